What follows belongs to an exercise in optimizing a design on an open flow for small area, a short achievable clock period and few clock cycles; a production flow would make more cautious choices. Where RTL was checked, it was by simulation tests only, not by an equivalence proof against the original. Runs are listed by start time; runs that overlapped did not see each other's results, and the first one shown may already differ from the original design. Not every run is shown, and edits may drop behaviour that the tests do not exercise. No functional check of the RTL was part of runs 5 to 7, 11 to 18, 20, 23 to 25, 33, 34, 37, 38 and 47 to 51.

$ cat flow/run.sh
#!/bin/bash
# synth_recipe.tcl (not shown) runs the flow's synth.tcl, then flattens the netlist and writes it again
# the make line also repeats each setting of config.mk as NAME=value (left out here)
make -C /OpenROAD-flow-scripts/flow DESIGN_CONFIG=/design/flow/config.mk WORK_HOME=/design/flow/orfs CLKGATE_MAP_FILE= SYNTH_SCRIPT=/design/flow/synth_recipe.tcl finish
$ cat flow/config.mk
export PLATFORM = sky130hd
export DESIGN_NAME = pft_lzd
export DESIGN_NICKNAME = pft_lzd
export VERILOG_FILES = /design/flow/design.v
export SDC_FILE = /design/flow/constraint.sdc
export NUM_CORES = 8
export LEC_CHECK = 0
export CAP_MARGIN = 20
export CORE_MARGIN = 2
export CORE_UTILIZATION = 35
export SLEW_MARGIN = 20
$ cat flow/constraint.sdc
create_clock -name core_clock -period 12.0 [get_ports {clk}]
set_input_delay 2.4000 -clock core_clock [delete_from_list [all_inputs] [get_ports {clk}]]
set_output_delay 2.4000 -clock core_clock [all_outputs]
set_load 0.01 [all_outputs]
$ cat flow/design.v
module pft_lzd (
    input  wire        clk,
    input  wire        rst,           
    input  wire [7:0]  reg_addr,      
    input  wire        reg_we,
    input  wire [31:0] reg_wdata,
    output reg  [31:0] reg_rdata,
    output wire        irq,
    output reg         buf_en,
    output reg         buf_we,
    output reg  [16:0] buf_addr,
    output reg  [7:0]  buf_wdata,
    input  wire [7:0]  buf_rdata,
    output reg         out_re,
    output reg  [24:0] out_raddr,
    input  wire [7:0]  out_rdata,
    output reg         out_we,
    output reg  [24:0] out_waddr,
    output reg  [7:0]  out_wdata
);
    localparam [31:0] OUT_CAP   = 32'h0200_0000;
    localparam [31:0] BUF_CAP   = 32'h0002_0000;
    localparam [31:0] STREAM_ST = 32'h0000_0200;
    localparam [31:0] SIG_OFF   = 32'h0000_01F6;
    localparam [7:0] F_ALIGN   = 8'd2;
    localparam [7:0] F_OOB     = 8'd3;
    localparam [7:0] F_CSUM    = 8'd4;
    localparam [7:0] F_NOSIG   = 8'd5;
    localparam [7:0] F_OVERSZ  = 8'd6;
    localparam [7:0] F_INCOMPL = 8'd7;
    localparam [7:0] F_ZEROOFF = 8'd8;
    localparam [7:0] F_NOTRL   = 8'd9;
    localparam [7:0] F_OUTCAP  = 8'd10;
    localparam [7:0] F_OFFBEF  = 8'd11;
    localparam [7:0] F_ILLCMD  = 8'd12;
    localparam [5:0]
        S_IDLE    = 6'd0,
        S_CMD     = 6'd1,
        S_CK_LEN  = 6'd2,
        S_CK_RD   = 6'd3,
        S_CK_ACC  = 6'd4,
        S_CK_END  = 6'd5,
        S_SG      = 6'd6,
        S_SG_RD0  = 6'd7,
        S_SG_RD1  = 6'd8,
        S_SG_CHK  = 6'd9,
        S_HD      = 6'd10,
        S_HD_RD0  = 6'd11,
        S_HD_RD1  = 6'd12,
        S_HD_CHK  = 6'd13,
        S_RW      = 6'd14,
        S_RW_RD   = 6'd15,
        S_RW_WR   = 6'd16,
        S_TR_RD0  = 6'd17,
        S_TR_RD1  = 6'd18,
        S_TR_CHK  = 6'd19,
        S_TK      = 6'd20,
        S_TK_M0   = 6'd21,
        S_TK_M1   = 6'd22,
        S_TK_M2   = 6'd23,
        S_TK_T    = 6'd24,
        S_TK_L0   = 6'd25,
        S_TK_L1   = 6'd26,
        S_TK_C0   = 6'd27,
        S_TK_C1   = 6'd28,
        S_TK_C2   = 6'd29,
        S_TK_E0   = 6'd30,
        S_TK_E1   = 6'd31,
        S_TK_CCHK = 6'd32,
        S_TK_CRD  = 6'd33,
        S_TK_CWR  = 6'd34,
        S_TK_END  = 6'd35,
        S_XI      = 6'd36,
        S_XI_RD   = 6'd37,
        S_XI_ACC  = 6'd38,
        S_XI_KEY  = 6'd39,
        S_XC      = 6'd40,
        S_XB_RD   = 6'd41,
        S_XB_WR   = 6'd42,
        S_XB_NEXT = 6'd43;
    reg  [5:0]  state;
    reg  [1:0]  ctrl_op;
    reg         ctrl_endian;
    reg         ctrl_ie;
    reg         st_done;
    reg         st_err;
    reg  [7:0]  err_code;
    reg  [31:0] buf_len;
    reg  [7:0]  model;
    reg  [31:0] xbase, xivoff, xstart, xlen;
    reg  [31:0] ic, oc;
    reg  [31:0] err_in, err_out, err_val;
    reg  [31:0] key [0:31];
    reg  [31:0] bstart;
    reg  [15:0] blen;
    reg  [31:0] bend;
    reg  [15:0] rawn;
    reg  [15:0] mask;
    reg  [15:0] sel;
    reg  [31:0] tp;         
    reg  [15:0] tm;         
    reg  [15:0] ts;         
    reg  [31:0] tt;         
    reg  [31:0] tlen;       
    reg  [10:0] toff;       
    reg  [7:0]  hi;         
    reg  [31:0] cnt;        
    reg  [31:0] sum;        
    reg  [31:0] addr;       
    reg  [7:0]  ivb [0:15];
    wire busy = (state != S_IDLE);
    assign irq = ctrl_ie & (st_done | st_err);
    wire [15:0] rd16     = {hi, buf_rdata};
    reg  [15:0] hd_len;
    reg         hd_oversz;
    always @* begin
        hd_len    = rd16;
        hd_oversz = 1'b0;
        if (rd16 == 16'hE000) begin
            if (model == 8'd1)      hd_len = 16'hC002;
            else if (model == 8'd2) hd_len = 16'h6000;
            else                    hd_oversz = 1'b1;
        end else if (rd16 > 16'h8000) begin
            hd_oversz = 1'b1;
        end
    end
    wire [33:0] hd_b     = {2'b0, ic} + 34'd2;
    wire        hd_nofit = (hd_b + {18'b0, hd_len} + 34'd6) > {2'b0, buf_len};
    wire        hd_raw1  = (model == 8'd1) && (hd_len == 16'hC002);
    wire        hd_raw2  = (model == 8'd2) && (hd_len == 16'h6000);
    reg  [31:0] iv [0:3];
    integer j;
    always @* begin
        for (j = 0; j < 4; j = j + 1) begin
            if (ctrl_endian)
                iv[j] = {ivb[4*j], ivb[4*j+1], ivb[4*j+2], ivb[4*j+3]};
            else
                iv[j] = {ivb[4*j+3], ivb[4*j+2], ivb[4*j+1], ivb[4*j]};
        end
    end
    wire [31:0] tmp0 = iv[0] + ~iv[2];
    wire [31:0] tmp1 = iv[1] + ~iv[3];
    wire [31:0] tmpv [0:3];
    assign tmpv[0] = tmp0;
    assign tmpv[1] = tmp1;
    assign tmpv[2] = ~tmp0;
    assign tmpv[3] = ~tmp1;
    wire [31:0] x_rel   = ic - xbase;
    wire [31:0] x_mword = key[cnt[6:2]] - x_rel;
    reg  [7:0]  x_mbyte;
    always @* begin
        case (ctrl_endian ? ~cnt[1:0] : cnt[1:0])
            2'd0: x_mbyte = x_mword[7:0];
            2'd1: x_mbyte = x_mword[15:8];
            2'd2: x_mbyte = x_mword[23:16];
            default: x_mbyte = x_mword[31:24];
        endcase
    end
    wire [33:0] xi_a   = {2'b0, xbase} + {2'b0, xivoff};
    wire [33:0] xc_s   = {2'b0, xbase} + {2'b0, xstart};
    wire [33:0] xc_end = xc_s + {2'b0, xlen};
    always @* begin
        buf_en    = 1'b0;
        buf_we    = 1'b0;
        buf_addr  = 17'd0;
        buf_wdata = 8'd0;
        out_re    = 1'b0;
        out_raddr = 25'd0;
        out_we    = 1'b0;
        out_waddr = 25'd0;
        out_wdata = 8'd0;
        case (state)
            S_CK_RD: begin buf_en = 1'b1; buf_addr = addr[16:0]; end
            S_SG_RD0: begin buf_en = 1'b1; buf_addr = SIG_OFF[16:0]; end
            S_SG_RD1: begin buf_en = 1'b1; buf_addr = SIG_OFF[16:0] + 17'd1; end
            S_HD_RD0: begin buf_en = 1'b1; buf_addr = ic[16:0]; end
            S_HD_RD1: begin buf_en = 1'b1; buf_addr = ic[16:0] + 17'd1; end
            S_RW_RD:  begin buf_en = 1'b1; buf_addr = bstart[16:0] + cnt[16:0]; end
            S_RW_WR: begin
                out_we    = 1'b1;
                out_waddr = oc[24:0];
                out_wdata = buf_rdata;
            end
            S_TR_RD0: begin buf_en = 1'b1; buf_addr = bend[16:0]; end
            S_TR_RD1: begin buf_en = 1'b1; buf_addr = bend[16:0] + 17'd1; end
            S_TK_M0:  begin buf_en = 1'b1; buf_addr = tp[16:0]; end
            S_TK_M1:  begin buf_en = 1'b1; buf_addr = tp[16:0] + 17'd1; end
            S_TK_L0:  begin buf_en = 1'b1; buf_addr = tp[16:0]; end
            S_TK_L1: begin
                if (oc + 32'd1 <= OUT_CAP) begin
                    out_we    = 1'b1;
                    out_waddr = oc[24:0];
                    out_wdata = buf_rdata;
                end
            end
            S_TK_C0:  begin buf_en = 1'b1; buf_addr = tp[16:0]; end
            S_TK_C1:  begin buf_en = 1'b1; buf_addr = tp[16:0] + 17'd1; end
            S_TK_E0: begin
                if (tp + 32'd1 <= bend) begin
                    buf_en   = 1'b1;
                    buf_addr = tp[16:0];
                end
            end
            S_TK_CRD: begin
                out_re    = 1'b1;
                out_raddr = oc[24:0] - {14'd0, toff};
            end
            S_TK_CWR: begin
                out_we    = 1'b1;
                out_waddr = oc[24:0];
                out_wdata = out_rdata;
            end
            S_XI_RD:  begin buf_en = 1'b1; buf_addr = addr[16:0] + cnt[16:0]; end
            S_XB_RD:  begin buf_en = 1'b1; buf_addr = ic[16:0] + cnt[16:0]; end
            S_XB_WR: begin
                buf_en    = 1'b1;
                buf_we    = 1'b1;
                buf_addr  = ic[16:0] + cnt[16:0];
                buf_wdata = buf_rdata ^ x_mbyte;
            end
            default: ;
        endcase
    end
    always @* begin
        reg_rdata = 32'd0;
        if (reg_addr[7]) begin
            reg_rdata = key[reg_addr[6:2]];
        end else begin
            case (reg_addr[6:2])
                5'h00: reg_rdata = {27'd0, ctrl_ie, ctrl_endian, ctrl_op, 1'b0};
                5'h01: reg_rdata = {16'd0, err_code, 5'd0, st_err, st_done, busy};
                5'h02: reg_rdata = buf_len;
                5'h03: reg_rdata = {24'd0, model};
                5'h04: reg_rdata = xbase;
                5'h05: reg_rdata = xivoff;
                5'h06: reg_rdata = xstart;
                5'h07: reg_rdata = xlen;
                5'h08: reg_rdata = oc;
                5'h09: reg_rdata = ic;
                5'h0A: reg_rdata = err_in;
                5'h0B: reg_rdata = err_out;
                5'h0C: reg_rdata = err_val;
                5'h0D: reg_rdata = OUT_CAP;
                5'h0E: reg_rdata = BUF_CAP;
                default: reg_rdata = 32'd0;
            endcase
        end
    end
    integer k;
    task fault;
        input [7:0]  code;
        input [31:0] fin;
        input [31:0] fval;
        begin
            st_err   <= 1'b1;
            err_code <= code;
            err_in   <= fin;
            err_val  <= fval;
            err_out  <= oc;
            state    <= S_IDLE;
        end
    endtask
    task complete;
        begin
            st_done <= 1'b1;
            state   <= S_IDLE;
        end
    endtask
    always @(posedge clk) begin
        if (rst) begin
            state       <= S_IDLE;
            ctrl_op     <= 2'd0;
            ctrl_endian <= 1'b0;
            ctrl_ie     <= 1'b0;
            st_done     <= 1'b0;
            st_err      <= 1'b0;
            err_code    <= 8'd0;
            buf_len     <= 32'd0;
            model       <= 8'd0;
            xbase       <= 32'd0;
            xivoff      <= 32'd0;
            xstart      <= 32'd0;
            xlen        <= 32'd0;
            ic          <= 32'd0;
            oc          <= 32'd0;
            err_in      <= 32'd0;
            err_out     <= 32'd0;
            err_val     <= 32'd0;
            for (k = 0; k < 32; k = k + 1) key[k] <= 32'd0;
            bstart      <= 32'd0;
            blen        <= 16'd0;
            bend        <= 32'd0;
            rawn        <= 16'd0;
            mask        <= 16'd0;
            sel         <= 16'd0;
            tp          <= 32'd0;
            tm          <= 16'd0;
            ts          <= 16'd0;
            tt          <= 32'd0;
            tlen        <= 32'd0;
            toff        <= 11'd0;
            hi          <= 8'd0;
            cnt         <= 32'd0;
            sum         <= 32'd0;
            addr        <= 32'd0;
            for (k = 0; k < 16; k = k + 1) ivb[k] <= 8'd0;
        end else begin
            if (reg_we) begin
                case (reg_addr)
                    8'h00: begin
                        ctrl_ie <= reg_wdata[4];
                        if (!busy) begin
                            ctrl_op     <= reg_wdata[2:1];
                            ctrl_endian <= reg_wdata[3];
                            if (reg_wdata[0]) begin
                                st_done  <= 1'b0;
                                st_err   <= 1'b0;
                                err_code <= 8'd0;
                                err_in   <= 32'd0;
                                err_out  <= 32'd0;
                                err_val  <= 32'd0;
                                ic       <= 32'd0;
                                oc       <= 32'd0;
                                state    <= S_CMD;
                            end
                        end
                    end
                    8'h04: begin
                        if (reg_wdata[1]) st_done <= 1'b0;
                        if (reg_wdata[2]) begin
                            st_err   <= 1'b0;
                            err_code <= 8'd0;
                        end
                    end
                    8'h08: if (!busy) buf_len <= reg_wdata;
                    8'h0C: if (!busy) model   <= reg_wdata[7:0];
                    8'h10: if (!busy) xbase   <= reg_wdata;
                    8'h14: if (!busy) xivoff  <= reg_wdata;
                    8'h18: if (!busy) xstart  <= reg_wdata;
                    8'h1C: if (!busy) xlen    <= reg_wdata;
                    default: ;
                endcase
            end
            case (state)
                S_IDLE: ;
                S_CMD: begin
                    if (ctrl_op == 2'd3)
                        fault(F_ILLCMD, 32'd0, 32'd3);
                    else if (buf_len > BUF_CAP)
                        fault(F_OOB, buf_len, 32'd0);
                    else if (ctrl_op == 2'd0)
                        state <= S_CK_LEN;
                    else
                        state <= S_XI;
                end
                S_CK_LEN: begin
                    sum  <= 32'd0;
                    addr <= 32'd0;
                    if (buf_len[1:0] != 2'd0)
                        fault(F_CSUM, buf_len, {30'd0, buf_len[1:0]});
                    else if (buf_len == 32'd0)
                        state <= S_CK_END;
                    else
                        state <= S_CK_RD;
                end
                S_CK_RD: state <= S_CK_ACC;
                S_CK_ACC: begin
                    sum  <= sum + ({24'd0, buf_rdata} << {addr[1:0], 3'b000});
                    addr <= addr + 32'd1;
                    if (addr + 32'd1 == buf_len) state <= S_CK_END;
                    else                         state <= S_CK_RD;
                end
                S_CK_END: begin
                    if (sum != 32'd0) fault(F_CSUM, 32'd0, sum);
                    else              state <= S_SG;
                end
                S_SG: begin
                    if (SIG_OFF + 32'd2 > buf_len) fault(F_OOB, SIG_OFF, 32'd2);
                    else                           state <= S_SG_RD0;
                end
                S_SG_RD0: state <= S_SG_RD1;
                S_SG_RD1: begin
                    hi    <= buf_rdata;
                    state <= S_SG_CHK;
                end
                S_SG_CHK: begin
                    if (rd16 == 16'd0) begin
                        fault(F_NOSIG, SIG_OFF, 32'd0);
                    end else begin
                        ic    <= STREAM_ST;
                        state <= S_HD;
                    end
                end
                S_HD: begin
                    if ({2'b0, ic} + 34'd2 > {2'b0, buf_len}) fault(F_OOB, ic, 32'd2);
                    else                                      state <= S_HD_RD0;
                end
                S_HD_RD0: state <= S_HD_RD1;
                S_HD_RD1: begin
                    hi    <= buf_rdata;
                    state <= S_HD_CHK;
                end
                S_HD_CHK: begin
                    if (rd16 == 16'd0) begin
                        ic <= ic + 32'd2;
                        complete();
                    end else if (hd_oversz) begin
                        fault(F_OVERSZ, ic, {16'd0, rd16});
                    end else if (hd_nofit) begin
                        fault(F_INCOMPL, ic, {16'd0, hd_len});
                    end else if (hd_raw1 || hd_raw2) begin
                        bstart <= hd_b[31:0];
                        blen   <= hd_len;
                        ic     <= hd_b[31:0];
                        rawn   <= hd_raw1 ? (hd_len - 16'd2) : hd_len;
                        state  <= S_RW;
                    end else if (hd_len < 16'd2) begin
                        fault(F_NOTRL, ic, {16'd0, hd_len});
                    end else begin
                        bstart <= hd_b[31:0];
                        blen   <= hd_len;
                        ic     <= hd_b[31:0];
                        bend   <= hd_b[31:0] + {16'd0, hd_len} - 32'd2;
                        mask   <= 16'd0;
                        sel    <= 16'd0;
                        state  <= (hd_len == 16'd2) ? S_TR_RD0 : S_TK;
                    end
                end
                S_RW: begin
                    cnt <= 32'd0;
                    if (oc + {16'd0, rawn} > OUT_CAP)
                        fault(F_OUTCAP, bstart, {16'd0, rawn});
                    else
                        state <= S_RW_RD;
                end
                S_RW_RD: state <= S_RW_WR;
                S_RW_WR: begin
                    oc  <= oc + 32'd1;
                    cnt <= cnt + 32'd1;
                    if (cnt + 32'd1 == {16'd0, rawn}) begin
                        ic    <= bstart + {16'd0, blen};
                        state <= S_HD;
                    end else begin
                        state <= S_RW_RD;
                    end
                end
                S_TR_RD0: state <= S_TR_RD1;
                S_TR_RD1: begin
                    hi    <= buf_rdata;
                    state <= S_TR_CHK;
                end
                S_TR_CHK: begin
                    if (rd16 != 16'd0) begin
                        fault(F_NOTRL, bend, {16'd0, rd16});
                    end else begin
                        ic    <= bend + 32'd2;
                        state <= S_HD;
                    end
                end
                S_TK: begin
                    tp <= ic;
                    tm <= mask;
                    ts <= sel;
                    if (sel == 16'd0) begin
                        if (ic + 32'd2 > bend) fault(F_INCOMPL, ic, {16'd0, blen});
                        else                   state <= S_TK_M0;
                    end else begin
                        state <= S_TK_T;
                    end
                end
                S_TK_M0: state <= S_TK_M1;
                S_TK_M1: begin
                    hi    <= buf_rdata;
                    state <= S_TK_M2;
                end
                S_TK_M2: begin
                    tm    <= rd16;
                    ts    <= 16'h8000;
                    tp    <= tp + 32'd2;
                    state <= S_TK_T;
                end
                S_TK_T: begin
                    tt <= tp;
                    if ((tm & ts) == 16'd0) begin
                        if (tp + 32'd1 > bend) fault(F_INCOMPL, tp, {16'd0, blen});
                        else                   state <= S_TK_L0;
                    end else begin
                        if (tp + 32'd2 > bend) fault(F_INCOMPL, tp, {16'd0, blen});
                        else                   state <= S_TK_C0;
                    end
                end
                S_TK_L0: state <= S_TK_L1;
                S_TK_L1: begin
                    if (oc + 32'd1 > OUT_CAP) begin
                        fault(F_OUTCAP, tt, 32'd1);
                    end else begin
                        oc    <= oc + 32'd1;
                        tp    <= tp + 32'd1;
                        state <= S_TK_END;
                    end
                end
                S_TK_C0: state <= S_TK_C1;
                S_TK_C1: begin
                    hi    <= buf_rdata;
                    state <= S_TK_C2;
                end
                S_TK_C2: begin
                    toff <= {hi[7:5], buf_rdata};
                    tlen <= {27'd0, hi[4:0]} + 32'd3;
                    tp   <= tp + 32'd2;
                    if (hi[4:0] == 5'd7) state <= S_TK_E0;
                    else                 state <= S_TK_CCHK;
                end
                S_TK_E0: begin
                    if (tp + 32'd1 > bend) fault(F_INCOMPL, tp, {16'd0, blen});
                    else                   state <= S_TK_E1;
                end
                S_TK_E1: begin
                    tlen <= tlen + {24'd0, buf_rdata};
                    tp   <= tp + 32'd1;
                    if (buf_rdata == 8'hFF) state <= S_TK_E0;
                    else                    state <= S_TK_CCHK;
                end
                S_TK_CCHK: begin
                    cnt <= 32'd0;
                    if (toff == 11'd0)
                        fault(F_ZEROOFF, tt, tlen);
                    else if ({21'd0, toff} > oc)
                        fault(F_OFFBEF, tt, {21'd0, toff});
                    else if (oc + tlen > OUT_CAP)
                        fault(F_OUTCAP, tt, tlen);
                    else
                        state <= S_TK_CRD;
                end
                S_TK_CRD: state <= S_TK_CWR;
                S_TK_CWR: begin
                    oc  <= oc + 32'd1;
                    cnt <= cnt + 32'd1;
                    if (cnt + 32'd1 == tlen) state <= S_TK_END;
                    else                     state <= S_TK_CRD;
                end
                S_TK_END: begin
                    ic    <= tp;
                    mask  <= tm;
                    sel   <= ts >> 1;
                    state <= (tp == bend) ? S_TR_RD0 : S_TK;
                end
                S_XI: begin
                    cnt  <= 32'd0;
                    addr <= xi_a[31:0];
                    if (xi_a + 34'd16 > {2'b0, buf_len}) fault(F_OOB, xi_a[31:0], 32'd16);
                    else                                 state <= S_XI_RD;
                end
                S_XI_RD: state <= S_XI_ACC;
                S_XI_ACC: begin
                    ivb[cnt[3:0]] <= buf_rdata;
                    cnt <= cnt + 32'd1;
                    if (cnt[3:0] == 4'd15) state <= S_XI_KEY;
                    else                   state <= S_XI_RD;
                end
                S_XI_KEY: begin
                    for (k = 0; k < 16; k = k + 1) begin
                        key[(k % 4) + 8 * (k / 4)]     <= tmpv[k % 4] + iv[k / 4] - 32'd1;
                        key[(k % 4) + 8 * (k / 4) + 4] <= tmpv[k % 4] - iv[k / 4] - 32'd1;
                    end
                    if (ctrl_op == 2'd2) complete();
                    else                 state <= S_XC;
                end
                S_XC: begin
                    cnt <= 32'd0;
                    if (xstart[6:0] != 7'd0 || xlen[6:0] != 7'd0) begin
                        fault(F_ALIGN, xstart, xlen);
                    end else if (xlen == 32'd0) begin
                        complete();
                    end else if (xc_end > {2'b0, buf_len}) begin
                        fault(F_OOB, xc_s[31:0], xlen);
                    end else begin
                        ic    <= xc_s[31:0];
                        state <= S_XB_RD;
                    end
                end
                S_XB_RD: state <= S_XB_WR;
                S_XB_WR: begin
                    cnt <= cnt + 32'd1;
                    if (cnt[6:0] == 7'd127) state <= S_XB_NEXT;
                    else                    state <= S_XB_RD;
                end
                S_XB_NEXT: begin
                    cnt <= 32'd0;
                    ic  <= ic + 32'h80;
                    if ({2'b0, ic} + 34'h80 == xc_end) complete();
                    else                               state <= S_XB_RD;
                end
                default: state <= S_IDLE;
            endcase
        end
    end
endmodule
==> results by group, run 1 <==
Logic synthesis
  • Yosys top cell by area: dfxtp_1
  • Syn Nets: around 25000
  • Top-count cell post-synth: nand2_1
  • Cells after Synth: 22960
  • EDFF count, synth: approximately 130
  • Ys flop type: dfxtp_1
  • Mapped Avg Cell Area: approximately 7.6 sq um
  • Post-Synthesis Cell Area: approximately 0.18 sq mm
  • Share of flip-flops with an asynchronous set or reset: 0
  • Yosys reg bits: approximately 1800
  • Post-synthesis cell type count: ~110
  • Post-synthesis sequential area ratio: 0.2171
  • Synth top area cells: dfxtp_1 (20%), ha_1 (13%), a21oi_1 (6.0%)
  • Synth top area share: 0.1952
  • Syn. warnings: 3
  • Synth top cells by count: nand2_1 (2539), a21oi_1 (2101), ha_1 (1879)

Global route
  • Number of global-route vias before repair: 184400
  • Gr usage total: 0.4476
  • Largest net degree at the start of global routing: between 200 and 250
  • First-pass GRT wire length: between 1500 and 2000 mm
  • Global route overflow: 0
  • Initial antenna violation count: around 140

Critical path
  • Critical Path Sink Type: output pin
  • Crit Path Category: flop to output pin
  • Worst-path fanout max: 25
  • Worst-path cell chain: nand3_2 > nor2_4 > buf_4 > a221oi_1 > nand4_1 > o32ai_1 > buf_4 > fa_1 > inv_1 > ha_1 > a21oi_1 > nand2_1 > a21oi_1 > o211ai_1 > a31o_2 > o41ai_1 > o21ai_0 > o41a_1 > o21ai_0 > a21oi_1 > xnor2_2 > nor2_2 > buf_4 > clkdlybuf4s50_1
  • CP max-delay cell: buf_4
  • Setup slack, reg-to-reg: 1320 ps
  • CP Buf/Inv Count: 5
  • CP arrival: ~9400 ps
  • Critical Path RT: 9600 ps
  • CP delay by family, top: compound AO/OA/AOI/OAI gates
  • CP peak stage delay: 730 ps
  • Type of origin of the critical path: flop

Detailed routing
  • DR pass1 iterations: 13
  • Via count: ~200k
  • Routed WL: 1187 mm
  • Mean routed wirelength per cell: approximately 40 um
  • Via density per instance: between 6 and 7
  • Antenna viol nets, final: 0
  • Met3 wire length: between 150 and 200 mm
  • Met1 wire length: 430.8 mm
  • DR top layer: met5
  • DRT iter0 DRCs: between 30000 and 40000
  • Residual DRC: 0
  • WL met2: 479.0 mm

Timing
  • F_max: about 85 MHz
  • Max-Slew Margin vs Limit: 0.07382
  • Final hold violation count: 0
  • Setup repair after global routing missed its margin: no
  • Slew Viols, Final: 0
  • Slew @ Worst Pin: 1377 ps
  • Fin crit period: around 12000 ps
  • Final setup viols: 0
  • Tcrit/Tclk final: 0.9805
  • Clock Skew: around 96 ps
  • Setup_tns: 0 ps

Clocking
  • Maximum clock path buffer count: 4
  • Sink Count: 1838
  • Worst-Skew Late Latency: about 1000 ps
  • Num CTS Buffers: about 260
  • CTS tree: done
  • CTS Hold Bufs: 0
  • Clock slew at reported path FFs: approximately 60 ps
  • H-Tree Depth: 5
  • Root Buffer: clkbuf_16

Run status
  • Outcome: timing/DRC/antenna clean

Floorplan
  • Full die area: ~0.51 sq mm
  • Die width: 711.8 um
  • Core area: ~0.50 sq mm
  • Initial Utilization: 0.3518
  • Rows: 259
  • Die height: roughly 710 um
  • IO Count: 179

Placed design
  • Final GP Congestion: between 1 and 1.5
  • DP HPWL: roughly 940 mm
  • IO Port Bufs: about 180

Cells and area
  • Area grow syn2layout: 13.17%
  • Fillers: between 50000 and 60000
  • Final nets: between 20000 and 30000
  • Util after Layout: 0.3981
  • Share of cells above drive strength 1: 0.07868

Hold path
  • Min-delay worst type: flop to flop

Job
  • Max-cap violation count: 0
cells in the final DEF, fill, tap and decap left out, types with 173 or more instances in the layout:
cell type,instances
a31oi_1,230
inv_1,1535
nand2b_1,189
a22o_1,346
nor3_1,551
nand3_1,553
o21ai_0,1017
a21o_1,338
nor2_1,1742
a21oi_1,2096
fa_1,310
ha_1,1879
nand2_1,2529
nor2b_1,174
a211oi_1,468
dfxtp_1,1706
a221oi_1,444
mux2i_1,230
a22oi_1,570
nand4_1,342
clkdlybuf4s50_1,174
xor2_1,354
and3_1,173
clkbuf_16,268
xnor2_1,1172
buf_4,902
metrics by stage:
step / hold WS, ps / area (sq um) / setup slack [ps] / std cells
after floorplan: 432.9 / 175300 / 2836 / 22960
after global placement: 438.8 / 188700 / 87.60 / 29360
after detailed placement: 446.2 / 188900 / 274.0 / 29370
after CTS: 451.7 / 197900 / 59.82 / 29830
after global routing: 465.4 / 198200 / 47.52 / 29850
final: 452.3 / 198400 / 234.5 / 29950
final timing paths:
kind	start	endpoint	cells past startpoint
worst max-delay path	cnt[5]$_SDFFE_PP0P_	buf_wdata[1]	24
worst min register to register	xlen[20]$_SDFFE_PP0P_	xlen[20]$_SDFFE_PP0P_	2
worst max register to register	ctrl_endian$_SDFFE_PP0P_	key[1][31]$_SDFFE_PP0P_	34
worst min-delay path	xlen[20]$_SDFFE_PP0P_	xlen[20]$_SDFFE_PP0P_	2
state kept, by name, indices dropped and copies added, names as in the netlist, 32 cells and up:
signal / cells
ivb: 128
err_in: 32
sum: 32
key: 992
addr: 32
bstart: 32
tp: 32
xbase: 32
xstart: 32
xivoff: 32
tlen: 32
ic: 32
buf_len: 32
err_out: 32
xlen: 32
tt: 32
oc: 32
bend: 32
cnt: 32
err_val: 32
layout make-up:
class | count | area, sq um | area share
Sequential cell | 1838 | 38080 | 0.1919
Timing Repair Buffer | 1108 | 9089 | 0.04580
Clock inverter | 105 | 1501 | 0.007566
Antenna cell | 116 | 290.3 | 0.001463
Multi-Input combinational cell | 18220 | 127800 | 0.6441
Tap cell | 6655 | 8327 | 0.04196
Clock buffer | 355 | 7493 | 0.03776
Inverter | 1555 | 5839 | 0.02943
worst register-to-register path, delay by kind of cell, from the launching register on:
kind,cells,cell delay [ps]
buffers and inverters,7,1600
xor gates and xnor gates,2,920
adders and majority gates,4,1700
muxes,1,330
and+or+nand+nor,4,1120
DFF,1,810
AOI/OAI and AO/OA,16,4040
per-layer routing:
layer  vias up  global-route usage
li1      82900                   -
met1     97030              0.5225
met2     14720              0.6457
met3      4657              0.1661
met4        58              0.3827
met5         -           0.0008484
timing repair:
item | in CTS | in global routing
setup endpoints to repair | 0 | 4
resized for setup | 0 | 11
setup buffers | 0 | 0
kinds of logic (layout without fill, tap and decap cells):
logic type	count (synthesis)	after routing	synth area share
AND/OR/NAND/NOR	7128	7128	0.1868
AO/OA/AOI/OAI	7046	7046	0.2682
other	0	116	0
buffers and inverters	2904	3123	0.06225
flip-flops	1838	1838	0.2171
XOR/XNOR	1545	1545	0.07765
multiplexers	313	313	0.01849
adder cells (fa/ha/maj)	2189	2189	0.1695
Testbench counts, summed over its fixed seeds: cycles 856,009.
Power of run 1 is not shown: the default activity estimate is doubtful for this run.
==> inputs of run 2 (changes only) <==
==> flow/design.v (replaced) <==
module pft_lzd (
    input  wire        clk,
    input  wire        rst,           
    input  wire [7:0]  reg_addr,      
    input  wire        reg_we,
    input  wire [31:0] reg_wdata,
    output reg  [31:0] reg_rdata,
    output wire        irq,
    output reg         buf_en,
    output reg         buf_we,
    output reg  [16:0] buf_addr,
    output reg  [7:0]  buf_wdata,
    input  wire [7:0]  buf_rdata,
    output reg         out_re,
    output reg  [24:0] out_raddr,
    input  wire [7:0]  out_rdata,
    output reg         out_we,
    output reg  [24:0] out_waddr,
    output reg  [7:0]  out_wdata
);
    localparam [3:0] F_ALIGN   = 4'd2;
    localparam [3:0] F_OOB     = 4'd3;
    localparam [3:0] F_CSUM    = 4'd4;
    localparam [3:0] F_NOSIG   = 4'd5;
    localparam [3:0] F_OVERSZ  = 4'd6;
    localparam [3:0] F_INCOMPL = 4'd7;
    localparam [3:0] F_ZEROOFF = 4'd8;
    localparam [3:0] F_NOTRL   = 4'd9;
    localparam [3:0] F_OUTCAP  = 4'd10;
    localparam [3:0] F_OFFBEF  = 4'd11;
    localparam [3:0] F_ILLCMD  = 4'd12;
    localparam [4:0]
        S_IDLE  = 5'd0,
        S_CMD   = 5'd1,    
        S_CK    = 5'd2,    
        S_CKE   = 5'd3,    
        S_HDR   = 5'd4,    
        S_HDR1  = 5'd5,    
        S_HDRC  = 5'd6,    
        S_RAWC  = 5'd7,    
        S_RAW   = 5'd8,    
        S_RSKIP = 5'd9,    
        S_TOK   = 5'd10,   
        S_MSK1  = 5'd11,   
        S_CP1   = 5'd12,   
        S_EXT   = 5'd13,   
        S_CPC   = 5'd14,   
        S_CPY   = 5'd15,   
        S_TRL   = 5'd16,   
        S_TRL1  = 5'd17,   
        S_IV    = 5'd18,   
        S_XC    = 5'd19,   
        S_XR    = 5'd20,   
        S_XW    = 5'd21;   
    reg  [4:0]  state;
    reg  [1:0]  ctrl_op;
    reg         ctrl_endian;
    reg         ctrl_ie;
    reg         st_done;
    reg         st_err;
    reg  [3:0]  err_code;     
    reg         errf;         
    reg  [31:0] buf_len;
    reg  [7:0]  model;
    reg  [31:0] xbase, xivoff, xstart, xlen;
    reg  [17:0] ic;           
    reg  [25:0] oc;           
    reg  [31:0] err_in, err_val;
    reg  [31:0] iv0, iv1, iv2, iv3;    
    reg         kv;           
    reg  [17:0] sp;           
    reg  [31:0] acc;          
    reg  [22:0] cnt;          
    reg  [7:0]  s0;           
    reg  [15:0] blen;         
    reg  [14:0] rem;          
    reg  [15:0] mask;
    reg  [3:0]  sel;
    reg         gv;           
    reg         mflag;        
    reg  [10:0] offm1;        
    reg  [7:0]  hb;           
    reg         hv;           
    reg  [7:0]  last;         
    reg         sig_nz;       
    wire busy = (state != S_IDLE);
    assign irq = ctrl_ie & (st_done | st_err);
    wire [7:0] sbyte = hv ? hb : buf_rdata;
    reg pop;
    always @* begin
        case (state)
            S_HDR, S_HDR1, S_TRL, S_TRL1, S_TOK, S_MSK1, S_CP1, S_EXT, S_RAW, S_RSKIP:
                pop = 1'b1;
            default:
                pop = 1'b0;
        endcase
    end
    wire stream = (state >= S_CKE) && (state <= S_TRL1);
    wire [31:0] x_diff  = {14'd0, ic} - xbase;           
    wire [6:0]  x_b     = x_diff[6:0];                   
    wire [4:0]  kidx    = busy ? x_b[6:2] : reg_addr[6:2];
    wire [31:0] k_lo    = kidx[0] ? iv1 : iv0;
    wire [31:0] k_hi    = kidx[0] ? iv3 : iv2;
    wire [31:0] k_a     = kidx[1] ? k_hi : k_lo;
    wire [31:0] k_b     = kidx[1] ? k_lo : k_hi;
    reg  [31:0] k_c;
    always @* begin
        case (kidx[4:3])
            2'd0: k_c = iv0;
            2'd1: k_c = iv1;
            2'd2: k_c = iv2;
            default: k_c = iv3;
        endcase
    end
    wire [31:0] k_cs    = kidx[2] ? ~k_c : k_c;
    wire [31:0] k_const = kidx[2] ? {31'd0, kidx[1]} : (kidx[1] ? 32'd0 : 32'hFFFF_FFFF);
    wire [31:0] key_w   = k_a + ~k_b + k_cs + k_const;
    wire [31:0] x_mw    = key_w - {x_diff[31:7], 7'd0};
    reg  [7:0]  x_mbyte;
    always @* begin
        case (ctrl_endian ? ~x_b[1:0] : x_b[1:0])
            2'd0: x_mbyte = acc[7:0];
            2'd1: x_mbyte = acc[15:8];
            2'd2: x_mbyte = acc[23:16];
            default: x_mbyte = acc[31:24];
        endcase
    end
    wire [32:0] xi_a   = {1'b0, xbase} + {1'b0, xivoff};
    wire [32:0] xc_s   = {1'b0, xbase} + {1'b0, xstart};
    wire [33:0] xc_end = {1'b0, xc_s} + {2'b0, xlen};
    wire        rem0     = (rem == 15'd0);
    wire        rem_lt2  = (rem[14:1] == 14'd0);
    reg  [15:0] hd_len;
    reg         hd_oversz;
    always @* begin
        hd_len    = blen;
        hd_oversz = 1'b0;
        if (blen == 16'hE000) begin
            if (model == 8'd1)      hd_len = 16'hC002;
            else if (model == 8'd2) hd_len = 16'h6000;
            else                    hd_oversz = 1'b1;
        end else if (blen > 16'h8000) begin
            hd_oversz = 1'b1;
        end
    end
    wire        hd_nofit = ({14'd0, sp} + {16'd0, hd_len} + 32'd6) > buf_len;
    wire        hd_raw1  = (model == 8'd1) && (hd_len == 16'hC002);
    wire        hd_raw2  = (model == 8'd2) && (hd_len == 16'h6000);
    wire [17:0] t_pos    = ic + {16'd0, mflag, 1'b0};    
    wire [26:0] oc_plus  = {1'b0, oc} + {4'd0, cnt};
    wire        ck_last  = (sp + 18'd1 == buf_len[17:0]);
    always @* begin
        buf_en    = 1'b0;
        buf_we    = 1'b0;
        buf_addr  = sp[16:0] + 17'd1;
        buf_wdata = buf_rdata ^ x_mbyte;
        out_re    = 1'b0;
        out_raddr = oc[24:0] + {14'h3FFF, ~offm1} + {24'd0, state == S_CPY};
        out_we    = 1'b0;
        out_waddr = oc[24:0];
        out_wdata = sbyte;
        case (state)
            S_CMD: begin
                buf_en = 1'b1;
                if (ctrl_op != 2'd0) buf_addr = xi_a[16:0];
            end
            S_CK: begin
                buf_en = 1'b1;
                if (ck_last) buf_addr = 17'h200;
            end
            S_IV: buf_en = (cnt[3:0] != 4'd15);
            S_TOK: begin
                buf_en = 1'b1;
                out_we = gv & ~mask[15] & ~rem0 & ~oc[25];
            end
            S_RAW: begin
                buf_en = 1'b1;
                out_we = 1'b1;
            end
            S_CPC: out_re = 1'b1;
            S_CPY: begin
                out_re    = 1'b1;
                out_we    = 1'b1;
                out_wdata = (offm1 == 11'd0) ? last : out_rdata;
            end
            S_XR: begin
                buf_en   = 1'b1;
                buf_addr = ic[16:0];
            end
            S_XW: begin
                buf_en   = 1'b1;
                buf_we   = 1'b1;
                buf_addr = ic[16:0];
            end
            default: buf_en = pop;
        endcase
    end
    always @* begin
        reg_rdata = 32'd0;
        if (reg_addr[7]) begin
            if (kv) reg_rdata = key_w;
        end else begin
            case (reg_addr[6:2])
                5'h00: reg_rdata = {27'd0, ctrl_ie, ctrl_endian, ctrl_op, 1'b0};
                5'h01: reg_rdata = {16'd0, 4'd0, st_err ? err_code : 4'd0, 5'd0, st_err, st_done, busy};
                5'h02: reg_rdata = buf_len;
                5'h03: reg_rdata = {24'd0, model};
                5'h04: reg_rdata = xbase;
                5'h05: reg_rdata = xivoff;
                5'h06: reg_rdata = xstart;
                5'h07: reg_rdata = xlen;
                5'h08: reg_rdata = {6'd0, oc};
                5'h09: reg_rdata = {14'd0, ic};
                5'h0A: reg_rdata = errf ? err_in : 32'd0;
                5'h0B: reg_rdata = errf ? {6'd0, oc} : 32'd0;
                5'h0C: reg_rdata = errf ? err_val : 32'd0;
                5'h0D: reg_rdata = 32'h0200_0000;
                5'h0E: reg_rdata = 32'h0002_0000;
                default: reg_rdata = 32'd0;
            endcase
        end
    end
    task fault;
        input [3:0]  code;
        input [31:0] fin;
        input [31:0] fval;
        begin
            st_err   <= 1'b1;
            errf     <= 1'b1;
            err_code <= code;
            err_in   <= fin;
            err_val  <= fval;
            state    <= S_IDLE;
        end
    endtask
    task complete;
        begin
            st_done <= 1'b1;
            state   <= S_IDLE;
        end
    endtask
    always @(posedge clk) begin
        if (rst) begin
            state       <= S_IDLE;
            ctrl_op     <= 2'd0;
            ctrl_endian <= 1'b0;
            ctrl_ie     <= 1'b0;
            st_done     <= 1'b0;
            st_err      <= 1'b0;
            errf        <= 1'b0;
            buf_len     <= 32'd0;
            model       <= 8'd0;
            xbase       <= 32'd0;
            xivoff      <= 32'd0;
            xstart      <= 32'd0;
            xlen        <= 32'd0;
            ic          <= 18'd0;
            oc          <= 26'd0;
            kv          <= 1'b0;
        end else begin
            if (reg_we) begin
                case (reg_addr)
                    8'h00: begin
                        ctrl_ie <= reg_wdata[4];
                        if (!busy) begin
                            ctrl_op     <= reg_wdata[2:1];
                            ctrl_endian <= reg_wdata[3];
                            if (reg_wdata[0]) begin
                                st_done  <= 1'b0;
                                st_err   <= 1'b0;
                                errf     <= 1'b0;
                                ic       <= 18'd0;
                                oc       <= 26'd0;
                                state    <= S_CMD;
                            end
                        end
                    end
                    8'h04: begin
                        if (reg_wdata[1]) st_done <= 1'b0;
                        if (reg_wdata[2]) st_err  <= 1'b0;
                    end
                    8'h08: if (!busy) buf_len <= reg_wdata;
                    8'h0C: if (!busy) model   <= reg_wdata[7:0];
                    8'h10: if (!busy) xbase   <= reg_wdata;
                    8'h14: if (!busy) xivoff  <= reg_wdata;
                    8'h18: if (!busy) xstart  <= reg_wdata;
                    8'h1C: if (!busy) xlen    <= reg_wdata;
                    default: ;
                endcase
            end
            case (state)
                S_IDLE: ;
                S_CMD: begin
                    if (ctrl_op == 2'd3)
                        fault(F_ILLCMD, 32'd0, 32'd3);
                    else if (buf_len > 32'h0002_0000)
                        fault(F_OOB, buf_len, 32'd0);
                    else if (ctrl_op == 2'd0) begin
                        if (buf_len[1:0] != 2'd0)
                            fault(F_CSUM, buf_len, {30'd0, buf_len[1:0]});
                        else if (buf_len == 32'd0)
                            fault(F_OOB, 32'h1F6, 32'd2);
                        else
                            state <= S_CK;
                    end else begin
                        if ({1'b0, xi_a} + 34'd16 > {2'b0, buf_len})
                            fault(F_OOB, xi_a[31:0], 32'd16);
                        else
                            state <= S_IV;
                    end
                end
                S_CK: if (ck_last) state <= S_CKE;
                S_CKE: begin
                    if (acc != 32'd0)
                        fault(F_CSUM, 32'd0, acc);
                    else if (buf_len < 32'h1F8)
                        fault(F_OOB, 32'h1F6, 32'd2);
                    else if (!sig_nz)
                        fault(F_NOSIG, 32'h1F6, 32'd0);
                    else begin
                        ic    <= 18'h200;
                        state <= S_HDR;
                    end
                end
                S_HDR: begin
                    if ({14'd0, sp} + 32'd2 > buf_len) fault(F_OOB, {14'd0, ic}, 32'd2);
                    else                               state <= S_HDR1;
                end
                S_HDR1: state <= S_HDRC;
                S_HDRC: begin
                    if (blen == 16'd0) begin
                        ic <= sp;
                        complete();
                    end else if (hd_oversz) begin
                        fault(F_OVERSZ, {14'd0, ic}, {16'd0, blen});
                    end else if (hd_nofit) begin
                        fault(F_INCOMPL, {14'd0, ic}, {16'd0, hd_len});
                    end else if (hd_raw1 || hd_raw2) begin
                        ic    <= sp;
                        state <= S_RAWC;
                    end else if (hd_len < 16'd2) begin
                        fault(F_NOTRL, {14'd0, ic}, {16'd0, hd_len});
                    end else begin
                        ic    <= sp;
                        state <= (hd_len == 16'd2) ? S_TRL : S_TOK;
                    end
                end
                S_RAWC: begin
                    if (oc_plus > 27'h200_0000)
                        fault(F_OUTCAP, {14'd0, ic}, {9'd0, cnt});
                    else
                        state <= S_RAW;
                end
                S_RAW: begin
                    oc <= oc + 26'd1;
                    if (cnt == 23'd1) begin
                        if (rem0) begin
                            ic    <= sp + 18'd1;
                            state <= S_HDR;
                        end else begin
                            state <= S_RSKIP;
                        end
                    end
                end
                S_RSKIP: begin
                    if (rem == 15'd1) begin
                        ic    <= sp + 18'd1;
                        state <= S_HDR;
                    end
                end
                S_TOK: begin
                    if (!gv) begin
                        if (rem_lt2) fault(F_INCOMPL, {14'd0, sp}, {16'd0, blen});
                        else         state <= S_MSK1;
                    end else if (!mask[15]) begin
                        if (rem0)
                            fault(F_INCOMPL, {14'd0, sp}, {16'd0, blen});
                        else if (oc[25])
                            fault(F_OUTCAP, {14'd0, sp}, 32'd1);
                        else begin
                            oc    <= oc + 26'd1;
                            ic    <= sp + 18'd1;
                            state <= (rem == 15'd1) ? S_TRL : S_TOK;
                        end
                    end else begin
                        if (rem_lt2) fault(F_INCOMPL, {14'd0, sp}, {16'd0, blen});
                        else         state <= S_CP1;
                    end
                end
                S_MSK1: state <= S_TOK;
                S_CP1:  state <= (s0[4:0] == 5'd7) ? S_EXT : S_CPC;
                S_EXT: begin
                    if (rem0)                 fault(F_INCOMPL, {14'd0, sp}, {16'd0, blen});
                    else if (sbyte != 8'hFF)  state <= S_CPC;
                end
                S_CPC: begin
                    if (offm1 == 11'h7FF)
                        fault(F_ZEROOFF, {14'd0, t_pos}, {9'd0, cnt});
                    else if ((oc[25:11] == 15'd0) && (offm1 >= oc[10:0]))
                        fault(F_OFFBEF, {14'd0, t_pos}, {21'd0, offm1 + 11'd1});
                    else if (oc_plus > 27'h200_0000)
                        fault(F_OUTCAP, {14'd0, t_pos}, {9'd0, cnt});
                    else
                        state <= S_CPY;
                end
                S_CPY: begin
                    oc <= oc + 26'd1;
                    if (cnt == 23'd1) begin
                        ic    <= sp;
                        state <= rem0 ? S_TRL : S_TOK;
                    end
                end
                S_TRL: state <= S_TRL1;
                S_TRL1: begin
                    if ({s0, sbyte} != 16'd0) begin
                        fault(F_NOTRL, {14'd0, ic}, {16'd0, s0, sbyte});
                    end else begin
                        ic    <= sp + 18'd1;
                        state <= S_HDR;
                    end
                end
                S_IV: begin
                    if (cnt[3:0] == 4'd15) begin
                        kv <= 1'b1;
                        if (ctrl_op == 2'd2) complete();
                        else                 state <= S_XC;
                    end
                end
                S_XC: begin
                    if (xstart[6:0] != 7'd0 || xlen[6:0] != 7'd0)
                        fault(F_ALIGN, xstart, xlen);
                    else if (xlen == 32'd0)
                        complete();
                    else if (xc_end > {2'b0, buf_len})
                        fault(F_OOB, xc_s[31:0], xlen);
                    else begin
                        ic    <= xc_s[17:0];
                        state <= S_XR;
                    end
                end
                S_XR: state <= S_XW;
                S_XW: begin
                    ic <= ic + 18'd1;
                    if (cnt == 23'd1) complete();
                    else              state <= S_XR;
                end
                default: state <= S_IDLE;
            endcase
        end
    end
    always @(posedge clk) begin
        hb <= sbyte;
        if (out_we) last <= out_wdata;
        if (stream) begin
            hv <= ~pop;
            if (pop) sp <= sp + 18'd1;
        end
        case (state)
            S_IDLE: sp <= 18'h3FFFF;        
            S_CMD: begin
                acc    <= 32'd0;
                sig_nz <= 1'b0;
                cnt    <= 23'd0;
                sp     <= (ctrl_op == 2'd0) ? 18'd0 : xi_a[17:0];
            end
            S_CK: begin
                hv  <= 1'b0;
                acc <= acc + ({24'd0, buf_rdata} << {sp[1:0], 3'b000});
                if ((sp[17:1] == 17'h000FB) && (buf_rdata != 8'd0)) sig_nz <= 1'b1;
                sp  <= ck_last ? 18'h200 : sp + 18'd1;
            end
            S_HDR:  s0   <= sbyte;
            S_HDR1: blen <= {s0, sbyte};
            S_HDRC: begin
                blen  <= hd_len;
                cnt   <= {7'd0, hd_raw1 ? (hd_len - 16'd2) : hd_len};
                rem   <= (hd_raw1 || hd_raw2) ? (hd_raw1 ? 15'd2 : 15'd0) : (hd_len[14:0] - 15'd2);
                gv    <= 1'b0;
                mflag <= 1'b0;
            end
            S_RAW:   cnt <= cnt - 23'd1;
            S_RSKIP: rem <= rem - 15'd1;
            S_TOK: begin
                s0  <= sbyte;
                rem <= rem - 15'd1;
                if (!gv) begin
                    mflag <= 1'b1;
                end else begin
                    mask <= {mask[14:0], 1'b0};
                    sel  <= sel + 4'd1;
                    gv   <= (sel != 4'd15);
                    if (!mask[15]) mflag <= 1'b0;
                end
            end
            S_MSK1: begin
                mask <= {s0, sbyte};
                sel  <= 4'd0;
                gv   <= 1'b1;
                rem  <= rem - 15'd1;
            end
            S_CP1: begin
                offm1 <= {s0[7:5], sbyte} - 11'd1;
                cnt   <= {18'd0, s0[4:0]} + 23'd3;
                rem   <= rem - 15'd1;
            end
            S_EXT: begin
                cnt <= cnt + {15'd0, sbyte};
                rem <= rem - 15'd1;
            end
            S_CPY: begin
                cnt <= cnt - 23'd1;
                if (cnt == 23'd1) mflag <= 1'b0;
            end
            S_TRL: s0 <= sbyte;
            S_IV: begin
                sp  <= sp + 18'd1;
                cnt <= cnt + 23'd1;
                if (ctrl_endian) iv3 <= {iv3[23:0], buf_rdata};
                else             iv3 <= {buf_rdata, iv3[31:8]};
                if (cnt[1:0] == 2'd3 && cnt[3:2] != 2'd3) begin
                    iv2 <= ctrl_endian ? {iv3[23:0], buf_rdata} : {buf_rdata, iv3[31:8]};
                    iv1 <= iv2;
                    iv0 <= iv1;
                end
            end
            S_XC: cnt <= {5'd0, xlen[17:0]};
            S_XR: if (x_b[1:0] == 2'd0) acc <= x_mw;
            S_XW: cnt <= cnt - 23'd1;
            default: ;
        endcase
    end
endmodule
==> run 2 against run 1 <==
Highest routed layer unchanged. Design area shrank 70%. Maximum frequency up 1.9%. Largest cell class unchanged. Die area shrank 70%. Synthesized area down 70%. Sequential share of layout area up 6.1 points. Wire length shrank 78%. Hold slack better by 19 ps. Utilization rose by 0.24 points. Register-to-register slack about the same. Still clean. First-iteration DRC count down 72%. Critical path type is now input port to output pin. Sequential cell count shrank 1253.
==> results by group, run 2 <==
Timing
  • Slew @ Worst Pin: between 1000 and 1500 ps
  • Final hold violation count: 0
  • F_max: slightly below 90 MHz
  • Max-Slew Margin vs Limit: 0.1501
  • Setup repair after global routing missed its margin: no
  • Slew Viols, Final: 0
  • Fin crit period: roughly 12000 ps
  • Clock Skew: ~33 ps
  • Final setup viols: 0
  • Tcrit/Tclk final: 0.9619
  • Setup_tns: 0 ps
  • Worst hold slack: 471.2 ps

Critical path
  • Crit Path Category: input port to output pin
  • CP delay by family, top: compound AO/OA/AOI/OAI gates
  • Critical Path RT: 9600 ps
  • Worst-path fanout max: 5
  • Worst r2r src: xbase[1]$_SDFFE_PP0P_
  • R2R depth: 39
  • CP arrival: 9140 ps
  • CP peak stage delay: ~560 ps
  • CP Buf/Inv Count: 3
  • CP max-delay cell: clkdlybuf4s50_1
  • RR Endpoint: err_in[23]$_DFFE_PP_
  • Type of origin of the critical path: input port
  • CP Depth: 25
  • Critical Path Sink Type: output pin
  • Setup slack, reg-to-reg: ~1300 ps

Logic synthesis
  • Post-Synthesis Cell Area: around 0.053 sq mm
  • Yosys reg bits: around 600
  • EDFF count, synth: 350
  • Cells after Synth: about 6200
  • Yosys top cell by area: edfxtp_1
  • Syn. warnings: 1
  • Top-count cell post-synth: nand2_1
  • Ys flop type: edfxtp_1
  • Synth top area cells: edfxtp_1 (20%), ha_1 (9.7%), dfxtp_1 (8.9%)
  • Synth top area share: 0.1984
  • Syn Nets: approximately 6800
  • Post-synthesis sequential area ratio: 0.2872
  • Share of flip-flops with an asynchronous set or reset: 0
  • Synth top cells by count: nand2_1 (785), a21oi_1 (579), ha_1 (411)
  • Mapped Avg Cell Area: between 8 and 9 sq um
  • Post-synthesis cell type count: between 100 and 150

Floorplan
  • Die width: around 390 um
  • IO Count: between 150 and 200
  • Full die area: between 0.15 and 0.2 sq mm
  • Rows: approximately 140
  • Initial Utilization: 0.3528
  • Die height: 393.0 um
  • Core area: between 0.15 and 0.2 sq mm

Clocking
  • Root Buffer: clkbuf_16
  • Num CTS Buffers: 77
  • Sink Count: approximately 590
  • Clock slew at reported path FFs: 60 ps
  • Worst-Skew Late Latency: between 700 and 800 ps
  • CTS tree: done
  • Maximum clock path buffer count: 3
  • H-Tree Depth: 3
  • Post-CTS Setup Bufs: 0

Cells and area
  • Util after Layout: 0.4005
  • Fillers: 15220
  • Share of cells above drive strength 1: 0.08874
  • Commonest non-fill, non-tap cell in the layout: nand2_1
  • Area grow syn2layout: 13.52%
  • Most frequent cells in the layout: nand2_1 (783), a21oi_1 (577), ha_1 (411), nor2_1 (375), edfxtp_1 (350)
  • Layout Cells excl Fill: 8390
  • Final nets: 6849

Detailed routing
  • DR pass1 iterations: 12
  • Routed WL: around 270 mm
  • Mean routed wirelength per cell: 31.62 um
  • Residual DRC: 0
  • Via density per instance: 6.438
  • Antenna viol nets, final: 0
  • Via count: around 54000
  • DRT iter0 DRCs: approximately 8400

Global route
  • Initial antenna violation count: 27
  • Largest net degree at the start of global routing: between 80 and 90
  • Gr usage total: 0.3334
  • First-pass GRT wire length: 371.3 mm
  • Number of global-route vias before repair: ~50000
  • Global route overflow: 0

Placed design
  • Placed Cells: 8239
  • IO Port Bufs: ~180
  • DP HPWL: ~200 mm
  • Final GP Congestion: between 1 and 1.5

Run status
  • Outcome: timing/DRC/antenna clean

Job
  • Max-cap violation count: 0

Hold path
  • Hold path start: model[7]$_SDFFE_PP0P_
  • Hold path endpoint: model[7]$_SDFFE_PP0P_
  • Hold path depth: 2
  • Min-delay worst type: flop to flop
[run 2: per-layer routing]
metal	vias up	global-route usage	part of all wire
met5	-	0	0.00052
met4	24	0.1722	0.063
met3	852	0.09700	0.12
met2	3659	0.4830	0.41
met1	26230	0.4470	0.40
li1	23240	-	-
[run 2: repair_timing]
item / CTS / global route
hold buffers: 0 / 0
hold endpoints to repair: 0 / 0
setup endpoints to repair: 0 / 8
resized for setup: 0 / 7
[run 2: metrics by stage]
step | setup slack, ps | instance area (sq um)
2_1_floorplan | 398.6 | 52970
3_3_place_gp | 233.0 | 57340
3_5_place_dp | 153.0 | 57350
4_1_cts | 130.8 | 60020
5_1_grt | 0.2656 | 60110
6_report | 457.4 | 60130
[run 2: kinds of logic after synthesis]
family	Yosys count	share of synthesized area
AO/OA/AOI/OAI	1847	0.2292
XOR/XNOR	439	0.07285
adder cells (fa/ha/maj)	484	0.1247
buffers and inverters	690	0.05166
flip-flops	585	0.2872
multiplexers	283	0.06475
AND/OR/NAND/NOR	1921	0.1696
[run 2: how the worst max path moves through the flow]
| stage | start | endpoint |
|---|---|---|
| 2_1_floorplan | reg_addr[3] | reg_rdata[27] |
| 3_3_place_gp | reg_addr[5] | reg_rdata[27] |
| 3_5_place_dp | reg_addr[5] | reg_rdata[30] |
| 4_1_cts | reg_addr[5] | reg_rdata[27] |
| 5_1_grt | reg_addr[5] | reg_rdata[27] |
| 6_report | reg_addr[5] | reg_rdata[27] |
[run 2: worst min-delay path, cell delays in order, from the launching register on]
cell and delay (ps):
dfxtp_1 320, nand2_1 60, a21oi_1 50
[run 2: area by class of cell]
class                   count  area, sq um  share of cell area
flip-flops and latches    585        15220              0.2530
well taps                2016         2522             0.04195
repair buffers            383         3339             0.05554
diodes                      7        17.52           0.0002913
clock buffers             109         2296             0.03818
inverters                 285         1070             0.01779
multi-input cells        4974        35300              0.5870
clock inverters            31        374.1            0.006222
Testbench counts for the RTL of run 2, summed over its fixed seeds: cycles 434,464.
Power of run 2 is not shown: the default activity estimate is doubtful for this run.
==> inputs of run 3 (changes only) <==
--- a/flow/config.mk
+++ b/flow/config.mk
@@ -7,2 +7,3 @@
 export LEC_CHECK = 0
+export ABC_CLOCK_PERIOD_IN_PS = 7000
 export CAP_MARGIN = 20
@@ -10,2 +11,3 @@
 export CORE_UTILIZATION = 35
+export SETUP_SLACK_MARGIN = 4
 export SLEW_MARGIN = 20
==> run 3 against run 2 <==
Setup slack better by 1400 ps. Via count is 2.0% higher. Maximum frequency is 14% higher. Die area stayed put. Wire length is 0.70% higher. Critical path depth is 1 higher. Global-route usage is 0.23 points lower. Hold slack better by 3.6 ps. Count of clock-buffer cells in the layout is 15 lower. Final cell count is 2.0% higher. Clock skew is 19 ps higher. Highest routed layer unchanged.
==> results by group, run 3 <==
Run status
  • Outcome: timing/DRC/antenna clean

Cells and area
  • Share of cells above drive strength 1: 0.1600
  • Area grow syn2layout: 20.63%
  • Commonest non-fill, non-tap cell in the layout: nand2_1
  • Most frequent cells in the layout: nand2_1 (772), a21oi_1 (529), ha_1 (388), nor2_1 (355), edfxtp_1 (350)
  • Final nets: 7015
  • Final Cell Area: 0.06390 sq mm
  • Layout Cells excl Fill: around 8600
  • Util after Layout: 0.4256

Logic synthesis
  • Synth top area cells: edfxtp_1 (20%), ha_1 (9.7%), dfxtp_1 (8.9%)
  • Ys flop type: edfxtp_1
  • Syn Nets: approximately 6800
  • Yosys top cell by area: edfxtp_1
  • EDFF count, synth: 350
  • Yosys reg bits: ~590
  • Post-synthesis sequential area ratio: 0.2872
  • Top-count cell post-synth: nand2_1
  • Post-synthesis cell type count: approximately 100
  • Share of flip-flops with an asynchronous set or reset: 0
  • Synth top area share: 0.1984
  • Post-Synthesis Cell Area: between 0.05 and 0.06 sq mm
  • Synth top cells by count: nand2_1 (785), a21oi_1 (579), ha_1 (411)
  • Mapped Avg Cell Area: around 8.5 sq um
  • Cells after Synth: between 6000 and 7000
  • Syn. warnings: 1

Timing
  • Clock Skew: approximately 53 ps
  • F_max: roughly 99 MHz
  • Worst Slack Setup Final: 1874 ps
  • Final hold violation count: 0
  • Fin crit period: just over 10000 ps
  • Setup_tns: 0 ps
  • Worst hold slack: 474.8 ps
  • Slew Viols, Final: 0
  • Slew @ Worst Pin: ~1300 ps
  • Setup repair after global routing missed its margin: yes
  • Max-Slew Margin vs Limit: 0.1327
  • Final setup viols: 0
  • Tcrit/Tclk final: 0.8439

Critical path
  • Critical Path RT: roughly 9600 ps
  • Crit Path Category: input port to output pin
  • CP delay by family, top: compound AO/OA/AOI/OAI gates
  • Worst-path fanout max: 4
  • CP Depth: 26
  • CP Buf/Inv Count: 5
  • CP arrival: between 7000 and 8000 ps
  • CP max-delay cell: mux4_2
  • Type of origin of the critical path: input port
  • R2R depth: 45
  • CP peak stage delay: approximately 540 ps
  • Critical Path Sink Type: output pin

Placed design
  • DP HPWL: 197.9 mm
  • Placed Cells: 8206
  • IO Port Bufs: 178
  • Dpl cell area: 0.05735 sq mm
  • Pre-CTS setup slack: ~630 ps
  • Final GP Congestion: 1.068

Global route
  • Global route overflow: 0
  • First-pass GRT wire length: roughly 370 mm
  • Gr usage total: 0.3311
  • Initial antenna violation count: 24
  • Largest net degree at the start of global routing: 90
  • Number of global-route vias before repair: 50600

Floorplan
  • Die width: ~390 um
  • Rows: ~140
  • Core area: between 0.15 and 0.2 sq mm
  • Initial Utilization: 0.3528
  • Die height: slightly below 400 um
  • Full die area: 0.1545 sq mm
  • IO Count: approximately 180

Detailed routing
  • Mean routed wirelength per cell: about 31 um
  • Via count: 55110
  • Antenna viol nets, final: 0
  • DRT iter0 DRCs: around 8600
  • Routed WL: between 200 and 300 mm
  • Via density per instance: approximately 6.4
  • DR pass1 iterations: 10
  • Residual DRC: 0

Clocking
  • Post-CTS Setup Bufs: 113
  • CTS Hold Bufs: 0
  • # resized after CTS: between 300 and 400
  • CTS tree: done
  • Clock slew at reported path FFs: ~60 ps
  • Worst-Skew Late Latency: between 700 and 800 ps
  • Num CTS Buffers: 78
  • Root Buffer: clkbuf_16
  • H-Tree Depth: 3
  • Sink Count: a little under 600
  • Maximum clock path buffer count: 3

Hold path
  • Min-delay worst type: flop to flop
  • Hold path depth: 0

Job
  • Max-cap violation count: 0
==> run 3: cell count changes in the layout (fill, tap and decap cells not counted), moves of 26 or more <==
| cell | before | now |
|---|---|---|
| a21oi_1 | 577 | 529 |
| o21ai_0 | 307 | 261 |
| clkdlybuf4s50_1 | 177 | 140 |
| xor2_1 | 193 | 166 |
| buf_4 | 199 | 295 |
| o21ai_2 | 3 | 29 |
| a21oi_2 | 2 | 42 |
| buf_6 | 3 | 57 |
==> run 3: worst paths after layout <==
path	startpoint	endpoint	slack (ps)
worst max-delay path	reg_addr[5]	reg_rdata[30]	1870
worst max register to register	ic[0]$_SDFF_PP0_	acc[28]$_DFFE_PP_	2830
worst min-delay path	iv1[23]$_DFFE_PP_	iv0[23]$_DFFE_PP_	470
worst min register to register	iv1[23]$_DFFE_PP_	iv0[23]$_DFFE_PP_	470
==> run 3: kinds of logic (layout without fill, tap and decap cells) <==
group | count (synthesis) | in the layout | share of synthesized area
simple gates | 1921 | 1923 | 0.1696
compound gates | 1847 | 1847 | 0.2292
buf+inv | 690 | 971 | 0.05166
flops | 585 | 585 | 0.2872
fa+ha+maj | 484 | 484 | 0.1247
xor+xnor | 439 | 439 | 0.07285
mux | 283 | 283 | 0.06475
other cells | 0 | 10 | 0
==> run 3: metal layers <==
metal | vias up | GRT usage | wire (um) | share of wire
met5 | - | 0 | 329 | 0.0012
met4 | 12 | 0.1801 | 18540 | 0.069
met3 | 818 | 0.08993 | 34330 | 0.13
met2 | 3868 | 0.4844 | 109900 | 0.41
met1 | 26840 | 0.4406 | 104000 | 0.39
li1 | 23570 | - | - | -
==> run 3: worst register-to-register path: cells and delay by family, from the launching register on <==
kind / cells / cell delay (ps)
adder cells (fa/ha/maj): 7 / 2310
XOR/XNOR: 3 / 610
AND/OR/NAND/NOR: 5 / 950
flip-flops: 1 / 320
multiplexers: 1 / 330
AO/OA/AOI/OAI: 19 / 3100
buffers and inverters: 10 / 1220
==> run 3: layout make-up <==
| class | instances | area, sq um |
|---|---|---|
| repair buffers | 546 | 5159 |
| multi-input cells | 4976 | 37270 |
| fillers | 14840 | 86230 |
| inverters | 285 | 1089 |
| clock buffers | 94 | 2146 |
| well taps | 2016 | 2522 |
| clock inverters | 46 | 465.4 |
| flip-flops and latches | 585 | 15220 |
| diodes | 10 | 25.02 |
Power of run 3 is not shown: the default activity estimate is doubtful for this run.
==> inputs of run 4 (changes only) <==
--- a/flow/config.mk
+++ b/flow/config.mk
@@ -7,3 +7,2 @@
 export LEC_CHECK = 0
-export ABC_CLOCK_PERIOD_IN_PS = 7000
 export CAP_MARGIN = 20
==> run 4 against run 3 <==
Setup slack unchanged. First-iteration DRC count unchanged. Count of clock-buffer cells in the layout unchanged. Synthesized area unchanged. Wire length unchanged. Sequential cell count unchanged. Critical endpoint unchanged. Highest routed layer unchanged.
==> results by group, run 4 <==
Logic synthesis
  • Cells after Synth: 6249
  • Top-count cell post-synth: nand2_1
  • Post-synthesis cell type count: roughly 100
  • Synth top area share: 0.1984
  • Ys flop type: edfxtp_1
  • Synth top area cells: edfxtp_1 (20%), ha_1 (9.7%), dfxtp_1 (8.9%)
  • Syn. warnings: 1
  • Synth top cells by count: nand2_1 (785), a21oi_1 (579), ha_1 (411)
  • Share of flip-flops with an asynchronous set or reset: 0
  • Post-Synthesis Cell Area: 0.05297 sq mm
  • Syn Nets: approximately 6800
  • EDFF count, synth: 350
  • Yosys top cell by area: edfxtp_1
  • Yosys reg bits: between 500 and 600
  • Mapped Avg Cell Area: roughly 8.5 sq um
  • Post-synthesis sequential area ratio: 0.2872

Detailed routing
  • Residual DRC: 0
  • Antenna viol nets, final: 0
  • Via count: 55110
  • DRT iter0 DRCs: around 8600
  • Via density per instance: ~6.4
  • DR pass1 iterations: 10
  • Routed WL: 267.1 mm
  • Mean routed wirelength per cell: approximately 31 um

Critical path
  • Critical Path RT: 9600 ps
  • Worst-path fanout max: 4
  • Type of origin of the critical path: input port
  • Worst r2r src: ic[0]$_SDFF_PP0_
  • Crit Path Category: input port to output pin
  • Critical Path Sink Type: output pin
  • Setup slack, reg-to-reg: between 2000 and 3000 ps
  • R2R depth: 45
  • RR Endpoint: acc[28]$_DFFE_PP_
  • CP arrival: 7730 ps

Timing
  • Final hold violation count: 0
  • Max-Slew Margin vs Limit: 0.1327
  • Worst hold slack: ~470 ps
  • Slew Viols, Final: 0
  • F_max: 98.75 MHz
  • Fin crit period: 10130 ps
  • Final setup viols: 0
  • Tcrit/Tclk final: 0.8439
  • Setup_tns: 0 ps
  • Clock Skew: between 50 and 60 ps
  • Setup repair after global routing missed its margin: yes
  • Slew @ Worst Pin: approximately 1300 ps

Hold path
  • Min-delay worst type: flop to flop
  • Hold path endpoint: iv0[23]$_DFFE_PP_
  • Hold path depth: 0
  • Hold path start: iv1[23]$_DFFE_PP_

Global route
  • Gr usage total: 0.3311
  • Number of global-route vias before repair: between 50000 and 60000
  • Global route overflow: 0
  • Initial antenna violation count: 24
  • Largest net degree at the start of global routing: 90
  • Global Route met1 Usage: 0.4406
  • Grt met2 use: 0.4844
  • Gr busiest metal: met2
  • GRT met3 Usage: 0.08993
  • First-pass GRT wire length: 371.0 mm

Cells and area
  • Most frequent cells in the layout: nand2_1 (772), a21oi_1 (529), ha_1 (388), nor2_1 (355), edfxtp_1 (350)
  • Layout Cells excl Fill: between 8000 and 9000
  • Commonest non-fill, non-tap cell in the layout: nand2_1
  • Area grow syn2layout: 20.63%
  • Final nets: 7015
  • Util after Layout: 0.4256
  • Fillers: ~15000
  • Share of cells above drive strength 1: 0.1600

Clocking
  • Sink Count: around 600
  • Maximum clock path buffer count: 3
  • H-Tree Depth: 3
  • Root Buffer: clkbuf_16
  • Clock slew at reported path FFs: ~60 ps
  • Num CTS Buffers: between 70 and 80
  • CTS tree: done
  • Worst-Skew Late Latency: between 700 and 800 ps

Placed design
  • Placed Cells: 8206
  • Final GP Congestion: between 1 and 1.5
  • IO Port Bufs: ~180
  • DP HPWL: roughly 200 mm

Floorplan
  • Core area: approximately 0.15 sq mm
  • IO Count: ~180
  • Full die area: between 0.15 and 0.2 sq mm
  • Die width: roughly 400 um
  • Initial Utilization: 0.3528
  • Rows: approximately 140
  • Die height: slightly below 400 um

Job
  • Max-cap violation count: 0

Run status
  • Outcome: timing/DRC/antenna clean
run 4: cell counts after synthesis:
No cell type changed its count.
run 4: cell families after synthesis:
logic type,synth area share
flops,0.2872
compound gates,0.2292
mux,0.06475
xor+xnor,0.07285
buf+inv,0.05166
fa+ha+maj,0.1247
simple gates,0.1696
run 4: worst max-delay path by stage:
stage | start | to | slack (ps) | cells past startpoint
2_1_floorplan | reg_addr[3] | reg_rdata[30] | 1880 | 24
3_3_place_gp | reg_addr[5] | reg_rdata[27] | 740 | 25
3_5_place_dp | reg_addr[5] | reg_rdata[27] | 630 | 25
4_1_cts | reg_addr[5] | reg_rdata[21] | 1870 | 23
5_1_grt | ic[0]$_SDFF_PP0_ | reg_rdata[19] | 1670 | 34
6_report | reg_addr[5] | reg_rdata[30] | 1870 | 26
run 4: cell type report:
| cell class | count | area, sq um | share of cell area |
|---|---|---|---|
| repair buffers | 546 | 5159 | 0.08073 |
| diodes | 10 | 25.02 | 0.0003916 |
| clock inverters | 46 | 465.4 | 0.007284 |
| well taps | 2016 | 2522 | 0.03948 |
| multi-input cells | 4976 | 37270 | 0.5832 |
| inverters | 285 | 1089 | 0.01704 |
| clock buffers | 94 | 2146 | 0.03358 |
| flip-flops and latches | 585 | 15220 | 0.2382 |
run 4: repair_timing:
item	in CTS	in global routing
pin swaps	114	177
hold buffers	0	0
gates resized for setup	310	280
endpoints found under the setup margin	161	171
setup buffers	113	74
cloned	7	8
run 4: critical path, cell delays in order:
cell and delay, ps:
buf_12 120, nor2_4 90, a21o_4 180, mux4_2 540
xor2_2 170, fa_1 480, fa_1 540, inv_2 50
ha_4 250, a21o_1 140, a21oi_4 70, o21bai_1 180
a21oi_2 90, o21bai_2 180, a211oi_2 90, buf_4 160
a211oi_4 290, a41o_1 260, a41oi_2 140, a211o_1 360
buf_6 130, o211ai_1 140, a31oi_1 120, xnor2_1 240
a31o_2 200, buf_6 100
run 4: routing by layer:
layer,vias up,part of all wire
li1,23570,-
met1,26840,0.39
met2,3868,0.41
met3,818,0.13
met4,12,0.069
met5,-,0.0012
run 4: metrics by stage:
step | cell area [sq um] | setup slack [ps]
2_1_floorplan | 53280 | 1885
3_3_place_gp | 57350 | 740.8
3_5_place_dp | 57350 | 628.3
4_1_cts | 61940 | 1874
5_1_grt | 63870 | 1668
6_report | 63900 | 1874
Power of run 4 is not shown: the default activity estimate is doubtful for this run.
==> inputs of run 5 (changes only) <==
==> flow/design.v (replaced) <==
module pft_lzd (
    input  wire        clk,
    input  wire        rst,           
    input  wire [7:0]  reg_addr,      
    input  wire        reg_we,
    input  wire [31:0] reg_wdata,
    output reg  [31:0] reg_rdata,
    output wire        irq,
    output reg         buf_en,
    output reg         buf_we,
    output reg  [16:0] buf_addr,
    output reg  [7:0]  buf_wdata,
    input  wire [7:0]  buf_rdata,
    output reg         out_re,
    output reg  [24:0] out_raddr,
    input  wire [7:0]  out_rdata,
    output reg         out_we,
    output reg  [24:0] out_waddr,
    output reg  [7:0]  out_wdata
);
    localparam [3:0] F_ALIGN   = 4'd2;
    localparam [3:0] F_OOB     = 4'd3;
    localparam [3:0] F_CSUM    = 4'd4;
    localparam [3:0] F_NOSIG   = 4'd5;
    localparam [3:0] F_OVERSZ  = 4'd6;
    localparam [3:0] F_INCOMPL = 4'd7;
    localparam [3:0] F_ZEROOFF = 4'd8;
    localparam [3:0] F_NOTRL   = 4'd9;
    localparam [3:0] F_OUTCAP  = 4'd10;
    localparam [3:0] F_OFFBEF  = 4'd11;
    localparam [3:0] F_ILLCMD  = 4'd12;
    localparam [4:0]
        S_IDLE  = 5'd0,
        S_CMD   = 5'd1,    
        S_CK    = 5'd2,    
        S_CKE   = 5'd3,    
        S_HDR   = 5'd4,    
        S_HDR1  = 5'd5,    
        S_HDRC  = 5'd6,    
        S_RAWC  = 5'd7,    
        S_RAW   = 5'd8,    
        S_RSKIP = 5'd9,    
        S_TOK   = 5'd10,   
        S_MSK1  = 5'd11,   
        S_CP1   = 5'd12,   
        S_EXT   = 5'd13,   
        S_CPC   = 5'd14,   
        S_CPY   = 5'd15,   
        S_TRL   = 5'd16,   
        S_TRL1  = 5'd17,   
        S_IV    = 5'd18,   
        S_XC    = 5'd19,   
        S_XR    = 5'd20,   
        S_XW    = 5'd21;   
    reg  [4:0]  state;
    reg  [1:0]  ctrl_op;
    reg         ctrl_endian;
    reg         ctrl_ie;
    reg         st_done;
    reg         st_err;
    reg  [3:0]  err_code;     
    reg         errf;         
    reg  [31:0] buf_len;
    reg  [7:0]  model;
    reg  [31:0] xbase, xivoff, xstart, xlen;
    reg  [17:0] ic;           
    reg  [25:0] oc;           
    reg  [31:0] err_in;
    reg  [31:0] iv0, iv1, iv2, iv3;    
    reg         kv;           
    reg  [17:0] sp;           
    reg  [31:0] acc;          
    reg         ckc;          
    reg  [22:0] cnt;          
    reg  [7:0]  s0;           
    reg  [15:0] blen;         
    reg  [15:0] rem;          
    reg  [16:0] mask;         
    reg         mflag;        
    reg  [10:0] offm1;        
    reg  [7:0]  hb;           
    reg         hv;           
    reg  [7:0]  last;         
    reg         sig_nz;       
    wire busy = (state != S_IDLE);
    assign irq = ctrl_ie & (st_done | st_err);
    wire [7:0] sbyte = hv ? hb : buf_rdata;
    reg pop;                  
    always @* begin
        case (state)
            S_HDR, S_HDR1, S_TRL, S_TRL1, S_TOK, S_MSK1, S_CP1, S_EXT, S_RAW, S_RSKIP:
                pop = 1'b1;
            default:
                pop = 1'b0;
        endcase
    end
    wire stream = (state >= S_CKE) && (state <= S_TRL1);
    wire [31:0] x_diff  = {14'd0, ic} - xbase;           
    wire [6:0]  x_b     = ic[6:0] - xbase[6:0];          
    wire [4:0]  kidx    = busy ? x_b[6:2] : reg_addr[6:2];
    wire [31:0] tmp0    = iv0 + ~iv2;
    wire [31:0] tmp1    = iv1 + ~iv3;
    wire [31:0] k_t     = (kidx[0] ? tmp1 : tmp0) ^ {32{kidx[1]}};
    reg  [31:0] k_c;
    always @* begin
        case (kidx[4:3])
            2'd0: k_c = iv0;
            2'd1: k_c = iv1;
            2'd2: k_c = iv2;
            default: k_c = iv3;
        endcase
    end
    wire [31:0] k_x     = kidx[2] ? k_t : ~(k_t ^ k_c);
    wire [31:0] k_y     = kidx[2] ? ~k_c : {k_t[30:0] | k_c[30:0], 1'b0};
    wire [31:0] key_w   = k_x + k_y;
    wire [31:0] x_mw    = key_w - {x_diff[31:7], 7'd0};
    reg  [7:0]  x_mbyte;
    always @* begin
        case (ctrl_endian ? ~x_b[1:0] : x_b[1:0])
            2'd0: x_mbyte = acc[7:0];
            2'd1: x_mbyte = acc[15:8];
            2'd2: x_mbyte = acc[23:16];
            default: x_mbyte = acc[31:24];
        endcase
    end
    wire [32:0] xsum    = {1'b0, xbase} + {1'b0, (state == S_CMD) ? xivoff : xstart};
    wire [18:0] xend    = {1'b0, xsum[17:0]} + ((state == S_CMD) ? 19'd16 : {1'b0, xlen[17:0]});
    wire        x_oob   = (xsum[32:18] != 15'd0) || ((state != S_CMD) && (xlen[31:18] != 14'd0)) ||
                          (xend > {1'b0, buf_len[17:0]});
    wire [17:0] sp_inc  = sp + 18'd1;
    wire        ck_last = (sp_inc == buf_len[17:0]);
    wire [8:0]  ck_sum  = {1'b0, acc[7:0]} + {1'b0, buf_rdata} + {8'd0, ckc & (sp[1:0] != 2'd0)};
    wire [7:0]  ck_lane = ck_sum[7:0];
    wire        ck_cout = ck_sum[8];
    wire [25:0] oc_inc  = oc + 26'd1;
    wire [26:0] oc_plus = {1'b0, oc} + {4'd0, cnt};
    wire        oc_over = (oc_plus > 27'h200_0000);
    reg  [15:0] hd_len;
    reg         hd_oversz;
    always @* begin
        hd_len    = blen;
        hd_oversz = 1'b0;
        if (blen == 16'hE000) begin
            if (model == 8'd1)      hd_len = 16'hC002;
            else if (model == 8'd2) hd_len = 16'h6000;
            else                    hd_oversz = 1'b1;
        end else if (blen > 16'h8000) begin
            hd_oversz = 1'b1;
        end
    end
    wire        hd_nofit = ({1'b0, sp} + {3'd0, hd_len} + 19'd6) > {1'b0, buf_len[17:0]};
    wire        hd_raw1  = (model == 8'd1) && (blen == 16'hE000);
    wire        hd_raw2  = (model == 8'd2) && ((blen == 16'hE000) || (blen == 16'h6000));
    wire        rem0     = (rem == 16'd2);             
    wire        rem_lt2  = (rem[15:2] == 14'd0);       
    wire        rem1     = (rem == 16'd3);             
    wire        gv       = (mask[15:0] != 16'd0);      
    wire [17:0] t_pos    = ic + {16'd0, mflag, 1'b0};  
    wire [10:0] cp_off   = {s0[7:5], sbyte};
    wire [22:0] cp_len   = {18'd0, s0[4:0]} + 23'd3;
    wire        cp_ext   = (s0[4:0] == 5'd7);
    reg  [4:0]  nstate;
    reg         flt;
    reg  [3:0]  fcode;
    reg  [31:0] fin, fval;
    reg         fin_done;
    always @* begin
        nstate   = state;
        flt      = 1'b0;
        fcode    = 4'd0;
        fin      = 32'd0;
        fval     = 32'd0;
        fin_done = 1'b0;
        case (state)
            S_CMD: begin
                if (ctrl_op == 2'd3) begin
                    flt = 1'b1; fcode = F_ILLCMD; fin = 32'd0; fval = 32'd3;
                end else if ((buf_len[31:18] != 14'd0) || (buf_len[17] && (buf_len[16:0] != 17'd0))) begin
                    flt = 1'b1; fcode = F_OOB; fin = buf_len; fval = 32'd0;
                end else if (ctrl_op == 2'd0) begin
                    if (buf_len[1:0] != 2'd0) begin
                        flt = 1'b1; fcode = F_CSUM; fin = buf_len; fval = {30'd0, buf_len[1:0]};
                    end else if (buf_len[17:0] == 18'd0) begin
                        flt = 1'b1; fcode = F_OOB; fin = 32'h1F6; fval = 32'd2;
                    end else begin
                        nstate = S_CK;
                    end
                end else begin
                    if (x_oob) begin
                        flt = 1'b1; fcode = F_OOB; fin = xsum[31:0]; fval = 32'd16;
                    end else begin
                        nstate = S_IV;
                    end
                end
            end
            S_CK: if (ck_last) nstate = S_CKE;
            S_CKE: begin
                if (acc != 32'd0) begin
                    flt = 1'b1; fcode = F_CSUM; fin = 32'd0; fval = acc;
                end else if (buf_len[17:0] < 18'h1F8) begin
                    flt = 1'b1; fcode = F_OOB; fin = 32'h1F6; fval = 32'd2;
                end else if (!sig_nz) begin
                    flt = 1'b1; fcode = F_NOSIG; fin = 32'h1F6; fval = 32'd0;
                end else begin
                    nstate = S_HDR;
                end
            end
            S_HDR: begin
                if (({1'b0, sp} + 19'd2) > {1'b0, buf_len[17:0]}) begin
                    flt = 1'b1; fcode = F_OOB; fin = {14'd0, ic}; fval = 32'd2;
                end else begin
                    nstate = S_HDR1;
                end
            end
            S_HDR1: nstate = S_HDRC;
            S_HDRC: begin
                if (blen == 16'd0) begin
                    fin_done = 1'b1;
                end else if (hd_oversz) begin
                    flt = 1'b1; fcode = F_OVERSZ; fin = {14'd0, ic}; fval = {16'd0, blen};
                end else if (hd_nofit) begin
                    flt = 1'b1; fcode = F_INCOMPL; fin = {14'd0, ic}; fval = {16'd0, hd_len};
                end else if (hd_raw1 || hd_raw2) begin
                    nstate = S_RAWC;
                end else if (hd_len < 16'd2) begin
                    flt = 1'b1; fcode = F_NOTRL; fin = {14'd0, ic}; fval = {16'd0, hd_len};
                end else begin
                    nstate = (hd_len == 16'd2) ? S_TRL : S_TOK;
                end
            end
            S_RAWC: begin
                if (oc_over) begin
                    flt = 1'b1; fcode = F_OUTCAP; fin = {14'd0, ic}; fval = {9'd0, cnt};
                end else begin
                    nstate = S_RAW;
                end
            end
            S_RAW:   if (cnt == 23'd1) nstate = rem0 ? S_HDR : S_RSKIP;
            S_RSKIP: if (rem1) nstate = S_HDR;
            S_TOK: begin
                if (!gv) begin
                    if (rem_lt2) begin
                        flt = 1'b1; fcode = F_INCOMPL; fin = {14'd0, sp}; fval = {16'd0, blen};
                    end else begin
                        nstate = S_MSK1;
                    end
                end else if (!mask[16]) begin
                    if (rem0) begin
                        flt = 1'b1; fcode = F_INCOMPL; fin = {14'd0, sp}; fval = {16'd0, blen};
                    end else if (oc[25]) begin
                        flt = 1'b1; fcode = F_OUTCAP; fin = {14'd0, sp}; fval = 32'd1;
                    end else begin
                        nstate = rem1 ? S_TRL : S_TOK;
                    end
                end else begin
                    if (rem_lt2) begin
                        flt = 1'b1; fcode = F_INCOMPL; fin = {14'd0, sp}; fval = {16'd0, blen};
                    end else begin
                        nstate = S_CP1;
                    end
                end
            end
            S_MSK1: nstate = S_TOK;
            S_CP1: begin
                if (cp_ext) begin
                    nstate = S_EXT;
                end else if (cp_off == 11'd0) begin
                    flt = 1'b1; fcode = F_ZEROOFF; fin = {14'd0, t_pos}; fval = {9'd0, cp_len};
                end else if ((oc[25:11] == 15'd0) && (cp_off > oc[10:0])) begin
                    flt = 1'b1; fcode = F_OFFBEF; fin = {14'd0, t_pos}; fval = {21'd0, cp_off};
                end else if (({1'b0, oc} + {4'd0, cp_len}) > 27'h200_0000) begin
                    flt = 1'b1; fcode = F_OUTCAP; fin = {14'd0, t_pos}; fval = {9'd0, cp_len};
                end else begin
                    nstate = S_CPY;
                end
            end
            S_EXT: begin
                if (rem0) begin
                    flt = 1'b1; fcode = F_INCOMPL; fin = {14'd0, sp}; fval = {16'd0, blen};
                end else if (sbyte != 8'hFF) begin
                    nstate = S_CPC;
                end
            end
            S_CPC: begin
                if (offm1 == 11'h7FF) begin
                    flt = 1'b1; fcode = F_ZEROOFF; fin = {14'd0, t_pos}; fval = {9'd0, cnt};
                end else if ((oc[25:11] == 15'd0) && (offm1 >= oc[10:0])) begin
                    flt = 1'b1; fcode = F_OFFBEF; fin = {14'd0, t_pos}; fval = {21'd0, offm1 + 11'd1};
                end else if (oc_over) begin
                    flt = 1'b1; fcode = F_OUTCAP; fin = {14'd0, t_pos}; fval = {9'd0, cnt};
                end else begin
                    nstate = S_CPY;
                end
            end
            S_CPY: if (cnt == 23'd1) nstate = rem0 ? S_TRL : S_TOK;
            S_TRL: nstate = S_TRL1;
            S_TRL1: begin
                if ({s0, sbyte} != 16'd0) begin
                    flt = 1'b1; fcode = F_NOTRL; fin = {14'd0, ic}; fval = {16'd0, s0, sbyte};
                end else begin
                    nstate = S_HDR;
                end
            end
            S_IV: begin
                if (cnt[3:0] == 4'd0) begin
                    if (ctrl_op == 2'd2) fin_done = 1'b1;
                    else                 nstate = S_XC;
                end
            end
            S_XC: begin
                if (xstart[6:0] != 7'd0 || xlen[6:0] != 7'd0) begin
                    flt = 1'b1; fcode = F_ALIGN; fin = xstart; fval = xlen;
                end else if (xlen == 32'd0) begin
                    fin_done = 1'b1;
                end else if (x_oob) begin
                    flt = 1'b1; fcode = F_OOB; fin = xsum[31:0]; fval = xlen;
                end else begin
                    nstate = S_XR;
                end
            end
            S_XR: nstate = S_XW;
            S_XW: if (cnt == 23'd1) fin_done = 1'b1; else nstate = S_XR;
            default: nstate = S_IDLE;
        endcase
        if (flt || fin_done) nstate = S_IDLE;
    end
    always @* begin
        buf_en    = 1'b0;
        buf_we    = 1'b0;
        buf_addr  = sp_inc[16:0];
        buf_wdata = buf_rdata ^ x_mbyte;
        out_re    = 1'b0;
        out_raddr = oc[24:0] + {14'h3FFF, ~((state == S_CP1) ? cp_off : offm1)} +
                    {24'd0, state != S_CPC};
        out_we    = 1'b0;
        out_waddr = oc[24:0];
        out_wdata = sbyte;
        case (state)
            S_CMD: begin
                buf_en = 1'b1;
                if (ctrl_op != 2'd0) buf_addr = xsum[16:0];
            end
            S_CK: begin
                buf_en = 1'b1;
                if (ck_last) buf_addr = 17'h200;
            end
            S_IV: buf_en = (cnt[3:0] != 4'd0);
            S_TOK: begin
                buf_en = 1'b1;
                out_we = gv & ~mask[16] & ~rem0 & ~oc[25];
            end
            S_RAW: begin
                buf_en = 1'b1;
                out_we = 1'b1;
            end
            S_CP1: begin
                buf_en = 1'b1;
                out_re = 1'b1;
            end
            S_CPC: out_re = 1'b1;
            S_CPY: begin
                out_re    = 1'b1;
                out_we    = 1'b1;
                out_wdata = (offm1 == 11'd0) ? last : out_rdata;
            end
            S_XR: begin
                buf_en   = 1'b1;
                buf_addr = ic[16:0];
            end
            S_XW: begin
                buf_en   = 1'b1;
                buf_we   = 1'b1;
                buf_addr = ic[16:0];
            end
            default: buf_en = pop;
        endcase
    end
    always @* begin
        reg_rdata = 32'd0;
        if (reg_addr[7]) begin
            if (kv) reg_rdata = key_w;
        end else begin
            case (reg_addr[6:2])
                5'h00: reg_rdata = {27'd0, ctrl_ie, ctrl_endian, ctrl_op, 1'b0};
                5'h01: reg_rdata = {16'd0, 4'd0, st_err ? err_code : 4'd0, 5'd0, st_err, st_done, busy};
                5'h02: reg_rdata = buf_len;
                5'h03: reg_rdata = {24'd0, model};
                5'h04: reg_rdata = xbase;
                5'h05: reg_rdata = xivoff;
                5'h06: reg_rdata = xstart;
                5'h07: reg_rdata = xlen;
                5'h08: reg_rdata = {6'd0, oc};
                5'h09: reg_rdata = {14'd0, ic};
                5'h0A: reg_rdata = errf ? err_in : 32'd0;
                5'h0B: reg_rdata = errf ? {6'd0, oc} : 32'd0;
                5'h0C: reg_rdata = errf ? acc : 32'd0;
                5'h0D: reg_rdata = 32'h0200_0000;
                5'h0E: reg_rdata = 32'h0002_0000;
                default: reg_rdata = 32'd0;
            endcase
        end
    end
    wire start = reg_we && (reg_addr == 8'h00) && !busy && reg_wdata[0];
    always @(posedge clk) begin
        if (rst) begin
            state       <= S_IDLE;
            ctrl_op     <= 2'd0;
            ctrl_endian <= 1'b0;
            ctrl_ie     <= 1'b0;
            st_done     <= 1'b0;
            st_err      <= 1'b0;
            errf        <= 1'b0;
            buf_len     <= 32'd0;
            model       <= 8'd0;
            xbase       <= 32'd0;
            xivoff      <= 32'd0;
            xstart      <= 32'd0;
            xlen        <= 32'd0;
            ic          <= 18'd0;
            oc          <= 26'd0;
            kv          <= 1'b0;
        end else begin
            if (reg_we) begin
                case (reg_addr)
                    8'h00: begin
                        ctrl_ie <= reg_wdata[4];
                        if (!busy) begin
                            ctrl_op     <= reg_wdata[2:1];
                            ctrl_endian <= reg_wdata[3];
                        end
                    end
                    8'h04: begin
                        if (reg_wdata[1]) st_done <= 1'b0;
                        if (reg_wdata[2]) st_err  <= 1'b0;
                    end
                    8'h08: if (!busy) buf_len <= reg_wdata;
                    8'h0C: if (!busy) model   <= reg_wdata[7:0];
                    8'h10: if (!busy) xbase   <= reg_wdata;
                    8'h14: if (!busy) xivoff  <= reg_wdata;
                    8'h18: if (!busy) xstart  <= reg_wdata;
                    8'h1C: if (!busy) xlen    <= reg_wdata;
                    default: ;
                endcase
            end
            if (start) begin
                st_done <= 1'b0;
                st_err  <= 1'b0;
                errf    <= 1'b0;
                ic      <= 18'd0;
                oc      <= 26'd0;
                state   <= S_CMD;
            end else begin
                state <= nstate;
            end
            if (flt) begin
                st_err <= 1'b1;
                errf   <= 1'b1;
            end
            if (fin_done) st_done <= 1'b1;
            if (state == S_IV && cnt[3:0] == 4'd0) kv <= 1'b1;
            if (!flt) case (state)
                S_CKE:  ic <= 18'h200;
                S_HDRC: ic <= sp;                       
                S_RAW:  if (cnt == 23'd1 && rem0) ic <= sp_inc;
                S_RSKIP: if (rem1) ic <= sp_inc;
                S_TOK:  if (gv && !mask[16]) ic <= sp_inc;
                S_CPY:  if (cnt == 23'd1) ic <= sp;
                S_TRL1: ic <= sp_inc;
                S_XC:   if (nstate == S_XR) ic <= xsum[17:0];
                S_XW:   ic <= ic + 18'd1;
                default: ;
            endcase
            if (out_we) oc <= oc_inc;
        end
    end
    always @(posedge clk) begin
        hb <= sbyte;
        if (out_we) last <= out_wdata;
        if (stream) begin
            hv <= ~pop;
            if (pop) sp <= sp_inc;
        end
        if (flt) begin
            err_code <= fcode;
            err_in   <= fin;
        end
        case (state)
            S_IDLE: sp <= 18'h3FFFF;        
            S_CMD: begin
                acc    <= 32'd0;
                ckc    <= 1'b0;
                sig_nz <= 1'b0;
                cnt    <= 23'd15;
                sp     <= (ctrl_op == 2'd0) ? 18'd0 : xsum[17:0];
            end
            S_CK: begin
                hv  <= 1'b0;
                acc <= {ck_lane, acc[31:8]};
                ckc <= ck_cout;
                if ((sp[17:1] == 17'h000FB) && (buf_rdata != 8'd0)) sig_nz <= 1'b1;
                sp  <= ck_last ? 18'h200 : sp_inc;
            end
            S_HDR:  s0   <= sbyte;
            S_HDR1: blen <= {s0, sbyte};
            S_HDRC: begin
                blen  <= hd_len;
                cnt   <= hd_raw1 ? 23'h00C000 : 23'h006000;
                rem   <= (hd_raw1 || hd_raw2) ? (hd_raw1 ? 16'd4 : 16'd2) : hd_len;
                mask  <= 17'd0;
                mflag <= 1'b0;
            end
            S_RAW:   cnt <= cnt - 23'd1;
            S_RSKIP: rem <= rem - 16'd1;
            S_TOK: begin
                s0  <= sbyte;
                rem <= rem - 16'd1;
                if (!gv) begin
                    mflag <= 1'b1;
                end else begin
                    mask <= {mask[15:0], 1'b0};
                    if (!mask[16]) mflag <= 1'b0;
                end
            end
            S_MSK1: begin
                mask <= {s0, sbyte, 1'b1};
                rem  <= rem - 16'd1;
            end
            S_CP1: begin
                offm1 <= cp_off - 11'd1;
                cnt   <= cp_len;
                rem   <= rem - 16'd1;
            end
            S_EXT: begin
                cnt <= cnt + {15'd0, sbyte};
                rem <= rem - 16'd1;
            end
            S_CPY: begin
                cnt <= cnt - 23'd1;
                if (cnt == 23'd1) mflag <= 1'b0;
            end
            S_TRL: s0 <= sbyte;
            S_IV: begin
                sp  <= sp_inc;
                cnt <= cnt - 23'd1;
                if (ctrl_endian) iv3 <= {iv3[23:0], buf_rdata};
                else             iv3 <= {buf_rdata, iv3[31:8]};
                if (cnt[1:0] == 2'd0 && cnt[3:2] != 2'd0) begin
                    iv2 <= ctrl_endian ? {iv3[23:0], buf_rdata} : {buf_rdata, iv3[31:8]};
                    iv1 <= iv2;
                    iv0 <= iv1;
                end
            end
            S_XC: cnt <= {5'd0, xlen[17:0]};
            S_XR: if (x_b[1:0] == 2'd0) acc <= x_mw;
            S_XW: cnt <= cnt - 23'd1;
            default: ;
        endcase
        if (flt) acc <= fval;                
    end
endmodule
==> run 5 against run 4 <==
Final cell count decreased by 6.0%. Synthesized area decreased by 8.8%. Setup slack improved by 610 ps. Wire length decreased by 16%. Highest routed layer unchanged. Critical path depth decreased by 2. Sequential share of layout area increased by 0.73 points. First-iteration DRC count decreased by 12%. Register-to-register slack improved by 300 ps.
==> results by group, run 5 <==
Timing
  • Fin crit period: roughly 9500 ps
  • Clock Skew: 51.77 ps
  • Final hold violation count: 0
  • Setup repair after global routing missed its margin: yes
  • Setup_tns: 0 ps
  • Tcrit/Tclk final: 0.7928
  • Final setup viols: 0
  • Slew Viols, Final: 0
  • Max-Slew Margin vs Limit: 0.2001
  • F_max: 105.1 MHz
  • Slew @ Worst Pin: around 1200 ps

Critical path
  • R2R depth: 39
  • Worst-path fanout max: 9
  • Crit Path Category: input port to output pin
  • RR Endpoint: state[4]$_SDFF_PP0_
  • Setup slack, reg-to-reg: 3130 ps
  • Worst r2r src: state[3]$_SDFF_PP0_
  • CP arrival: ~7000 ps
  • Type of origin of the critical path: input port
  • Critical Path Most Common Cell: a21oi_2
  • Critical Path Sink Type: output pin
  • CP Launch Point: reg_addr[6]
  • Critical Path RT: approximately 9600 ps
  • CP peak stage delay: between 500 and 600 ps
  • Worst-path cell chain: buf_4 > o21ai_4 > buf_12 > mux4_2 > ha_4 > mux2i_1 > ha_2 > inv_2 > fa_2 > nor2b_1 > o21ai_1 > a21oi_2 > o21ai_2 > a21oi_2 > nor2b_4 > o211ai_1 > a31oi_2 > nor4_4 > o31ai_2 > o41a_1 > a211oi_2 > xnor2_2 > a31o_2 > buf_6
  • CP max-delay cell: mux4_2

Floorplan
  • IO Count: around 180
  • Full die area: around 0.14 sq mm
  • Initial Utilization: 0.3518
  • Die width: between 300 and 400 um
  • Rows: between 100 and 150
  • Die height: around 380 um
  • Core area: around 0.14 sq mm

Global route
  • Grt met2 use: 0.4509
  • Initial antenna violation count: 14
  • GRT met3 Usage: 0.07443
  • Gr usage total: 0.3072
  • Largest net degree at the start of global routing: ~100
  • First-pass GRT wire length: roughly 320 mm
  • Number of global-route vias before repair: between 40000 and 50000
  • Global Route met1 Usage: 0.4124
  • Gr busiest metal: met2
  • Global route overflow: 0

Job
  • Max-cap violation count: 0

Run status
  • Outcome: timing/DRC/antenna clean

Logic synthesis
  • Share of flip-flops with an asynchronous set or reset: 0
  • Post-synthesis sequential area ratio: 0.2933
  • Cells after Synth: between 5000 and 6000
  • Post-Synthesis Cell Area: around 0.048 sq mm
  • Synth top cells by count: nand2_1 (853), a21oi_1 (568), nor2_1 (434)
  • Syn Nets: roughly 6500
  • Mapped Avg Cell Area: between 8 and 9 sq um
  • EDFF count, synth: roughly 320
  • Yosys top cell by area: edfxtp_1
  • Synth top area share: 0.1964
  • Syn. warnings: 1
  • Top-count cell post-synth: nand2_1
  • Yosys reg bits: 550
  • Synth top area cells: edfxtp_1 (20%), ha_1 (10%), dfxtp_1 (9.7%)
  • Ys flop type: edfxtp_1
  • Post-synthesis cell type count: 87

Cells and area
  • Area grow syn2layout: 19.61%
  • Commonest non-fill, non-tap cell in the layout: nand2_1
  • Most frequent cells in the layout: nand2_1 (843), a21oi_1 (519), nor2_1 (407), ha_1 (379), edfxtp_1 (316)
  • Share of cells above drive strength 1: 0.1443
  • Final nets: between 6000 and 7000

Hold path
  • Hold path depth: 0
  • Hold path start: iv2[17]$_DFFE_PP_
  • Min-delay worst type: flop to flop
  • Hold path endpoint: iv1[17]$_DFFE_PP_

Clocking
  • Root Buffer: clkbuf_16
  • Worst-Skew Late Latency: a little over 700 ps
  • Clock slew at reported path FFs: 60 ps
  • CTS Hold Bufs: 0
  • Num CTS Buffers: 72
  • Sink Count: 550
  • CTS tree: done
  • Maximum clock path buffer count: 3
  • H-Tree Depth: 3

Detailed routing
  • Via count: 50010
  • Antenna viol nets, final: 0
  • DRT iter0 DRCs: ~7600
  • Residual DRC: 0
  • Via density per instance: 6.219
  • Routed WL: 225.7 mm
  • DR pass1 iterations: 9
  • Mean routed wirelength per cell: between 20 and 30 um

Placed design
  • IO Port Bufs: 178
  • Final GP Congestion: 1.008
  • DP HPWL: around 170 mm
==> run 5: repair_timing <==
item,in CTS,in global routing
pin swaps,130,89
setup buffers,120,46
resized for setup,446,140
gates cloned,5,1
setup endpoints to repair,228,219
==> run 5: cell families after synthesis <==
family	after synthesis	share of synthesized area
muxes	140	0.04006
adders and majority gates	415	0.1098
AOI/OAI and AO/OA	1775	0.2377
and+or+nand+nor	2022	0.1921
buffers and inverters	698	0.05630
xor gates and xnor gates	390	0.07070
DFF	550	0.2933
==> run 5: final cells by class <==
type                       count  area, sq um
multi-input combinational   4747        33320
fill                       13600        79530
timing repair buffer         481         4205
clock buffer                  99         2047
tap                         1794         2245
sequential                   550        14190
antenna                       11        27.53
clock inverter                33        516.7
inverter                     326         1239
==> run 5: worst max path at each step <==
stage | to | depth (start not counted)
after floorplan | reg_rdata[30] | 21
after global placement | reg_rdata[30] | 23
after detailed placement | reg_rdata[30] | 23
after CTS | reg_rdata[30] | 33
after global routing | reg_rdata[30] | 33
final | reg_rdata[30] | 24
==> run 5: worst max-delay path, delay by kind of cell <==
family | cells | cell delay, ps
xor gates and xnor gates | 1 | 170
and+or+nand+nor | 3 | 550
buffers and inverters | 4 | 470
muxes | 2 | 610
AOI/OAI and AO/OA | 11 | 2230
adders and majority gates | 3 | 690
==> run 5: routing by layer <==
| layer | vias up | routed length (um) |
|---|---|---|
| li1 | 22300 | - |
| met2 | 3171 | 94210 |
| met4 | 10 | 13680 |
| met3 | 597 | 28460 |
| met5 | - | 63 |
| met1 | 23930 | 89300 |
==> run 5: per-stage QoR <==
stage	utilization	std cells	instance area [sq um]	hold slack, ps	setup WS [ps]
after floorplan	-	5990	48840	426.4	3045
after detailed placement	0.3813	7726	52360	433.4	974.2
after global routing	0.4207	8033	57770	459.1	2381
final	0.4208	8041	57790	446.8	2487
after CTS	0.4152	7983	57010	446.7	2398
after global placement	0.3812	7725	52350	431.4	974.8
Power of run 5 is not shown: the default activity estimate is doubtful for this run.
==> inputs of run 6 (changes only) <==
--- a/flow/design.v
+++ b/flow/design.v
@@ -98,7 +98,8 @@
     wire [31:0] x_diff  = {14'd0, ic} - xbase;           
-    wire [6:0]  x_b     = ic[6:0] - xbase[6:0];          
+    wire [6:0]  x_b     = x_diff[6:0];                   
     wire [4:0]  kidx    = busy ? x_b[6:2] : reg_addr[6:2];
-    wire [31:0] tmp0    = iv0 + ~iv2;
-    wire [31:0] tmp1    = iv1 + ~iv3;
-    wire [31:0] k_t     = (kidx[0] ? tmp1 : tmp0) ^ {32{kidx[1]}};
+    wire [31:0] k_lo    = kidx[0] ? iv1 : iv0;
+    wire [31:0] k_hi    = kidx[0] ? iv3 : iv2;
+    wire [31:0] k_a     = kidx[1] ? k_hi : k_lo;
+    wire [31:0] k_b     = kidx[1] ? k_lo : k_hi;
     reg  [31:0] k_c;
@@ -112,5 +113,5 @@
     end
-    wire [31:0] k_x     = kidx[2] ? k_t : ~(k_t ^ k_c);
-    wire [31:0] k_y     = kidx[2] ? ~k_c : {k_t[30:0] | k_c[30:0], 1'b0};
-    wire [31:0] key_w   = k_x + k_y;
+    wire [31:0] k_cs    = kidx[2] ? ~k_c : k_c;
+    wire [31:0] k_const = kidx[2] ? {31'd0, kidx[1]} : (kidx[1] ? 32'd0 : 32'hFFFF_FFFF);
+    wire [31:0] key_w   = k_a + ~k_b + k_cs + k_const;
     wire [31:0] x_mw    = key_w - {x_diff[31:7], 7'd0};
==> run 6 against run 5 <==
Maximum frequency is 5.3% lower. Hold slack better by 17 ps. Final cell count is 0.75% lower. Utilization is 4.1 points higher. Sequential share of layout area is 1.5 points lower. Design area is 6.6% higher. Global-route usage is 4.2 points higher.
==> results by group, run 6 <==
Logic synthesis
  • EDFF count, synth: ~320
  • Compound-Gate Fraction of Synth Area: 0.2284
  • Yosys top cell by area: edfxtp_1
  • Ys flop type: edfxtp_1
  • Synth top cells by count: nand2_1 (859), a21oi_1 (479), nor2_1 (337)
  • Post-synthesis adder-cell area fraction: 0.1135
  • Syn Nets: 6051
  • Yosys reg bits: 550
  • Synth top area cells: edfxtp_1 (20%), dfxtp_1 (10%), ha_1 (8.2%)
  • Cells after Synth: approximately 5600
  • Post-Synthesis Cell Area: between 0.04 and 0.05 sq mm
  • Mapped Avg Cell Area: roughly 8.4 sq um
  • Post-synthesis cell type count: 103
  • Syn. warnings: 1
  • Main combinational cell family by area after synthesis: compound AO/OA/AOI/OAI gates
  • Synth top area share: 0.2024
  • Top-count cell post-synth: nand2_1
  • Mux contribution to synthesized area: 0.05155
  • Post-synthesis sequential area ratio: 0.3023
  • Simple-Gate Fraction of Synth Area: 0.1941
  • Share of flip-flops with an asynchronous set or reset: 0
  • Xor and xnor area share after synthesis: 0.06276

Floorplan
  • Initial Utilization: 0.3518
  • Rows: roughly 130
  • Core area: roughly 0.13 sq mm
  • Die height: 370.0 um
  • Die width: roughly 370 um
  • Full die area: roughly 0.14 sq mm
  • IO Count: approximately 180

Clocking
  • Sink Count: 550
  • Worst-Skew Late Latency: 740 ps
  • CTS Hold Bufs: 0
  • Num CTS Buffers: slightly above 70
  • Maximum clock path buffer count: 3
  • H-Tree Depth: 3
  • Root Buffer: clkbuf_16
  • CTS tree: done
  • Clock slew at reported path FFs: approximately 70 ps

Placed design
  • Final GP Congestion: about 1.1
  • Placed Cells: between 7000 and 8000
  • Dpl cell area: 0.05194 sq mm
  • IO Port Bufs: approximately 180
  • DP HPWL: approximately 180 mm

Critical path
  • R2R depth: 45
  • Worst-path fanout max: 5
  • CP Depth: 32
  • Type of origin of the critical path: flop
  • CP Buf/Inv Count: 5
  • Crit Path Category: flop to output pin
  • CP max-delay cell: fa_1
  • Critical Path RT: between 9000 and 10000 ps
  • Critical Path Sink Type: output pin
  • CP peak stage delay: 570 ps
  • CP delay by family, top: compound AO/OA/AOI/OAI gates
  • CP arrival: about 7600 ps

Detailed routing
  • Routed WL: about 250 mm
  • Antenna viol nets, final: 0
  • Mean routed wirelength per cell: 31.42 um
  • Via count: a little over 50000
  • DR pass1 iterations: 10
  • Via density per instance: around 6.4
  • Residual DRC: 0
  • DRT iter0 DRCs: ~7400

Global route
  • Number of global-route vias before repair: about 47000
  • Gr usage total: 0.3492
  • First-pass GRT wire length: 347.0 mm
  • Global route overflow: 0
  • Largest net degree at the start of global routing: roughly 110
  • Initial antenna violation count: 13

Timing
  • F_max: around 100 MHz
  • Setup repair after global routing missed its margin: yes
  • Slew @ Worst Pin: between 1000 and 1500 ps
  • Setup_tns: 0 ps
  • Final setup viols: 0
  • Fin crit period: between 10000 and 15000 ps
  • Tcrit/Tclk final: 0.8368
  • Max-Slew Margin vs Limit: 0.1799
  • Clock Skew: 71.70 ps
  • Final hold violation count: 0
  • Slew Viols, Final: 0

Hold path
  • Hold path depth: 0
  • Min-delay worst type: flop to flop

Cells and area
  • Share of cells above drive strength 1: 0.2359
  • Commonest non-fill, non-tap cell in the layout: nand2_1
  • Final Cell Area: 0.06161 sq mm
  • Layout Cells excl Fill: 7981
  • Fillers: between 10000 and 15000
  • Area grow syn2layout: 31.39%
  • Most frequent cells in the layout: nand2_1 (832), buf_4 (511), a21oi_1 (403), edfxtp_1 (316), nor2_1 (301)
  • Util after Layout: 0.4622
  • Final nets: ~6600

Run status
  • Outcome: timing/DRC/antenna clean

Job
  • Max-cap violation count: 0
==> run 6: cell count changes after synthesis, sizes merged, moves of 29 or more <==
cell / change
mux2: +41
and2: +36
mux4: -32
inv: -127
nor2: -94
fa: +59
clkbuf: -36
ha: -93
o21ai: -77
a22oi: -29
mux2i: +74
a21oi: -87
a31oi: +29
==> run 6: metal layers <==
layer | up-vias | global-route usage | share of wire
li1 | 21910 | - | -
met4 | 16 | 0.2294 | 0.079
met3 | 832 | 0.08995 | 0.12
met2 | 3557 | 0.5084 | 0.42
met5 | - | 0.004895 | 0.00076
met1 | 24750 | 0.4547 | 0.38
==> run 6: what timing repair did <==
action | in CTS | in global routing
setup buffers | 261 | 106
pin swaps | 228 | 227
endpoints found under the setup margin | 225 | 214
gates cloned | 19 | 5
gates resized for setup | 600 | 366
==> run 6: cells by family (layout without fill, tap and decap cells) <==
group / Yosys count / after routing
simple gates: 1951 / 1951
compound gates: 1609 / 1615
buf+inv: 561 / 1149
flops: 550 / 550
fa+ha+maj: 381 / 381
xor+xnor: 336 / 336
mux: 223 / 223
other cells: 0 / 8
==> run 6: through the flow <==
stage	worst slack, ps	hold WS [ps]
final	1959	464.2
after global routing	1733	475.2
after CTS	1943	467.4
after detailed placement	524.3	467.0
after global placement	555.4	462.4
after floorplan	2392	448.9
==> run 6: path summary, 6_finish.rpt <==
kind	startpoint	end	slack, ps
min	iv2[5]$_DFFE_PP_	iv1[5]$_DFFE_PP_	460
max reg2reg	xbase[0]$_SDFFE_PP0P_	acc[31]$_DFFE_PP_	3000
min reg2reg	iv2[5]$_DFFE_PP_	iv1[5]$_DFFE_PP_	460
max	xbase[0]$_SDFFE_PP0P_	reg_rdata[30]	1960
==> run 6: area by class of cell <==
cell class,instances,area [sq um],share of cell area
Multi-Input combinational cell,4506,34250,0.5560
Sequential cell,550,14200,0.2305
Timing Repair Buffer,818,7635,0.1239
Tap cell,1768,2212,0.03591
Clock buffer,87,2003,0.03251
Inverter,199,779.5,0.01265
Clock inverter,45,509.2,0.008266
Antenna cell,8,20.02,0.0003249
Power of run 6 is not shown: the default activity estimate is doubtful for this run.
==> inputs of run 7 (changes only) <==
--- a/flow/design.v
+++ b/flow/design.v
@@ -67,3 +67,2 @@
     reg  [25:0] oc;           
-    reg  [31:0] err_in;
     reg  [31:0] iv0, iv1, iv2, iv3;    
@@ -97,9 +96,8 @@
     wire stream = (state >= S_CKE) && (state <= S_TRL1);
-    wire [31:0] x_diff  = {14'd0, ic} - xbase;           
-    wire [6:0]  x_b     = x_diff[6:0];                   
+    wire [31:0] x_diff  = {14'd0, sp} - xbase;           
+    wire [6:0]  x_b     = s0[6:0];                       
     wire [4:0]  kidx    = busy ? x_b[6:2] : reg_addr[6:2];
-    wire [31:0] k_lo    = kidx[0] ? iv1 : iv0;
-    wire [31:0] k_hi    = kidx[0] ? iv3 : iv2;
-    wire [31:0] k_a     = kidx[1] ? k_hi : k_lo;
-    wire [31:0] k_b     = kidx[1] ? k_lo : k_hi;
+    wire [31:0] tmp0    = iv0 + ~iv2;
+    wire [31:0] tmp1    = iv1 + ~iv3;
+    wire [31:0] k_t     = (kidx[0] ? tmp1 : tmp0) ^ {32{kidx[1]}};
     reg  [31:0] k_c;
@@ -113,6 +111,7 @@
     end
-    wire [31:0] k_cs    = kidx[2] ? ~k_c : k_c;
-    wire [31:0] k_const = kidx[2] ? {31'd0, kidx[1]} : (kidx[1] ? 32'd0 : 32'hFFFF_FFFF);
-    wire [31:0] key_w   = k_a + ~k_b + k_cs + k_const;
-    wire [31:0] x_mw    = key_w - {x_diff[31:7], 7'd0};
+    wire [31:0] k_x     = kidx[2] ? k_t : ~(k_t ^ k_c);
+    wire [31:0] k_y     = kidx[2] ? ~k_c : {k_t[30:0] | k_c[30:0], 1'b0};
+    wire [31:0] key_w   = k_x + k_y;
+    wire [31:0] x_mw    = acc - {x_diff[31:7], 7'd0};
+    wire [31:0] x_mword = (x_b[1:0] == 2'd0) ? x_mw : acc;
     reg  [7:0]  x_mbyte;
@@ -120,6 +119,6 @@
         case (ctrl_endian ? ~x_b[1:0] : x_b[1:0])
-            2'd0: x_mbyte = acc[7:0];
-            2'd1: x_mbyte = acc[15:8];
-            2'd2: x_mbyte = acc[23:16];
-            default: x_mbyte = acc[31:24];
+            2'd0: x_mbyte = x_mword[7:0];
+            2'd1: x_mbyte = x_mword[15:8];
+            2'd2: x_mbyte = x_mword[23:16];
+            default: x_mbyte = x_mword[31:24];
         endcase
@@ -130,2 +129,5 @@
                           (xend > {1'b0, buf_len[17:0]});
+    wire [10:0] cp_off   = {s0[7:5], sbyte};
+    wire [22:0] cp_len   = {18'd0, s0[4:0]} + 23'd3;
+    wire        cp_ext   = (s0[4:0] == 5'd7);
     wire [17:0] sp_inc  = sp + 18'd1;
@@ -136,3 +138,4 @@
     wire [25:0] oc_inc  = oc + 26'd1;
-    wire [26:0] oc_plus = {1'b0, oc} + {4'd0, cnt};
+    wire [22:0] oc_lop  = (state == S_CP1) ? cp_len : cnt;
+    wire [26:0] oc_plus = {1'b0, oc} + {4'd0, oc_lop};
     wire        oc_over = (oc_plus > 27'h200_0000);
@@ -151,3 +154,4 @@
     end
-    wire        hd_nofit = ({1'b0, sp} + {3'd0, hd_len} + 19'd6) > {1'b0, buf_len[17:0]};
+    wire [18:0] sp_k     = {1'b0, sp} + ((state == S_HDRC) ? {3'd0, hd_len} + 19'd6 : 19'd2);
+    wire        sp_over  = (sp_k > {1'b0, buf_len[17:0]});
     wire        hd_raw1  = (model == 8'd1) && (blen == 16'hE000);
@@ -159,5 +163,2 @@
     wire [17:0] t_pos    = ic + {16'd0, mflag, 1'b0};  
-    wire [10:0] cp_off   = {s0[7:5], sbyte};
-    wire [22:0] cp_len   = {18'd0, s0[4:0]} + 23'd3;
-    wire        cp_ext   = (s0[4:0] == 5'd7);
     reg  [4:0]  nstate;
@@ -209,3 +210,3 @@
             S_HDR: begin
-                if (({1'b0, sp} + 19'd2) > {1'b0, buf_len[17:0]}) begin
+                if (sp_over) begin
                     flt = 1'b1; fcode = F_OOB; fin = {14'd0, ic}; fval = 32'd2;
@@ -221,3 +222,3 @@
                     flt = 1'b1; fcode = F_OVERSZ; fin = {14'd0, ic}; fval = {16'd0, blen};
-                end else if (hd_nofit) begin
+                end else if (sp_over) begin
                     flt = 1'b1; fcode = F_INCOMPL; fin = {14'd0, ic}; fval = {16'd0, hd_len};
@@ -271,3 +272,3 @@
                     flt = 1'b1; fcode = F_OFFBEF; fin = {14'd0, t_pos}; fval = {21'd0, cp_off};
-                end else if (({1'b0, oc} + {4'd0, cp_len}) > 27'h200_0000) begin
+                end else if (oc_over) begin
                     flt = 1'b1; fcode = F_OUTCAP; fin = {14'd0, t_pos}; fval = {9'd0, cp_len};
@@ -368,3 +369,3 @@
                 buf_en   = 1'b1;
-                buf_addr = ic[16:0];
+                buf_addr = sp[16:0];
             end
@@ -373,3 +374,3 @@
                 buf_we   = 1'b1;
-                buf_addr = ic[16:0];
+                buf_addr = sp[16:0];
             end
@@ -394,3 +395,3 @@
                 5'h09: reg_rdata = {14'd0, ic};
-                5'h0A: reg_rdata = errf ? err_in : 32'd0;
+                5'h0A: reg_rdata = errf ? {blen, mask[15:0]} : 32'd0;
                 5'h0B: reg_rdata = errf ? {6'd0, oc} : 32'd0;
@@ -469,4 +470,3 @@
                 S_TRL1: ic <= sp_inc;
-                S_XC:   if (nstate == S_XR) ic <= xsum[17:0];
-                S_XW:   ic <= ic + 18'd1;
+                S_XW:   if (cnt == 23'd1) ic <= sp_inc;
                 default: ;
@@ -483,6 +483,3 @@
         end
-        if (flt) begin
-            err_code <= fcode;
-            err_in   <= fin;
-        end
+        if (flt) err_code <= fcode;
         case (state)
@@ -553,8 +550,21 @@
             end
-            S_XC: cnt <= {5'd0, xlen[17:0]};
-            S_XR: if (x_b[1:0] == 2'd0) acc <= x_mw;
-            S_XW: cnt <= cnt - 23'd1;
+            S_XC: begin
+                cnt <= {5'd0, xlen[17:0]};
+                sp  <= xsum[17:0];
+                s0  <= 8'd0;
+            end
+            S_XR: if (x_b[1:0] == 2'd0) acc <= key_w;
+            S_XW: begin
+                cnt <= cnt - 23'd1;
+                sp  <= sp_inc;
+                s0  <= s0 + 8'd1;
+                if (x_b[1:0] == 2'd0) acc <= x_mw;
+            end
             default: ;
         endcase
-        if (flt) acc <= fval;                
+        if (flt) begin
+            acc        <= fval;               
+            blen       <= fin[31:16];         
+            mask[15:0] <= fin[15:0];
+        end
     end
--- a/flow/config.mk
+++ b/flow/config.mk
@@ -10,3 +10,3 @@
 export CORE_UTILIZATION = 35
-export SETUP_SLACK_MARGIN = 4
+export SETUP_SLACK_MARGIN = 2
 export SLEW_MARGIN = 20
==> run 7 against run 6 <==
Still clean on timing, DRC and antenna. Die area is 0.41% lower. Wire length is 1.9% lower. Clock skew is 25 ps lower. Hold slack better by 15 ps. Global-route usage is 0.18 points lower. Synthesized area is 0.42% lower. Maximum frequency is 0.64% higher. Design area is 13% lower. Critical path depth is 11 lower. Via count is 2.5% lower. Synthesized cell count is 4.5% higher. Utilization is 5.8 points lower.
==> results by group, run 7 <==
Global route
  • Largest net degree at the start of global routing: 97
  • GRT met3 Usage: 0.1038
  • Global route overflow: 0
  • Gr busiest metal: met2
  • Global Route met1 Usage: 0.4353
  • Gr usage total: 0.3474
  • First-pass GRT wire length: approximately 340 mm
  • Initial antenna violation count: 30
  • Grt met2 use: 0.5102
  • Number of global-route vias before repair: roughly 46000

Critical path
  • CP max-delay cell: clkdlybuf4s50_1
  • Worst-path cell chain: dlygate4sd2_1 > inv_2 > nor2_4 > a21oi_4 > buf_4 > mux4_2 > inv_1 > ha_1 > mux2_2 > inv_1 > ha_1 > a211oi_2 > o21ai_1 > nand4_1 > a21boi_0 > o21ai_0 > nand2b_1 > a21oi_1 > xor2_2 > o22ai_1 > clkdlybuf4s50_1
  • Crit Path Category: input port to output pin
  • Type of origin of the critical path: input port
  • CP delay by family, top: compound AO/OA/AOI/OAI gates
  • RR Endpoint: blen[5]$_DFFE_PP_
  • Setup slack, reg-to-reg: roughly 2300 ps
  • Critical Path RT: between 9000 and 10000 ps
  • Setup crit end: reg_rdata[11]
  • CP arrival: 7580 ps
  • R2R depth: 36
  • CP Launch Point: reg_addr[5]
  • CP Buf/Inv Count: 6
  • Worst-path fanout max: 4
  • Worst r2r src: state[3]$_SDFFE_PP0P_
  • CP Depth: 21
  • Critical Path Sink Type: output pin
  • CP peak stage delay: ~690 ps

Logic synthesis
  • Synth top area share: 0.1826
  • Post-synthesis cell type count: 102
  • Yosys top cell by area: edfxtp_1
  • Syn Nets: 6295
  • Synth top area cells: edfxtp_1 (18%), dfxtp_1 (10%), ha_1 (9.6%)
  • EDFF count, synth: 284
  • Top-count cell post-synth: nand2_1
  • Synth top cells by count: nand2_1 (866), a21oi_1 (543), nor2_1 (403)
  • Syn. warnings: 1
  • Cells after Synth: between 5000 and 6000
  • Mapped Avg Cell Area: between 7 and 8 sq um
  • Share of flip-flops with an asynchronous set or reset: 0
  • Yosys reg bits: 518
  • Post-Synthesis Cell Area: approximately 0.047 sq mm
  • Ys flop type: edfxtp_1
  • Post-synthesis sequential area ratio: 0.2830

Detailed routing
  • Antenna viol nets, final: 0
  • Met3 wire length: 27.53 mm
  • Residual DRC: 0
  • Via density per instance: 6.373
  • Met1 wire length: between 90 and 100 mm
  • Via count: 49780
  • WL met2: around 100 mm
  • DRT iter0 DRCs: 7761
  • DR top layer: met5
  • DR pass1 iterations: 14
  • Routed WL: approximately 250 mm
  • Mean routed wirelength per cell: approximately 31 um

Job
  • Max-cap violation count: 0

Cells and area
  • Fillers: 13540
  • Most frequent cells in the layout: nand2_1 (859), a21oi_1 (537), nor2_1 (388), ha_1 (356), o21ai_0 (349)
  • Commonest non-fill, non-tap cell in the layout: nand2_1
  • Share of cells above drive strength 1: 0.08569
  • Area grow syn2layout: 15.17%
  • Final nets: 6396

Clocking
  • CTS Hold Bufs: 0
  • Num CTS Buffers: 68
  • Worst-Skew Late Latency: approximately 730 ps
  • Root Buffer: clkbuf_16
  • Maximum clock path buffer count: 3
  • H-Tree Depth: 3
  • CTS tree: done
  • Clock slew at reported path FFs: approximately 60 ps
  • Sink Count: about 520

Hold path
  • Min-delay worst type: flop to flop
  • Hold path depth: 2

Floorplan
  • Rows: ~130
  • Die width: around 370 um
  • Core area: roughly 0.13 sq mm
  • Full die area: roughly 0.14 sq mm
  • Die height: between 300 and 400 um
  • IO Count: roughly 180
  • Initial Utilization: 0.3512

Placed design
  • Final GP Congestion: roughly 1.1
  • DP HPWL: roughly 190 mm
  • IO Port Bufs: 178

Timing
  • Slew @ Worst Pin: 1176 ps
  • Fin crit period: between 9000 and 10000 ps
  • Max-Slew Margin vs Limit: 0.2150
  • F_max: 100.2 MHz
  • Slew Viols, Final: 0
  • Final setup viols: 0
  • Tcrit/Tclk final: 0.8315
  • Setup repair after global routing missed its margin: yes
  • Setup_tns: 0 ps
  • Final hold violation count: 0
  • Clock Skew: 46.58 ps

Run status
  • Outcome: timing/DRC/antenna clean
## run 7: cell count changes after synthesis, sizes merged, moves of 41 or more
cell	previous run	this run
nor2b	34	76
inv	196	294
nor2	340	406
o21ai	273	370
mux2	68	15
ha	307	357
a21oi	481	545
a31oi	82	41
fa	74	13
## run 7: area by class of cell
type	instances	area (sq um)	share of cell area
multi-input combinational	4695	31420	0.5843
sequential	518	13230	0.2460
timing repair buffer	388	3472	0.06456
tap	1768	2212	0.04113
clock buffer	96	1992	0.03704
inverter	296	1115	0.02073
clock inverter	29	282.8	0.005258
antenna	21	52.55	0.0009771
## run 7: what timing repair did
| action | in CTS | in global routing |
|---|---|---|
| setup buffers | 7 | 11 |
| resized for setup | 54 | 61 |
| pin swaps | 8 | 12 |
| cloned | 0 | 1 |
| setup endpoints to repair | 79 | 175 |
## run 7: per-stage QoR
step	hold WS [ps]	instance area, sq um	instances	setup WS [ps]	utilization
final	478.9	53780	7811	2022	0.4045
after global routing	494.2	53740	7793	1760	0.4042
after CTS	476.0	53370	7778	1975	0.4015
after detailed placement	467.1	50910	7646	548.1	0.3829
after global placement	465.1	50910	7646	516.5	0.3829
after floorplan	444.2	46700	5866	2589	-
## run 7: cell families (layout without fill, tap and decap cells)
| family | Yosys count | in the layout | share of synthesized area |
|---|---|---|---|
| AND/OR/NAND/NOR | 2029 | 2029 | 0.2008 |
| AO/OA/AOI/OAI | 1764 | 1764 | 0.2465 |
| buffers and inverters | 653 | 809 | 0.05512 |
| flip-flops | 518 | 518 | 0.2830 |
| adder cells (fa/ha/maj) | 370 | 370 | 0.1012 |
| XOR/XNOR | 369 | 369 | 0.06937 |
| multiplexers | 163 | 163 | 0.04408 |
| other | 0 | 21 | 0 |
## run 7: worst min-delay path by stage
stage	from	endpoint	slack, ps
6_report	xivoff[31]$_SDFFE_PP0P_	xivoff[31]$_SDFFE_PP0P_	480
5_1_grt	xivoff[30]$_SDFFE_PP0P_	xivoff[30]$_SDFFE_PP0P_	490
4_1_cts	xivoff[30]$_SDFFE_PP0P_	xivoff[30]$_SDFFE_PP0P_	480
3_5_place_dp	xivoff[30]$_SDFFE_PP0P_	xivoff[30]$_SDFFE_PP0P_	470
3_3_place_gp	xivoff[31]$_SDFFE_PP0P_	xivoff[31]$_SDFFE_PP0P_	470
2_1_floorplan	iv2[10]$_DFFE_PP_	iv1[10]$_DFFE_PP_	440
Power of run 7 is not shown: the default activity estimate is doubtful for this run.
==> inputs of run 8 (changes only) <==
--- a/flow/design.v
+++ b/flow/design.v
@@ -81,3 +81,2 @@
     reg         hv;           
-    reg  [7:0]  last;         
     reg         sig_nz;       
@@ -335,3 +334,3 @@
         out_raddr = oc[24:0] + {14'h3FFF, ~((state == S_CP1) ? cp_off : offm1)} +
-                    {24'd0, state != S_CPC};
+                    {24'd0, (state == S_CP1) || ((state == S_CPY) && (offm1 != 11'd0))};
         out_we    = 1'b0;
@@ -365,3 +364,3 @@
                 out_we    = 1'b1;
-                out_wdata = (offm1 == 11'd0) ? last : out_rdata;
+                out_wdata = out_rdata;
             end
@@ -478,3 +477,2 @@
         hb <= sbyte;
-        if (out_we) last <= out_wdata;
         if (stream) begin
==> flow/flow/run.sh (new file) <==
#!/bin/bash
# Own flow: the standard layout (standard.sh), with the synthesis script
# replaced by flow/synth.tcl. Each tool's output goes to a log file here.
set -euo pipefail
W=$(pwd)
sed "s#SYNTH_SCRIPT=[^ ]*#SYNTH_SCRIPT=$W/flow/synth.tcl#" standard.sh > own_standard.sh
grep -q "SYNTH_SCRIPT=$W/flow/synth.tcl" own_standard.sh
bash own_standard.sh finish > make_finish.log 2>&1
test -s out/final.def
==> flow/flow/synth.tcl (new file) <==
set ::env(SYNTH_OPERATIONS_ARGS) "-nofsm"
proc synth {args} { yosys synth -nofsm -noshare {*}$args }
source $::env(SCRIPTS_DIR)/synth.tcl
# left out here: clear keep_hierarchy, flatten, clean up, hide names made inside functions, write 1_2_yosys.v
==> flow/standard.sh (new file) <==
#!/bin/bash
# synth_recipe.tcl (not shown) runs the flow's synth.tcl, then flattens the netlist and writes it again
# the make line also repeats each setting of config.mk as NAME=value (left out here)
make -C /OpenROAD-flow-scripts/flow DESIGN_CONFIG=/design/flow/config.mk WORK_HOME=/design/flow/orfs CLKGATE_MAP_FILE= SYNTH_SCRIPT=/design/flow/synth_recipe.tcl "${@:-finish}"
removed: flow/run.sh
==> run 8 against run 7 <==
Still clean. Synthesized area is 4.9% lower. Sequential share of layout area up 0.45 points. Utilization increased by 0.75 points. Critical endpoint is now reg_rdata[31].
==> results by group, run 8 <==
Logic synthesis
  • EDFF count, synth: around 280
  • Mapped Avg Cell Area: approximately 8.4 sq um
  • Yosys reg bits: 510
  • Simple-Gate Fraction of Synth Area: 0.1742
  • Top-count cell post-synth: nand2_1
  • Synth top area cells: edfxtp_1 (19%), ha_1 (12%), dfxtp_1 (11%)
  • Ys flop type: edfxtp_1
  • Yosys top cell by area: edfxtp_1
  • Post-synthesis adder-cell area fraction: 0.1779
  • Post-synthesis cell type count: 86
  • Compound-Gate Fraction of Synth Area: 0.2188
  • Synth top cells by count: nand2_1 (825), a21oi_1 (441), ha_1 (428)
  • Post-Synthesis Cell Area: approximately 0.044 sq mm
  • Syn Nets: a little under 6000
  • Cells after Synth: between 5000 and 6000
  • Share of flip-flops with an asynchronous set or reset: 0
  • Main combinational cell family by area after synthesis: compound AO/OA/AOI/OAI gates
  • Post-synthesis sequential area ratio: 0.2922
  • Mux contribution to synthesized area: 0.02733
  • Synth top area share: 0.1867
  • Xor and xnor area share after synthesis: 0.04695
  • Syn. warnings: 1

Placed design
  • IO Port Bufs: ~180
  • DP HPWL: 175.8 mm
  • Final GP Congestion: between 1 and 1.5
  • Placed Cells: around 7000

Timing
  • Setup_tns: 0 ps
  • Final setup viols: 0
  • Max-Slew Margin vs Limit: 0.1573
  • Clock Skew: 45.02 ps
  • Tcrit/Tclk final: 0.8575
  • F_max: about 97 MHz
  • Setup repair after global routing missed its margin: yes
  • Fin crit period: between 10000 and 15000 ps
  • Slew @ Worst Pin: 1250 ps
  • Final hold violation count: 0
  • Slew Viols, Final: 0

Global route
  • Initial antenna violation count: 13
  • Number of global-route vias before repair: roughly 42000
  • Global route overflow: 0
  • Largest net degree at the start of global routing: between 80 and 90
  • Gr usage total: 0.3377
  • First-pass GRT wire length: around 320 mm

Hold path
  • Min-delay worst type: flop to flop
  • Hold path start: iv2[27]$_DFFE_PP_
  • Hold path endpoint: iv1[27]$_DFFE_PP_
  • Hold path depth: 0

Detailed routing
  • Via density per instance: 6.311
  • Routed WL: 227.0 mm
  • Antenna viol nets, final: 0
  • Via count: ~45000
  • DRT iter0 DRCs: ~6600
  • Mean routed wirelength per cell: approximately 32 um
  • DR pass1 iterations: 10
  • Residual DRC: 0

Floorplan
  • IO Count: ~180
  • Core area: 0.1257 sq mm
  • Die height: roughly 360 um
  • Die width: ~360 um
  • Rows: 130
  • Full die area: around 0.13 sq mm
  • Initial Utilization: 0.3531

Cells and area
  • Fillers: 12680
  • Commonest non-fill, non-tap cell in the layout: nand2_1
  • Share of cells above drive strength 1: 0.09212
  • Most frequent cells in the layout: nand2_1 (823), a21oi_1 (427), ha_1 (427), inv_1 (372), o21ai_0 (311)
  • Layout Cells excl Fill: about 7100
  • Final nets: 6044
  • Area grow syn2layout: 16.66%

Critical path
  • Setup slack, reg-to-reg: about 2300 ps
  • Critical Path Sink Type: output pin
  • Type of origin of the critical path: input port
  • R2R depth: 29
  • RR Endpoint: state[2]$_SDFFE_PP0P_
  • Crit Path Category: input port to output pin
  • Worst r2r src: state[0]$_SDFFE_PP0P_
  • Worst-path fanout max: 4
  • CP arrival: 7890 ps
  • Critical Path RT: ~9600 ps

Clocking
  • Sink Count: around 500
  • Worst-Skew Late Latency: 680 ps
  • Clock slew at reported path FFs: roughly 60 ps
  • Maximum clock path buffer count: 3
  • H-Tree Depth: 3
  • Num CTS Buffers: 67
  • CTS tree: done
  • Root Buffer: clkbuf_16

Job
  • Max-cap violation count: 0

Run status
  • Outcome: timing/DRC/antenna clean
[run 8: routing by layer]
metal | up-vias | GRT usage | wire length, um | share of wire
met2 | 3124 | 0.4868 | 92250 | 0.41
met3 | 820 | 0.09835 | 28360 | 0.12
li1 | 19380 | - | - | -
met1 | 21700 | 0.4339 | 87330 | 0.38
met4 | 12 | 0.2303 | 19020 | 0.084
met5 | - | 0 | 77 | 0.00034
[run 8: critical path: stages]
cell and delay (ps):
dlygate4sd2_1 370, a21oi_4 260, o211ai_1 110, o21ai_0 120, ha_1 270, mux2i_1 140
ha_1 160, inv_1 50, fa_1 410, inv_1 110, a21o_1 150, a21oi_2 80
o21bai_1 190, a31o_2 210, a31o_4 210, a311oi_2 120, nor3_2 310, a41o_1 280
o41ai_4 80, o21a_1 210, fa_2 380, xnor2_1 140, xnor2_1 230, xnor2_1 170
xnor2_1 110, buf_4 220, o22ai_2 210, buf_2 190
[run 8: metrics by stage]
step | hold WS [ps] | setup WS, ps | instance area [sq um] | utilization
finish | 447.2 | 1710 | 51800 | 0.4120
global route | 450.3 | 1465 | 51790 | 0.4119
CTS | 446.8 | 1817 | 51420 | 0.4090
detailed placement | 436.1 | 417.6 | 48530 | 0.3860
global placement | 433.6 | 488.7 | 48510 | 0.3858
floorplan | 426.4 | 2024 | 44410 | -
[run 8: layout make-up]
class	instances	area [sq um]	area share
multi-input cells	4072	29410	0.5678
flip-flops and latches	510	12980	0.2505
repair buffers	395	3567	0.06886
well taps	1650	2064	0.03985
clock buffers	87	1929	0.03725
inverters	384	1456	0.02812
clock inverters	34	380.4	0.007343
diodes	5	12.51	0.0002415
[run 8: worst max path at each step]
stage / startpoint / endpoint / slack, ps / depth (start not counted)
final: reg_addr[5] / reg_rdata[31] / 1710 / 28
after global placement: reg_addr[6] / reg_rdata[31] / 490 / 27
after detailed placement: reg_addr[2] / reg_rdata[31] / 420 / 26
after CTS: iv2[0]$_DFFE_PP_ / reg_rdata[31] / 1820 / 39
after floorplan: reg_addr[6] / reg_rdata[31] / 2020 / 26
after global routing: reg_addr[5] / reg_rdata[31] / 1460 / 28
[run 8: what timing repair did]
action	in CTS	in global routing
setup buffers	17	16
hold endpoints to repair	0	0
pin swaps	19	12
cloned	1	0
endpoints found under the setup margin	111	183
hold buffers	0	0
gates resized for setup	108	66
Testbench counts for the RTL of run 8, summed over its fixed seeds: cycles 429,267.
Power of run 8 is not shown: the default activity estimate is doubtful for this run.
==> inputs of run 9 (changes only) <==
==> flow/run.sh (new file) <==
#!/bin/bash
# synth_recipe.tcl (not shown) runs the flow's synth.tcl, then flattens the netlist and writes it again
# the make line also repeats each setting of config.mk as NAME=value (left out here)
make -C /OpenROAD-flow-scripts/flow DESIGN_CONFIG=/design/flow/config.mk WORK_HOME=/design/flow/orfs CLKGATE_MAP_FILE= SYNTH_SCRIPT=/design/flow/synth_recipe.tcl finish
--- a/flow/config.mk
+++ b/flow/config.mk
@@ -10,3 +10,3 @@
 export CORE_UTILIZATION = 35
-export SETUP_SLACK_MARGIN = 2
+export SETUP_SLACK_MARGIN = 3
 export SLEW_MARGIN = 20
removed: flow/flow/run.sh
removed: flow/flow/synth.tcl
removed: flow/standard.sh
==> run 9 against run 8 <==
Still clean on timing, DRC and antenna. First-iteration DRC count is 21% higher. Hold slack better by 22 ps. Clock skew shrank 1.7 ps. Count of clock-buffer cells in the layout down 2. Maximum frequency grew 12%. Wire length is 9.3% higher. Utilization is 1.0 points higher. Sequential cell count did not move. Critical endpoint is now reg_rdata[8].
==> results by group, run 9 <==
Run status
  • Outcome: timing/DRC/antenna clean

Logic synthesis
  • Simple-Gate Fraction of Synth Area: 0.2032
  • Post-synthesis adder-cell area fraction: 0.1020
  • Compound-Gate Fraction of Synth Area: 0.2492
  • EDFF count, synth: between 200 and 300
  • Top-count cell post-synth: nand2_1
  • Syn. warnings: 1
  • Main combinational cell family by area after synthesis: compound AO/OA/AOI/OAI gates
  • Synth top area cells: edfxtp_1 (18%), dfxtp_1 (10%), ha_1 (9.6%)
  • Yosys top cell by area: edfxtp_1
  • Mapped Avg Cell Area: about 8 sq um
  • Syn Nets: ~6300
  • Post-Synthesis Cell Area: around 0.047 sq mm
  • Yosys reg bits: 510
  • Post-synthesis sequential area ratio: 0.2783
  • Share of flip-flops with an asynchronous set or reset: 0
  • Synth top cells by count: nand2_1 (826), a21oi_1 (533), nor2_1 (426)
  • Post-synthesis cell type count: roughly 100
  • Synth top area share: 0.1778
  • Xor and xnor area share after synthesis: 0.06945
  • Mux contribution to synthesized area: 0.04478
  • Cells after Synth: around 5800
  • Ys flop type: edfxtp_1

Critical path
  • Setup slack, reg-to-reg: 3100 ps
  • CP max-delay cell: clkdlybuf4s50_1
  • CP peak stage delay: between 600 and 700 ps
  • Critical Path Most Common Cell: buf_12
  • Worst-path fanout max: 7
  • RR Endpoint: acc[1]$_DFFE_PP_
  • Worst-path cell chain: buf_12 > mux2i_4 > buf_12 > mux4_2 > inv_2 > ha_4 > mux2i_1 > ha_1 > nor2b_4 > o21a_1 > o21ai_2 > a21oi_4 > buf_4 > a21oi_1 > xor2_2 > o22ai_1 > clkdlybuf4s50_1
  • Critical Path Sink Type: output pin
  • Critical Path RT: around 9600 ps
  • CP arrival: 6780 ps
  • Crit Path Category: input port to output pin
  • Type of origin of the critical path: input port
  • Worst r2r src: state[3]$_SDFFE_PP0P_
  • R2R depth: 34

Global route
  • Largest net degree at the start of global routing: 80
  • Global route overflow: 0
  • Number of global-route vias before repair: 46320
  • First-pass GRT wire length: ~340 mm
  • Gr usage total: 0.3468
  • Initial antenna violation count: 30

Clocking
  • CTS tree: done
  • Clock slew at reported path FFs: approximately 50 ps
  • Sink Count: 510
  • Worst-Skew Late Latency: 670 ps
  • Maximum clock path buffer count: 3
  • Num CTS Buffers: 67
  • H-Tree Depth: 3
  • CTS Hold Bufs: 0
  • Root Buffer: clkbuf_16

Hold path
  • Hold path depth: 0
  • Min-delay worst type: flop to flop
  • Hold path endpoint: iv1[22]$_DFFE_PP_
  • Hold path start: iv2[22]$_DFFE_PP_

Timing
  • Max-Slew Margin vs Limit: 0.2129
  • Slew @ Worst Pin: 1178 ps
  • Clock Skew: about 43 ps
  • Final hold violation count: 0
  • F_max: around 110 MHz
  • Fin crit period: just over 9000 ps
  • Final setup viols: 0
  • Setup_tns: 0 ps
  • Setup repair after global routing missed its margin: yes
  • Tcrit/Tclk final: 0.7647
  • Worst hold slack: 469.4 ps
  • Slew Viols, Final: 0

Detailed routing
  • Via density per instance: between 6 and 7
  • DR pass1 iterations: 9
  • Antenna viol nets, final: 0
  • Mean routed wirelength per cell: between 30 and 40 um
  • DRT iter0 DRCs: 8019
  • Routed WL: ~250 mm
  • Residual DRC: 0
  • Via count: approximately 51000

Placed design
  • DP HPWL: 186.9 mm
  • IO Port Bufs: approximately 180
  • Placed Cells: 7598
  • Dpl cell area: between 0.05 and 0.06 sq mm
  • Final GP Congestion: around 1.1

Job
  • Max-cap violation count: 0

Cells and area
  • Register area: between 0.01 and 0.015 sq mm
  • Area grow syn2layout: 19.37%
  • Commonest non-fill, non-tap cell in the layout: nand2_1
  • Fillers: 13280
  • Most frequent cells in the layout: nand2_1 (813), a21oi_1 (502), nor2_1 (403), ha_1 (342), o21ai_0 (281)
  • Layout Cells excl Fill: approximately 7900
  • Share of cells above drive strength 1: 0.1280
  • Multi-input gate area: roughly 0.033 sq mm
  • Final nets: 6473
  • Final Cell Area: between 0.05 and 0.06 sq mm

Floorplan
  • Die width: roughly 370 um
  • Initial Utilization: 0.3536
  • Full die area: 0.1361 sq mm
  • Die height: between 300 and 400 um
  • IO Count: 179
  • Core area: 0.1318 sq mm
  • Rows: ~130
-- run 9: cell types whose count changed after synthesis, moves of 33 or more --
| cell | delta |
|---|---|
| a21oi_1 | +92 |
| a22o_1 | +35 |
| a31oi_1 | +33 |
| fa_1 | -114 |
| ha_1 | -69 |
| inv_1 | -96 |
| nand3_1 | +52 |
| nor2_1 | +162 |
| nor3_1 | +39 |
| or3_1 | +47 |
| xnor2_1 | +105 |
-- run 9: final cells by class --
cell class              instances  area share
multi-input cells            4689      0.5876
flip-flops and latches        510      0.2334
repair buffers                483     0.08056
inverters                     290     0.01995
diodes                         10   0.0004498
clock inverters                34    0.005690
well taps                    1755     0.03947
clock buffers                  85     0.03283
repair inverters                1   0.0001124
-- run 9: worst max path at each step --
stage                     start             to
CTS                 reg_addr[6]  reg_rdata[28]
global placement    reg_addr[6]  reg_rdata[29]
floorplan           reg_addr[2]  reg_rdata[30]
detailed placement  reg_addr[2]  reg_rdata[30]
global route        reg_addr[6]  reg_rdata[30]
finish              reg_addr[6]   reg_rdata[8]
-- run 9: metrics by stage --
step / utilization / setup WS (ps)
after floorplan: - / 3015
after global placement: 0.3853 / 1099
after detailed placement: 0.3855 / 998.9
after CTS: 0.4100 / 2833
after global routing: 0.4220 / 2680
final: 0.4221 / 2824
-- run 9: timing repair --
action	CTS	global route
setup endpoints to repair	210	208
setup buffers	47	74
pin swaps	52	99
gates cloned	3	6
gates resized for setup	209	213
-- run 9: critical path: cells and delay by family --
kind,cells,cell delay (ps)
compound gates,5,1410
fa+ha+maj,2,470
mux,3,900
simple gates,1,140
xor+xnor,1,230
buf+inv,5,1190
-- run 9: cells by family (layout without fill, tap and decap cells) --
family | Yosys count | after routing
compound gates | 1755 | 1755
xor+xnor | 368 | 368
fa+ha+maj | 372 | 372
buf+inv | 632 | 893
flops | 510 | 510
mux | 159 | 159
other cells | 0 | 10
simple gates | 2033 | 2035
-- run 9: routing by layer --
metal	GRT usage	share of wire	up-vias
met1	0.4504	0.39	24430
li1	-	-	21960
met5	0.001068	0.0011	-
met2	0.4990	0.41	3487
met3	0.1203	0.14	784
met4	0.1911	0.066	38
Power of run 9 is not shown: the default activity estimate is doubtful for this run.
==> inputs of run 10 (changes only) <==
--- a/flow/config.mk
+++ b/flow/config.mk
@@ -10,3 +10,3 @@
 export CORE_UTILIZATION = 35
-export SETUP_SLACK_MARGIN = 3
+export SETUP_SLACK_MARGIN = 4
 export SLEW_MARGIN = 20
==> run 10 against run 9 <==
Clock skew up 12 ps. Maximum frequency increased by 0.25%. First-iteration DRC count decreased by 4.4%. Count of clock-buffer cells in the layout rose by 3. Largest cell class unchanged. Critical path type unchanged. Hold slack better by 10 ps. Non-clock buffer count rose by 181. Critical endpoint unchanged. Register-to-register slack better by 720 ps. Still clean.
==> results by group, run 10 <==
Timing
  • Fin crit period: 9153 ps
  • Final hold violation count: 0
  • Setup repair after global routing missed its margin: yes
  • Final setup viols: 0
  • Slew @ Worst Pin: roughly 1300 ps
  • Clock Skew: 55.79 ps
  • Tcrit/Tclk final: 0.7628
  • F_max: ~110 MHz
  • Setup_tns: 0 ps
  • Worst hold slack: between 400 and 500 ps
  • Slew Viols, Final: 0
  • Max-Slew Margin vs Limit: 0.1230

Logic synthesis
  • Post-synthesis sequential area ratio: 0.2783
  • Post-synthesis adder-cell area fraction: 0.1020
  • Synth top area share: 0.1778
  • Yosys top cell by area: edfxtp_1
  • Syn. warnings: 1
  • Cells after Synth: a little under 6000
  • Post-Synthesis Cell Area: 0.04661 sq mm
  • Mapped Avg Cell Area: about 8.0 sq um
  • EDFF count, synth: ~280
  • Ys flop type: edfxtp_1
  • Simple-Gate Fraction of Synth Area: 0.2032
  • Post-synthesis cell type count: 101
  • Top-count cell post-synth: nand2_1
  • Syn Nets: around 6300
  • Synth top cells by count: nand2_1 (826), a21oi_1 (533), nor2_1 (426)
  • Share of flip-flops with an asynchronous set or reset: 0
  • Mux contribution to synthesized area: 0.04478
  • Main combinational cell family by area after synthesis: compound AO/OA/AOI/OAI gates
  • Yosys reg bits: 510
  • Synth top area cells: edfxtp_1 (18%), dfxtp_1 (10%), ha_1 (9.6%)
  • Compound-Gate Fraction of Synth Area: 0.2492
  • Xor and xnor area share after synthesis: 0.06945

Placed design
  • DP HPWL: between 150 and 200 mm
  • Final GP Congestion: between 1 and 1.5
  • IO Port Bufs: between 150 and 200

Critical path
  • CP arrival: 6750 ps
  • Crit Path Category: input port to output pin
  • Type of origin of the critical path: input port
  • Critical Path Sink Type: output pin
  • CP Launch Point: reg_addr[5]
  • Worst r2r src: state[4]$_SDFFE_PP0P_
  • R2R depth: 40
  • Critical Path RT: around 9600 ps
  • Worst-path fanout max: 4

Run status
  • Outcome: timing/DRC/antenna clean

Detailed routing
  • DR pass1 iterations: 9
  • Residual DRC: 0
  • Antenna viol nets, final: 0
  • Via count: 52520
  • Mean routed wirelength per cell: about 32 um
  • Via density per instance: between 6 and 7
  • Routed WL: between 200 and 300 mm
  • DRT iter0 DRCs: ~7700

Floorplan
  • Die height: between 300 and 400 um
  • IO Count: roughly 180
  • Rows: roughly 130
  • Core area: around 0.13 sq mm
  • Full die area: 0.1361 sq mm
  • Die width: between 300 and 400 um
  • Initial Utilization: 0.3536

Clocking
  • Root Buffer: clkbuf_16
  • Num CTS Buffers: just under 70
  • Clock slew at reported path FFs: 60 ps
  • Sink Count: about 500
  • CTS Hold Bufs: 0
  • CTS tree: done
  • Maximum clock path buffer count: 3
  • Worst-Skew Late Latency: between 700 and 800 ps
  • H-Tree Depth: 3

Global route
  • Number of global-route vias before repair: about 48000
  • First-pass GRT wire length: 358.5 mm
  • Global route overflow: 0
  • Largest net degree at the start of global routing: 104
  • Gr usage total: 0.3658
  • Initial antenna violation count: 29

Hold path
  • Hold path start: xivoff[19]$_SDFFE_PP0P_
  • Hold path depth: 2
  • Min-delay worst type: flop to flop

Cells and area
  • Share of cells above drive strength 1: 0.1964
  • Final nets: between 6000 and 7000
  • Most frequent cells in the layout: nand2_1 (791), a21oi_1 (472), nor2_1 (388), buf_4 (379), ha_1 (318)
  • Area grow syn2layout: 27.34%
  • Commonest non-fill, non-tap cell in the layout: nand2_1

Job
  • Max-cap violation count: 0
## run 10: cell counts after synthesis
No cell type changed its count.
## run 10: repair_timing
item                       4_1_cts  5_1_grt
gates cloned                    17        5
setup buffers                  185      106
setup endpoints to repair      239      218
resized for setup              600      312
pin swaps                      191      235
## run 10: logic make-up (layout without fill, tap and decap cells)
logic type,after synthesis,after routing
simple gates,2033,2041
compound gates,1755,1757
buf+inv,632,1082
flops,510,510
fa+ha+maj,372,372
xor+xnor,368,368
mux,159,159
other cells,0,23
## run 10: metal layers
| layer | global-route usage | vias up | wire, um |
|---|---|---|---|
| met5 | 0.003561 | - | 69 |
| met4 | 0.1893 | 10 | 16650 |
| met3 | 0.1406 | 892 | 36380 |
| met2 | 0.5240 | 3814 | 106000 |
| met1 | 0.4730 | 25450 | 102100 |
| li1 | - | 22350 | - |
## run 10: final timing paths
path / slack, ps / endpoint
worst max-delay path: 2850 / reg_rdata[8]
worst min-delay path: 480 / xivoff[19]$_SDFFE_PP0P_
worst max register to register: 3820 / state[1]$_SDFFE_PP0P_
worst min register to register: 480 / xivoff[19]$_SDFFE_PP0P_
## run 10: critical path, stage by stage
cell             delay, ps
buf_12                 100
mux2i_4                190
buf_6                  160
mux4_2                 550
inv_2                  100
ha_4                   200
mux2i_1                130
ha_2                   210
inv_2                   40
fa_2                   340
nor2b_1                120
o21a_1                 160
o21ai_2                 90
a21oi_4                210
buf_4                  150
a21oi_1                 90
xor2_1                 230
o22ai_1                570
clkdlybuf4s50_1        700
## run 10: layout make-up
| class | instances | area, sq um |
|---|---|---|
| Fill cell | 13020 | 72440 |
| Timing Repair Buffer | 664 | 6220 |
| Antenna cell | 23 | 57.56 |
| Inverter | 290 | 1110 |
| Tap cell | 1755 | 2196 |
| Sequential cell | 510 | 13000 |
| Clock buffer | 88 | 1891 |
| Multi-Input combinational cell | 4697 | 34400 |
| Clock inverter | 40 | 486.7 |
## run 10: through the flow
| stage | area, sq um | util | setup slack (ps) | cells |
|---|---|---|---|---|
| global route | 59300 | 0.4499 | 2727 | 8046 |
| global placement | 50960 | 0.3866 | 1169 | 7601 |
| CTS | 56960 | 0.4322 | 2793 | 7931 |
| detailed placement | 50960 | 0.3866 | 1099 | 7601 |
| floorplan | 46910 | - | 3527 | 5829 |
| finish | 59350 | 0.4503 | 2847 | 8067 |
Power of run 10 is not shown: the default activity estimate is doubtful for this run.
==> inputs of run 11 (changes only) <==
--- a/flow/design.v
+++ b/flow/design.v
@@ -85,2 +85,4 @@
     wire [7:0] sbyte = hv ? hb : buf_rdata;
+    wire cpy_last = (cnt == 23'd1);
+    wire cpy_mrg;
     reg pop;                  
@@ -90,2 +92,4 @@
                 pop = 1'b1;
+            S_CPY:
+                pop = cpy_mrg;
             default:
@@ -95,3 +99,3 @@
     wire stream = (state >= S_CKE) && (state <= S_TRL1);
-    wire [31:0] x_diff  = {14'd0, sp} - xbase;           
+    wire [24:0] x_relh  = {blen, offm1[8:0]};
     wire [6:0]  x_b     = s0[6:0];                       
@@ -113,3 +117,3 @@
     wire [31:0] key_w   = k_x + k_y;
-    wire [31:0] x_mw    = acc - {x_diff[31:7], 7'd0};
+    wire [31:0] x_mw    = acc - {x_relh, 7'd0};
     wire [31:0] x_mword = (x_b[1:0] == 2'd0) ? x_mw : acc;
@@ -124,5 +128,7 @@
     end
-    wire [32:0] xsum    = {1'b0, xbase} + {1'b0, (state == S_CMD) ? xivoff : xstart};
+    wire [31:0] xsum_b  = (state == S_CMD) ? xivoff : xstart;
+    wire [32:0] xsum    = {1'b0, xbase} + {1'b0, xsum_b};
     wire [18:0] xend    = {1'b0, xsum[17:0]} + ((state == S_CMD) ? 19'd16 : {1'b0, xlen[17:0]});
-    wire        x_oob   = (xsum[32:18] != 15'd0) || ((state != S_CMD) && (xlen[31:18] != 14'd0)) ||
+    wire        x_hi    = (xbase[31:18] != 14'd0) || (xsum_b[31:18] != 14'd0) || xsum[18];
+    wire        x_oob   = x_hi || ((state != S_CMD) && (xlen[31:18] != 14'd0)) ||
                           (xend > {1'b0, buf_len[17:0]});
@@ -138,4 +144,4 @@
     wire [22:0] oc_lop  = (state == S_CP1) ? cp_len : cnt;
-    wire [26:0] oc_plus = {1'b0, oc} + {4'd0, oc_lop};
-    wire        oc_over = (oc_plus > 27'h200_0000);
+    wire [23:0] oc_plus = {1'b0, oc[22:0]} + {1'b0, oc_lop};
+    wire        oc_over = oc[25] || (oc[24] && oc[23] && oc_plus[23] && (oc_plus[22:0] != 23'd0));
     reg  [15:0] hd_len;
@@ -153,4 +159,5 @@
     end
-    wire [18:0] sp_k     = {1'b0, sp} + ((state == S_HDRC) ? {3'd0, hd_len} + 19'd6 : 19'd2);
+    wire [18:0] sp_k     = {1'b0, sp} + {3'd0, hd_len} + 19'd6;
     wire        sp_over  = (sp_k > {1'b0, buf_len[17:0]});
+    wire        cke_ok   = (acc == 32'd0) && (buf_len[17:0] >= 18'h1F8) && sig_nz;
     wire        hd_raw1  = (model == 8'd1) && (blen == 16'hE000);
@@ -161,2 +168,3 @@
     wire        gv       = (mask[15:0] != 16'd0);      
+    assign      cpy_mrg  = cpy_last && !rem_lt2 && (!gv || mask[16]);
     wire [17:0] t_pos    = ic + {16'd0, mflag, 1'b0};  
@@ -204,2 +212,4 @@
                     flt = 1'b1; fcode = F_NOSIG; fin = 32'h1F6; fval = 32'd0;
+                end else if (buf_len[17:0] < 18'h202) begin
+                    flt = 1'b1; fcode = F_OOB; fin = 32'h200; fval = 32'd2;
                 end else begin
@@ -208,9 +218,3 @@
             end
-            S_HDR: begin
-                if (sp_over) begin
-                    flt = 1'b1; fcode = F_OOB; fin = {14'd0, ic}; fval = 32'd2;
-                end else begin
-                    nstate = S_HDR1;
-                end
-            end
+            S_HDR:  nstate = S_HDR1;
             S_HDR1: nstate = S_HDRC;
@@ -295,3 +299,3 @@
             end
-            S_CPY: if (cnt == 23'd1) nstate = rem0 ? S_TRL : S_TOK;
+            S_CPY: if (cpy_last) nstate = cpy_mrg ? (gv ? S_CP1 : S_MSK1) : (rem0 ? S_TRL : S_TOK);
             S_TRL: nstate = S_TRL1;
@@ -362,2 +366,3 @@
             S_CPY: begin
+                buf_en    = pop;
                 out_re    = 1'b1;
@@ -461,4 +466,4 @@
             if (state == S_IV && cnt[3:0] == 4'd0) kv <= 1'b1;
+            if (state == S_CKE && cke_ok) ic <= 18'h200;
             if (!flt) case (state)
-                S_CKE:  ic <= 18'h200;
                 S_HDRC: ic <= sp;                       
@@ -534,3 +539,9 @@
                 cnt <= cnt - 23'd1;
-                if (cnt == 23'd1) mflag <= 1'b0;
+                if (cpy_last) mflag <= 1'b0;
+                if (cpy_mrg) begin
+                    s0  <= sbyte;
+                    rem <= rem - 16'd1;
+                    if (!gv) mflag <= 1'b1;
+                    else     mask  <= {mask[15:0], 1'b0};
+                end
             end
@@ -549,5 +560,7 @@
             S_XC: begin
-                cnt <= {5'd0, xlen[17:0]};
-                sp  <= xsum[17:0];
-                s0  <= 8'd0;
+                cnt  <= {5'd0, xlen[17:0]};
+                sp   <= xsum[17:0];
+                s0   <= 8'd0;
+                blen <= xstart[31:16];
+                offm1[8:0] <= xstart[15:7];
             end
@@ -559,2 +572,3 @@
                 if (x_b[1:0] == 2'd0) acc <= x_mw;
+                if (x_b == 7'd127) {blen, offm1[8:0]} <= x_relh + 25'd1;
             end
--- a/flow/config.mk
+++ b/flow/config.mk
@@ -10,3 +10,3 @@
 export CORE_UTILIZATION = 35
-export SETUP_SLACK_MARGIN = 4
+export SETUP_SLACK_MARGIN = 2.5
 export SLEW_MARGIN = 20
==> run 11 against run 10 <==
Still clean. Setup slack worse by 260 ps. Final cell count shrank 3.7%. Die area grew 0.61%. Design area decreased by 9.4%. Count of clock-buffer cells in the layout increased by 2. Sequential share of layout area is 2.2 points higher. Synthesized cell count up 0.34%. Critical endpoint is now reg_rdata[9]. Highest routed layer unchanged.
==> results by group, run 11 <==
Logic synthesis
  • Cells after Synth: between 5000 and 6000
  • Syn Nets: about 6300
  • Synth top area share: 0.1767
  • Ys flop type: edfxtp_1
  • EDFF count, synth: roughly 280
  • Top-count cell post-synth: nand2_1
  • Share of flip-flops with an asynchronous set or reset: 0
  • Synth top cells by count: nand2_1 (812), a21oi_1 (534), nor2_1 (394)
  • Post-synthesis sequential area ratio: 0.2766
  • Post-Synthesis Cell Area: between 0.04 and 0.05 sq mm
  • Synth top area cells: edfxtp_1 (18%), dfxtp_1 (10%), ha_1 (9.5%)
  • Yosys reg bits: 510
  • Syn. warnings: 1
  • Yosys top cell by area: edfxtp_1
  • Post-synthesis cell type count: 104
  • Mapped Avg Cell Area: approximately 8.0 sq um

Cells and area
  • Fillers: 13640
  • Area grow syn2layout: 14.68%
  • Clkbuf count: 90
  • Commonest non-fill, non-tap cell in the layout: nand2_1
  • Multi-input gate area: between 0.03 and 0.04 sq mm
  • Util after Layout: 0.4035
  • Top cell category: multi-input gates
  • Flip-flop and latch count: 510
  • Clock network area share: 0.03897
  • Signal buf overhead: 0.06379
  • Register area: ~0.013 sq mm
  • Final nets: roughly 6400
  • Diodes inserted: 26
  • Multi-input gate count: approximately 4700
  • Most frequent cells in the layout: nand2_1 (810), a21oi_1 (526), nor2_1 (377), ha_1 (353), o21ai_0 (334)
  • Non-clk bufs: around 380
  • Fraction of area in multi-input gates: 0.5937
  • Inverters excl. clock: between 200 and 300
  • Seq area share: 0.2412
  • Share of cells above drive strength 1: 0.08925

Timing
  • F_max: 106.2 MHz
  • Fin crit period: about 9400 ps
  • Tcrit/Tclk final: 0.7843
  • Slew Viols, Final: 0
  • Max-Slew Margin vs Limit: 0.1788
  • Setup repair after global routing missed its margin: yes
  • Slew @ Worst Pin: 1227 ps
  • Setup_tns: 0 ps
  • Final setup viols: 0
  • Clock Skew: roughly 33 ps
  • Final hold violation count: 0

Hold path
  • Min-delay worst type: flop to flop
  • Hold path depth: 2

Clocking
  • Root Buffer: clkbuf_16
  • Clock slew at reported path FFs: approximately 60 ps
  • Maximum clock path buffer count: 3
  • Sink Count: slightly above 500
  • CTS tree: done
  • Num CTS Buffers: between 60 and 70
  • H-Tree Depth: 3
  • Worst-Skew Late Latency: about 700 ps

Floorplan
  • Die width: 370.0 um
  • IO Count: approximately 180
  • Core area: around 0.13 sq mm
  • Rows: approximately 130
  • Full die area: 0.1369 sq mm
  • Initial Utilization: 0.3518
  • Tap cells: approximately 1800
  • Die height: ~370 um

Critical path
  • CP peak stage delay: about 680 ps
  • CP max-delay cell: o22ai_1
  • Critical Path Sink Type: output pin
  • Type of origin of the critical path: input port
  • Worst-path cell chain: buf_2 > mux2i_4 > buf_12 > mux4_2 > inv_1 > ha_1 > nor2_1 > nor2_2 > inv_1 > ha_1 > a211oi_2 > o21bai_1 > a31o_2 > a21o_1 > a21o_1 > a21oi_1 > xor2_1 > o22ai_1 > clkdlybuf4s50_1
  • CP arrival: about 7000 ps
  • Critical Path RT: 9600 ps
  • Worst-path fanout max: 11
  • R2R depth: 36
  • Crit Path Category: input port to output pin

Global route
  • Initial antenna violation count: 28
  • Gr usage total: 0.3548
  • Number of global-route vias before repair: ~46000
  • Grt met2 use: 0.5086
  • GRT met3 Usage: 0.1373
  • Global route overflow: 0
  • Global Route met1 Usage: 0.4617
  • First-pass GRT wire length: approximately 350 mm
  • Largest net degree at the start of global routing: 107
  • Gr busiest metal: met2

Detailed routing
  • Via density per instance: between 6 and 7
  • Residual DRC: 0
  • Via count: between 50000 and 60000
  • Routed WL: 252.1 mm
  • Antenna viol nets, final: 0
  • DR pass1 iterations: 12
  • DRT iter0 DRCs: 7882
  • Mean routed wirelength per cell: around 32 um

Placed design
  • IO Port Bufs: ~180
  • DP HPWL: ~190 mm
  • Final GP Congestion: 1.112

Run status
  • Outcome: timing/DRC/antenna clean

Job
  • Max-cap violation count: 0
==> run 11: changes by cell type in the layout (fill, tap and decap cells not counted), moves of 35 or more <==
| cell | before | now |
|---|---|---|
| a21oi_1 | 472 | 526 |
| a21oi_2 | 52 | 10 |
| buf_4 | 379 | 194 |
| buf_6 | 58 | 6 |
| clkdlybuf4s50_1 | 124 | 165 |
| ha_1 | 318 | 353 |
| o21ai_0 | 265 | 334 |
==> run 11: final timing paths <==
path | start | slack, ps | end
worst max register to register | blen[11]$_DFFE_PP_ | 2740 | blen[4]$_DFFE_PP_
worst min register to register | xivoff[7]$_SDFFE_PP0P_ | 480 | xivoff[7]$_SDFFE_PP0P_
worst max-delay path | reg_addr[5] | 2590 | reg_rdata[9]
worst min-delay path | xivoff[7]$_SDFFE_PP0P_ | 480 | xivoff[7]$_SDFFE_PP0P_
==> run 11: timing repair <==
action,in CTS,in global routing
hold endpoints to repair,0,0
endpoints found under the setup margin,157,165
setup buffers,8,18
pin swaps,5,12
resized for setup,77,55
cloned,0,1
hold buffers,0,0
==> run 11: cell families after synthesis <==
group,after synthesis,synth area share
AOI/OAI and AO/OA,1844,0.2624
xor gates and xnor gates,334,0.06414
adders and majority gates,368,0.1003
buffers and inverters,662,0.05560
DFF,510,0.2766
muxes,181,0.04843
and+or+nand+nor,1950,0.1926
==> run 11: per-layer routing <==
layer | share of wire | vias up
li1 | - | 21900
met1 | 0.39 | 24760
met2 | 0.41 | 3535
met3 | 0.14 | 804
met4 | 0.058 | 32
met5 | 0.0014 | -
==> run 11: stage by stage <==
| step | setup slack (ps) | cell area (sq um) | hold slack (ps) | cells |
|---|---|---|---|---|
| 2_1_floorplan | 2868 | 46900 | 444.2 | 5849 |
| 5_1_grt | 2346 | 53720 | 496.0 | 7741 |
| 3_3_place_gp | 1058 | 50930 | 455.8 | 7597 |
| 4_1_cts | 2529 | 53360 | 473.6 | 7721 |
| 6_report | 2588 | 53780 | 476.4 | 7766 |
| 3_5_place_dp | 968.1 | 50930 | 463.0 | 7597 |
==> run 11: worst max-delay path, delay by kind of cell <==
family	cells	cell delay [ps]
fa+ha+maj	2	470
buf+inv	5	1150
compound gates	7	1860
xor+xnor	1	230
simple gates	2	190
mux	2	700
Power of run 11 is not shown: the default activity estimate is doubtful for this run.
==> inputs of run 12 (changes only) <==
--- a/flow/config.mk
+++ b/flow/config.mk
@@ -10,3 +10,3 @@
 export CORE_UTILIZATION = 35
-export SETUP_SLACK_MARGIN = 2.5
+export SETUP_SLACK_MARGIN = 3
 export SLEW_MARGIN = 20
==> run 12 against run 11 <==
Final cell count up 0.85%. First-iteration DRC count down 2.1%. Count of clock-buffer cells in the layout up 2. Sequential share of layout area down 0.61 points. Non-clock buffer count up 70. Critical path depth down 9. Global-route usage up 0.25 points. Synthesized area unchanged. Critical path type unchanged. Critical endpoint is now reg_rdata[3]. Largest cell class unchanged.
==> results by group, run 12 <==
Run status
  • Outcome: timing/DRC/antenna clean

Critical path
  • CP Buf/Inv Count: 4
  • CP Launch Point: reg_addr[4]
  • CP max-delay cell: o22ai_1
  • Crit Path Category: input port to output pin
  • Critical Path RT: ~9600 ps
  • Worst-path cell chain: clkdlybuf4s50_1 > buf_4 > or3b_2 > nor2_4 > buf_4 > a22oi_1 > nand4_1 > a221oi_1 > o22ai_1 > clkdlybuf4s50_1
  • Type of origin of the critical path: input port
  • Worst-path fanout max: 16
  • CP arrival: between 6000 and 7000 ps
  • Worst r2r src: state[3]$_SDFFE_PP0P_
  • Critical Path Sink Type: output pin
  • CP delay by family, top: buffers and inverters
  • CP peak stage delay: between 700 and 800 ps

Global route
  • Gr usage total: 0.3573
  • Largest net degree at the start of global routing: 76
  • First-pass GRT wire length: ~350 mm
  • Number of global-route vias before repair: approximately 46000
  • Initial antenna violation count: 40
  • Global route overflow: 0

Logic synthesis
  • Synth top cells by count: nand2_1 (812), a21oi_1 (534), nor2_1 (394)
  • Post-synthesis cell type count: between 100 and 150
  • Post-synthesis sequential area ratio: 0.2766
  • Post-Synthesis Cell Area: ~0.047 sq mm
  • Syn. warnings: 1
  • EDFF count, synth: roughly 280
  • Yosys reg bits: between 500 and 600
  • Ys flop type: edfxtp_1
  • Synth top area share: 0.1767
  • Mapped Avg Cell Area: ~8 sq um
  • Synth top area cells: edfxtp_1 (18%), dfxtp_1 (10%), ha_1 (9.5%)
  • Yosys top cell by area: edfxtp_1
  • Share of flip-flops with an asynchronous set or reset: 0
  • Top-count cell post-synth: nand2_1
  • Syn Nets: between 6000 and 7000
  • Cells after Synth: 5849

Timing
  • Setup repair after global routing missed its margin: yes
  • Setup_tns: 0 ps
  • Slew Viols, Final: 0
  • Tcrit/Tclk final: 0.7563
  • Slew @ Worst Pin: roughly 1200 ps
  • F_max: 110.2 MHz
  • Final hold violation count: 0
  • Max-Slew Margin vs Limit: 0.2158
  • Clock Skew: ~54 ps
  • Final setup viols: 0
  • Fin crit period: 9075 ps

Clocking
  • Sink Count: just over 500
  • Maximum clock path buffer count: 3
  • CTS tree: done
  • Root Buffer: clkbuf_16
  • Num CTS Buffers: 68
  • Worst-Skew Late Latency: between 700 and 800 ps
  • Clock slew at reported path FFs: 60 ps
  • H-Tree Depth: 3

Detailed routing
  • Antenna viol nets, final: 0
  • Residual DRC: 0
  • Mean routed wirelength per cell: roughly 33 um
  • Via count: between 50000 and 60000
  • DR pass1 iterations: 9
  • DRT iter0 DRCs: a little under 8000
  • Via density per instance: 6.530
  • Routed WL: approximately 260 mm

Placed design
  • Dpl cell area: 0.05089 sq mm
  • IO Port Bufs: 178
  • Final GP Congestion: 1.085
  • DP HPWL: 194.2 mm
  • Placed Cells: ~7600

Cells and area
  • Final Cell Area: between 0.05 and 0.06 sq mm
  • Commonest non-fill, non-tap cell in the layout: nand2_1
  • Area grow syn2layout: 17.64%
  • Final nets: between 6000 and 7000
  • Most frequent cells in the layout: nand2_1 (809), a21oi_1 (515), nor2_1 (377), ha_1 (346), o21ai_0 (331)
  • Fillers: ~14000
  • Layout Cells excl Fill: roughly 8000
  • Share of cells above drive strength 1: 0.1164

Floorplan
  • Die height: around 370 um
  • Core area: approximately 0.13 sq mm
  • Die width: ~370 um
  • Rows: about 130
  • Full die area: around 0.14 sq mm
  • Initial Utilization: 0.3518
  • IO Count: 179

Job
  • Max-cap violation count: 0

Hold path
  • Min-delay worst type: flop to flop
  • Hold path start: xivoff[3]$_SDFFE_PP0P_
## run 12: cell counts after synthesis
Identical to the previous run, type by type.
## run 12: area by class of cell
cell class / count / area (sq um) / area share
multi-input cells: 4678 / 32470 / 0.5886
clock buffers: 92 / 1998 / 0.03622
flip-flops and latches: 510 / 12970 / 0.2352
diodes: 14 / 35.03 / 0.0006351
well taps: 1768 / 2212 / 0.04010
inverters: 285 / 1070 / 0.01939
repair buffers: 454 / 4070 / 0.07378
clock inverters: 31 / 336.6 / 0.006101
## run 12: tightest hold or removal path, cell delays in order, from the launching register on
cell and delay [ps]:
dfxtp_1 320, nand2_1 60, a21oi_1 50
## run 12: kinds of logic (layout without fill, tap and decap cells)
family | after synthesis | count (layout) | share of synthesized area
AO/OA/AOI/OAI | 1844 | 1844 | 0.2624
multiplexers | 181 | 182 | 0.04843
other | 0 | 14 | 0
buffers and inverters | 662 | 862 | 0.05560
XOR/XNOR | 334 | 334 | 0.06414
adder cells (fa/ha/maj) | 368 | 368 | 0.1003
AND/OR/NAND/NOR | 1950 | 1950 | 0.1926
flip-flops | 510 | 510 | 0.2766
## run 12: per-stage QoR
step	worst slack [ps]	hold slack [ps]	utilization
detailed placement	1468	465.3	0.3818
global placement	1521	459.6	0.3817
global route	2854	494.4	0.4136
finish	2925	473.4	0.4139
CTS	2993	473.2	0.4081
floorplan	3070	444.2	-
## run 12: final timing paths
check	endpoint	cells past startpoint	slack [ps]
hold / removal	xivoff[3]$_SDFFE_PP0P_	2	470
setup reg to reg	blen[4]$_DFFE_PP_	37	3270
hold reg to reg	xivoff[3]$_SDFFE_PP0P_	2	470
setup / recovery	reg_rdata[3]	10	2920
## run 12: per-layer routing
layer / up-vias / wire, um / global-route usage
met5: - / 366 / 0
met2: 3373 / 105500 / 0.5175
met3: 754 / 31030 / 0.1148
li1: 22030 / - / -
met4: 50 / 15720 / 0.1969
met1: 24940 / 102900 / 0.4675
## run 12: repair_timing
item | in CTS | in global routing
hold buffers | 0 | 0
setup buffers | 61 | 38
gates resized for setup | 185 | 106
endpoints found under the setup margin | 179 | 173
pin swaps | 60 | 43
gates cloned | 2 | 2
Power of run 12 is not shown: the default activity estimate is doubtful for this run.
==> inputs of run 13 (changes only) <==
==> flow/flow/run.sh (new file) <==
#!/bin/bash
# Own flow: the standard layout (standard.sh, unchanged synthesis), with the
# port buffers made of sky130_fd_sc_hd__buf_4 instead of the delay buffer that
# buffer_ports picks by default. Every port still gets its own buffer.
set -euo pipefail
W=$(pwd)
sed 's#^make -C \(.*\) "\${@:-finish}"$#make -C \1 "BUFFER_PORTS_ARGS=-buffer_cell sky130_fd_sc_hd__buf_4" "${@:-finish}"#' standard.sh > own_standard.sh
grep -q 'BUFFER_PORTS_ARGS=-buffer_cell sky130_fd_sc_hd__buf_4' own_standard.sh
bash own_standard.sh finish > make_finish.log 2>&1
test -s out/final.def
==> flow/standard.sh (new file) <==
#!/bin/bash
# synth_recipe.tcl (not shown) runs the flow's synth.tcl, then flattens the netlist and writes it again
# the make line also repeats each setting of config.mk as NAME=value (left out here)
make -C /OpenROAD-flow-scripts/flow DESIGN_CONFIG=/design/flow/config.mk WORK_HOME=/design/flow/orfs CLKGATE_MAP_FILE= SYNTH_SCRIPT=/design/flow/synth_recipe.tcl "${@:-finish}"
removed: flow/run.sh
==> run 13 against run 12 <==
Design area shrank 1.7%. Global-route usage rose by 0.26 points. Utilization shrank 0.72 points. Synthesized area did not move. Count of clock-buffer cells in the layout is 3 lower. Sequential share of layout area up 0.42 points. Non-clock buffer count decreased by 34. Sequential cell count unchanged.
==> results by group, run 13 <==
Floorplan
  • Initial Utilization: 0.3518
  • IO Count: 179
  • Rows: 134
  • Die height: roughly 370 um
  • Die width: approximately 370 um
  • Full die area: approximately 0.14 sq mm
  • Core area: around 0.13 sq mm

Critical path
  • CP Launch Point: reg_addr[6]
  • CP peak stage delay: 660 ps
  • CP Depth: 19
  • CP max-delay cell: o22ai_1
  • Critical Path RT: around 9600 ps
  • Type of origin of the critical path: input port
  • Crit Path Category: input port to output pin
  • Critical Path Sink Type: output pin
  • Worst r2r src: state[4]$_SDFFE_PP0P_
  • CP arrival: about 6600 ps
  • Setup crit end: reg_rdata[9]
  • RR Endpoint: acc[0]$_DFFE_PP_
  • CP Buf/Inv Count: 7
  • R2R depth: 37
  • Setup slack, reg-to-reg: roughly 3300 ps
  • CP delay by family, top: compound AO/OA/AOI/OAI gates
  • Worst-path fanout max: 4
  • Worst-path cell chain: buf_12 > mux2i_4 > buf_12 > buf_12 > buf_8 > mux4_2 > inv_2 > ha_4 > mux2i_2 > ha_1 > a21o_1 > a31o_4 > buf_4 > a21o_1 > a21o_1 > a21oi_1 > xor2_2 > o22ai_1 > buf_4

Clocking
  • H-Tree Depth: 3
  • Post-CTS Setup Bufs: 32
  • CTS Hold Bufs: 0
  • Num CTS Buffers: 66
  • Root Buffer: clkbuf_16
  • # resized after CTS: between 70 and 80
  • Clock slew at reported path FFs: 50 ps
  • CTS tree: done
  • Worst-Skew Late Latency: 710 ps
  • Maximum clock path buffer count: 3
  • Sink Count: 510

Logic synthesis
  • Post-synthesis cell type count: ~100
  • Share of flip-flops with an asynchronous set or reset: 0
  • Post-synthesis sequential area ratio: 0.2766
  • Ys flop type: edfxtp_1
  • Top-count cell post-synth: nand2_1
  • Syn. warnings: 1
  • Synth top area share: 0.1767
  • Yosys top cell by area: edfxtp_1
  • Synth top cells by count: nand2_1 (812), a21oi_1 (534), nor2_1 (394)
  • Syn Nets: 6276
  • EDFF count, synth: between 200 and 300
  • Cells after Synth: a little under 6000
  • Mapped Avg Cell Area: roughly 8 sq um
  • Yosys reg bits: approximately 500
  • Post-Synthesis Cell Area: between 0.04 and 0.05 sq mm
  • Synth top area cells: edfxtp_1 (18%), dfxtp_1 (10%), ha_1 (9.5%)

Placed design
  • Dpl cell area: a little over 0.05 sq mm
  • Final GP Congestion: around 1.1
  • DP HPWL: 195.2 mm
  • IO Port Bufs: roughly 180

Detailed routing
  • Mean routed wirelength per cell: 32.94 um
  • Antenna viol nets, final: 0
  • DRT iter0 DRCs: 8236
  • Routed WL: ~260 mm
  • Via density per instance: between 6 and 7
  • DR pass1 iterations: 8
  • Residual DRC: 0
  • Via count: 51230

Global route
  • Initial antenna violation count: 36
  • Global route overflow: 0
  • Gr usage total: 0.3599
  • Largest net degree at the start of global routing: 83
  • Number of global-route vias before repair: ~46000
  • First-pass GRT wire length: ~350 mm

Timing
  • Fin crit period: between 8000 and 9000 ps
  • Tcrit/Tclk final: 0.7460
  • F_max: roughly 110 MHz
  • Max-Slew Margin vs Limit: 0.1573
  • Final hold violation count: 0
  • Setup_tns: 0 ps
  • Final setup viols: 0
  • Slew Viols, Final: 0
  • Clock Skew: roughly 41 ps
  • Slew @ Worst Pin: approximately 1300 ps
  • Setup repair after global routing missed its margin: yes

Cells and area
  • Commonest non-fill, non-tap cell in the layout: nand2_1
  • Share of cells above drive strength 1: 0.1342
  • Area grow syn2layout: 15.58%
  • Most frequent cells in the layout: nand2_1 (808), a21oi_1 (517), buf_4 (395), nor2_1 (376), ha_1 (344)
  • Final nets: around 6400
  • Final Cell Area: ~0.054 sq mm

Job
  • Max-cap violation count: 0

Run status
  • Outcome: timing/DRC/antenna clean

Hold path
  • Min-delay worst type: flop to flop
-- run 13: cell types whose count changed in the layout (fill, tap and decap cells not counted), moves of 6 or more --
cell and change:
o22ai_2 -13, o22ai_1 +16, diode_2 +6, buf_4 +139, xor2_2 -6, dlymetal6s2s_1 -9, dlygate4sd2_1 -11, clkdlybuf4s50_1 -144
-- run 13: worst min path at each step --
stage	from	to	slack [ps]	cells past startpoint
after floorplan	iv2[10]$_DFFE_PP_	iv1[10]$_DFFE_PP_	440	0
after global placement	st_err$_SDFFE_PP0P_	st_err$_SDFFE_PP0P_	460	2
after detailed placement	iv2[27]$_DFFE_PP_	iv1[27]$_DFFE_PP_	470	0
after CTS	xivoff[7]$_SDFFE_PP0P_	xivoff[7]$_SDFFE_PP0P_	470	2
after global routing	xivoff[7]$_SDFFE_PP0P_	xivoff[7]$_SDFFE_PP0P_	490	2
final	xivoff[7]$_SDFFE_PP0P_	xivoff[7]$_SDFFE_PP0P_	470	2
-- run 13: cells by family (layout without fill, tap and decap cells) --
family          after synthesis  count (layout)  synth area share
xor+xnor                    334             334           0.06414
other cells                   0              20                 0
compound gates             1844            1844            0.2624
fa+ha+maj                   368             368            0.1003
buf+inv                     662             825           0.05560
mux                         181             182           0.04843
simple gates               1950            1950            0.1926
flops                       510             510            0.2766
-- run 13: stage by stage --
step                      worst slack (ps)  cells  hold slack [ps]  utilization
final                                 3048   7801            474.2       0.4066
after floorplan                       3070   5849            444.2            -
after global routing                  2860   7781            489.7       0.4063
after detailed placement              1996   7577            465.4       0.3777
after global placement                2095   7577            458.1       0.3776
after CTS                             2994   7730            473.0       0.3992
-- run 13: layout make-up --
class / count / area, sq um
sequential: 510 / 12970
tap: 1768 / 2212
fill: 13670 / 79090
timing repair buffer: 420 / 3400
antenna: 20 / 50.05
clock buffer: 89 / 1873
timing repair inverter: 1 / 7.507
multi-input combinational: 4678 / 32300
clock inverter: 30 / 305.3
inverter: 285 / 1081
-- run 13: tightest hold or removal path, stage by stage, from the launching register on --
cell and delay [ps]:
dfxtp_1 320, nand2_1 60, a21oi_1 50
-- run 13: per-layer routing --
| layer | track usage | share of wire | vias up |
|---|---|---|---|
| li1 | - | - | 21930 |
| met1 | 0.4777 | 0.40 | 25000 |
| met2 | 0.5181 | 0.41 | 3501 |
| met3 | 0.1088 | 0.12 | 780 |
| met4 | 0.1982 | 0.064 | 18 |
| met5 | 0 | 0.00043 | - |
Power of run 13 is not shown: the default activity estimate is doubtful for this run.
==> inputs of run 14 (changes only) <==
--- a/flow/config.mk
+++ b/flow/config.mk
@@ -10,3 +10,3 @@
 export CORE_UTILIZATION = 35
-export SETUP_SLACK_MARGIN = 3
+export SETUP_SLACK_MARGIN = 4
 export SLEW_MARGIN = 20
==> run 14 against run 13 <==
Sequential share of layout area decreased by 1.1 points. Count of clock-buffer cells in the layout rose by 5. Hold slack worse by 6.6 ps. Die area is the same. Global-route usage up 1.0 points. Wire length increased by 3.0%. Setup slack gained 15 ps. Synthesized cell count unchanged. Critical path depth increased by 2. Synthesized area stayed put. Maximum frequency grew 0.17%.
==> results by group, run 14 <==
Run status
  • Outcome: timing/DRC/antenna clean

Clocking
  • Maximum clock path buffer count: 3
  • H-Tree Depth: 3
  • Num CTS Buffers: 67
  • Sink Count: 510
  • Worst-Skew Late Latency: a little over 700 ps
  • CTS tree: done
  • Root Buffer: clkbuf_16
  • Clock slew at reported path FFs: 60 ps
  • CTS Hold Bufs: 0

Timing
  • Setup_tns: 0 ps
  • Tcrit/Tclk final: 0.7448
  • Max-Slew Margin vs Limit: 0.1906
  • F_max: between 100 and 150 MHz
  • Clock Skew: about 40 ps
  • Fin crit period: about 9000 ps
  • Final hold violation count: 0
  • Slew Viols, Final: 0
  • Setup repair after global routing missed its margin: yes
  • Slew @ Worst Pin: 1214 ps
  • Final setup viols: 0

Detailed routing
  • DRT iter0 DRCs: around 7500
  • Routed WL: 264.6 mm
  • Via count: 51840
  • Mean routed wirelength per cell: about 33 um
  • Antenna viol nets, final: 0
  • DR pass1 iterations: 11
  • Via density per instance: about 6.5
  • Residual DRC: 0

Global route
  • Initial antenna violation count: 28
  • First-pass GRT wire length: around 360 mm
  • Largest net degree at the start of global routing: 98
  • Number of global-route vias before repair: approximately 47000
  • Gr usage total: 0.3699
  • Global route overflow: 0

Cells and area
  • Share of cells above drive strength 1: 0.1827
  • Commonest non-fill, non-tap cell in the layout: nand2_1
  • Final nets: 6534
  • Most frequent cells in the layout: nand2_1 (809), buf_4 (506), a21oi_1 (493), nor2_1 (370), ha_1 (322)
  • Area grow syn2layout: 21.43%
  • Util after Layout: 0.4272

Floorplan
  • Core area: roughly 0.13 sq mm
  • Die width: 370.0 um
  • Rows: between 100 and 150
  • Die height: 370.0 um
  • Full die area: roughly 0.14 sq mm
  • IO Count: between 150 and 200
  • Initial Utilization: 0.3518

Logic synthesis
  • Yosys top cell by area: edfxtp_1
  • Share of flip-flops with an asynchronous set or reset: 0
  • Mapped Avg Cell Area: around 8 sq um
  • Synth top area share: 0.1767
  • Ys flop type: edfxtp_1
  • Post-synthesis sequential area ratio: 0.2766
  • Post-Synthesis Cell Area: approximately 0.047 sq mm
  • Post-synthesis cell type count: 104
  • Yosys reg bits: 510
  • Synth top cells by count: nand2_1 (812), a21oi_1 (534), nor2_1 (394)
  • EDFF count, synth: roughly 280
  • Syn Nets: 6276
  • Synth top area cells: edfxtp_1 (18%), dfxtp_1 (10%), ha_1 (9.5%)
  • Top-count cell post-synth: nand2_1
  • Syn. warnings: 1
  • Cells after Synth: 5849

Critical path
  • CP delay by family, top: compound AO/OA/AOI/OAI gates
  • Crit Path Category: input port to output pin
  • Type of origin of the critical path: input port
  • CP Buf/Inv Count: 5
  • Critical Path Sink Type: output pin
  • CP arrival: 6540 ps
  • Critical Path RT: 9600 ps
  • Worst-path fanout max: 4
  • CP max-delay cell: mux4_2
  • CP peak stage delay: 520 ps
  • Worst-path cell chain: buf_12 > mux2i_4 > buf_12 > buf_8 > mux4_2 > inv_2 > ha_4 > mux2i_1 > ha_2 > o21ai_2 > o21bai_2 > a31o_4 > a32oi_4 > nand2b_1 > a21oi_2 > o21bai_1 > a21o_1 > a2111oi_4 > nor3_4 > a31o_4 > buf_6

Placed design
  • IO Port Bufs: between 150 and 200
  • DP HPWL: 197.9 mm
  • Final GP Congestion: about 1.1

Hold path
  • Min-delay worst type: flop to flop

Job
  • Max-cap violation count: 0
[run 14: changes by cell type in the layout (fill, tap and decap cells not counted), moves of 16 or more]
| cell | previous run | this run |
|---|---|---|
| buf_4 | 395 | 506 |
| o22ai_1 | 61 | 35 |
| a21oi_1 | 517 | 493 |
| ha_1 | 344 | 322 |
| a21oi_2 | 17 | 38 |
| buf_6 | 6 | 27 |
| o21ai_0 | 329 | 311 |
| xnor2_1 | 215 | 199 |
[run 14: area by class of cell]
class	instances	area (sq um)
well taps	1768	2212
clock buffers	94	1956
clock inverters	25	292.8
diodes	19	47.55
flip-flops and latches	510	12980
fillers	13360	76350
inverters	285	1084
multi-input cells	4677	33600
repair inverters	1	7.507
repair buffers	565	4761
[run 14: per-layer routing]
metal / track usage / part of all wire / vias to the layer above
li1: - / - / 22240
met1: 0.4805 / 0.40 / 25310
met2: 0.5394 / 0.41 / 3432
met3: 0.1138 / 0.12 / 830
met4: 0.2115 / 0.068 / 22
met5: 0.008392 / 0.00072 / -
[run 14: metrics by stage]
step                      area [sq um]  setup slack (ps)  hold slack [ps]  std cells
after global placement           50600              2092            454.4       7592
after detailed placement         50620              2006            460.3       7592
after global routing             56900              2953            489.6       7927
after floorplan                  47130              3589            444.2       5849
after CTS                        55370              3144            461.8       7855
final                            56940              3063            467.6       7944
[run 14: kinds of logic after synthesis]
group	synth area share
AO/OA/AOI/OAI	0.2624
XOR/XNOR	0.06414
adder cells (fa/ha/maj)	0.1003
buffers and inverters	0.05560
flip-flops	0.2766
multiplexers	0.04843
AND/OR/NAND/NOR	0.1926
[run 14: worst paths after layout]
| check | startpoint | to | slack [ps] | cells past startpoint |
|---|---|---|---|---|
| worst max-delay path | reg_addr[6] | reg_rdata[17] | 3060 | 21 |
| worst min-delay path | iv2[13]$_DFFE_PP_ | iv1[13]$_DFFE_PP_ | 470 | 0 |
| worst max register to register | state[1]$_SDFFE_PP0P_ | blen[4]$_DFFE_PP_ | 4140 | 35 |
| worst min register to register | iv2[13]$_DFFE_PP_ | iv1[13]$_DFFE_PP_ | 470 | 0 |
[run 14: repair_timing]
| action | in CTS | in global routing |
|---|---|---|
| setup endpoints to repair | 226 | 183 |
| resized for setup | 291 | 185 |
| setup buffers | 142 | 66 |
| cloned | 2 | 3 |
| pin swaps | 130 | 135 |
Power of run 14 is not shown: the default activity estimate is doubtful for this run.
==> inputs of run 15 (changes only) <==
--- a/flow/config.mk
+++ b/flow/config.mk
@@ -10,3 +10,3 @@
 export CORE_UTILIZATION = 35
-export SETUP_SLACK_MARGIN = 4
+export SETUP_SLACK_MARGIN = 5
 export SLEW_MARGIN = 20
==> run 15 against run 14 <==
Via count increased by 2.7%. Clock skew increased by 2.5 ps. Utilization increased by 2.2 points. Sequential share of layout area decreased by 1.1 points. Count of clock-buffer cells in the layout decreased by 4. Critical path type unchanged. Maximum frequency increased by 1.3%. Synthesized cell count unchanged. Hold slack improved by 9.4 ps. Design area increased by 5.0%.
==> results by group, run 15 <==
Run status
  • Outcome: timing/DRC/antenna clean

Clocking
  • CTS tree: done
  • Maximum clock path buffer count: 3
  • H-Tree Depth: 3
  • Clock slew at reported path FFs: about 70 ps
  • CTS Hold Bufs: 0
  • Worst-Skew Late Latency: approximately 700 ps
  • Root Buffer: clkbuf_16
  • Sink Count: a little over 500
  • Num CTS Buffers: 68

Critical path
  • Critical Path RT: roughly 9600 ps
  • Worst r2r src: state[2]$_SDFFE_PP0P_
  • Setup crit end: reg_rdata[31]
  • Crit Path Category: input port to output pin
  • Critical Path Sink Type: output pin
  • CP arrival: 6420 ps
  • RR Endpoint: acc[0]$_DFFE_PP_
  • CP peak stage delay: ~390 ps
  • R2R depth: 45
  • Setup slack, reg-to-reg: between 3000 and 4000 ps
  • Worst-path cell chain: buf_4 > mux2i_4 > buf_12 > buf_16 > buf_4 > o31ai_2 > xnor2_1 > ha_1 > mux2i_1 > ha_1 > and4_4 > nor2b_4 > nand4_1 > o221a_4 > a21oi_4 > a211oi_2 > o21bai_2 > xnor2_2 > a211o_1 > o211ai_1 > buf_4
  • Type of origin of the critical path: input port
  • CP max-delay cell: o31ai_2
  • Critical Path Most Common Cell: buf_4
  • Worst-path fanout max: 12
  • CP Launch Point: reg_addr[2]

Timing
  • Setup_tns: 0 ps
  • Max-Slew Margin vs Limit: 0.2868
  • Fin crit period: 8824 ps
  • F_max: between 100 and 150 MHz
  • Tcrit/Tclk final: 0.7353
  • Clock Skew: ~42 ps
  • Slew Viols, Final: 0
  • Setup repair after global routing missed its margin: yes
  • Slew @ Worst Pin: 1070 ps
  • Final hold violation count: 0
  • Final setup viols: 0

Detailed routing
  • Via count: roughly 53000
  • Routed WL: 271.8 mm
  • WL met2: approximately 110 mm
  • DR top layer: met5
  • Mean routed wirelength per cell: 33.64 um
  • Met3 wire length: between 30 and 40 mm
  • DRT iter0 DRCs: 8506
  • Met1 wire length: 106.2 mm
  • Via density per instance: around 6.6
  • Residual DRC: 0
  • DR pass1 iterations: 14
  • Antenna viol nets, final: 0

Cells and area
  • Fillers: 13040
  • Commonest non-fill, non-tap cell in the layout: nand2_1
  • Area grow syn2layout: 27.56%
  • Register area: about 0.013 sq mm
  • Final nets: ~6700
  • Share of cells above drive strength 1: 0.2217
  • Util after Layout: 0.4488
  • Most frequent cells in the layout: nand2_1 (789), buf_4 (568), a21oi_1 (478), nor2_1 (359), ha_1 (314)
  • Multi-input gate area: roughly 0.035 sq mm

Global route
  • Global route overflow: 0
  • GRT met3 Usage: 0.1407
  • Gr busiest metal: met2
  • Largest net degree at the start of global routing: 88
  • Initial antenna violation count: 30
  • Gr usage total: 0.3796
  • Number of global-route vias before repair: between 40000 and 50000
  • Grt met2 use: 0.5410
  • First-pass GRT wire length: roughly 370 mm
  • Global Route met1 Usage: 0.4909

Logic synthesis
  • Synth top area share: 0.1767
  • Ys flop type: edfxtp_1
  • Yosys top cell by area: edfxtp_1
  • Synth top area cells: edfxtp_1 (18%), dfxtp_1 (10%), ha_1 (9.5%)
  • Post-Synthesis Cell Area: ~0.047 sq mm
  • Yosys reg bits: 510
  • Share of flip-flops with an asynchronous set or reset: 0
  • Post-synthesis cell type count: 104
  • Syn. warnings: 1
  • Synth top cells by count: nand2_1 (812), a21oi_1 (534), nor2_1 (394)
  • Top-count cell post-synth: nand2_1
  • Syn Nets: between 6000 and 7000
  • EDFF count, synth: 276
  • Mapped Avg Cell Area: roughly 8 sq um
  • Post-synthesis sequential area ratio: 0.2766
  • Cells after Synth: roughly 5800

Floorplan
  • Rows: roughly 130
  • Initial Utilization: 0.3518
  • Die height: around 370 um
  • Die width: 370.0 um
  • Core area: between 0.1 and 0.15 sq mm
  • Full die area: about 0.14 sq mm
  • IO Count: 179

Placed design
  • IO Port Bufs: between 150 and 200
  • DP HPWL: 198.5 mm
  • Final GP Congestion: approximately 1.1

Job
  • Max-cap violation count: 0

Hold path
  • Min-delay worst type: flop to flop
==> run 15: cell counts after synthesis <==
Identical to the previous run, type by type.
==> run 15: critical path: cells and delay by family <==
kind | cells | cell delay [ps]
muxes | 2 | 170
and+or+nand+nor | 3 | 540
buffers and inverters | 5 | 870
adders and majority gates | 2 | 630
xor gates and xnor gates | 2 | 260
AOI/OAI and AO/OA | 7 | 1540
==> run 15: cell type report <==
type | instances | share of cell area
repair inverters | 1 | 0.0003347
repair buffers | 686 | 0.1038
clock buffers | 90 | 0.03259
multi-input cells | 4685 | 0.5813
inverters | 285 | 0.01878
flip-flops and latches | 510 | 0.2172
clock inverters | 36 | 0.008283
diodes | 19 | 0.0007948
well taps | 1768 | 0.03698
==> run 15: cells by family (layout without fill, tap and decap cells) <==
family                     after synthesis  after routing  share of synthesized area
muxes                                  181            181                    0.04843
other                                    0             19                          0
and+or+nand+nor                       1950           1953                     0.1926
buffers and inverters                  662           1098                    0.05560
adders and majority gates              368            368                     0.1003
DFF                                    510            510                     0.2766
xor gates and xnor gates               334            334                    0.06414
AOI/OAI and AO/OA                     1844           1849                     0.2624
==> run 15: stage by stage <==
stage                     cells  hold slack (ps)  cell area (sq um)  setup WS, ps
final                      8080            477.0              59820          3176
after global routing       8061            488.1              59770          3007
after CTS                  7942            473.1              57760          3215
after detailed placement   7588            463.9              51090          2489
after global placement     7588            455.4              51080          2557
after floorplan            5849            444.2              47710          3589
==> run 15: worst min-delay path by stage <==
stage | to | slack, ps | cells after the start | start
after CTS | st_err$_SDFFE_PP0P_ | 470 | 2 | st_err$_SDFFE_PP0P_
after global placement | st_err$_SDFFE_PP0P_ | 460 | 2 | st_err$_SDFFE_PP0P_
final | st_err$_SDFFE_PP0P_ | 480 | 2 | st_err$_SDFFE_PP0P_
after global routing | iv1[29]$_DFFE_PP_ | 490 | 0 | iv2[29]$_DFFE_PP_
after detailed placement | st_err$_SDFFE_PP0P_ | 460 | 2 | st_err$_SDFFE_PP0P_
after floorplan | iv1[10]$_DFFE_PP_ | 440 | 0 | iv2[10]$_DFFE_PP_
==> run 15: what timing repair did <==
item                       in CTS  in global routing
gates resized for setup       447                212
setup buffers                 209                115
gates cloned                   19                  3
pin swaps                     150                182
setup endpoints to repair     237                234
Power of run 15 is not shown: the default activity estimate is doubtful for this run.
==> inputs of run 16 (changes only) <==
--- a/flow/design.v
+++ b/flow/design.v
@@ -104,15 +104,5 @@
     wire [31:0] tmp1    = iv1 + ~iv3;
-    wire [31:0] k_t     = (kidx[0] ? tmp1 : tmp0) ^ {32{kidx[1]}};
-    reg  [31:0] k_c;
-    always @* begin
-        case (kidx[4:3])
-            2'd0: k_c = iv0;
-            2'd1: k_c = iv1;
-            2'd2: k_c = iv2;
-            default: k_c = iv3;
-        endcase
-    end
-    wire [31:0] k_x     = kidx[2] ? k_t : ~(k_t ^ k_c);
-    wire [31:0] k_y     = kidx[2] ? ~k_c : {k_t[30:0] | k_c[30:0], 1'b0};
-    wire [31:0] key_w   = k_x + k_y;
+    wire [31:0] key_w;
+    pft_lzd_key u_key (.idx(kidx), .tmp0(tmp0), .tmp1(tmp1),
+                       .iv0(iv0), .iv1(iv1), .iv2(iv2), .iv3(iv3), .key(key_w));
     wire [31:0] x_mw    = acc - {x_relh, 7'd0};
@@ -138,2 +128,3 @@
     wire [17:0] sp_inc  = sp + 18'd1;
+    wire [22:0] cnt_nx  = cnt + ((state == S_EXT) ? {15'd0, sbyte} : 23'h7FFFFF);
     wire        ck_last = (sp_inc == buf_len[17:0]);
@@ -512,3 +503,3 @@
             end
-            S_RAW:   cnt <= cnt - 23'd1;
+            S_RAW:   cnt <= cnt_nx;
             S_RSKIP: rem <= rem - 16'd1;
@@ -534,3 +525,3 @@
             S_EXT: begin
-                cnt <= cnt + {15'd0, sbyte};
+                cnt <= cnt_nx;
                 rem <= rem - 16'd1;
@@ -538,3 +529,3 @@
             S_CPY: begin
-                cnt <= cnt - 23'd1;
+                cnt <= cnt_nx;
                 if (cpy_last) mflag <= 1'b0;
@@ -550,3 +541,3 @@
                 sp  <= sp_inc;
-                cnt <= cnt - 23'd1;
+                cnt <= cnt_nx;
                 if (ctrl_endian) iv3 <= {iv3[23:0], buf_rdata};
@@ -568,3 +559,3 @@
             S_XW: begin
-                cnt <= cnt - 23'd1;
+                cnt <= cnt_nx;
                 sp  <= sp_inc;
@@ -583 +574,21 @@
 endmodule
+module pft_lzd_key (
+    input  wire [4:0]  idx,
+    input  wire [31:0] tmp0, tmp1,
+    input  wire [31:0] iv0, iv1, iv2, iv3,
+    output wire [31:0] key
+);
+    wire [31:0] t = (idx[0] ? tmp1 : tmp0) ^ {32{idx[1]}};
+    reg  [31:0] c;
+    always @* begin
+        case (idx[4:3])
+            2'd0: c = iv0;
+            2'd1: c = iv1;
+            2'd2: c = iv2;
+            default: c = iv3;
+        endcase
+    end
+    wire [31:0] x = idx[2] ? t : ~(t ^ c);
+    wire [31:0] y = idx[2] ? ~c : {t[30:0] | c[30:0], 1'b0};
+    assign key = x + y;
+endmodule
--- a/flow/config.mk
+++ b/flow/config.mk
@@ -10,3 +10,4 @@
 export CORE_UTILIZATION = 35
-export SETUP_SLACK_MARGIN = 5
+export SETUP_SLACK_MARGIN = 3
 export SLEW_MARGIN = 20
+export SYNTH_HIERARCHICAL = 1
==> run 16 against run 15 <==
Still clean on timing, DRC and antenna. Count of clock-buffer cells in the layout rose by 1. Synthesized cell count fell by 1.9%. First-iteration DRC count fell by 2.2%. Sequential share of layout area rose by 2.5 points. Clock skew fell by 4.0 ps. Largest cell class unchanged.
==> results by group, run 16 <==
Run status
  • Outcome: timing/DRC/antenna clean

Hold path
  • Min-delay worst type: flop to flop

Floorplan
  • Core area: around 0.13 sq mm
  • Rows: 133
  • Full die area: about 0.13 sq mm
  • Die width: 366.9 um
  • Initial Utilization: 0.3514
  • Die height: between 300 and 400 um
  • IO Count: between 150 and 200

Logic synthesis
  • Main combinational cell family by area after synthesis: compound AO/OA/AOI/OAI gates
  • Top-count cell post-synth: nand2_1
  • Synth top cells by count: nand2_1 (831), a21oi_1 (561), nor2_1 (376)
  • Compound-Gate Fraction of Synth Area: 0.2502
  • Xor and xnor area share after synthesis: 0.06467
  • Post-Synthesis Cell Area: about 0.046 sq mm
  • Synth top area cells: edfxtp_1 (18%), dfxtp_1 (10%), ha_1 (9.9%)
  • Cells after Synth: 5737
  • Mapped Avg Cell Area: roughly 8 sq um
  • Yosys reg bits: 510
  • Post-synthesis adder-cell area fraction: 0.1042
  • Post-synthesis sequential area ratio: 0.2815
  • Syn. warnings: 8
  • Mux contribution to synthesized area: 0.05283
  • Post-synthesis cell type count: around 110
  • Syn Nets: approximately 6200
  • Simple-Gate Fraction of Synth Area: 0.1892
  • Ys flop type: edfxtp_1
  • Share of flip-flops with an asynchronous set or reset: 0
  • Yosys top cell by area: edfxtp_1
  • EDFF count, synth: around 280
  • Synth top area share: 0.1798

Clocking
  • Root Buffer: clkbuf_16
  • Clock slew at reported path FFs: 60 ps
  • CTS tree: done
  • Sink Count: 510
  • Worst-Skew Late Latency: around 700 ps
  • Num CTS Buffers: 68
  • H-Tree Depth: 3
  • Maximum clock path buffer count: 3

Timing
  • Worst hold slack: around 480 ps
  • Max-Slew Margin vs Limit: 0.1686
  • F_max: 107.4 MHz
  • Fin crit period: roughly 9300 ps
  • Final hold violation count: 0
  • Slew Viols, Final: 0
  • Slew @ Worst Pin: roughly 1200 ps
  • Tcrit/Tclk final: 0.7756
  • Setup_tns: 0 ps
  • Final setup viols: 0
  • Setup repair after global routing missed its margin: yes
  • Clock Skew: 38.35 ps

Critical path
  • Critical Path Sink Type: output pin
  • Type of origin of the critical path: flop
  • CP peak stage delay: between 400 and 500 ps
  • Crit Path Category: flop to output pin
  • CP max-delay cell: xor2_4
  • CP arrival: 6910 ps
  • Critical Path RT: approximately 9600 ps
  • Worst-path fanout max: 7

Global route
  • Number of global-route vias before repair: between 40000 and 50000
  • Gr usage total: 0.3659
  • Initial antenna violation count: 33
  • First-pass GRT wire length: around 350 mm
  • Largest net degree at the start of global routing: 155
  • Global route overflow: 0

Job
  • Max-cap violation count: 0

Cells and area
  • Most frequent cells in the layout: nand2_1 (815), a21oi_1 (534), buf_4 (402), nor2_1 (357), ha_1 (344)
  • Commonest non-fill, non-tap cell in the layout: nand2_1
  • Layout Cells excl Fill: between 7000 and 8000
  • Area grow syn2layout: 16.42%
  • Final nets: 6308
  • Share of cells above drive strength 1: 0.1415

Placed design
  • Final GP Congestion: approximately 1.1
  • DP HPWL: 196.3 mm
  • Placed Cells: 7474
  • IO Port Bufs: about 180

Detailed routing
  • Routed WL: approximately 260 mm
  • Via density per instance: approximately 6.5
  • Antenna viol nets, final: 0
  • DR pass1 iterations: 11
  • Via count: about 50000
  • Mean routed wirelength per cell: 33.50 um
  • Residual DRC: 0
  • DRT iter0 DRCs: 8321
-- run 16: changes by cell type after synthesis, sizes merged, moves of 14 or more --
cell    before  now
xor2       109  130
o31ai       25   11
clkbuf     309  260
xnor2      219  205
a21oi      538  562
a22o        57   26
buf         68   95
nor3       117   99
o21a        59   44
nor2b       65   48
o22ai       63   45
nor2       395  378
a211oi      50   33
nand2      812  832
-- run 16: kinds of logic after synthesis --
family	Yosys count
AOI/OAI and AO/OA	1768
xor gates and xnor gates	337
DFF	510
buffers and inverters	649
adders and majority gates	376
muxes	199
and+or+nand+nor	1898
-- run 16: layer usage --
layer	global-route usage	share of wire	wire [um]
met5	0.01104	0.0016	412
met1	0.4640	0.38	99220
met3	0.1324	0.13	34320
met2	0.5218	0.40	103700
met4	0.2315	0.078	20210
-- run 16: cell type report --
type	instances	area, sq um
diodes	15	37.54
clock buffers	91	2014
clock inverters	34	360.3
fillers	13450	77480
inverters	294	1115
multi-input cells	4581	31710
flip-flops and latches	510	12970
well taps	1755	2196
repair buffers	418	3242
-- run 16: worst paths after layout --
check | from | to | slack (ps) | cells past startpoint
setup reg to reg | state[1]$_SDFFE_PP0P_ | mask[3]$_DFFE_PP_ | 3160 | 40
setup / recovery | iv0[1]$_DFFE_PP_ | reg_rdata[27] | 2690 | 26
hold / removal | iv2[4]$_DFFE_PP_ | iv1[4]$_DFFE_PP_ | 480 | 0
hold reg to reg | iv2[4]$_DFFE_PP_ | iv1[4]$_DFFE_PP_ | 480 | 0
-- run 16: timing repair --
action                     in CTS  in global routing
cloned                          2                  1
setup endpoints to repair     155                170
hold endpoints to repair        0                  0
pin swaps                      48                 54
hold buffers                    0                  0
resized for setup             111                110
setup buffers                  43                 37
-- run 16: per-stage QoR --
| stage | instance area, sq um | setup slack (ps) | util |
|---|---|---|---|
| floorplan | 46080 | 3464 | - |
| global placement | 49480 | 2140 | 0.3773 |
| detailed placement | 49480 | 2113 | 0.3773 |
| CTS | 52780 | 2927 | 0.4025 |
| global route | 53620 | 2559 | 0.4089 |
| finish | 53650 | 2693 | 0.4091 |
-- run 16: critical path: cells and delay by family (launching register included) --
family / cells / cell delay, ps
AOI/OAI and AO/OA: 11 / 2330
adders and majority gates: 3 / 930
xor gates and xnor gates: 3 / 870
and+or+nand+nor: 4 / 730
buffers and inverters: 3 / 470
DFF: 1 / 450
muxes: 2 / 410
Power of run 16 is not shown: the default activity estimate is doubtful for this run.
==> inputs of run 17 (changes only) <==
--- a/flow/config.mk
+++ b/flow/config.mk
@@ -10,3 +10,3 @@
 export CORE_UTILIZATION = 35
-export SETUP_SLACK_MARGIN = 3
+export SETUP_SLACK_MARGIN = 4
 export SLEW_MARGIN = 20
==> run 17 against run 16 <==
Sequential share of layout area is 1.6 points lower. Sequential cell count did not move. Utilization up 3.0 points. Register-to-register slack gained 920 ps. Highest routed layer unchanged. Hold slack got worse by 0.95 ps. Critical path type unchanged.
==> results by group, run 17 <==
Logic synthesis
  • Ys flop type: edfxtp_1
  • Synth top area cells: edfxtp_1 (18%), dfxtp_1 (10%), ha_1 (9.9%)
  • EDFF count, synth: between 200 and 300
  • Synth top area share: 0.1798
  • Syn. warnings: 8
  • Syn Nets: 6172
  • Yosys top cell by area: edfxtp_1
  • Cells after Synth: ~5700
  • Yosys reg bits: between 500 and 600
  • Post-Synthesis Cell Area: about 0.046 sq mm
  • Mapped Avg Cell Area: roughly 8 sq um
  • Post-synthesis cell type count: ~110
  • Top-count cell post-synth: nand2_1
  • Synth top cells by count: nand2_1 (831), a21oi_1 (561), nor2_1 (376)
  • Post-synthesis sequential area ratio: 0.2815
  • Share of flip-flops with an asynchronous set or reset: 0

Floorplan
  • Rows: 133
  • IO Count: 179
  • Initial Utilization: 0.3514
  • Die height: between 300 and 400 um
  • Core area: between 0.1 and 0.15 sq mm
  • Full die area: 0.1346 sq mm
  • Die width: roughly 370 um

Critical path
  • Critical Path Most Common Cell: buf_6
  • Type of origin of the critical path: flop
  • Critical Path RT: 9600 ps
  • CP arrival: 6860 ps
  • CP peak stage delay: 450 ps
  • CP max-delay cell: edfxtp_1
  • Worst-path fanout max: 3
  • Crit Path Category: flop to output pin
  • Critical Path Sink Type: output pin

Clocking
  • H-Tree Depth: 3
  • Root Buffer: clkbuf_16
  • CTS tree: done
  • Worst-Skew Late Latency: 700 ps
  • Maximum clock path buffer count: 3
  • Sink Count: 510
  • Num CTS Buffers: 66
  • Clock slew at reported path FFs: ~60 ps

Detailed routing
  • DR pass1 iterations: 12
  • Antenna viol nets, final: 0
  • Routed WL: approximately 260 mm
  • DRT iter0 DRCs: around 8400
  • Via count: approximately 52000
  • Via density per instance: roughly 6.6
  • Mean routed wirelength per cell: 32.99 um
  • Residual DRC: 0

Timing
  • Final hold violation count: 0
  • Worst hold slack: around 480 ps
  • Tcrit/Tclk final: 0.7717
  • Setup_tns: 0 ps
  • Final setup viols: 0
  • Slew @ Worst Pin: between 1000 and 1500 ps
  • Clock Skew: 36.82 ps
  • Slew Viols, Final: 0
  • Max-Slew Margin vs Limit: 0.04922
  • Setup repair after global routing missed its margin: yes
  • Fin crit period: between 9000 and 10000 ps
  • F_max: between 100 and 150 MHz

Placed design
  • DP HPWL: between 150 and 200 mm
  • IO Port Bufs: between 150 and 200
  • Final GP Congestion: around 1.1

Global route
  • Largest net degree at the start of global routing: 93
  • Global route overflow: 0
  • Gr usage total: 0.3683
  • First-pass GRT wire length: 357.6 mm
  • Number of global-route vias before repair: about 47000
  • Initial antenna violation count: 29

Cells and area
  • Commonest non-fill, non-tap cell in the layout: nand2_1
  • Most frequent cells in the layout: nand2_1 (797), buf_4 (535), a21oi_1 (513), nor2_1 (342), ha_1 (323)
  • Final nets: 6529
  • Util after Layout: 0.4390
  • Share of cells above drive strength 1: 0.2075
  • Area grow syn2layout: 24.92%

Job
  • Max-cap violation count: 0

Run status
  • Outcome: timing/DRC/antenna clean

Hold path
  • Min-delay worst type: flop to flop
run 17: stage by stage:
stage                     instances  instance area (sq um)  worst slack [ps]
after detailed placement       7453                  49360              1990
final                          7927                  57570              2740
after floorplan                5737                  46190              3990
after global placement         7453                  49350              1903
after CTS                      7773                  55130              2907
after global routing           7899                  57500              2567
run 17: per-module statistics from Yosys (local to each module, per instance):
module | flops+latches | times used
pft_lzd | 510 | 1
pft_lzd_key | 0 | 1
run 17: kinds of logic (layout without fill, tap and decap cells):
family                   count (synthesis)  in the layout  synth area share
other                                    0             28                 0
buffers and inverters                  649           1049           0.05731
flip-flops                             510            510            0.2815
AO/OA/AOI/OAI                         1768           1770            0.2502
XOR/XNOR                               337            337           0.06467
adder cells (fa/ha/maj)                376            376            0.1042
AND/OR/NAND/NOR                       1898           1903            0.1892
multiplexers                           199            199           0.05283
run 17: layer usage:
layer | up-vias | share of wire | track usage
met5 | - | 0.00031 | 0
met1 | 25090 | 0.38 | 0.4714
met4 | 12 | 0.079 | 0.2503
met3 | 964 | 0.13 | 0.1204
li1 | 21920 | - | -
met2 | 3967 | 0.41 | 0.5230
run 17: final timing paths:
path / slack [ps] / cells after the start / startpoint / endpoint
setup / recovery: 2740 / 28 / iv0[1]$_DFFE_PP_ / reg_rdata[30]
hold reg to reg: 480 / 2 / xivoff[17]$_SDFFE_PP0P_ / xivoff[17]$_SDFFE_PP0P_
setup reg to reg: 4080 / 43 / state[2]$_SDFFE_PP0P_ / state[4]$_SDFFE_PP0P_
hold / removal: 480 / 2 / xivoff[17]$_SDFFE_PP0P_ / xivoff[17]$_SDFFE_PP0P_
run 17: area by class of cell:
type	count	area [sq um]
fillers	12960	73560
flip-flops and latches	510	12980
well taps	1755	2196
repair buffers	637	5451
multi-input cells	4585	33490
inverters	294	1135
clock inverters	20	251.5
diodes	28	70.07
clock buffers	98	1988
run 17: worst max-delay path, delay by kind of cell (launching register included):
family,cells,cell delay [ps]
mux,2,440
fa+ha+maj,3,940
simple gates,3,450
xor+xnor,2,320
flops,1,450
buf+inv,4,570
compound gates,14,2990
run 17: what timing repair did:
action                     CTS  global route
setup endpoints to repair  224           204
gates resized for setup    406           270
hold buffers                 0             0
cloned                       8             9
setup buffers              194           116
pin swaps                  144           141
Power of run 17 is not shown: the default activity estimate is doubtful for this run.
==> inputs of run 18 (changes only) <==
--- a/flow/design.v
+++ b/flow/design.v
@@ -102,4 +102,5 @@
     wire [4:0]  kidx    = busy ? x_b[6:2] : reg_addr[6:2];
-    wire [31:0] tmp0    = iv0 + ~iv2;
-    wire [31:0] tmp1    = iv1 + ~iv3;
+    wire [31:0] tmp0, tmp1;
+    pft_lzd_tmp u_tmp0 (.a(iv0), .b(iv2), .t(tmp0));
+    pft_lzd_tmp u_tmp1 (.a(iv1), .b(iv3), .t(tmp1));
     wire [31:0] key_w;
@@ -118,8 +119,11 @@
     end
-    wire [31:0] xsum_b  = (state == S_CMD) ? xivoff : xstart;
+    wire        xsel_iv = (state == S_IDLE) || (state == S_CMD);
+    wire [31:0] xsum_b  = xsel_iv ? xivoff : xstart;
     wire [32:0] xsum    = {1'b0, xbase} + {1'b0, xsum_b};
-    wire [18:0] xend    = {1'b0, xsum[17:0]} + ((state == S_CMD) ? 19'd16 : {1'b0, xlen[17:0]});
+    wire [18:0] xend    = {1'b0, xsum[17:0]} + (xsel_iv ? 19'd16 : {1'b0, xlen[17:0]});
     wire        x_hi    = (xbase[31:18] != 14'd0) || (xsum_b[31:18] != 14'd0) || xsum[18];
-    wire        x_oob   = x_hi || ((state != S_CMD) && (xlen[31:18] != 14'd0)) ||
+    wire        x_oob   = x_hi || (!xsel_iv && (xlen[31:18] != 14'd0)) ||
                           (xend > {1'b0, buf_len[17:0]});
+    reg         xoob_r;
+    always @(posedge clk) xoob_r <= x_oob;
     wire [10:0] cp_off   = {s0[7:5], sbyte};
@@ -134,5 +138,6 @@
     wire [25:0] oc_inc  = oc + 26'd1;
-    wire [22:0] oc_lop  = (state == S_CP1) ? cp_len : cnt;
-    wire [23:0] oc_plus = {1'b0, oc[22:0]} + {1'b0, oc_lop};
+    wire [23:0] oc_plus = {1'b0, oc[22:0]} + {1'b0, cnt};
     wire        oc_over = oc[25] || (oc[24] && oc[23] && oc_plus[23] && (oc_plus[22:0] != 23'd0));
+    wire [6:0]  oc_p6   = {1'b0, oc[5:0]} + {1'b0, cp_len[5:0]};
+    wire        oc_ovcp = oc[25] || (oc[24] && oc[23] && (oc[22:6] == 17'h1FFFF) && (oc_p6 > 7'd64));
     reg  [15:0] hd_len;
@@ -150,4 +155,3 @@
     end
-    wire [18:0] sp_k     = {1'b0, sp} + {3'd0, hd_len} + 19'd6;
-    wire        sp_over  = (sp_k > {1'b0, buf_len[17:0]});
+    wire        sp_over  = cnt[22] || ({7'd0, hd_len} > cnt);
     wire        cke_ok   = (acc == 32'd0) && (buf_len[17:0] >= 18'h1F8) && sig_nz;
@@ -188,3 +192,3 @@
                 end else begin
-                    if (x_oob) begin
+                    if (xoob_r) begin
                         flt = 1'b1; fcode = F_OOB; fin = xsum[31:0]; fval = 32'd16;
@@ -266,3 +270,3 @@
                     flt = 1'b1; fcode = F_OFFBEF; fin = {14'd0, t_pos}; fval = {21'd0, cp_off};
-                end else if (oc_over) begin
+                end else if (oc_ovcp) begin
                     flt = 1'b1; fcode = F_OUTCAP; fin = {14'd0, t_pos}; fval = {9'd0, cp_len};
@@ -310,3 +314,3 @@
                     fin_done = 1'b1;
-                end else if (x_oob) begin
+                end else if (xoob_r) begin
                     flt = 1'b1; fcode = F_OOB; fin = xsum[31:0]; fval = xlen;
@@ -495,3 +499,6 @@
             S_HDR:  s0   <= sbyte;
-            S_HDR1: blen <= {s0, sbyte};
+            S_HDR1: begin
+                blen <= {s0, sbyte};
+                cnt  <= {5'd0, buf_len[17:0]} - {5'd0, sp} - 23'd7;
+            end
             S_HDRC: begin
@@ -594 +601,8 @@
 endmodule
+module pft_lzd_tmp (
+    input  wire [31:0] a,
+    input  wire [31:0] b,
+    output wire [31:0] t
+);
+    assign t = a + ~b;
+endmodule
--- a/flow/config.mk
+++ b/flow/config.mk
@@ -10,3 +10,3 @@
 export CORE_UTILIZATION = 35
-export SETUP_SLACK_MARGIN = 4
+export SETUP_SLACK_MARGIN = 3
 export SLEW_MARGIN = 20
==> run 18 against run 17 <==
Hold slack lost 3.2 ps. Maximum frequency up 3.0%. Sequential share of layout area rose by 1.1 points. Non-clock buffer count is 249 lower.
==> results by group, run 18 <==
Clocking
  • Root Buffer: clkbuf_16
  • CTS Hold Bufs: 0
  • Worst-Skew Late Latency: 700 ps
  • Maximum clock path buffer count: 3
  • Num CTS Buffers: 67
  • CTS tree: done
  • H-Tree Depth: 3
  • Sink Count: a little over 500
  • Clock slew at reported path FFs: approximately 50 ps

Timing
  • Slew @ Worst Pin: around 1200 ps
  • Max-Slew Margin vs Limit: 0.2013
  • Final setup viols: 0
  • Worst hold slack: between 400 and 500 ps
  • Fin crit period: roughly 9000 ps
  • Worst Slack Setup Final: around 3000 ps
  • F_max: roughly 110 MHz
  • Setup repair after global routing missed its margin: yes
  • Clock Skew: between 30 and 40 ps
  • Final hold violation count: 0
  • Tcrit/Tclk final: 0.7493
  • Slew Viols, Final: 0
  • Setup_tns: 0 ps

Global route
  • First-pass GRT wire length: 357.2 mm
  • Global route overflow: 0
  • Initial antenna violation count: 19
  • Gr usage total: 0.3483
  • Number of global-route vias before repair: 47420
  • Largest net degree at the start of global routing: between 90 and 100

Placed design
  • IO Port Bufs: 178
  • Pre-CTS setup slack: approximately 1800 ps
  • DP HPWL: between 150 and 200 mm
  • Final GP Congestion: 1.048
  • Dpl cell area: around 0.052 sq mm

Logic synthesis
  • Post-synthesis sequential area ratio: 0.2685
  • Share of flip-flops with an asynchronous set or reset: 0
  • Yosys reg bits: approximately 510
  • Syn Nets: approximately 6400
  • Top-count cell post-synth: nand2_1
  • Post-Synthesis Cell Area: 0.04839 sq mm
  • Synth top cells by count: nand2_1 (801), a21oi_1 (571), nor2_1 (391)
  • Ys flop type: edfxtp_1
  • Post-synthesis cell type count: 118
  • Mapped Avg Cell Area: 8.049 sq um
  • Synth top area share: 0.1713
  • Cells after Synth: 6012
  • Syn. warnings: 8
  • Synth top area cells: edfxtp_1 (17%), dfxtp_1 (9.7%), ha_1 (9.2%)
  • EDFF count, synth: roughly 280
  • Yosys top cell by area: edfxtp_1

Floorplan
  • Die width: 375.8 um
  • Full die area: between 0.1 and 0.15 sq mm
  • Die height: 375.8 um
  • Core area: approximately 0.14 sq mm
  • IO Count: 179
  • Initial Utilization: 0.3524
  • Rows: about 140

Detailed routing
  • Antenna viol nets, final: 0
  • Via density per instance: about 6.5
  • Mean routed wirelength per cell: 32.18 um
  • Routed WL: roughly 260 mm
  • DRT iter0 DRCs: 8900
  • DR pass1 iterations: 12
  • Residual DRC: 0
  • Via count: 51890

Critical path
  • Critical Path RT: about 9600 ps
  • CP Buf/Inv Count: 7
  • Worst-path fanout max: 8
  • CP peak stage delay: ~540 ps
  • CP delay by family, top: compound AO/OA/AOI/OAI gates
  • Type of origin of the critical path: input port
  • Crit Path Category: input port to output pin
  • Worst-path cell chain: buf_12 > inv_4 > o21ai_4 > buf_12 > buf_12 > mux4_2 > inv_2 > ha_1 > mux2i_1 > ha_1 > buf_6 > nand4_1 > o41ai_4 > a31oi_2 > o31a_4 > o2111ai_4 > mux2i_2 > a2111oi_4 > nand2_1 > o21ai_4 > buf_6
  • Critical Path Most Common Cell: buf_12
  • Critical Path Sink Type: output pin
  • CP arrival: between 6000 and 7000 ps
  • CP max-delay cell: mux4_2

Cells and area
  • Commonest non-fill, non-tap cell in the layout: nand2_1
  • Area grow syn2layout: 13.44%
  • Final nets: around 6500
  • Register area: roughly 0.013 sq mm
  • Final Cell Area: approximately 0.055 sq mm
  • Most frequent cells in the layout: nand2_1 (794), a21oi_1 (561), nor2_1 (380), buf_4 (375), ha_1 (347)
  • Multi-input gate area: 0.03321 sq mm
  • Fillers: ~14000
  • Share of cells above drive strength 1: 0.1308

Run status
  • Outcome: timing/DRC/antenna clean

Hold path
  • Min-delay worst type: flop to flop

Job
  • Max-cap violation count: 0
-- run 18: changes by cell type in the layout (fill, tap and decap cells not counted), sizes merged, moves of 26 or more --
cell and change:
buf -243, mux2 +42, nor3 +38, a22o +36, a21o -35, nand2 -35
o31ai +28, a21oi +26, o211ai +26
-- run 18: through the flow --
| stage | cells | utilization |
|---|---|---|
| after floorplan | 6012 | - |
| final | 7943 | 0.3997 |
| after global routing | 7933 | 0.3995 |
| after CTS | 7914 | 0.3963 |
| after detailed placement | 7786 | 0.3786 |
| after global placement | 7786 | 0.3786 |
-- run 18: kinds of logic after synthesis --
kind of cell,Yosys count,synth area share
compound gates,1843,0.2559
xor+xnor,340,0.06268
mux,256,0.06364
fa+ha+maj,369,0.09759
simple gates,2003,0.1950
buf+inv,690,0.05673
flops,511,0.2685
-- run 18: area by class of cell --
class / instances / area share
multi-input cells: 4811 / 0.6050
clock inverters: 34 / 0.005926
clock buffers: 87 / 0.03435
flip-flops and latches: 511 / 0.2367
repair buffers: 388 / 0.05534
diodes: 12 / 0.0005471
well taps: 1794 / 0.04089
inverters: 306 / 0.02118
-- run 18: modules after synthesis (local to each module, per instance) --
module,area [sq um],flops+latches,times used,cells
pft_lzd_tmp,2021,0,2,311
pft_lzd_key,4215,0,1,473
pft_lzd,40130,511,1,4917
-- run 18: final timing paths --
check                       endpoint  depth (start not counted)                     from  slack, ps
max                    reg_rdata[31]                         21              reg_addr[5]       3010
min          xivoff[29]$_SDFFE_PP0P_                          2  xivoff[29]$_SDFFE_PP0P_        480
max reg2reg           xoob_r$_DFF_P_                         31    state[1]$_SDFFE_PP0P_       4010
min reg2reg  xivoff[29]$_SDFFE_PP0P_                          2  xivoff[29]$_SDFFE_PP0P_        480
-- run 18: tightest hold or removal path, cell delays in order, from the launching register on --
cell,delay (ps)
dfxtp_1,320
nand2_1,60
a21oi_1,50
-- run 18: per-layer routing --
metal	routed length [um]	GRT usage	share of wire
met5	181	0.003431	0.00071
met4	20270	0.2332	0.079
met3	32290	0.09946	0.13
met2	102500	0.4903	0.40
met1	100400	0.4588	0.39
-- run 18: repair_timing --
| item | 4_1_cts | 5_1_grt |
|---|---|---|
| cloned | 0 | 1 |
| setup endpoints to repair | 41 | 40 |
| pin swaps | 10 | 23 |
| resized for setup | 38 | 56 |
| setup buffers | 7 | 14 |
Power of run 18 is not shown: the default activity estimate is doubtful for this run.
==> inputs of run 19 (changes only) <==
--- a/flow/design.v
+++ b/flow/design.v
@@ -102,5 +102,4 @@
     wire [4:0]  kidx    = busy ? x_b[6:2] : reg_addr[6:2];
-    wire [31:0] tmp0, tmp1;
-    pft_lzd_tmp u_tmp0 (.a(iv0), .b(iv2), .t(tmp0));
-    pft_lzd_tmp u_tmp1 (.a(iv1), .b(iv3), .t(tmp1));
+    wire [31:0] tmp0    = iv0 + ~iv2;
+    wire [31:0] tmp1    = iv1 + ~iv3;
     wire [31:0] key_w;
@@ -601,8 +600 @@
 endmodule
-module pft_lzd_tmp (
-    input  wire [31:0] a,
-    input  wire [31:0] b,
-    output wire [31:0] t
-);
-    assign t = a + ~b;
-endmodule
--- a/flow/config.mk
+++ b/flow/config.mk
@@ -10,4 +10,3 @@
 export CORE_UTILIZATION = 35
-export SETUP_SLACK_MARGIN = 3
+export SETUP_SLACK_MARGIN = 4
 export SLEW_MARGIN = 20
-export SYNTH_HIERARCHICAL = 1
==> run 19 against run 18 <==
Synthesized area decreased by 2.9%. Setup slack better by 140 ps. Largest cell class unchanged. Maximum frequency rose by 1.6%.
==> results by group, run 19 <==
Critical path
  • CP arrival: about 6500 ps
  • Type of origin of the critical path: input port
  • Worst-path fanout max: 7
  • Critical Path Sink Type: output pin
  • R2R depth: 21
  • Setup slack, reg-to-reg: ~4800 ps
  • Worst r2r src: blen[9]$_DFFE_PP_
  • Critical Path RT: ~9600 ps
  • RR Endpoint: ic[16]$_SDFF_PP0_
  • Crit Path Category: input port to output pin
  • CP Launch Point: reg_addr[6]

Detailed routing
  • DR pass1 iterations: 9
  • Via density per instance: around 6.5
  • Residual DRC: 0
  • DRT iter0 DRCs: between 8000 and 9000
  • Routed WL: 250.9 mm
  • Via count: ~52000
  • Antenna viol nets, final: 0
  • Mean routed wirelength per cell: 31.47 um

Global route
  • Grt met2 use: 0.5225
  • Global Route met1 Usage: 0.4332
  • GRT met3 Usage: 0.1051
  • Gr busiest metal: met2
  • Number of global-route vias before repair: 47400
  • First-pass GRT wire length: about 350 mm
  • Gr usage total: 0.3516
  • Largest net degree at the start of global routing: around 100
  • Initial antenna violation count: 33
  • Global route overflow: 0

Logic synthesis
  • Ys flop type: edfxtp_1
  • Yosys reg bits: slightly above 500
  • EDFF count, synth: about 280
  • Post-synthesis sequential area ratio: 0.2766
  • Share of flip-flops with an asynchronous set or reset: 0
  • Xor and xnor area share after synthesis: 0.06556
  • Synth top area share: 0.1765
  • Post-synthesis adder-cell area fraction: 0.1012
  • Mapped Avg Cell Area: ~7.9 sq um
  • Synth top area cells: edfxtp_1 (18%), dfxtp_1 (10%), ha_1 (9.5%)
  • Yosys top cell by area: edfxtp_1
  • Synth top cells by count: nand2_1 (863), a21oi_1 (542), nor2_1 (386)
  • Mux contribution to synthesized area: 0.04540
  • Simple-Gate Fraction of Synth Area: 0.1972
  • Syn Nets: 6347
  • Post-synthesis cell type count: about 100
  • Cells after Synth: 5918
  • Post-Synthesis Cell Area: around 0.047 sq mm
  • Syn. warnings: 2
  • Main combinational cell family by area after synthesis: compound AO/OA/AOI/OAI gates
  • Top-count cell post-synth: nand2_1
  • Compound-Gate Fraction of Synth Area: 0.2549

Floorplan
  • IO Count: approximately 180
  • Die height: around 370 um
  • Full die area: around 0.14 sq mm
  • Core area: approximately 0.13 sq mm
  • Rows: roughly 130
  • Die width: around 370 um
  • Initial Utilization: 0.3524

Placed design
  • Final GP Congestion: 1.075
  • IO Port Bufs: 178
  • Placed Cells: between 7000 and 8000
  • DP HPWL: 187.5 mm

Clocking
  • CTS Hold Bufs: 0
  • Num CTS Buffers: a little under 70
  • Maximum clock path buffer count: 3
  • CTS tree: done
  • Root Buffer: clkbuf_16
  • Sink Count: 511
  • H-Tree Depth: 3
  • Worst-Skew Late Latency: 720 ps
  • Clock slew at reported path FFs: around 60 ps

Timing
  • Final setup viols: 0
  • Slew @ Worst Pin: 1192 ps
  • F_max: about 110 MHz
  • Worst hold slack: 471.7 ps
  • Tcrit/Tclk final: 0.7376
  • Fin crit period: a little under 9000 ps
  • Setup repair after global routing missed its margin: yes
  • Slew Viols, Final: 0
  • Final hold violation count: 0
  • Clock Skew: roughly 62 ps
  • Max-Slew Margin vs Limit: 0.2036
  • Setup_tns: 0 ps

Cells and area
  • Area grow syn2layout: 18.12%
  • Final nets: 6551
  • Share of cells above drive strength 1: 0.1513
  • Commonest non-fill, non-tap cell in the layout: nand2_1
  • Most frequent cells in the layout: nand2_1 (862), a21oi_1 (511), buf_4 (467), nor2_1 (366), ha_1 (340)
  • Layout Cells excl Fill: about 8000
  • Fillers: 13430

Hold path
  • Hold path depth: 0
  • Hold path endpoint: iv1[9]$_DFFE_PP_
  • Hold path start: iv2[9]$_DFFE_PP_
  • Min-delay worst type: flop to flop

Run status
  • Outcome: timing/DRC/antenna clean

Job
  • Max-cap violation count: 0
## run 19: changes by cell type after synthesis, moves of 17 or more
cell / before / now
mux2_2: 72 / 24
o22ai_1: 31 / 65
xnor2_1: 214 / 237
nand2_1: 801 / 863
o21ai_0: 330 / 350
inv_1: 297 / 332
mux2i_1: 149 / 114
o21bai_1: 22 / 39
a21oi_1: 571 / 542
## run 19: critical path, cell delays in order
cell,delay [ps]
buf_12,110
mux2i_4,180
buf_12,170
mux4_2,520
inv_2,60
ha_1,110
mux2i_1,70
ha_2,240
fa_2,370
a211oi_2,260
o21ai_1,110
a21oi_2,200
o2111ai_2,160
a21oi_2,220
o21bai_2,110
a41oi_2,200
o2111ai_1,180
a21oi_2,240
xor2_2,240
o22ai_4,130
buf_6,170
## run 19: worst max-delay path by stage
| stage | endpoint | cells after the start |
|---|---|---|
| after global placement | out_raddr[13] | 18 |
| final | reg_rdata[30] | 21 |
| after detailed placement | reg_rdata[30] | 21 |
| after floorplan | reg_rdata[30] | 19 |
| after CTS | reg_rdata[30] | 20 |
| after global routing | reg_rdata[30] | 29 |
## run 19: through the flow
stage | instance area [sq um] | worst slack (ps) | utilization
after global routing | 55420 | 2925 | 0.4158
after CTS | 54450 | 3168 | 0.4085
after global placement | 50560 | 2454 | 0.3793
final | 55480 | 3149 | 0.4162
after detailed placement | 50560 | 2404 | 0.3793
after floorplan | 47190 | 3690 | -
## run 19: per-layer routing
layer | vias up | wire length [um]
met1 | 24900 | 93350
li1 | 22300 | -
met4 | 24 | 21530
met3 | 963 | 30680
met5 | - | 151
met2 | 3684 | 105200
## run 19: repair_timing
action | CTS | global route
cloned | 5 | 0
pin swaps | 68 | 82
resized for setup | 157 | 113
setup buffers | 101 | 54
endpoints found under the hold margin | 0 | 0
endpoints found under the setup margin | 64 | 55
## run 19: final cells by class
cell class,instances,area (sq um),area share
Inverter,337,1275,0.02298
Antenna cell,28,70.07,0.001263
Tap cell,1768,2212,0.03987
Sequential cell,511,12990,0.2342
Clock buffer,91,1872,0.03374
Clock inverter,32,397.9,0.007172
Timing Repair Buffer,497,4005,0.07219
Multi-Input combinational cell,4707,32650,0.5886
Testbench counts for the RTL of run 19, summed over its fixed seeds: cycles 425,930.
Power of run 19 is not shown: the default activity estimate is doubtful for this run.
==> inputs of run 20 (changes only) <==
--- a/flow/design.v
+++ b/flow/design.v
@@ -102,7 +102,4 @@
     wire [4:0]  kidx    = busy ? x_b[6:2] : reg_addr[6:2];
-    wire [31:0] tmp0    = iv0 + ~iv2;
-    wire [31:0] tmp1    = iv1 + ~iv3;
     wire [31:0] key_w;
-    pft_lzd_key u_key (.idx(kidx), .tmp0(tmp0), .tmp1(tmp1),
-                       .iv0(iv0), .iv1(iv1), .iv2(iv2), .iv3(iv3), .key(key_w));
+    pft_lzd_key u_key (.idx(kidx), .iv0(iv0), .iv1(iv1), .iv2(iv2), .iv3(iv3), .key(key_w));
     wire [31:0] x_mw    = acc - {x_relh, 7'd0};
@@ -582,3 +579,2 @@
     input  wire [4:0]  idx,
-    input  wire [31:0] tmp0, tmp1,
     input  wire [31:0] iv0, iv1, iv2, iv3,
@@ -586,3 +582,6 @@
 );
-    wire [31:0] t = (idx[0] ? tmp1 : tmp0) ^ {32{idx[1]}};
+    wire [31:0] lo = idx[0] ? iv1 : iv0;
+    wire [31:0] hi = idx[0] ? iv3 : iv2;
+    wire [31:0] a  = idx[1] ? hi : lo;
+    wire [31:0] b  = idx[1] ? lo : hi;
     reg  [31:0] c;
@@ -596,5 +595,5 @@
     end
-    wire [31:0] x = idx[2] ? t : ~(t ^ c);
-    wire [31:0] y = idx[2] ? ~c : {t[30:0] | c[30:0], 1'b0};
-    assign key = x + y;
+    wire [31:0] cs = idx[2] ? ~c : c;
+    wire [31:0] k  = idx[2] ? {31'd0, idx[1]} : (idx[1] ? 32'd0 : 32'hFFFF_FFFF);
+    assign key = a + ~b + cs + k;
 endmodule
--- a/flow/config.mk
+++ b/flow/config.mk
@@ -10,3 +10,4 @@
 export CORE_UTILIZATION = 35
-export SETUP_SLACK_MARGIN = 4
+export SETUP_SLACK_MARGIN = 3
 export SLEW_MARGIN = 20
+export SYNTH_HIERARCHICAL = 1
==> run 20 against run 19 <==
The layout now fails its checks (max-capacitance violations, max-slew violations). Synthesized area decreased by 3.1%. Register-to-register slack worse by 1100 ps. Maximum frequency decreased by 9.7%. Global-route usage decreased by 0.23 points. Non-clock buffer count fell by 107. Utilization decreased by 0.95 points. Synthesized cell count shrank 8.9%. Sequential cell count is the same. Wire length decreased by 3.9%. Critical endpoint is now reg_rdata[20]. Highest routed layer unchanged.
==> results by group, run 20 <==
Run status
  • Outcome: finished with violations
  • SO Faults: max-capacitance violations, max-slew violations

Logic synthesis
  • Synth top area share: 0.1821
  • Post-synthesis cell type count: around 120
  • Post-synthesis sequential area ratio: 0.2854
  • Share of flip-flops with an asynchronous set or reset: 0
  • Cells after Synth: between 5000 and 6000
  • Post-Synthesis Cell Area: around 0.046 sq mm
  • Syn Nets: 5786
  • Yosys reg bits: about 500
  • Yosys top cell by area: edfxtp_1
  • Ys flop type: edfxtp_1
  • Synth top area cells: edfxtp_1 (18%), dfxtp_1 (10%), ha_1 (7.3%)
  • Mapped Avg Cell Area: 8.446 sq um
  • Syn. warnings: 8
  • Synth top cells by count: nand2_1 (725), a21oi_1 (458), o21ai_0 (342)
  • Top-count cell post-synth: nand2_1
  • EDFF count, synth: 276

Detailed routing
  • DR pass1 iterations: 13
  • Via count: just under 50000
  • Via density per instance: roughly 6.6
  • WL met2: 94.09 mm
  • DRT iter0 DRCs: just under 8000
  • Antenna viol nets, final: 0
  • Routed WL: between 200 and 250 mm
  • Met3 wire length: 36.76 mm
  • Met1 wire length: 95.30 mm
  • DR top layer: met5
  • Mean routed wirelength per cell: between 30 and 40 um
  • Residual DRC: 0

Global route
  • Global route overflow: 0
  • Initial antenna violation count: 29
  • Gr usage total: 0.3493
  • First-pass GRT wire length: 332.0 mm
  • Number of global-route vias before repair: between 40000 and 50000
  • Largest net degree at the start of global routing: 99

Clocking
  • Root Buffer: clkbuf_16
  • CTS Hold Bufs: 0
  • Worst-Skew Late Latency: 680 ps
  • Maximum clock path buffer count: 3
  • CTS tree: done
  • Num CTS Buffers: 67
  • Sink Count: between 500 and 600
  • H-Tree Depth: 3
  • Clock slew at reported path FFs: 60 ps

Timing
  • Final setup viols: 0
  • Final hold violation count: 0
  • Tcrit/Tclk final: 0.8170
  • Fin crit period: between 9000 and 10000 ps
  • Slew Viols, Final: 2
  • Max-Slew Margin vs Limit: -0.02919
  • Setup_tns: 0 ps
  • Clock Skew: about 54 ps
  • F_max: just over 100 MHz
  • Slew @ Worst Pin: 1524 ps
  • Setup repair after global routing missed its margin: yes

Placed design
  • Final GP Congestion: 1.044
  • IO Port Bufs: between 150 and 200
  • DP HPWL: between 150 and 200 mm

Cells and area
  • Share of cells above drive strength 1: 0.1598
  • Most frequent cells in the layout: nand2_1 (712), a21oi_1 (448), buf_4 (366), o21ai_0 (317), nor2_1 (314)
  • Final nets: ~5900
  • Commonest non-fill, non-tap cell in the layout: nand2_1
  • Area grow syn2layout: 15.55%

Critical path
  • Setup slack, reg-to-reg: between 3000 and 4000 ps
  • Worst-path cell chain: buf_12 > clkinvlp_4 > o21ai_4 > buf_12 > mux4_2 > xnor2_2 > fa_1 > inv_2 > fa_1 > inv_2 > ha_4 > buf_4 > buf_4 > a211oi_4 > o21ai_2 > a22oi_2 > buf_4 > nor3_4 > o21a_1 > o311ai_2 > nand2_1 > o21ai_1 > buf_4
  • Critical Path RT: 9600 ps
  • R2R depth: 28
  • CP max-delay cell: mux4_2
  • CP delay by family, top: compound AO/OA/AOI/OAI gates
  • Critical Path Most Common Cell: buf_4
  • CP Buf/Inv Count: 9
  • CP arrival: ~7400 ps
  • Critical Path Sink Type: output pin
  • Worst-path fanout max: 6
  • Worst r2r src: state[4]$_SDFFE_PP0P_
  • Crit Path Category: input port to output pin
  • Type of origin of the critical path: input port
  • RR Endpoint: xoob_r$_DFF_P_
  • CP peak stage delay: around 540 ps

Floorplan
  • Die height: 364.6 um
  • Full die area: about 0.13 sq mm
  • Die width: 364.6 um
  • Initial Utilization: 0.3520
  • IO Count: between 150 and 200
  • Core area: ~0.13 sq mm
  • Rows: approximately 130

Hold path
  • Min-delay worst type: flop to flop
  • Hold path depth: 2
  • Hold path endpoint: xivoff[0]$_SDFFE_PP0P_
  • Hold path start: xivoff[0]$_SDFFE_PP0P_

Job
  • Max-cap violation count: 1
==> run 20: layer usage <==
layer,up-vias,track usage
met3,710,0.1490
met5,-,0.01089
met4,35,0.1837
met1,23530,0.4643
li1,20390,-
met2,3591,0.4729
==> run 20: logic make-up (layout without fill, tap and decap cells) <==
kind of cell	after synthesis	after routing	share of synthesized area
AOI/OAI and AO/OA	1656	1656	0.2417
xor gates and xnor gates	287	287	0.05629
adders and majority gates	338	338	0.1049
buffers and inverters	624	779	0.05505
DFF	511	511	0.2854
muxes	210	210	0.07418
other	0	27	0
and+or+nand+nor	1764	1765	0.1824
==> run 20: worst max path at each step <==
stage | startpoint | end | cells past startpoint
6_report | reg_addr[5] | reg_rdata[20] | 23
5_1_grt | reg_addr[5] | reg_rdata[31] | 22
4_1_cts | reg_addr[5] | reg_rdata[31] | 22
3_5_place_dp | reg_addr[5] | reg_rdata[31] | 19
3_3_place_gp | reg_addr[5] | reg_rdata[31] | 19
2_1_floorplan | reg_addr[5] | reg_rdata[21] | 21
==> run 20: cell type report <==
cell class | instances | area (sq um)
fillers | 12950 | 76720
multi-input cells | 4256 | 31020
flip-flops and latches | 511 | 13000
repair buffers | 390 | 3060
well taps | 1742 | 2180
clock buffers | 86 | 1873
inverters | 270 | 1040
clock inverters | 33 | 370.4
diodes | 27 | 67.56
==> run 20: through the flow <==
stage / setup slack, ps / hold WS, ps / instances / utilization / area (sq um)
after detailed placement: 1391 / 440.4 / 7119 / 0.3790 / 49010
after global placement: 1422 / 440.0 / 7119 / 0.3790 / 49010
after floorplan: 3014 / 420.9 / 5390 / - / 45580
after global routing: 2099 / 488.7 / 7291 / 0.4063 / 52540
after CTS: 2405 / 457.1 / 7268 / 0.4015 / 51920
final: 2196 / 466.7 / 7315 / 0.4068 / 52600
==> run 20: repair_timing <==
item | CTS | global route
gates resized for setup | 87 | 88
pin swaps | 27 | 35
hold endpoints to repair | 0 | 0
setup buffers | 29 | 20
cloned | 1 | 0
setup endpoints to repair | 40 | 36
==> run 20: per-module statistics from Yosys, one instance, submodules excluded <==
module	flip-flops and latches	cells	times used
pft_lzd_key	0	494	1
pft_lzd	511	4896	1
==> run 20: worst reg2reg max path, delay by kind of cell, from the launching register on <==
kind | cells | cell delay [ps]
simple gates | 7 | 1700
xor+xnor | 2 | 900
buf+inv | 4 | 1400
fa+ha+maj | 3 | 930
mux | 1 | 490
compound gates | 11 | 2500
flops | 1 | 290
Power of run 20 is not shown: the default activity estimate is doubtful for this run.
==> inputs of run 21 (changes only) <==
--- a/flow/design.v
+++ b/flow/design.v
@@ -102,4 +102,7 @@
     wire [4:0]  kidx    = busy ? x_b[6:2] : reg_addr[6:2];
+    wire [31:0] tmp0    = iv0 + ~iv2;
+    wire [31:0] tmp1    = iv1 + ~iv3;
     wire [31:0] key_w;
-    pft_lzd_key u_key (.idx(kidx), .iv0(iv0), .iv1(iv1), .iv2(iv2), .iv3(iv3), .key(key_w));
+    pft_lzd_key u_key (.idx(kidx), .tmp0(tmp0), .tmp1(tmp1),
+                       .iv0(iv0), .iv1(iv1), .iv2(iv2), .iv3(iv3), .key(key_w));
     wire [31:0] x_mw    = acc - {x_relh, 7'd0};
@@ -579,2 +582,3 @@
     input  wire [4:0]  idx,
+    input  wire [31:0] tmp0, tmp1,
     input  wire [31:0] iv0, iv1, iv2, iv3,
@@ -582,6 +586,3 @@
 );
-    wire [31:0] lo = idx[0] ? iv1 : iv0;
-    wire [31:0] hi = idx[0] ? iv3 : iv2;
-    wire [31:0] a  = idx[1] ? hi : lo;
-    wire [31:0] b  = idx[1] ? lo : hi;
+    wire [31:0] t = (idx[0] ? tmp1 : tmp0) ^ {32{idx[1]}};
     reg  [31:0] c;
@@ -595,5 +596,5 @@
     end
-    wire [31:0] cs = idx[2] ? ~c : c;
-    wire [31:0] k  = idx[2] ? {31'd0, idx[1]} : (idx[1] ? 32'd0 : 32'hFFFF_FFFF);
-    assign key = a + ~b + cs + k;
+    wire [31:0] x = idx[2] ? t : ~(t ^ c);
+    wire [31:0] y = idx[2] ? ~c : {t[30:0] | c[30:0], 1'b0};
+    assign key = x + y;
 endmodule
--- a/flow/config.mk
+++ b/flow/config.mk
@@ -12,2 +12 @@
 export SLEW_MARGIN = 20
-export SYNTH_HIERARCHICAL = 1
==> run 21 against run 20 <==
Now clean on timing, DRC and antenna. Wire length increased by 3.8%. Synthesized cell count increased by 9.8%. Setup slack improved by 960 ps. Final cell count increased by 7.4%. Critical path depth decreased by 5. Sequential share of layout area decreased by 0.68 points. Hold slack improved by 9.6 ps. Synthesized area increased by 3.2%.
==> results by group, run 21 <==
Cells and area
  • Final nets: about 6400
  • Share of cells above drive strength 1: 0.1248
  • Layout Cells excl Fill: roughly 7900
  • Commonest non-fill, non-tap cell in the layout: nand2_1
  • Util after Layout: 0.4058
  • Final Cell Area: about 0.054 sq mm
  • Fillers: about 14000
  • Most frequent cells in the layout: nand2_1 (861), a21oi_1 (523), buf_4 (373), nor2_1 (364), ha_1 (342)
  • Register area: roughly 0.013 sq mm
  • Multi-input gate area: 0.03203 sq mm
  • Area grow syn2layout: 15.17%

Clocking
  • Maximum clock path buffer count: 3
  • H-Tree Depth: 3
  • Root Buffer: clkbuf_16
  • Sink Count: slightly above 500
  • Clock slew at reported path FFs: 50 ps
  • Num CTS Buffers: 70
  • CTS tree: done
  • Worst-Skew Late Latency: around 730 ps

Timing
  • Worst hold slack: 476.3 ps
  • F_max: around 110 MHz
  • Clock Skew: roughly 45 ps
  • Slew @ Worst Pin: 1156 ps
  • Setup_tns: 0 ps
  • Max-Slew Margin vs Limit: 0.2237
  • Setup repair after global routing missed its margin: yes
  • Fin crit period: between 8000 and 9000 ps
  • Slew Viols, Final: 0
  • Final setup viols: 0
  • Tcrit/Tclk final: 0.7373
  • Worst Slack Setup Final: ~3200 ps
  • Final hold violation count: 0

Floorplan
  • Initial Utilization: 0.3524
  • Die height: ~370 um
  • Core area: approximately 0.13 sq mm
  • IO Count: 179
  • Rows: around 130
  • Die width: 370.3 um
  • Full die area: between 0.1 and 0.15 sq mm

Detailed routing
  • Routed WL: 250.4 mm
  • Via count: around 52000
  • Residual DRC: 0
  • Mean routed wirelength per cell: approximately 32 um
  • DRT iter0 DRCs: 8119
  • Via density per instance: roughly 6.6
  • Antenna viol nets, final: 0
  • DR pass1 iterations: 10

Critical path
  • Worst-path cell chain: buf_6 > mux2i_4 > buf_12 > mux4_2 > inv_1 > ha_1 > mux2i_1 > ha_1 > or4_4 > nand4_1 > nand4_1 > a21oi_2 > o21ba_4 > o21ai_4 > a21oi_1 > xor2_1 > o22ai_1 > buf_4
  • Setup crit end: reg_rdata[25]
  • Worst-path fanout max: 8
  • CP delay by family, top: compound AO/OA/AOI/OAI gates
  • Worst r2r src: state[1]$_SDFFE_PP0P_
  • Critical Path Sink Type: output pin
  • CP Launch Point: reg_addr[6]
  • CP Depth: 18
  • Type of origin of the critical path: input port
  • CP arrival: 6450 ps
  • CP peak stage delay: between 500 and 600 ps
  • R2R depth: 26
  • CP max-delay cell: mux4_2
  • Crit Path Category: input port to output pin
  • CP Buf/Inv Count: 4
  • Critical Path RT: 9600 ps
  • Setup slack, reg-to-reg: roughly 4500 ps
  • RR Endpoint: xoob_r$_DFF_P_

Hold path
  • Min-delay worst type: flop to flop
  • Hold path start: xivoff[23]$_SDFFE_PP0P_
  • Hold path depth: 2

Logic synthesis
  • Post-synthesis cell type count: between 100 and 150
  • Post-synthesis sequential area ratio: 0.2766
  • Synth top cells by count: nand2_1 (863), a21oi_1 (542), nor2_1 (386)
  • Synth top area share: 0.1765
  • Yosys top cell by area: edfxtp_1
  • Cells after Synth: 5918
  • Synth top area cells: edfxtp_1 (18%), dfxtp_1 (10%), ha_1 (9.5%)
  • Top-count cell post-synth: nand2_1
  • Mapped Avg Cell Area: approximately 7.9 sq um
  • Ys flop type: edfxtp_1
  • Syn. warnings: 2
  • Syn Nets: roughly 6300
  • Post-Synthesis Cell Area: about 0.047 sq mm
  • EDFF count, synth: 276
  • Yosys reg bits: 511
  • Share of flip-flops with an asynchronous set or reset: 0

Global route
  • Gr usage total: 0.3529
  • Number of global-route vias before repair: 47330
  • Initial antenna violation count: 29
  • Global route overflow: 0
  • First-pass GRT wire length: about 350 mm
  • Largest net degree at the start of global routing: 99

Placed design
  • Pre-CTS setup slack: between 2000 and 2500 ps
  • Dpl cell area: 0.05038 sq mm
  • Final GP Congestion: between 1 and 1.5
  • Placed Cells: about 7700
  • IO Port Bufs: approximately 180
  • DP HPWL: 188.2 mm

Job
  • Max-cap violation count: 0

Run status
  • Outcome: timing/DRC/antenna clean
run 21: cell count changes in the layout (fill, tap and decap cells not counted), moves of 35 or more:
cell and delta:
nand2_1 +149, ha_1 +92, inv_1 +76, a21oi_1 +75, mux2i_1 +62, mux4_2 -62, fa_1 -58, nor2_1 +50
xnor2_1 +47, mux2_2 -46, xor2_1 +35
run 21: kinds of logic (layout without fill, tap and decap cells):
group                      Yosys count  count (layout)  share of synthesized area
and+or+nand+nor                   1997            1997                     0.1972
muxes                              170             171                    0.04540
AOI/OAI and AO/OA                 1817            1817                     0.2549
other                                0              18                          0
DFF                                511             511                     0.2766
buffers and inverters              701             855                    0.05906
adders and majority gates          372             372                     0.1012
xor gates and xnor gates           350             350                    0.06556
run 21: worst min path at each step:
stage / slack, ps / to
after detailed placement: 460 / xivoff[5]$_SDFFE_PP0P_
after global placement: 450 / xivoff[6]$_SDFFE_PP0P_
after CTS: 470 / xivoff[5]$_SDFFE_PP0P_
after global routing: 490 / xivoff[5]$_SDFFE_PP0P_
after floorplan: 440 / iv1[0]$_DFFE_PP_
final: 480 / xivoff[23]$_SDFFE_PP0P_
run 21: final cells by class:
| cell class | instances | area share |
|---|---|---|
| clock buffer | 88 | 0.03625 |
| tap | 1768 | 0.04089 |
| multi-input combinational | 4707 | 0.5921 |
| sequential | 511 | 0.2402 |
| inverter | 337 | 0.02345 |
| timing repair buffer | 389 | 0.05702 |
| antenna | 18 | 0.0008327 |
| clock inverter | 41 | 0.009252 |
run 21: worst min-delay path: cells and delay by family (launching register included):
kind / cells / cell delay, ps
compound gates: 1 / 50
flops: 1 / 320
simple gates: 1 / 60
run 21: timing repair:
item | 4_1_cts | 5_1_grt
hold buffers | 0 | 0
resized for setup | 47 | 102
endpoints found under the setup margin | 35 | 31
pin swaps | 12 | 46
hold endpoints to repair | 0 | 0
setup buffers | 16 | 38
cloned | 3 | 1
run 21: routing by layer:
metal	part of all wire	GRT usage
met1	0.37	0.4297
met2	0.42	0.5273
met3	0.12	0.1094
met4	0.087	0.2495
met5	0.0012	0.001399
Testbench counts for the RTL of run 21, summed over its fixed seeds: cycles 425,930.
Power of run 21 is not shown: the default activity estimate is doubtful for this run.
==> inputs of run 22 (changes only) <==
--- a/flow/design.v
+++ b/flow/design.v
@@ -107,4 +107,4 @@
                        .iv0(iv0), .iv1(iv1), .iv2(iv2), .iv3(iv3), .key(key_w));
-    wire [31:0] x_mw    = acc - {x_relh, 7'd0};
-    wire [31:0] x_mword = (x_b[1:0] == 2'd0) ? x_mw : acc;
+    wire [31:0] x_mw    = key_w - {x_relh, 7'd0};
+    wire [31:0] x_mword = acc;
     reg  [7:0]  x_mbyte;
@@ -563,3 +563,3 @@
             end
-            S_XR: if (x_b[1:0] == 2'd0) acc <= key_w;
+            S_XR: if (x_b[1:0] == 2'd0) acc <= x_mw;
             S_XW: begin
@@ -568,3 +568,2 @@
                 s0  <= s0 + 8'd1;
-                if (x_b[1:0] == 2'd0) acc <= x_mw;
                 if (x_b == 7'd127) {blen, offm1[8:0]} <= x_relh + 25'd1;
--- a/flow/config.mk
+++ b/flow/config.mk
@@ -10,2 +10,3 @@
 export CORE_UTILIZATION = 35
+export CTS_BUF_LIST = sky130_fd_sc_hd__clkbuf_4 sky130_fd_sc_hd__clkbuf_8
 export SETUP_SLACK_MARGIN = 3
==> run 22 against run 21 <==
Non-clock buffer count up 12. Wire length down 6.8%. Register-to-register slack worse by 480 ps. Synthesized cell count down 4.6%. Sequential share of layout area up 0.70 points. Maximum frequency down 1.8%. Count of clock-buffer cells in the layout up 54. Global-route usage down 1.6 points. Via count down 4.8%.
==> results by group, run 22 <==
Run status
  • Outcome: timing/DRC/antenna clean

Clocking
  • CTS Hold Bufs: 0
  • Maximum clock path buffer count: 3
  • Sink Count: roughly 510
  • CTS tree: done
  • Worst-Skew Late Latency: 900 ps
  • Num CTS Buffers: a little under 100
  • Clock slew at reported path FFs: 60 ps
  • H-Tree Depth: 3
  • Root Buffer: clkbuf_8

Floorplan
  • IO Count: about 180
  • Rows: around 130
  • Full die area: ~0.13 sq mm
  • Core area: between 0.1 and 0.15 sq mm
  • Die height: approximately 360 um
  • Die width: ~360 um
  • Initial Utilization: 0.3521

Detailed routing
  • Via density per instance: 6.397
  • DRT iter0 DRCs: 7445
  • Routed WL: between 200 and 250 mm
  • DR pass1 iterations: 10
  • Antenna viol nets, final: 0
  • Mean routed wirelength per cell: about 30 um
  • Residual DRC: 0
  • Via count: 49040

Timing
  • F_max: approximately 110 MHz
  • Clock Skew: around 85 ps
  • Slew Viols, Final: 0
  • Tcrit/Tclk final: 0.7510
  • Setup_tns: 0 ps
  • Final setup viols: 0
  • Max-Slew Margin vs Limit: 0.1844
  • Slew @ Worst Pin: 1223 ps
  • Fin crit period: between 9000 and 10000 ps
  • Final hold violation count: 0
  • Worst Slack Setup Final: 2987 ps
  • Setup repair after global routing missed its margin: yes

Job
  • Max-cap violation count: 0

Global route
  • Largest net degree at the start of global routing: 80
  • Number of global-route vias before repair: 44470
  • Global route overflow: 0
  • Initial antenna violation count: 27
  • First-pass GRT wire length: around 320 mm
  • Gr usage total: 0.3370

Cells and area
  • Most frequent cells in the layout: nand2_1 (827), a21oi_1 (514), buf_4 (384), nor2_1 (351), ha_1 (350)
  • Share of cells above drive strength 1: 0.1389
  • Util after Layout: 0.4069
  • Commonest non-fill, non-tap cell in the layout: nand2_1
  • Area grow syn2layout: 15.58%
  • Final nets: between 6000 and 7000
  • Layout Cells excl Fill: around 7700
  • Fillers: approximately 13000

Logic synthesis
  • EDFF count, synth: about 280
  • Synth top area share: 0.1823
  • Top-count cell post-synth: nand2_1
  • Cells after Synth: between 5000 and 6000
  • Syn Nets: a little over 6000
  • Syn. warnings: 2
  • Ys flop type: edfxtp_1
  • Post-synthesis cell type count: 100
  • Share of flip-flops with an asynchronous set or reset: 0
  • Synth top cells by count: nand2_1 (832), a21oi_1 (540), nor2_1 (366)
  • Post-synthesis sequential area ratio: 0.2857
  • Yosys reg bits: 511
  • Yosys top cell by area: edfxtp_1
  • Post-Synthesis Cell Area: approximately 0.045 sq mm
  • Synth top area cells: edfxtp_1 (18%), dfxtp_1 (10%), ha_1 (9.8%)
  • Mapped Avg Cell Area: 8.057 sq um

Placed design
  • Placed Cells: approximately 7400
  • IO Port Bufs: between 150 and 200
  • Final GP Congestion: around 1.1
  • Pre-CTS setup slack: 2208 ps
  • DP HPWL: between 150 and 200 mm

Critical path
  • Type of origin of the critical path: input port
  • CP peak stage delay: about 500 ps
  • Worst-path fanout max: 5
  • CP max-delay cell: mux4_2
  • Critical Path Most Common Cell: a21oi_4
  • Critical Path RT: 9600 ps
  • CP arrival: 6610 ps
  • Critical Path Sink Type: output pin
  • Worst-path cell chain: buf_6 > a21oi_4 > buf_12 > buf_6 > mux4_2 > inv_1 > ha_1 > mux2i_2 > buf_4 > ha_1 > a211o_1 > o211ai_1 > a211o_1 > a21oi_4 > o211ai_1 > nand2b_1 > a21oi_4 > o31ai_4 > a21o_1 > a21oi_2 > xor2_1 > o22ai_1 > buf_4
  • Crit Path Category: input port to output pin

Hold path
  • Min-delay worst type: flop to flop
## run 22: path summary, 6_finish.rpt
check	start	cells after the start	end	slack, ps
worst max-delay path	reg_addr[6]	23	reg_rdata[31]	2990
worst min-delay path	iv2[21]$_DFFE_PP_	0	iv1[21]$_DFFE_PP_	450
worst max register to register	blen[12]$_DFFE_PP_	19	acc[1]$_DFFE_PP_	4060
worst min register to register	iv2[21]$_DFFE_PP_	0	iv1[21]$_DFFE_PP_	450
## run 22: final cells by class
type | instances | area (sq um) | share of cell area
Antenna cell | 28 | 70.07 | 0.001333
Clock buffer | 142 | 1735 | 0.03302
Clock inverter | 39 | 519.2 | 0.009880
Inverter | 307 | 1156 | 0.02200
Multi-Input combinational cell | 4497 | 30710 | 0.5842
Sequential cell | 511 | 12990 | 0.2472
Tap cell | 1742 | 2180 | 0.04147
Timing Repair Buffer | 401 | 3197 | 0.06083
## run 22: stage by stage
stage | hold WS, ps | instance area (sq um)
6_report | 450.7 | 52560
5_1_grt | 444.6 | 52500
4_1_cts | 437.9 | 51720
3_5_place_dp | 462.8 | 49060
3_3_place_gp | 457.0 | 49050
2_1_floorplan | 444.2 | 45480
## run 22: critical path: cells and delay by family
family	cells	cell delay, ps
compound gates	11	2070
buf+inv	6	750
mux	2	690
fa+ha+maj	2	460
simple gates	1	130
xor+xnor	1	90
## run 22: kinds of logic after synthesis
logic type               after synthesis  share of synthesized area
AND/OR/NAND/NOR                     1882                     0.1902
AO/OA/AOI/OAI                       1725                     0.2480
buffers and inverters                636                    0.05547
flip-flops                           511                     0.2857
adder cells (fa/ha/maj)              369                     0.1038
XOR/XNOR                             360                    0.06964
multiplexers                         161                    0.04719
## run 22: repair_timing
| action | CTS | global route |
|---|---|---|
| setup buffers | 18 | 39 |
| pin swaps | 9 | 64 |
| cloned | 1 | 3 |
| gates resized for setup | 55 | 92 |
| endpoints found under the setup margin | 27 | 25 |
## run 22: metal layers
metal  track usage  share of wire  vias to the layer above
li1              -              -                    21180
met1        0.4370           0.39                    23580
met2        0.4896           0.41                     3513
met3        0.1117           0.13                      757
met4        0.1873          0.064                       22
met5             0        0.00061                        -
Testbench counts for the RTL of run 22, summed over its fixed seeds: cycles 425,930.
Power of run 22 is not shown: the default activity estimate is doubtful for this run.
==> inputs of run 23 (changes only) <==
--- a/flow/design.v
+++ b/flow/design.v
@@ -53,3 +53,5 @@
         S_XR    = 5'd20,   
-        S_XW    = 5'd21;   
+        S_XW    = 5'd21,   
+        S_T0    = 5'd22,   
+        S_T1    = 5'd23;   
     reg  [4:0]  state;
@@ -68,2 +70,3 @@
     reg  [31:0] iv0, iv1, iv2, iv3;    
+    reg  [31:0] tmp0, tmp1;            
     reg         kv;           
@@ -102,4 +105,2 @@
     wire [4:0]  kidx    = busy ? x_b[6:2] : reg_addr[6:2];
-    wire [31:0] tmp0    = iv0 + ~iv2;
-    wire [31:0] tmp1    = iv1 + ~iv3;
     wire [31:0] key_w;
@@ -302,7 +303,7 @@
             end
-            S_IV: begin
-                if (cnt[3:0] == 4'd0) begin
-                    if (ctrl_op == 2'd2) fin_done = 1'b1;
-                    else                 nstate = S_XC;
-                end
+            S_IV: if (cnt[3:0] == 4'd0) nstate = S_T0;
+            S_T0: nstate = S_T1;
+            S_T1: begin
+                if (ctrl_op == 2'd2) fin_done = 1'b1;
+                else                 nstate = S_XC;
             end
@@ -459,3 +460,3 @@
             if (fin_done) st_done <= 1'b1;
-            if (state == S_IV && cnt[3:0] == 4'd0) kv <= 1'b1;
+            if (state == S_T1) kv <= 1'b1;
             if (state == S_CKE && cke_ok) ic <= 18'h200;
@@ -555,3 +556,11 @@
                 end
+                tmp0 <= iv0;
+                tmp1 <= iv1;
+                s0   <= 8'h50;
+            end
+            S_T0: begin
+                tmp0 <= key_w;                    
+                s0   <= 8'h74;                    
             end
+            S_T1: tmp1 <= key_w;                  
             S_XC: begin
--- a/flow/config.mk
+++ b/flow/config.mk
@@ -10,4 +10,4 @@
 export CORE_UTILIZATION = 35
-export CTS_BUF_LIST = sky130_fd_sc_hd__clkbuf_4 sky130_fd_sc_hd__clkbuf_8
-export SETUP_SLACK_MARGIN = 3
+export SETUP_SLACK_MARGIN = 4
 export SLEW_MARGIN = 20
+export SYNTH_HIERARCHICAL = 1
==> run 23 against run 22 <==
Maximum frequency increased by 5.4%. Still clean on timing, DRC and antenna. Via count fell by 1.2%. Setup slack improved by 460 ps. First-iteration DRC count rose by 1.2%. Global-route usage rose by 1.1 points. Utilization rose by 2.0 points. Count of clock-buffer cells in the layout is 46 lower.
==> results by group, run 23 <==
Clocking
  • H-Tree Depth: 3
  • Sink Count: approximately 580
  • Root Buffer: clkbuf_16
  • Num CTS Buffers: between 70 and 80
  • Clock slew at reported path FFs: approximately 60 ps
  • Maximum clock path buffer count: 3
  • CTS tree: done
  • CTS Hold Bufs: 0
  • Worst-Skew Late Latency: 740 ps

Floorplan
  • Die height: about 370 um
  • Full die area: 0.1342 sq mm
  • IO Count: 179
  • Die width: 366.3 um
  • Rows: between 100 and 150
  • Initial Utilization: 0.3539
  • Core area: between 0.1 and 0.15 sq mm

Logic synthesis
  • Post-synthesis adder-cell area fraction: 0.08476
  • Xor and xnor area share after synthesis: 0.05722
  • Cells after Synth: around 5400
  • Synth top area share: 0.2222
  • Post-Synthesis Cell Area: 0.04594 sq mm
  • EDFF count, synth: between 300 and 400
  • Simple-Gate Fraction of Synth Area: 0.1728
  • Ys flop type: edfxtp_1
  • Top-count cell post-synth: nand2_1
  • Synth top cells by count: nand2_1 (734), a21oi_1 (488), edfxtp_1 (340)
  • Share of flip-flops with an asynchronous set or reset: 0
  • Mapped Avg Cell Area: between 8 and 9 sq um
  • Post-synthesis sequential area ratio: 0.3246
  • Yosys top cell by area: edfxtp_1
  • Main combinational cell family by area after synthesis: compound AO/OA/AOI/OAI gates
  • Mux contribution to synthesized area: 0.07691
  • Post-synthesis cell type count: 96
  • Compound-Gate Fraction of Synth Area: 0.2318
  • Yosys reg bits: about 580
  • Synth top area cells: edfxtp_1 (22%), dfxtp_1 (10%), ha_1 (8.0%)
  • Syn. warnings: 8
  • Syn Nets: between 5000 and 6000

Critical path
  • Type of origin of the critical path: input port
  • Critical Path Sink Type: output pin
  • CP delay by family, top: compound AO/OA/AOI/OAI gates
  • CP peak stage delay: approximately 520 ps
  • Worst-path fanout max: 9
  • Worst-path cell chain: buf_12 > nand2_4 > o21ai_4 > buf_12 > buf_4 > mux4_2 > inv_1 > ha_1 > mux2i_2 > ha_4 > o21ai_0 > a2111oi_4 > o41ai_4 > buf_6 > a21boi_4 > nor4b_2 > nor3_1 > buf_4 > nand2_2 > o21ai_2 > buf_4
  • Crit Path Category: input port to output pin
  • CP Buf/Inv Count: 7
  • Critical Path Most Common Cell: buf_4
  • CP arrival: approximately 6200 ps
  • CP max-delay cell: mux4_2
  • Critical Path RT: approximately 9600 ps

Global route
  • Initial antenna violation count: 22
  • Gr usage total: 0.3480
  • Largest net degree at the start of global routing: 78
  • First-pass GRT wire length: 338.7 mm
  • Number of global-route vias before repair: roughly 45000
  • Global route overflow: 0

Cells and area
  • Commonest non-fill, non-tap cell in the layout: nand2_1
  • Share of cells above drive strength 1: 0.1929
  • Fillers: roughly 13000
  • Register area: 0.01492 sq mm
  • Final nets: 6013
  • Multi-input gate area: ~0.03 sq mm
  • Util after Layout: 0.4267
  • Area grow syn2layout: 20.58%
  • Final Cell Area: 0.05540 sq mm
  • Most frequent cells in the layout: nand2_1 (709), buf_4 (473), a21oi_1 (456), edfxtp_1 (340), nor2_1 (309)
  • Layout Cells excl Fill: roughly 7500

Timing
  • Clock Skew: between 50 and 60 ps
  • Slew Viols, Final: 0
  • F_max: around 120 MHz
  • Slew @ Worst Pin: roughly 1200 ps
  • Final hold violation count: 0
  • Setup_tns: 0 ps
  • Max-Slew Margin vs Limit: 0.1775
  • Setup repair after global routing missed its margin: yes
  • Tcrit/Tclk final: 0.7127
  • Final setup viols: 0
  • Worst hold slack: between 400 and 500 ps
  • Fin crit period: 8552 ps
  • Worst Slack Setup Final: roughly 3400 ps

Detailed routing
  • Via density per instance: 6.488
  • Via count: slightly below 50000
  • Antenna viol nets, final: 0
  • Mean routed wirelength per cell: 32.80 um
  • Routed WL: 244.9 mm
  • DRT iter0 DRCs: roughly 7500
  • DR pass1 iterations: 8
  • Residual DRC: 0

Run status
  • Outcome: timing/DRC/antenna clean

Placed design
  • Placed Cells: a little over 7000
  • DP HPWL: between 150 and 200 mm
  • Pre-CTS setup slack: around 2300 ps
  • Dpl cell area: 0.04980 sq mm
  • IO Port Bufs: ~180
  • Final GP Congestion: about 1.0

Hold path
  • Min-delay worst type: flop to flop

Job
  • Max-cap violation count: 0
-- run 23: cell count changes in the layout (fill, tap and decap cells not counted), moves of 42 or more --
cell       change
edfxtp_1      +64
inv_1         -60
a21oi_1       -58
mux2_2       +111
buf_4         +89
clkbuf_16     +71
ha_1          -86
nand2_1      -118
nor2_1        -42
clkbuf_8     -100
xnor2_1       -82
-- run 23: cell families after synthesis --
logic type / after synthesis
compound gates: 1620
fa+ha+maj: 304
simple gates: 1719
flops: 575
xor+xnor: 297
buf+inv: 600
mux: 287
-- run 23: path summary, 6_finish.rpt --
| check | startpoint | end | slack [ps] | cells past startpoint |
|---|---|---|---|---|
| min reg2reg | iv2[22]$_DFFE_PP_ | iv1[22]$_DFFE_PP_ | 450 | 0 |
| min | iv2[22]$_DFFE_PP_ | iv1[22]$_DFFE_PP_ | 450 | 0 |
| max reg2reg | state[0]$_SDFFE_PP0P_ | acc[30]$_DFFE_PP_ | 4260 | 32 |
| max | reg_addr[5] | reg_rdata[26] | 3450 | 21 |
-- run 23: cell type report --
cell class,count,area share
diodes,16,0.0007228
repair buffers,516,0.07738
flip-flops and latches,575,0.2693
multi-input cells,4227,0.5509
clock buffers,96,0.03580
clock inverters,37,0.008967
inverters,258,0.01762
well taps,1742,0.03935
-- run 23: what timing repair did --
action | in CTS | in global routing
gates resized for setup | 270 | 96
hold endpoints to repair | 0 | 0
setup buffers | 88 | 58
gates cloned | 3 | 1
setup endpoints to repair | 84 | 64
pin swaps | 83 | 56
-- run 23: worst register-to-register path, delay by kind of cell (launching register included) --
| family | cells | cell delay (ps) |
|---|---|---|
| AO/OA/AOI/OAI | 11 | 2520 |
| XOR/XNOR | 2 | 420 |
| adder cells (fa/ha/maj) | 3 | 740 |
| buffers and inverters | 9 | 1880 |
| flip-flops | 1 | 310 |
| multiplexers | 2 | 710 |
| AND/OR/NAND/NOR | 5 | 880 |
-- run 23: modules after synthesis (local to each module, per instance) --
module       flops+latches  copies in the design  area (sq um)  cells
pft_lzd                575                     1         41570   4886
pft_lzd_key              0                     1          4374    516
-- run 23: routing by layer --
metal | up-vias | part of all wire | global-route usage
met5 | - | 0.0012 | 0
met4 | 16 | 0.082 | 0.2425
li1 | 20620 | - | -
met1 | 23410 | 0.38 | 0.4458
met3 | 855 | 0.13 | 0.1030
met2 | 3555 | 0.41 | 0.4997
Power of run 23 is not shown: the default activity estimate is doubtful for this run.
==> inputs of run 24 (changes only) <==
--- a/flow/design.v
+++ b/flow/design.v
@@ -55,3 +55,4 @@
         S_T0    = 5'd22,   
-        S_T1    = 5'd23;   
+        S_T1    = 5'd23,   
+        S_IVA   = 5'd24;   
     reg  [4:0]  state;
@@ -195,3 +196,3 @@
                     end else begin
-                        nstate = S_IV;
+                        nstate = S_IVA;
                     end
@@ -303,2 +304,3 @@
             end
+            S_IVA: nstate = S_IV;
             S_IV: if (cnt[3:0] == 4'd0) nstate = S_T0;
@@ -326,2 +328,6 @@
     end
+    wire [24:0] cp_raddr;
+    pft_lzd_raddr u_raddr (.oc(oc[24:0]), .off((state == S_CP1) ? cp_off : offm1),
+                           .cin((state == S_CP1) || ((state == S_CPY) && (offm1 != 11'd0))),
+                           .raddr(cp_raddr));
     always @* begin
@@ -332,4 +338,3 @@
         out_re    = 1'b0;
-        out_raddr = oc[24:0] + {14'h3FFF, ~((state == S_CP1) ? cp_off : offm1)} +
-                    {24'd0, (state == S_CP1) || ((state == S_CPY) && (offm1 != 11'd0))};
+        out_raddr = cp_raddr;
         out_we    = 1'b0;
@@ -338,5 +343,6 @@
         case (state)
-            S_CMD: begin
-                buf_en = 1'b1;
-                if (ctrl_op != 2'd0) buf_addr = xsum[16:0];
+            S_CMD: buf_en = (ctrl_op == 2'd0);
+            S_IVA: begin
+                buf_en   = 1'b1;
+                buf_addr = sp[16:0];
             end
@@ -608 +614,9 @@
 endmodule
+module pft_lzd_raddr (
+    input  wire [24:0] oc,
+    input  wire [10:0] off,
+    input  wire        cin,
+    output wire [24:0] raddr
+);
+    assign raddr = oc + {14'h3FFF, ~off} + {24'd0, cin};
+endmodule
--- a/flow/config.mk
+++ b/flow/config.mk
@@ -10,3 +10,3 @@
 export CORE_UTILIZATION = 35
-export SETUP_SLACK_MARGIN = 4
+export SETUP_SLACK_MARGIN = 3.5
 export SLEW_MARGIN = 20
==> run 24 against run 23 <==
Hold slack better by 2.9 ps. Count of clock-buffer cells in the layout is 1 higher. Register-to-register slack worse by 170 ps. Die area is 0.58% higher. Sequential share of layout area is 0.43 points higher. First-iteration DRC count is 1.3% lower. Critical path type unchanged.
==> results by group, run 24 <==
Cells and area
  • Share of cells above drive strength 1: 0.1787
  • Final Cell Area: ~0.055 sq mm
  • Most frequent cells in the layout: nand2_1 (728), a21oi_1 (467), buf_4 (442), edfxtp_1 (340), nor2_1 (323)
  • Commonest non-fill, non-tap cell in the layout: nand2_1
  • Area grow syn2layout: 17.97%
  • Final nets: between 5000 and 6000

Floorplan
  • Full die area: 0.1350 sq mm
  • IO Count: between 150 and 200
  • Die width: between 300 and 400 um
  • Core area: 0.1313 sq mm
  • Initial Utilization: 0.3520
  • Rows: about 130
  • Die height: ~370 um

Clocking
  • Sink Count: roughly 580
  • Maximum clock path buffer count: 3
  • Num CTS Buffers: between 70 and 80
  • Worst-Skew Late Latency: slightly below 700 ps
  • CTS Hold Bufs: 0
  • H-Tree Depth: 3
  • Root Buffer: clkbuf_16
  • Clock slew at reported path FFs: approximately 60 ps
  • CTS tree: done

Detailed routing
  • WL met2: roughly 100 mm
  • Via count: 48370
  • DR pass1 iterations: 10
  • Met1 wire length: 93.95 mm
  • DR top layer: met5
  • Met3 wire length: 28.35 mm
  • Residual DRC: 0
  • DRT iter0 DRCs: ~7400
  • Routed WL: 242.4 mm
  • Antenna viol nets, final: 0
  • Via density per instance: about 6.5
  • Mean routed wirelength per cell: approximately 33 um

Critical path
  • RR Endpoint: xoob_r$_DFF_P_
  • Type of origin of the critical path: input port
  • Worst r2r src: state[4]$_SDFFE_PP0P_
  • Setup slack, reg-to-reg: approximately 4100 ps
  • Critical Path RT: between 9000 and 10000 ps
  • Worst-path fanout max: 8
  • Critical Path Sink Type: output pin
  • R2R depth: 26
  • Crit Path Category: input port to output pin
  • CP arrival: roughly 6300 ps

Logic synthesis
  • Yosys reg bits: ~580
  • Share of flip-flops with an asynchronous set or reset: 0
  • Cells after Synth: 5432
  • Ys flop type: edfxtp_1
  • Top-count cell post-synth: nand2_1
  • Syn. warnings: 8
  • Mapped Avg Cell Area: 8.507 sq um
  • Yosys top cell by area: edfxtp_1
  • Post-Synthesis Cell Area: 0.04621 sq mm
  • Post-synthesis sequential area ratio: 0.3227
  • Post-synthesis cell type count: between 100 and 150
  • EDFF count, synth: 340
  • Syn Nets: a little under 6000
  • Synth top area share: 0.2209
  • Synth top area cells: edfxtp_1 (22%), dfxtp_1 (10%), ha_1 (7.9%)
  • Synth top cells by count: nand2_1 (750), a21oi_1 (493), nor2_1 (344)

Global route
  • Grt met2 use: 0.4929
  • First-pass GRT wire length: between 300 and 400 mm
  • Global route overflow: 0
  • Initial antenna violation count: 15
  • Gr busiest metal: met2
  • Largest net degree at the start of global routing: 73
  • GRT met3 Usage: 0.08944
  • Gr usage total: 0.3423
  • Global Route met1 Usage: 0.4464
  • Number of global-route vias before repair: between 40000 and 50000

Placed design
  • IO Port Bufs: between 150 and 200
  • DP HPWL: 179.1 mm
  • Final GP Congestion: 1.051
  • Dpl cell area: around 0.05 sq mm

Timing
  • Worst hold slack: about 450 ps
  • Final setup viols: 0
  • Slew Viols, Final: 0
  • Fin crit period: between 8000 and 9000 ps
  • Max-Slew Margin vs Limit: 0.2174
  • Setup repair after global routing missed its margin: yes
  • Tcrit/Tclk final: 0.7224
  • Final hold violation count: 0
  • F_max: about 120 MHz
  • Setup_tns: 0 ps
  • Slew @ Worst Pin: ~1200 ps
  • Clock Skew: slightly below 40 ps

Run status
  • Outcome: timing/DRC/antenna clean

Hold path
  • Min-delay worst type: flop to flop
  • Hold path start: iv2[27]$_DFFE_PP_
  • Hold path depth: 0
  • Hold path endpoint: iv1[27]$_DFFE_PP_

Job
  • Max-cap violation count: 0
## run 24: final cells by class
cell class | count | area (sq um)
diodes | 8 | 20.02
clock buffers | 97 | 2071
clock inverters | 37 | 339.1
fillers | 12990 | 76780
inverters | 236 | 889.6
multi-input cells | 4276 | 30450
flip-flops and latches | 575 | 14920
well taps | 1755 | 2196
repair buffers | 465 | 3640
## run 24: stage by stage
stage	instances	util	setup WS, ps
floorplan	5432	-	3505
global placement	7194	0.3795	2375
detailed placement	7194	0.3795	2306
CTS	7383	0.4063	3490
global route	7441	0.4151	3229
finish	7449	0.4152	3331
## run 24: what timing repair did
| action | 4_1_cts | 5_1_grt |
|---|---|---|
| pin swaps | 41 | 75 |
| gates resized for setup | 136 | 151 |
| hold endpoints to repair | 0 | 0 |
| endpoints found under the setup margin | 35 | 41 |
| setup buffers | 55 | 56 |
## run 24: Yosys stat by module, one instance, submodules excluded
module	cells inside	times used	flops+latches	area (sq um)
pft_lzd	4798	1	575	40940
pft_lzd_key	516	1	0	4374
pft_lzd_raddr	118	1	0	892.1
## run 24: worst max-delay path, stage by stage
cell and delay [ps]:
buf_12 110, nand2_8 70, o21ai_4 210, buf_6 190, buf_6 120, mux4_2 530, inv_2 90, ha_4 190
mux2i_1 240, ha_2 400, a21oi_4 190, nand2_2 90, a221oi_4 380, a31oi_4 130, buf_12 160, a31oi_4 270
xnor2_4 160, nand2_1 60, o21ai_1 90, buf_4 140
## run 24: cell families (layout without fill, tap and decap cells)
logic type	count (synthesis)	count (layout)	share of synthesized area
buffers and inverters	581	835	0.05050
multiplexers	286	286	0.07627
AND/OR/NAND/NOR	1764	1764	0.1788
flip-flops	575	575	0.3227
XOR/XNOR	284	284	0.05502
AO/OA/AOI/OAI	1637	1637	0.2322
other	0	8	0
adder cells (fa/ha/maj)	305	305	0.08448
## run 24: worst max path at each step
stage / slack (ps) / depth (start not counted) / to / from
after floorplan: 3510 / 20 / reg_rdata[28] / reg_addr[5]
after global placement: 2370 / 18 / reg_rdata[31] / reg_addr[5]
after detailed placement: 2310 / 17 / reg_rdata[31] / reg_addr[2]
after CTS: 3490 / 18 / reg_rdata[31] / reg_addr[5]
after global routing: 3230 / 20 / reg_rdata[29] / reg_addr[5]
final: 3330 / 20 / reg_rdata[29] / reg_addr[5]
Power of run 24 is left out: the tool's default activity adds up to more than one toggle a clock period on the data nets, which glitch-free logic cannot reach.
==> inputs of run 25 (changes only) <==
--- a/flow/config.mk
+++ b/flow/config.mk
@@ -10,3 +10,3 @@
 export CORE_UTILIZATION = 35
-export SETUP_SLACK_MARGIN = 3.5
+export SETUP_SLACK_MARGIN = 3
 export SLEW_MARGIN = 20
==> run 25 against run 24 <==
Setup slack got worse by 230 ps. Critical path depth fell by 1. Sequential share of layout area rose by 0.84 points. Final cell count fell by 1.1%. Register-to-register slack got worse by 620 ps. Critical endpoint is now reg_rdata[22]. Design area fell by 3.0%.
==> results by group, run 25 <==
Logic synthesis
  • Post-synthesis sequential area ratio: 0.3227
  • Yosys reg bits: ~580
  • Synth top cells by count: nand2_1 (750), a21oi_1 (493), nor2_1 (344)
  • Synth top area share: 0.2209
  • EDFF count, synth: between 300 and 400
  • Syn Nets: approximately 5800
  • Top-count cell post-synth: nand2_1
  • Share of flip-flops with an asynchronous set or reset: 0
  • Mapped Avg Cell Area: 8.507 sq um
  • Ys flop type: edfxtp_1
  • Cells after Synth: approximately 5400
  • Synth top area cells: edfxtp_1 (22%), dfxtp_1 (10%), ha_1 (7.9%)
  • Post-synthesis cell type count: ~110
  • Post-Synthesis Cell Area: 0.04621 sq mm
  • Syn. warnings: 8
  • Yosys top cell by area: edfxtp_1

Detailed routing
  • Via density per instance: between 6 and 7
  • Mean routed wirelength per cell: approximately 32 um
  • Residual DRC: 0
  • Antenna viol nets, final: 0
  • Via count: 47810
  • DR pass1 iterations: 14
  • Routed WL: roughly 240 mm
  • DRT iter0 DRCs: 7269

Global route
  • Gr usage total: 0.3399
  • Initial antenna violation count: 25
  • First-pass GRT wire length: 332.9 mm
  • Largest net degree at the start of global routing: between 80 and 90
  • Global route overflow: 0
  • Number of global-route vias before repair: between 40000 and 50000

Clocking
  • Sink Count: 575
  • Root Buffer: clkbuf_16
  • Worst-Skew Late Latency: about 690 ps
  • CTS tree: done
  • Clock slew at reported path FFs: 50 ps
  • H-Tree Depth: 3
  • CTS Hold Bufs: 0
  • # resized after CTS: 22
  • Maximum clock path buffer count: 3
  • Num CTS Buffers: 73
  • Post-CTS Setup Bufs: 5

Timing
  • Setup repair after global routing missed its margin: yes
  • Slew @ Worst Pin: between 1000 and 1500 ps
  • Tcrit/Tclk final: 0.7419
  • Slew Viols, Final: 0
  • Clock Skew: around 33 ps
  • Setup_tns: 0 ps
  • Fin crit period: approximately 9000 ps
  • Worst hold slack: 428.9 ps
  • F_max: roughly 110 MHz
  • Final hold violation count: 0
  • Max-Slew Margin vs Limit: 0.1375
  • Final setup viols: 0

Cells and area
  • Final nets: a little under 6000
  • Commonest non-fill, non-tap cell in the layout: nand2_1
  • Most frequent cells in the layout: nand2_1 (741), a21oi_1 (486), buf_4 (371), edfxtp_1 (340), nor2_1 (330)
  • Share of cells above drive strength 1: 0.1448
  • Area grow syn2layout: 14.45%

Critical path
  • Crit Path Category: input port to output pin
  • Critical Path RT: 9600 ps
  • Worst-path fanout max: 11
  • Critical Path Sink Type: output pin
  • Type of origin of the critical path: input port
  • CP arrival: about 6500 ps

Placed design
  • IO Port Bufs: 178
  • DP HPWL: ~180 mm
  • Final GP Congestion: 1.068

Floorplan
  • Full die area: 0.1350 sq mm
  • Die height: ~370 um
  • Core area: approximately 0.13 sq mm
  • Initial Utilization: 0.3520
  • Die width: 367.4 um
  • Rows: 133
  • IO Count: approximately 180

Job
  • Max-cap violation count: 0

Hold path
  • Min-delay worst type: flop to flop

Run status
  • Outcome: timing/DRC/antenna clean
run 25: cell counts after synthesis:
No cell type changed its count.
run 25: cell type report:
type | instances | area [sq um]
clock inverter | 35 | 360.3
multi-input combinational | 4277 | 29520
fill | 13140 | 78410
inverter | 236 | 885.9
antenna | 20 | 50.05
timing repair buffer | 375 | 2851
clock buffer | 97 | 2113
sequential | 575 | 14920
tap | 1755 | 2196
run 25: layer usage:
metal	routed length (um)	vias to the layer above	share of wire	track usage
li1	-	20500	-	-
met2	98080	3296	0.41	0.4891
met3	29150	781	0.12	0.09322
met4	20450	18	0.085	0.2454
met5	119	-	0.00050	0.0003561
met1	91410	23210	0.38	0.4359
run 25: stage by stage:
stage / instance area [sq um] / setup WS [ps] / util / std cells
floorplan: 46220 / 3303 / - / 5432
detailed placement: 49780 / 2045 / 0.3792 / 7189
global route: 52850 / 2923 / 0.4025 / 7355
finish: 52890 / 3097 / 0.4028 / 7370
global placement: 49780 / 2064 / 0.3791 / 7189
CTS: 52420 / 2804 / 0.3992 / 7326
run 25: kinds of logic (layout without fill, tap and decap cells):
kind of cell	Yosys count	count (layout)	synth area share
mux	286	286	0.07627
other cells	0	20	0
buf+inv	581	743	0.05050
flops	575	575	0.3227
fa+ha+maj	305	305	0.08448
simple gates	1764	1765	0.1788
xor+xnor	284	284	0.05502
compound gates	1637	1637	0.2322
run 25: path summary, 6_finish.rpt:
path	startpoint	to	slack (ps)	cells after the start
max reg2reg	state[4]$_SDFFE_PP0P_	acc[28]$_DFFE_PP_	3470	32
min	iv2[29]$_DFFE_PP_	iv1[29]$_DFFE_PP_	430	0
max	reg_addr[5]	reg_rdata[22]	3100	19
min reg2reg	iv2[29]$_DFFE_PP_	iv1[29]$_DFFE_PP_	430	0
run 25: critical path, stage by stage:
cell       delay (ps)
buf_4             140
nand2_1           140
o21ai_4           200
buf_4             200
buf_12            140
buf_4             120
mux4_2            530
nor3_1            200
a21oi_1            70
ha_2              500
o21ai_0           140
a2111oi_2         410
o41ai_2           200
a21bo_2           290
nand2_1           170
xor2_4            250
nand2_1            70
o21ai_0           130
buf_4             180
run 25: modules after synthesis, one instance, submodules excluded:
module | cells inside | area [sq um] | copies in the design | flip-flops and latches
pft_lzd | 4798 | 40940 | 1 | 575
pft_lzd_raddr | 118 | 892.1 | 1 | 0
pft_lzd_key | 516 | 4374 | 1 | 0
Power of run 25 is not shown: the default activity estimate is doubtful for this run.
==> inputs of run 26 (changes only) <==
==> flow/design.v: back to that of run 22 <==
--- a/flow/config.mk
+++ b/flow/config.mk
@@ -12,2 +12 @@
 export SLEW_MARGIN = 20
-export SYNTH_HIERARCHICAL = 1
==> run 26 against run 25 <==
Critical endpoint is now reg_rdata[31]. Clock skew is 15 ps higher. Global-route usage is 0.43 points lower. First-iteration DRC count is 2.2% lower. Non-clock buffer count is 16 higher. Count of clock-buffer cells in the layout is 24 lower. Hold slack better by 46 ps.
==> results by group, run 26 <==
Clocking
  • Worst-Skew Late Latency: approximately 730 ps
  • Sink Count: between 500 and 600
  • Num CTS Buffers: between 60 and 70
  • CTS tree: done
  • Clock slew at reported path FFs: ~70 ps
  • H-Tree Depth: 2
  • CTS Hold Bufs: 0
  • Root Buffer: clkbuf_16
  • Maximum clock path buffer count: 3

Global route
  • First-pass GRT wire length: roughly 320 mm
  • Number of global-route vias before repair: 44200
  • Gr usage total: 0.3356
  • Global route overflow: 0
  • Initial antenna violation count: 22
  • Largest net degree at the start of global routing: 80

Placed design
  • Final GP Congestion: about 1.1
  • Pre-CTS setup slack: 2208 ps
  • DP HPWL: 176.5 mm
  • IO Port Bufs: ~180
  • Dpl cell area: 0.04906 sq mm

Cells and area
  • Final Cell Area: between 0.05 and 0.06 sq mm
  • Most frequent cells in the layout: nand2_1 (829), a21oi_1 (521), buf_4 (373), ha_1 (353), nor2_1 (352)
  • Area grow syn2layout: 14.78%
  • Commonest non-fill, non-tap cell in the layout: nand2_1
  • Final nets: 6197
  • Share of cells above drive strength 1: 0.1226

Logic synthesis
  • Mapped Avg Cell Area: just over 8 sq um
  • Post-synthesis sequential area ratio: 0.2857
  • Cells after Synth: roughly 5600
  • Syn. warnings: 2
  • EDFF count, synth: between 200 and 300
  • Yosys top cell by area: edfxtp_1
  • Synth top cells by count: nand2_1 (832), a21oi_1 (540), nor2_1 (366)
  • Yosys reg bits: 511
  • Post-Synthesis Cell Area: approximately 0.045 sq mm
  • Synth top area share: 0.1823
  • Post-synthesis cell type count: 100
  • Ys flop type: edfxtp_1
  • Top-count cell post-synth: nand2_1
  • Syn Nets: 6072
  • Share of flip-flops with an asynchronous set or reset: 0
  • Synth top area cells: edfxtp_1 (18%), dfxtp_1 (10%), ha_1 (9.8%)

Floorplan
  • Die width: roughly 360 um
  • Core area: around 0.13 sq mm
  • Die height: roughly 360 um
  • Initial Utilization: 0.3521
  • Rows: 132
  • Full die area: ~0.13 sq mm
  • IO Count: between 150 and 200

Critical path
  • CP Buf/Inv Count: 5
  • CP max-delay cell: mux4_2
  • Worst-path cell chain: buf_6 > a21oi_4 > buf_6 > mux4_2 > inv_2 > ha_1 > mux2i_1 > buf_4 > ha_1 > a211o_1 > o211ai_1 > a211o_1 > a21oi_4 > o211ai_1 > nand2b_1 > a21oi_4 > o31ai_4 > a21o_1 > a21oi_2 > xor2_1 > o22ai_1 > buf_4
  • Crit Path Category: input port to output pin
  • RR Endpoint: acc[30]$_DFFE_PP_
  • CP Depth: 22
  • Critical Path RT: 9600 ps
  • Setup slack, reg-to-reg: around 4000 ps
  • Worst-path fanout max: 5
  • CP peak stage delay: ~520 ps
  • Critical Path Most Common Cell: a21oi_4
  • Type of origin of the critical path: input port
  • CP arrival: 6640 ps
  • R2R depth: 37
  • CP delay by family, top: compound AO/OA/AOI/OAI gates
  • Worst r2r src: state[1]$_SDFFE_PP0P_
  • Critical Path Sink Type: output pin

Timing
  • Worst Slack Setup Final: 2964 ps
  • Setup_tns: 0 ps
  • Final setup viols: 0
  • Slew Viols, Final: 0
  • Max-Slew Margin vs Limit: 0.1725
  • Fin crit period: between 9000 and 10000 ps
  • Tcrit/Tclk final: 0.7530
  • Slew @ Worst Pin: 1241 ps
  • Clock Skew: between 40 and 50 ps
  • Setup repair after global routing missed its margin: yes
  • F_max: roughly 110 MHz
  • Final hold violation count: 0

Job
  • Max-cap violation count: 0

Hold path
  • Min-delay worst type: flop to flop
  • Hold path start: xivoff[20]$_SDFFE_PP0P_
  • Hold path endpoint: xivoff[20]$_SDFFE_PP0P_
  • Hold path depth: 2

Detailed routing
  • Via count: 48450
  • Routed WL: roughly 230 mm
  • Antenna viol nets, final: 0
  • DRT iter0 DRCs: 7109
  • Residual DRC: 0
  • DR pass1 iterations: 13
  • Via density per instance: around 6.4
  • Mean routed wirelength per cell: approximately 31 um

Run status
  • Outcome: timing/DRC/antenna clean
-- run 26: through the flow --
step	cells	util	hold slack [ps]
floorplan	5644	-	444.2
global placement	7397	0.3798	457.0
detailed placement	7397	0.3798	462.8
CTS	7535	0.3998	457.7
global route	7566	0.4038	485.8
finish	7584	0.4041	474.7
-- run 26: cells by family (layout without fill, tap and decap cells) --
logic type | count (synthesis) | in the layout | synth area share
simple gates | 1882 | 1882 | 0.1902
compound gates | 1725 | 1725 | 0.2480
buf+inv | 636 | 814 | 0.05547
flops | 511 | 511 | 0.2857
fa+ha+maj | 369 | 369 | 0.1038
xor+xnor | 360 | 360 | 0.06964
mux | 161 | 161 | 0.04719
other cells | 0 | 20 | 0
-- run 26: worst max-delay path by stage --
stage | from | to | slack [ps]
global route | reg_addr[6] | reg_rdata[31] | 2860
global placement | reg_addr[5] | reg_rdata[30] | 2300
CTS | reg_addr[6] | reg_rdata[31] | 2990
finish | reg_addr[6] | reg_rdata[31] | 2960
floorplan | reg_addr[5] | reg_rdata[30] | 3020
detailed placement | reg_addr[6] | reg_rdata[31] | 2210
-- run 26: area by class of cell --
type	count	area, sq um
Clock buffer	73	1623
Clock inverter	43	521.8
Antenna cell	20	50.05
Fill cell	13200	76960
Inverter	307	1156
Multi-Input combinational cell	4497	30520
Sequential cell	511	12990
Tap cell	1742	2180
Timing Repair Buffer	391	3153
-- run 26: timing repair --
action,CTS,global route
setup buffers,20,27
gates cloned,2,2
endpoints found under the setup margin,26,25
pin swaps,13,31
gates resized for setup,47,60
-- run 26: routing by layer --
layer / wire, um / up-vias / share of wire / GRT usage
met2: 96110 / 3237 / 0.41 / 0.4893
met3: 29960 / 736 / 0.13 / 0.1027
met1: 91070 / 23380 / 0.39 / 0.4384
met5: 148 / - / 0.00064 / 0
li1: - / 21070 / - / -
met4: 15020 / 24 / 0.065 / 0.1887
-- run 26: worst min-delay path: cells and delay by family, from the launching register on --
kind / cells / cell delay [ps]
AOI/OAI and AO/OA: 1 / 50
DFF: 1 / 320
and+or+nand+nor: 1 / 60
Testbench counts for the RTL of run 26, summed over its fixed seeds: cycles 425,930.
Power of run 26 is not shown: the default activity estimate is doubtful for this run.
==> inputs of run 27 (changes only) <==
==> flow/flow/run.sh (replaced) <==
#!/bin/bash
# Own flow: the standard layout (standard.sh, unchanged synthesis), with the
# port buffers made of sky130_fd_sc_hd__buf_2 instead of the delay buffer that
# buffer_ports picks by default. Every port still gets its own buffer.
set -euo pipefail
W=$(pwd)
sed 's#^make -C \(.*\) "\${@:-finish}"$#make -C \1 "BUFFER_PORTS_ARGS=-buffer_cell sky130_fd_sc_hd__buf_2" "${@:-finish}"#' standard.sh > own_standard.sh
grep -q 'BUFFER_PORTS_ARGS=-buffer_cell sky130_fd_sc_hd__buf_2' own_standard.sh
bash own_standard.sh finish > make_finish.log 2>&1
test -s out/final.def
==> run 27 against run 26 <==
Still clean on timing, DRC and antenna. Critical path depth unchanged. Via count increased by 0.83%. First-iteration DRC count increased by 4.7%. Clock skew increased by 3.3 ps. Hold slack got worse by 11 ps. Synthesized cell count unchanged. Maximum frequency increased by 1.6%. Non-clock buffer count decreased by 16. Utilization decreased by 0.32 points.
==> results by group, run 27 <==
Global route
  • Number of global-route vias before repair: ~44000
  • Initial antenna violation count: 36
  • Gr usage total: 0.3400
  • First-pass GRT wire length: 326.5 mm
  • Global route overflow: 0
  • Largest net degree at the start of global routing: 83

Cells and area
  • Final nets: 6187
  • Share of cells above drive strength 1: 0.1220
  • Commonest non-fill, non-tap cell in the layout: nand2_1
  • Util after Layout: 0.4009
  • Area grow syn2layout: 13.86%
  • Most frequent cells in the layout: nand2_1 (828), a21oi_1 (521), nor2_1 (350), ha_1 (350), o21ai_0 (305)
  • Fillers: 13330

Timing
  • Setup_tns: 0 ps
  • Slew @ Worst Pin: between 1000 and 1500 ps
  • Max-Slew Margin vs Limit: 0.1553
  • Setup repair after global routing missed its margin: yes
  • Clock Skew: roughly 52 ps
  • Fin crit period: just under 9000 ps
  • Worst hold slack: 463.2 ps
  • Tcrit/Tclk final: 0.7414
  • Slew Viols, Final: 0
  • Final hold violation count: 0
  • Final setup viols: 0
  • F_max: between 100 and 150 MHz

Detailed routing
  • Residual DRC: 0
  • Routed WL: 234.6 mm
  • Via count: roughly 50000
  • DR pass1 iterations: 12
  • Via density per instance: around 6.5
  • Antenna viol nets, final: 0
  • DRT iter0 DRCs: between 7000 and 8000
  • Mean routed wirelength per cell: ~31 um

Logic synthesis
  • Post-synthesis sequential area ratio: 0.2857
  • Synth top area cells: edfxtp_1 (18%), dfxtp_1 (10%), ha_1 (9.8%)
  • Mapped Avg Cell Area: a little over 8 sq um
  • Ys flop type: edfxtp_1
  • Post-synthesis cell type count: 100
  • Synth top area share: 0.1823
  • Syn Nets: about 6100
  • Yosys reg bits: slightly above 500
  • Share of flip-flops with an asynchronous set or reset: 0
  • EDFF count, synth: roughly 280
  • Cells after Synth: about 5600
  • Top-count cell post-synth: nand2_1
  • Post-Synthesis Cell Area: between 0.04 and 0.05 sq mm
  • Syn. warnings: 2
  • Synth top cells by count: nand2_1 (832), a21oi_1 (540), nor2_1 (366)
  • Yosys top cell by area: edfxtp_1

Clocking
  • CTS Hold Bufs: 0
  • H-Tree Depth: 3
  • Root Buffer: clkbuf_16
  • Sink Count: approximately 500
  • Worst-Skew Late Latency: about 710 ps
  • Clock slew at reported path FFs: approximately 60 ps
  • CTS tree: done
  • Maximum clock path buffer count: 3
  • Num CTS Buffers: 66

Critical path
  • CP arrival: between 6000 and 7000 ps
  • Worst-path fanout max: 23
  • Crit Path Category: input port to output pin
  • Critical Path RT: approximately 9600 ps
  • R2R depth: 19
  • Critical Path Sink Type: output pin
  • Type of origin of the critical path: input port

Placed design
  • DP HPWL: between 150 and 200 mm
  • Final GP Congestion: about 1.0
  • IO Port Bufs: between 150 and 200

Floorplan
  • Die height: 364.5 um
  • IO Count: around 180
  • Full die area: between 0.1 and 0.15 sq mm
  • Rows: 132
  • Core area: around 0.13 sq mm
  • Initial Utilization: 0.3521
  • Die width: 364.5 um

Job
  • Max-cap violation count: 0

Hold path
  • Hold path depth: 2
  • Min-delay worst type: flop to flop

Run status
  • Outcome: timing/DRC/antenna clean
run 27: cell counts after synthesis:
Identical to the previous run, type by type.
run 27: what timing repair did:
item | CTS | global route
gates cloned | 2 | 1
pin swaps | 6 | 42
gates resized for setup | 39 | 79
setup endpoints to repair | 29 | 30
setup buffers | 13 | 29
hold endpoints to repair | 0 | 0
run 27: routing by layer:
layer	vias to the layer above	track usage	routed length, um
met1	23780	0.4421	91810
met3	747	0.1123	30910
li1	21040	-	-
met4	20	0.1817	14950
met2	3267	0.4964	96810
met5	-	0	126
run 27: worst max-delay path, cell delays in order:
cell	delay [ps]
buf_2	220
mux2i_4	280
buf_12	160
buf_12	190
mux4_2	340
inv_1	70
ha_1	220
mux2i_1	140
ha_2	330
a21o_1	180
a21oi_2	150
o21ai_1	100
nand3b_1	200
o211ai_1	250
nand2b_1	130
a21oi_4	200
o31ai_4	80
a21o_1	180
a21oi_2	180
xor2_1	180
o22ai_1	110
buf_2	170
run 27: path summary, 6_finish.rpt:
check | start | endpoint | slack (ps)
worst max-delay path | reg_addr[5] | reg_rdata[31] | 3100
worst min-delay path | xlen[14]$_SDFFE_PP0P_ | xlen[14]$_SDFFE_PP0P_ | 460
worst max register to register | blen[12]$_DFFE_PP_ | acc[1]$_DFFE_PP_ | 3870
worst min register to register | xlen[14]$_SDFFE_PP0P_ | xlen[14]$_SDFFE_PP0P_ | 460
run 27: layout make-up:
type                    instances  area, sq um  share of cell area
flip-flops and latches        511        12990              0.2509
well taps                    1742         2180             0.04209
repair buffers                375         2561             0.04946
multi-input cells            4498        30570              0.5903
inverters                     307         1156             0.02233
diodes                         13        32.53           0.0006283
clock buffers                  79         1770             0.03419
clock inverters                43        519.2             0.01003
run 27: cell families (layout without fill, tap and decap cells):
kind of cell	after synthesis	count (layout)	synth area share
AO/OA/AOI/OAI	1725	1726	0.2480
AND/OR/NAND/NOR	1882	1882	0.1902
adder cells (fa/ha/maj)	369	369	0.1038
flip-flops	511	511	0.2857
multiplexers	161	161	0.04719
buffers and inverters	636	804	0.05547
other	0	13	0
XOR/XNOR	360	360	0.06964
run 27: stage by stage:
stage	area, sq um	worst slack [ps]	cells
CTS	51140	2848	7525
global placement	48540	2206	7388
global route	51750	2840	7557
floorplan	45480	3024	5644
detailed placement	48540	2199	7388
finish	51780	3103	7568
Power of run 27 is not shown: the default activity estimate is doubtful for this run.
==> inputs of run 28 (changes only) <==
==> flow/flow/run.sh (replaced) <==
#!/bin/bash
# Own flow: the standard layout (standard.sh, unchanged synthesis), with the
# port buffers made of sky130_fd_sc_hd__buf_1 instead of the delay buffer that
# buffer_ports picks by default. Every port still gets its own buffer.
set -euo pipefail
W=$(pwd)
sed 's#^make -C \(.*\) "\${@:-finish}"$#make -C \1 "BUFFER_PORTS_ARGS=-buffer_cell sky130_fd_sc_hd__buf_1" "${@:-finish}"#' standard.sh > own_standard.sh
grep -q 'BUFFER_PORTS_ARGS=-buffer_cell sky130_fd_sc_hd__buf_1' own_standard.sh
bash own_standard.sh finish > make_finish.log 2>&1
test -s out/final.def
==> run 28 against run 27 <==
Still clean on timing, DRC and antenna. Setup slack better by 8.1 ps. Sequential cell count unchanged. Non-clock buffer count up 2.
==> results by group, run 28 <==
Logic synthesis
  • Mapped Avg Cell Area: 8.057 sq um
  • Post-synthesis sequential area ratio: 0.2857
  • Synth top cells by count: nand2_1 (832), a21oi_1 (540), nor2_1 (366)
  • Cells after Synth: between 5000 and 6000
  • Share of flip-flops with an asynchronous set or reset: 0
  • Post-Synthesis Cell Area: 0.04547 sq mm
  • Syn. warnings: 2
  • Syn Nets: 6072
  • Synth top area share: 0.1823
  • Post-synthesis cell type count: 100
  • Yosys reg bits: ~500
  • Ys flop type: edfxtp_1
  • EDFF count, synth: roughly 280
  • Top-count cell post-synth: nand2_1
  • Synth top area cells: edfxtp_1 (18%), dfxtp_1 (10%), ha_1 (9.8%)
  • Yosys top cell by area: edfxtp_1

Clocking
  • Maximum clock path buffer count: 3
  • H-Tree Depth: 3
  • Root Buffer: clkbuf_16
  • Post-CTS Setup Bufs: 18
  • CTS Hold Bufs: 0
  • Clock slew at reported path FFs: 50 ps
  • Sink Count: between 500 and 600
  • Worst-Skew Late Latency: 730 ps
  • Num CTS Buffers: just under 70
  • # resized after CTS: 54
  • CTS tree: done

Timing
  • Worst Slack Setup Final: 3111 ps
  • Slew @ Worst Pin: between 1000 and 1500 ps
  • Tcrit/Tclk final: 0.7407
  • Setup_tns: 0 ps
  • Fin crit period: roughly 9000 ps
  • Clock Skew: 66.30 ps
  • Final setup viols: 0
  • F_max: approximately 110 MHz
  • Slew Viols, Final: 0
  • Final hold violation count: 0
  • Max-Slew Margin vs Limit: 0.1461
  • Setup repair after global routing missed its margin: yes

Critical path
  • Critical Path Sink Type: output pin
  • Worst-path fanout max: 8
  • Setup slack, reg-to-reg: slightly below 4000 ps
  • R2R depth: 18
  • Type of origin of the critical path: input port
  • RR Endpoint: mask[10]$_DFFE_PP_
  • Worst r2r src: blen[12]$_DFFE_PP_
  • Crit Path Category: input port to output pin
  • CP arrival: 6490 ps
  • Critical Path RT: about 9600 ps

Placed design
  • Pre-CTS setup slack: approximately 1800 ps
  • IO Port Bufs: around 180
  • DP HPWL: 175.3 mm
  • Final GP Congestion: between 1 and 1.5

Floorplan
  • Initial Utilization: 0.3521
  • Die width: ~360 um
  • IO Count: 179
  • Die height: roughly 360 um
  • Rows: roughly 130
  • Core area: 0.1292 sq mm
  • Full die area: roughly 0.13 sq mm

Detailed routing
  • Routed WL: 231.7 mm
  • Via density per instance: between 6 and 7
  • DRT iter0 DRCs: 7393
  • Mean routed wirelength per cell: about 30 um
  • Residual DRC: 0
  • Via count: around 49000
  • DR pass1 iterations: 10
  • Antenna viol nets, final: 0

Global route
  • Number of global-route vias before repair: between 40000 and 50000
  • Largest net degree at the start of global routing: 93
  • Initial antenna violation count: 26
  • Gr usage total: 0.3361
  • First-pass GRT wire length: roughly 320 mm
  • Global route overflow: 0

Hold path
  • Hold path start: iv2[18]$_DFFE_PP_
  • Min-delay worst type: flop to flop
  • Hold path endpoint: iv1[18]$_DFFE_PP_
  • Hold path depth: 0

Cells and area
  • Final nets: a little over 6000
  • Commonest non-fill, non-tap cell in the layout: nand2_1
  • Share of cells above drive strength 1: 0.09421
  • Most frequent cells in the layout: nand2_1 (826), a21oi_1 (513), nor2_1 (351), ha_1 (351), o21ai_0 (304)
  • Area grow syn2layout: 13.65%

Run status
  • Outcome: timing/DRC/antenna clean

Job
  • Max-cap violation count: 0
-- run 28: area by class of cell --
class	count	area [sq um]
timing repair buffer	377	2440
fill	13320	77470
tap	1742	2180
antenna	20	50.05
sequential	511	12990
clock buffer	95	1958
clock inverter	29	341.6
multi-input combinational	4498	30560
inverter	307	1156
-- run 28: metal layers --
| layer | routed length, um | part of all wire | up-vias | global-route usage |
|---|---|---|---|---|
| met2 | 95060 | 0.41 | 3465 | 0.4880 |
| met4 | 15950 | 0.069 | 22 | 0.1941 |
| met5 | 143 | 0.00062 | - | 0 |
| met1 | 90010 | 0.39 | 23440 | 0.4384 |
| met3 | 30510 | 0.13 | 765 | 0.1035 |
| li1 | - | - | 21070 | - |
-- run 28: through the flow --
stage / hold slack [ps] / instances / utilization / instance area, sq um
2_1_floorplan: 444.2 / 5644 / - / 45480
3_3_place_gp: 459.7 / 7393 / 0.3744 / 48350
3_5_place_dp: 458.8 / 7393 / 0.3745 / 48370
4_1_cts: 473.8 / 7539 / 0.3959 / 51140
5_1_grt: 496.7 / 7561 / 0.3998 / 51640
6_report: 477.5 / 7579 / 0.4002 / 51680
-- run 28: worst max path at each step --
stage,startpoint,to,slack [ps]
2_1_floorplan,reg_addr[5],reg_rdata[30],3020
3_3_place_gp,reg_addr[6],reg_rdata[30],1760
3_5_place_dp,reg_addr[6],reg_rdata[30],1790
4_1_cts,reg_addr[6],reg_rdata[30],2850
5_1_grt,iv2[0]$_DFFE_PP_,reg_rdata[27],2900
6_report,reg_addr[6],reg_rdata[30],3110
-- run 28: critical path, cell delays in order --
cell and delay (ps):
buf_12 130, a21oi_4 190, buf_12 150, buf_12 130
mux4_2 540, inv_1 80, ha_1 230, mux2i_1 180
ha_1 280, a21o_1 180, a21o_1 170, a21o_1 190
a31oi_1 230, o21ai_1 130, a31oi_4 240, o2111ai_2 190
nand2_1 110, o21ai_1 60, a21o_1 160, xor2_1 150
a31o_2 210, buf_6 120
-- run 28: cell families (layout without fill, tap and decap cells) --
kind of cell | Yosys count | in the layout | share of synthesized area
compound gates | 1725 | 1725 | 0.2480
xor+xnor | 360 | 360 | 0.06964
fa+ha+maj | 369 | 369 | 0.1038
buf+inv | 636 | 808 | 0.05547
flops | 511 | 511 | 0.2857
mux | 161 | 162 | 0.04719
other cells | 0 | 20 | 0
simple gates | 1882 | 1882 | 0.1902
Power of run 28 is not shown: the default activity estimate is doubtful for this run.
==> inputs of run 29 (changes only) <==
==> flow/flow/run.sh (replaced) <==
#!/bin/bash
# Own flow: the standard layout (standard.sh, unchanged synthesis), with the
# port buffers made of sky130_fd_sc_hd__buf_2 instead of the delay buffer that
# buffer_ports picks by default. Every port still gets its own buffer.
set -euo pipefail
W=$(pwd)
sed 's#^make -C \(.*\) "\${@:-finish}"$#make -C \1 "BUFFER_PORTS_ARGS=-buffer_cell sky130_fd_sc_hd__buf_2" "${@:-finish}"#' standard.sh > own_standard.sh
grep -q 'BUFFER_PORTS_ARGS=-buffer_cell sky130_fd_sc_hd__buf_2' own_standard.sh
bash own_standard.sh finish > make_finish.log 2>&1
test -s out/final.def
--- a/flow/config.mk
+++ b/flow/config.mk
@@ -12 +12,2 @@
 export SLEW_MARGIN = 20
+export TNS_END_PERCENT = 5
==> run 29 against run 28 <==
Critical path type unchanged. Highest routed layer unchanged. Count of clock-buffer cells in the layout shrank 4. Still clean on timing, DRC and antenna. Hold slack got worse by 3.5 ps. Utilization is 0.16 points lower. Synthesized area unchanged. Synthesized cell count is the same. Critical path depth grew 2.
==> results by group, run 29 <==
Run status
  • Outcome: timing/DRC/antenna clean

Logic synthesis
  • Post-synthesis sequential area ratio: 0.2857
  • Synth top area share: 0.1823
  • Xor and xnor area share after synthesis: 0.06964
  • EDFF count, synth: 276
  • Post-synthesis adder-cell area fraction: 0.1038
  • Main combinational cell family by area after synthesis: compound AO/OA/AOI/OAI gates
  • Syn Nets: 6072
  • Yosys top cell by area: edfxtp_1
  • Ys flop type: edfxtp_1
  • Top-count cell post-synth: nand2_1
  • Yosys reg bits: between 500 and 600
  • Syn. warnings: 2
  • Post-Synthesis Cell Area: 0.04547 sq mm
  • Synth top cells by count: nand2_1 (832), a21oi_1 (540), nor2_1 (366)
  • Cells after Synth: around 5600
  • Simple-Gate Fraction of Synth Area: 0.1902
  • Compound-Gate Fraction of Synth Area: 0.2480
  • Synth top area cells: edfxtp_1 (18%), dfxtp_1 (10%), ha_1 (9.8%)
  • Post-synthesis cell type count: 100
  • Mapped Avg Cell Area: about 8.1 sq um
  • Mux contribution to synthesized area: 0.04719
  • Share of flip-flops with an asynchronous set or reset: 0

Detailed routing
  • Met1 wire length: a little over 90 mm
  • Antenna viol nets, final: 0
  • DRT iter0 DRCs: 7226
  • Routed WL: ~230 mm
  • Residual DRC: 0
  • WL met2: 96.98 mm
  • Via density per instance: around 6.4
  • Met3 wire length: approximately 28 mm
  • DR pass1 iterations: 13
  • Via count: approximately 48000
  • DR top layer: met5
  • Mean routed wirelength per cell: between 30 and 40 um

Job
  • Max-cap violation count: 0

Floorplan
  • IO Count: roughly 180
  • Die width: about 360 um
  • Core area: between 0.1 and 0.15 sq mm
  • Full die area: approximately 0.13 sq mm
  • Die height: approximately 360 um
  • Initial Utilization: 0.3521
  • Rows: between 100 and 150

Placed design
  • Final GP Congestion: roughly 1.1
  • DP HPWL: approximately 180 mm
  • IO Port Bufs: around 180
  • Pre-CTS setup slack: ~1900 ps

Timing
  • Max-Slew Margin vs Limit: 0.2048
  • Tcrit/Tclk final: 0.7491
  • Final setup viols: 0
  • Worst Slack Setup Final: approximately 3000 ps
  • Slew Viols, Final: 0
  • Slew @ Worst Pin: approximately 1200 ps
  • Worst hold slack: about 470 ps
  • Setup_tns: 0 ps
  • Clock Skew: 44.34 ps
  • Fin crit period: between 8000 and 9000 ps
  • F_max: 111.2 MHz
  • Setup repair after global routing missed its margin: yes
  • Final hold violation count: 0

Global route
  • Largest net degree at the start of global routing: 97
  • Initial antenna violation count: 26
  • First-pass GRT wire length: between 300 and 400 mm
  • Gr usage total: 0.3363
  • Global route overflow: 0
  • Number of global-route vias before repair: approximately 44000

Cells and area
  • Share of cells above drive strength 1: 0.1167
  • Most frequent cells in the layout: nand2_1 (829), a21oi_1 (524), nor2_1 (351), ha_1 (350), o21ai_0 (306)
  • Final nets: ~6200
  • Area grow syn2layout: 13.20%
  • Commonest non-fill, non-tap cell in the layout: nand2_1

Clocking
  • Clock slew at reported path FFs: 60 ps
  • CTS tree: done
  • Worst-Skew Late Latency: a little under 700 ps
  • H-Tree Depth: 3
  • Root Buffer: clkbuf_16
  • Sink Count: between 500 and 600
  • Maximum clock path buffer count: 3
  • Num CTS Buffers: 67
  • CTS Hold Bufs: 0

Critical path
  • Type of origin of the critical path: input port
  • Crit Path Category: input port to output pin
  • Worst-path fanout max: 5
  • Critical Path RT: 9600 ps
  • Critical Path Sink Type: output pin
  • CP arrival: ~6600 ps

Hold path
  • Min-delay worst type: flop to flop
[run 29: metrics by stage]
| step | instance area (sq um) | utilization | instances |
|---|---|---|---|
| floorplan | 45480 | - | 5644 |
| global placement | 48520 | 0.3757 | 7384 |
| detailed placement | 48540 | 0.3759 | 7384 |
| CTS | 51160 | 0.3961 | 7531 |
| global route | 51440 | 0.3983 | 7545 |
| finish | 51480 | 0.3986 | 7561 |
[run 29: what timing repair did]
action | 4_1_cts | 5_1_grt
resized for setup | 40 | 40
setup endpoints to repair | 32 | 25
pin swaps | 9 | 21
setup buffers | 23 | 13
gates cloned | 2 | 1
[run 29: area by class of cell]
cell class | count | area [sq um]
multi-input combinational | 4498 | 30450
timing repair buffer | 365 | 2427
clock inverter | 31 | 360.3
antenna | 16 | 40.04
inverter | 307 | 1156
clock buffer | 91 | 1869
sequential | 511 | 12990
fill | 13280 | 77680
tap | 1742 | 2180
[run 29: path summary, 6_finish.rpt]
kind                                               from                      end  slack, ps  depth (start not counted)
worst max-delay path                        reg_addr[6]            reg_rdata[30]       3010                         24
worst min-delay path            xivoff[21]$_SDFFE_PP0P_  xivoff[21]$_SDFFE_PP0P_        470                          2
worst max register to register    state[2]$_SDFFE_PP0P_           xoob_r$_DFF_P_       3860                         33
worst min register to register  xivoff[21]$_SDFFE_PP0P_  xivoff[21]$_SDFFE_PP0P_        470                          2
[run 29: worst max-delay path, stage by stage]
cell and delay, ps:
buf_4 170, a21oi_4 200, buf_4 140, mux4_2 490
inv_1 70, ha_1 210, mux2i_1 150, ha_2 200
inv_1 50, fa_2 350, nor2b_1 130, o21ai_1 90
a21boi_1 180, o21ai_2 100, a211oi_2 220, buf_4 170
a31oi_4 130, o2111ai_2 260, nand2_1 90, o21ai_1 150
a21o_1 160, xor2_2 80, a31o_2 240, buf_2 130
[run 29: layer usage]
metal	track usage	vias up
met5	0	-
met3	0.1062	705
met2	0.4952	3076
met4	0.1769	16
met1	0.4381	23520
li1	-	21010
[run 29: kinds of logic after synthesis]
logic type,Yosys count
AOI/OAI and AO/OA,1725
muxes,161
xor gates and xnor gates,360
adders and majority gates,369
and+or+nand+nor,1882
DFF,511
buffers and inverters,636
Power of run 29 is not shown: the default activity estimate is doubtful for this run.
==> inputs of run 30 (changes only) <==
==> flow/flow/run.sh (replaced) <==
#!/bin/bash
# Own flow: the standard layout (standard.sh, unchanged synthesis), with the
# port buffers made of sky130_fd_sc_hd__buf_1 instead of the delay buffer that
# buffer_ports picks by default. Every port still gets its own buffer.
set -euo pipefail
W=$(pwd)
sed 's#^make -C \(.*\) "\${@:-finish}"$#make -C \1 "BUFFER_PORTS_ARGS=-buffer_cell sky130_fd_sc_hd__buf_1" "${@:-finish}"#' standard.sh > own_standard.sh
grep -q 'BUFFER_PORTS_ARGS=-buffer_cell sky130_fd_sc_hd__buf_1' own_standard.sh
bash own_standard.sh finish > make_finish.log 2>&1
test -s out/final.def
--- a/flow/config.mk
+++ b/flow/config.mk
@@ -10,4 +10,4 @@
 export CORE_UTILIZATION = 35
+export GPL_TIMING_DRIVEN = 0
 export SETUP_SLACK_MARGIN = 3
 export SLEW_MARGIN = 20
-export TNS_END_PERCENT = 5
==> run 30 against run 29 <==
Final cell count rose by 2.9%. Wire length rose by 12%. Sequential cell count unchanged. Critical path depth stayed put. Maximum frequency is 1.5% lower. Clock skew is 0.97 ps higher. Setup slack got worse by 140 ps. Global-route usage up 4.2 points. Design area rose by 2.3%. Synthesized cell count is the same. Largest cell class unchanged.
==> results by group, run 30 <==
Cells and area
  • Final nets: 6401
  • Share of cells above drive strength 1: 0.09092
  • Most frequent cells in the layout: nand2_1 (830), a21oi_1 (515), nor2_1 (359), ha_1 (352), inv_1 (299)
  • Area grow syn2layout: 15.84%
  • Fillers: ~13000
  • Commonest non-fill, non-tap cell in the layout: nand2_1
  • Layout Cells excl Fill: just under 8000

Global route
  • Initial antenna violation count: 36
  • Global route overflow: 0
  • Gr usage total: 0.3779
  • First-pass GRT wire length: ~350 mm
  • Largest net degree at the start of global routing: 24
  • Number of global-route vias before repair: ~46000

Placed design
  • IO Port Bufs: about 170
  • DP HPWL: 206.3 mm
  • Final GP Congestion: ~1.1
  • Placed Cells: 7578

Detailed routing
  • Via density per instance: about 6.4
  • Routed WL: between 200 and 300 mm
  • Antenna viol nets, final: 0
  • Via count: between 40000 and 50000
  • DRT iter0 DRCs: approximately 7400
  • DR pass1 iterations: 11
  • Mean routed wirelength per cell: ~33 um
  • Residual DRC: 0

Timing
  • Final hold violation count: 0
  • Setup_tns: 0 ps
  • Clock Skew: approximately 45 ps
  • Tcrit/Tclk final: 0.7608
  • Worst hold slack: between 400 and 500 ps
  • Max-Slew Margin vs Limit: 0.1153
  • Final setup viols: 0
  • F_max: roughly 110 MHz
  • Slew @ Worst Pin: 1322 ps
  • Fin crit period: 9130 ps
  • Slew Viols, Final: 0
  • Setup repair after global routing missed its margin: yes

Hold path
  • Min-delay worst type: flop to flop

Clocking
  • Maximum clock path buffer count: 3
  • Root Buffer: clkbuf_16
  • Clock slew at reported path FFs: ~60 ps
  • Num CTS Buffers: around 70
  • CTS tree: done
  • Worst-Skew Late Latency: between 700 and 800 ps
  • H-Tree Depth: 3
  • Sink Count: 511

Logic synthesis
  • Synth top area cells: edfxtp_1 (18%), dfxtp_1 (10%), ha_1 (9.8%)
  • Yosys reg bits: slightly above 500
  • Synth top area share: 0.1823
  • Top-count cell post-synth: nand2_1
  • Yosys top cell by area: edfxtp_1
  • Post-synthesis sequential area ratio: 0.2857
  • Syn Nets: ~6100
  • Share of flip-flops with an asynchronous set or reset: 0
  • Cells after Synth: around 5600
  • Post-Synthesis Cell Area: between 0.04 and 0.05 sq mm
  • EDFF count, synth: roughly 280
  • Mapped Avg Cell Area: roughly 8 sq um
  • Post-synthesis cell type count: 100
  • Ys flop type: edfxtp_1
  • Syn. warnings: 2
  • Synth top cells by count: nand2_1 (832), a21oi_1 (540), nor2_1 (366)

Floorplan
  • Full die area: between 0.1 and 0.15 sq mm
  • Core area: between 0.1 and 0.15 sq mm
  • Initial Utilization: 0.3521
  • Rows: about 130
  • IO Count: 179
  • Die height: 364.5 um
  • Die width: around 360 um

Critical path
  • Critical Path Most Common Cell: a21oi_4
  • Worst-path cell chain: clkbuf_1 > inv_1 > nor2_1 > a21oi_4 > buf_12 > buf_4 > mux4_2 > inv_1 > ha_1 > mux2i_2 > ha_1 > a211o_1 > o211ai_1 > a211o_1 > a21oi_4 > o211ai_1 > nand2b_1 > a21oi_4 > o31ai_4 > a21o_1 > a21oi_4 > xor2_2 > o22ai_2 > buf_2
  • CP delay by family, top: compound AO/OA/AOI/OAI gates
  • Type of origin of the critical path: flop
  • CP max-delay cell: clkbuf_1
  • Critical Path RT: about 9600 ps
  • Worst-path fanout max: 8
  • Crit Path Category: flop to output pin
  • CP Buf/Inv Count: 6
  • Setup slack, reg-to-reg: between 3000 and 4000 ps
  • Critical Path Sink Type: output pin
  • CP arrival: 6730 ps
  • CP peak stage delay: around 850 ps

Job
  • Max-cap violation count: 0

Run status
  • Outcome: timing/DRC/antenna clean
==> run 30: kinds of logic after synthesis <==
kind of cell | count (synthesis) | synth area share
XOR/XNOR | 360 | 0.06964
buffers and inverters | 636 | 0.05547
AND/OR/NAND/NOR | 1882 | 0.1902
adder cells (fa/ha/maj) | 369 | 0.1038
flip-flops | 511 | 0.2857
AO/OA/AOI/OAI | 1725 | 0.2480
multiplexers | 161 | 0.04719
==> run 30: cell type report <==
cell class | instances | area, sq um | share of cell area
diodes | 14 | 35.03 | 0.0006651
plain buffers | 329 | 1628 | 0.03090
clock buffers | 97 | 2027 | 0.03848
clock inverters | 27 | 337.8 | 0.006413
inverters | 307 | 1156 | 0.02195
multi-input cells | 4497 | 30790 | 0.5845
flip-flops and latches | 511 | 12990 | 0.2467
well taps | 1742 | 2180 | 0.04138
repair buffers | 259 | 1529 | 0.02903
==> run 30: metal layers <==
metal	share of wire	vias up	routed length (um)	global-route usage
li1	-	21510	-	-
met1	0.41	24500	106500	0.5049
met2	0.41	3234	106400	0.5427
met3	0.12	694	30980	0.1118
met4	0.062	28	16000	0.2076
met5	0.00070	-	181	0
==> run 30: repair_timing <==
item,CTS,global route
cloned,1,0
pin swaps,40,48
setup buffers,44,22
gates resized for setup,169,106
hold buffers,0,0
hold endpoints to repair,0,0
endpoints found under the setup margin,77,37
==> run 30: final timing paths <==
check | from | to | cells past startpoint
setup / recovery | s0[6]$_DFFE_PP_ | reg_rdata[31] | 24
hold / removal | iv2[8]$_DFFE_PP_ | iv1[8]$_DFFE_PP_ | 0
setup reg to reg | s0[6]$_DFFE_PP_ | acc[30]$_DFFE_PP_ | 33
hold reg to reg | iv2[8]$_DFFE_PP_ | iv1[8]$_DFFE_PP_ | 0
==> run 30: worst register-to-register path: cells and delay by family, from the launching register on <==
family                     cells  cell delay [ps]
AOI/OAI and AO/OA             16             3420
muxes                          2              670
adders and majority gates      3              880
xor gates and xnor gates       2              340
buffers and inverters          6             1760
and+or+nand+nor                4              820
DFF                            1              360
==> run 30: stage by stage <==
stage	setup WS (ps)	util	instance area (sq um)
after floorplan	3024	-	45480
after global placement	697.5	0.3740	48310
after detailed placement	850.9	0.3773	48720
after CTS	2945	0.4031	52060
after global routing	2737	0.4076	52650
final	2870	0.4079	52680
Power of run 30 is not shown: the default activity estimate is doubtful for this run.
==> inputs of run 31 (changes only) <==
--- a/flow/config.mk
+++ b/flow/config.mk
@@ -9,4 +9,3 @@
 export CORE_MARGIN = 2
-export CORE_UTILIZATION = 35
-export GPL_TIMING_DRIVEN = 0
+export CORE_UTILIZATION = 45
 export SETUP_SLACK_MARGIN = 3
==> run 31 against run 30 <==
Design area shrank 2.6%. Register-to-register slack gained 580 ps. Via count shrank 2.0%. Synthesized area is the same. Count of clock-buffer cells in the layout shrank 1. Die area shrank 22%. Non-clock buffer count shrank 191. Setup slack gained 190 ps. Wire length shrank 11%. Clock skew grew 11 ps. Critical endpoint is now reg_rdata[30].
==> results by group, run 31 <==
Floorplan
  • Core area: 0.1001 sq mm
  • Full die area: 0.1036 sq mm
  • Die height: roughly 320 um
  • Die width: roughly 320 um
  • Initial Utilization: 0.4541
  • IO Count: around 180
  • Rows: around 120

Clocking
  • Sink Count: about 500
  • Root Buffer: clkbuf_16
  • Num CTS Buffers: between 60 and 70
  • Clock slew at reported path FFs: about 50 ps
  • CTS tree: done
  • H-Tree Depth: 3
  • Maximum clock path buffer count: 3
  • CTS Hold Bufs: 0
  • Worst-Skew Late Latency: about 700 ps

Logic synthesis
  • Post-Synthesis Cell Area: approximately 0.045 sq mm
  • Top-count cell post-synth: nand2_1
  • Yosys reg bits: ~510
  • Mapped Avg Cell Area: between 8 and 9 sq um
  • Yosys top cell by area: edfxtp_1
  • Syn. warnings: 2
  • Xor and xnor area share after synthesis: 0.06964
  • Syn Nets: around 6100
  • Synth top cells by count: nand2_1 (832), a21oi_1 (540), nor2_1 (366)
  • Simple-Gate Fraction of Synth Area: 0.1902
  • Synth top area share: 0.1823
  • Share of flip-flops with an asynchronous set or reset: 0
  • Synth top area cells: edfxtp_1 (18%), dfxtp_1 (10%), ha_1 (9.8%)
  • Cells after Synth: between 5000 and 6000
  • Main combinational cell family by area after synthesis: compound AO/OA/AOI/OAI gates
  • Ys flop type: edfxtp_1
  • Post-synthesis cell type count: 100
  • Post-synthesis adder-cell area fraction: 0.1038
  • Compound-Gate Fraction of Synth Area: 0.2480
  • Post-synthesis sequential area ratio: 0.2857
  • EDFF count, synth: 276
  • Mux contribution to synthesized area: 0.04719

Critical path
  • Worst-path cell chain: buf_12 > a21oi_4 > buf_6 > mux4_2 > inv_2 > ha_4 > mux2i_1 > ha_2 > inv_2 > fa_2 > nor2b_1 > o21ai_1 > a21boi_1 > o21ai_2 > a211oi_2 > buf_4 > a31oi_4 > o2111ai_2 > nand2_1 > o21ai_1 > a21o_1 > xor2_1 > a31o_2 > buf_6
  • Worst r2r src: blen[12]$_DFFE_PP_
  • Setup crit end: reg_rdata[30]
  • CP delay by family, top: compound AO/OA/AOI/OAI gates
  • R2R depth: 19
  • Setup slack, reg-to-reg: between 4000 and 5000 ps
  • CP arrival: 6540 ps
  • CP peak stage delay: 530 ps
  • Type of origin of the critical path: input port
  • RR Endpoint: acc[29]$_DFFE_PP_
  • CP Launch Point: reg_addr[6]
  • CP max-delay cell: mux4_2
  • CP Buf/Inv Count: 6
  • Critical Path RT: between 9000 and 10000 ps
  • Critical Path Sink Type: output pin
  • CP Depth: 24
  • Crit Path Category: input port to output pin
  • Worst-path fanout max: 5

Hold path
  • Min-delay worst type: flop to flop
  • Hold path start: xivoff[24]$_SDFFE_PP0P_

Placed design
  • IO Port Bufs: roughly 180
  • DP HPWL: between 150 and 200 mm
  • Pre-CTS setup slack: ~1800 ps
  • Final GP Congestion: 1.085

Cells and area
  • Commonest non-fill, non-tap cell in the layout: nand2_1
  • Share of cells above drive strength 1: 0.09680
  • Fillers: 9818
  • Final nets: a little over 6000
  • Most frequent cells in the layout: nand2_1 (828), a21oi_1 (516), nor2_1 (352), ha_1 (349), o21ai_0 (303)
  • Area grow syn2layout: 12.87%

Global route
  • First-pass GRT wire length: about 320 mm
  • Initial antenna violation count: 31
  • Global route overflow: 0
  • Largest net degree at the start of global routing: 102
  • Number of global-route vias before repair: about 44000
  • Gr usage total: 0.4278

Detailed routing
  • DRT iter0 DRCs: around 8400
  • Via density per instance: between 6 and 7
  • Mean routed wirelength per cell: 32.26 um
  • Via count: roughly 50000
  • Routed WL: around 230 mm
  • Antenna viol nets, final: 0
  • Residual DRC: 0
  • DR pass1 iterations: 14

Run status
  • Outcome: timing/DRC/antenna clean

Timing
  • Worst Slack Setup Final: ~3000 ps
  • Tcrit/Tclk final: 0.7446
  • Setup repair after global routing missed its margin: yes
  • Final hold violation count: 0
  • Fin crit period: roughly 9000 ps
  • Slew Viols, Final: 0
  • Slew @ Worst Pin: roughly 1200 ps
  • Max-Slew Margin vs Limit: 0.1868
  • Setup_tns: 0 ps
  • Clock Skew: roughly 56 ps
  • F_max: between 100 and 150 MHz
  • Final setup viols: 0

Job
  • Max-cap violation count: 0
[run 31: final cells by class]
type / instances / area (sq um) / area share
multi-input combinational: 4497 / 30560 / 0.5953
sequential: 511 / 12990 / 0.2532
timing repair buffer: 397 / 2589 / 0.05044
clock buffer: 96 / 1956 / 0.03810
tap: 1298 / 1624 / 0.03164
inverter: 307 / 1152 / 0.02245
clock inverter: 29 / 414.1 / 0.008069
antenna: 16 / 40.04 / 0.0007801
[run 31: through the flow]
stage	hold WS [ps]	cell area (sq um)	utilization	std cells
finish	473.5	51320	0.5125	7151
CTS	472.4	50620	0.5055	7099
detailed placement	464.5	47820	0.4775	6949
global route	490.7	51290	0.5122	7139
floorplan	444.2	45480	-	5644
global placement	452.7	47780	0.4771	6947
[run 31: timing repair]
item,4_1_cts,5_1_grt
pin swaps,10,53
resized for setup,52,83
endpoints found under the hold margin,0,0
setup buffers,24,32
cloned,1,3
setup endpoints to repair,29,30
[run 31: how the worst min path moves through the flow]
stage	to	depth (start not counted)	slack, ps
2_1_floorplan	iv1[0]$_DFFE_PP_	0	440
3_3_place_gp	iv1[0]$_DFFE_PP_	0	450
3_5_place_dp	ctrl_ie$_SDFFE_PP0P_	2	460
4_1_cts	xivoff[24]$_SDFFE_PP0P_	2	470
5_1_grt	iv1[0]$_DFFE_PP_	0	490
6_report	xivoff[24]$_SDFFE_PP0P_	2	470
[run 31: cells by family (layout without fill, tap and decap cells)]
group,after synthesis,after routing
AOI/OAI and AO/OA,1725,1725
xor gates and xnor gates,360,360
adders and majority gates,369,369
buffers and inverters,636,829
DFF,511,511
muxes,161,161
other,0,16
and+or+nand+nor,1882,1882
[run 31: worst reg2reg max path, delay by kind of cell, from the launching register on]
family / cells / cell delay (ps)
compound gates: 8 / 2620
simple gates: 6 / 2750
flops: 1 / 350
buf+inv: 4 / 1580
fa+ha+maj: 1 / 390
[run 31: layer usage]
metal	GRT usage	routed length, um
met1	0.5660	90360
met2	0.5896	90780
met3	0.1659	33730
met4	0.2388	15450
met5	0.007092	357
Power of run 31 is not shown: the default activity estimate is doubtful for this run.
==> inputs of run 32 (changes only) <==
==> flow/flow/run.sh (replaced) <==
#!/bin/bash
# Own flow: the standard layout (standard.sh, unchanged synthesis), with the
# port buffers made of sky130_fd_sc_hd__buf_1 instead of the delay buffer that
# buffer_ports picks by default (every port still gets its own buffer), and
# timing repair allowed to change a cell's footprint (MATCH_CELL_FOOTPRINT=0;
# detailed placement runs after every repair).
set -euo pipefail
W=$(pwd)
sed 's#^make -C \(.*\) "\${@:-finish}"$#make -C \1 "BUFFER_PORTS_ARGS=-buffer_cell sky130_fd_sc_hd__buf_1" MATCH_CELL_FOOTPRINT=0 "${@:-finish}"#' standard.sh > own_standard.sh
grep -q 'MATCH_CELL_FOOTPRINT=0' own_standard.sh
bash own_standard.sh finish > make_finish.log 2>&1
test -s out/final.def
--- a/flow/config.mk
+++ b/flow/config.mk
@@ -9,4 +9,4 @@
 export CORE_MARGIN = 2
-export CORE_UTILIZATION = 45
-export SETUP_SLACK_MARGIN = 3
+export CORE_UTILIZATION = 35
+export SETUP_SLACK_MARGIN = 3.5
 export SLEW_MARGIN = 20
==> run 32 against run 31 <==
Setup slack got worse by 27 ps. Critical path type unchanged. Final cell count rose by 6.8%. Hold slack lost 19 ps. Utilization is 10 points lower. Maximum frequency shrank 0.30%. Largest cell class unchanged. Via count rose by 0.38%.
==> results by group, run 32 <==
Cells and area
  • Commonest non-fill, non-tap cell in the layout: nand2_1
  • Final nets: 6258
  • Fillers: 13210
  • Most frequent cells in the layout: nand2_1 (828), a21oi_1 (510), nor2_1 (347), ha_1 (339), inv_1 (295)
  • Layout Cells excl Fill: between 7000 and 8000
  • Share of cells above drive strength 1: 0.1198
  • Area grow syn2layout: 16.40%

Logic synthesis
  • Yosys top cell by area: edfxtp_1
  • Top-count cell post-synth: nand2_1
  • Synth top area cells: edfxtp_1 (18%), dfxtp_1 (10%), ha_1 (9.8%)
  • Synth top cells by count: nand2_1 (832), a21oi_1 (540), nor2_1 (366)
  • Yosys reg bits: around 510
  • Post-Synthesis Cell Area: approximately 0.045 sq mm
  • Mapped Avg Cell Area: approximately 8.1 sq um
  • EDFF count, synth: between 200 and 300
  • Syn. warnings: 2
  • Cells after Synth: around 5600
  • Synth top area share: 0.1823
  • Ys flop type: edfxtp_1
  • Post-synthesis cell type count: 100
  • Share of flip-flops with an asynchronous set or reset: 0
  • Syn Nets: around 6100
  • Post-synthesis sequential area ratio: 0.2857

Hold path
  • Min-delay worst type: flop to flop
  • Hold path endpoint: iv0[2]$_DFFE_PP_
  • Hold path start: iv1[2]$_DFFE_PP_
  • Hold path depth: 0

Critical path
  • Worst-path fanout max: 6
  • Crit Path Category: input port to output pin
  • Setup slack, reg-to-reg: about 4100 ps
  • Worst r2r src: state[1]$_SDFFE_PP0P_
  • Type of origin of the critical path: input port
  • Critical Path Sink Type: output pin
  • Critical Path Most Common Cell: a21oi_4
  • Worst-path cell chain: buf_12 > a21oi_4 > buf_12 > buf_8 > mux4_2 > inv_2 > ha_4 > mux2i_1 > ha_2 > o211ai_1 > a211o_1 > a21oi_4 > o211ai_1 > nand2b_1 > a21oi_4 > o31ai_4 > a21o_1 > a21oi_2 > xor2_2 > o22ai_2 > buf_2
  • CP peak stage delay: 530 ps
  • CP Buf/Inv Count: 5
  • CP arrival: roughly 6600 ps
  • R2R depth: 36
  • CP max-delay cell: mux4_2
  • Critical Path RT: 9600 ps
  • CP delay by family, top: compound AO/OA/AOI/OAI gates
  • RR Endpoint: acc[30]$_DFFE_PP_

Global route
  • First-pass GRT wire length: about 330 mm
  • Largest net degree at the start of global routing: 95
  • Number of global-route vias before repair: around 44000
  • Initial antenna violation count: 26
  • Global route overflow: 0
  • Gr usage total: 0.3411

Floorplan
  • IO Count: about 180
  • Full die area: roughly 0.13 sq mm
  • Rows: 132
  • Die width: 364.5 um
  • Core area: roughly 0.13 sq mm
  • Die height: between 300 and 400 um
  • Initial Utilization: 0.3521

Timing
  • Final setup viols: 0
  • Setup repair after global routing missed its margin: yes
  • Slew Viols, Final: 0
  • Slew @ Worst Pin: approximately 1300 ps
  • Max-Slew Margin vs Limit: 0.1532
  • F_max: between 100 and 150 MHz
  • Tcrit/Tclk final: 0.7469
  • Final hold violation count: 0
  • Clock Skew: 52.45 ps
  • Fin crit period: between 8000 and 9000 ps
  • Setup_tns: 0 ps

Detailed routing
  • Mean routed wirelength per cell: roughly 31 um
  • WL met2: slightly above 90 mm
  • Routed WL: 235.8 mm
  • DRT iter0 DRCs: 7615
  • DR pass1 iterations: 12
  • DR top layer: met5
  • Via density per instance: between 6 and 7
  • Met3 wire length: 34.06 mm
  • Met1 wire length: approximately 94 mm
  • Residual DRC: 0
  • Via count: about 50000
  • Antenna viol nets, final: 0

Clocking
  • Clock slew at reported path FFs: 60 ps
  • H-Tree Depth: 3
  • Sink Count: a little over 500
  • Maximum clock path buffer count: 3
  • Worst-Skew Late Latency: just over 700 ps
  • Root Buffer: clkbuf_16
  • CTS Hold Bufs: 0
  • Num CTS Buffers: 71
  • CTS tree: done

Placed design
  • DP HPWL: roughly 180 mm
  • Final GP Congestion: 1.042
  • IO Port Bufs: ~180
  • Placed Cells: roughly 7400

Job
  • Max-cap violation count: 0

Run status
  • Outcome: timing/DRC/antenna clean
-- run 32: stage by stage --
stage          setup slack [ps]  utilization  cell area [sq um]  hold slack [ps]
5_1_grt                    2827       0.4097              52910            466.2
6_report                   3038       0.4098              52930            454.0
3_3_place_gp               1875       0.3751              48440            456.6
3_5_place_dp               1895       0.3751              48450            466.5
2_1_floorplan              3386            -              45530            444.2
4_1_cts                    3158       0.4011              51810            450.4
-- run 32: metal layers --
metal  GRT usage  up-vias
li1            -    21180
met1      0.4652    23780
met2      0.4730     3479
met3      0.1162      703
met4      0.1728       18
met5           0        -
-- run 32: kinds of logic (layout without fill, tap and decap cells) --
kind of cell | count (synthesis) | count (layout) | share of synthesized area
XOR/XNOR | 360 | 360 | 0.06964
flip-flops | 511 | 511 | 0.2857
AO/OA/AOI/OAI | 1725 | 1725 | 0.2480
multiplexers | 161 | 161 | 0.04719
buffers and inverters | 636 | 878 | 0.05547
other | 0 | 10 | 0
adder cells (fa/ha/maj) | 369 | 369 | 0.1038
AND/OR/NAND/NOR | 1882 | 1882 | 0.1902
-- run 32: worst max path at each step --
stage,startpoint,to,cells past startpoint
global placement,reg_addr[2],reg_rdata[30],24
finish,reg_addr[6],reg_rdata[31],21
global route,iv1[0]$_DFFE_PP_,reg_rdata[31],27
detailed placement,reg_addr[2],reg_rdata[30],24
floorplan,reg_addr[5],reg_rdata[30],22
CTS,reg_addr[6],reg_rdata[30],24
-- run 32: cell type report --
cell class	count	area (sq um)	share of cell area
multi-input combinational	4497	31130	0.5882
sequential	511	12990	0.2455
timing repair buffer	442	3058	0.05777
tap	1742	2180	0.04118
clock buffer	96	1982	0.03744
inverter	307	1156	0.02184
clock inverter	33	401.6	0.007588
antenna	10	25.02	0.0004728
-- run 32: worst register-to-register path, delay by kind of cell, from the launching register on --
family                   cells  cell delay (ps)
multiplexers                 3              750
adder cells (fa/ha/maj)      3              760
XOR/XNOR                     2              290
flip-flops                   1              290
AO/OA/AOI/OAI               15             3110
AND/OR/NAND/NOR              5             1140
buffers and inverters        8             1300
-- run 32: repair_timing --
item,4_1_cts,5_1_grt
cloned,2,1
pin swaps,54,63
gates resized for setup,156,145
setup endpoints to repair,63,44
setup buffers,47,44
Power of run 32 is not shown: the default activity estimate is doubtful for this run.
==> inputs of run 33 (changes only) <==
--- a/flow/design.v
+++ b/flow/design.v
@@ -53,3 +53,4 @@
         S_XR    = 5'd20,   
-        S_XW    = 5'd21;   
+        S_XW    = 5'd21,   
+        S_IVA   = 5'd22;   
     reg  [4:0]  state;
@@ -194,3 +195,3 @@
                     end else begin
-                        nstate = S_IV;
+                        nstate = S_IVA;
                     end
@@ -302,2 +303,3 @@
             end
+            S_IVA: nstate = S_IV;
             S_IV: begin
@@ -325,2 +327,7 @@
     end
+    wire [10:0] rd_off  = (state == S_CP1) ? cp_off : offm1;
+    wire        rd_cin  = (state == S_CP1) || ((state == S_CPY) && (offm1 != 11'd0));
+    wire [11:0] rd_lo   = {1'b0, oc[10:0]} + {1'b0, ~rd_off} + {11'd0, rd_cin};
+    wire        rd_c11  = rd_lo[11];
+    wire [13:0] oc_hm1  = oc[24:11] - 14'd1;
     always @* begin
@@ -331,4 +338,3 @@
         out_re    = 1'b0;
-        out_raddr = oc[24:0] + {14'h3FFF, ~((state == S_CP1) ? cp_off : offm1)} +
-                    {24'd0, (state == S_CP1) || ((state == S_CPY) && (offm1 != 11'd0))};
+        out_raddr = {rd_c11 ? oc[24:11] : oc_hm1, rd_lo[10:0]};
         out_we    = 1'b0;
@@ -337,5 +343,6 @@
         case (state)
-            S_CMD: begin
-                buf_en = 1'b1;
-                if (ctrl_op != 2'd0) buf_addr = xsum[16:0];
+            S_CMD: buf_en = (ctrl_op == 2'd0);
+            S_IVA: begin
+                buf_en   = 1'b1;
+                buf_addr = sp[16:0];
             end
--- a/flow/config.mk
+++ b/flow/config.mk
@@ -10,3 +10,3 @@
 export CORE_UTILIZATION = 35
-export SETUP_SLACK_MARGIN = 3.5
+export SETUP_SLACK_MARGIN = 3
 export SLEW_MARGIN = 20
==> run 33 against run 32 <==
Non-clock buffer count shrank 41. Largest cell class unchanged. Clock skew down 20 ps. Critical path depth up 5. Maximum frequency shrank 2.6%. Global-route usage up 0.12 points. Final cell count grew 1.0%. Setup slack lost 240 ps. Hold slack lost 9.6 ps. Critical path type unchanged. Sequential cell count is the same. Register-to-register slack got worse by 210 ps. Critical endpoint is now reg_rdata[29]. Still clean. Design area fell by 2.5%. Highest routed layer unchanged. Via count shrank 0.62%.
==> results by group, run 33 <==
Global route
  • Number of global-route vias before repair: 44510
  • Global Route met1 Usage: 0.4436
  • First-pass GRT wire length: ~330 mm
  • Largest net degree at the start of global routing: 103
  • Grt met2 use: 0.4924
  • Gr busiest metal: met2
  • Initial antenna violation count: 21
  • Gr usage total: 0.3423
  • GRT met3 Usage: 0.09242
  • Global route overflow: 0

Timing
  • Tcrit/Tclk final: 0.7664
  • Slew Viols, Final: 0
  • Final setup viols: 0
  • Final hold violation count: 0
  • Worst Slack Setup Final: 2803 ps
  • Clock Skew: around 32 ps
  • Setup repair after global routing missed its margin: yes
  • Max-Slew Margin vs Limit: 0.1531
  • F_max: 108.7 MHz
  • Slew @ Worst Pin: between 1000 and 1500 ps
  • Setup_tns: 0 ps
  • Fin crit period: ~9200 ps

Critical path
  • R2R depth: 35
  • CP arrival: 6800 ps
  • CP peak stage delay: around 440 ps
  • CP Depth: 26
  • RR Endpoint: acc[31]$_DFFE_PP_
  • Setup crit end: reg_rdata[29]
  • Worst r2r src: state[4]$_SDFFE_PP0P_
  • Critical Path Sink Type: output pin
  • Setup slack, reg-to-reg: 3890 ps
  • CP Buf/Inv Count: 6
  • CP max-delay cell: a2111o_1
  • Type of origin of the critical path: input port
  • Crit Path Category: input port to output pin
  • Critical Path RT: 9600 ps
  • CP Launch Point: reg_addr[6]
  • CP delay by family, top: compound AO/OA/AOI/OAI gates
  • Worst-path fanout max: 13

Placed design
  • Pre-CTS setup slack: about 1600 ps
  • DP HPWL: 177.3 mm
  • IO Port Bufs: between 150 and 200
  • Final GP Congestion: ~1.0

Floorplan
  • Initial Utilization: 0.3515
  • Die height: about 360 um
  • IO Count: around 180
  • Die width: around 360 um
  • Rows: around 130
  • Core area: 0.1290 sq mm
  • Full die area: about 0.13 sq mm

Logic synthesis
  • Post-Synthesis Cell Area: 0.04534 sq mm
  • Yosys top cell by area: edfxtp_1
  • Mapped Avg Cell Area: just under 8 sq um
  • Synth top cells by count: nand2_1 (904), a21oi_1 (539), o21ai_0 (432)
  • Post-synthesis cell type count: 99
  • Share of flip-flops with an asynchronous set or reset: 0
  • Top-count cell post-synth: nand2_1
  • Syn Nets: slightly above 6000
  • Ys flop type: edfxtp_1
  • Synth top area share: 0.1828
  • Syn. warnings: 2
  • Cells after Synth: approximately 5800
  • Yosys reg bits: a little over 500
  • Post-synthesis sequential area ratio: 0.2866
  • Synth top area cells: edfxtp_1 (18%), dfxtp_1 (10%), ha_1 (9.9%)
  • EDFF count, synth: 276

Cells and area
  • Most frequent cells in the layout: nand2_1 (900), a21oi_1 (528), o21ai_0 (411), ha_1 (355), nor2_1 (351)
  • Share of cells above drive strength 1: 0.08745
  • Final nets: between 6000 and 7000
  • Commonest non-fill, non-tap cell in the layout: nand2_1
  • Area grow syn2layout: 13.81%

Clocking
  • CTS tree: done
  • Root Buffer: clkbuf_16
  • Worst-Skew Late Latency: 720 ps
  • Sink Count: between 500 and 600
  • Num CTS Buffers: between 60 and 70
  • H-Tree Depth: 3
  • Maximum clock path buffer count: 3
  • Clock slew at reported path FFs: 50 ps

Detailed routing
  • Residual DRC: 0
  • Mean routed wirelength per cell: slightly above 30 um
  • DR pass1 iterations: 12
  • DR top layer: met5
  • DRT iter0 DRCs: ~7600
  • Via count: 48850
  • Met3 wire length: roughly 27 mm
  • WL met2: ~96 mm
  • Met1 wire length: around 90 mm
  • Antenna viol nets, final: 0
  • Routed WL: around 230 mm
  • Via density per instance: about 6.3

Run status
  • Outcome: timing/DRC/antenna clean

Job
  • Max-cap violation count: 0

Hold path
  • Min-delay worst type: flop to flop
  • Hold path depth: 0
run 33: cell types whose count changed in the layout (fill, tap and decap cells not counted), moves of 17 or more:
cell      delta
a21oi_1     +18
o211ai_1    +27
and2_1      +20
a22oi_1     -22
buf_4       -33
nand2_1     +72
o21ai_0    +119
mux2i_1     -28
o21a_1      +17
mux4_2      -32
a21oi_2     -18
run 33: logic make-up after synthesis:
| family | synth area share |
|---|---|
| compound gates | 0.2611 |
| xor+xnor | 0.06734 |
| fa+ha+maj | 0.1049 |
| buf+inv | 0.05599 |
| flops | 0.2866 |
| mux | 0.02426 |
| simple gates | 0.1998 |
run 33: cell type report:
cell class / instances / area [sq um]
fill: 13210 / 77390
multi-input combinational: 4633 / 30490
sequential: 511 / 12990
timing repair buffer: 401 / 2574
tap: 1742 / 2180
clock buffer: 93 / 1941
inverter: 291 / 1100
clock inverter: 29 / 287.8
antenna: 14 / 35.03
run 33: worst min-delay path by stage:
stage | startpoint | endpoint | slack [ps]
after CTS | iv2[2]$_DFFE_PP_ | iv1[2]$_DFFE_PP_ | 450
final | iv2[2]$_DFFE_PP_ | iv1[2]$_DFFE_PP_ | 440
after global routing | iv2[18]$_DFFE_PP_ | iv1[18]$_DFFE_PP_ | 460
after floorplan | iv2[0]$_DFFE_PP_ | iv1[0]$_DFFE_PP_ | 430
after global placement | iv2[3]$_DFFE_PP_ | iv1[3]$_DFFE_PP_ | 430
after detailed placement | iv2[2]$_DFFE_PP_ | iv1[2]$_DFFE_PP_ | 430
run 33: worst reg2reg max path, delay by kind of cell (launching register included):
kind	cells	cell delay, ps
flops	1	480
fa+ha+maj	4	1160
mux	2	350
buf+inv	5	860
simple gates	8	1960
xor+xnor	4	900
compound gates	12	2130
run 33: timing repair:
action | CTS | global route
gates cloned | 6 | 1
resized for setup | 91 | 50
setup buffers | 40 | 23
hold buffers | 0 | 0
pin swaps | 40 | 32
setup endpoints to repair | 34 | 29
run 33: metrics by stage:
stage / cells / instance area [sq um] / hold WS [ps] / utilization
finish: 7714 / 51600 / 444.3 / 0.4000
floorplan: 5783 / 45390 / 426.4 / -
detailed placement: 7507 / 48160 / 432.3 / 0.3734
global route: 7700 / 51570 / 462.4 / 0.3998
global placement: 7507 / 48150 / 430.7 / 0.3733
CTS: 7675 / 51130 / 445.1 / 0.3964
Power of run 33 is not shown: the default activity estimate is doubtful for this run.
==> inputs of run 34 (changes only) <==
==> flow/design.v: back to that of run 24 <==
--- a/flow/config.mk
+++ b/flow/config.mk
@@ -10,3 +10,4 @@
 export CORE_UTILIZATION = 35
-export SETUP_SLACK_MARGIN = 3
+export SETUP_SLACK_MARGIN = 3.5
 export SLEW_MARGIN = 20
+export SYNTH_HIERARCHICAL = 1
==> run 34 against run 33 <==
Final cell count is 3.6% lower. Die area rose by 1.9%. Utilization up 0.85 points.
==> results by group, run 34 <==
Detailed routing
  • Mean routed wirelength per cell: 32.79 um
  • Antenna viol nets, final: 0
  • Met1 wire length: 93.36 mm
  • DRT iter0 DRCs: 8111
  • DR top layer: met5
  • Residual DRC: 0
  • Routed WL: roughly 240 mm
  • Met3 wire length: 30.66 mm
  • Via density per instance: approximately 6.5
  • DR pass1 iterations: 13
  • Via count: just under 50000
  • WL met2: ~100 mm

Logic synthesis
  • Share of flip-flops with an asynchronous set or reset: 0
  • Syn Nets: around 5800
  • Synth top area cells: edfxtp_1 (22%), dfxtp_1 (10%), ha_1 (7.9%)
  • Mux contribution to synthesized area: 0.07627
  • Main combinational cell family by area after synthesis: compound AO/OA/AOI/OAI gates
  • Syn. warnings: 8
  • EDFF count, synth: 340
  • Top-count cell post-synth: nand2_1
  • Synth top area share: 0.2209
  • Yosys top cell by area: edfxtp_1
  • Mapped Avg Cell Area: 8.507 sq um
  • Yosys reg bits: roughly 580
  • Simple-Gate Fraction of Synth Area: 0.1788
  • Post-synthesis sequential area ratio: 0.3227
  • Cells after Synth: between 5000 and 6000
  • Compound-Gate Fraction of Synth Area: 0.2322
  • Ys flop type: edfxtp_1
  • Xor and xnor area share after synthesis: 0.05502
  • Post-synthesis cell type count: 108
  • Post-Synthesis Cell Area: 0.04621 sq mm
  • Post-synthesis adder-cell area fraction: 0.08448
  • Synth top cells by count: nand2_1 (750), a21oi_1 (493), nor2_1 (344)

Global route
  • GRT met3 Usage: 0.1046
  • Gr busiest metal: met2
  • Number of global-route vias before repair: between 40000 and 50000
  • Global Route met1 Usage: 0.4445
  • First-pass GRT wire length: 335.9 mm
  • Gr usage total: 0.3448
  • Grt met2 use: 0.4935
  • Initial antenna violation count: 31
  • Largest net degree at the start of global routing: about 180
  • Global route overflow: 0

Hold path
  • Hold path start: iv2[12]$_DFFE_PP_
  • Hold path endpoint: iv1[12]$_DFFE_PP_
  • Min-delay worst type: flop to flop
  • Hold path depth: 0

Run status
  • Outcome: timing/DRC/antenna clean

Timing
  • F_max: between 100 and 150 MHz
  • Clock Skew: between 60 and 70 ps
  • Slew Viols, Final: 0
  • Slew @ Worst Pin: around 1200 ps
  • Setup repair after global routing missed its margin: yes
  • Fin crit period: slightly below 9000 ps
  • Setup_tns: 0 ps
  • Tcrit/Tclk final: 0.7202
  • Final hold violation count: 0
  • Final setup viols: 0
  • Max-Slew Margin vs Limit: 0.2147

Cells and area
  • Most frequent cells in the layout: nand2_1 (735), a21oi_1 (469), edfxtp_1 (340), nor2_1 (326), o21ai_0 (310)
  • Final nets: roughly 6000
  • Layout Cells excl Fill: roughly 7400
  • Share of cells above drive strength 1: 0.1414
  • Area grow syn2layout: 16.08%
  • Commonest non-fill, non-tap cell in the layout: nand2_1
  • Fillers: between 10000 and 15000
  • Util after Layout: 0.4086
  • Final Cell Area: between 0.05 and 0.06 sq mm

Critical path
  • RR Endpoint: acc[28]$_DFFE_PP_
  • Critical Path RT: 9600 ps
  • CP arrival: around 6200 ps
  • Setup slack, reg-to-reg: around 4000 ps
  • Crit Path Category: input port to output pin
  • R2R depth: 34
  • Critical Path Sink Type: output pin
  • Type of origin of the critical path: input port
  • Worst r2r src: state[4]$_SDFFE_PP0P_
  • Worst-path fanout max: 8

Placed design
  • IO Port Bufs: around 180
  • DP HPWL: 180.2 mm
  • Final GP Congestion: 1.051
  • Placed Cells: around 7200
  • Dpl cell area: 0.04930 sq mm

Floorplan
  • Rows: ~130
  • Die width: between 300 and 400 um
  • Core area: approximately 0.13 sq mm
  • Full die area: between 0.1 and 0.15 sq mm
  • Die height: ~370 um
  • IO Count: around 180
  • Initial Utilization: 0.3520

Clocking
  • Root Buffer: clkbuf_16
  • Clock slew at reported path FFs: roughly 60 ps
  • Worst-Skew Late Latency: 730 ps
  • CTS Hold Bufs: 0
  • Maximum clock path buffer count: 3
  • Num CTS Buffers: 72
  • Sink Count: approximately 580
  • H-Tree Depth: 3
  • CTS tree: done

Job
  • Max-cap violation count: 0
## run 34: worst max path at each step
stage                start             to  slack, ps  depth (start not counted)
2_1_floorplan  reg_addr[5]  reg_rdata[28]       3520                         20
3_3_place_gp   reg_addr[5]  reg_rdata[16]       2080                         20
3_5_place_dp   reg_addr[5]  reg_rdata[16]       2020                         20
4_1_cts        reg_addr[5]  reg_rdata[16]       3490                         20
5_1_grt        reg_addr[5]  reg_rdata[30]       3340                         20
6_report       reg_addr[5]  reg_rdata[30]       3360                         20
## run 34: metrics by stage
stage | hold slack (ps) | worst slack, ps
final | 440.2 | 3358
after global routing | 459.2 | 3339
after CTS | 440.7 | 3486
after detailed placement | 430.7 | 2025
after global placement | 430.1 | 2078
after floorplan | 420.7 | 3524
## run 34: cell families after synthesis
| kind of cell | count (synthesis) |
|---|---|
| mux | 286 |
| flops | 575 |
| simple gates | 1764 |
| xor+xnor | 284 |
| buf+inv | 581 |
| compound gates | 1637 |
| fa+ha+maj | 305 |
## run 34: modules after synthesis (local to each module, per instance)
module | times used | flops+latches
pft_lzd | 1 | 575
pft_lzd_key | 1 | 0
pft_lzd_raddr | 1 | 0
## run 34: area by class of cell
type,instances,area [sq um],share of cell area
Tap cell,1755,2196,0.04093
Multi-Input combinational cell,4277,30220,0.5634
Inverter,236,897.1,0.01672
Sequential cell,575,14920,0.2781
Clock buffer,97,2082,0.03881
Antenna cell,22,55.05,0.001026
Timing Repair Buffer,437,2835,0.05285
Clock inverter,36,437.9,0.008164
## run 34: critical path: stages
cell,delay (ps)
buf_12,110
nand2_8,60
o21ai_4,180
buf_8,180
mux4_2,540
inv_2,100
ha_4,200
mux2i_1,180
ha_1,310
o211ai_1,280
a21oi_4,80
buf_12,140
o41ai_4,450
buf_4,230
a21bo_4,160
a21oi_2,70
nor2_2,180
nand2_1,70
o21ai_1,130
buf_2,170
## run 34: what timing repair did
item / 4_1_cts / 5_1_grt
resized for setup: 139 / 121
setup endpoints to repair: 50 / 38
gates cloned: 1 / 0
pin swaps: 31 / 50
setup buffers: 39 / 31
Power of run 34 is not shown: the default activity estimate is doubtful for this run.
==> inputs of run 35 (changes only) <==
==> flow/design.v: back to that of run 22 <==
--- a/flow/config.mk
+++ b/flow/config.mk
@@ -10,4 +10,3 @@
 export CORE_UTILIZATION = 35
-export SETUP_SLACK_MARGIN = 3.5
+export SETUP_SLACK_MARGIN = 3
 export SLEW_MARGIN = 20
-export SYNTH_HIERARCHICAL = 1
==> run 35 against run 34 <==
Still clean. Synthesized cell count up 3.9%. Count of clock-buffer cells in the layout down 2. Sequential cell count decreased by 64. Critical path depth rose by 5. Critical path type unchanged. Critical endpoint unchanged. Largest cell class unchanged. Highest routed layer unchanged.
==> results by group, run 35 <==
Run status
  • Outcome: timing/DRC/antenna clean

Critical path
  • RR Endpoint: mask[10]$_DFFE_PP_
  • Crit Path Category: input port to output pin
  • CP Launch Point: reg_addr[2]
  • Critical Path RT: between 9000 and 10000 ps
  • Type of origin of the critical path: input port
  • CP arrival: about 6500 ps
  • Critical Path Sink Type: output pin
  • Setup slack, reg-to-reg: about 4000 ps
  • R2R depth: 18
  • Worst-path fanout max: 4
  • Setup crit end: reg_rdata[30]
  • Worst r2r src: blen[12]$_DFFE_PP_

Timing
  • F_max: ~110 MHz
  • Worst Slack Setup Final: 3145 ps
  • Clock Skew: between 60 and 70 ps
  • Final hold violation count: 0
  • Worst hold slack: about 470 ps
  • Tcrit/Tclk final: 0.7379
  • Fin crit period: 8855 ps
  • Max-Slew Margin vs Limit: 0.1279
  • Slew Viols, Final: 0
  • Final setup viols: 0
  • Slew @ Worst Pin: around 1300 ps
  • Setup repair after global routing missed its margin: yes
  • Setup_tns: 0 ps

Cells and area
  • Layout Cells excl Fill: approximately 7600
  • Final nets: between 6000 and 7000
  • Commonest non-fill, non-tap cell in the layout: nand2_1
  • Share of cells above drive strength 1: 0.09466
  • Most frequent cells in the layout: nand2_1 (827), a21oi_1 (512), nor2_1 (351), ha_1 (351), o21ai_0 (304)
  • Area grow syn2layout: 13.59%

Floorplan
  • Core area: 0.1292 sq mm
  • Die height: 364.5 um
  • Rows: approximately 130
  • Die width: between 300 and 400 um
  • Initial Utilization: 0.3521
  • Full die area: between 0.1 and 0.15 sq mm
  • IO Count: about 180

Global route
  • First-pass GRT wire length: 323.9 mm
  • Initial antenna violation count: 28
  • Number of global-route vias before repair: 44250
  • Global route overflow: 0
  • Gr usage total: 0.3359
  • Largest net degree at the start of global routing: 93

Logic synthesis
  • Yosys reg bits: 511
  • Post-synthesis cell type count: 100
  • Yosys top cell by area: edfxtp_1
  • Syn. warnings: 2
  • Ys flop type: edfxtp_1
  • Synth top area share: 0.1823
  • Cells after Synth: 5644
  • Synth top cells by count: nand2_1 (832), a21oi_1 (540), nor2_1 (366)
  • Top-count cell post-synth: nand2_1
  • Share of flip-flops with an asynchronous set or reset: 0
  • Mapped Avg Cell Area: just over 8 sq um
  • Post-Synthesis Cell Area: roughly 0.045 sq mm
  • Syn Nets: around 6100
  • Post-synthesis sequential area ratio: 0.2857
  • EDFF count, synth: 276
  • Synth top area cells: edfxtp_1 (18%), dfxtp_1 (10%), ha_1 (9.8%)

Detailed routing
  • Residual DRC: 0
  • Antenna viol nets, final: 0
  • Via count: 48780
  • DRT iter0 DRCs: about 8000
  • Mean routed wirelength per cell: about 30 um
  • Via density per instance: about 6.4
  • DR pass1 iterations: 10
  • Routed WL: around 230 mm

Hold path
  • Min-delay worst type: flop to flop
  • Hold path start: iv2[18]$_DFFE_PP_

Clocking
  • H-Tree Depth: 3
  • Sink Count: between 500 and 600
  • Root Buffer: clkbuf_16
  • Worst-Skew Late Latency: 720 ps
  • Clock slew at reported path FFs: 50 ps
  • Maximum clock path buffer count: 3
  • CTS tree: done
  • Num CTS Buffers: a little under 70

Job
  • Max-cap violation count: 0

Placed design
  • Final GP Congestion: roughly 1.1
  • Pre-CTS setup slack: about 1800 ps
  • DP HPWL: roughly 180 mm
  • Placed Cells: between 7000 and 8000
  • IO Port Bufs: 178
==> run 35: what timing repair did <==
item,4_1_cts,5_1_grt
hold endpoints to repair,0,0
setup buffers,19,21
pin swaps,12,40
endpoints found under the setup margin,39,32
gates resized for setup,66,73
cloned,4,1
hold buffers,0,0
==> run 35: worst max-delay path: stages <==
cell,delay [ps]
buf_8,160
nand2_1,120
nand2_4,140
buf_12,130
mux2i_4,240
xnor2_2,170
ha_4,240
mux2i_1,150
ha_2,230
inv_2,40
fa_2,350
nor2b_1,120
o21ai_1,90
a21boi_1,170
o21ai_2,110
a211oi_2,190
buf_4,180
a31oi_4,120
o2111ai_2,270
nand2_1,80
o21ai_1,120
a21o_1,130
xor2_1,190
a31o_2,190
buf_6,100
==> run 35: per-layer routing <==
metal  share of wire  vias up  GRT usage
li1                -    21060          -
met1            0.39    23530     0.4396
met2            0.41     3423     0.4889
met3            0.13      751     0.1004
met4           0.068       20     0.1927
met5         0.00079        -          0
==> run 35: worst min path at each step <==
stage	depth (start not counted)	end	slack, ps
after global routing	2	xivoff[2]$_SDFFE_PP0P_	500
after floorplan	0	iv1[0]$_DFFE_PP_	440
after detailed placement	0	iv1[27]$_DFFE_PP_	460
after global placement	2	xivoff[21]$_SDFFE_PP0P_	460
after CTS	0	iv1[18]$_DFFE_PP_	470
final	0	iv1[18]$_DFFE_PP_	470
==> run 35: area by class of cell <==
type,count,area [sq um]
fill,13320,77500
multi-input combinational,4498,30570
sequential,511,12990
timing repair buffer,381,2415
tap,1742,2180
clock buffer,95,1958
inverter,307,1156
clock inverter,29,341.6
antenna,15,37.54
==> run 35: cells by family after synthesis <==
| family | synth area share |
|---|---|
| simple gates | 0.1902 |
| compound gates | 0.2480 |
| buf+inv | 0.05547 |
| flops | 0.2857 |
| fa+ha+maj | 0.1038 |
| xor+xnor | 0.06964 |
| mux | 0.04719 |
==> run 35: per-stage QoR <==
| stage | area (sq um) | utilization |
|---|---|---|
| floorplan | 45480 | - |
| global placement | 48350 | 0.3744 |
| detailed placement | 48370 | 0.3745 |
| CTS | 51140 | 0.3960 |
| global route | 51620 | 0.3996 |
| finish | 51650 | 0.3999 |
Testbench counts for the RTL of run 35, summed over its fixed seeds: cycles 425,930.
Power of run 35 is not shown: the default activity estimate is doubtful for this run.
==> inputs of run 36 (changes only) <==
--- a/flow/config.mk
+++ b/flow/config.mk
@@ -10,2 +10,4 @@
 export CORE_UTILIZATION = 35
+export CTS_CLUSTER_DIAMETER = 100
+export CTS_CLUSTER_SIZE = 20
 export SETUP_SLACK_MARGIN = 3
==> run 36 against run 35 <==
Global-route usage decreased by 0.30 points. Setup slack got worse by 40 ps. Non-clock buffer count decreased by 6. Sequential share of layout area increased by 0.56 points. Via count decreased by 0.45%. Maximum frequency decreased by 0.45%. Critical endpoint unchanged. Synthesized area unchanged. Design area decreased by 2.2%. Highest routed layer unchanged. Synthesized cell count unchanged. Hold slack improved by 11 ps.
==> results by group, run 36 <==
Floorplan
  • Initial Utilization: 0.3521
  • Die width: approximately 360 um
  • Die height: about 360 um
  • IO Count: about 180
  • Full die area: roughly 0.13 sq mm
  • Rows: 132
  • Core area: around 0.13 sq mm

Clocking
  • CTS tree: done
  • H-Tree Depth: 2
  • Worst-Skew Late Latency: ~700 ps
  • CTS Hold Bufs: 0
  • Sink Count: just over 500
  • Clock slew at reported path FFs: around 90 ps
  • Maximum clock path buffer count: 3
  • Root Buffer: clkbuf_16
  • Num CTS Buffers: 38

Detailed routing
  • DR pass1 iterations: 10
  • Routed WL: 230.3 mm
  • DRT iter0 DRCs: 7546
  • Via density per instance: 6.458
  • Via count: a little under 50000
  • Mean routed wirelength per cell: around 31 um
  • Residual DRC: 0
  • Antenna viol nets, final: 0

Cells and area
  • Final nets: 6159
  • Area grow syn2layout: 11.11%
  • Commonest non-fill, non-tap cell in the layout: nand2_1
  • Most frequent cells in the layout: nand2_1 (828), a21oi_1 (515), nor2_1 (351), ha_1 (351), o21ai_0 (304)
  • Fillers: around 13000
  • Share of cells above drive strength 1: 0.08604

Global route
  • Global route overflow: 0
  • Number of global-route vias before repair: between 40000 and 50000
  • Largest net degree at the start of global routing: 93
  • First-pass GRT wire length: between 300 and 400 mm
  • Initial antenna violation count: 30
  • Gr usage total: 0.3329

Logic synthesis
  • Cells after Synth: between 5000 and 6000
  • Synth top area share: 0.1823
  • Post-Synthesis Cell Area: 0.04547 sq mm
  • Yosys reg bits: 511
  • Syn Nets: just over 6000
  • Share of flip-flops with an asynchronous set or reset: 0
  • Post-synthesis cell type count: 100
  • Yosys top cell by area: edfxtp_1
  • Ys flop type: edfxtp_1
  • Mapped Avg Cell Area: 8.057 sq um
  • Syn. warnings: 2
  • Top-count cell post-synth: nand2_1
  • Post-synthesis sequential area ratio: 0.2857
  • Synth top cells by count: nand2_1 (832), a21oi_1 (540), nor2_1 (366)
  • Synth top area cells: edfxtp_1 (18%), dfxtp_1 (10%), ha_1 (9.8%)
  • EDFF count, synth: 276

Critical path
  • CP arrival: 6490 ps
  • CP Launch Point: reg_addr[6]
  • Setup crit end: reg_rdata[30]
  • Critical Path Sink Type: output pin
  • Critical Path RT: approximately 9600 ps
  • Worst r2r src: blen[12]$_DFFE_PP_
  • Type of origin of the critical path: input port
  • Worst-path fanout max: 5
  • Setup slack, reg-to-reg: about 4000 ps
  • RR Endpoint: mask[10]$_DFFE_PP_
  • Crit Path Category: input port to output pin
  • R2R depth: 18

Timing
  • Slew Viols, Final: 0
  • Clock Skew: 59.31 ps
  • Slew @ Worst Pin: approximately 1300 ps
  • F_max: 112.4 MHz
  • Max-Slew Margin vs Limit: 0.1485
  • Setup repair after global routing missed its margin: yes
  • Final setup viols: 0
  • Final hold violation count: 0
  • Tcrit/Tclk final: 0.7412
  • Setup_tns: 0 ps
  • Fin crit period: 8895 ps

Hold path
  • Hold path endpoint: iv1[18]$_DFFE_PP_
  • Hold path start: iv2[18]$_DFFE_PP_
  • Min-delay worst type: flop to flop
  • Hold path depth: 0

Job
  • Max-cap violation count: 0

Placed design
  • Final GP Congestion: approximately 1.1
  • IO Port Bufs: 178
  • DP HPWL: 175.3 mm

Run status
  • Outcome: timing/DRC/antenna clean
-- run 36: changes by cell type in the layout (fill, tap and decap cells not counted), moves of 4 or more --
cell | previous run | this run
bufinv_16 | 4 | 0
clkbuf_16 | 76 | 42
clkbuf_8 | 7 | 0
clkinv_2 | 10 | 1
buf_4 | 187 | 182
diode_2 | 15 | 24
clkbuf_2 | 1 | 5
clkbuf_1 | 16 | 6
-- run 36: layout make-up --
cell class              instances  area (sq um)  share of cell area
diodes                         24         60.06            0.001189
clock inverters                17         229.0            0.004532
clock buffers                  45         998.5             0.01976
repair buffers                375          2347             0.04646
inverters                     307          1156             0.02288
flip-flops and latches        511         12990              0.2572
multi-input cells            4498         30560              0.6049
well taps                    1742          2180             0.04314
-- run 36: what timing repair did --
item	in CTS	in global routing
hold endpoints to repair	0	0
setup endpoints to repair	39	32
gates resized for setup	54	80
gates cloned	3	1
setup buffers	17	17
pin swaps	7	35
-- run 36: logic make-up (layout without fill, tap and decap cells) --
logic type / count (synthesis) / after routing / share of synthesized area
AOI/OAI and AO/OA: 1725 / 1725 / 0.2480
adders and majority gates: 369 / 369 / 0.1038
muxes: 161 / 162 / 0.04719
xor gates and xnor gates: 360 / 360 / 0.06964
buffers and inverters: 636 / 744 / 0.05547
and+or+nand+nor: 1882 / 1882 / 0.1902
DFF: 511 / 511 / 0.2857
other: 0 / 24 / 0
-- run 36: worst max-delay path: stages --
cell,delay [ps]
buf_12,130
a21oi_4,180
buf_6,120
mux4_2,510
inv_2,100
ha_4,190
mux2i_1,150
ha_2,230
inv_2,40
fa_2,360
nor2b_1,120
o21ai_1,100
a21boi_1,170
o21ai_2,110
a211oi_2,190
buf_4,180
a31oi_4,120
o2111ai_2,260
nand2_1,80
o21ai_1,120
a21o_1,130
xor2_1,190
a31o_2,190
buf_6,100
-- run 36: metal layers --
layer  track usage  share of wire
met4        0.1836          0.065
met3       0.09654           0.13
met2        0.4868           0.41
met1        0.4384           0.39
met5             0        0.00079
-- run 36: through the flow --
step / utilization / worst slack (ps) / hold slack [ps] / instance area, sq um / std cells
floorplan: - / 3024 / 444.2 / 45480 / 5644
global placement: 0.3744 / 1761 / 459.7 / 48350 / 7393
detailed placement: 0.3745 / 1789 / 458.8 / 48370 / 7393
CTS: 0.3870 / 2938 / 480.2 / 49980 / 7475
global route: 0.3908 / 2907 / 501.4 / 50470 / 7497
finish: 0.3912 / 3105 / 483.0 / 50520 / 7519
Power of run 36 is not shown: the default activity estimate is doubtful for this run.
==> inputs of run 37 (changes only) <==
--- a/flow/design.v
+++ b/flow/design.v
@@ -53,3 +53,6 @@
         S_XR    = 5'd20,   
-        S_XW    = 5'd21;   
+        S_XW    = 5'd21,   
+        S_T0    = 5'd22,   
+        S_T1    = 5'd23,   
+        S_IVA   = 5'd24;   
     reg  [4:0]  state;
@@ -68,2 +71,3 @@
     reg  [31:0] iv0, iv1, iv2, iv3;    
+    reg  [31:0] tmp0, tmp1;            
     reg         kv;           
@@ -102,4 +106,2 @@
     wire [4:0]  kidx    = busy ? x_b[6:2] : reg_addr[6:2];
-    wire [31:0] tmp0    = iv0 + ~iv2;
-    wire [31:0] tmp1    = iv1 + ~iv3;
     wire [31:0] key_w;
@@ -194,3 +196,3 @@
                     end else begin
-                        nstate = S_IV;
+                        nstate = S_IVA;
                     end
@@ -302,7 +304,8 @@
             end
-            S_IV: begin
-                if (cnt[3:0] == 4'd0) begin
-                    if (ctrl_op == 2'd2) fin_done = 1'b1;
-                    else                 nstate = S_XC;
-                end
+            S_IVA: nstate = S_IV;
+            S_IV: if (cnt[3:0] == 4'd0) nstate = S_T0;
+            S_T0: nstate = S_T1;
+            S_T1: begin
+                if (ctrl_op == 2'd2) fin_done = 1'b1;
+                else                 nstate = S_XC;
             end
@@ -325,2 +328,7 @@
     end
+    wire [10:0] rd_off  = (state == S_CP1) ? cp_off : offm1;
+    wire        rd_cin  = (state == S_CP1) || ((state == S_CPY) && (offm1 != 11'd0));
+    wire [11:0] rd_lo   = {1'b0, oc[10:0]} + {1'b0, ~rd_off} + {11'd0, rd_cin};
+    wire [13:0] oc_hm1  = oc[24:11] - 14'd1;
+    wire [24:0] cp_raddr = {rd_lo[11] ? oc[24:11] : oc_hm1, rd_lo[10:0]};
     always @* begin
@@ -331,4 +339,3 @@
         out_re    = 1'b0;
-        out_raddr = oc[24:0] + {14'h3FFF, ~((state == S_CP1) ? cp_off : offm1)} +
-                    {24'd0, (state == S_CP1) || ((state == S_CPY) && (offm1 != 11'd0))};
+        out_raddr = cp_raddr;
         out_we    = 1'b0;
@@ -337,5 +344,6 @@
         case (state)
-            S_CMD: begin
-                buf_en = 1'b1;
-                if (ctrl_op != 2'd0) buf_addr = xsum[16:0];
+            S_CMD: buf_en = (ctrl_op == 2'd0);
+            S_IVA: begin
+                buf_en   = 1'b1;
+                buf_addr = sp[16:0];
             end
@@ -459,3 +467,3 @@
             if (fin_done) st_done <= 1'b1;
-            if (state == S_IV && cnt[3:0] == 4'd0) kv <= 1'b1;
+            if (state == S_T1) kv <= 1'b1;
             if (state == S_CKE && cke_ok) ic <= 18'h200;
@@ -555,3 +563,11 @@
                 end
+                tmp0 <= iv0;
+                tmp1 <= iv1;
+                s0   <= 8'h50;
+            end
+            S_T0: begin
+                tmp0 <= key_w;                    
+                s0   <= 8'h74;                    
             end
+            S_T1: tmp1 <= key_w;                  
             S_XC: begin
--- a/flow/config.mk
+++ b/flow/config.mk
@@ -10,5 +10,4 @@
 export CORE_UTILIZATION = 35
-export CTS_CLUSTER_DIAMETER = 100
-export CTS_CLUSTER_SIZE = 20
-export SETUP_SLACK_MARGIN = 3
+export SETUP_SLACK_MARGIN = 3.5
 export SLEW_MARGIN = 20
+export SYNTH_HIERARCHICAL = 1
==> run 37 against run 36 <==
Critical path depth decreased by 15. Count of clock-buffer cells in the layout grew 41. Maximum frequency rose by 3.6%. Synthesized area grew 1.3%. Setup slack improved by 310 ps. Largest cell class unchanged. Highest routed layer unchanged.
==> results by group, run 37 <==
Floorplan
  • Core area: 0.1311 sq mm
  • Die height: between 300 and 400 um
  • Initial Utilization: 0.3514
  • IO Count: 179
  • Rows: roughly 130
  • Die width: between 300 and 400 um
  • Full die area: between 0.1 and 0.15 sq mm

Clocking
  • Maximum clock path buffer count: 3
  • CTS Hold Bufs: 0
  • Clock slew at reported path FFs: around 50 ps
  • CTS tree: done
  • Root Buffer: clkbuf_16
  • H-Tree Depth: 3
  • Sink Count: 575
  • Num CTS Buffers: 72
  • Worst-Skew Late Latency: just under 700 ps

Critical path
  • Critical Path Sink Type: output pin
  • Worst-path cell chain: clkbuf_2 > nor2b_1 > nand2b_1 > nor2_4 > a22o_1 > a221oi_1 > a31oi_1 > a21o_1 > buf_1
  • Worst-path fanout max: 28
  • CP arrival: about 6200 ps
  • R2R depth: 31
  • Crit Path Category: input port to output pin
  • Type of origin of the critical path: input port
  • CP max-delay cell: nor2_4
  • CP peak stage delay: around 970 ps
  • Critical Path RT: 9600 ps

Cells and area
  • Util after Layout: 0.4099
  • Final Cell Area: 0.05375 sq mm
  • Share of cells above drive strength 1: 0.1468
  • Register area: roughly 0.015 sq mm
  • Multi-input gate area: approximately 0.030 sq mm
  • Area grow syn2layout: 16.65%
  • Final nets: roughly 6000
  • Commonest non-fill, non-tap cell in the layout: nand2_1
  • Fillers: 13320
  • Most frequent cells in the layout: nand2_1 (718), a21oi_1 (454), edfxtp_1 (340), nor2_1 (315), o21ai_0 (295)

Logic synthesis
  • Top-count cell post-synth: nand2_1
  • Share of flip-flops with an asynchronous set or reset: 0
  • Mapped Avg Cell Area: 8.570 sq um
  • Synth top cells by count: nand2_1 (736), a21oi_1 (476), edfxtp_1 (340)
  • Syn Nets: 5742
  • EDFF count, synth: 340
  • Post-synthesis sequential area ratio: 0.3237
  • Yosys top cell by area: edfxtp_1
  • Post-Synthesis Cell Area: between 0.04 and 0.05 sq mm
  • Synth top area cells: edfxtp_1 (22%), dfxtp_1 (10%), ha_1 (8.0%)
  • Post-synthesis cell type count: ~100
  • Yosys reg bits: around 580
  • Cells after Synth: ~5400
  • Synth top area share: 0.2216
  • Syn. warnings: 8
  • Ys flop type: edfxtp_1

Timing
  • Clock Skew: ~44 ps
  • Slew Viols, Final: 0
  • Fin crit period: about 8600 ps
  • Slew @ Worst Pin: about 1300 ps
  • F_max: about 120 MHz
  • Final setup viols: 0
  • Worst Slack Setup Final: 3417 ps
  • Final hold violation count: 0
  • Max-Slew Margin vs Limit: 0.1243
  • Setup repair after global routing missed its margin: yes
  • Setup_tns: 0 ps
  • Tcrit/Tclk final: 0.7153

Hold path
  • Hold path depth: 0
  • Min-delay worst type: flop to flop

Detailed routing
  • Via density per instance: around 6.6
  • Routed WL: about 240 mm
  • Mean routed wirelength per cell: around 33 um
  • Via count: between 40000 and 50000
  • DR pass1 iterations: 14
  • Antenna viol nets, final: 0
  • DRT iter0 DRCs: between 8000 and 9000
  • Residual DRC: 0

Global route
  • Global route overflow: 0
  • First-pass GRT wire length: 335.6 mm
  • Largest net degree at the start of global routing: between 150 and 200
  • Number of global-route vias before repair: around 44000
  • Initial antenna violation count: 30
  • Gr usage total: 0.3441

Job
  • Max-cap violation count: 0

Placed design
  • Pre-CTS setup slack: around 1700 ps
  • Dpl cell area: 0.04904 sq mm
  • DP HPWL: around 180 mm
  • IO Port Bufs: 178
  • Final GP Congestion: about 1.1

Run status
  • Outcome: timing/DRC/antenna clean
run 37: cell types whose count changed in the layout (fill, tap and decap cells not counted), sizes merged, moves of 64 or more:
cell / before / now
a21oi: 543 / 476
inv: 316 / 252
xnor2: 247 / 166
mux2: 18 / 129
buf: 366 / 451
nand2: 832 / 738
edfxtp: 276 / 340
run 37: area by class of cell:
| class | instances | area share |
|---|---|---|
| Clock inverter | 42 | 0.01078 |
| Tap cell | 1755 | 0.04085 |
| Timing Repair Buffer | 464 | 0.05715 |
| Multi-Input combinational cell | 4215 | 0.5589 |
| Inverter | 253 | 0.01788 |
| Clock buffer | 86 | 0.03589 |
| Sequential cell | 575 | 0.2775 |
| Antenna cell | 22 | 0.001024 |
run 37: logic make-up after synthesis:
| kind of cell | after synthesis | synth area share |
|---|---|---|
| AO/OA/AOI/OAI | 1608 | 0.2325 |
| AND/OR/NAND/NOR | 1721 | 0.1740 |
| XOR/XNOR | 288 | 0.05594 |
| adder cells (fa/ha/maj) | 307 | 0.08526 |
| flip-flops | 575 | 0.3237 |
| buffers and inverters | 589 | 0.05151 |
| multiplexers | 289 | 0.07714 |
run 37: critical path: cells and delay by family:
family / cells / cell delay, ps
buffers and inverters: 2 / 450
AO/OA/AOI/OAI: 4 / 1520
AND/OR/NAND/NOR: 3 / 1770
run 37: per-stage QoR:
stage          instances  hold WS (ps)
2_1_floorplan       5377         420.7
3_3_place_gp        7145         426.7
3_5_place_dp        7145         429.3
4_1_cts             7317         446.2
5_1_grt             7395         458.8
6_report            7412         442.4
run 37: timing repair:
| item | CTS | global route |
|---|---|---|
| setup buffers | 43 | 69 |
| setup endpoints to repair | 67 | 44 |
| pin swaps | 29 | 62 |
| cloned | 1 | 2 |
| gates resized for setup | 145 | 140 |
run 37: worst paths after layout:
kind	startpoint	endpoint	slack, ps
max	reg_addr[4]	reg_rdata[9]	3420
min	iv2[29]$_DFFE_PP_	iv1[29]$_DFFE_PP_	440
max reg2reg	state[4]$_SDFFE_PP0P_	acc[31]$_DFFE_PP_	4030
min reg2reg	iv2[29]$_DFFE_PP_	iv1[29]$_DFFE_PP_	440
run 37: per-layer routing:
layer  GRT usage  part of all wire  vias up
met5     0.01460            0.0022        -
met3      0.1276              0.14      965
met1      0.4407              0.38    23740
met2      0.4780              0.40     3752
li1            -                 -    20520
met4      0.2296             0.081       34
Power of run 37 is not shown: the default activity estimate is doubtful for this run.
==> inputs of run 38 (changes only) <==
--- a/flow/design.v
+++ b/flow/design.v
@@ -105,5 +105,4 @@
     wire [6:0]  x_b     = s0[6:0];                       
-    wire [4:0]  kidx    = busy ? x_b[6:2] : reg_addr[6:2];
     wire [31:0] key_w;
-    pft_lzd_key u_key (.idx(kidx), .tmp0(tmp0), .tmp1(tmp1),
+    pft_lzd_key u_key (.idx_a(reg_addr[6:2]), .idx_x(x_b[6:2]), .busy(busy), .tmp0(tmp0), .tmp1(tmp1),
                        .iv0(iv0), .iv1(iv1), .iv2(iv2), .iv3(iv3), .key(key_w));
@@ -596,3 +595,5 @@
 module pft_lzd_key (
-    input  wire [4:0]  idx,
+    input  wire [4:0]  idx_a,            
+    input  wire [4:0]  idx_x,            
+    input  wire        busy,
     input  wire [31:0] tmp0, tmp1,
@@ -601,2 +602,3 @@
 );
+    wire [4:0]  idx = busy ? idx_x : idx_a;
     wire [31:0] t = (idx[0] ? tmp1 : tmp0) ^ {32{idx[1]}};
--- a/flow/config.mk
+++ b/flow/config.mk
@@ -10,2 +10,4 @@
 export CORE_UTILIZATION = 35
+export CTS_CLUSTER_DIAMETER = 100
+export CTS_CLUSTER_SIZE = 20
 export SETUP_SLACK_MARGIN = 3.5
==> run 38 against run 37 <==
First-iteration DRC count fell by 11%. Clock skew rose by 13 ps. Maximum frequency fell by 3.5%. Largest cell class unchanged.
==> results by group, run 38 <==
Floorplan
  • Die width: approximately 360 um
  • Core area: roughly 0.13 sq mm
  • IO Count: ~180
  • Rows: around 130
  • Initial Utilization: 0.3516
  • Die height: ~360 um
  • Full die area: 0.1325 sq mm

Detailed routing
  • DRT iter0 DRCs: ~7400
  • Residual DRC: 0
  • Via density per instance: around 6.5
  • Mean routed wirelength per cell: around 33 um
  • Routed WL: approximately 240 mm
  • Antenna viol nets, final: 0
  • DR pass1 iterations: 13
  • Via count: roughly 47000

Timing
  • Final hold violation count: 0
  • Worst hold slack: around 460 ps
  • Tcrit/Tclk final: 0.7410
  • Fin crit period: a little under 9000 ps
  • Max-Slew Margin vs Limit: 0.1956
  • Worst Slack Setup Final: roughly 3100 ps
  • Setup_tns: 0 ps
  • Slew Viols, Final: 0
  • Clock Skew: 57.52 ps
  • Slew @ Worst Pin: around 1200 ps
  • Final setup viols: 0
  • Setup repair after global routing missed its margin: yes
  • F_max: between 100 and 150 MHz

Cells and area
  • Area grow syn2layout: 13.74%
  • Commonest non-fill, non-tap cell in the layout: nand2_1
  • Layout Cells excl Fill: just over 7000
  • Final Cell Area: slightly above 0.05 sq mm
  • Share of cells above drive strength 1: 0.1394
  • Final nets: between 5000 and 6000
  • Util after Layout: 0.3999
  • Most frequent cells in the layout: nand2_1 (680), a21oi_1 (472), edfxtp_1 (340), nor2_1 (309), o21ai_0 (284)

Hold path
  • Min-delay worst type: flop to flop
  • Hold path depth: 0

Logic synthesis
  • Post-Synthesis Cell Area: approximately 0.045 sq mm
  • Post-synthesis sequential area ratio: 0.3288
  • Ys flop type: edfxtp_1
  • Synth top cells by count: nand2_1 (684), a21oi_1 (487), edfxtp_1 (340)
  • Mapped Avg Cell Area: a little under 9 sq um
  • Yosys reg bits: 575
  • Syn. warnings: 8
  • Cells after Synth: ~5200
  • Yosys top cell by area: edfxtp_1
  • Syn Nets: roughly 5600
  • Share of flip-flops with an asynchronous set or reset: 0
  • Synth top area cells: edfxtp_1 (23%), dfxtp_1 (10%), ha_1 (8.1%)
  • Post-synthesis cell type count: about 110
  • Synth top area share: 0.2251
  • Top-count cell post-synth: nand2_1
  • EDFF count, synth: 340

Run status
  • Outcome: timing/DRC/antenna clean

Global route
  • Number of global-route vias before repair: 42540
  • Global route overflow: 0
  • Largest net degree at the start of global routing: 178
  • Initial antenna violation count: 19
  • Gr usage total: 0.3461
  • First-pass GRT wire length: approximately 330 mm

Clocking
  • CTS tree: done
  • Root Buffer: clkbuf_16
  • Maximum clock path buffer count: 3
  • Worst-Skew Late Latency: around 700 ps
  • Sink Count: roughly 580
  • CTS Hold Bufs: 0
  • Num CTS Buffers: 39
  • H-Tree Depth: 2
  • Clock slew at reported path FFs: approximately 90 ps

Critical path
  • Crit Path Category: input port to output pin
  • Critical Path Sink Type: output pin
  • CP max-delay cell: mux4_2
  • Worst-path fanout max: 5
  • Type of origin of the critical path: input port
  • CP peak stage delay: between 500 and 600 ps
  • Critical Path RT: approximately 9600 ps
  • R2R depth: 39
  • Critical Path Most Common Cell: buf_4
  • CP arrival: ~6500 ps
  • Worst-path cell chain: buf_12 > mux2i_4 > buf_6 > buf_12 > buf_4 > buf_4 > mux4_2 > inv_1 > ha_1 > mux2i_1 > ha_2 > a21o_1 > a21oi_2 > nor2_1 > or4_1 > a31oi_2 > o21ai_4 > xnor2_1 > buf_4 > a21o_1 > buf_6

Placed design
  • Final GP Congestion: about 1.1
  • DP HPWL: around 180 mm
  • Placed Cells: between 6000 and 7000
  • IO Port Bufs: 178
  • Pre-CTS setup slack: 1623 ps
  • Dpl cell area: between 0.04 and 0.05 sq mm

Job
  • Max-cap violation count: 0
==> run 38: changes by cell type after synthesis, moves of 12 or more <==
cell,previous run,this run
o21ai_0,318,303
nor2b_1,56,41
nand2_1,736,684
a211o_1,21,8
a31oi_1,48,61
xnor2_1,166,216
o221ai_1,43,26
a22oi_1,67,85
nor3_1,113,92
xor2_1,118,81
a22o_1,59,39
and2_1,23,37
o21a_1,44,32
buf_1,27,15
==> run 38: layer usage <==
metal  global-route usage  vias to the layer above  part of all wire
li1                     -                    19840                 -
met1               0.4492                    22750              0.38
met4               0.2141                       14             0.076
met2               0.4918                     3469              0.40
met5                    0                        -           0.00043
met3               0.1166                      781              0.14
==> run 38: Yosys stat by module (local to each module, per instance) <==
| module | times used | cells |
|---|---|---|
| pft_lzd_key | 1 | 500 |
| pft_lzd | 1 | 4739 |
==> run 38: final cells by class <==
cell class,instances,area [sq um]
Sequential cell,575,14920
Fill cell,12950,77410
Multi-Input combinational cell,4093,29140
Inverter,248,938.4
Antenna cell,13,32.53
Timing Repair Buffer,460,3146
Tap cell,1742,2180
Clock inverter,15,176.4
Clock buffer,55,1057
==> run 38: cells by family after synthesis <==
kind of cell,share of synthesized area
xor+xnor,0.05735
compound gates,0.2245
buf+inv,0.05112
flops,0.3288
fa+ha+maj,0.08640
mux,0.08144
simple gates,0.1703
==> run 38: path summary, 6_finish.rpt <==
| path | startpoint | endpoint | slack (ps) |
|---|---|---|---|
| min | iv2[11]$_DFFE_PP_ | iv1[11]$_DFFE_PP_ | 460 |
| max reg2reg | state[2]$_SDFFE_PP0P_ | acc[28]$_DFFE_PP_ | 3560 |
| min reg2reg | iv2[11]$_DFFE_PP_ | iv1[11]$_DFFE_PP_ | 460 |
| max | reg_addr[6] | reg_rdata[31] | 3110 |
==> run 38: worst max-delay path, delay by kind of cell <==
kind                     cells  cell delay, ps
AO/OA/AOI/OAI                5            1000
buffers and inverters        8            1100
AND/OR/NAND/NOR              2             510
adder cells (fa/ha/maj)      2             450
XOR/XNOR                     1             200
multiplexers                 3             800
==> run 38: repair_timing <==
action | in CTS | in global routing
gates resized for setup | 170 | 77
pin swaps | 59 | 47
gates cloned | 3 | 0
endpoints found under the setup margin | 61 | 51
setup buffers | 79 | 40
Power of run 38 is left out: the tool's default activity adds up to more than one toggle a clock period on the data nets, which glitch-free logic cannot reach.
==> inputs of run 39 (changes only) <==
==> flow/design.v: back to that of run 22 <==
--- a/flow/config.mk
+++ b/flow/config.mk
@@ -10,6 +10,5 @@
 export CORE_UTILIZATION = 35
-export CTS_CLUSTER_DIAMETER = 100
-export CTS_CLUSTER_SIZE = 20
-export SETUP_SLACK_MARGIN = 3.5
+export CTS_CLUSTER_DIAMETER = 110
+export CTS_CLUSTER_SIZE = 24
+export SETUP_SLACK_MARGIN = 3
 export SLEW_MARGIN = 20
-export SYNTH_HIERARCHICAL = 1
==> run 39 against run 38 <==
Synthesized area rose by 0.26%. Count of clock-buffer cells in the layout fell by 14. Wire length fell by 3.7%. Setup slack improved by 35 ps. Via count rose by 3.0%. Register-to-register slack improved by 490 ps. Sequential cell count fell by 64. Synthesized cell count rose by 7.7%. First-iteration DRC count rose by 4.6%. Critical endpoint is now reg_rdata[30]. Critical path type unchanged. Still clean. Die area rose by 0.26%. Global-route usage fell by 1.5 points. Clock skew fell by 11 ps.
==> results by group, run 39 <==
Critical path
  • Type of origin of the critical path: input port
  • Critical Path Sink Type: output pin
  • CP peak stage delay: 550 ps
  • Crit Path Category: input port to output pin
  • Worst-path cell chain: buf_12 > a21oi_4 > buf_12 > buf_12 > mux4_2 > inv_1 > ha_1 > mux2i_1 > ha_1 > a21o_1 > a21o_1 > a21o_1 > a31oi_1 > o21ai_1 > a31oi_4 > o2111ai_2 > nand2_1 > o21ai_1 > a21o_1 > xor2_1 > a31o_2 > buf_6
  • CP arrival: 6460 ps
  • CP delay by family, top: compound AO/OA/AOI/OAI gates
  • CP Buf/Inv Count: 5
  • CP max-delay cell: mux4_2
  • Critical Path RT: ~9600 ps
  • Worst-path fanout max: 8
  • Critical Path Most Common Cell: a21o_1

Placed design
  • DP HPWL: between 150 and 200 mm
  • Dpl cell area: 0.04837 sq mm
  • Final GP Congestion: between 1 and 1.5
  • IO Port Bufs: roughly 180

Run status
  • Outcome: timing/DRC/antenna clean

Cells and area
  • Register area: between 0.01 and 0.015 sq mm
  • Share of cells above drive strength 1: 0.08504
  • Fillers: approximately 13000
  • Commonest non-fill, non-tap cell in the layout: nand2_1
  • Util after Layout: 0.3896
  • Final nets: between 6000 and 7000
  • Most frequent cells in the layout: nand2_1 (828), a21oi_1 (514), nor2_1 (351), ha_1 (351), o21ai_0 (304)
  • Final Cell Area: around 0.05 sq mm
  • Multi-input gate area: just over 0.03 sq mm
  • Area grow syn2layout: 10.66%

Job
  • Max-cap violation count: 0

Timing
  • Setup_tns: 0 ps
  • Final hold violation count: 0
  • Slew Viols, Final: 0
  • Final setup viols: 0
  • Tcrit/Tclk final: 0.7381
  • Max-Slew Margin vs Limit: 0.1093
  • F_max: ~110 MHz
  • Clock Skew: 46.30 ps
  • Setup repair after global routing missed its margin: yes
  • Slew @ Worst Pin: about 1300 ps
  • Fin crit period: 8857 ps
  • Worst hold slack: around 470 ps

Global route
  • Number of global-route vias before repair: approximately 44000
  • Gr usage total: 0.3311
  • Global route overflow: 0
  • First-pass GRT wire length: roughly 320 mm
  • Initial antenna violation count: 27
  • Largest net degree at the start of global routing: 93

Floorplan
  • Core area: approximately 0.13 sq mm
  • Die width: roughly 360 um
  • Rows: roughly 130
  • Full die area: about 0.13 sq mm
  • Initial Utilization: 0.3521
  • Die height: 364.5 um
  • IO Count: 179

Detailed routing
  • DRT iter0 DRCs: slightly below 8000
  • Mean routed wirelength per cell: between 30 and 40 um
  • DR pass1 iterations: 11
  • Antenna viol nets, final: 0
  • Via density per instance: about 6.4
  • Routed WL: between 200 and 250 mm
  • Via count: 48260
  • Residual DRC: 0

Logic synthesis
  • Post-synthesis sequential area ratio: 0.2857
  • Syn. warnings: 2
  • Cells after Synth: approximately 5600
  • Yosys top cell by area: edfxtp_1
  • Mapped Avg Cell Area: approximately 8.1 sq um
  • Post-Synthesis Cell Area: 0.04547 sq mm
  • Post-synthesis cell type count: 100
  • Share of flip-flops with an asynchronous set or reset: 0
  • EDFF count, synth: 276
  • Synth top area share: 0.1823
  • Synth top cells by count: nand2_1 (832), a21oi_1 (540), nor2_1 (366)
  • Ys flop type: edfxtp_1
  • Top-count cell post-synth: nand2_1
  • Syn Nets: approximately 6100
  • Synth top area cells: edfxtp_1 (18%), dfxtp_1 (10%), ha_1 (9.8%)
  • Yosys reg bits: between 500 and 600

Hold path
  • Min-delay worst type: flop to flop

Clocking
  • Worst-Skew Late Latency: about 710 ps
  • CTS tree: done
  • Maximum clock path buffer count: 3
  • Root Buffer: clkbuf_16
  • H-Tree Depth: 1
  • Clock slew at reported path FFs: roughly 110 ps
  • Sink Count: 511
  • Num CTS Buffers: 30
run 39: per-layer routing:
| metal | vias up | global-route usage | share of wire |
|---|---|---|---|
| met2 | 3261 | 0.4868 | 0.41 |
| met5 | - | 0 | 0.00082 |
| li1 | 20940 | - | - |
| met1 | 23310 | 0.4388 | 0.39 |
| met4 | 24 | 0.1749 | 0.065 |
| met3 | 728 | 0.09253 | 0.13 |
run 39: cell type report:
| cell class | count | share of cell area |
|---|---|---|
| Sequential cell | 511 | 0.2582 |
| Timing Repair Buffer | 380 | 0.04811 |
| Antenna cell | 10 | 0.0004973 |
| Tap cell | 1742 | 0.04331 |
| Multi-Input combinational cell | 4498 | 0.6074 |
| Inverter | 307 | 0.02297 |
| Clock buffer | 41 | 0.01636 |
| Clock inverter | 13 | 0.003158 |
run 39: what timing repair did:
action | in CTS | in global routing
setup buffers | 18 | 21
endpoints found under the setup margin | 39 | 32
hold buffers | 0 | 0
resized for setup | 62 | 76
gates cloned | 3 | 2
pin swaps | 12 | 35
run 39: worst paths after layout:
path | cells after the start | start | to | slack (ps)
hold reg to reg | 0 | iv1[24]$_DFFE_PP_ | iv0[24]$_DFFE_PP_ | 470
hold / removal | 0 | iv1[24]$_DFFE_PP_ | iv0[24]$_DFFE_PP_ | 470
setup reg to reg | 34 | state[1]$_SDFFE_PP0P_ | xoob_r$_DFF_P_ | 4050
setup / recovery | 22 | reg_addr[6] | reg_rdata[30] | 3140
run 39: through the flow:
stage | setup slack [ps] | instances
3_3_place_gp | 1761 | 7393
4_1_cts | 2961 | 7468
2_1_floorplan | 3024 | 5644
5_1_grt | 2905 | 7492
3_5_place_dp | 1789 | 7393
6_report | 3143 | 7502
run 39: cell families after synthesis:
logic type | after synthesis | share of synthesized area
fa+ha+maj | 369 | 0.1038
flops | 511 | 0.2857
mux | 161 | 0.04719
simple gates | 1882 | 0.1902
buf+inv | 636 | 0.05547
compound gates | 1725 | 0.2480
xor+xnor | 360 | 0.06964
Testbench counts for the RTL of run 39, summed over its fixed seeds: cycles 425,930.
Power of run 39 is not shown: the default activity estimate is doubtful for this run.
==> inputs of run 40 (changes only) <==
--- a/flow/config.mk
+++ b/flow/config.mk
@@ -12,3 +12,3 @@
 export CTS_CLUSTER_SIZE = 24
-export SETUP_SLACK_MARGIN = 3
+export SETUP_SLACK_MARGIN = 2.8
 export SLEW_MARGIN = 20
==> run 40 against run 39 <==
Clock skew increased by 23 ps. Global-route usage increased by 0.61 points. Synthesized area unchanged. Critical path depth unchanged. Non-clock buffer count shrank 10. Maximum frequency down 2.3%. Largest cell class unchanged. Highest routed layer unchanged.
==> results by group, run 40 <==
Run status
  • Outcome: timing/DRC/antenna clean

Logic synthesis
  • Post-Synthesis Cell Area: 0.04547 sq mm
  • Top-count cell post-synth: nand2_1
  • Syn Nets: just over 6000
  • Share of flip-flops with an asynchronous set or reset: 0
  • EDFF count, synth: about 280
  • Synth top cells by count: nand2_1 (832), a21oi_1 (540), nor2_1 (366)
  • Synth top area cells: edfxtp_1 (18%), dfxtp_1 (10%), ha_1 (9.8%)
  • Mapped Avg Cell Area: approximately 8 sq um
  • Cells after Synth: about 5600
  • Yosys reg bits: 511
  • Syn. warnings: 2
  • Post-synthesis sequential area ratio: 0.2857
  • Synth top area share: 0.1823
  • Ys flop type: edfxtp_1
  • Post-synthesis cell type count: 100
  • Yosys top cell by area: edfxtp_1

Timing
  • Slew Viols, Final: 0
  • Final setup viols: 0
  • Final hold violation count: 0
  • Fin crit period: slightly above 9000 ps
  • Clock Skew: 68.97 ps
  • Worst Slack Setup Final: about 2900 ps
  • Setup_tns: 0 ps
  • Slew @ Worst Pin: 1246 ps
  • Max-Slew Margin vs Limit: 0.1477
  • Setup repair after global routing missed its margin: yes
  • F_max: between 100 and 150 MHz
  • Tcrit/Tclk final: 0.7556

Detailed routing
  • DRT iter0 DRCs: roughly 7300
  • Residual DRC: 0
  • Routed WL: between 200 and 250 mm
  • Via count: 48200
  • Via density per instance: between 6 and 7
  • Antenna viol nets, final: 0
  • DR pass1 iterations: 11
  • Mean routed wirelength per cell: between 30 and 40 um

Global route
  • Gr usage total: 0.3372
  • Largest net degree at the start of global routing: 90
  • Number of global-route vias before repair: 43340
  • Initial antenna violation count: 29
  • First-pass GRT wire length: between 300 and 400 mm
  • Global route overflow: 0

Job
  • Max-cap violation count: 0

Critical path
  • Type of origin of the critical path: input port
  • Critical Path RT: approximately 9600 ps
  • Worst-path fanout max: 14
  • Worst r2r src: state[1]$_SDFFE_PP0P_
  • CP arrival: around 6700 ps
  • Critical Path Sink Type: output pin
  • Crit Path Category: input port to output pin
  • CP Launch Point: reg_addr[6]

Cells and area
  • Area grow syn2layout: 10.27%
  • Final nets: 6149
  • Share of cells above drive strength 1: 0.07716
  • Multi-input gate area: a little over 0.03 sq mm
  • Commonest non-fill, non-tap cell in the layout: nand2_1
  • Fillers: around 13000
  • Most frequent cells in the layout: nand2_1 (830), a21oi_1 (528), ha_1 (353), nor2_1 (350), o21ai_0 (307)
  • Register area: about 0.013 sq mm
  • Util after Layout: 0.3883

Floorplan
  • Initial Utilization: 0.3521
  • Die width: roughly 360 um
  • IO Count: approximately 180
  • Rows: 132
  • Core area: ~0.13 sq mm
  • Die height: around 360 um
  • Full die area: 0.1328 sq mm

Clocking
  • CTS tree: done
  • H-Tree Depth: 2
  • Sink Count: around 510
  • Root Buffer: clkbuf_16
  • Maximum clock path buffer count: 3
  • Worst-Skew Late Latency: 670 ps
  • Num CTS Buffers: 34
  • Clock slew at reported path FFs: 100 ps
  • CTS Hold Bufs: 0

Placed design
  • IO Port Bufs: between 150 and 200
  • Pre-CTS setup slack: between 2000 and 2500 ps
  • Final GP Congestion: approximately 1.1
  • DP HPWL: 178.2 mm

Hold path
  • Min-delay worst type: flop to flop
  • Hold path start: buf_len[6]$_SDFFE_PP0P_
run 40: cell count changes in the layout (fill, tap and decap cells not counted), sizes merged:
| cell | change |
|---|---|
| buf | -11 |
| bufinv | +1 |
| clkbuf | -1 |
| clkinv | +7 |
| clkinvlp | +1 |
| diode | +15 |
| inv | -5 |
| mux2i | -1 |
run 40: what timing repair did:
item | 4_1_cts | 5_1_grt
setup buffers | 7 | 11
cloned | 2 | 1
pin swaps | 3 | 9
gates resized for setup | 30 | 38
endpoints found under the setup margin | 22 | 25
hold endpoints to repair | 0 | 0
run 40: metrics by stage:
stage / instance area (sq um) / instances / hold WS [ps]
6_report: 50150 / 7508 / 463.7
5_1_grt: 50100 / 7490 / 495.2
4_1_cts: 49830 / 7470 / 463.1
3_5_place_dp: 48460 / 7405 / 449.5
3_3_place_gp: 48440 / 7405 / 444.1
2_1_floorplan: 45480 / 5644 / 444.2
run 40: worst paths after layout:
kind,endpoint,slack [ps],cells past startpoint
setup / recovery,reg_rdata[31],2930,22
hold / removal,buf_len[6]$_SDFFE_PP0P_,460,2
setup reg to reg,acc[31]$_DFFE_PP_,3900,35
hold reg to reg,buf_len[6]$_SDFFE_PP0P_,460,2
run 40: area by class of cell:
type,count,area share
timing repair buffer,370,0.04489
clock buffer,39,0.01839
antenna,25,0.001248
tap,1742,0.04347
sequential,511,0.2591
inverter,307,0.02306
clock inverter,17,0.004491
multi-input combinational,4497,0.6053
run 40: cells by family after synthesis:
| group | Yosys count | synth area share |
|---|---|---|
| fa+ha+maj | 369 | 0.1038 |
| compound gates | 1725 | 0.2480 |
| buf+inv | 636 | 0.05547 |
| simple gates | 1882 | 0.1902 |
| mux | 161 | 0.04719 |
| xor+xnor | 360 | 0.06964 |
| flops | 511 | 0.2857 |
run 40: worst max-delay path: stages:
cell and delay (ps):
clkbuf_2 190, a21oi_4 220, buf_4 170, buf_12 160
mux4_2 560, inv_1 80, ha_1 220, mux2i_1 140
ha_2 330, a21o_1 170, a21oi_1 180, o21ai_1 130
nand3b_1 210, o211ai_1 270, nand2b_1 110, a21oi_2 220
o31ai_2 110, a21o_1 200, a21oi_2 170, xor2_1 90
o22ai_1 160, clkbuf_2 160
run 40: metal layers:
metal	part of all wire	GRT usage	routed length (um)	vias to the layer above
li1	-	-	-	20940
met3	0.12	0.08108	27160	639
met1	0.40	0.4517	93630	23400
met2	0.42	0.4960	97470	3203
met5	0.00032	0	75	-
met4	0.064	0.1870	14820	12
Power of run 40 is not shown: the default activity estimate is doubtful for this run.
==> inputs of run 41 (changes only) <==
--- a/flow/config.mk
+++ b/flow/config.mk
@@ -12,3 +12,3 @@
 export CTS_CLUSTER_SIZE = 24
-export SETUP_SLACK_MARGIN = 2.8
+export SETUP_SLACK_MARGIN = 3.2
 export SLEW_MARGIN = 20
==> run 41 against run 40 <==
Wire length grew 0.96%. Synthesized cell count is the same. Clock skew shrank 17 ps. Via count grew 0.68%. Count of clock-buffer cells in the layout grew 5. Die area is the same. Critical path depth shrank 2. Maximum frequency grew 1.2%. First-iteration DRC count grew 4.4%. Sequential share of layout area shrank 0.53 points. Non-clock buffer count grew 53. Highest routed layer unchanged.
==> results by group, run 41 <==
Cells and area
  • Area grow syn2layout: 12.59%
  • Commonest non-fill, non-tap cell in the layout: nand2_1
  • Fillers: between 10000 and 15000
  • Multi-input gate area: between 0.03 and 0.04 sq mm
  • Most frequent cells in the layout: nand2_1 (826), a21oi_1 (512), nor2_1 (351), ha_1 (345), inv_1 (299)
  • Final Cell Area: about 0.051 sq mm
  • Register area: between 0.01 and 0.015 sq mm
  • Share of cells above drive strength 1: 0.09933
  • Layout Cells excl Fill: between 7000 and 8000
  • Final nets: between 6000 and 7000

Floorplan
  • Core area: ~0.13 sq mm
  • Full die area: roughly 0.13 sq mm
  • IO Count: about 180
  • Die height: approximately 360 um
  • Initial Utilization: 0.3521
  • Die width: between 300 and 400 um
  • Rows: approximately 130

Critical path
  • Worst-path fanout max: 6
  • CP arrival: 6560 ps
  • Type of origin of the critical path: input port
  • Critical Path RT: between 9000 and 10000 ps
  • Crit Path Category: input port to output pin
  • Critical Path Sink Type: output pin

Logic synthesis
  • Top-count cell post-synth: nand2_1
  • Synth top cells by count: nand2_1 (832), a21oi_1 (540), nor2_1 (366)
  • Yosys reg bits: 511
  • Share of flip-flops with an asynchronous set or reset: 0
  • Mapped Avg Cell Area: 8.057 sq um
  • Yosys top cell by area: edfxtp_1
  • Synth top area share: 0.1823
  • Ys flop type: edfxtp_1
  • Post-synthesis cell type count: 100
  • Syn. warnings: 2
  • Syn Nets: just over 6000
  • EDFF count, synth: about 280
  • Cells after Synth: roughly 5600
  • Post-synthesis sequential area ratio: 0.2857
  • Post-Synthesis Cell Area: approximately 0.045 sq mm
  • Synth top area cells: edfxtp_1 (18%), dfxtp_1 (10%), ha_1 (9.8%)

Timing
  • Slew @ Worst Pin: between 1000 and 1500 ps
  • Final hold violation count: 0
  • Setup_tns: 0 ps
  • Fin crit period: 8956 ps
  • Tcrit/Tclk final: 0.7463
  • F_max: roughly 110 MHz
  • Final setup viols: 0
  • Setup repair after global routing missed its margin: yes
  • Clock Skew: approximately 52 ps
  • Worst hold slack: about 480 ps
  • Max-Slew Margin vs Limit: 0.1570
  • Slew Viols, Final: 0

Placed design
  • Final GP Congestion: between 1 and 1.5
  • IO Port Bufs: ~180
  • DP HPWL: 179.6 mm
  • Dpl cell area: ~0.048 sq mm
  • Placed Cells: roughly 7400

Detailed routing
  • Antenna viol nets, final: 0
  • Mean routed wirelength per cell: 31.17 um
  • Via density per instance: approximately 6.4
  • Via count: roughly 49000
  • DR pass1 iterations: 7
  • Routed WL: roughly 240 mm
  • DRT iter0 DRCs: approximately 7600
  • Residual DRC: 0

Run status
  • Outcome: timing/DRC/antenna clean

Hold path
  • Min-delay worst type: flop to flop

Clocking
  • CTS Hold Bufs: 0
  • Num CTS Buffers: 34
  • Root Buffer: clkbuf_16
  • H-Tree Depth: 2
  • Sink Count: 511
  • Worst-Skew Late Latency: 650 ps
  • CTS tree: done
  • Maximum clock path buffer count: 3
  • Clock slew at reported path FFs: about 90 ps

Job
  • Max-cap violation count: 0

Global route
  • Gr usage total: 0.3379
  • Largest net degree at the start of global routing: about 180
  • Initial antenna violation count: 36
  • Global route overflow: 0
  • Number of global-route vias before repair: 43830
  • First-pass GRT wire length: approximately 330 mm
## run 41: cell counts after synthesis
No cell type changed its count.
## run 41: area by class of cell
class	count	area share
clock inverters	17	0.004692
clock buffers	44	0.01838
inverters	307	0.02258
well taps	1742	0.04257
diodes	11	0.0005376
multi-input cells	4497	0.6013
repair buffers	423	0.05616
flip-flops and latches	511	0.2538
## run 41: cells by family after synthesis
logic type	after synthesis	share of synthesized area
DFF	511	0.2857
muxes	161	0.04719
AOI/OAI and AO/OA	1725	0.2480
adders and majority gates	369	0.1038
xor gates and xnor gates	360	0.06964
buffers and inverters	636	0.05547
and+or+nand+nor	1882	0.1902
## run 41: critical path: stages
cell and delay [ps]:
buf_12 120, a21oi_4 140, buf_12 150, buf_16 130, mux4_2 530, inv_2 90
ha_4 190, mux2i_1 170, ha_2 320, o211ai_1 300, buf_4 180, buf_4 100
buf_4 90, buf_4 90, buf_4 90, nand2_1 50, a21oi_1 180, xor2_1 670
o22ai_1 340, buf_1 220
## run 41: metrics by stage
step	utilization	setup WS (ps)
6_report	0.3964	3044
5_1_grt	0.3962	2883
4_1_cts	0.3895	3120
3_5_place_dp	0.3750	1845
3_3_place_gp	0.3750	1887
2_1_floorplan	-	3211
## run 41: repair_timing
action	in CTS	in global routing
setup endpoints to repair	45	33
resized for setup	102	103
setup buffers	36	39
cloned	2	3
pin swaps	35	60
## run 41: worst paths after layout
kind / cells past startpoint / endpoint / slack [ps] / from
setup / recovery: 20 / reg_rdata[5] / 3040 / reg_addr[6]
hold / removal: 2 / xivoff[10]$_SDFFE_PP0P_ / 480 / xivoff[10]$_SDFFE_PP0P_
setup reg to reg: 34 / acc[31]$_DFFE_PP_ / 3990 / state[1]$_SDFFE_PP0P_
hold reg to reg: 2 / xivoff[10]$_SDFFE_PP0P_ / 480 / xivoff[10]$_SDFFE_PP0P_
## run 41: per-layer routing
| layer | GRT usage | vias to the layer above | part of all wire |
|---|---|---|---|
| li1 | - | 21010 | - |
| met1 | 0.4516 | 23510 | 0.40 |
| met2 | 0.4890 | 3341 | 0.41 |
| met3 | 0.1123 | 639 | 0.14 |
| met4 | 0.1559 | 22 | 0.056 |
| met5 | 0 | - | 0.00056 |
Power of run 41 is not shown: the default activity estimate is doubtful for this run.
==> inputs of run 42 (changes only) <==
--- a/flow/config.mk
+++ b/flow/config.mk
@@ -10,5 +10,5 @@
 export CORE_UTILIZATION = 35
-export CTS_CLUSTER_DIAMETER = 110
-export CTS_CLUSTER_SIZE = 24
-export SETUP_SLACK_MARGIN = 3.2
+export CTS_CLUSTER_DIAMETER = 100
+export CTS_CLUSTER_SIZE = 28
+export SETUP_SLACK_MARGIN = 3
 export SLEW_MARGIN = 20
==> run 42 against run 41 <==
Register-to-register slack got worse by 40 ps. First-iteration DRC count fell by 1.5%. Utilization fell by 0.37 points. Sequential cell count did not move. Die area unchanged. Clock skew grew 18 ps. Non-clock buffer count fell by 39. Wire length decreased by 2.2%. Critical path depth increased by 2. Highest routed layer unchanged.
==> results by group, run 42 <==
Run status
  • Outcome: timing/DRC/antenna clean

Logic synthesis
  • EDFF count, synth: 276
  • Post-synthesis sequential area ratio: 0.2857
  • Synth top cells by count: nand2_1 (832), a21oi_1 (540), nor2_1 (366)
  • Ys flop type: edfxtp_1
  • Syn Nets: around 6100
  • Share of flip-flops with an asynchronous set or reset: 0
  • Synth top area share: 0.1823
  • Syn. warnings: 2
  • Post-Synthesis Cell Area: roughly 0.045 sq mm
  • Top-count cell post-synth: nand2_1
  • Cells after Synth: between 5000 and 6000
  • Yosys reg bits: between 500 and 600
  • Mapped Avg Cell Area: just over 8 sq um
  • Yosys top cell by area: edfxtp_1
  • Synth top area cells: edfxtp_1 (18%), dfxtp_1 (10%), ha_1 (9.8%)
  • Post-synthesis cell type count: 100

Timing
  • Slew @ Worst Pin: 1328 ps
  • F_max: about 110 MHz
  • Max-Slew Margin vs Limit: 0.1145
  • Setup repair after global routing missed its margin: yes
  • Clock Skew: around 70 ps
  • Slew Viols, Final: 0
  • Setup_tns: 0 ps
  • Final setup viols: 0
  • Fin crit period: approximately 8900 ps
  • Tcrit/Tclk final: 0.7384
  • Final hold violation count: 0

Clocking
  • Maximum clock path buffer count: 3
  • Root Buffer: clkbuf_16
  • Sink Count: ~510
  • H-Tree Depth: 2
  • Num CTS Buffers: 35
  • Clock slew at reported path FFs: ~100 ps
  • CTS Hold Bufs: 0
  • CTS tree: done
  • Worst-Skew Late Latency: between 600 and 700 ps

Detailed routing
  • Antenna viol nets, final: 0
  • Routed WL: roughly 230 mm
  • Mean routed wirelength per cell: ~31 um
  • Via density per instance: ~6.4
  • DR pass1 iterations: 10
  • Residual DRC: 0
  • Via count: 48420
  • DRT iter0 DRCs: 7482

Floorplan
  • IO Count: between 150 and 200
  • Die height: roughly 360 um
  • Initial Utilization: 0.3521
  • Rows: between 100 and 150
  • Full die area: ~0.13 sq mm
  • Core area: 0.1292 sq mm
  • Die width: ~360 um

Critical path
  • Worst r2r src: blen[12]$_DFFE_PP_
  • Critical Path RT: 9600 ps
  • Critical Path Most Common Cell: a21o_1
  • Worst-path cell chain: buf_12 > a21oi_4 > buf_12 > buf_12 > mux4_2 > inv_1 > ha_1 > mux2i_1 > ha_1 > a21o_1 > a21o_1 > a21o_1 > a31oi_1 > o21ai_1 > a31oi_4 > o2111ai_2 > nand2_1 > o21ai_1 > a21o_1 > xor2_1 > a31o_2 > buf_6
  • Setup slack, reg-to-reg: roughly 4000 ps
  • CP max-delay cell: mux4_2
  • CP delay by family, top: compound AO/OA/AOI/OAI gates
  • R2R depth: 18
  • CP Buf/Inv Count: 5
  • CP arrival: 6460 ps
  • Critical Path Sink Type: output pin
  • CP Depth: 22
  • Worst-path fanout max: 8
  • CP peak stage delay: 550 ps
  • RR Endpoint: mask[10]$_DFFE_PP_
  • Type of origin of the critical path: input port
  • Crit Path Category: input port to output pin

Cells and area
  • Area grow syn2layout: 11.55%
  • Share of cells above drive strength 1: 0.08973
  • Commonest non-fill, non-tap cell in the layout: nand2_1
  • Final nets: around 6200
  • Most frequent cells in the layout: nand2_1 (827), a21oi_1 (513), nor2_1 (352), ha_1 (350), o21ai_0 (302)
  • Layout Cells excl Fill: ~7500

Global route
  • First-pass GRT wire length: approximately 320 mm
  • Number of global-route vias before repair: 43760
  • Global route overflow: 0
  • Largest net degree at the start of global routing: 93
  • Gr usage total: 0.3326
  • Initial antenna violation count: 24

Hold path
  • Min-delay worst type: flop to flop
  • Hold path depth: 0
  • Hold path endpoint: iv1[18]$_DFFE_PP_
  • Hold path start: iv2[18]$_DFFE_PP_

Placed design
  • Final GP Congestion: about 1.1
  • Placed Cells: ~7400
  • DP HPWL: 175.3 mm
  • IO Port Bufs: 178

Job
  • Max-cap violation count: 0
-- run 42: final cells by class --
class	count	area, sq um
inverter	307	1156
timing repair buffer	384	2439
multi-input combinational	4498	30600
fill	13400	78430
clock buffer	36	889.6
tap	1742	2180
sequential	511	12990
antenna	20	50.05
clock inverter	26	414.1
-- run 42: repair_timing --
item                                    4_1_cts  5_1_grt
resized for setup                            59       86
pin swaps                                    13       47
endpoints found under the setup margin       39       33
setup buffers                                22       21
cloned                                        3        2
-- run 42: worst max-delay path by stage --
| stage | from | end | slack [ps] |
|---|---|---|---|
| final | reg_addr[6] | reg_rdata[30] | 3140 |
| after global routing | reg_addr[2] | reg_rdata[27] | 2930 |
| after CTS | reg_addr[6] | reg_rdata[30] | 2960 |
| after detailed placement | reg_addr[6] | reg_rdata[30] | 1790 |
| after global placement | reg_addr[6] | reg_rdata[30] | 1760 |
| after floorplan | reg_addr[5] | reg_rdata[30] | 3020 |
-- run 42: through the flow --
| step | hold slack [ps] | area [sq um] | util | setup slack (ps) |
|---|---|---|---|---|
| 2_1_floorplan | 444.2 | 45480 | - | 3024 |
| 3_3_place_gp | 459.7 | 48350 | 0.3744 | 1761 |
| 3_5_place_dp | 458.8 | 48370 | 0.3745 | 1789 |
| 4_1_cts | 482.4 | 50130 | 0.3881 | 2956 |
| 5_1_grt | 503.8 | 50680 | 0.3924 | 2927 |
| 6_report | 483.9 | 50720 | 0.3927 | 3139 |
-- run 42: layer usage --
metal / track usage / wire length [um] / vias up
li1: - / - / 20970
met1: 0.4346 / 89190 / 23260
met2: 0.4899 / 95330 / 3439
met3: 0.09937 / 30530 / 732
met4: 0.1797 / 15110 / 20
met5: 0 / 130 / -
-- run 42: kinds of logic after synthesis --
family	share of synthesized area
adder cells (fa/ha/maj)	0.1038
flip-flops	0.2857
AND/OR/NAND/NOR	0.1902
buffers and inverters	0.05547
XOR/XNOR	0.06964
multiplexers	0.04719
AO/OA/AOI/OAI	0.2480
Power of run 42 is not shown: the default activity estimate is doubtful for this run.
==> inputs of run 43 (changes only) <==
--- a/flow/config.mk
+++ b/flow/config.mk
@@ -10,4 +10,5 @@
 export CORE_UTILIZATION = 35
-export CTS_CLUSTER_DIAMETER = 100
-export CTS_CLUSTER_SIZE = 28
+export CTS_CLUSTER_DIAMETER = 110
+export CTS_CLUSTER_SIZE = 24
+export PLACE_DENSITY_LB_ADDON = 0.2
 export SETUP_SLACK_MARGIN = 3
==> run 43 against run 42 <==
Still clean on timing, DRC and antenna. Sequential share of layout area up 0.10 points. Critical path depth fell by 1. Non-clock buffer count grew 3. First-iteration DRC count shrank 12%. Largest cell class unchanged.
==> results by group, run 43 <==
Logic synthesis
  • Post-Synthesis Cell Area: roughly 0.045 sq mm
  • Mapped Avg Cell Area: 8.057 sq um
  • Cells after Synth: about 5600
  • Post-synthesis cell type count: 100
  • Yosys top cell by area: edfxtp_1
  • Share of flip-flops with an asynchronous set or reset: 0
  • Syn Nets: 6072
  • Syn. warnings: 2
  • Synth top area cells: edfxtp_1 (18%), dfxtp_1 (10%), ha_1 (9.8%)
  • Ys flop type: edfxtp_1
  • Post-synthesis sequential area ratio: 0.2857
  • Synth top cells by count: nand2_1 (832), a21oi_1 (540), nor2_1 (366)
  • EDFF count, synth: 276
  • Yosys reg bits: slightly above 500
  • Top-count cell post-synth: nand2_1
  • Synth top area share: 0.1823

Global route
  • Initial antenna violation count: 34
  • Gr usage total: 0.3436
  • Largest net degree at the start of global routing: just under 90
  • First-pass GRT wire length: roughly 330 mm
  • Number of global-route vias before repair: around 43000
  • Global route overflow: 0

Detailed routing
  • Via density per instance: around 6.4
  • Mean routed wirelength per cell: 31.41 um
  • Routed WL: 236.4 mm
  • Via count: ~48000
  • DR pass1 iterations: 9
  • DRT iter0 DRCs: ~6600
  • Residual DRC: 0
  • Antenna viol nets, final: 0

Timing
  • Slew @ Worst Pin: ~1300 ps
  • Tcrit/Tclk final: 0.7395
  • Final hold violation count: 0
  • Final setup viols: 0
  • Slew Viols, Final: 0
  • Setup_tns: 0 ps
  • Setup repair after global routing missed its margin: yes
  • Max-Slew Margin vs Limit: 0.1440
  • F_max: ~110 MHz
  • Fin crit period: about 8900 ps
  • Clock Skew: between 40 and 50 ps

Clocking
  • CTS tree: done
  • Clock slew at reported path FFs: ~100 ps
  • CTS Hold Bufs: 0
  • Root Buffer: clkbuf_16
  • Worst-Skew Late Latency: 670 ps
  • Maximum clock path buffer count: 3
  • Sink Count: 511
  • H-Tree Depth: 2
  • Num CTS Buffers: 36

Cells and area
  • Final nets: roughly 6200
  • Area grow syn2layout: 11.11%
  • Most frequent cells in the layout: nand2_1 (828), a21oi_1 (522), ha_1 (352), nor2_1 (351), o21ai_0 (302)
  • Final Cell Area: slightly above 0.05 sq mm
  • Util after Layout: 0.3912
  • Share of cells above drive strength 1: 0.08619
  • Commonest non-fill, non-tap cell in the layout: nand2_1
  • Multi-input gate area: between 0.03 and 0.04 sq mm
  • Register area: 0.01299 sq mm
  • Fillers: 13580

Critical path
  • Worst-path cell chain: buf_12 > a21oi_4 > buf_12 > mux4_2 > inv_1 > ha_1 > mux2i_1 > ha_1 > a211o_1 > o211ai_1 > a211o_1 > a21oi_4 > o211ai_1 > nand2b_1 > a21oi_2 > o31ai_4 > a21o_1 > a21oi_2 > xor2_1 > o22ai_1 > clkbuf_2
  • Worst-path fanout max: 6
  • Type of origin of the critical path: input port
  • Critical Path RT: roughly 9600 ps
  • Crit Path Category: input port to output pin
  • CP Buf/Inv Count: 4
  • CP peak stage delay: about 520 ps
  • Critical Path Sink Type: output pin
  • CP max-delay cell: mux4_2
  • CP delay by family, top: compound AO/OA/AOI/OAI gates
  • CP arrival: between 6000 and 7000 ps

Hold path
  • Min-delay worst type: flop to flop

Floorplan
  • IO Count: 179
  • Core area: around 0.13 sq mm
  • Initial Utilization: 0.3521
  • Full die area: about 0.13 sq mm
  • Rows: about 130
  • Die height: roughly 360 um
  • Die width: approximately 360 um

Placed design
  • IO Port Bufs: approximately 180
  • DP HPWL: 180.8 mm
  • Dpl cell area: ~0.048 sq mm
  • Final GP Congestion: 1.056

Run status
  • Outcome: timing/DRC/antenna clean

Job
  • Max-cap violation count: 0
-- run 43: metrics by stage --
step | hold WS [ps] | std cells | setup slack [ps]
5_1_grt | 495.2 | 7514 | 2924
3_5_place_dp | 459.1 | 7411 | 1781
6_report | 481.4 | 7526 | 3126
4_1_cts | 478.3 | 7486 | 2866
3_3_place_gp | 459.4 | 7411 | 1806
2_1_floorplan | 444.2 | 5644 | 3024
-- run 43: cell type report --
cell class                      instances  share of cell area
Tap cell                             1742             0.04314
Inverter                              307             0.02288
Clock inverter                         22            0.004854
Sequential cell                       511              0.2572
Multi-Input combinational cell       4497              0.6041
Timing Repair Buffer                  387             0.04831
Clock buffer                           42             0.01870
Antenna cell                           18           0.0008915
-- run 43: cell families (layout without fill, tap and decap cells) --
logic type               count (synthesis)  in the layout  synth area share
AO/OA/AOI/OAI                         1725           1725            0.2480
XOR/XNOR                               360            360           0.06964
adder cells (fa/ha/maj)                369            369            0.1038
buffers and inverters                  636            758           0.05547
flip-flops                             511            511            0.2857
multiplexers                           161            161           0.04719
other                                    0             18                 0
AND/OR/NAND/NOR                       1882           1882            0.1902
-- run 43: final timing paths --
kind	startpoint	to	slack, ps	depth (start not counted)
max	reg_addr[6]	reg_rdata[31]	3130	21
min	xivoff[20]$_SDFFE_PP0P_	xivoff[20]$_SDFFE_PP0P_	480	2
max reg2reg	state[2]$_SDFFE_PP0P_	acc[30]$_DFFE_PP_	3910	35
min reg2reg	xivoff[20]$_SDFFE_PP0P_	xivoff[20]$_SDFFE_PP0P_	480	2
-- run 43: metal layers --
metal / up-vias / wire (um) / part of all wire / global-route usage
met5: - / 181 / 0.00077 / 0
met4: 24 / 13060 / 0.055 / 0.1714
met3: 568 / 29350 / 0.12 / 0.1067
met2: 3102 / 98520 / 0.42 / 0.5033
met1: 23160 / 95290 / 0.40 / 0.4541
li1: 20960 / - / - / -
-- run 43: repair_timing --
action / in CTS / in global routing
pin swaps: 6 / 39
gates resized for setup: 39 / 87
setup buffers: 11 / 20
setup endpoints to repair: 30 / 32
cloned: 0 / 2
Power of run 43 is not shown: the default activity estimate is doubtful for this run.
==> inputs of run 44 (changes only) <==
--- a/flow/config.mk
+++ b/flow/config.mk
@@ -12,3 +12,3 @@
 export CTS_CLUSTER_SIZE = 24
-export PLACE_DENSITY_LB_ADDON = 0.2
+export GPL_ROUTABILITY_DRIVEN = 0
 export SETUP_SLACK_MARGIN = 3
==> run 44 against run 43 <==
Die area unchanged. Design area decreased by 0.52%. Register-to-register slack improved by 60 ps. Synthesized area unchanged. Critical path type unchanged. Critical endpoint is now reg_rdata[30].
==> results by group, run 44 <==
Global route
  • Gr usage total: 0.3136
  • Number of global-route vias before repair: approximately 44000
  • Global route overflow: 0
  • First-pass GRT wire length: ~310 mm
  • Largest net degree at the start of global routing: 96
  • Initial antenna violation count: 32

Cells and area
  • Register area: roughly 0.013 sq mm
  • Fillers: around 13000
  • Layout Cells excl Fill: 7507
  • Final Cell Area: 0.05026 sq mm
  • Final nets: slightly above 6000
  • Share of cells above drive strength 1: 0.08195
  • Util after Layout: 0.3892
  • Most frequent cells in the layout: nand2_1 (830), a21oi_1 (522), ha_1 (352), nor2_1 (351), o21ai_0 (304)
  • Area grow syn2layout: 10.53%
  • Multi-input gate area: around 0.031 sq mm
  • Commonest non-fill, non-tap cell in the layout: nand2_1

Timing
  • Final hold violation count: 0
  • Clock Skew: 98.20 ps
  • Setup repair after global routing missed its margin: yes
  • Final setup viols: 0
  • F_max: approximately 110 MHz
  • Tcrit/Tclk final: 0.7403
  • Slew Viols, Final: 0
  • Fin crit period: around 8900 ps
  • Slew @ Worst Pin: between 1000 and 1500 ps
  • Worst Slack Setup Final: around 3100 ps
  • Max-Slew Margin vs Limit: 0.1658
  • Worst hold slack: about 480 ps
  • Setup_tns: 0 ps

Floorplan
  • IO Count: approximately 180
  • Core area: ~0.13 sq mm
  • Die width: roughly 360 um
  • Die height: about 360 um
  • Full die area: approximately 0.13 sq mm
  • Rows: ~130
  • Initial Utilization: 0.3521

Placed design
  • Dpl cell area: 0.04828 sq mm
  • Placed Cells: roughly 7400
  • Pre-CTS setup slack: between 1500 and 2000 ps
  • DP HPWL: ~160 mm
  • IO Port Bufs: ~180

Logic synthesis
  • Post-synthesis sequential area ratio: 0.2857
  • Ys flop type: edfxtp_1
  • Post-Synthesis Cell Area: 0.04547 sq mm
  • Syn. warnings: 2
  • Mapped Avg Cell Area: approximately 8.1 sq um
  • Compound-Gate Fraction of Synth Area: 0.2480
  • Mux contribution to synthesized area: 0.04719
  • Synth top area cells: edfxtp_1 (18%), dfxtp_1 (10%), ha_1 (9.8%)
  • Syn Nets: around 6100
  • Yosys top cell by area: edfxtp_1
  • Post-synthesis adder-cell area fraction: 0.1038
  • Main combinational cell family by area after synthesis: compound AO/OA/AOI/OAI gates
  • Post-synthesis cell type count: 100
  • EDFF count, synth: roughly 280
  • Cells after Synth: around 5600
  • Yosys reg bits: 511
  • Simple-Gate Fraction of Synth Area: 0.1902
  • Xor and xnor area share after synthesis: 0.06964
  • Share of flip-flops with an asynchronous set or reset: 0
  • Synth top area share: 0.1823
  • Synth top cells by count: nand2_1 (832), a21oi_1 (540), nor2_1 (366)
  • Top-count cell post-synth: nand2_1

Critical path
  • R2R depth: 32
  • Setup slack, reg-to-reg: between 3000 and 4000 ps
  • CP Launch Point: reg_addr[6]
  • Worst r2r src: state[4]$_SDFFE_PP0P_
  • Critical Path RT: 9600 ps
  • Critical Path Sink Type: output pin
  • Type of origin of the critical path: input port
  • CP arrival: approximately 6500 ps
  • RR Endpoint: xoob_r$_DFF_P_
  • Setup crit end: reg_rdata[30]
  • Crit Path Category: input port to output pin
  • Worst-path fanout max: 6

Detailed routing
  • Via count: roughly 50000
  • DR pass1 iterations: 11
  • Mean routed wirelength per cell: ~29 um
  • Via density per instance: around 6.5
  • Residual DRC: 0
  • Routed WL: approximately 220 mm
  • Antenna viol nets, final: 0
  • DRT iter0 DRCs: between 9000 and 10000

Clocking
  • Root Buffer: clkbuf_16
  • Num CTS Buffers: 30
  • CTS Hold Bufs: 0
  • Maximum clock path buffer count: 3
  • H-Tree Depth: 1
  • CTS tree: done
  • Worst-Skew Late Latency: roughly 740 ps
  • Clock slew at reported path FFs: between 100 and 150 ps
  • Sink Count: just over 500

Job
  • Max-cap violation count: 0

Hold path
  • Min-delay worst type: flop to flop

Run status
  • Outcome: timing/DRC/antenna clean
run 44: cell types whose count changed in the layout (fill, tap and decap cells not counted), sizes merged:
cell / change
buf: -22
diode: +12
inv: -4
clkbuf: -2
clkinv: -2
clkinvlp: -1
run 44: how the worst min path moves through the flow:
stage                                    to                    start  depth (start not counted)  slack [ps]
finish                    iv1[28]$_DFFE_PP_        iv2[28]$_DFFE_PP_                          0         480
global route           ctrl_ie$_SDFFE_PP0P_     ctrl_ie$_SDFFE_PP0P_                          2         490
CTS                 xivoff[20]$_SDFFE_PP0P_  xivoff[20]$_SDFFE_PP0P_                          2         480
detailed placement        iv1[29]$_DFFE_PP_        iv2[29]$_DFFE_PP_                          0         460
global placement    xivoff[31]$_SDFFE_PP0P_  xivoff[31]$_SDFFE_PP0P_                          2         460
floorplan                  iv1[0]$_DFFE_PP_         iv2[0]$_DFFE_PP_                          0         440
run 44: per-layer routing:
metal / up-vias / routed length (um) / track usage
li1: 20940 / - / -
met4: 34 / 16710 / 0.1860
met3: 1040 / 33740 / 0.1446
met1: 23170 / 80850 / 0.3899
met2: 3663 / 86340 / 0.4382
met5: - / 601 / 0.01816
run 44: final cells by class:
class / count / area share
antenna: 30 / 0.001494
inverter: 307 / 0.02300
clock inverter: 15 / 0.003734
multi-input combinational: 4497 / 0.6074
tap: 1742 / 0.04336
sequential: 511 / 0.2585
timing repair buffer: 368 / 0.04645
clock buffer: 37 / 0.01608
run 44: logic make-up after synthesis:
kind of cell / count (synthesis)
AO/OA/AOI/OAI: 1725
XOR/XNOR: 360
adder cells (fa/ha/maj): 369
buffers and inverters: 636
flip-flops: 511
multiplexers: 161
AND/OR/NAND/NOR: 1882
run 44: worst max-delay path, cell delays in order:
cell	delay (ps)
buf_4	160
a21oi_4	200
buf_12	150
buf_12	120
mux4_2	530
inv_1	80
ha_1	220
mux2i_1	150
ha_1	330
o21a_1	210
o21a_1	170
o32ai_2	160
a211oi_2	80
buf_4	170
a31oi_4	260
o2111ai_2	180
nand2_1	110
o21ai_1	70
a21o_1	200
xor2_2	150
a31o_2	250
clkbuf_2	130
run 44: timing repair:
action | in CTS | in global routing
pin swaps | 10 | 35
setup endpoints to repair | 33 | 26
gates resized for setup | 58 | 69
setup buffers | 19 | 18
cloned | 3 | 1
Power of run 44 is not shown: the default activity estimate is doubtful for this run.
==> inputs of run 45 (changes only) <==
--- a/flow/config.mk
+++ b/flow/config.mk
@@ -10,5 +10,4 @@
 export CORE_UTILIZATION = 35
-export CTS_CLUSTER_DIAMETER = 110
-export CTS_CLUSTER_SIZE = 24
-export GPL_ROUTABILITY_DRIVEN = 0
+export CTS_CLUSTER_DIAMETER = 120
+export CTS_CLUSTER_SIZE = 22
 export SETUP_SLACK_MARGIN = 3
==> run 45 against run 44 <==
Still clean on timing, DRC and antenna. Final cell count rose by 0.17%. Non-clock buffer count up 19. Setup slack gained 30 ps. Count of clock-buffer cells in the layout is 4 higher. Critical path depth up 1. Global-route usage rose by 1.7 points. Sequential cell count is the same. Synthesized cell count is the same.
==> results by group, run 45 <==
Cells and area
  • Layout Cells excl Fill: approximately 7500
  • Share of cells above drive strength 1: 0.08617
  • Most frequent cells in the layout: nand2_1 (826), a21oi_1 (513), nor2_1 (351), ha_1 (351), o21ai_0 (304)
  • Final nets: around 6200
  • Commonest non-fill, non-tap cell in the layout: nand2_1
  • Area grow syn2layout: 10.74%
  • Final Cell Area: about 0.05 sq mm

Logic synthesis
  • Top-count cell post-synth: nand2_1
  • Synth top cells by count: nand2_1 (832), a21oi_1 (540), nor2_1 (366)
  • Post-synthesis sequential area ratio: 0.2857
  • Mapped Avg Cell Area: between 8 and 9 sq um
  • Post-synthesis cell type count: 100
  • Syn. warnings: 2
  • Synth top area share: 0.1823
  • Post-Synthesis Cell Area: around 0.045 sq mm
  • Share of flip-flops with an asynchronous set or reset: 0
  • Ys flop type: edfxtp_1
  • EDFF count, synth: between 200 and 300
  • Synth top area cells: edfxtp_1 (18%), dfxtp_1 (10%), ha_1 (9.8%)
  • Yosys reg bits: just over 500
  • Yosys top cell by area: edfxtp_1
  • Syn Nets: slightly above 6000
  • Cells after Synth: around 5600

Critical path
  • Setup slack, reg-to-reg: 4000 ps
  • Type of origin of the critical path: input port
  • Worst-path fanout max: 5
  • Crit Path Category: input port to output pin
  • Worst r2r src: state[2]$_SDFFE_PP0P_
  • CP arrival: approximately 6500 ps
  • Critical Path RT: between 9000 and 10000 ps
  • RR Endpoint: xoob_r$_DFF_P_
  • CP max-delay cell: mux4_2
  • CP peak stage delay: around 500 ps
  • Worst-path cell chain: buf_12 > a21oi_4 > buf_12 > mux4_2 > inv_1 > ha_1 > mux2i_1 > buf_4 > ha_1 > a211o_1 > o211ai_1 > a211o_1 > a21oi_4 > o211ai_1 > nand2b_1 > a21oi_2 > buf_4 > o21bai_1 > a21oi_2 > xnor2_2 > nand3_1 > o21ai_0 > buf_2
  • CP delay by family, top: compound AO/OA/AOI/OAI gates
  • Critical Path Sink Type: output pin
  • CP Buf/Inv Count: 6
  • R2R depth: 34

Hold path
  • Hold path depth: 0
  • Hold path start: iv2[18]$_DFFE_PP_
  • Hold path endpoint: iv1[18]$_DFFE_PP_
  • Min-delay worst type: flop to flop

Placed design
  • Dpl cell area: 0.04837 sq mm
  • Placed Cells: about 7400
  • IO Port Bufs: ~180
  • Final GP Congestion: approximately 1.1
  • DP HPWL: between 150 and 200 mm
  • Pre-CTS setup slack: approximately 1800 ps

Detailed routing
  • Routed WL: ~230 mm
  • Antenna viol nets, final: 0
  • Mean routed wirelength per cell: 30.53 um
  • Via count: a little under 50000
  • Via density per instance: 6.445
  • Residual DRC: 0
  • DR pass1 iterations: 8
  • DRT iter0 DRCs: a little over 7000

Clocking
  • Maximum clock path buffer count: 3
  • Clock slew at reported path FFs: ~100 ps
  • Worst-Skew Late Latency: between 700 and 800 ps
  • Root Buffer: clkbuf_16
  • CTS tree: done
  • H-Tree Depth: 1
  • Sink Count: about 500
  • Num CTS Buffers: 30

Timing
  • Slew @ Worst Pin: between 1000 and 1500 ps
  • Tcrit/Tclk final: 0.7379
  • Worst Slack Setup Final: between 3000 and 4000 ps
  • Setup_tns: 0 ps
  • Slew Viols, Final: 0
  • Final setup viols: 0
  • Fin crit period: just under 9000 ps
  • Max-Slew Margin vs Limit: 0.1649
  • Setup repair after global routing missed its margin: yes
  • F_max: 112.9 MHz
  • Clock Skew: 48.68 ps
  • Final hold violation count: 0

Floorplan
  • Full die area: around 0.13 sq mm
  • Rows: 132
  • Die height: between 300 and 400 um
  • Die width: 364.5 um
  • IO Count: 179
  • Initial Utilization: 0.3521
  • Core area: around 0.13 sq mm

Global route
  • Global route overflow: 0
  • Number of global-route vias before repair: about 44000
  • First-pass GRT wire length: between 300 and 400 mm
  • Largest net degree at the start of global routing: 93
  • Gr usage total: 0.3310
  • Initial antenna violation count: 32

Run status
  • Outcome: timing/DRC/antenna clean

Job
  • Max-cap violation count: 0
run 45: final cells by class:
cell class                 count  area [sq um]
tap                         1742          2180
clock inverter                12         122.6
fill                       13430         78800
multi-input combinational   4498         30580
antenna                       22         55.05
inverter                     307          1156
sequential                   511         12990
clock buffer                  41         802.0
timing repair buffer         387          2465
run 45: cell families (layout without fill, tap and decap cells):
family          after synthesis  in the layout  synth area share
compound gates             1725           1725            0.2480
xor+xnor                    360            360           0.06964
fa+ha+maj                   369            369            0.1038
buf+inv                     636            747           0.05547
flops                       511            511            0.2857
mux                         161            162           0.04719
other cells                   0             22                 0
simple gates               1882           1882            0.1902
run 45: worst max-delay path by stage:
| stage | from | to | slack (ps) | cells past startpoint |
|---|---|---|---|---|
| final | reg_addr[6] | reg_rdata[27] | 3150 | 23 |
| after global routing | iv2[0]$_DFFE_PP_ | reg_rdata[27] | 2880 | 29 |
| after CTS | reg_addr[6] | reg_rdata[30] | 2960 | 23 |
| after detailed placement | reg_addr[6] | reg_rdata[30] | 1790 | 22 |
| after global placement | reg_addr[6] | reg_rdata[30] | 1760 | 22 |
| after floorplan | reg_addr[5] | reg_rdata[30] | 3020 | 22 |
run 45: metrics by stage:
step | util | hold WS, ps
global placement | 0.3744 | 459.7
floorplan | - | 444.2
global route | 0.3895 | 502.3
CTS | 0.3851 | 481.2
detailed placement | 0.3745 | 458.8
finish | 0.3899 | 481.9
run 45: routing by layer:
metal | share of wire | vias up | global-route usage
li1 | - | 20970 | -
met1 | 0.39 | 23430 | 0.4389
met2 | 0.42 | 3351 | 0.4870
met3 | 0.13 | 709 | 0.09033
met4 | 0.064 | 18 | 0.1770
met5 | 0.00050 | - | 0
run 45: what timing repair did:
item,4_1_cts,5_1_grt
hold buffers,0,0
setup buffers,20,24
pin swaps,12,46
cloned,3,2
endpoints found under the setup margin,39,33
resized for setup,61,80
Power of run 45 is not shown: the default activity estimate is doubtful for this run.
==> inputs of run 46 (changes only) <==
--- a/flow/design.v
+++ b/flow/design.v
@@ -107,4 +107,4 @@
                        .iv0(iv0), .iv1(iv1), .iv2(iv2), .iv3(iv3), .key(key_w));
-    wire [31:0] x_mw    = key_w - {x_relh, 7'd0};
-    wire [31:0] x_mword = acc;
+    wire [31:0] x_mw    = acc - {x_relh, 7'd0};
+    wire [31:0] x_mword = (x_b[1:0] == 2'd0) ? x_mw : acc;
     reg  [7:0]  x_mbyte;
@@ -563,3 +563,3 @@
             end
-            S_XR: if (x_b[1:0] == 2'd0) acc <= x_mw;
+            S_XR: if (x_b[1:0] == 2'd0) acc <= key_w;
             S_XW: begin
@@ -568,2 +568,3 @@
                 s0  <= s0 + 8'd1;
+                if (x_b[1:0] == 2'd0) acc <= x_mw;
                 if (x_b == 7'd127) {blen, offm1[8:0]} <= x_relh + 25'd1;
--- a/flow/config.mk
+++ b/flow/config.mk
@@ -10,4 +10,4 @@
 export CORE_UTILIZATION = 35
-export CTS_CLUSTER_DIAMETER = 120
-export CTS_CLUSTER_SIZE = 22
+export CTS_CLUSTER_DIAMETER = 110
+export CTS_CLUSTER_SIZE = 24
 export SETUP_SLACK_MARGIN = 3
==> run 46 against run 45 <==
Clock skew hardly changed. Wire length is 11% higher. Setup slack worse by 160 ps. Critical path type unchanged. Die area grew 3.2%. Register-to-register slack better by 430 ps. Sequential share of layout area is 1.1 points lower. Final cell count increased by 4.1%. Sequential cell count stayed put. Hold slack got worse by 3.7 ps. Utilization is 0.44 points higher. Synthesized cell count up 4.9%. Critical endpoint is now reg_rdata[24]. Synthesized area grew 3.3%.
==> results by group, run 46 <==
Run status
  • Outcome: timing/DRC/antenna clean

Floorplan
  • IO Count: between 150 and 200
  • Full die area: 0.1371 sq mm
  • Core area: between 0.1 and 0.15 sq mm
  • Die height: ~370 um
  • Rows: about 130
  • Initial Utilization: 0.3524
  • Die width: roughly 370 um

Hold path
  • Min-delay worst type: flop to flop

Logic synthesis
  • Yosys reg bits: ~510
  • Ys flop type: edfxtp_1
  • Synth top cells by count: nand2_1 (863), a21oi_1 (542), nor2_1 (386)
  • Synth top area cells: edfxtp_1 (18%), dfxtp_1 (10%), ha_1 (9.5%)
  • Share of flip-flops with an asynchronous set or reset: 0
  • Cells after Synth: slightly below 6000
  • Post-Synthesis Cell Area: about 0.047 sq mm
  • Top-count cell post-synth: nand2_1
  • EDFF count, synth: between 200 and 300
  • Synth top area share: 0.1765
  • Yosys top cell by area: edfxtp_1
  • Syn Nets: about 6300
  • Post-synthesis cell type count: ~100
  • Syn. warnings: 2
  • Mapped Avg Cell Area: between 7 and 8 sq um
  • Post-synthesis sequential area ratio: 0.2766

Detailed routing
  • Residual DRC: 0
  • Via density per instance: between 6 and 7
  • Antenna viol nets, final: 0
  • DR pass1 iterations: 10
  • Via count: between 50000 and 60000
  • Routed WL: 255.3 mm
  • DRT iter0 DRCs: approximately 7300
  • Mean routed wirelength per cell: 32.60 um

Critical path
  • CP peak stage delay: around 400 ps
  • Critical Path Sink Type: output pin
  • Worst-path cell chain: clkbuf_2 > mux2i_4 > buf_12 > buf_4 > buf_4 > buf_4 > mux4_2 > inv_1 > ha_1 > mux2i_1 > ha_2 > a21oi_1 > o21ai_0 > a21oi_1 > o21ai_2 > o21bai_4 > a41oi_4 > buf_4 > buf_4 > xor2_1 > o22ai_1 > buf_1
  • CP max-delay cell: o22ai_1
  • Critical Path Most Common Cell: buf_4
  • Crit Path Category: input port to output pin
  • CP delay by family, top: compound AO/OA/AOI/OAI gates
  • Worst-path fanout max: 9
  • Type of origin of the critical path: input port
  • CP arrival: between 6000 and 7000 ps
  • CP Buf/Inv Count: 9
  • Critical Path RT: between 9000 and 10000 ps

Placed design
  • Placed Cells: roughly 7700
  • IO Port Bufs: around 180
  • DP HPWL: 193.9 mm
  • Final GP Congestion: roughly 1.0
  • Pre-CTS setup slack: roughly 1800 ps

Timing
  • Final setup viols: 0
  • Tcrit/Tclk final: 0.7513
  • Setup_tns: 0 ps
  • Setup repair after global routing missed its margin: yes
  • Worst Slack Setup Final: about 3000 ps
  • F_max: between 100 and 150 MHz
  • Worst hold slack: approximately 480 ps
  • Max-Slew Margin vs Limit: 0.1822
  • Fin crit period: 9016 ps
  • Slew @ Worst Pin: approximately 1200 ps
  • Slew Viols, Final: 0
  • Final hold violation count: 0
  • Clock Skew: 48.29 ps

Clocking
  • Maximum clock path buffer count: 3
  • CTS Hold Bufs: 0
  • Root Buffer: clkbuf_16
  • CTS tree: done
  • Num CTS Buffers: 37
  • H-Tree Depth: 2
  • Worst-Skew Late Latency: approximately 700 ps
  • Clock slew at reported path FFs: between 100 and 150 ps
  • Sink Count: slightly above 500

Global route
  • Largest net degree at the start of global routing: 100
  • Initial antenna violation count: 27
  • Global route overflow: 0
  • Gr usage total: 0.3578
  • Number of global-route vias before repair: 47100
  • First-pass GRT wire length: between 300 and 400 mm

Cells and area
  • Share of cells above drive strength 1: 0.09366
  • Area grow syn2layout: 11.91%
  • Most frequent cells in the layout: nand2_1 (862), a21oi_1 (524), nor2_1 (368), ha_1 (342), o21ai_0 (332)
  • Layout Cells excl Fill: 7829
  • Commonest non-fill, non-tap cell in the layout: nand2_1
  • Final nets: between 6000 and 7000

Job
  • Max-cap violation count: 0
[run 46: routing by layer]
metal	global-route usage	routed length [um]
met3	0.09052	28950
met5	0	149
met4	0.2407	20800
met1	0.4440	95660
met2	0.5455	109700
[run 46: worst paths after layout]
kind | start | endpoint | slack [ps] | cells after the start
worst max-delay path | reg_addr[5] | reg_rdata[24] | 2980 | 22
worst min-delay path | xivoff[19]$_SDFFE_PP0P_ | xivoff[19]$_SDFFE_PP0P_ | 480 | 2
worst max register to register | state[1]$_SDFFE_PP0P_ | xoob_r$_DFF_P_ | 4430 | 28
worst min register to register | xivoff[19]$_SDFFE_PP0P_ | xivoff[19]$_SDFFE_PP0P_ | 480 | 2
[run 46: tightest hold or removal path, stage by stage (launching register included)]
cell and delay, ps:
dfxtp_1 340, nand2_1 60, a21oi_1 50
[run 46: cell type report]
| type | count | area [sq um] |
|---|---|---|
| diodes | 18 | 45.04 |
| fillers | 13830 | 80730 |
| flip-flops and latches | 511 | 12990 |
| clock inverters | 23 | 336.6 |
| inverters | 337 | 1272 |
| well taps | 1768 | 2212 |
| clock buffers | 42 | 997.2 |
| repair buffers | 423 | 2666 |
| multi-input cells | 4707 | 32040 |
[run 46: cells by family (layout without fill, tap and decap cells)]
family | Yosys count | count (layout) | share of synthesized area
AO/OA/AOI/OAI | 1817 | 1817 | 0.2549
XOR/XNOR | 350 | 350 | 0.06556
adder cells (fa/ha/maj) | 372 | 372 | 0.1012
buffers and inverters | 701 | 825 | 0.05906
flip-flops | 511 | 511 | 0.2766
multiplexers | 170 | 171 | 0.04540
other | 0 | 18 | 0
AND/OR/NAND/NOR | 1997 | 1997 | 0.1972
[run 46: repair_timing]
action                     in CTS  in global routing
pin swaps                      24                 57
gates resized for setup        77                 89
setup buffers                  33                 44
gates cloned                    4                  0
setup endpoints to repair      37                 31
[run 46: metrics by stage]
stage,instance area (sq um),utilization
CTS,51780,0.3885
global placement,49810,0.3737
global route,52530,0.3941
floorplan,46970,-
finish,52560,0.3943
detailed placement,49820,0.3738
Testbench counts for the RTL of run 46, summed over its fixed seeds: cycles 425,930.
Power of run 46 is not shown: the default activity estimate is doubtful for this run.
==> inputs of run 47 (changes only) <==
--- a/flow/design.v
+++ b/flow/design.v
@@ -53,3 +53,4 @@
         S_XR    = 5'd20,   
-        S_XW    = 5'd21;   
+        S_XW    = 5'd21,   
+        S_IVA   = 5'd22;   
     reg  [4:0]  state;
@@ -107,4 +108,4 @@
                        .iv0(iv0), .iv1(iv1), .iv2(iv2), .iv3(iv3), .key(key_w));
-    wire [31:0] x_mw    = acc - {x_relh, 7'd0};
-    wire [31:0] x_mword = (x_b[1:0] == 2'd0) ? x_mw : acc;
+    wire [31:0] x_mw    = key_w - {x_relh, 7'd0};
+    wire [31:0] x_mword = acc;
     reg  [7:0]  x_mbyte;
@@ -194,3 +195,3 @@
                     end else begin
-                        nstate = S_IV;
+                        nstate = S_IVA;
                     end
@@ -302,2 +303,3 @@
             end
+            S_IVA: nstate = S_IV;
             S_IV: begin
@@ -325,2 +327,7 @@
     end
+    wire [10:0] rd_off  = (state == S_CP1) ? cp_off : offm1;
+    wire        rd_cin  = (state == S_CP1) || ((state == S_CPY) && (offm1 != 11'd0));
+    wire [11:0] rd_lo   = {1'b0, oc[10:0]} + {1'b0, ~rd_off} + {11'd0, rd_cin};
+    wire        rd_c11  = rd_lo[11];
+    wire [13:0] oc_hm1  = oc[24:11] - 14'd1;
     always @* begin
@@ -331,4 +338,3 @@
         out_re    = 1'b0;
-        out_raddr = oc[24:0] + {14'h3FFF, ~((state == S_CP1) ? cp_off : offm1)} +
-                    {24'd0, (state == S_CP1) || ((state == S_CPY) && (offm1 != 11'd0))};
+        out_raddr = {rd_c11 ? oc[24:11] : oc_hm1, rd_lo[10:0]};
         out_we    = 1'b0;
@@ -337,5 +343,6 @@
         case (state)
-            S_CMD: begin
-                buf_en = 1'b1;
-                if (ctrl_op != 2'd0) buf_addr = xsum[16:0];
+            S_CMD: buf_en = (ctrl_op == 2'd0);
+            S_IVA: begin
+                buf_en   = 1'b1;
+                buf_addr = sp[16:0];
             end
@@ -563,3 +570,3 @@
             end
-            S_XR: if (x_b[1:0] == 2'd0) acc <= key_w;
+            S_XR: if (x_b[1:0] == 2'd0) acc <= x_mw;
             S_XW: begin
@@ -568,3 +575,2 @@
                 s0  <= s0 + 8'd1;
-                if (x_b[1:0] == 2'd0) acc <= x_mw;
                 if (x_b == 7'd127) {blen, offm1[8:0]} <= x_relh + 25'd1;
@@ -598,3 +604,10 @@
     wire [31:0] y = idx[2] ? ~c : {t[30:0] | c[30:0], 1'b0};
-    assign key = x + y;
+    pft_lzd_add32 u_add (.a(x), .b(y), .s(key));
+endmodule
+module pft_lzd_add32 (
+    input  wire [31:0] a,
+    input  wire [31:0] b,
+    output wire [31:0] s
+);
+    assign s = a + b;
 endmodule
--- a/flow/config.mk
+++ b/flow/config.mk
@@ -14 +14,2 @@
 export SLEW_MARGIN = 20
+export SYNTH_HIERARCHICAL = 1
==> run 47 against run 46 <==
Clock skew decreased by 21 ps. First-iteration DRC count decreased by 0.96%. Largest cell class unchanged. Via count decreased by 5.0%. Still clean on timing, DRC and antenna. Die area decreased by 1.8%. Synthesized cell count decreased by 4.4%. Critical path depth increased by 6. Sequential cell count unchanged. Maximum frequency increased by 0.37%.
==> results by group, run 47 <==
Run status
  • Outcome: timing/DRC/antenna clean

Floorplan
  • IO Count: between 150 and 200
  • Die width: between 300 and 400 um
  • Initial Utilization: 0.3515
  • Full die area: roughly 0.13 sq mm
  • Die height: about 370 um
  • Rows: 133
  • Core area: 0.1311 sq mm

Critical path
  • CP peak stage delay: around 440 ps
  • CP arrival: ~6600 ps
  • Worst-path fanout max: 5
  • Worst r2r src: state[4]$_SDFFE_PP0P_
  • Critical Path Sink Type: output pin
  • Type of origin of the critical path: flop
  • R2R depth: 30
  • CP max-delay cell: a2111o_1
  • Critical Path RT: 9600 ps
  • CP Buf/Inv Count: 3
  • CP delay by family, top: compound AO/OA/AOI/OAI gates
  • Crit Path Category: flop to output pin
  • Setup slack, reg-to-reg: ~3700 ps
  • RR Endpoint: acc[27]$_DFFE_PP_

Clocking
  • Num CTS Buffers: 30
  • Worst-Skew Late Latency: 700 ps
  • Clock slew at reported path FFs: 120 ps
  • CTS tree: done
  • Maximum clock path buffer count: 3
  • Sink Count: roughly 510
  • CTS Hold Bufs: 0
  • Root Buffer: clkbuf_16
  • H-Tree Depth: 1

Timing
  • Max-Slew Margin vs Limit: 0.1634
  • Fin crit period: 8983 ps
  • Clock Skew: approximately 28 ps
  • Slew Viols, Final: 0
  • Worst Slack Setup Final: roughly 3000 ps
  • Final hold violation count: 0
  • Final setup viols: 0
  • F_max: around 110 MHz
  • Slew @ Worst Pin: roughly 1300 ps
  • Tcrit/Tclk final: 0.7486
  • Setup repair after global routing missed its margin: yes
  • Setup_tns: 0 ps

Logic synthesis
  • Cells after Synth: between 5000 and 6000
  • Xor and xnor area share after synthesis: 0.06754
  • Yosys top cell by area: edfxtp_1
  • Syn Nets: just over 6000
  • Post-synthesis sequential area ratio: 0.2819
  • Main combinational cell family by area after synthesis: compound AO/OA/AOI/OAI gates
  • EDFF count, synth: roughly 280
  • Simple-Gate Fraction of Synth Area: 0.1848
  • Compound-Gate Fraction of Synth Area: 0.2476
  • Yosys reg bits: between 500 and 600
  • Ys flop type: edfxtp_1
  • Synth top area cells: edfxtp_1 (18%), dfxtp_1 (10%), ha_1 (9.7%)
  • Share of flip-flops with an asynchronous set or reset: 0
  • Synth top area share: 0.1798
  • Post-synthesis cell type count: 109
  • Mapped Avg Cell Area: around 8 sq um
  • Synth top cells by count: nand2_1 (751), a21oi_1 (512), ha_1 (356)
  • Post-synthesis adder-cell area fraction: 0.1027
  • Syn. warnings: 8
  • Post-Synthesis Cell Area: 0.04609 sq mm
  • Top-count cell post-synth: nand2_1
  • Mux contribution to synthesized area: 0.05701

Detailed routing
  • Mean routed wirelength per cell: ~31 um
  • Via count: 48400
  • DRT iter0 DRCs: roughly 7200
  • Residual DRC: 0
  • Via density per instance: between 6 and 7
  • DR pass1 iterations: 10
  • Routed WL: between 200 and 250 mm
  • Antenna viol nets, final: 0

Global route
  • Number of global-route vias before repair: between 40000 and 50000
  • Initial antenna violation count: 17
  • First-pass GRT wire length: 326.6 mm
  • Gr usage total: 0.3312
  • Largest net degree at the start of global routing: between 90 and 100
  • Global route overflow: 0

Cells and area
  • Multi-input gate area: around 0.031 sq mm
  • Share of cells above drive strength 1: 0.08953
  • Final nets: a little over 6000
  • Area grow syn2layout: 10.07%
  • Commonest non-fill, non-tap cell in the layout: nand2_1
  • Register area: 0.01299 sq mm
  • Fillers: between 10000 and 15000
  • Most frequent cells in the layout: nand2_1 (741), a21oi_1 (496), ha_1 (350), nor2_1 (339), o21ai_0 (321)

Placed design
  • IO Port Bufs: ~180
  • DP HPWL: around 180 mm
  • Final GP Congestion: around 1.1
  • Pre-CTS setup slack: about 1500 ps

Hold path
  • Hold path endpoint: xivoff[24]$_SDFFE_PP0P_
  • Hold path depth: 2
  • Min-delay worst type: flop to flop
  • Hold path start: xivoff[24]$_SDFFE_PP0P_

Job
  • Max-cap violation count: 0
## run 47: how the worst max path moves through the flow
stage / start / to / slack (ps) / depth (start not counted)
3_3_place_gp: reg_addr[5] / reg_rdata[31] / 1530 / 17
4_1_cts: iv0[0]$_DFFE_PP_ / reg_rdata[31] / 2990 / 27
2_1_floorplan: reg_addr[5] / reg_rdata[31] / 3690 / 18
6_report: iv2[0]$_DFFE_PP_ / reg_rdata[31] / 3020 / 28
5_1_grt: iv2[0]$_DFFE_PP_ / reg_rdata[31] / 2750 / 28
3_5_place_dp: reg_addr[5] / reg_rdata[31] / 1480 / 17
## run 47: metrics by stage
stage          hold slack (ps)  instances  utilization  instance area (sq um)
2_1_floorplan            431.7       5655            -                  46100
3_3_place_gp             452.3       7400       0.3722                  48810
3_5_place_dp             457.6       7400       0.3722                  48810
4_1_cts                  472.6       7473       0.3831                  50240
5_1_grt                  492.5       7497       0.3866                  50700
6_report                 473.5       7510       0.3869                  50730
## run 47: modules after synthesis (local to each module, per instance)
module	times used	flip-flops and latches
pft_lzd_add32	1	0
pft_lzd_key	1	0
pft_lzd	1	511
## run 47: metal layers
layer	track usage	part of all wire
met5	0	0.00020
met2	0.4891	0.42
met3	0.07400	0.11
met4	0.2204	0.080
met1	0.4316	0.39
## run 47: final cells by class
cell class | count | share of cell area
antenna | 14 | 0.0006906
clock buffer | 40 | 0.01615
clock inverter | 14 | 0.003773
inverter | 311 | 0.02308
multi-input combinational | 4488 | 0.6125
sequential | 511 | 0.2561
tap | 1755 | 0.04328
timing repair buffer | 377 | 0.04442
## run 47: worst register-to-register path, delay by kind of cell (launching register included)
family | cells | cell delay (ps)
AND/OR/NAND/NOR | 6 | 1390
buffers and inverters | 3 | 800
flip-flops | 1 | 320
adder cells (fa/ha/maj) | 4 | 1230
XOR/XNOR | 3 | 880
multiplexers | 2 | 460
AO/OA/AOI/OAI | 12 | 2970
## run 47: repair_timing
action,in CTS,in global routing
setup buffers,17,20
gates cloned,2,2
pin swaps,20,32
resized for setup,59,70
setup endpoints to repair,48,35
## run 47: kinds of logic (layout without fill, tap and decap cells)
logic type | after synthesis | in the layout
AOI/OAI and AO/OA | 1733 | 1733
muxes | 205 | 205
and+or+nand+nor | 1831 | 1834
buffers and inverters | 659 | 742
adders and majority gates | 370 | 370
xor gates and xnor gates | 346 | 346
DFF | 511 | 511
other | 0 | 14
Power of run 47 is not shown: the default activity estimate is doubtful for this run.
==> inputs of run 48 (changes only) <==
--- a/flow/config.mk
+++ b/flow/config.mk
@@ -12,3 +12,3 @@
 export CTS_CLUSTER_SIZE = 24
-export SETUP_SLACK_MARGIN = 3
+export SETUP_SLACK_MARGIN = 3.5
 export SLEW_MARGIN = 20
==> run 48 against run 47 <==
Still clean. Setup slack got worse by 11 ps. Die area unchanged. Via count increased by 0.51%. Critical endpoint unchanged. Largest cell class unchanged. Highest routed layer unchanged.
==> results by group, run 48 <==
Floorplan
  • Die height: 366.9 um
  • Full die area: between 0.1 and 0.15 sq mm
  • Initial Utilization: 0.3515
  • Die width: 366.9 um
  • IO Count: between 150 and 200
  • Rows: around 130
  • Core area: ~0.13 sq mm

Logic synthesis
  • Syn. warnings: 8
  • Synth top area cells: edfxtp_1 (18%), dfxtp_1 (10%), ha_1 (9.7%)
  • Syn Nets: 6084
  • Yosys top cell by area: edfxtp_1
  • Synth top area share: 0.1798
  • EDFF count, synth: between 200 and 300
  • Post-synthesis cell type count: between 100 and 150
  • Post-synthesis sequential area ratio: 0.2819
  • Yosys reg bits: between 500 and 600
  • Share of flip-flops with an asynchronous set or reset: 0
  • Top-count cell post-synth: nand2_1
  • Synth top cells by count: nand2_1 (751), a21oi_1 (512), ha_1 (356)
  • Post-Synthesis Cell Area: about 0.046 sq mm
  • Ys flop type: edfxtp_1
  • Cells after Synth: approximately 5700
  • Mapped Avg Cell Area: around 8.2 sq um

Cells and area
  • Final nets: 6189
  • Commonest non-fill, non-tap cell in the layout: nand2_1
  • Register area: roughly 0.013 sq mm
  • Share of cells above drive strength 1: 0.1100
  • Layout Cells excl Fill: approximately 7600
  • Fillers: about 14000
  • Util after Layout: 0.3937
  • Area grow syn2layout: 12.00%
  • Most frequent cells in the layout: nand2_1 (735), a21oi_1 (482), nor2_1 (338), ha_1 (334), o21ai_0 (302)
  • Multi-input gate area: roughly 0.032 sq mm

Detailed routing
  • Routed WL: around 240 mm
  • Antenna viol nets, final: 0
  • Via density per instance: between 6 and 7
  • DR pass1 iterations: 9
  • Via count: 48640
  • DRT iter0 DRCs: between 6000 and 7000
  • Residual DRC: 0
  • Mean routed wirelength per cell: roughly 31 um

Timing
  • Setup repair after global routing missed its margin: yes
  • Max-Slew Margin vs Limit: 0.2055
  • Worst hold slack: between 400 and 500 ps
  • F_max: ~110 MHz
  • Final hold violation count: 0
  • Slew Viols, Final: 0
  • Clock Skew: 33.15 ps
  • Tcrit/Tclk final: 0.7495
  • Final setup viols: 0
  • Fin crit period: between 8000 and 9000 ps
  • Slew @ Worst Pin: about 1200 ps
  • Setup_tns: 0 ps

Clocking
  • H-Tree Depth: 1
  • CTS tree: done
  • Root Buffer: clkbuf_16
  • Clock slew at reported path FFs: between 100 and 150 ps
  • Maximum clock path buffer count: 3
  • Worst-Skew Late Latency: approximately 710 ps
  • Num CTS Buffers: 30
  • Sink Count: ~500

Critical path
  • Crit Path Category: flop to output pin
  • Type of origin of the critical path: flop
  • CP Launch Point: iv2[0]$_DFFE_PP_
  • Setup slack, reg-to-reg: between 3000 and 4000 ps
  • Worst-path fanout max: 3
  • Setup crit end: reg_rdata[31]
  • CP delay by family, top: compound AO/OA/AOI/OAI gates
  • Critical Path Sink Type: output pin
  • CP Buf/Inv Count: 3
  • R2R depth: 23
  • Critical Path RT: 9600 ps
  • CP arrival: between 6000 and 7000 ps
  • CP Depth: 28
  • RR Endpoint: xoob_r$_DFF_P_
  • Worst r2r src: state[1]$_SDFFE_PP0P_
  • CP peak stage delay: between 400 and 500 ps
  • CP max-delay cell: a2111o_1

Global route
  • Number of global-route vias before repair: roughly 44000
  • Global route overflow: 0
  • First-pass GRT wire length: 328.5 mm
  • Largest net degree at the start of global routing: 94
  • Gr usage total: 0.3332
  • Initial antenna violation count: 18

Hold path
  • Min-delay worst type: flop to flop
  • Hold path start: xivoff[24]$_SDFFE_PP0P_
  • Hold path endpoint: xivoff[24]$_SDFFE_PP0P_
  • Hold path depth: 2

Placed design
  • DP HPWL: 181.2 mm
  • IO Port Bufs: 178
  • Final GP Congestion: roughly 1.1
  • Placed Cells: 7400

Run status
  • Outcome: timing/DRC/antenna clean

Job
  • Max-cap violation count: 0
[run 48: through the flow]
stage	setup WS, ps	instance area (sq um)
final	3006	51620
after global routing	2743	51580
after CTS	3102	50770
after detailed placement	1485	48810
after global placement	1528	48810
after floorplan	3693	46100
[run 48: modules after synthesis (local to each module, per instance)]
module         cells inside  times used  cell area, sq um
pft_lzd_add32           243           1              1745
pft_lzd_key             245           1              2633
pft_lzd                5167           1             41710
[run 48: layout make-up]
class,instances,share of cell area
sequential,511,0.2517
tap,1755,0.04254
timing repair buffer,418,0.05073
inverter,311,0.02269
antenna,17,0.0008241
clock buffer,40,0.01588
clock inverter,14,0.003708
multi-input combinational,4488,0.6119
[run 48: layer usage]
layer / wire [um] / track usage / share of wire / vias up
met1: 92410 / 0.4322 / 0.39 / 23660
met4: 19120 / 0.2200 / 0.081 / 14
met2: 98740 / 0.4937 / 0.42 / 3107
met3: 25760 / 0.07654 / 0.11 / 697
met5: 86 / 0 / 0.00036 / -
li1: - / - / - / 21160
[run 48: worst register-to-register path: stages, from the launching register on]
cell,delay [ps]
dfxtp_1,390
buf_4,270
nor4_4,290
buf_4,350
buf_4,560
mux2_2,450
ha_1,310
a211oi_1,380
o211ai_1,230
and2_1,240
a31oi_1,200
xor2_1,600
inv_1,220
ha_1,290
or3_1,350
o21ai_0,250
o21ai_0,240
a31oi_1,520
xnor2_1,240
ha_1,240
a2111oi_0,500
nand2_1,110
o21ai_1,440
o2111ai_1,200
[run 48: logic make-up (layout without fill, tap and decap cells)]
| kind of cell | count (synthesis) | in the layout | synth area share |
|---|---|---|---|
| AND/OR/NAND/NOR | 1831 | 1834 | 0.1848 |
| AO/OA/AOI/OAI | 1733 | 1733 | 0.2476 |
| buffers and inverters | 659 | 783 | 0.05847 |
| flip-flops | 511 | 511 | 0.2819 |
| adder cells (fa/ha/maj) | 370 | 370 | 0.1027 |
| XOR/XNOR | 346 | 346 | 0.06754 |
| multiplexers | 205 | 205 | 0.05701 |
| other | 0 | 17 | 0 |
[run 48: timing repair]
item                                    in CTS  in global routing
setup buffers                               42                 36
gates cloned                                 4                  0
hold buffers                                 0                  0
endpoints found under the setup margin      61                 43
pin swaps                                   54                 73
gates resized for setup                    150                126
Power of run 48 is not shown: the default activity estimate is doubtful for this run.
==> inputs of run 49 (changes only) <==
--- a/flow/design.v
+++ b/flow/design.v
@@ -54,3 +54,5 @@
         S_XW    = 5'd21,   
-        S_IVA   = 5'd22;   
+        S_IVA   = 5'd22,   
+        S_T0    = 5'd23,   
+        S_T1    = 5'd24;   
     reg  [4:0]  state;
@@ -69,2 +71,3 @@
     reg  [31:0] iv0, iv1, iv2, iv3;    
+    reg  [31:0] tmp0, tmp1;            
     reg         kv;           
@@ -103,4 +106,2 @@
     wire [4:0]  kidx    = busy ? x_b[6:2] : reg_addr[6:2];
-    wire [31:0] tmp0    = iv0 + ~iv2;
-    wire [31:0] tmp1    = iv1 + ~iv3;
     wire [31:0] key_w;
@@ -304,7 +305,7 @@
             S_IVA: nstate = S_IV;
-            S_IV: begin
-                if (cnt[3:0] == 4'd0) begin
-                    if (ctrl_op == 2'd2) fin_done = 1'b1;
-                    else                 nstate = S_XC;
-                end
+            S_IV: if (cnt[3:0] == 4'd0) nstate = S_T0;
+            S_T0: nstate = S_T1;
+            S_T1: begin
+                if (ctrl_op == 2'd2) fin_done = 1'b1;
+                else                 nstate = S_XC;
             end
@@ -466,3 +467,3 @@
             if (fin_done) st_done <= 1'b1;
-            if (state == S_IV && cnt[3:0] == 4'd0) kv <= 1'b1;
+            if (state == S_T1) kv <= 1'b1;
             if (state == S_CKE && cke_ok) ic <= 18'h200;
@@ -562,3 +563,11 @@
                 end
+                tmp0 <= iv0;
+                tmp1 <= iv1;
+                s0   <= 8'h50;
+            end
+            S_T0: begin
+                tmp0 <= key_w;                    
+                s0   <= 8'h74;                    
             end
+            S_T1: tmp1 <= key_w;                  
             S_XC: begin
==> run 49 against run 48 <==
Still clean on timing, DRC and antenna. Via count is 2.5% lower. Die area is 0.26% higher. Count of clock-buffer cells in the layout is 1 higher. Synthesized area is 0.26% higher. Hold slack worse by 27 ps. Final cell count is 3.2% lower. Critical path depth is 9 lower. Critical endpoint unchanged.
==> results by group, run 49 <==
Run status
  • Outcome: timing/DRC/antenna clean

Placed design
  • DP HPWL: approximately 180 mm
  • IO Port Bufs: 178
  • Dpl cell area: around 0.05 sq mm
  • Final GP Congestion: 1.061

Critical path
  • Worst-path fanout max: 12
  • Setup slack, reg-to-reg: between 3000 and 4000 ps
  • Critical Path RT: between 9000 and 10000 ps
  • Crit Path Category: input port to output pin
  • CP arrival: between 6000 and 7000 ps
  • Type of origin of the critical path: input port
  • Critical Path Sink Type: output pin

Clocking
  • Worst-Skew Late Latency: ~670 ps
  • Maximum clock path buffer count: 3
  • Sink Count: between 500 and 600
  • Root Buffer: clkbuf_16
  • H-Tree Depth: 2
  • CTS Hold Bufs: 0
  • Num CTS Buffers: 36
  • CTS tree: done
  • Clock slew at reported path FFs: 110 ps

Cells and area
  • Register area: 0.01492 sq mm
  • Final nets: 5891
  • Area grow syn2layout: 12.94%
  • Final Cell Area: ~0.052 sq mm
  • Util after Layout: 0.3975
  • Share of cells above drive strength 1: 0.1347
  • Most frequent cells in the layout: nand2_1 (693), a21oi_1 (478), edfxtp_1 (340), nor2_1 (328), o21ai_0 (290)
  • Fillers: 13230
  • Commonest non-fill, non-tap cell in the layout: nand2_1
  • Multi-input gate area: around 0.03 sq mm

Floorplan
  • Core area: around 0.13 sq mm
  • IO Count: 179
  • Full die area: 0.1350 sq mm
  • Die height: between 300 and 400 um
  • Die width: around 370 um
  • Initial Utilization: 0.3520
  • Rows: between 100 and 150

Global route
  • Number of global-route vias before repair: roughly 44000
  • Largest net degree at the start of global routing: just under 100
  • First-pass GRT wire length: ~340 mm
  • Global route overflow: 0
  • Initial antenna violation count: 28
  • Gr usage total: 0.3491

Timing
  • F_max: around 120 MHz
  • Final hold violation count: 0
  • Worst hold slack: 447.1 ps
  • Final setup viols: 0
  • Setup_tns: 0 ps
  • Tcrit/Tclk final: 0.7110
  • Fin crit period: 8532 ps
  • Slew Viols, Final: 0
  • Slew @ Worst Pin: ~1200 ps
  • Setup repair after global routing missed its margin: yes
  • Clock Skew: 50.32 ps
  • Max-Slew Margin vs Limit: 0.1562

Detailed routing
  • Via count: 47430
  • Via density per instance: 6.484
  • Residual DRC: 0
  • Mean routed wirelength per cell: approximately 34 um
  • DRT iter0 DRCs: 7360
  • Routed WL: 246.8 mm
  • Antenna viol nets, final: 0
  • DR pass1 iterations: 10

Logic synthesis
  • EDFF count, synth: 340
  • Synth top area share: 0.2209
  • Post-Synthesis Cell Area: ~0.046 sq mm
  • Post-synthesis cell type count: 110
  • Synth top area cells: edfxtp_1 (22%), dfxtp_1 (10%), ha_1 (8.0%)
  • Syn Nets: 5758
  • Syn. warnings: 8
  • Share of flip-flops with an asynchronous set or reset: 0
  • Cells after Synth: 5392
  • Top-count cell post-synth: nand2_1
  • Mapped Avg Cell Area: roughly 8.6 sq um
  • Synth top cells by count: nand2_1 (705), a21oi_1 (493), nor2_1 (346)
  • Yosys top cell by area: edfxtp_1
  • Ys flop type: edfxtp_1
  • Post-synthesis sequential area ratio: 0.3227
  • Yosys reg bits: ~580

Job
  • Max-cap violation count: 0

Hold path
  • Min-delay worst type: flop to flop
## run 49: cell count changes in the layout (fill, tap and decap cells not counted), sizes merged, moves of 29 or more
| cell | before | now |
|---|---|---|
| o22ai | 54 | 24 |
| inv | 311 | 242 |
| mux2 | 44 | 132 |
| a21o | 120 | 84 |
| edfxtp | 276 | 340 |
| ha | 356 | 295 |
| nand2 | 754 | 708 |
| xnor2 | 199 | 170 |
| a31oi | 71 | 33 |
| o21ai | 346 | 315 |
## run 49: final timing paths
path,from,endpoint,cells past startpoint
max,reg_addr[2],reg_rdata[31],19
min,iv2[5]$_DFFE_PP_,iv1[5]$_DFFE_PP_,0
max reg2reg,state[0]$_SDFFE_PP0P_,acc[28]$_DFFE_PP_,31
min reg2reg,iv2[5]$_DFFE_PP_,iv1[5]$_DFFE_PP_,0
## run 49: layout make-up
class,count,area share
clock inverter,16,0.004603
multi-input combinational,4237,0.5769
antenna,16,0.0007672
tap,1755,0.04207
clock buffer,41,0.01762
inverter,234,0.01683
sequential,575,0.2858
timing repair buffer,441,0.05543
## run 49: routing by layer
layer | wire, um | part of all wire | vias to the layer above | GRT usage
met2 | 103400 | 0.42 | 3041 | 0.5131
met5 | 215 | 0.00087 | - | 0
met4 | 16660 | 0.068 | 26 | 0.1938
li1 | - | - | 20340 | -
met3 | 29060 | 0.12 | 663 | 0.1018
met1 | 97450 | 0.39 | 23350 | 0.4570
## run 49: stage by stage
stage                     setup slack (ps)  std cells
after floorplan                       3586       5392
after global placement                2106       7149
after detailed placement              2035       7149
after CTS                             3406       7258
after global routing                  3388       7303
final                                 3468       7315
## run 49: worst max-delay path, stage by stage
cell,delay [ps]
buf_6,150
nand2_8,110
nand2_8,170
buf_12,180
mux2i_2,280
xor2_2,280
ha_4,260
mux2i_4,170
ha_4,260
a211oi_4,240
o211ai_1,150
a21oi_2,190
o211ai_1,260
o31ai_2,330
o311ai_2,140
buf_4,190
nand2_4,70
o21ai_4,100
buf_6,160
## run 49: repair_timing
action / in CTS / in global routing
gates cloned: 5 / 0
gates resized for setup: 139 / 125
hold endpoints to repair: 0 / 0
setup buffers: 47 / 41
setup endpoints to repair: 50 / 43
pin swaps: 44 / 69
## run 49: cells by family after synthesis
logic type,share of synthesized area
simple gates,0.1759
compound gates,0.2313
buf+inv,0.05223
flops,0.3227
fa+ha+maj,0.08507
mux,0.07860
xor+xnor,0.05420
Power of run 49 is not shown: the default activity estimate is doubtful for this run.
==> inputs of run 50 (changes only) <==
--- a/flow/config.mk
+++ b/flow/config.mk
@@ -12,3 +12,3 @@
 export CTS_CLUSTER_SIZE = 24
-export SETUP_SLACK_MARGIN = 3.5
+export SETUP_SLACK_MARGIN = 3
 export SLEW_MARGIN = 20
==> run 50 against run 49 <==
Sequential share of layout area grew 0.72 points. Via count shrank 0.36%. Final cell count shrank 0.77%. Design area shrank 2.5%. Register-to-register slack lost 430 ps. Global-route usage shrank 0.46 points. Synthesized area is the same. Critical endpoint unchanged.
==> results by group, run 50 <==
Logic synthesis
  • Yosys reg bits: 575
  • Post-synthesis sequential area ratio: 0.3227
  • Post-synthesis cell type count: 110
  • EDFF count, synth: 340
  • Syn. warnings: 8
  • Mux contribution to synthesized area: 0.07860
  • Ys flop type: edfxtp_1
  • Synth top area cells: edfxtp_1 (22%), dfxtp_1 (10%), ha_1 (8.0%)
  • Mapped Avg Cell Area: 8.570 sq um
  • Cells after Synth: between 5000 and 6000
  • Synth top area share: 0.2209
  • Compound-Gate Fraction of Synth Area: 0.2313
  • Post-synthesis adder-cell area fraction: 0.08507
  • Synth top cells by count: nand2_1 (705), a21oi_1 (493), nor2_1 (346)
  • Share of flip-flops with an asynchronous set or reset: 0
  • Simple-Gate Fraction of Synth Area: 0.1759
  • Xor and xnor area share after synthesis: 0.05420
  • Main combinational cell family by area after synthesis: compound AO/OA/AOI/OAI gates
  • Top-count cell post-synth: nand2_1
  • Syn Nets: about 5800
  • Post-Synthesis Cell Area: 0.04621 sq mm
  • Yosys top cell by area: edfxtp_1

Clocking
  • Sink Count: approximately 580
  • Maximum clock path buffer count: 3
  • CTS tree: done
  • H-Tree Depth: 2
  • CTS Hold Bufs: 0
  • Root Buffer: clkbuf_16
  • Worst-Skew Late Latency: between 600 and 700 ps
  • Clock slew at reported path FFs: 100 ps
  • Num CTS Buffers: 36

Timing
  • Max-Slew Margin vs Limit: 0.1768
  • Tcrit/Tclk final: 0.7378
  • Final hold violation count: 0
  • F_max: around 110 MHz
  • Clock Skew: ~54 ps
  • Worst Slack Setup Final: between 3000 and 4000 ps
  • Final setup viols: 0
  • Slew @ Worst Pin: between 1000 and 1500 ps
  • Slew Viols, Final: 0
  • Setup repair after global routing missed its margin: yes
  • Fin crit period: around 8900 ps
  • Setup_tns: 0 ps

Detailed routing
  • Residual DRC: 0
  • DRT iter0 DRCs: between 7000 and 8000
  • Via density per instance: between 6 and 7
  • Mean routed wirelength per cell: approximately 34 um
  • Routed WL: approximately 240 mm
  • Antenna viol nets, final: 0
  • Via count: about 47000
  • DR pass1 iterations: 10

Placed design
  • DP HPWL: between 150 and 200 mm
  • Dpl cell area: between 0.04 and 0.05 sq mm
  • Final GP Congestion: approximately 1.1
  • IO Port Bufs: approximately 180
  • Pre-CTS setup slack: approximately 2000 ps

Floorplan
  • Rows: roughly 130
  • Full die area: about 0.13 sq mm
  • Core area: between 0.1 and 0.15 sq mm
  • Die width: 367.4 um
  • IO Count: 179
  • Die height: roughly 370 um
  • Initial Utilization: 0.3520

Global route
  • Global Route met1 Usage: 0.4551
  • Initial antenna violation count: 28
  • Gr usage total: 0.3446
  • Global route overflow: 0
  • Grt met2 use: 0.5090
  • Number of global-route vias before repair: about 43000
  • First-pass GRT wire length: 335.8 mm
  • Gr busiest metal: met2
  • Largest net degree at the start of global routing: 97
  • GRT met3 Usage: 0.09465

Critical path
  • Critical Path RT: 9600 ps
  • Worst r2r src: state[2]$_SDFFE_PP0P_
  • CP arrival: 6450 ps
  • CP Launch Point: reg_addr[5]
  • Critical Path Sink Type: output pin
  • Type of origin of the critical path: input port
  • Crit Path Category: input port to output pin
  • Worst-path fanout max: 15

Cells and area
  • Most frequent cells in the layout: nand2_1 (699), a21oi_1 (489), edfxtp_1 (340), nor2_1 (330), o21ai_0 (302)
  • Fillers: around 13000
  • Final nets: 5829
  • Share of cells above drive strength 1: 0.1062
  • Area grow syn2layout: 10.15%
  • Commonest non-fill, non-tap cell in the layout: nand2_1
  • Final Cell Area: 0.05090 sq mm

Run status
  • Outcome: timing/DRC/antenna clean

Job
  • Max-cap violation count: 0

Hold path
  • Hold path start: iv2[5]$_DFFE_PP_
  • Min-delay worst type: flop to flop
[run 50: cell count changes in the layout (fill, tap and decap cells not counted), sizes merged]
cell / change
clkbuf: -5
diode: +6
buf: -55
nand2: -2
[run 50: path summary, 6_finish.rpt]
path                           end  slack, ps  cells past startpoint
hold reg to reg   iv1[5]$_DFFE_PP_        440                      0
setup / recovery     reg_rdata[31]       3150                     20
setup reg to reg    xoob_r$_DFF_P_       3450                     29
hold / removal    iv1[5]$_DFFE_PP_        440                      0
[run 50: cell families after synthesis]
kind of cell / after synthesis
xor+xnor: 286
mux: 296
compound gates: 1606
buf+inv: 583
flops: 575
simple gates: 1739
fa+ha+maj: 307
[run 50: final cells by class]
| class | instances | area (sq um) | share of cell area |
|---|---|---|---|
| Timing Repair Buffer | 381 | 2258 | 0.04437 |
| Multi-Input combinational cell | 4235 | 29440 | 0.5783 |
| Antenna cell | 22 | 55.05 | 0.001082 |
| Clock buffer | 41 | 919.6 | 0.01807 |
| Clock inverter | 16 | 240.2 | 0.004720 |
| Inverter | 234 | 878.3 | 0.01726 |
| Sequential cell | 575 | 14920 | 0.2930 |
| Tap cell | 1755 | 2196 | 0.04314 |
[run 50: per-module statistics from Yosys, one instance, submodules excluded]
module,flops+latches,times used
pft_lzd,575,1
pft_lzd_key,0,1
pft_lzd_add32,0,1
[run 50: metal layers]
layer	up-vias	wire [um]
li1	20220	-
met1	23240	96910
met2	3129	102900
met3	633	28220
met4	32	15810
met5	-	333
[run 50: per-stage QoR]
stage / cells / hold WS (ps) / util
CTS: 7215 / 436.2 / 0.3839
floorplan: 5392 / 417.6 / -
global placement: 7149 / 434.2 / 0.3735
global route: 7240 / 471.1 / 0.3873
detailed placement: 7149 / 430.0 / 0.3735
finish: 7259 / 437.5 / 0.3877
[run 50: critical path, cell delays in order]
cell and delay [ps]:
clkbuf_4 200, nand2_1 120, nand2_4 240, buf_12 220, mux4_2 540, inv_1 80
ha_1 220, mux2i_1 140, ha_2 300, nand4_1 120, buf_4 170, nor4_4 400
and3_1 230, o21bai_4 170, o31ai_1 110, o311ai_1 90, buf_4 190, nand2_1 90
o21ai_2 170, buf_1 190
[run 50: timing repair]
item,in CTS,in global routing
setup buffers,9,20
gates cloned,0,1
resized for setup,22,54
endpoints found under the setup margin,24,32
pin swaps,4,13
Power of run 50 is not shown: the default activity estimate is doubtful for this run.
==> inputs of run 51 (changes only) <==
--- a/flow/design.v
+++ b/flow/design.v
@@ -109,3 +109,5 @@
                        .iv0(iv0), .iv1(iv1), .iv2(iv2), .iv3(iv3), .key(key_w));
-    wire [31:0] x_mw    = key_w - {x_relh, 7'd0};
+    wire [31:0] x_mw;
+    pft_lzd_sub25 u_xmw (.a(key_w[31:7]), .b(x_relh), .d(x_mw[31:7]));
+    assign x_mw[6:0] = key_w[6:0];
     wire [31:0] x_mword = acc;
@@ -123,6 +125,6 @@
     wire [32:0] xsum    = {1'b0, xbase} + {1'b0, xsum_b};
-    wire [18:0] xend    = {1'b0, xsum[17:0]} + (xsel_iv ? 19'd16 : {1'b0, xlen[17:0]});
+    wire [19:0] xroom   = {2'b0, buf_len[17:0]} - (xsel_iv ? 20'd16 : {2'b0, xlen[17:0]});
     wire        x_hi    = (xbase[31:18] != 14'd0) || (xsum_b[31:18] != 14'd0) || xsum[18];
     wire        x_oob   = x_hi || (!xsel_iv && (xlen[31:18] != 14'd0)) ||
-                          (xend > {1'b0, buf_len[17:0]});
+                          xroom[19] || ({2'b0, xsum[17:0]} > xroom);
     reg         xoob_r;
@@ -622 +624,8 @@
 endmodule
+module pft_lzd_sub25 (
+    input  wire [24:0] a,
+    input  wire [24:0] b,
+    output wire [24:0] d
+);
+    assign d = a - b;
+endmodule
--- a/flow/config.mk
+++ b/flow/config.mk
@@ -12,3 +12,3 @@
 export CTS_CLUSTER_SIZE = 24
-export SETUP_SLACK_MARGIN = 3
+export SETUP_SLACK_MARGIN = 4
 export SLEW_MARGIN = 20
==> run 51 against run 50 <==
Non-clock buffer count rose by 64. Synthesized cell count barely moved. Sequential share of layout area fell by 0.74 points. Setup slack improved by 240 ps. Critical path type unchanged.
==> results by group, run 51 <==
Cells and area
  • Layout Cells excl Fill: 7310
  • Share of cells above drive strength 1: 0.1402
  • Commonest non-fill, non-tap cell in the layout: nand2_1
  • Register area: 0.01492 sq mm
  • Most frequent cells in the layout: nand2_1 (807), a21oi_1 (487), edfxtp_1 (340), o21ai_0 (281), nor2_1 (278)
  • Util after Layout: 0.4022
  • Fillers: 13200
  • Multi-input gate area: roughly 0.030 sq mm
  • Area grow syn2layout: 13.80%
  • Final nets: 5896

Logic synthesis
  • Syn Nets: roughly 5800
  • Ys flop type: edfxtp_1
  • Synth top area cells: edfxtp_1 (22%), dfxtp_1 (10%), ha_1 (8.0%)
  • EDFF count, synth: between 300 and 400
  • Top-count cell post-synth: nand2_1
  • Mapped Avg Cell Area: between 8 and 9 sq um
  • Cells after Synth: 5397
  • Post-Synthesis Cell Area: around 0.046 sq mm
  • Share of flip-flops with an asynchronous set or reset: 0
  • Post-synthesis sequential area ratio: 0.3251
  • Syn. warnings: 8
  • Yosys reg bits: between 500 and 600
  • Synth top area share: 0.2225
  • Post-synthesis cell type count: approximately 110
  • Yosys top cell by area: edfxtp_1
  • Synth top cells by count: nand2_1 (824), a21oi_1 (510), edfxtp_1 (340)

Global route
  • GRT met3 Usage: 0.07774
  • First-pass GRT wire length: about 320 mm
  • Gr usage total: 0.3321
  • Global Route met1 Usage: 0.4348
  • Grt met2 use: 0.4849
  • Gr busiest metal: met2
  • Largest net degree at the start of global routing: 100
  • Global route overflow: 0
  • Initial antenna violation count: 14
  • Number of global-route vias before repair: 42840

Critical path
  • Worst-path fanout max: 10
  • CP peak stage delay: 530 ps
  • CP delay by family, top: buffers and inverters
  • Critical Path RT: ~9600 ps
  • CP Buf/Inv Count: 7
  • Worst r2r src: state[2]$_SDFFE_PP0P_
  • CP Depth: 20
  • Critical Path Sink Type: output pin
  • Worst-path cell chain: buf_12 > nand2_8 > o21ai_4 > buf_4 > clkbuf_16 > mux4_2 > inv_1 > ha_1 > mux2i_1 > ha_2 > buf_4 > nand2_1 > nor4_4 > a21oi_1 > o211ai_1 > buf_4 > o311ai_4 > nand2_1 > o21ai_4 > buf_6
  • Critical Path Most Common Cell: buf_4
  • R2R depth: 31
  • Crit Path Category: input port to output pin
  • Setup slack, reg-to-reg: 4310 ps
  • CP arrival: just over 6000 ps
  • RR Endpoint: acc[31]$_DFFE_PP_
  • Type of origin of the critical path: input port
  • CP max-delay cell: mux4_2

Detailed routing
  • Via count: approximately 47000
  • Routed WL: 233.8 mm
  • Mean routed wirelength per cell: around 32 um
  • DR pass1 iterations: 11
  • WL met2: roughly 97 mm
  • Residual DRC: 0
  • Via density per instance: about 6.4
  • DR top layer: met5
  • DRT iter0 DRCs: 6822
  • Met3 wire length: approximately 26 mm
  • Met1 wire length: ~90 mm
  • Antenna viol nets, final: 0

Timing
  • Clock Skew: ~44 ps
  • Setup_tns: 0 ps
  • Worst Slack Setup Final: approximately 3400 ps
  • F_max: approximately 120 MHz
  • Max-Slew Margin vs Limit: 0.1609
  • Setup repair after global routing missed its margin: yes
  • Final hold violation count: 0
  • Slew @ Worst Pin: 1257 ps
  • Final setup viols: 0
  • Fin crit period: 8611 ps
  • Tcrit/Tclk final: 0.7176
  • Slew Viols, Final: 0

Clocking
  • Sink Count: 575
  • CTS tree: done
  • CTS Hold Bufs: 0
  • H-Tree Depth: 2
  • Root Buffer: clkbuf_16
  • Num CTS Buffers: 35
  • Worst-Skew Late Latency: 660 ps
  • Maximum clock path buffer count: 3
  • Clock slew at reported path FFs: roughly 100 ps

Floorplan
  • Full die area: between 0.1 and 0.15 sq mm
  • Initial Utilization: 0.3534
  • Die height: 366.1 um
  • Die width: 366.1 um
  • Rows: 132
  • IO Count: approximately 180
  • Core area: 0.1298 sq mm

Hold path
  • Hold path start: kv$_SDFFE_PP0P_
  • Min-delay worst type: flop to flop
  • Hold path endpoint: kv$_SDFFE_PP0P_
  • Hold path depth: 2

Run status
  • Outcome: timing/DRC/antenna clean

Placed design
  • Pre-CTS setup slack: 2087 ps
  • Placed Cells: about 7000
  • IO Port Bufs: between 150 and 200
  • Final GP Congestion: roughly 1.0
  • DP HPWL: ~170 mm

Job
  • Max-cap violation count: 0
[run 51: cell types whose count changed in the layout (fill, tap and decap cells not counted), moves of 20 or more]
cell / change
nor2_1: -52
buf_2: +21
a221oi_1: +35
o211ai_1: -25
ha_1: -20
nand2_1: +108
buf_4: +44
mux2_2: -29
buf_1: -30
o21ai_0: -21
[run 51: cell type report]
type / instances / area share
Timing Repair Buffer: 445 / 0.05821
Tap cell: 1742 / 0.04174
Sequential cell: 575 / 0.2857
Antenna cell: 17 / 0.0008147
Inverter: 240 / 0.01737
Multi-Input combinational cell: 4234 / 0.5741
Clock buffer: 38 / 0.01780
Clock inverter: 19 / 0.004313
[run 51: per-stage QoR]
step | hold slack [ps] | cell area, sq um
6_report | 457.3 | 52210
5_1_grt | 470.9 | 52180
4_1_cts | 452.0 | 51440
3_5_place_dp | 434.6 | 48580
3_3_place_gp | 429.4 | 48580
2_1_floorplan | 417.6 | 45960
[run 51: per-module statistics from Yosys (local to each module, per instance)]
| module | times used | cells | flip-flops and latches |
|---|---|---|---|
| pft_lzd_key | 1 | 245 | 0 |
| pft_lzd | 1 | 4687 | 575 |
| pft_lzd_add32 | 1 | 243 | 0 |
| pft_lzd_sub25 | 1 | 222 | 0 |
[run 51: kinds of logic (layout without fill, tap and decap cells)]
logic type | count (synthesis) | count (layout) | synth area share
xor+xnor | 298 | 298 | 0.05689
flops | 575 | 575 | 0.3251
compound gates | 1593 | 1593 | 0.2305
mux | 261 | 261 | 0.07082
buf+inv | 594 | 742 | 0.05369
simple gates | 1770 | 1776 | 0.1776
fa+ha+maj | 306 | 306 | 0.08541
other cells | 0 | 17 | 0
[run 51: worst reg2reg max path: cells and delay by family (launching register included)]
family	cells	cell delay, ps
simple gates	6	1710
compound gates	11	2420
flops	1	390
buf+inv	5	1020
mux	2	340
fa+ha+maj	4	1090
xor+xnor	3	490
[run 51: how the worst max path moves through the flow]
stage	to	startpoint	slack [ps]
finish	reg_rdata[31]	reg_addr[5]	3390
global route	reg_rdata[19]	reg_addr[5]	3260
CTS	reg_rdata[19]	reg_addr[5]	3530
detailed placement	reg_rdata[31]	reg_addr[5]	2090
global placement	reg_rdata[31]	reg_addr[5]	2110
floorplan	reg_rdata[25]	reg_addr[2]	4000
[run 51: repair_timing]
item                                    CTS  global route
gates cloned                             11             1
gates resized for setup                 215           105
setup buffers                            76            35
pin swaps                                71            41
endpoints found under the setup margin   69            59
Power of run 51 is not shown: the default activity estimate is doubtful for this run.
==> inputs of run 52 (changes only) <==
==> flow/design.v: back to that of run 22 <==
--- a/flow/config.mk
+++ b/flow/config.mk
@@ -7,3 +7,3 @@
 export LEC_CHECK = 0
-export CAP_MARGIN = 20
+export CAP_MARGIN = 5
 export CORE_MARGIN = 2
@@ -12,4 +12,3 @@
 export CTS_CLUSTER_SIZE = 24
-export SETUP_SLACK_MARGIN = 4
-export SLEW_MARGIN = 20
-export SYNTH_HIERARCHICAL = 1
+export SETUP_SLACK_MARGIN = 3
+export SLEW_MARGIN = 5
==> run 52 against run 51 <==
Still clean on timing, DRC and antenna. Hold slack gained 6.0 ps. Sequential cell count shrank 64. Design area shrank 3.0%. Critical path depth grew 7. Via count grew 3.1%. Synthesized area shrank 0.89%. Global-route usage shrank 0.17 points. Sequential share of layout area shrank 2.9 points. First-iteration DRC count grew 3.9%. Utilization shrank 1.0 points. Count of clock-buffer cells in the layout grew 1. Wire length shrank 1.6%.
==> results by group, run 52 <==
Critical path
  • Crit Path Category: input port to output pin
  • Critical Path Sink Type: output pin
  • CP max-delay cell: ha_1
  • Type of origin of the critical path: input port
  • Worst-path fanout max: 7
  • Critical Path RT: between 9000 and 10000 ps
  • CP peak stage delay: ~340 ps
  • CP delay by family, top: buffers and inverters
  • CP arrival: 6600 ps
  • Critical Path Most Common Cell: buf_6
  • CP Buf/Inv Count: 12

Cells and area
  • Final nets: roughly 6000
  • Util after Layout: 0.3921
  • Commonest non-fill, non-tap cell in the layout: nand2_1
  • Share of cells above drive strength 1: 0.09423
  • Fillers: ~13000
  • Most frequent cells in the layout: nand2_1 (825), a21oi_1 (510), nor2_1 (351), ha_1 (346), o21ai_0 (302)
  • Area grow syn2layout: 11.37%

Timing
  • Fin crit period: about 9000 ps
  • Slew @ Worst Pin: 1365 ps
  • Setup repair after global routing missed its margin: yes
  • Final hold violation count: 0
  • Final setup viols: 0
  • Slew Viols, Final: 0
  • Tcrit/Tclk final: 0.7502
  • Clock Skew: roughly 90 ps
  • Worst hold slack: between 400 and 500 ps
  • Max-Slew Margin vs Limit: 0.08676
  • F_max: between 100 and 150 MHz
  • Setup_tns: 0 ps

Logic synthesis
  • Post-synthesis cell type count: 100
  • Synth top area cells: edfxtp_1 (18%), dfxtp_1 (10%), ha_1 (9.8%)
  • Syn. warnings: 2
  • Cells after Synth: between 5000 and 6000
  • Ys flop type: edfxtp_1
  • Post-Synthesis Cell Area: roughly 0.045 sq mm
  • EDFF count, synth: ~280
  • Top-count cell post-synth: nand2_1
  • Share of flip-flops with an asynchronous set or reset: 0
  • Mapped Avg Cell Area: 8.057 sq um
  • Syn Nets: between 6000 and 7000
  • Yosys top cell by area: edfxtp_1
  • Post-synthesis sequential area ratio: 0.2857
  • Yosys reg bits: 511
  • Synth top area share: 0.1823
  • Synth top cells by count: nand2_1 (832), a21oi_1 (540), nor2_1 (366)

Detailed routing
  • DRT iter0 DRCs: around 7000
  • Routed WL: roughly 230 mm
  • Via density per instance: 6.434
  • Mean routed wirelength per cell: slightly above 30 um
  • Antenna viol nets, final: 0
  • Residual DRC: 0
  • Via count: just under 50000
  • DR pass1 iterations: 11

Placed design
  • DP HPWL: roughly 180 mm
  • IO Port Bufs: between 150 and 200
  • Final GP Congestion: approximately 1.1

Floorplan
  • Die height: between 300 and 400 um
  • IO Count: between 150 and 200
  • Rows: 132
  • Core area: between 0.1 and 0.15 sq mm
  • Initial Utilization: 0.3521
  • Full die area: 0.1328 sq mm
  • Die width: roughly 360 um

Clocking
  • H-Tree Depth: 1
  • Maximum clock path buffer count: 3
  • Clock slew at reported path FFs: ~100 ps
  • CTS tree: done
  • Root Buffer: clkbuf_16
  • Worst-Skew Late Latency: about 740 ps
  • Num CTS Buffers: 30
  • Sink Count: ~500

Global route
  • Largest net degree at the start of global routing: 93
  • First-pass GRT wire length: approximately 320 mm
  • Global route overflow: 0
  • Gr usage total: 0.3304
  • Number of global-route vias before repair: around 44000
  • Initial antenna violation count: 27

Job
  • Max-cap violation count: 0

Hold path
  • Min-delay worst type: flop to flop

Run status
  • Outcome: timing/DRC/antenna clean
[run 52: changes by cell type in the layout (fill, tap and decap cells not counted), sizes merged, moves of 23 or more]
cell,delta
a21oi,+28
inv,+73
a31oi,+25
edfxtp,-64
a221oi,-31
ha,+61
a211oi,+23
nor2,+62
xnor2,+69
buf,-33
mux2,-85
[run 52: metal layers]
layer  wire length [um]  global-route usage
met5                190           0.0007262
met4              15610              0.1809
met2              94960              0.4846
met1              89830              0.4311
met3              29400              0.1009
[run 52: logic make-up (layout without fill, tap and decap cells)]
| family | Yosys count | after routing | synth area share |
|---|---|---|---|
| AOI/OAI and AO/OA | 1725 | 1725 | 0.2480 |
| buffers and inverters | 636 | 764 | 0.05547 |
| xor gates and xnor gates | 360 | 360 | 0.06964 |
| DFF | 511 | 511 | 0.2857 |
| muxes | 161 | 162 | 0.04719 |
| and+or+nand+nor | 1882 | 1882 | 0.1902 |
| other | 0 | 12 | 0 |
| adders and majority gates | 369 | 369 | 0.1038 |
[run 52: area by class of cell]
class                   instances  area (sq um)  area share
repair buffers                403          2591     0.05117
flip-flops and latches        511         12990      0.2566
clock buffers                  39         784.5     0.01549
inverters                     307          1156     0.02283
clock inverters                15         193.9    0.003829
diodes                         12         30.03   0.0005929
multi-input cells            4498         30710      0.6065
well taps                    1742          2180     0.04304
[run 52: repair_timing]
item,CTS,global route
pin swaps,10,68
gates resized for setup,70,111
hold buffers,0,0
cloned,4,1
setup buffers,22,41
setup endpoints to repair,38,31
[run 52: path summary, 6_finish.rpt]
check / slack [ps] / from / cells past startpoint / end
max: 3000 / reg_addr[5] / 27 / reg_rdata[30]
min: 460 / iv1[2]$_DFFE_PP_ / 0 / iv0[2]$_DFFE_PP_
max reg2reg: 4050 / state[1]$_SDFFE_PP0P_ / 32 / xoob_r$_DFF_P_
min reg2reg: 460 / iv1[2]$_DFFE_PP_ / 0 / iv0[2]$_DFFE_PP_
[run 52: per-stage QoR]
step	worst slack (ps)	area, sq um	cells
finish	2998	50640	7527
global route	2821	50620	7517
CTS	2909	49850	7473
detailed placement	1788	48350	7393
global placement	1761	48350	7393
floorplan	3024	45480	5644
[run 52: worst register-to-register path: cells and delay by family (launching register included)]
| family | cells | cell delay [ps] |
|---|---|---|
| fa+ha+maj | 4 | 1360 |
| buf+inv | 5 | 1250 |
| simple gates | 11 | 1740 |
| flops | 1 | 330 |
| compound gates | 11 | 2250 |
| xor+xnor | 1 | 870 |
Testbench counts for the RTL of run 52, summed over its fixed seeds: cycles 425,930.
Power of run 52 is not shown: the default activity estimate is doubtful for this run.

==> re-timing with driven ports <==
Ports are ideal in the flow. The routed layouts listed here were re-timed in OpenROAD. Step 1 (the two cells are an assumption about what drives the block):
set clk [get_ports {clk}]
set_driving_cell -lib_cell sky130_fd_sc_hd__clkbuf_16 $clk
set_driving_cell -lib_cell sky130_fd_sc_hd__buf_2 [delete_from_list [all_inputs] $clk]
Step 2 adds t to the input delays and takes it off the output delays; t is the mean of the earliest and latest rising clock arrival at the registers after step 1. Input paths then give back, and output paths get back, about the clock's delay inside the block. Slacks: ideal / step 1 / step 2; pairs: ideal / step 1.
run | t, ns | setup slack, ns | worst slew at a driven data input, ns
run 1 | 1.115 | 0.234 / 0.107 / 0.070 | 0.34
run 2 | 0.782 | 0.457 / 0.434 / 0.434 | 0.13
run 3 | 0.801 | 1.874 / 1.789 / 1.826 | 0.10
run 4 | 0.801 | 1.874 / 1.789 / 1.826 | 0.10
run 5 | 0.760 | 2.487 / 2.426 / 2.455 | 0.16
run 6 | 0.784 | 1.959 / 1.878 / 1.937 | 0.08
run 7 | 0.778 | 2.022 / 1.903 / 1.903 | 0.14
run 8 | 0.731 | 1.710 / 1.693 / 1.693 | 0.07
run 9 | 0.735 | 2.824 / 2.717 / 2.717 | 0.17
run 10 | 0.789 | 2.847 / 2.746 / 2.746 | 0.15
run 11 | 0.768 | 2.588 / 2.496 / 2.496 | 0.13
run 12 | 0.764 | 2.925 / 2.900 / 2.900 | 0.07
run 13 | 0.763 | 3.048 / 2.970 / 2.970 | 0.11
run 14 | 0.784 | 3.063 / 2.983 / 2.983 | 0.11
run 15 | 0.783 | 3.176 / 3.121 / 3.121 | 0.09
run 16 | 0.770 | 2.693 / 2.611 / 2.867 | 0.13
run 17 | 0.752 | 2.740 / 2.668 / 2.942 | 0.17
run 18 | 0.763 | 3.009 / 2.944 / 2.944 | 0.08
run 19 | 0.771 | 3.149 / 3.041 / 3.041 | 0.16
run 20 | 0.728 | 2.196 / 2.131 / 2.131 | 0.10
run 21 | 0.787 | 3.152 / 3.046 / 3.046 | 0.16
run 22 | 0.939 | 2.987 / 2.954 / 2.954 | 0.08
run 23 | 0.789 | 3.448 / 3.384 / 3.384 | 0.12
run 24 | 0.736 | 3.331 / 3.269 / 3.238 | 0.06
run 25 | 0.748 | 3.097 / 3.025 / 2.651 | 0.09
run 26 | 0.792 | 2.964 / 2.930 / 2.930 | 0.08
run 27 | 0.771 | 3.103 / 3.074 / 3.074 | 0.08
run 28 | 0.764 | 3.111 / 3.066 / 3.066 | 0.11
run 29 | 0.750 | 3.010 / 2.985 / 2.985 | 0.11
run 30 | 0.770 | 2.870 / 2.788 / 2.750 | 0.07
run 31 | 0.753 | 3.065 / 2.964 / 2.964 | 0.15
run 32 | 0.762 | 3.038 / 2.957 / 2.957 | 0.11
run 33 | 0.774 | 2.803 / 2.665 / 2.665 | 0.17
run 34 | 0.776 | 3.357 / 3.245 / 3.140 | 0.11
run 35 | 0.763 | 3.145 / 3.092 / 3.092 | 0.12
run 36 | 0.730 | 3.105 / 3.060 / 3.060 | 0.11
run 37 | 0.742 | 3.417 / 3.376 / 3.271 | 0.09
run 38 | 0.742 | 3.108 / 3.060 / 2.774 | 0.12
run 39 | 0.768 | 3.143 / 3.097 / 3.097 | 0.11
run 40 | 0.708 | 2.933 / 2.847 / 2.847 | 0.12
run 41 | 0.699 | 3.044 / 2.922 / 2.922 | 0.18
run 42 | 0.728 | 3.139 / 3.094 / 3.094 | 0.11
run 43 | 0.726 | 3.126 / 3.053 / 2.990 | 0.15
run 44 | 0.761 | 3.116 / 3.030 / 3.030 | 0.12
run 45 | 0.762 | 3.146 / 3.096 / 3.096 | 0.12
run 46 | 0.763 | 2.984 / 2.898 / 2.898 | 0.14
run 47 | 0.769 | 3.017 / 2.939 / 2.770 | 0.12
run 48 | 0.772 | 3.006 / 2.929 / 3.222 | 0.12
run 49 | 0.712 | 3.468 / 3.372 / 2.973 | 0.13
run 50 | 0.713 | 3.146 / 3.061 / 2.912 | 0.10
run 51 | 0.715 | 3.389 / 3.259 / 3.259 | 0.14
run 52 | 0.772 | 2.998 / 2.977 / 2.977 | 0.10
The setup slack of run 49, which loses most, moves by -0.096 ns with the drivers and by -0.495 ns with both steps.
